This is an optimization exercise on Yosys and OpenROAD, whose aim is small area, a short achievable clock period and few clock cycles per item, not a production implementation.
Where RTL was checked, it was by simulation tests only, not by an equivalence proof against the original.
Order is by start time. A run may have started before the one above it ended, and the first run may already hold edits.
The series may have gaps, and a smaller design here may also do less where the tests do not look.
For runs 3 to 9, 18, 19, 22 and 24, only the layout was checked, not whether the RTL still works.

==> design/flow/design.v <==
module dmr_fec (
    input  wire         clk,
    input  wire         rst,         
    input  wire         start,
    input  wire [1:0]   op,
    input  wire [195:0] din,
    output wire         ready,
    output reg          done,
    output reg  [195:0] dout,
    output reg          corr,
    output reg          fail,
    output reg  [7:0]   ncorr
);
    localparam OP_BPTC_ENC = 2'd0;
    localparam OP_BPTC_DEC = 2'd1;
    localparam OP_EMB_ENC  = 2'd2;
    localparam OP_EMB_DEC  = 2'd3;
    localparam S_IDLE = 2'd0;
    localparam S_ROW  = 2'd1;
    localparam S_COL  = 2'd2;
    localparam S_FIN  = 2'd3;
    function [3:0] h15_par;
        input [10:0] d;
        begin
            h15_par[0] = d[0] ^ d[1] ^ d[2] ^ d[3] ^ d[5] ^ d[7] ^ d[8];
            h15_par[1] = d[1] ^ d[2] ^ d[3] ^ d[4] ^ d[6] ^ d[8] ^ d[9];
            h15_par[2] = d[2] ^ d[3] ^ d[4] ^ d[5] ^ d[7] ^ d[9] ^ d[10];
            h15_par[3] = d[0] ^ d[1] ^ d[2] ^ d[4] ^ d[6] ^ d[7] ^ d[10];
        end
    endfunction
    function [3:0] h13_par;
        input [8:0] d;
        begin
            h13_par[0] = d[0] ^ d[1] ^ d[3] ^ d[5] ^ d[6];
            h13_par[1] = d[0] ^ d[1] ^ d[2] ^ d[4] ^ d[6] ^ d[7];
            h13_par[2] = d[0] ^ d[1] ^ d[2] ^ d[3] ^ d[5] ^ d[7] ^ d[8];
            h13_par[3] = d[0] ^ d[2] ^ d[4] ^ d[5] ^ d[8];
        end
    endfunction
    function [4:0] h16_par;
        input [10:0] d;
        begin
            h16_par[3:0] = h15_par(d);
            h16_par[4]   = d[0] ^ d[2] ^ d[5] ^ d[6] ^ d[8] ^ d[9] ^ d[10];
        end
    endfunction
    function [3:0] t15;
        input [3:0] s;
        begin
            case (s)
                4'h1: t15 = 4'd11; 4'h2: t15 = 4'd12; 4'h3: t15 = 4'd8;
                4'h4: t15 = 4'd13; 4'h5: t15 = 4'd5;  4'h6: t15 = 4'd9;
                4'h7: t15 = 4'd3;  4'h8: t15 = 4'd14; 4'h9: t15 = 4'd0;
                4'hA: t15 = 4'd6;  4'hB: t15 = 4'd1;  4'hC: t15 = 4'd10;
                4'hD: t15 = 4'd7;  4'hE: t15 = 4'd4;  4'hF: t15 = 4'd2;
                default: t15 = 4'd15;
            endcase
        end
    endfunction
    function [3:0] t13;
        input [3:0] s;
        begin
            case (s)
                4'h1: t13 = 4'd9;  4'h2: t13 = 4'd10; 4'h3: t13 = 4'd6;
                4'h4: t13 = 4'd11; 4'h5: t13 = 4'd3;  4'h6: t13 = 4'd7;
                4'h7: t13 = 4'd1;  4'h8: t13 = 4'd12; 4'hA: t13 = 4'd4;
                4'hC: t13 = 4'd8;  4'hD: t13 = 4'd5;  4'hE: t13 = 4'd2;
                4'hF: t13 = 4'd0;
                default: t13 = 4'd15;    
            endcase
        end
    endfunction
    function [4:0] t16;
        input [4:0] s;
        begin
            case (s)
                5'h01: t16 = 5'd11; 5'h02: t16 = 5'd12; 5'h04: t16 = 5'd13;
                5'h07: t16 = 5'd3;  5'h08: t16 = 5'd14; 5'h0B: t16 = 5'd1;
                5'h0D: t16 = 5'd7;  5'h0E: t16 = 5'd4;  5'h10: t16 = 5'd15;
                5'h13: t16 = 5'd8;  5'h15: t16 = 5'd5;  5'h16: t16 = 5'd9;
                5'h19: t16 = 5'd0;  5'h1A: t16 = 5'd6;  5'h1C: t16 = 5'd10;
                5'h1F: t16 = 5'd2;
                default: t16 = 5'd31;
            endcase
        end
    endfunction
    function [195:0] deinterleave;
        input [195:0] x;
        integer a;
        begin
            for (a = 0; a < 196; a = a + 1)
                deinterleave[a] = x[(a * 181) % 196];
        end
    endfunction
    function [195:0] interleave;
        input [195:0] d;
        integer a;
        begin
            for (a = 0; a < 196; a = a + 1)
                interleave[(a * 181) % 196] = d[a];
        end
    endfunction
    function integer infopos;
        input integer i;
        begin
            if (i < 8) infopos = 4 + i;
            else       infopos = 1 + 15 * ((i - 8) / 11 + 1) + (i - 8) % 11;
        end
    endfunction
    function [195:0] bptc_encode;
        input [95:0] info;
        reg [195:0] d;
        reg [10:0]  rd;
        reg [8:0]   cd;
        reg [3:0]   p;
        integer i, r, c, a;
        begin
            d = 196'd0;
            for (i = 0; i < 96; i = i + 1)
                d[infopos(i)] = info[i];
            for (r = 0; r < 9; r = r + 1) begin
                for (c = 0; c < 11; c = c + 1) rd[c] = d[1 + 15 * r + c];
                p = h15_par(rd);
                for (c = 0; c < 4; c = c + 1) d[1 + 15 * r + 11 + c] = p[c];
            end
            for (c = 0; c < 15; c = c + 1) begin
                for (a = 0; a < 9; a = a + 1) cd[a] = d[1 + c + 15 * a];
                p = h13_par(cd);
                for (a = 0; a < 4; a = a + 1) d[1 + c + 15 * (9 + a)] = p[a];
            end
            bptc_encode = interleave(d);
        end
    endfunction
    function [3:0] row_syn;
        input [195:0] d;
        input integer r;
        reg [10:0] rd;
        reg [3:0]  rp;
        integer c;
        begin
            for (c = 0; c < 11; c = c + 1) rd[c] = d[1 + 15 * r + c];
            for (c = 0; c < 4; c = c + 1)  rp[c] = d[1 + 15 * r + 11 + c];
            row_syn = h15_par(rd) ^ rp;
        end
    endfunction
    function [3:0] col_syn;
        input [195:0] d;
        input integer c;
        reg [8:0] cd;
        reg [3:0] cp;
        integer a;
        begin
            for (a = 0; a < 9; a = a + 1) cd[a] = d[1 + c + 15 * a];
            for (a = 0; a < 4; a = a + 1) cp[a] = d[1 + c + 15 * (9 + a)];
            col_syn = h13_par(cd) ^ cp;
        end
    endfunction
    function [7:0] popcount196;
        input [195:0] v;
        integer a;
        begin
            popcount196 = 8'd0;
            for (a = 0; a < 196; a = a + 1)
                popcount196 = popcount196 + {7'd0, v[a]};
        end
    endfunction
    function integer embinfo;
        input integer i;
        begin
            if (i < 22) embinfo = 16 * (i / 11) + i % 11;
            else        embinfo = 16 * ((i - 22) / 10 + 2) + (i - 22) % 10;
        end
    endfunction
    function [4:0] cs5;
        input [71:0] l;
        reg [11:0] sum;
        reg [7:0]  b;
        integer k, j;
        begin
            sum = 12'd0;
            for (k = 0; k < 9; k = k + 1) begin
                for (j = 0; j < 8; j = j + 1) b[7 - j] = l[8 * k + j];
                sum = sum + {4'd0, b};
            end
            cs5 = sum % 31;
        end
    endfunction
    function [127:0] emb_encode;
        input [71:0] l;
        reg [127:0] m;
        reg [10:0]  rd;
        reg [4:0]   p;
        reg [4:0]   cs;
        integer i, r, c, k;
        begin
            m = 128'd0;
            for (i = 0; i < 72; i = i + 1) m[embinfo(i)] = l[i];
            cs = cs5(l);
            for (i = 0; i < 5; i = i + 1) m[42 + 16 * i] = cs[4 - i];
            for (r = 0; r < 7; r = r + 1) begin
                for (c = 0; c < 11; c = c + 1) rd[c] = m[16 * r + c];
                p = h16_par(rd);
                for (c = 0; c < 5; c = c + 1) m[16 * r + 11 + c] = p[c];
            end
            for (c = 0; c < 16; c = c + 1) begin
                m[112 + c] = 1'b0;
                for (r = 0; r < 7; r = r + 1) m[112 + c] = m[112 + c] ^ m[16 * r + c];
            end
            for (k = 0; k < 128; k = k + 1)
                emb_encode[k] = m[(k % 8) * 16 + k / 8];
        end
    endfunction
    function [76:0] emb_decode;
        input [127:0] e;
        reg [127:0] m;
        reg [10:0]  rd;
        reg [4:0]   rp;
        reg [4:0]   s;
        reg [4:0]   pos;
        reg [15:0]  bad;
        reg [4:0]   nbad;
        reg [3:0]   badc;
        reg [3:0]   n;
        reg         fixed;
        reg         bad_fail;
        reg [71:0]  l;
        reg [4:0]   cs;
        integer r, c, k, i;
        begin
            for (k = 0; k < 128; k = k + 1)
                m[(k % 8) * 16 + k / 8] = e[k];
            n = 4'd0;
            fixed = 1'b0;
            bad_fail = 1'b0;
            for (r = 0; r < 7; r = r + 1) begin
                for (c = 0; c < 11; c = c + 1) rd[c] = m[16 * r + c];
                for (c = 0; c < 5; c = c + 1)  rp[c] = m[16 * r + 11 + c];
                s = h16_par(rd) ^ rp;
                pos = t16(s);
                if (s != 5'd0) begin
                    if (pos == 5'd31) begin
                        bad_fail = 1'b1;
                    end else begin
                        m[16 * r + pos] = ~m[16 * r + pos];
                        fixed = 1'b1;
                        n = n + 4'd1;
                    end
                end
            end
            nbad = 5'd0;
            badc = 4'd0;
            for (c = 0; c < 16; c = c + 1) begin
                bad[c] = 1'b0;
                for (r = 0; r < 8; r = r + 1) bad[c] = bad[c] ^ m[16 * r + c];
                if (bad[c]) begin
                    nbad = nbad + 5'd1;
                    badc = c;
                end
            end
            if (nbad != 5'd0) begin
                if (nbad == 5'd1 && !fixed) begin
                    m[112 + badc] = ~m[112 + badc];
                    n = n + 4'd1;
                end else begin
                    bad_fail = 1'b1;
                end
            end
            for (i = 0; i < 72; i = i + 1) l[i] = m[embinfo(i)];
            for (i = 0; i < 5; i = i + 1) cs[4 - i] = m[42 + 16 * i];
            if (cs != cs5(l)) bad_fail = 1'b1;
            if (bad_fail) emb_decode = {1'b1, 4'd0, 72'd0};
            else          emb_decode = {1'b0, n, l};
        end
    endfunction
    reg [1:0]   state;
    reg [2:0]   pass;
    reg         row_changed;
    reg [195:0] mat;         
    reg [195:0] mat0;        
    reg [195:0] mat_rows;
    reg         rows_hit;
    always @* begin : row_fix
        reg [3:0] s;
        reg [3:0] pos;
        integer r;
        mat_rows = mat;
        rows_hit = 1'b0;
        for (r = 0; r < 9; r = r + 1) begin
            s = row_syn(mat, r);
            pos = t15(s);
            if (s != 4'd0) begin
                mat_rows[1 + 15 * r + pos] = ~mat[1 + 15 * r + pos];
                rows_hit = 1'b1;
            end
        end
    end
    reg [195:0] mat_cols;
    reg         cols_hit;
    always @* begin : col_fix
        reg [3:0] s;
        reg [3:0] pos;
        integer c;
        mat_cols = mat;
        cols_hit = 1'b0;
        for (c = 0; c < 15; c = c + 1) begin
            s = col_syn(mat, c);
            pos = t13(s);
            if (pos != 4'd15) begin
                mat_cols[1 + c + 15 * pos] = ~mat[1 + c + 15 * pos];
                cols_hit = 1'b1;
            end
        end
    end
    reg consistent;
    always @* begin : check
        integer r, c;
        consistent = 1'b1;
        for (r = 0; r < 9; r = r + 1)
            if (row_syn(mat, r) != 4'd0) consistent = 1'b0;
        for (c = 0; c < 15; c = c + 1)
            if (col_syn(mat, c) != 4'd0) consistent = 1'b0;
    end
    reg [95:0] mat_info;
    always @* begin : extract
        integer i;
        for (i = 0; i < 96; i = i + 1)
            mat_info[i] = mat[infopos(i)];
    end
    wire [7:0] mat_ndiff = popcount196(mat ^ mat0);
    wire [127:0] emb_enc_out = emb_encode(din[71:0]);
    wire [76:0]  emb_dec_out = emb_decode(din[127:0]);
    wire [195:0] bptc_enc_out = bptc_encode(din[95:0]);
    assign ready = (state == S_IDLE);
    always @(posedge clk) begin
        if (rst) begin
            state <= S_IDLE;
            done  <= 1'b0;
            dout  <= 196'd0;
            corr  <= 1'b0;
            fail  <= 1'b0;
            ncorr <= 8'd0;
            pass  <= 3'd0;
            row_changed <= 1'b0;
        end else begin
            done <= 1'b0;
            case (state)
                S_IDLE: begin
                    if (start) begin
                        case (op)
                            OP_BPTC_ENC: begin
                                dout  <= bptc_enc_out;
                                corr  <= 1'b0;
                                fail  <= 1'b0;
                                ncorr <= 8'd0;
                                done  <= 1'b1;
                            end
                            OP_EMB_ENC: begin
                                dout  <= {68'd0, emb_enc_out};
                                corr  <= 1'b0;
                                fail  <= 1'b0;
                                ncorr <= 8'd0;
                                done  <= 1'b1;
                            end
                            OP_EMB_DEC: begin
                                dout  <= {124'd0, emb_dec_out[71:0]};
                                fail  <= emb_dec_out[76];
                                corr  <= (emb_dec_out[75:72] != 4'd0);
                                ncorr <= {4'd0, emb_dec_out[75:72]};
                                done  <= 1'b1;
                            end
                            default: begin   
                                mat   <= deinterleave(din);
                                mat0  <= deinterleave(din);
                                pass  <= 3'd1;
                                state <= S_ROW;
                            end
                        endcase
                    end
                end
                S_ROW: begin
                    mat <= mat_rows;
                    row_changed <= rows_hit;
                    state <= S_COL;
                end
                S_COL: begin
                    mat <= mat_cols;
                    if (!(row_changed || cols_hit) || pass == 3'd5) begin
                        state <= S_FIN;
                    end else begin
                        pass  <= pass + 3'd1;
                        state <= S_ROW;
                    end
                end
                S_FIN: begin
                    if (consistent) begin
                        dout  <= {100'd0, mat_info};
                        fail  <= 1'b0;
                        corr  <= (mat_ndiff != 8'd0);
                        ncorr <= mat_ndiff;
                    end else begin
                        dout  <= 196'd0;
                        fail  <= 1'b1;
                        corr  <= 1'b0;
                        ncorr <= 8'd0;
                    end
                    done  <= 1'b1;
                    state <= S_IDLE;
                end
            endcase
        end
    end
endmodule
==> design/flow/run.sh <==
#!/bin/bash
# synth_recipe.tcl (not shown) runs the flow's synth.tcl, then flattens the netlist and writes it again
# the make line also repeats each setting of config.mk as NAME=value (left out here)
make -C /OpenROAD-flow-scripts/flow DESIGN_CONFIG=/design/flow/config.mk WORK_HOME=/design/flow/orfs CLKGATE_MAP_FILE= SYNTH_SCRIPT=/design/flow/synth_recipe.tcl finish
==> design/flow/config.mk <==
export PLATFORM = sky130hd
export DESIGN_NAME = dmr_fec
export DESIGN_NICKNAME = dmr_fec
export VERILOG_FILES = /design/flow/design.v
export SDC_FILE = /design/flow/constraint.sdc
export NUM_CORES = 8
export LEC_CHECK = 0
export CAP_MARGIN = 20
export CORE_MARGIN = 2
export CORE_UTILIZATION = 25
export PLACE_DENSITY = 0.45
export SLEW_MARGIN = 20
==> design/flow/constraint.sdc <==
create_clock -name core_clock -period 50.0 [get_ports {clk}]
set_input_delay 10.0000 -clock core_clock [delete_from_list [all_inputs] [get_ports {clk}]]
set_output_delay 10.0000 -clock core_clock [all_outputs]
set_load 0.01 [all_outputs]
==> run notes, run 1 <==
Outcome:
- The flow ran to the end and the layout has no timing, DRC or antenna violations.

Final layout:
- For this run, the share of the core covered by cells in the final layout is 0.288.
- The number of nets in the finished design is 19177.
- The synthesis-to-finish area growth is 14.9%.
- Of the cells placed in the final design, the portion with a size suffix greater than 1 is 0.0898.

Setup path:
- Together, buffers and inverters on the worst path number 30.
- The worst register-to-register path has a setup slack of 35.11 ns.
- The worst reg2reg path startpoint is mat[107]$_DFFE_PP_.
- The worst register-to-register path ends at mat[86]$_DFFE_PP_.
- By instance count, the cell type seen most on the critical path is sky130_fd_sc_hd__buf_4.
- By startpoint and endpoint, the worst setup path is classified as input pin to flip-flop.
- The critical path endpoint category is a flip-flop.
- Of all nets on the critical path, the largest fanout is 35.
- The logic depth of the worst register-to-register path is 49.
- The element type at the critical path start is an input pin.
- The delay of the slowest cell on the worst path is 0.60 ns.
- The category of cells accounting for the largest share of critical-path delay is compound AO/OA/AOI/OAI gates.
- The data arrival time of the critical path is 48.44 ns.
- The required time at the worst-slack endpoint is 50.61 ns.
- The cell at the slowest stage of the critical path is sky130_fd_sc_hd__clkdlybuf4s50_1.

Clock network:
- The clock latency on the worst-skew pair is 0.73 ns.
- The buffer levels on the longest clock path is 3.
- The number of H-tree branching levels is 3.
- After clock tree synthesis, the clock-pin slew on the worst setup and hold paths is 0.07 ns.
- TritonCTS built the clock tree.
- The CTS sink count is 602.
- The CTS root buffer is sky130_fd_sc_hd__clkbuf_16.
- After clock tree synthesis, the flow added hold-fix buffers numbering 0.
- The total CTS buffers is 77.

Synth:
- The netlist area before placement is 0.122 mm2.
- Among all flip-flop cells after synthesis, the most frequent one is sky130_fd_sc_hd__edfxtp_1.
- Counting distinct cell types in the post-synthesis netlist gives 143.
- Counting flops and latches in the post-synthesis netlist gives 602.
- The share of the Yosys chip area taken by registers is 0.131.
- The average cell area after synthesis is 6.79 um2.
- The number of warnings issued by yosys is 1.
- The cell count after synthesis is 17921.
- After synthesis, the share of flip-flops with an asynchronous set or reset is 0.
- The number of enable flip-flop cells after synthesis is 392.

Timing:
- In the finished design, the share of the clock period the worst path needs comes to 0.957.
- The transition time at the pin with the least slew margin is 1.37 ns.
- The final critical path time including I/O delays and setup is 47.83 ns.
- The number of max-slew violations in the final report was 0.
- The number of failing hold endpoints at the final stage was 0.
- The final-report setup violation count is 0.
- The clock skew is 0.0556 ns.
- The maximum frequency from static timing analysis is 0.0209 GHz.
- In this run the tightest slew margin relative to its limit is 0.0673.

Placement:
- Buffers placed on the I/O ports in this run total 405.
- Routability-driven placement finished with a final weighted congestion of 1.09.
- The half-perimeter wire length of the detailed placement result is 849000 um.

Floorplanning:
- The core box area is 0.486 mm2.
- The floorplan step set the die height to 702 um.
- The number of I/O pins is 409.
- The initial utilization of the core area, before any placement, comes to 0.251.
- The floorplan die width is 702 um.
- The number of placement rows is 256.
- The die area is 0.493 mm2.

Hold path:
- The origin of the worst min-delay path is dout[103]$_SDFFE_PP0P_.
- In this run the worst hold path is classified as flip-flop to flip-flop.
- The worst hold path passes through 2 cells.
- The hold path endpoint is dout[103]$_SDFFE_PP0P_.

Global route:
- The first global-routing pass estimated 1360000 um of wire.
- The pin count of the biggest net entering global routing is 162.
- The number of global-route vias before repair came to 141294.
- The met1 track demand over resource is 0.511.
- The number of antenna violations at the first check in global routing was 148.
- In the global route stage, met3 resource usage came out at 0.115.
- Global routing finished with a remaining overflow of 0.
- The total routing resource utilization after global routing is 0.405.
- The met2 capacity usage during global routing is 0.574.
- The layer with the highest usage is met2.

Drt:
- The number of remaining DRC errors is 0.
- After detailed routing, the average wire length per cell comes to 42.5 um.
- Dividing the detail-routed via count by the number of cells gives 6.38.
- Before antenna repair, the detailed router went through 10 iterations.
- Once detail routing completed, the nets flagged for antenna violations numbered 0.
- The number of DRC markers after the initial detailed-route iteration is 27638.
- The aggregate routed wire length is 1050000 um.
- The via count is 157531.

Run:
- The max-capacitance violation count is 0.
[worst min-delay path, cell delays in order, from the launching register on]
cell and delay, ns:
sky130_fd_sc_hd__dfxtp_1 0.33, sky130_fd_sc_hd__nand2_1 0.06, sky130_fd_sc_hd__a21oi_1 0.05
[cells in the mapped netlist, drive strengths merged (67+ instances only)]
library cell | count | area, um2
a211oi | 97 | 776
nor4 | 72 | 544
nand3 | 376 | 1890
o211ai | 81 | 623
nor3 | 319 | 1610
fa | 335 | 6710
mux2i | 277 | 2790
a22oi | 779 | 5850
ha | 556 | 6960
and3 | 103 | 644
nor2b | 96 | 601
edfxtp | 392 | 11800
a221oi | 68 | 619
inv | 702 | 2640
mux2 | 93 | 1050
clkbuf | 1243 | 4670
a21oi | 1917 | 9620
dfxtp | 210 | 4200
and2 | 127 | 795
nand2b | 77 | 482
nor2 | 1851 | 6970
or3 | 67 | 419
a31oi | 166 | 1050
a21o | 72 | 541
o22ai | 604 | 3780
xnor2 | 1164 | 10400
xor2 | 499 | 4410
o21ai | 2782 | 14000
nand2 | 1854 | 6970
buf | 153 | 773
[cells by family after synthesis]
family,synth area share
buf+inv,0.0667
other cells,0.0000308
xor+xnor,0.129
mux,0.0356
flops,0.131
simple gates,0.183
fa+ha+maj,0.112
compound gates,0.342
[sequential cells by signal, indices dropped and copies added (netlist names), 2 cells and up]
register  count
mat         196
state         2
mat0        196
pass          3
ncorr         8
dout        193
[layout make-up]
cell class                 instances  area, um2
antenna                           89        223
clock buffer                      99       2130
fill                           54432     346000
timing repair buffer            1479      12100
clock inverter                    40        314
tap                             6450       8070
inverter                         715       2680
multi-input combinational      15210      98400
sequential                       602      16000
[per-layer routing]
metal	routed length, um	vias to the layer above
met3	121000	2756
met4	100000	42
met2	420000	11983
li1	-	64743
met5	328	-
met1	407000	78007
[worst max path at each step]
stage	start	to	slack, ns	depth (start not counted)
after floorplan	din[0]	dout[58]$_SDFFE_PP0P_	3.52	168
after global placement	din[16]	dout[58]$_SDFFE_PP0P_	0.53	174
after detailed placement	din[16]	dout[26]$_SDFFE_PP0P_	0.58	169
after CTS	din[16]	dout[5]$_SDFFE_PP0P_	1.04	171
after global routing	din[16]	dout[54]$_SDFFE_PP0P_	-0.02	172
final	din[16]	dout[5]$_SDFFE_PP0P_	2.17	170
[layout by cell type, fill, tap and decap left out, types with 295 or more instances in the layout]
cell and n:
sky130_fd_sc_hd__o21ai_0 2705, sky130_fd_sc_hd__clkdlybuf4s50_1 384, sky130_fd_sc_hd__nand2_1 1851, sky130_fd_sc_hd__xnor2_1 1126, sky130_fd_sc_hd__nand3_1 374, sky130_fd_sc_hd__xor2_1 490, sky130_fd_sc_hd__edfxtp_1 392, sky130_fd_sc_hd__nor2_1 1828
sky130_fd_sc_hd__a22oi_1 777, sky130_fd_sc_hd__inv_1 698, sky130_fd_sc_hd__buf_4 1063, sky130_fd_sc_hd__fa_1 333, sky130_fd_sc_hd__a21oi_1 1906, sky130_fd_sc_hd__nor3_1 295, sky130_fd_sc_hd__ha_1 549, sky130_fd_sc_hd__o22ai_1 604
[through the flow]
stage	hold slack, ns	cells	cell area, um2	worst slack [ns]	TNS [ns]
5_1_grt	0.535	24609	140000	-0.0166	-0.0222
3_3_place_gp	0.474	24433	137000	0.532	0
4_1_cts	0.481	24573	139000	1.04	0
2_1_floorplan	0.472	17923	122000	3.52	0
6_report	0.487	24684	140000	2.17	0
3_5_place_dp	0.462	24434	137000	0.581	0
[what timing repair did]
item	CTS	global route
setup buffers	0	17
setup endpoints to repair	0	78
gates resized for setup	0	69
endpoints found under the hold margin	0	0
Testbench counts, summed over its fixed seeds: cycles 15,935, items 4,800.
Power of run 1 is left out: the tool's default activity adds up to more than one toggle a clock period on the data nets, which glitch-free logic cannot reach.
==> run 2: too many edits to list; what changed since run 1 <==
design/flow/design.v: 412 -> 2353 lines; modules unchanged: 0
  dmr_fec: edited, 412 -> 2353 lines, shown in part
==> module dmr_fec as of run 2, first 46 of 2353 lines <==
module dmr_fec (
    input  wire         clk,
    input  wire         rst,         
    input  wire         start,
    input  wire [1:0]   op,
    input  wire [195:0] din,
    output wire         ready,
    output reg          done,
    output reg  [195:0] dout,
    output reg          corr,
    output reg          fail,
    output reg  [7:0]   ncorr
);
    reg         v;           
    reg [1:0]   rop;
    reg [195:0] rin;
    reg         iter;        
    reg [2:0]   npass;       
    reg [195:0] w0;          
    assign ready = !(iter && v);
    wire in_enc = (op == 2'd0);
    wire [195:0] din_m;
    assign din_m[0] = !in_enc & din[0];
    assign din_m[1] = !in_enc & din[181];
    assign din_m[2] = !in_enc & din[166];
    assign din_m[3] = !in_enc & din[151];
    assign din_m[4] = in_enc ? din[0] : din[136];
    assign din_m[5] = in_enc ? din[1] : din[121];
    assign din_m[6] = in_enc ? din[2] : din[106];
    assign din_m[7] = in_enc ? din[3] : din[91];
    assign din_m[8] = in_enc ? din[4] : din[76];
    assign din_m[9] = in_enc ? din[5] : din[61];
    assign din_m[10] = in_enc ? din[6] : din[46];
    assign din_m[11] = in_enc ? din[7] : din[31];
    assign din_m[12] = !in_enc & din[16];
    assign din_m[13] = !in_enc & din[1];
    assign din_m[14] = !in_enc & din[182];
    assign din_m[15] = !in_enc & din[167];
    assign din_m[16] = in_enc ? din[8] : din[152];
    assign din_m[17] = in_enc ? din[9] : din[137];
    assign din_m[18] = in_enc ? din[10] : din[122];
    assign din_m[19] = in_enc ? din[11] : din[107];
    assign din_m[20] = in_enc ? din[12] : din[92];
    assign din_m[21] = in_enc ? din[13] : din[77];
    assign din_m[22] = in_enc ? din[14] : din[62];
    assign din_m[23] = in_enc ? din[15] : din[47];
==> run 2 against run 1 <==
Cell area shrank 47%. Core utilization grew 1.6 points. Flip-flop and latch count rose by 3. Global-route usage down 5.4 points. Clock-buffer cell count grew 20. Critical path depth decreased by 107. Worst setup slack improved by 28 ns.
==> run notes, run 2 <==
Final layout:
- The leading cell type in the layout, fill and taps excluded is sky130_fd_sc_hd__xnor2_1.
- The final standard cell utilization of the core is 0.304 (+0.0156).
- The area growth from synthesis to layout is 21.1%.
- The sequential cell area in the final layout came to 0.0141 mm2 (-12%).
- The number of nets in the finished design is 7261 (-62%).
- In the layout the commonest cells are sky130_fd_sc_hd__xnor2_1 (863), sky130_fd_sc_hd__xor2_1 (619), sky130_fd_sc_hd__inv_1 (514).
- The largest registers in the layout are dout (196), rin (196), w0 (195).
- The layout cell share with drive strength beyond 1 was 0.117 (+0.0271).
- The count of fill cells added during filler insertion is 25556 (-53%).
- The area of the multi-input gates is 0.0442 mm2 (-55%).
- The post-route standard cell area excluding fillers came to 0.0737 mm2 (-47%).

Setup path:
- The critical path endpoint category is a flip-flop.
- The largest fanout on the critical path came to 24 (-31%).
- The required time at the worst-slack endpoint was 50.69 ns (+0.08 ns).
- The cell that appears most often on the critical path is sky130_fd_sc_hd__fa_1.
- Among cell families on the critical path, the largest total delay comes from adder cells.
- The worst setup path is launched from a flip-flop.
- The timing startpoint of the critical path is rin[62]$_DFFE_PN_.
- The data arrival time of the critical path came to 20.84 ns (-27.60 ns).
- The critical path is of the flip-flop to flip-flop type.
- The number of buffer and inverter instances along the worst setup path is 9 (-70%).
- The startpoint identified for the worst register-to-register timing path is rin[62]$_DFFE_PN_.
- The delay of the slowest cell on the worst path was 1.07 ns (+0.47 ns).
- The cell at the slowest stage of the critical path is sky130_fd_sc_hd__a31oi_1.

Clock network:
- The CTS root buffer is sky130_fd_sc_hd__clkbuf_16.
- The post-CTS resize count came to 0 (unchanged).
- The total CTS buffers is 88 (+14%).
- The buffer levels on the longest clock path is 3 (unchanged).
- The number of H-tree branching levels is 3 (unchanged).
- The post-CTS setup-driven buffer insertion count was 0 (unchanged).
- TritonCTS built the clock tree.
- The clock latency on the worst-skew pair is 0.81 ns (+0.08 ns).
- The number of buffers inserted by hold repair at cts is 0 (unchanged).
- The CTS clock-pin slew for the worst setup and hold paths is 0.06 ns (about the same).
- The CTS sink count came to 605 (+0.50%).

Synth:
- In the post-synthesis netlist, the cell with the most instances is sky130_fd_sc_hd__xnor2_1.
- The share of Yosys cell area claimed by the top area cell type came to 0.134 (+0.0218).
- The primary flip-flop cell chosen by synthesis mapping is sky130_fd_sc_hd__dfxtp_1.
- The biggest area consumer among synthesized cells is sky130_fd_sc_hd__dfxtp_1.
- The number of distinct library cells after synthesis came to 110 (-23%).
- The sequential element share of the synthesized area was 0.232 (+0.100).
- The proportion of register bits with asynchronous set or reset after synthesis is 0 (unchanged).
- The netlist area before placement is 0.0609 mm2 (-50%).
- The cell count after synthesis is 6206 (-65%).
- The number of enable flip-flop cells after synthesis was 198 (-49%).
- The average cell area after synthesis is 9.81 um2 (+44%).
- Yosys attributes the largest share of cell area to sky130_fd_sc_hd__dfxtp_1 (13%), sky130_fd_sc_hd__xnor2_1 (13%), sky130_fd_sc_hd__fa_1 (11%), sky130_fd_sc_hd__edfxtp_1 (9.8%), sky130_fd_sc_hd__xor2_1 (9.1%).
- After synthesis, the most frequently instantiated cells are sky130_fd_sc_hd__xnor2_1 (897), sky130_fd_sc_hd__xor2_1 (635), sky130_fd_sc_hd__inv_1 (514).
- The number of warnings issued by yosys is 1 (unchanged).
- The synthesized flop and latch total is 605 (+0.50%).

Floorplanning:
- The number of placement rows is 181 (-29%).
- The number of I/O pins was 409 (unchanged).
- The die extent in y is 497 um (-29%).
- The floorplan die width is 497 um (-29%).
- The core box area is 0.243 mm2 (-50%).
- The effective utilization at floorplan is 0.251 (about the same).
- The die area is 0.247 mm2 (-50%).

Placement:
- The number of buffers added on ports was 408 (+0.74%).
- The global placer's final weighted congestion was 1.05 (-3.6%).
- The half-perimeter wire length of the detailed placement result is 381000 um (-55%).
- The worst setup slack after placement was 30.26 ns (+29.68 ns).
- The cell area after placement is 0.0706 mm2 (-48%).

Timing:
- The transition time at the pin with the least slew margin is 1.37 ns (-0.00189 ns).
- The relative max-transition margin is 0.0783 (+0.0109).
- The final total negative setup slack is 0 ns (unchanged).
- The maximum frequency from static timing analysis is 0.0496 GHz (+140%).
- The number of failing hold endpoints at the final stage is 0 (unchanged).
- The minimum setup slack in the final design was 29.86 ns (+27.69 ns).
- Setup repair after global routing left no endpoint under its margin.
- The final critical path time including I/O delays and setup is 20.14 ns (-27.69 ns).
- The clock skew is 0.0711 ns (+0.0154 ns).
- The period utilization came to 0.403 (-0.554).
- The number of max-slew violations in the final report is 0 (unchanged).
- The final-report setup violation count is 0 (unchanged).

Outcome:
- The run finished with no timing, DRC or antenna violations.

Drt:
- The aggregate routed wire length is 449000 um (-57%).
- The ratio of routed vias to standard cells was 5.43 (-15%).
- The number of DRC markers after the initial detailed-route iteration is 7779 (-72%).
- The count of antenna-violating nets left after detailed routing is 0 (unchanged).
- The number of detailed-routing iterations run before antenna repair is 8 (-2).
- The number of remaining DRC errors came to 0 (unchanged).
- The via count was 54325 (-66%).
- The final routed wire length divided by cell count is 44.9 um (+5.6%).

Global route:
- The number of antenna violations at the first check in global routing was 48 (-68%).
- The pin count of the biggest net entering global routing is 96 (-41%).
- The number of global-route vias before repair was 51258 (-64%).
- The aggregate global routing overflow came to 0 (unchanged).
- The global-route wire length before repair came to 562000 um (-59%).
- The total routing resource utilization after global routing is 0.351 (-0.0537).

Hold path:
- The type of the worst min-delay path is flip-flop to flip-flop.
- The origin of the worst min-delay path is npass[0]$_SDFF_PN1_.

Run:
- The max-capacitance violation count is 0 (unchanged).
-- run 2: per-stage QoR --
| stage | std cells | hold slack (ns) |
|---|---|---|
| 2_1_floorplan | 6206 | 0.384 |
| 3_3_place_gp | 9818 | 0.398 |
| 3_5_place_dp | 9818 | 0.401 |
| 4_1_cts | 9982 | 0.415 |
| 5_1_grt | 9987 | 0.434 |
| 6_report | 10001 | 0.425 |
-- run 2: worst reg2reg max path: cells and delay by family, from the launching register on --
family,cells,cell delay (ns)
adders and majority gates,27,10.10
xor gates and xnor gates,2,1.07
buffers and inverters,9,1.33
AOI/OAI and AO/OA,11,3.37
and+or+nand+nor,12,2.78
DFF,1,1.02
muxes,2,0.38
-- run 2: final cells by class --
class / instances / share of cell area
Inverter: 515 / 0.0263
Timing Repair Buffer: 719 / 0.0876
Multi-Input combinational cell: 4779 / 0.599
Antenna cell: 17 / 0.000577
Sequential cell: 605 / 0.191
Tap cell: 3202 / 0.0543
Clock buffer: 119 / 0.0331
Clock inverter: 45 / 0.00794
-- run 2: worst paths after layout --
| path | depth (start not counted) | end | slack [ns] |
|---|---|---|---|
| min | 1 | npass[0]$_SDFF_PN1_ | 0.42 |
| max | 63 | dout[44]$_DFF_P_ | 29.86 |
| max reg2reg | 63 | dout[44]$_DFF_P_ | 29.86 |
| min reg2reg | 1 | npass[0]$_SDFF_PN1_ | 0.42 |
-- run 2: routing by layer --
metal  vias up  wire (um)  GRT usage  part of all wire
li1      21807          -          -                 -
met1     28275     199000      0.494              0.44
met2      3504     180000      0.495              0.40
met3       717      41700     0.0790             0.093
met4        22      28100      0.183             0.063
met5         -        148          0           0.00033
-- run 2: cell families (layout without fill, tap and decap cells) --
kind of cell | after synthesis | after routing | synth area share
xor gates and xnor gates | 1805 | 1805 | 0.319
and+or+nand+nor | 1409 | 1409 | 0.117
buffers and inverters | 822 | 1398 | 0.0550
AOI/OAI and AO/OA | 686 | 686 | 0.0759
DFF | 605 | 605 | 0.232
muxes | 527 | 527 | 0.0901
adders and majority gates | 352 | 352 | 0.112
other | 0 | 17 | 0
Testbench counts for the RTL of run 2, summed over its fixed seeds: cycles 5,628, items 4,800.
Power of run 2 is left out for the same reason.
==> run 3, diff against run 2 <==
--- a/design/flow/design.v
+++ b/design/flow/design.v
@@ -1246,7 +1246,57 @@
     wire pc_370 = (pc_364 & pc_365) | (pc_364 & pc_308) | (pc_365 & pc_308);
     wire pc_371 = pc_370 ^ pc_366 ^ pc_367;
     wire pc_372 = (pc_370 & pc_366) | (pc_370 & pc_367) | (pc_366 & pc_367);
-    wire [7:0] ndiff = {1'b0, pc_372, pc_371, pc_369, pc_363, pc_357, pc_347, pc_309} + {1'b0, pc_368, 1'b0, 1'b0, 1'b0, pc_303, 1'b0, 1'b0};
+    wire pc_a_g0_0 = pc_309 & 1'b0;
+    wire pc_a_p0_0 = pc_309 ^ 1'b0;
+    wire pc_a_g0_1 = pc_347 & 1'b0;
+    wire pc_a_p0_1 = pc_347 ^ 1'b0;
+    wire pc_a_g0_2 = pc_357 & pc_303;
+    wire pc_a_p0_2 = pc_357 ^ pc_303;
+    wire pc_a_g0_3 = pc_363 & 1'b0;
+    wire pc_a_p0_3 = pc_363 ^ 1'b0;
+    wire pc_a_g0_4 = pc_369 & 1'b0;
+    wire pc_a_p0_4 = pc_369 ^ 1'b0;
+    wire pc_a_g0_5 = pc_371 & 1'b0;
+    wire pc_a_p0_5 = pc_371 ^ 1'b0;
+    wire pc_a_g0_6 = pc_372 & pc_368;
+    wire pc_a_p0_6 = pc_372 ^ pc_368;
+    wire pc_a_g0_7 = 1'b0 & 1'b0;
+    wire pc_a_p0_7 = 1'b0 ^ 1'b0;
+    wire pc_a_g1_1 = pc_a_g0_1 | (pc_a_p0_1 & pc_a_g0_0);
+    wire pc_a_p1_1 = pc_a_p0_1 & pc_a_p0_0;
+    wire pc_a_g1_2 = pc_a_g0_2 | (pc_a_p0_2 & pc_a_g0_1);
+    wire pc_a_p1_2 = pc_a_p0_2 & pc_a_p0_1;
+    wire pc_a_g1_3 = pc_a_g0_3 | (pc_a_p0_3 & pc_a_g0_2);
+    wire pc_a_p1_3 = pc_a_p0_3 & pc_a_p0_2;
+    wire pc_a_g1_4 = pc_a_g0_4 | (pc_a_p0_4 & pc_a_g0_3);
+    wire pc_a_p1_4 = pc_a_p0_4 & pc_a_p0_3;
+    wire pc_a_g1_5 = pc_a_g0_5 | (pc_a_p0_5 & pc_a_g0_4);
+    wire pc_a_p1_5 = pc_a_p0_5 & pc_a_p0_4;
+    wire pc_a_g1_6 = pc_a_g0_6 | (pc_a_p0_6 & pc_a_g0_5);
+    wire pc_a_p1_6 = pc_a_p0_6 & pc_a_p0_5;
+    wire pc_a_g1_7 = pc_a_g0_7 | (pc_a_p0_7 & pc_a_g0_6);
+    wire pc_a_p1_7 = pc_a_p0_7 & pc_a_p0_6;
+    wire pc_a_g2_2 = pc_a_g1_2 | (pc_a_p1_2 & pc_a_g0_0);
+    wire pc_a_p2_2 = pc_a_p1_2 & pc_a_p0_0;
+    wire pc_a_g2_3 = pc_a_g1_3 | (pc_a_p1_3 & pc_a_g1_1);
+    wire pc_a_p2_3 = pc_a_p1_3 & pc_a_p1_1;
+    wire pc_a_g2_4 = pc_a_g1_4 | (pc_a_p1_4 & pc_a_g1_2);
+    wire pc_a_p2_4 = pc_a_p1_4 & pc_a_p1_2;
+    wire pc_a_g2_5 = pc_a_g1_5 | (pc_a_p1_5 & pc_a_g1_3);
+    wire pc_a_p2_5 = pc_a_p1_5 & pc_a_p1_3;
+    wire pc_a_g2_6 = pc_a_g1_6 | (pc_a_p1_6 & pc_a_g1_4);
+    wire pc_a_p2_6 = pc_a_p1_6 & pc_a_p1_4;
+    wire pc_a_g2_7 = pc_a_g1_7 | (pc_a_p1_7 & pc_a_g1_5);
+    wire pc_a_p2_7 = pc_a_p1_7 & pc_a_p1_5;
+    wire pc_a_g3_4 = pc_a_g2_4 | (pc_a_p2_4 & pc_a_g0_0);
+    wire pc_a_p3_4 = pc_a_p2_4 & pc_a_p0_0;
+    wire pc_a_g3_5 = pc_a_g2_5 | (pc_a_p2_5 & pc_a_g1_1);
+    wire pc_a_p3_5 = pc_a_p2_5 & pc_a_p1_1;
+    wire pc_a_g3_6 = pc_a_g2_6 | (pc_a_p2_6 & pc_a_g2_2);
+    wire pc_a_p3_6 = pc_a_p2_6 & pc_a_p2_2;
+    wire pc_a_g3_7 = pc_a_g2_7 | (pc_a_p2_7 & pc_a_g2_3);
+    wire pc_a_p3_7 = pc_a_p2_7 & pc_a_p2_3;
+    wire [7:0] ndiff = {(pc_a_p0_7 ^ pc_a_g3_6), (pc_a_p0_6 ^ pc_a_g3_5), (pc_a_p0_5 ^ pc_a_g3_4), (pc_a_p0_4 ^ pc_a_g2_3), (pc_a_p0_3 ^ pc_a_g2_2), (pc_a_p0_2 ^ pc_a_g1_1), (pc_a_p0_1 ^ pc_a_g0_0), (pc_a_p0_0)};
     wire e_enc = (rop == 2'd2);
     wire [71:0] el;     
     assign el[0] = rin[0];
@@ -1499,7 +1549,7 @@
     assign em[39] = e_enc ? el[29] : rin[166];
     assign em[40] = e_enc ? el[30] : rin[74];
     assign em[41] = e_enc ? el[31] : rin[178];
-    assign em[42] = e_enc ? cs_enc[4] : rin[86];
+    assign em[42] = !e_enc & rin[86];
     assign em[43] = !e_enc & rin[190];
     assign em[44] = !e_enc & rin[98];
     assign em[45] = !e_enc & rin[6];
@@ -1515,7 +1565,7 @@
     assign em[55] = e_enc ? el[39] : rin[179];
     assign em[56] = e_enc ? el[40] : rin[87];
     assign em[57] = e_enc ? el[41] : rin[191];
-    assign em[58] = e_enc ? cs_enc[3] : rin[99];
+    assign em[58] = !e_enc & rin[99];
     assign em[59] = !e_enc & rin[7];
     assign em[60] = !e_enc & rin[111];
     assign em[61] = !e_enc & rin[19];
@@ -1531,7 +1581,7 @@
     assign em[71] = e_enc ? el[49] : rin[192];
     assign em[72] = e_enc ? el[50] : rin[100];
     assign em[73] = e_enc ? el[51] : rin[8];
-    assign em[74] = e_enc ? cs_enc[2] : rin[112];
+    assign em[74] = !e_enc & rin[112];
     assign em[75] = !e_enc & rin[20];
     assign em[76] = !e_enc & rin[124];
     assign em[77] = !e_enc & rin[32];
@@ -1547,7 +1597,7 @@
     assign em[87] = e_enc ? el[59] : rin[9];
     assign em[88] = e_enc ? el[60] : rin[113];
     assign em[89] = e_enc ? el[61] : rin[21];
-    assign em[90] = e_enc ? cs_enc[1] : rin[125];
+    assign em[90] = !e_enc & rin[125];
     assign em[91] = !e_enc & rin[33];
     assign em[92] = !e_enc & rin[137];
     assign em[93] = !e_enc & rin[45];
@@ -1563,7 +1613,7 @@
     assign em[103] = e_enc ? el[69] : rin[22];
     assign em[104] = e_enc ? el[70] : rin[126];
     assign em[105] = e_enc ? el[71] : rin[34];
-    assign em[106] = e_enc ? cs_enc[0] : rin[138];
+    assign em[106] = !e_enc & rin[138];
     assign em[107] = !e_enc & rin[46];
     assign em[108] = !e_enc & rin[150];
     assign em[109] = !e_enc & rin[58];
@@ -1746,6 +1796,7 @@
     assign ecp[13] = emf[13] ^ emf[29] ^ emf[45] ^ emf[61] ^ emf[77] ^ emf[93] ^ emf[109] ^ emf[125];
     assign ecp[14] = emf[14] ^ emf[30] ^ emf[46] ^ emf[62] ^ emf[78] ^ emf[94] ^ emf[110] ^ emf[126];
     assign ecp[15] = emf[15] ^ emf[31] ^ emf[47] ^ emf[63] ^ emf[79] ^ emf[95] ^ emf[111] ^ emf[127];
+    wire cs_x = ^cs_enc;
     wire [127:0] e_out;    
     assign e_out[0] = emf[0];
     assign e_out[1] = emf[16];
@@ -1829,12 +1880,12 @@
     assign e_out[79] = ecp[9];
     assign e_out[80] = emf[10];
     assign e_out[81] = emf[26];
-    assign e_out[82] = emf[42];
-    assign e_out[83] = emf[58];
-    assign e_out[84] = emf[74];
-    assign e_out[85] = emf[90];
-    assign e_out[86] = emf[106];
-    assign e_out[87] = ecp[10];
+    assign e_out[82] = cs_enc[4];
+    assign e_out[83] = cs_enc[3];
+    assign e_out[84] = cs_enc[2];
+    assign e_out[85] = cs_enc[1];
+    assign e_out[86] = cs_enc[0];
+    assign e_out[87] = ecp[10] ^ cs_x;
     assign e_out[88] = emf[11];
     assign e_out[89] = emf[27];
     assign e_out[90] = emf[43];
@@ -1853,28 +1904,28 @@
     assign e_out[103] = ecp[12];
     assign e_out[104] = emf[13];
     assign e_out[105] = emf[29];
-    assign e_out[106] = emf[45];
-    assign e_out[107] = emf[61];
-    assign e_out[108] = emf[77];
-    assign e_out[109] = emf[93];
-    assign e_out[110] = emf[109];
-    assign e_out[111] = ecp[13];
+    assign e_out[106] = emf[45] ^ cs_enc[4];
+    assign e_out[107] = emf[61] ^ cs_enc[3];
+    assign e_out[108] = emf[77] ^ cs_enc[2];
+    assign e_out[109] = emf[93] ^ cs_enc[1];
+    assign e_out[110] = emf[109] ^ cs_enc[0];
+    assign e_out[111] = ecp[13] ^ cs_x;
     assign e_out[112] = emf[14];
     assign e_out[113] = emf[30];
-    assign e_out[114] = emf[46];
-    assign e_out[115] = emf[62];
-    assign e_out[116] = emf[78];
-    assign e_out[117] = emf[94];
-    assign e_out[118] = emf[110];
-    assign e_out[119] = ecp[14];
+    assign e_out[114] = emf[46] ^ cs_enc[4];
+    assign e_out[115] = emf[62] ^ cs_enc[3];
+    assign e_out[116] = emf[78] ^ cs_enc[2];
+    assign e_out[117] = emf[94] ^ cs_enc[1];
+    assign e_out[118] = emf[110] ^ cs_enc[0];
+    assign e_out[119] = ecp[14] ^ cs_x;
     assign e_out[120] = emf[15];
     assign e_out[121] = emf[31];
-    assign e_out[122] = emf[47];
-    assign e_out[123] = emf[63];
-    assign e_out[124] = emf[79];
-    assign e_out[125] = emf[95];
-    assign e_out[126] = emf[111];
-    assign e_out[127] = ecp[15];
+    assign e_out[122] = emf[47] ^ cs_enc[4];
+    assign e_out[123] = emf[63] ^ cs_enc[3];
+    assign e_out[124] = emf[79] ^ cs_enc[2];
+    assign e_out[125] = emf[95] ^ cs_enc[1];
+    assign e_out[126] = emf[111] ^ cs_enc[0];
+    assign e_out[127] = ecp[15] ^ cs_x;
     wire [71:0] dl;     
     assign dl[0] = emf[0];
     assign dl[1] = emf[1];
@@ -2001,8 +2052,8 @@
     wire cd_50 = (cd_1 & cd_3) | (cd_1 & cd_5) | (cd_3 & cd_5);
     wire cd_51 = cd_7 ^ cd_9 ^ cd_11;
     wire cd_52 = (cd_7 & cd_9) | (cd_7 & cd_11) | (cd_9 & cd_11);
-    wire cd_53 = cd_44 ^ cd_46 ^ cd_48;
-    wire cd_54 = (cd_44 & cd_46) | (cd_44 & cd_48) | (cd_46 & cd_48);
+    wire cd_53 = ~dcs[0] ^ cd_44 ^ cd_46;
+    wire cd_54 = (~dcs[0] & cd_44) | (~dcs[0] & cd_46) | (cd_44 & cd_46);
     wire cd_55 = cd_2 ^ cd_4 ^ cd_6;
     wire cd_56 = (cd_2 & cd_4) | (cd_2 & cd_6) | (cd_4 & cd_6);
     wire cd_57 = cd_8 ^ cd_10 ^ cd_12;
@@ -2031,59 +2082,69 @@
     wire cd_80 = (cd_43 & cd_45) | (cd_43 & cd_47) | (cd_45 & cd_47);
     wire cd_81 = cd_49 ^ cd_51 ^ cd_53;
     wire cd_82 = (cd_49 & cd_51) | (cd_49 & cd_53) | (cd_51 & cd_53);
-    wire cd_83 = cd_50 ^ cd_52 ^ cd_54;
-    wire cd_84 = (cd_50 & cd_52) | (cd_50 & cd_54) | (cd_52 & cd_54);
-    wire cd_85 = cd_55 ^ cd_57 ^ cd_59;
-    wire cd_86 = (cd_55 & cd_57) | (cd_55 & cd_59) | (cd_57 & cd_59);
-    wire cd_87 = cd_56 ^ cd_58 ^ cd_60;
-    wire cd_88 = (cd_56 & cd_58) | (cd_56 & cd_60) | (cd_58 & cd_60);
-    wire cd_89 = cd_62 ^ cd_63 ^ cd_65;
-    wire cd_90 = (cd_62 & cd_63) | (cd_62 & cd_65) | (cd_63 & cd_65);
-    wire cd_91 = cd_64 ^ cd_66 ^ cd_68;
-    wire cd_92 = (cd_64 & cd_66) | (cd_64 & cd_68) | (cd_66 & cd_68);
-    wire cd_93 = cd_70 ^ cd_71 ^ cd_73;
-    wire cd_94 = (cd_70 & cd_71) | (cd_70 & cd_73) | (cd_71 & cd_73);
-    wire cd_95 = cd_72 ^ cd_74 ^ cd_76;
-    wire cd_96 = (cd_72 & cd_74) | (cd_72 & cd_76) | (cd_74 & cd_76);
-    wire cd_97 = cd_81 ^ cd_78 ^ cd_80;
-    wire cd_98 = (cd_81 & cd_78) | (cd_81 & cd_80) | (cd_78 & cd_80);
-    wire cd_99 = cd_82 ^ cd_83 ^ cd_85;
-    wire cd_100 = (cd_82 & cd_83) | (cd_82 & cd_85) | (cd_83 & cd_85);
-    wire cd_101 = cd_84 ^ cd_86 ^ cd_87;
-    wire cd_102 = (cd_84 & cd_86) | (cd_84 & cd_87) | (cd_86 & cd_87);
-    wire cd_103 = cd_89 ^ cd_67 ^ cd_69;
-    wire cd_104 = (cd_89 & cd_67) | (cd_89 & cd_69) | (cd_67 & cd_69);
-    wire cd_105 = cd_88 ^ cd_90 ^ cd_91;
-    wire cd_106 = (cd_88 & cd_90) | (cd_88 & cd_91) | (cd_90 & cd_91);
-    wire cd_107 = cd_92 ^ cd_94 ^ cd_95;
-    wire cd_108 = (cd_92 & cd_94) | (cd_92 & cd_95) | (cd_94 & cd_95);
-    wire cd_109 = cd_97 ^ cd_96 ^ cd_108;
-    wire cd_110 = (cd_97 & cd_96) | (cd_97 & cd_108) | (cd_96 & cd_108);
-    wire cd_111 = cd_98 ^ cd_99 ^ cd_61;
-    wire cd_112 = (cd_98 & cd_99) | (cd_98 & cd_61) | (cd_99 & cd_61);
-    wire cd_113 = cd_100 ^ cd_101 ^ cd_103;
-    wire cd_114 = (cd_100 & cd_101) | (cd_100 & cd_103) | (cd_101 & cd_103);
-    wire cd_115 = cd_102 ^ cd_104 ^ cd_105;
-    wire cd_116 = (cd_102 & cd_104) | (cd_102 & cd_105) | (cd_104 & cd_105);
-    wire cd_117 = cd_106 ^ cd_107 ^ cd_77;
-    wire cd_118 = (cd_106 & cd_107) | (cd_106 & cd_77) | (cd_107 & cd_77);
-    wire cd_119 = cd_114 ^ cd_115 ^ cd_93;
-    wire cd_120 = (cd_114 & cd_115) | (cd_114 & cd_93) | (cd_115 & cd_93);
-    wire cd_121 = cd_116 ^ cd_117 ^ cd_79;
-    wire cd_122 = (cd_116 & cd_117) | (cd_116 & cd_79) | (cd_117 & cd_79);
-    wire cd_123 = cd_109 ^ cd_118 ^ cd_122;
-    wire cd_124 = (cd_109 & cd_118) | (cd_109 & cd_122) | (cd_118 & cd_122);
-    wire cd_125 = cd_124 ^ cd_110 ^ cd_111;
-    wire cd_126 = (cd_124 & cd_110) | (cd_124 & cd_111) | (cd_110 & cd_111);
-    wire cd_127 = cd_126 ^ cd_112 ^ cd_113;
-    wire cd_128 = (cd_126 & cd_112) | (cd_126 & cd_113) | (cd_112 & cd_113);
-    wire cd_129 = cd_128 ^ cd_119 ^ cd_75;
-    wire cd_130 = (cd_128 & cd_119) | (cd_128 & cd_75) | (cd_119 & cd_75);
-    wire cd_131 = cd_130 ^ cd_120 ^ cd_121;
-    wire cd_132 = (cd_130 & cd_120) | (cd_130 & cd_121) | (cd_120 & cd_121);
-    wire [5:0] cd_t = {1'b0, cd_131, cd_129, cd_127, cd_125, cd_123} + {1'b0, 1'b0, 1'b0, 1'b0, 1'b0, cd_132};
-    wire [4:0] cd_u = cd_t[4:0] + {4'd0, cd_t[5]};
-    wire [4:0] cs_dec = (cd_u == 5'd31) ? 5'd0 : cd_u;
+    wire cd_83 = cd_48 ^ cd_78 ^ cd_80;
+    wire cd_84 = (cd_48 & cd_78) | (cd_48 & cd_80) | (cd_78 & cd_80);
+    wire cd_85 = cd_50 ^ cd_52 ^ cd_54;
+    wire cd_86 = (cd_50 & cd_52) | (cd_50 & cd_54) | (cd_52 & cd_54);
+    wire cd_87 = cd_55 ^ cd_57 ^ cd_59;
+    wire cd_88 = (cd_55 & cd_57) | (cd_55 & cd_59) | (cd_57 & cd_59);
+    wire cd_89 = cd_56 ^ cd_58 ^ cd_60;
+    wire cd_90 = (cd_56 & cd_58) | (cd_56 & cd_60) | (cd_58 & cd_60);
+    wire cd_91 = cd_62 ^ cd_63 ^ cd_65;
+    wire cd_92 = (cd_62 & cd_63) | (cd_62 & cd_65) | (cd_63 & cd_65);
+    wire cd_93 = cd_67 ^ cd_69 ^ ~dcs[2];
+    wire cd_94 = (cd_67 & cd_69) | (cd_67 & ~dcs[2]) | (cd_69 & ~dcs[2]);
+    wire cd_95 = cd_64 ^ cd_66 ^ cd_68;
+    wire cd_96 = (cd_64 & cd_66) | (cd_64 & cd_68) | (cd_66 & cd_68);
+    wire cd_97 = cd_70 ^ cd_71 ^ cd_73;
+    wire cd_98 = (cd_70 & cd_71) | (cd_70 & cd_73) | (cd_71 & cd_73);
+    wire cd_99 = cd_72 ^ cd_74 ^ cd_76;
+    wire cd_100 = (cd_72 & cd_74) | (cd_72 & cd_76) | (cd_74 & cd_76);
+    wire cd_101 = cd_77 ^ cd_79 ^ ~dcs[4];
+    wire cd_102 = (cd_77 & cd_79) | (cd_77 & ~dcs[4]) | (cd_79 & ~dcs[4]);
+    wire cd_103 = cd_81 ^ cd_83 ^ cd_100;
+    wire cd_104 = (cd_81 & cd_83) | (cd_81 & cd_100) | (cd_83 & cd_100);
+    wire cd_105 = cd_82 ^ cd_84 ^ cd_85;
+    wire cd_106 = (cd_82 & cd_84) | (cd_82 & cd_85) | (cd_84 & cd_85);
+    wire cd_107 = cd_87 ^ cd_61 ^ ~dcs[1];
+    wire cd_108 = (cd_87 & cd_61) | (cd_87 & ~dcs[1]) | (cd_61 & ~dcs[1]);
+    wire cd_109 = cd_86 ^ cd_88 ^ cd_89;
+    wire cd_110 = (cd_86 & cd_88) | (cd_86 & cd_89) | (cd_88 & cd_89);
+    wire cd_111 = cd_90 ^ cd_92 ^ cd_94;
+    wire cd_112 = (cd_90 & cd_92) | (cd_90 & cd_94) | (cd_92 & cd_94);
+    wire cd_113 = cd_95 ^ cd_97 ^ cd_75;
+    wire cd_114 = (cd_95 & cd_97) | (cd_95 & cd_75) | (cd_97 & cd_75);
+    wire cd_115 = cd_96 ^ cd_98 ^ cd_99;
+    wire cd_116 = (cd_96 & cd_98) | (cd_96 & cd_99) | (cd_98 & cd_99);
+    wire cd_117 = cd_103 ^ cd_102 ^ cd_116;
+    wire cd_118 = (cd_103 & cd_102) | (cd_103 & cd_116) | (cd_102 & cd_116);
+    wire cd_119 = cd_104 ^ cd_105 ^ cd_107;
+    wire cd_120 = (cd_104 & cd_105) | (cd_104 & cd_107) | (cd_105 & cd_107);
+    wire cd_121 = cd_106 ^ cd_108 ^ cd_109;
+    wire cd_122 = (cd_106 & cd_108) | (cd_106 & cd_109) | (cd_108 & cd_109);
+    wire cd_123 = cd_110 ^ cd_111 ^ cd_113;
+    wire cd_124 = (cd_110 & cd_111) | (cd_110 & cd_113) | (cd_111 & cd_113);
+    wire cd_125 = cd_112 ^ cd_114 ^ cd_115;
+    wire cd_126 = (cd_112 & cd_114) | (cd_112 & cd_115) | (cd_114 & cd_115);
+    wire cd_127 = cd_120 ^ cd_121 ^ cd_91;
+    wire cd_128 = (cd_120 & cd_121) | (cd_120 & cd_91) | (cd_121 & cd_91);
+    wire cd_129 = cd_122 ^ cd_123 ^ ~dcs[3];
+    wire cd_130 = (cd_122 & cd_123) | (cd_122 & ~dcs[3]) | (cd_123 & ~dcs[3]);
+    wire cd_131 = cd_124 ^ cd_125 ^ cd_101;
+    wire cd_132 = (cd_124 & cd_125) | (cd_124 & cd_101) | (cd_125 & cd_101);
+    wire cd_133 = cd_117 ^ cd_126 ^ cd_132;
+    wire cd_134 = (cd_117 & cd_126) | (cd_117 & cd_132) | (cd_126 & cd_132);
+    wire cd_135 = cd_134 ^ cd_118 ^ cd_119;
+    wire cd_136 = (cd_134 & cd_118) | (cd_134 & cd_119) | (cd_118 & cd_119);
+    wire cd_137 = cd_136 ^ cd_127 ^ cd_93;
+    wire cd_138 = (cd_136 & cd_127) | (cd_136 & cd_93) | (cd_127 & cd_93);
+    wire cd_139 = cd_138 ^ cd_128 ^ cd_129;
+    wire cd_140 = (cd_138 & cd_128) | (cd_138 & cd_129) | (cd_128 & cd_129);
+    wire cd_141 = cd_140 ^ cd_130 ^ cd_131;
+    wire cd_142 = (cd_140 & cd_130) | (cd_140 & cd_131) | (cd_130 & cd_131);
+    wire [4:0] cd_a = {cd_141, cd_139, cd_137, cd_135, cd_133};
+    wire [4:0] cd_b = {1'b0, 1'b0, 1'b0, 1'b0, cd_142};
+    wire cs_bad = !((cd_a == ~cd_b) | (cd_a == 5'd0 & cd_b == 5'd0) | (cd_a == 5'd31 & cd_b == 5'd31)) | (dcs == 5'd31);
     wire [6:0] efix = {^es6, ^es5, ^es4, ^es3, ^es2, ^es1, ^es0};
     wire e_even = ((es0 != 5'd0) & ~^es0) | ((es1 != 5'd0) & ~^es1) | ((es2 != 5'd0) & ~^es2) | ((es3 != 5'd0) & ~^es3) | ((es4 != 5'd0) & ~^es4) | ((es5 != 5'd0) & ~^es5) | ((es6 != 5'd0) & ~^es6);
     wire [7:0] b1a, b1m; wire [3:0] b2a, b2m; wire [1:0] b3a, b3m;
@@ -2118,7 +2179,7 @@
     wire bad_any   = b3a[0] | b3a[1];
     wire bad_multi = b3m[0] | b3m[1] | (b3a[0] & b3a[1]);
     wire e_fixed   = |efix;
-    wire e_fail = e_even | (bad_any & (e_fixed | bad_multi)) | (dcs != cs_dec);
+    wire e_fail = e_even | (bad_any & (e_fixed | bad_multi)) | cs_bad;
     wire [2:0] e_nfix = {2'd0, efix[0]} + {2'd0, efix[1]} + {2'd0, efix[2]} + {2'd0, efix[3]}
                       + {2'd0, efix[4]} + {2'd0, efix[5]} + {2'd0, efix[6]};
     wire [3:0] e_n = {1'b0, e_nfix} + {3'd0, bad_any};
--- a/design/flow/config.mk
+++ b/design/flow/config.mk
@@ -5,6 +5,7 @@
 export SDC_FILE = /design/flow/constraint.sdc
 export NUM_CORES = 8
 export LEC_CHECK = 0
+export ABC_AREA = 1
 export CAP_MARGIN = 20
 export CORE_MARGIN = 2
 export CORE_UTILIZATION = 25
==> run 3 against run 2 <==
Largest cell class unchanged. Clock skew up 0.024 ns. Via count is 39% higher. Cell area grew 4.4%. Highest routed layer unchanged. Still clean. Global-route usage rose by 4.0 points.
==> run notes, run 3 <==
Global route:
- The number of antenna violations at the first check in global routing is 61 (+27%).
- The pin count of the biggest net entering global routing came to 199 (+110%).
- The total routing resource utilization after global routing is 0.391 (+0.0404).
- The aggregate global routing overflow is 0 (unchanged).
- The global-route wire length before repair was 676000 um (+20%).
- The number of global-route vias before repair is 68350 (+33%).

Synth:
- The sequential element share of the synthesized area is 0.216 (-0.0152).
- The number of warnings issued by yosys was 1 (unchanged).
- The dominant cell by count in the synthesized netlist is sky130_fd_sc_hd__nand2_1.
- The number of enable flip-flop cells after synthesis is 198 (unchanged).
- The synthesized design spends more area on one cell type than any other, namely sky130_fd_sc_hd__nand2_1.
- The proportion of register bits with asynchronous set or reset after synthesis was 0 (unchanged).
- The number of distinct library cells after synthesis is 63 (-43%).
- The share of Yosys cell area claimed by the top area cell type was 0.247 (+0.113).
- The netlist area before placement is 0.0652 mm2 (+7.0%).
- The primary flip-flop cell chosen by synthesis mapping is sky130_fd_sc_hd__dfxtp_1.
- The cell count after synthesis is 10389 (+67%).
- The average cell area after synthesis was 6.27 um2 (-36%).
- The synthesized flop and latch total is 605 (unchanged).
- After synthesis, the cell types taking the most area are sky130_fd_sc_hd__nand2_1 (25%), sky130_fd_sc_hd__dfxtp_1 (13%), sky130_fd_sc_hd__fa_1 (9.6%), sky130_fd_sc_hd__edfxtp_1 (9.1%), sky130_fd_sc_hd__nand3_1 (8.6%).
- The commonest cells after synthesis are sky130_fd_sc_hd__nand2_1 (4285), sky130_fd_sc_hd__inv_1 (1305), sky130_fd_sc_hd__nand3_1 (1120).

Timing:
- The final critical path time including I/O delays and setup is 14.87 ns (-5.27 ns).
- The transition time at the pin with the least slew margin was 1.40 ns (+0.0310 ns).
- The final total negative setup slack is 0 ns (unchanged).
- The number of failing hold endpoints at the final stage came to 0 (unchanged).
- The maximum frequency from static timing analysis came to 0.0673 GHz (+35%).
- The number of max-slew violations in the final report is 0 (unchanged).
- Setup repair after global routing left no endpoint under its margin.
- The final-report setup violation count was 0 (unchanged).
- The clock skew was 0.0955 ns (+0.0244 ns).
- The period utilization was 0.297 (-0.105).
- The relative max-transition margin is 0.0629 (-0.0154).

Floorplanning:
- The floorplan die width is 515 um (+3.4%).
- The die area is 0.265 mm2 (+7.0%).
- The number of placement rows is 187 (+3.3%).
- The core box area came to 0.259 mm2 (+6.9%).
- The number of I/O pins is 409 (unchanged).
- The die extent in y is 515 um (+3.4%).
- The effective utilization at floorplan is 0.251 (+0.000348).

Setup path:
- The data arrival time of the critical path is 15.55 ns (-5.29 ns).
- By startpoint and endpoint, the worst setup path is classified as flip-flop to flip-flop.
- The critical path ends at dout[65]$_DFF_P_.
- The largest fanout on the critical path is 65 (+170%).
- The cell at the slowest stage of the critical path is sky130_fd_sc_hd__o21ai_1.
- The element type at the critical path start is a flip-flop.
- The cell seen most often among critical-path stages is sky130_fd_sc_hd__fa_1.
- The required time at the worst-slack endpoint was 50.68 ns (about the same).
- The reg2reg setup slack is 35.13 ns (+5.27 ns).
- The worst register-to-register path ends at dout[65]$_DFF_P_.
- The delay of the slowest cell on the worst path is 0.82 ns (-0.25 ns).
- The logic depth of the worst register-to-register path is 45 (-29%).
- In this run the critical register-to-register path is launched from rop[1]$_DFFE_PN_.
- In this run the worst setup path begins at rop[1]$_DFFE_PN_.
- The worst setup path is captured at a flip-flop.

Placement:
- The number of buffers added on ports is 408 (unchanged).
- The global placer's final weighted congestion is 1.12 (+6.8%).
- The half-perimeter wire length of the detailed placement result is 469000 um (+23%).

Clock network:
- The number of H-tree branching levels is 3 (unchanged).
- The buffer levels on the longest clock path is 3 (unchanged).
- The clock latency on the worst-skew pair is 0.81 ns (about the same).
- CTS placed an instance of sky130_fd_sc_hd__clkbuf_16 at the clock tree root.
- The CTS sink count was 605 (unchanged).
- The post-CTS resize count is 0 (unchanged).
- The CTS clock-pin slew for the worst setup and hold paths was 0.06 ns (about the same).
- The CTS tree is done.
- The post-CTS setup-driven buffer insertion count is 0 (unchanged).
- The number of buffers inserted by hold repair at cts is 0 (unchanged).
- The total CTS buffers is 88 (unchanged).

Drt:
- The final routed wire length divided by cell count was 37.3 um (-17%).
- The ratio of routed vias to standard cells is 5.26 (-3.1%).
- The via count was 75303 (+39%).
- The aggregate routed wire length is 533000 um (+19%).
- The number of remaining DRC errors is 0 (unchanged).
- The count of antenna-violating nets left after detailed routing is 0 (unchanged).
- The number of detailed-routing iterations run before antenna repair is 9 (+1).
- The number of DRC markers after the initial detailed-route iteration is 10799 (+39%).

Final layout:
- In the final layout, the registers with the most flip-flops are dout (196), rin (196), w0 (195).
- The count of fill cells added during filler insertion is 28774 (+13%).
- The top cell types in the final layout, fill and taps aside, are sky130_fd_sc_hd__nand2_1 (4284), sky130_fd_sc_hd__inv_1 (1303), sky130_fd_sc_hd__nand3_1 (1119).
- The number of nets in the finished design came to 11360 (+56%).
- The library cell used most frequently in the layout, excluding fill and tap cells, is sky130_fd_sc_hd__nand2_1.
- Compared with the post-synthesis result, the final layout area differs by 18.1%.
- The layout cell share with drive strength beyond 1 is 0.0648 (-0.0521).

Outcome:
- The flow ran to the end and the layout has no timing, DRC or antenna violations.

Run:
- The max-capacitance violation count was 0 (unchanged).

Hold path:
- The type of the worst min-delay path is flip-flop to flip-flop.
[run 3: cell count changes in the layout (fill, tap and decap cells not counted), moves of 187 or more]
| cell | delta |
|---|---|
| sky130_fd_sc_hd__mux2i_1 | -376 |
| sky130_fd_sc_hd__xnor2_1 | -480 |
| sky130_fd_sc_hd__xnor3_1 | -187 |
| sky130_fd_sc_hd__inv_1 | +789 |
| sky130_fd_sc_hd__nand2_1 | +3836 |
| sky130_fd_sc_hd__nand3_1 | +1010 |
[run 3: worst min path at each step]
stage	start	end	slack, ns	cells after the start
detailed placement	npass[0]$_SDFF_PN1_	npass[0]$_SDFF_PN1_	0.40	1
global placement	npass[0]$_SDFF_PN1_	npass[0]$_SDFF_PN1_	0.39	1
finish	npass[0]$_SDFF_PN1_	npass[0]$_SDFF_PN1_	0.41	1
CTS	npass[0]$_SDFF_PN1_	npass[0]$_SDFF_PN1_	0.41	1
global route	npass[0]$_SDFF_PN1_	npass[0]$_SDFF_PN1_	0.43	1
floorplan	npass[0]$_SDFF_PN1_	npass[0]$_SDFF_PN1_	0.38	1
[run 3: routing by layer]
metal,up-vias,GRT usage,part of all wire
met2,4631,0.564,0.41
met5,-,0,0.00035
li1,32962,-,-
met3,944,0.0914,0.096
met1,36738,0.505,0.41
met4,28,0.292,0.089
[run 3: final cells by class]
| class | count | area [um2] | area share |
|---|---|---|---|
| flip-flops and latches | 605 | 14100 | 0.183 |
| clock buffers | 109 | 2390 | 0.0311 |
| well taps | 3402 | 4260 | 0.0553 |
| diodes | 27 | 67.6 | 0.000878 |
| clock inverters | 53 | 778 | 0.0101 |
| inverters | 1409 | 5310 | 0.0689 |
| repair buffers | 556 | 5220 | 0.0678 |
| multi-input cells | 8145 | 44900 | 0.583 |
[run 3: metrics by stage]
| step | std cells | area, um2 | util | hold WS [ns] | setup slack (ns) |
|---|---|---|---|---|---|
| 2_1_floorplan | 10389 | 65200 | - | 0.384 | 33.22 |
| 3_3_place_gp | 14113 | 73600 | 0.284 | 0.393 | 35.50 |
| 3_5_place_dp | 14116 | 73700 | 0.284 | 0.400 | 35.74 |
| 4_1_cts | 14278 | 76900 | 0.296 | 0.412 | 35.76 |
| 5_1_grt | 14283 | 76900 | 0.296 | 0.433 | 34.83 |
| 6_report | 14306 | 77000 | 0.297 | 0.411 | 35.13 |
[run 3: logic make-up (layout without fill, tap and decap cells)]
| kind of cell | after synthesis | after routing | synth area share |
|---|---|---|---|
| and+or+nand+nor | 6270 | 6270 | 0.405 |
| AOI/OAI and AO/OA | 569 | 569 | 0.0464 |
| other | 0 | 27 | 0 |
| muxes | 21 | 21 | 0.00353 |
| xor gates and xnor gates | 931 | 931 | 0.126 |
| adders and majority gates | 354 | 354 | 0.104 |
| buffers and inverters | 1639 | 2127 | 0.0991 |
| DFF | 605 | 605 | 0.216 |
[run 3: worst max-delay path, delay by kind of cell (launching register included)]
| family | cells | cell delay (ns) |
|---|---|---|
| compound gates | 3 | 1.57 |
| xor+xnor | 6 | 2.14 |
| fa+ha+maj | 11 | 4.57 |
| buf+inv | 12 | 2.68 |
| flops | 1 | 0.76 |
| simple gates | 13 | 2.86 |
Power of run 3 is left out for the same reason.
==> run 4, diff against run 3 <==
--- a/design/flow/config.mk
+++ b/design/flow/config.mk
@@ -5,7 +5,6 @@
 export SDC_FILE = /design/flow/constraint.sdc
 export NUM_CORES = 8
 export LEC_CHECK = 0
-export ABC_AREA = 1
 export CAP_MARGIN = 20
 export CORE_MARGIN = 2
 export CORE_UTILIZATION = 25
==> run 4 against run 3 <==
Worst setup slack worse by 0.27 ns. Core utilization is 0.68 points higher. Cell count down 28%. Sequential share of layout area increased by 0.42 points. Clock skew decreased by 0.026 ns. First-iteration DRC count is 23% lower. Global-route usage down 5.5 points. Via count is 28% lower. Die area down 4.5%. Register-to-register slack got worse by 0.27 ns. Critical endpoint is now corr$_DFF_P_. Highest routed layer unchanged.
==> run notes, run 4 <==
Outcome:
- The flow ran to the end and the layout has no timing, DRC or antenna violations.

Placement:
- The cell area after placement came to 0.0720 mm2 (-2.3%).
- The half-perimeter wire length of the detailed placement result was 370000 um (-21%).
- The global placer's final weighted congestion was 1.06 (-5.1%).
- The number of buffers added on ports is 408 (unchanged).

Floorplanning:
- The floorplan die width is 503 um (-2.3%).
- The number of I/O pins is 409 (unchanged).
- The die extent in y is 503 um (-2.3%).
- The die area was 0.253 mm2 (-4.5%).
- The core box area is 0.248 mm2 (-4.4%).
- The effective utilization at floorplan is 0.251 (-0.000274).
- The number of placement rows is 183 (-2.1%).

Final layout:
- The layout cell share with drive strength beyond 1 was 0.117 (+0.0519).
- Leaving out fill and tap cells, the most frequent cells in the layout are sky130_fd_sc_hd__xnor2_1 (867), sky130_fd_sc_hd__xor2_1 (609), sky130_fd_sc_hd__inv_1 (488).
- The number of nets in the finished design is 7394 (-35%).
- Compared with the post-synthesis result, the final layout area differs by 21.0%.
- The post-route standard cell area excluding fillers came to 0.0753 mm2 (-2.2%).
- The library cell used most frequently in the layout, excluding fill and tap cells, is sky130_fd_sc_hd__xnor2_1.
- The largest registers in the layout are dout (196), rin (196), w0 (195).

Global route:
- The aggregate global routing overflow is 0 (unchanged).
- The total routing resource utilization after global routing is 0.336 (-0.0554).
- The met2 capacity usage during global routing was 0.476 (-0.0878).
- The global-route wire length before repair is 551000 um (-18%).
- The global routing stage identified its most utilized layer as met2.
- The number of antenna violations at the first check in global routing is 40 (-34%).
- The number of global-route vias before repair came to 51976 (-24%).
- The met1 track demand over resource is 0.473 (-0.0320).
- The pin count of the biggest net entering global routing is 75 (-62%).
- The met3 usage in global routing is 0.0782 (-0.0132).

Setup path:
- The worst setup path is captured at a flip-flop.
- The cell at the slowest stage of the critical path is sky130_fd_sc_hd__o21ai_0.
- The terminus of the critical flop-to-flop path is corr$_DFF_P_.
- The reg2reg setup slack is 34.87 ns (-0.27 ns).
- The logic depth of the worst register-to-register path is 39 (-13%).
- The data arrival time of the critical path was 15.78 ns (+0.23 ns).
- The worst reg2reg path startpoint is rop[0]$_DFFE_PN_.
- The element type at the critical path start is a flip-flop.
- The kind of critical path is flip-flop to flip-flop.
- The cell seen most often among critical-path stages is sky130_fd_sc_hd__fa_1.
- The required time at the worst-slack endpoint is 50.65 ns (-0.03 ns).
- The largest fanout on the critical path is 52 (-20%).
- The delay of the slowest cell on the worst path is 0.96 ns (+0.14 ns).

Timing:
- The relative max-transition margin is 0.123 (+0.0604).
- The final-report setup violation count was 0 (unchanged).
- The clock skew is 0.0697 ns (-0.0258 ns).
- The number of max-slew violations in the final report is 0 (unchanged).
- The final total negative setup slack was 0 ns (unchanged).
- The transition time at the pin with the least slew margin is 1.32 ns (-0.0858 ns).
- The final critical path time including I/O delays and setup is 15.13 ns (+0.267 ns).
- The maximum frequency from static timing analysis was 0.0661 GHz (-1.8%).
- The number of failing hold endpoints at the final stage is 0 (unchanged).
- Setup repair after global routing left no endpoint under its margin.
- The period utilization was 0.303 (+0.00534).

Synth:
- The sequential element share of the synthesized area is 0.227 (+0.0103).
- The number of warnings issued by yosys is 1 (unchanged).
- sky130_fd_sc_hd__xnor2_1 is the most common cell in the netlist.
- The netlist area before placement is 0.0622 mm2 (-4.5%).
- The number of distinct library cells after synthesis came to 107 (+70%).
- The number of enable flip-flop cells after synthesis was 198 (unchanged).
- The biggest area consumer among synthesized cells is sky130_fd_sc_hd__dfxtp_1.
- The simple logic cell fraction of the synthesized area is 0.111 (-0.294).
- The proportion of register bits with asynchronous set or reset after synthesis is 0 (unchanged).
- The share of synthesized area spent on multiplexers is 0.0933 (+0.0898).
- The synthesized flop and latch total was 605 (unchanged).
- The combinational family with the most area after synthesis is XOR/XNOR gates.
- The cell count after synthesis is 6338 (-39%).
- In the synthesized netlist, the cells that appear most often are sky130_fd_sc_hd__xnor2_1 (911), sky130_fd_sc_hd__xor2_1 (623), sky130_fd_sc_hd__inv_1 (488).
- The fraction of the mapped netlist area in compound gates is 0.0862 (+0.0398).
- The average cell area after synthesis is 9.81 um2 (+56%).
- Among all flip-flop cells after synthesis, the most frequent one is sky130_fd_sc_hd__dfxtp_1.
- The XOR/XNOR share of the synthesized area is 0.321 (+0.195).
- The share of Yosys cell area claimed by the top area cell type came to 0.131 (-0.116).
- The adder and majority gate portion of the synthesized area is 0.109 (+0.00495).
- By area the synthesized netlist is led by sky130_fd_sc_hd__dfxtp_1 (13%), sky130_fd_sc_hd__xnor2_1 (13%), sky130_fd_sc_hd__fa_1 (10%), sky130_fd_sc_hd__edfxtp_1 (9.6%), sky130_fd_sc_hd__xor2_1 (8.8%).

Drt:
- The via count is 54521 (-28%).
- The final routed wire length divided by cell count is 42.4 um (+14%).
- The ratio of routed vias to standard cells came to 5.32 (+1.1%).
- The number of remaining DRC errors is 0 (unchanged).
- The number of DRC markers after the initial detailed-route iteration is 8289 (-23%).
- The count of antenna-violating nets left after detailed routing is 0 (unchanged).
- The number of detailed-routing iterations run before antenna repair is 7 (-2).
- The aggregate routed wire length came to 435000 um (-18%).

Clock network:
- The number of H-tree branching levels is 3 (unchanged).
- The post-CTS setup-driven buffer insertion count is 0 (unchanged).
- The CTS sink count was 605 (unchanged).
- The number of buffers inserted by hold repair at cts is 0 (unchanged).
- The clock latency on the worst-skew pair is 0.79 ns (-0.02 ns).
- The total CTS buffers is 90 (+2.3%).
- The CTS tree is done.
- The buffer levels on the longest clock path is 3 (unchanged).
- The root buffer cell chosen for the clock tree is sky130_fd_sc_hd__clkbuf_16.
- The CTS clock-pin slew for the worst setup and hold paths was 0.06 ns (about the same).
- The post-CTS resize count came to 0 (unchanged).

Hold path:
- The type of the worst min-delay path is flip-flop to flip-flop.
- The number of cells on the worst hold path was 1 (unchanged).
- In this run the most critical hold path is launched from npass[0]$_SDFF_PN1_.
- The path with the worst hold slack has its endpoint at npass[0]$_SDFF_PN1_.

Run:
- The max-capacitance violation count is 0 (unchanged).
[run 4: worst max path at each step]
stage	from	endpoint	slack (ns)
floorplan	iter$_SDFF_PP0_	ready	32.39
global placement	rop[0]$_DFFE_PN_	dout[22]$_DFF_P_	35.38
detailed placement	rop[0]$_DFFE_PN_	dout[46]$_DFF_P_	35.27
CTS	rop[0]$_DFFE_PN_	corr$_DFF_P_	35.23
global route	rop[0]$_DFFE_PN_	dout[17]$_DFF_P_	34.40
finish	rop[0]$_DFFE_PN_	corr$_DFF_P_	34.87
[run 4: kinds of logic after synthesis]
| group | count (synthesis) |
|---|---|
| flops | 605 |
| buf+inv | 807 |
| mux | 558 |
| simple gates | 1402 |
| xor+xnor | 1827 |
| compound gates | 785 |
| fa+ha+maj | 354 |
[run 4: final cells by class]
type,count,area (um2)
repair buffers,726,6490
flip-flops and latches,605,14100
clock inverters,54,714
inverters,490,1840
multi-input cells,4926,45400
fillers,25847,173000
diodes,7,17.5
clock buffers,112,2490
well taps,3330,4170
[run 4: critical path: cells and delay by family (launching register included)]
family / cells / cell delay, ns
fa+ha+maj: 11 / 4.61
buf+inv: 13 / 4.20
simple gates: 7 / 2.13
compound gates: 4 / 1.77
xor+xnor: 3 / 1.32
mux: 1 / 0.44
flops: 1 / 0.32
[run 4: routing by layer]
layer	part of all wire	vias up
met2	0.40	3247
met4	0.057	18
li1	-	22377
met5	0.00027	-
met3	0.094	609
met1	0.44	28270
[run 4: per-stage QoR]
stage | util | hold slack, ns | worst slack (ns) | std cells
2_1_floorplan | - | 0.384 | 32.39 | 6338
3_3_place_gp | 0.290 | 0.398 | 35.38 | 10072
3_5_place_dp | 0.290 | 0.402 | 35.27 | 10077
4_1_cts | 0.303 | 0.416 | 35.23 | 10243
5_1_grt | 0.303 | 0.440 | 34.40 | 10244
6_report | 0.303 | 0.416 | 34.87 | 10250
Power of run 4 is left out for the same reason.
==> run 5, diff against run 4 <==
==> design/flow/flow/run.sh (new file) <==
#!/bin/bash
# standard layout, with its output kept in a log file
bash standard.sh > standard.log 2>&1
==> design/flow/standard.sh (new file) <==
#!/bin/bash
# synth_recipe.tcl (not shown) runs the flow's synth.tcl, then flattens the netlist and writes it again
# the make line also repeats each setting of config.mk as NAME=value (left out here)
make -C /OpenROAD-flow-scripts/flow DESIGN_CONFIG=/design/flow/config.mk WORK_HOME=/design/flow/orfs CLKGATE_MAP_FILE= SYNTH_SCRIPT=/design/flow/synth_recipe.tcl "${@:-finish}"
removed: design/flow/run.sh
==> run 5 against run 4 <==
Largest cell class unchanged. Register-to-register slack about the same. Critical path type unchanged. Global-route usage unchanged. Routed wire length unchanged. First-iteration DRC count unchanged. Non-clock buffer count unchanged. Clock skew unchanged. Via count unchanged. Clock-buffer cell count unchanged. Flip-flop and latch count unchanged.
==> run notes, run 5 <==
Setup path:
- The data arrival time of the critical path is 15.78 ns (about the same).
- The delay of the slowest cell on the worst path is 0.96 ns (about the same).
- Among all stages on the critical path, the largest delay is contributed by sky130_fd_sc_hd__o21ai_0.
- The cell seen most often among critical-path stages is sky130_fd_sc_hd__fa_1.
- The element type at the critical path start is a flip-flop.
- The kind of critical path is flip-flop to flip-flop.
- The required time at the worst-slack endpoint is 50.65 ns (about the same).
- The worst setup path is captured at a flip-flop.
- The largest fanout on the critical path is 52 (unchanged).

Timing:
- The clock skew is 0.0697 ns (unchanged).
- The maximum frequency from static timing analysis is 0.0661 GHz (unchanged).
- The final critical path time including I/O delays and setup is 15.13 ns (unchanged).
- The relative max-transition margin is 0.123 (unchanged).
- The period utilization came to 0.303 (unchanged).
- Setup repair after global routing left no endpoint under its margin.
- The number of failing hold endpoints at the final stage came to 0 (unchanged).
- The number of max-slew violations in the final report is 0 (unchanged).
- The transition time at the pin with the least slew margin was 1.32 ns (unchanged).
- The final-report setup violation count is 0 (unchanged).
- The final total negative setup slack is 0 ns (unchanged).

Synth:
- The cell count after synthesis was 6338 (unchanged).
- The number of warnings issued by yosys was 1 (unchanged).
- In the post-synthesis netlist, the cell with the most instances is sky130_fd_sc_hd__xnor2_1.
- The synthesized flop and latch total is 605 (unchanged).
- Among all flip-flop cells after synthesis, the most frequent one is sky130_fd_sc_hd__dfxtp_1.
- By area the synthesized netlist is led by sky130_fd_sc_hd__dfxtp_1 (13%), sky130_fd_sc_hd__xnor2_1 (13%), sky130_fd_sc_hd__fa_1 (10%), sky130_fd_sc_hd__edfxtp_1 (9.6%), sky130_fd_sc_hd__xor2_1 (8.8%).
- The number of enable flip-flop cells after synthesis came to 198 (unchanged).
- The share of Yosys cell area claimed by the top area cell type is 0.131 (unchanged).
- Of all cell types, the one taking the most synthesized area is sky130_fd_sc_hd__dfxtp_1.
- The average cell area after synthesis is 9.81 um2 (unchanged).
- The number of distinct library cells after synthesis was 107 (unchanged).
- The netlist area before placement was 0.0622 mm2 (unchanged).
- The sequential element share of the synthesized area came to 0.227 (unchanged).
- Ranked by instance count, the synthesized netlist is headed by sky130_fd_sc_hd__xnor2_1 (911), sky130_fd_sc_hd__xor2_1 (623), sky130_fd_sc_hd__inv_1 (488).
- The proportion of register bits with asynchronous set or reset after synthesis came to 0 (unchanged).

Floorplanning:
- The floorplan die width is 503 um (unchanged).
- The core box area came to 0.248 mm2 (unchanged).
- The die extent in y is 503 um (unchanged).
- The die area was 0.253 mm2 (unchanged).
- The number of placement rows is 183 (unchanged).
- The effective utilization at floorplan is 0.251 (unchanged).
- The number of I/O pins was 409 (unchanged).

Final layout:
- The number of nets in the finished design was 7394 (unchanged).
- The post-route standard cell area excluding fillers came to 0.0753 mm2 (unchanged).
- The largest registers in the layout are dout (196), rin (196), w0 (195).
- The leading cell type in the layout, fill and taps excluded is sky130_fd_sc_hd__xnor2_1.
- The number of standard cells in the final layout excluding fillers came to 10250 (unchanged).
- The layout cell share with drive strength beyond 1 was 0.117 (unchanged).
- The synthesis-to-finish area growth is 21.0% (unchanged).
- Leaving out fill and tap cells, the most frequent cells in the layout are sky130_fd_sc_hd__xnor2_1 (867), sky130_fd_sc_hd__xor2_1 (609), sky130_fd_sc_hd__inv_1 (488).

Drt:
- The number of remaining DRC errors is 0 (unchanged).
- The aggregate routed wire length is 435000 um (unchanged).
- The via count is 54521 (unchanged).
- The number of DRC markers after the initial detailed-route iteration is 8289 (unchanged).
- The final routed wire length divided by cell count was 42.4 um (unchanged).
- The count of antenna-violating nets left after detailed routing was 0 (unchanged).
- The number of detailed-routing iterations run before antenna repair is 7 (unchanged).
- The ratio of routed vias to standard cells came to 5.32 (unchanged).

Outcome:
- The flow ran to the end and the layout has no timing, DRC or antenna violations.

Clock network:
- The post-CTS setup-driven buffer insertion count is 0 (unchanged).
- The total CTS buffers is 90 (unchanged).
- The clock latency on the worst-skew pair is 0.79 ns (about the same).
- The number of buffers inserted by hold repair at cts came to 0 (unchanged).
- The CTS sink count was 605 (unchanged).
- The buffer levels on the longest clock path is 3 (unchanged).
- The CTS root buffer is sky130_fd_sc_hd__clkbuf_16.
- TritonCTS built the clock tree.
- The post-CTS resize count came to 0 (unchanged).
- The number of H-tree branching levels is 3 (unchanged).
- The CTS clock-pin slew for the worst setup and hold paths was 0.06 ns (about the same).

Placement:
- The global placer's final weighted congestion came to 1.06 (unchanged).
- The half-perimeter wire length of the detailed placement result is 370000 um (unchanged).
- The cell total after placement is 10077 (unchanged).
- The cell area after placement was 0.0720 mm2 (unchanged).
- The number of buffers added on ports is 408 (unchanged).

Hold path:
- The type of the worst min-delay path is flip-flop to flip-flop.

Global route:
- The global-route wire length before repair is 551000 um (unchanged).
- The total routing resource utilization after global routing is 0.336 (unchanged).
- The pin count of the biggest net entering global routing is 75 (unchanged).
- The number of antenna violations at the first check in global routing is 40 (unchanged).
- The number of global-route vias before repair was 51976 (unchanged).
- The aggregate global routing overflow was 0 (unchanged).

Run:
- The max-capacitance violation count is 0 (unchanged).
==> run 5: cell counts after synthesis <==
Identical to the previous run, type by type.
==> run 5: path summary, 6_finish.rpt <==
path	from	endpoint	slack, ns	depth (start not counted)
worst max-delay path	rop[0]$_DFFE_PN_	corr$_DFF_P_	34.87	39
worst min-delay path	npass[0]$_SDFF_PN1_	npass[0]$_SDFF_PN1_	0.42	1
worst max register to register	rop[0]$_DFFE_PN_	corr$_DFF_P_	34.87	39
worst min register to register	npass[0]$_SDFF_PN1_	npass[0]$_SDFF_PN1_	0.42	1
==> run 5: cells by family (layout without fill, tap and decap cells) <==
| kind of cell | after synthesis | after routing | share of synthesized area |
|---|---|---|---|
| simple gates | 1402 | 1402 | 0.111 |
| other cells | 0 | 7 | 0 |
| mux | 558 | 558 | 0.0933 |
| buf+inv | 807 | 1382 | 0.0534 |
| fa+ha+maj | 354 | 354 | 0.109 |
| compound gates | 785 | 785 | 0.0862 |
| xor+xnor | 1827 | 1827 | 0.321 |
| flops | 605 | 605 | 0.227 |
==> run 5: metal layers <==
layer  track usage  part of all wire  up-vias
met5             0           0.00027        -
met4         0.166             0.057       18
met3        0.0782             0.094      609
met2         0.476              0.40     3247
met1         0.473              0.44    28270
li1              -                 -    22377
==> run 5: per-stage QoR <==
stage / setup slack, ns / utilization / hold slack, ns
6_report: 34.87 / 0.303 / 0.416
5_1_grt: 34.40 / 0.303 / 0.440
4_1_cts: 35.23 / 0.303 / 0.416
3_5_place_dp: 35.27 / 0.290 / 0.402
3_3_place_gp: 35.38 / 0.290 / 0.398
2_1_floorplan: 32.39 / - / 0.384
==> run 5: area by class of cell <==
type | instances | area [um2]
repair buffers | 726 | 6490
fillers | 25847 | 173000
clock inverters | 54 | 714
inverters | 490 | 1840
flip-flops and latches | 605 | 14100
diodes | 7 | 17.5
multi-input cells | 4926 | 45400
clock buffers | 112 | 2490
well taps | 3330 | 4170
==> run 5: critical path, delay by kind of cell (launching register included) <==
kind	cells	cell delay [ns]
AND/OR/NAND/NOR	7	2.13
adder cells (fa/ha/maj)	11	4.61
multiplexers	1	0.44
XOR/XNOR	3	1.32
flip-flops	1	0.32
AO/OA/AOI/OAI	4	1.77
buffers and inverters	13	4.20
Power of run 5 is left out for the same reason.
==> run 6, diff against run 5 <==
==> design/flow/flow/run.sh (replaced) <==
#!/bin/bash
# Standard ORFS layout at the design's clock and constraints; repair_timing
# is asked to leave a setup margin so that it shortens the critical paths.
bash standard.sh SETUP_SLACK_MARGIN=38 finish > standard.log 2>&1
==> run 6 against run 5 <==
Flip-flop and latch count unchanged. Synthesized cell count is the same. First-iteration DRC count decreased by 3.5%. Global-route usage shrank 1.1 points. Critical path depth down 38. Critical path type is now flip-flop to output port. Largest cell class unchanged.
==> run notes, run 6 <==
Timing:
- The final total negative setup slack was 0 ns (unchanged).
- The number of failing hold endpoints at the final stage came to 0 (unchanged).
- The maximum frequency from static timing analysis is 0.0833 GHz (+26%).
- Setup repair after global routing left no endpoint under its margin.
- The final-report setup violation count is 0 (unchanged).
- The transition time at the pin with the least slew margin is 1.32 ns (+0.00210 ns).
- The period utilization is 0.240 (-0.0625).
- The final critical path time including I/O delays and setup came to 12.01 ns (-3.13 ns).
- The number of max-slew violations in the final report is 0 (unchanged).
- The clock skew is 0.0789 ns (+0.00922 ns).
- The relative max-transition margin is 0.119 (-0.00438).

Final layout:
- In the layout the commonest cells are sky130_fd_sc_hd__xnor2_1 (786), sky130_fd_sc_hd__xor2_1 (557), sky130_fd_sc_hd__inv_1 (485).
- The largest registers in the layout are dout (196), rin (196), w0 (195).
- The layout cell share with drive strength beyond 1 came to 0.213 (+0.0961).
- The leading cell type in the layout, fill and taps excluded is sky130_fd_sc_hd__xnor2_1.
- The area growth from synthesis to layout is 30.5%.
- The number of nets in the finished design was 7601 (+2.8%).

Synth:
- The proportion of register bits with asynchronous set or reset after synthesis is 0 (unchanged).
- The sequential element share of the synthesized area came to 0.227 (unchanged).
- In the synthesized netlist, the cells that appear most often are sky130_fd_sc_hd__xnor2_1 (911), sky130_fd_sc_hd__xor2_1 (623), sky130_fd_sc_hd__inv_1 (488).
- The share of Yosys cell area claimed by the top area cell type came to 0.131 (unchanged).
- The number of distinct library cells after synthesis was 107 (unchanged).
- The number of enable flip-flop cells after synthesis is 198 (unchanged).
- The biggest area consumer among synthesized cells is sky130_fd_sc_hd__dfxtp_1.
- The synthesized flop and latch total is 605 (unchanged).
- The dominant cell by count in the synthesized netlist is sky130_fd_sc_hd__xnor2_1.
- The primary flip-flop cell chosen by synthesis mapping is sky130_fd_sc_hd__dfxtp_1.
- The cell count after synthesis is 6338 (unchanged).
- The average cell area after synthesis is 9.81 um2 (unchanged).
- The number of warnings issued by yosys is 1 (unchanged).
- Yosys attributes the largest share of cell area to sky130_fd_sc_hd__dfxtp_1 (13%), sky130_fd_sc_hd__xnor2_1 (13%), sky130_fd_sc_hd__fa_1 (10%), sky130_fd_sc_hd__edfxtp_1 (9.6%), sky130_fd_sc_hd__xor2_1 (8.8%).
- The netlist area before placement is 0.0622 mm2 (unchanged).

Drt:
- The final routed wire length divided by cell count came to 40.9 um (-3.6%).
- The aggregate routed wire length was 428000 um (-1.6%).
- The number of detailed-routing iterations run before antenna repair was 8 (+1).
- The number of remaining DRC errors was 0 (unchanged).
- The via count is 56257 (+3.2%).
- The count of antenna-violating nets left after detailed routing is 0 (unchanged).
- The number of DRC markers after the initial detailed-route iteration is 7996 (-3.5%).
- The ratio of routed vias to standard cells is 5.38 (+1.1%).

Setup path:
- The data arrival time of the critical path is 2.01 ns (-13.77 ns).
- Walking the worst path, the cells encountered are clkdlybuf4s50_1.
- The element type at the critical path start is a flip-flop.
- The slowest stage of the critical path belongs to the cell sky130_fd_sc_hd__clkdlybuf4s50_1.
- The delay of the slowest cell on the worst path is 0.63 ns (-0.33 ns).
- Grouping stages by cell kind, the critical path spends the most delay in buffers and inverters.
- The required time at the worst-slack endpoint is 40.00 ns (-10.65 ns).
- The number of buffer and inverter instances along the worst setup path is 1 (-12).
- The worst setup path is captured at an output port.
- The largest fanout on the critical path was 2 (-96%).
- The kind of critical path is flip-flop to output port.

Placement:
- The global placer's final weighted congestion is 1.08 (+1.4%).
- The half-perimeter wire length of the detailed placement result was 348000 um (-5.8%).
- The number of buffers added on ports is 408 (unchanged).

Clock network:
- The number of buffers inserted by hold repair at cts was 0 (unchanged).
- The CTS sink count came to 605 (unchanged).
- The CTS tree is done.
- The CTS clock-pin slew for the worst setup and hold paths was 0.06 ns (about the same).
- The CTS root buffer is sky130_fd_sc_hd__clkbuf_16.
- The buffer levels on the longest clock path came to 3 (unchanged).
- The total CTS buffers came to 87 (-3.3%).
- The clock latency on the worst-skew pair is 0.79 ns (about the same).
- The number of H-tree branching levels is 3 (unchanged).

Floorplanning:
- The number of placement rows is 183 (unchanged).
- The core box area came to 0.248 mm2 (unchanged).
- The die extent in y is 503 um (unchanged).
- The die area was 0.253 mm2 (unchanged).
- The effective utilization at floorplan is 0.251 (unchanged).
- The floorplan die width was 503 um (unchanged).
- The number of I/O pins is 409 (unchanged).

Global route:
- The global-route wire length before repair was 536000 um (-2.8%).
- The pin count of the biggest net entering global routing is 159 (+110%).
- The aggregate global routing overflow is 0 (unchanged).
- The number of antenna violations at the first check in global routing is 30 (-25%).
- The number of global-route vias before repair was 52501 (+1.0%).
- The total routing resource utilization after global routing was 0.325 (-0.0106).

Run:
- The max-capacitance violation count is 0 (unchanged).

Outcome:
- The run finished with no timing, DRC or antenna violations.

Hold path:
- The worst hold path belongs to the class flip-flop to flip-flop.
run 6: layer usage:
metal / track usage / vias to the layer above / share of wire
met4: 0.190 / 14 / 0.071
li1: - / 22789 / -
met2: 0.458 / 3753 / 0.40
met3: 0.0904 / 831 / 0.11
met1: 0.440 / 28870 / 0.42
met5: 0 / - / 0.00025
run 6: layout make-up:
cell class,instances,area [um2]
clock buffers,112,2420
inverters,490,1870
flip-flops and latches,605,14200
diodes,15,37.5
repair buffers,930,9060
multi-input cells,4932,48800
fillers,25560,167000
clock inverters,50,584
well taps,3330,4170
run 6: per-stage QoR:
| stage | instances | worst slack [ns] | hold slack [ns] | utilization | area (um2) |
|---|---|---|---|---|---|
| finish | 10464 | 37.99 | 0.408 | 0.327 | 81200 |
| CTS | 10246 | 37.78 | 0.412 | 0.310 | 76800 |
| global route | 10450 | 37.95 | 0.436 | 0.327 | 81100 |
| global placement | 10016 | 36.12 | 0.396 | 0.288 | 71400 |
| detailed placement | 10023 | 36.13 | 0.400 | 0.289 | 71700 |
| floorplan | 6338 | 36.53 | 0.383 | - | 62300 |
run 6: logic make-up after synthesis:
| group | after synthesis | share of synthesized area |
|---|---|---|
| buffers and inverters | 807 | 0.0534 |
| adder cells (fa/ha/maj) | 354 | 0.109 |
| AND/OR/NAND/NOR | 1402 | 0.111 |
| flip-flops | 605 | 0.227 |
| XOR/XNOR | 1827 | 0.321 |
| AO/OA/AOI/OAI | 785 | 0.0862 |
| multiplexers | 558 | 0.0933 |
run 6: path summary, 6_finish.rpt:
| check | startpoint | endpoint | slack, ns | cells past startpoint |
|---|---|---|---|---|
| worst max-delay path | dout[22]$_DFF_P_ | dout[22] | 37.99 | 1 |
| worst min-delay path | npass[0]$_SDFF_PN1_ | npass[0]$_SDFF_PN1_ | 0.41 | 1 |
| worst max register to register | rin[33]$_DFFE_PN_ | corr$_DFF_P_ | 38.23 | 39 |
| worst min register to register | npass[0]$_SDFF_PN1_ | npass[0]$_SDFF_PN1_ | 0.41 | 1 |
run 6: worst register-to-register path: cells and delay by family (launching register included):
family          cells  cell delay (ns)
compound gates      4             0.68
xor+xnor            5             2.00
flops               1             0.41
buf+inv            11             1.40
fa+ha+maj          12             5.24
simple gates        4             1.27
mux                 3             0.54
run 6: repair_timing:
action                     in CTS  in global routing
setup endpoints to repair     243                107
setup buffers                  55                190
cloned                          6                 12
pin swaps                      13                 79
resized for setup             328                428
Power of run 6 is left out for the same reason.
==> run 7, diff against run 6 <==
--- a/design/flow/design.v
+++ b/design/flow/design.v
@@ -17,7 +17,8 @@
     reg         iter;        
     reg [2:0]   npass;       
     reg [195:0] w0;          
-    assign ready = !(iter && v);
+    reg         rdy;         
+    assign ready = rdy;
     wire in_enc = (op == 2'd0);
     wire [195:0] din_m;
     assign din_m[0] = !in_enc & din[0];
@@ -32,10 +33,10 @@
     assign din_m[9] = in_enc ? din[5] : din[61];
     assign din_m[10] = in_enc ? din[6] : din[46];
     assign din_m[11] = in_enc ? din[7] : din[31];
-    assign din_m[12] = !in_enc & din[16];
-    assign din_m[13] = !in_enc & din[1];
-    assign din_m[14] = !in_enc & din[182];
-    assign din_m[15] = !in_enc & din[167];
+    assign din_m[12] = din[16];
+    assign din_m[13] = din[1];
+    assign din_m[14] = din[182];
+    assign din_m[15] = din[167];
     assign din_m[16] = in_enc ? din[8] : din[152];
     assign din_m[17] = in_enc ? din[9] : din[137];
     assign din_m[18] = in_enc ? din[10] : din[122];
@@ -47,10 +48,10 @@
     assign din_m[24] = in_enc ? din[16] : din[32];
     assign din_m[25] = in_enc ? din[17] : din[17];
     assign din_m[26] = in_enc ? din[18] : din[2];
-    assign din_m[27] = !in_enc & din[183];
-    assign din_m[28] = !in_enc & din[168];
-    assign din_m[29] = !in_enc & din[153];
-    assign din_m[30] = !in_enc & din[138];
+    assign din_m[27] = din[183];
+    assign din_m[28] = din[168];
+    assign din_m[29] = din[153];
+    assign din_m[30] = din[138];
     assign din_m[31] = in_enc ? din[19] : din[123];
     assign din_m[32] = in_enc ? din[20] : din[108];
     assign din_m[33] = in_enc ? din[21] : din[93];
@@ -62,10 +63,10 @@
     assign din_m[39] = in_enc ? din[27] : din[3];
     assign din_m[40] = in_enc ? din[28] : din[184];
     assign din_m[41] = in_enc ? din[29] : din[169];
-    assign din_m[42] = !in_enc & din[154];
-    assign din_m[43] = !in_enc & din[139];
-    assign din_m[44] = !in_enc & din[124];
-    assign din_m[45] = !in_enc & din[109];
+    assign din_m[42] = din[154];
+    assign din_m[43] = din[139];
+    assign din_m[44] = din[124];
+    assign din_m[45] = din[109];
     assign din_m[46] = in_enc ? din[30] : din[94];
     assign din_m[47] = in_enc ? din[31] : din[79];
     assign din_m[48] = in_enc ? din[32] : din[64];
@@ -77,10 +78,10 @@
     assign din_m[54] = in_enc ? din[38] : din[170];
     assign din_m[55] = in_enc ? din[39] : din[155];
     assign din_m[56] = in_enc ? din[40] : din[140];
-    assign din_m[57] = !in_enc & din[125];
-    assign din_m[58] = !in_enc & din[110];
-    assign din_m[59] = !in_enc & din[95];
-    assign din_m[60] = !in_enc & din[80];
+    assign din_m[57] = din[125];
+    assign din_m[58] = din[110];
+    assign din_m[59] = din[95];
+    assign din_m[60] = din[80];
     assign din_m[61] = in_enc ? din[41] : din[65];
     assign din_m[62] = in_enc ? din[42] : din[50];
     assign din_m[63] = in_enc ? din[43] : din[35];
@@ -92,10 +93,10 @@
     assign din_m[69] = in_enc ? din[49] : din[141];
     assign din_m[70] = in_enc ? din[50] : din[126];
     assign din_m[71] = in_enc ? din[51] : din[111];
-    assign din_m[72] = !in_enc & din[96];
-    assign din_m[73] = !in_enc & din[81];
-    assign din_m[74] = !in_enc & din[66];
-    assign din_m[75] = !in_enc & din[51];
+    assign din_m[72] = din[96];
+    assign din_m[73] = din[81];
+    assign din_m[74] = din[66];
+    assign din_m[75] = din[51];
     assign din_m[76] = in_enc ? din[52] : din[36];
     assign din_m[77] = in_enc ? din[53] : din[21];
     assign din_m[78] = in_enc ? din[54] : din[6];
@@ -107,10 +108,10 @@
     assign din_m[84] = in_enc ? din[60] : din[112];
     assign din_m[85] = in_enc ? din[61] : din[97];
     assign din_m[86] = in_enc ? din[62] : din[82];
-    assign din_m[87] = !in_enc & din[67];
-    assign din_m[88] = !in_enc & din[52];
-    assign din_m[89] = !in_enc & din[37];
-    assign din_m[90] = !in_enc & din[22];
+    assign din_m[87] = din[67];
+    assign din_m[88] = din[52];
+    assign din_m[89] = din[37];
+    assign din_m[90] = din[22];
     assign din_m[91] = in_enc ? din[63] : din[7];
     assign din_m[92] = in_enc ? din[64] : din[188];
     assign din_m[93] = in_enc ? din[65] : din[173];
@@ -122,10 +123,10 @@
     assign din_m[99] = in_enc ? din[71] : din[83];
     assign din_m[100] = in_enc ? din[72] : din[68];
     assign din_m[101] = in_enc ? din[73] : din[53];
-    assign din_m[102] = !in_enc & din[38];
-    assign din_m[103] = !in_enc & din[23];
-    assign din_m[104] = !in_enc & din[8];
-    assign din_m[105] = !in_enc & din[189];
+    assign din_m[102] = din[38];
+    assign din_m[103] = din[23];
+    assign din_m[104] = din[8];
+    assign din_m[105] = din[189];
     assign din_m[106] = in_enc ? din[74] : din[174];
     assign din_m[107] = in_enc ? din[75] : din[159];
     assign din_m[108] = in_enc ? din[76] : din[144];
@@ -137,10 +138,10 @@
     assign din_m[114] = in_enc ? din[82] : din[54];
     assign din_m[115] = in_enc ? din[83] : din[39];
     assign din_m[116] = in_enc ? din[84] : din[24];
-    assign din_m[117] = !in_enc & din[9];
-    assign din_m[118] = !in_enc & din[190];
-    assign din_m[119] = !in_enc & din[175];
-    assign din_m[120] = !in_enc & din[160];
+    assign din_m[117] = din[9];
+    assign din_m[118] = din[190];
+    assign din_m[119] = din[175];
+    assign din_m[120] = din[160];
     assign din_m[121] = in_enc ? din[85] : din[145];
     assign din_m[122] = in_enc ? din[86] : din[130];
     assign din_m[123] = in_enc ? din[87] : din[115];
@@ -152,70 +153,70 @@
     assign din_m[129] = in_enc ? din[93] : din[25];
     assign din_m[130] = in_enc ? din[94] : din[10];
     assign din_m[131] = in_enc ? din[95] : din[191];
-    assign din_m[132] = !in_enc & din[176];
-    assign din_m[133] = !in_enc & din[161];
-    assign din_m[134] = !in_enc & din[146];
-    assign din_m[135] = !in_enc & din[131];
-    assign din_m[136] = !in_enc & din[116];
-    assign din_m[137] = !in_enc & din[101];
-    assign din_m[138] = !in_enc & din[86];
-    assign din_m[139] = !in_enc & din[71];
-    assign din_m[140] = !in_enc & din[56];
-    assign din_m[141] = !in_enc & din[41];
-    assign din_m[142] = !in_enc & din[26];
-    assign din_m[143] = !in_enc & din[11];
-    assign din_m[144] = !in_enc & din[192];
-    assign din_m[145] = !in_enc & din[177];
-    assign din_m[146] = !in_enc & din[162];
-    assign din_m[147] = !in_enc & din[147];
-    assign din_m[148] = !in_enc & din[132];
-    assign din_m[149] = !in_enc & din[117];
-    assign din_m[150] = !in_enc & din[102];
-    assign din_m[151] = !in_enc & din[87];
-    assign din_m[152] = !in_enc & din[72];
-    assign din_m[153] = !in_enc & din[57];
-    assign din_m[154] = !in_enc & din[42];
-    assign din_m[155] = !in_enc & din[27];
-    assign din_m[156] = !in_enc & din[12];
-    assign din_m[157] = !in_enc & din[193];
-    assign din_m[158] = !in_enc & din[178];
-    assign din_m[159] = !in_enc & din[163];
-    assign din_m[160] = !in_enc & din[148];
-    assign din_m[161] = !in_enc & din[133];
-    assign din_m[162] = !in_enc & din[118];
-    assign din_m[163] = !in_enc & din[103];
-    assign din_m[164] = !in_enc & din[88];
-    assign din_m[165] = !in_enc & din[73];
-    assign din_m[166] = !in_enc & din[58];
-    assign din_m[167] = !in_enc & din[43];
-    assign din_m[168] = !in_enc & din[28];
-    assign din_m[169] = !in_enc & din[13];
-    assign din_m[170] = !in_enc & din[194];
-    assign din_m[171] = !in_enc & din[179];
-    assign din_m[172] = !in_enc & din[164];
-    assign din_m[173] = !in_enc & din[149];
-    assign din_m[174] = !in_enc & din[134];
-    assign din_m[175] = !in_enc & din[119];
-    assign din_m[176] = !in_enc & din[104];
-    assign din_m[177] = !in_enc & din[89];
-    assign din_m[178] = !in_enc & din[74];
-    assign din_m[179] = !in_enc & din[59];
-    assign din_m[180] = !in_enc & din[44];
-    assign din_m[181] = !in_enc & din[29];
-    assign din_m[182] = !in_enc & din[14];
-    assign din_m[183] = !in_enc & din[195];
-    assign din_m[184] = !in_enc & din[180];
-    assign din_m[185] = !in_enc & din[165];
-    assign din_m[186] = !in_enc & din[150];
-    assign din_m[187] = !in_enc & din[135];
-    assign din_m[188] = !in_enc & din[120];
-    assign din_m[189] = !in_enc & din[105];
-    assign din_m[190] = !in_enc & din[90];
-    assign din_m[191] = !in_enc & din[75];
-    assign din_m[192] = !in_enc & din[60];
-    assign din_m[193] = !in_enc & din[45];
-    assign din_m[194] = !in_enc & din[30];
-    assign din_m[195] = !in_enc & din[15];
+    assign din_m[132] = din[176];
+    assign din_m[133] = din[161];
+    assign din_m[134] = din[146];
+    assign din_m[135] = din[131];
+    assign din_m[136] = din[116];
+    assign din_m[137] = din[101];
+    assign din_m[138] = din[86];
+    assign din_m[139] = din[71];
+    assign din_m[140] = din[56];
+    assign din_m[141] = din[41];
+    assign din_m[142] = din[26];
+    assign din_m[143] = din[11];
+    assign din_m[144] = din[192];
+    assign din_m[145] = din[177];
+    assign din_m[146] = din[162];
+    assign din_m[147] = din[147];
+    assign din_m[148] = din[132];
+    assign din_m[149] = din[117];
+    assign din_m[150] = din[102];
+    assign din_m[151] = din[87];
+    assign din_m[152] = din[72];
+    assign din_m[153] = din[57];
+    assign din_m[154] = din[42];
+    assign din_m[155] = din[27];
+    assign din_m[156] = din[12];
+    assign din_m[157] = din[193];
+    assign din_m[158] = din[178];
+    assign din_m[159] = din[163];
+    assign din_m[160] = din[148];
+    assign din_m[161] = din[133];
+    assign din_m[162] = din[118];
+    assign din_m[163] = din[103];
+    assign din_m[164] = din[88];
+    assign din_m[165] = din[73];
+    assign din_m[166] = din[58];
+    assign din_m[167] = din[43];
+    assign din_m[168] = din[28];
+    assign din_m[169] = din[13];
+    assign din_m[170] = din[194];
+    assign din_m[171] = din[179];
+    assign din_m[172] = din[164];
+    assign din_m[173] = din[149];
+    assign din_m[174] = din[134];
+    assign din_m[175] = din[119];
+    assign din_m[176] = din[104];
+    assign din_m[177] = din[89];
+    assign din_m[178] = din[74];
+    assign din_m[179] = din[59];
+    assign din_m[180] = din[44];
+    assign din_m[181] = din[29];
+    assign din_m[182] = din[14];
+    assign din_m[183] = din[195];
+    assign din_m[184] = din[180];
+    assign din_m[185] = din[165];
+    assign din_m[186] = din[150];
+    assign din_m[187] = din[135];
+    assign din_m[188] = din[120];
+    assign din_m[189] = din[105];
+    assign din_m[190] = din[90];
+    assign din_m[191] = din[75];
+    assign din_m[192] = din[60];
+    assign din_m[193] = din[45];
+    assign din_m[194] = din[30];
+    assign din_m[195] = din[15];
     wire dec_act = iter || (v && rop == 2'd1);
     wire u1_enc  = !iter && (rop == 2'd0);
     wire [195:0] u1_in;
@@ -859,15 +860,15 @@
     assign cf[180] = (csd14 == 4'h4) | (u1_enc & cs14[2]);
     assign cf[195] = (csd14 == 4'h8) | (u1_enc & cs14[3]);
     wire [195:0] u1_out = m1 ^ cf;
-    wire [3:0] rt0 = {u1_out[1] ^ u1_out[2] ^ u1_out[3] ^ u1_out[5] ^ u1_out[7] ^ u1_out[8] ^ u1_out[11] ^ u1_out[15], u1_out[3] ^ u1_out[4] ^ u1_out[5] ^ u1_out[6] ^ u1_out[8] ^ u1_out[10] ^ u1_out[11] ^ u1_out[14], u1_out[2] ^ u1_out[3] ^ u1_out[4] ^ u1_out[5] ^ u1_out[7] ^ u1_out[9] ^ u1_out[10] ^ u1_out[13], u1_out[1] ^ u1_out[2] ^ u1_out[3] ^ u1_out[4] ^ u1_out[6] ^ u1_out[8] ^ u1_out[9] ^ u1_out[12]};
-    wire [3:0] rt1 = {u1_out[16] ^ u1_out[17] ^ u1_out[18] ^ u1_out[20] ^ u1_out[22] ^ u1_out[23] ^ u1_out[26] ^ u1_out[30], u1_out[18] ^ u1_out[19] ^ u1_out[20] ^ u1_out[21] ^ u1_out[23] ^ u1_out[25] ^ u1_out[26] ^ u1_out[29], u1_out[17] ^ u1_out[18] ^ u1_out[19] ^ u1_out[20] ^ u1_out[22] ^ u1_out[24] ^ u1_out[25] ^ u1_out[28], u1_out[16] ^ u1_out[17] ^ u1_out[18] ^ u1_out[19] ^ u1_out[21] ^ u1_out[23] ^ u1_out[24] ^ u1_out[27]};
-    wire [3:0] rt2 = {u1_out[31] ^ u1_out[32] ^ u1_out[33] ^ u1_out[35] ^ u1_out[37] ^ u1_out[38] ^ u1_out[41] ^ u1_out[45], u1_out[33] ^ u1_out[34] ^ u1_out[35] ^ u1_out[36] ^ u1_out[38] ^ u1_out[40] ^ u1_out[41] ^ u1_out[44], u1_out[32] ^ u1_out[33] ^ u1_out[34] ^ u1_out[35] ^ u1_out[37] ^ u1_out[39] ^ u1_out[40] ^ u1_out[43], u1_out[31] ^ u1_out[32] ^ u1_out[33] ^ u1_out[34] ^ u1_out[36] ^ u1_out[38] ^ u1_out[39] ^ u1_out[42]};
-    wire [3:0] rt3 = {u1_out[46] ^ u1_out[47] ^ u1_out[48] ^ u1_out[50] ^ u1_out[52] ^ u1_out[53] ^ u1_out[56] ^ u1_out[60], u1_out[48] ^ u1_out[49] ^ u1_out[50] ^ u1_out[51] ^ u1_out[53] ^ u1_out[55] ^ u1_out[56] ^ u1_out[59], u1_out[47] ^ u1_out[48] ^ u1_out[49] ^ u1_out[50] ^ u1_out[52] ^ u1_out[54] ^ u1_out[55] ^ u1_out[58], u1_out[46] ^ u1_out[47] ^ u1_out[48] ^ u1_out[49] ^ u1_out[51] ^ u1_out[53] ^ u1_out[54] ^ u1_out[57]};
-    wire [3:0] rt4 = {u1_out[61] ^ u1_out[62] ^ u1_out[63] ^ u1_out[65] ^ u1_out[67] ^ u1_out[68] ^ u1_out[71] ^ u1_out[75], u1_out[63] ^ u1_out[64] ^ u1_out[65] ^ u1_out[66] ^ u1_out[68] ^ u1_out[70] ^ u1_out[71] ^ u1_out[74], u1_out[62] ^ u1_out[63] ^ u1_out[64] ^ u1_out[65] ^ u1_out[67] ^ u1_out[69] ^ u1_out[70] ^ u1_out[73], u1_out[61] ^ u1_out[62] ^ u1_out[63] ^ u1_out[64] ^ u1_out[66] ^ u1_out[68] ^ u1_out[69] ^ u1_out[72]};
-    wire [3:0] rt5 = {u1_out[76] ^ u1_out[77] ^ u1_out[78] ^ u1_out[80] ^ u1_out[82] ^ u1_out[83] ^ u1_out[86] ^ u1_out[90], u1_out[78] ^ u1_out[79] ^ u1_out[80] ^ u1_out[81] ^ u1_out[83] ^ u1_out[85] ^ u1_out[86] ^ u1_out[89], u1_out[77] ^ u1_out[78] ^ u1_out[79] ^ u1_out[80] ^ u1_out[82] ^ u1_out[84] ^ u1_out[85] ^ u1_out[88], u1_out[76] ^ u1_out[77] ^ u1_out[78] ^ u1_out[79] ^ u1_out[81] ^ u1_out[83] ^ u1_out[84] ^ u1_out[87]};
-    wire [3:0] rt6 = {u1_out[91] ^ u1_out[92] ^ u1_out[93] ^ u1_out[95] ^ u1_out[97] ^ u1_out[98] ^ u1_out[101] ^ u1_out[105], u1_out[93] ^ u1_out[94] ^ u1_out[95] ^ u1_out[96] ^ u1_out[98] ^ u1_out[100] ^ u1_out[101] ^ u1_out[104], u1_out[92] ^ u1_out[93] ^ u1_out[94] ^ u1_out[95] ^ u1_out[97] ^ u1_out[99] ^ u1_out[100] ^ u1_out[103], u1_out[91] ^ u1_out[92] ^ u1_out[93] ^ u1_out[94] ^ u1_out[96] ^ u1_out[98] ^ u1_out[99] ^ u1_out[102]};
-    wire [3:0] rt7 = {u1_out[106] ^ u1_out[107] ^ u1_out[108] ^ u1_out[110] ^ u1_out[112] ^ u1_out[113] ^ u1_out[116] ^ u1_out[120], u1_out[108] ^ u1_out[109] ^ u1_out[110] ^ u1_out[111] ^ u1_out[113] ^ u1_out[115] ^ u1_out[116] ^ u1_out[119], u1_out[107] ^ u1_out[108] ^ u1_out[109] ^ u1_out[110] ^ u1_out[112] ^ u1_out[114] ^ u1_out[115] ^ u1_out[118], u1_out[106] ^ u1_out[107] ^ u1_out[108] ^ u1_out[109] ^ u1_out[111] ^ u1_out[113] ^ u1_out[114] ^ u1_out[117]};
-    wire [3:0] rt8 = {u1_out[121] ^ u1_out[122] ^ u1_out[123] ^ u1_out[125] ^ u1_out[127] ^ u1_out[128] ^ u1_out[131] ^ u1_out[135], u1_out[123] ^ u1_out[124] ^ u1_out[125] ^ u1_out[126] ^ u1_out[128] ^ u1_out[130] ^ u1_out[131] ^ u1_out[134], u1_out[122] ^ u1_out[123] ^ u1_out[124] ^ u1_out[125] ^ u1_out[127] ^ u1_out[129] ^ u1_out[130] ^ u1_out[133], u1_out[121] ^ u1_out[122] ^ u1_out[123] ^ u1_out[124] ^ u1_out[126] ^ u1_out[128] ^ u1_out[129] ^ u1_out[132]};
+    wire [3:0] rt0 = {cf[1] ^ cf[2] ^ cf[3] ^ cf[5] ^ cf[7] ^ cf[8] ^ cf[11] ^ cf[15], cf[3] ^ cf[4] ^ cf[5] ^ cf[6] ^ cf[8] ^ cf[10] ^ cf[11] ^ cf[14], cf[2] ^ cf[3] ^ cf[4] ^ cf[5] ^ cf[7] ^ cf[9] ^ cf[10] ^ cf[13], cf[1] ^ cf[2] ^ cf[3] ^ cf[4] ^ cf[6] ^ cf[8] ^ cf[9] ^ cf[12]};
+    wire [3:0] rt1 = {cf[16] ^ cf[17] ^ cf[18] ^ cf[20] ^ cf[22] ^ cf[23] ^ cf[26] ^ cf[30], cf[18] ^ cf[19] ^ cf[20] ^ cf[21] ^ cf[23] ^ cf[25] ^ cf[26] ^ cf[29], cf[17] ^ cf[18] ^ cf[19] ^ cf[20] ^ cf[22] ^ cf[24] ^ cf[25] ^ cf[28], cf[16] ^ cf[17] ^ cf[18] ^ cf[19] ^ cf[21] ^ cf[23] ^ cf[24] ^ cf[27]};
+    wire [3:0] rt2 = {cf[31] ^ cf[32] ^ cf[33] ^ cf[35] ^ cf[37] ^ cf[38] ^ cf[41] ^ cf[45], cf[33] ^ cf[34] ^ cf[35] ^ cf[36] ^ cf[38] ^ cf[40] ^ cf[41] ^ cf[44], cf[32] ^ cf[33] ^ cf[34] ^ cf[35] ^ cf[37] ^ cf[39] ^ cf[40] ^ cf[43], cf[31] ^ cf[32] ^ cf[33] ^ cf[34] ^ cf[36] ^ cf[38] ^ cf[39] ^ cf[42]};
+    wire [3:0] rt3 = {cf[46] ^ cf[47] ^ cf[48] ^ cf[50] ^ cf[52] ^ cf[53] ^ cf[56] ^ cf[60], cf[48] ^ cf[49] ^ cf[50] ^ cf[51] ^ cf[53] ^ cf[55] ^ cf[56] ^ cf[59], cf[47] ^ cf[48] ^ cf[49] ^ cf[50] ^ cf[52] ^ cf[54] ^ cf[55] ^ cf[58], cf[46] ^ cf[47] ^ cf[48] ^ cf[49] ^ cf[51] ^ cf[53] ^ cf[54] ^ cf[57]};
+    wire [3:0] rt4 = {cf[61] ^ cf[62] ^ cf[63] ^ cf[65] ^ cf[67] ^ cf[68] ^ cf[71] ^ cf[75], cf[63] ^ cf[64] ^ cf[65] ^ cf[66] ^ cf[68] ^ cf[70] ^ cf[71] ^ cf[74], cf[62] ^ cf[63] ^ cf[64] ^ cf[65] ^ cf[67] ^ cf[69] ^ cf[70] ^ cf[73], cf[61] ^ cf[62] ^ cf[63] ^ cf[64] ^ cf[66] ^ cf[68] ^ cf[69] ^ cf[72]};
+    wire [3:0] rt5 = {cf[76] ^ cf[77] ^ cf[78] ^ cf[80] ^ cf[82] ^ cf[83] ^ cf[86] ^ cf[90], cf[78] ^ cf[79] ^ cf[80] ^ cf[81] ^ cf[83] ^ cf[85] ^ cf[86] ^ cf[89], cf[77] ^ cf[78] ^ cf[79] ^ cf[80] ^ cf[82] ^ cf[84] ^ cf[85] ^ cf[88], cf[76] ^ cf[77] ^ cf[78] ^ cf[79] ^ cf[81] ^ cf[83] ^ cf[84] ^ cf[87]};
+    wire [3:0] rt6 = {cf[91] ^ cf[92] ^ cf[93] ^ cf[95] ^ cf[97] ^ cf[98] ^ cf[101] ^ cf[105], cf[93] ^ cf[94] ^ cf[95] ^ cf[96] ^ cf[98] ^ cf[100] ^ cf[101] ^ cf[104], cf[92] ^ cf[93] ^ cf[94] ^ cf[95] ^ cf[97] ^ cf[99] ^ cf[100] ^ cf[103], cf[91] ^ cf[92] ^ cf[93] ^ cf[94] ^ cf[96] ^ cf[98] ^ cf[99] ^ cf[102]};
+    wire [3:0] rt7 = {cf[106] ^ cf[107] ^ cf[108] ^ cf[110] ^ cf[112] ^ cf[113] ^ cf[116] ^ cf[120], cf[108] ^ cf[109] ^ cf[110] ^ cf[111] ^ cf[113] ^ cf[115] ^ cf[116] ^ cf[119], cf[107] ^ cf[108] ^ cf[109] ^ cf[110] ^ cf[112] ^ cf[114] ^ cf[115] ^ cf[118], cf[106] ^ cf[107] ^ cf[108] ^ cf[109] ^ cf[111] ^ cf[113] ^ cf[114] ^ cf[117]};
+    wire [3:0] rt8 = {cf[121] ^ cf[122] ^ cf[123] ^ cf[125] ^ cf[127] ^ cf[128] ^ cf[131] ^ cf[135], cf[123] ^ cf[124] ^ cf[125] ^ cf[126] ^ cf[128] ^ cf[130] ^ cf[131] ^ cf[134], cf[122] ^ cf[123] ^ cf[124] ^ cf[125] ^ cf[127] ^ cf[129] ^ cf[130] ^ cf[133], cf[121] ^ cf[122] ^ cf[123] ^ cf[124] ^ cf[126] ^ cf[128] ^ cf[129] ^ cf[132]};
     wire rows_nz = (|rt0) | (|rt1) | (|rt2) | (|rt3) | (|rt4) | (|rt5) | (|rt6) | (|rt7) | (|rt8);
     wire cols_left = (cs0 == 4'h9) | (cs0 == 4'hB) | (cs1 == 4'h9) | (cs1 == 4'hB) | (cs2 == 4'h9) | (cs2 == 4'hB) | (cs3 == 4'h9) | (cs3 == 4'hB) | (cs4 == 4'h9) | (cs4 == 4'hB) | (cs5 == 4'h9) | (cs5 == 4'hB) | (cs6 == 4'h9) | (cs6 == 4'hB) | (cs7 == 4'h9) | (cs7 == 4'hB) | (cs8 == 4'h9) | (cs8 == 4'hB) | (cs9 == 4'h9) | (cs9 == 4'hB) | (cs10 == 4'h9) | (cs10 == 4'hB) | (cs11 == 4'h9) | (cs11 == 4'hB) | (cs12 == 4'h9) | (cs12 == 4'hB) | (cs13 == 4'h9) | (cs13 == 4'hB) | (cs14 == 4'h9) | (cs14 == 4'hB);
     wire consistent = !rows_nz && !cols_left;
@@ -1518,11 +1519,11 @@
     assign em[8] = e_enc ? el[8] : rin[48];
     assign em[9] = e_enc ? el[9] : rin[152];
     assign em[10] = e_enc ? el[10] : rin[60];
-    assign em[11] = !e_enc & rin[164];
-    assign em[12] = !e_enc & rin[72];
-    assign em[13] = !e_enc & rin[176];
-    assign em[14] = !e_enc & rin[84];
-    assign em[15] = !e_enc & rin[188];
+    assign em[11] = rin[164];
+    assign em[12] = rin[72];
+    assign em[13] = rin[176];
+    assign em[14] = rin[84];
+    assign em[15] = rin[188];
     assign em[16] = e_enc ? el[11] : rin[13];
     assign em[17] = e_enc ? el[12] : rin[117];
     assign em[18] = e_enc ? el[13] : rin[25];
@@ -1534,11 +1535,11 @@
     assign em[24] = e_enc ? el[19] : rin[61];
     assign em[25] = e_enc ? el[20] : rin[165];
     assign em[26] = e_enc ? el[21] : rin[73];
-    assign em[27] = !e_enc & rin[177];
-    assign em[28] = !e_enc & rin[85];
-    assign em[29] = !e_enc & rin[189];
-    assign em[30] = !e_enc & rin[97];
-    assign em[31] = !e_enc & rin[5];
+    assign em[27] = rin[177];
+    assign em[28] = rin[85];
+    assign em[29] = rin[189];
+    assign em[30] = rin[97];
+    assign em[31] = rin[5];
     assign em[32] = e_enc ? el[22] : rin[26];
     assign em[33] = e_enc ? el[23] : rin[130];
     assign em[34] = e_enc ? el[24] : rin[38];
@@ -1550,11 +1551,11 @@
     assign em[40] = e_enc ? el[30] : rin[74];
     assign em[41] = e_enc ? el[31] : rin[178];
     assign em[42] = !e_enc & rin[86];
-    assign em[43] = !e_enc & rin[190];
-    assign em[44] = !e_enc & rin[98];
-    assign em[45] = !e_enc & rin[6];
-    assign em[46] = !e_enc & rin[110];
-    assign em[47] = !e_enc & rin[18];
+    assign em[43] = rin[190];
+    assign em[44] = rin[98];
+    assign em[45] = rin[6];
+    assign em[46] = rin[110];
+    assign em[47] = rin[18];
     assign em[48] = e_enc ? el[32] : rin[39];
     assign em[49] = e_enc ? el[33] : rin[143];
     assign em[50] = e_enc ? el[34] : rin[51];
@@ -1566,11 +1567,11 @@
     assign em[56] = e_enc ? el[40] : rin[87];
     assign em[57] = e_enc ? el[41] : rin[191];
     assign em[58] = !e_enc & rin[99];
-    assign em[59] = !e_enc & rin[7];
-    assign em[60] = !e_enc & rin[111];
-    assign em[61] = !e_enc & rin[19];
-    assign em[62] = !e_enc & rin[123];
-    assign em[63] = !e_enc & rin[31];
+    assign em[59] = rin[7];
+    assign em[60] = rin[111];
+    assign em[61] = rin[19];
+    assign em[62] = rin[123];
+    assign em[63] = rin[31];
     assign em[64] = e_enc ? el[42] : rin[52];
     assign em[65] = e_enc ? el[43] : rin[156];
     assign em[66] = e_enc ? el[44] : rin[64];
@@ -1582,11 +1583,11 @@
     assign em[72] = e_enc ? el[50] : rin[100];
     assign em[73] = e_enc ? el[51] : rin[8];
     assign em[74] = !e_enc & rin[112];
-    assign em[75] = !e_enc & rin[20];
-    assign em[76] = !e_enc & rin[124];
-    assign em[77] = !e_enc & rin[32];
-    assign em[78] = !e_enc & rin[136];
-    assign em[79] = !e_enc & rin[44];
+    assign em[75] = rin[20];
+    assign em[76] = rin[124];
+    assign em[77] = rin[32];
+    assign em[78] = rin[136];
+    assign em[79] = rin[44];
     assign em[80] = e_enc ? el[52] : rin[65];
     assign em[81] = e_enc ? el[53] : rin[169];
     assign em[82] = e_enc ? el[54] : rin[77];
@@ -1598,11 +1599,11 @@
     assign em[88] = e_enc ? el[60] : rin[113];
     assign em[89] = e_enc ? el[61] : rin[21];
     assign em[90] = !e_enc & rin[125];
-    assign em[91] = !e_enc & rin[33];
-    assign em[92] = !e_enc & rin[137];
-    assign em[93] = !e_enc & rin[45];
-    assign em[94] = !e_enc & rin[149];
-    assign em[95] = !e_enc & rin[57];
+    assign em[91] = rin[33];
+    assign em[92] = rin[137];
+    assign em[93] = rin[45];
+    assign em[94] = rin[149];
+    assign em[95] = rin[57];
     assign em[96] = e_enc ? el[62] : rin[78];
     assign em[97] = e_enc ? el[63] : rin[182];
     assign em[98] = e_enc ? el[64] : rin[90];
@@ -1614,11 +1615,11 @@
     assign em[104] = e_enc ? el[70] : rin[126];
     assign em[105] = e_enc ? el[71] : rin[34];
     assign em[106] = !e_enc & rin[138];
-    assign em[107] = !e_enc & rin[46];
-    assign em[108] = !e_enc & rin[150];
-    assign em[109] = !e_enc & rin[58];
-    assign em[110] = !e_enc & rin[162];
-    assign em[111] = !e_enc & rin[70];
+    assign em[107] = rin[46];
+    assign em[108] = rin[150];
+    assign em[109] = rin[58];
+    assign em[110] = rin[162];
+    assign em[111] = rin[70];
     assign em[112] = !e_enc & rin[91];
     assign em[113] = !e_enc & rin[195];
     assign em[114] = !e_enc & rin[103];
@@ -2384,6 +2385,8 @@
     assign dout_n[193] = (s_mat & u1_out[157]);
     assign dout_n[194] = (s_mat & u1_out[170]);
     assign dout_n[195] = (s_mat & u1_out[183]);
+    wire v_n    = !rst && (ready ? start : v);
+    wire iter_n = !rst && dec_act && !fin;
     always @(posedge clk) begin
         w0    <= pc_in;
         dout  <= dout_n;
@@ -2401,14 +2404,9 @@
             rin <= din_m;
             rop <= op;
         end
-        if (rst) begin
-            v    <= 1'b0;
-            iter <= 1'b0;
-            done <= 1'b0;
-        end else begin
-            if (ready) v <= start;
-            iter <= dec_act && !fin;
-            done <= dec_act ? fin : v;
-        end
+        v    <= v_n;
+        iter <= iter_n;
+        rdy  <= !(iter_n && v_n);
+        done <= !rst && (dec_act ? fin : v);
     end
 endmodule
==> run 7 against run 6 <==
Worst setup slack got worse by 0.0035 ns. Clock-buffer cell count increased by 1. Sequential share of layout area increased by 0.42 points. Cell count decreased by 3.7%. Register-to-register slack got worse by 0.15 ns. Non-clock buffer count decreased by 2. First-iteration DRC count decreased by 1.6%. Critical path depth unchanged.
==> run notes, run 7 <==
Outcome:
- The flow ran to the end and the layout has no timing, DRC or antenna violations.

Setup path:
- The largest fanout on the critical path is 4 (+2).
- The logic depth of the worst register-to-register path was 41 (+5.1%).
- The cell at the slowest stage of the critical path is sky130_fd_sc_hd__clkdlybuf4s50_1.
- The element type at the critical path start is a flip-flop.
- The terminus of the critical flop-to-flop path is dout[38]$_DFF_P_.
- The reg2reg setup slack was 38.08 ns (-0.15 ns).
- The worst setup path is captured at an output port.
- The worst reg2reg path startpoint is rop[1]$_DFFE_PP_.
- The required time at the worst-slack endpoint came to 40.00 ns (about the same).
- The critical path goes through clkdlybuf4s50_1.
- The category of cells accounting for the largest share of critical-path delay is buffers and inverters.
- The delay of the slowest cell on the worst path is 0.63 ns (about the same).
- The kind of critical path is flip-flop to output port.
- The number of buffer and inverter instances along the worst setup path was 1 (unchanged).
- The data arrival time of the critical path is 2.01 ns (about the same).

Global route:
- The aggregate global routing overflow is 0 (unchanged).
- The pin count of the biggest net entering global routing is 77 (-52%).
- The number of antenna violations at the first check in global routing is 34 (+13%).
- The total routing resource utilization after global routing is 0.329 (+0.00399).
- The global-route wire length before repair was 527000 um (-1.6%).
- The number of global-route vias before repair was 51378 (-2.1%).

Synth:
- The netlist area before placement is 0.0602 mm2 (-3.2%).
- The primary flip-flop cell chosen by synthesis mapping is sky130_fd_sc_hd__dfxtp_1.
- sky130_fd_sc_hd__dfxtp_1 takes more of the synthesized area than any other cell.
- After synthesis, the most frequently instantiated cells are sky130_fd_sc_hd__xnor2_1 (885), sky130_fd_sc_hd__xor2_1 (642), sky130_fd_sc_hd__inv_1 (455).
- The simple logic cell fraction of the synthesized area came to 0.107 (-0.00400).
- The fraction of the mapped netlist area in compound gates came to 0.0841 (-0.00211).
- The combinational family with the most area after synthesis is XOR/XNOR gates.
- The number of enable flip-flop cells after synthesis is 198 (unchanged).
- The adder and majority gate portion of the synthesized area is 0.113 (+0.00393).
- Yosys attributes the largest share of cell area to sky130_fd_sc_hd__dfxtp_1 (14%), sky130_fd_sc_hd__xnor2_1 (13%), sky130_fd_sc_hd__fa_1 (10%), sky130_fd_sc_hd__edfxtp_1 (9.9%), sky130_fd_sc_hd__xor2_1 (9.3%).
- The proportion of register bits with asynchronous set or reset after synthesis is 0 (unchanged).
- The number of distinct library cells after synthesis is 99 (-7.5%).
- The sequential element share of the synthesized area came to 0.234 (+0.00780).
- The share of Yosys cell area claimed by the top area cell type came to 0.136 (+0.00465).
- The average cell area after synthesis is 9.85 um2 (+0.39%).
- The cell count after synthesis is 6112 (-3.6%).
- The XOR/XNOR share of the synthesized area came to 0.315 (-0.00544).
- The synthesized flop and latch total is 606 (+0.17%).
- The most common cell in the synthesized netlist is sky130_fd_sc_hd__xnor2_1.
- The share of synthesized area spent on multiplexers is 0.0935 (+0.000144).
- The number of warnings issued by yosys is 1 (unchanged).

Run:
- The max-capacitance violation count was 0 (unchanged).

Final layout:
- In the layout the commonest cells are sky130_fd_sc_hd__xnor2_1 (766), sky130_fd_sc_hd__xor2_1 (562), sky130_fd_sc_hd__buf_4 (458).
- The count of fill cells added during filler insertion is 24760 (-3.1%).
- In the final layout, the registers with the most flip-flops are dout (196), rin (196), w0 (195).
- The number of nets in the finished design is 7358 (-3.2%).
- Leaving out fill and tap cells, the most frequent cell in the layout is sky130_fd_sc_hd__xnor2_1.
- The area growth from synthesis to layout is 31.5%.
- The layout cell share with drive strength beyond 1 is 0.222 (+0.00964).

Timing:
- The transition time at the pin with the least slew margin came to 1.41 ns (+0.0934 ns).
- The period utilization is 0.240 (about the same).
- The number of max-slew violations in the final report is 0 (unchanged).
- The final total negative setup slack is 0 ns (unchanged).
- Setup repair after global routing could not meet its margin everywhere.
- The final-report setup violation count was 0 (unchanged).
- The clock skew came to 0.0645 ns (-0.0145 ns).
- The maximum frequency from static timing analysis is 0.0833 GHz (about the same).
- The number of failing hold endpoints at the final stage was 0 (unchanged).
- The relative max-transition margin came to 0.0564 (-0.0624).
- The final critical path time including I/O delays and setup was 12.01 ns (+0.00350 ns).

Hold path:
- The path with the worst hold slack has its endpoint at npass[0]$_SDFF_PN1_.
- In this run the worst hold path is classified as flip-flop to flip-flop.
- In this run the most critical hold path is launched from npass[0]$_SDFF_PN1_.
- The number of cells on the worst hold path is 1 (unchanged).

Clock network:
- The number of H-tree branching levels is 3 (unchanged).
- The clock latency on the worst-skew pair was 0.81 ns (+0.02 ns).
- The total CTS buffers is 88 (+1.1%).
- The CTS sink count came to 606 (+0.17%).
- The CTS clock-pin slew for the worst setup and hold paths came to 0.06 ns (about the same).
- The number of buffers inserted by hold repair at cts came to 0 (unchanged).
- The root buffer cell chosen for the clock tree is sky130_fd_sc_hd__clkbuf_16.
- The buffer levels on the longest clock path came to 3 (unchanged).
- TritonCTS built the clock tree.

Floorplanning:
- The floorplan die width came to 495 um (-1.6%).
- The number of I/O pins was 409 (unchanged).
- The number of placement rows is 180 (-1.6%).
- The effective utilization at floorplan is 0.251 (about the same).
- The core box area came to 0.240 mm2 (-3.2%).
- The die extent in y is 495 um (-1.6%).
- The die area is 0.245 mm2 (-3.2%).

Drt:
- The via count is 54814 (-2.6%).
- The count of antenna-violating nets left after detailed routing is 0 (unchanged).
- The aggregate routed wire length is 416000 um (-2.8%).
- The ratio of routed vias to standard cells is 5.44 (+1.1%).
- The final routed wire length divided by cell count is 41.3 um (+0.89%).
- The number of detailed-routing iterations run before antenna repair was 9 (+1).
- The number of remaining DRC errors is 0 (unchanged).
- The number of DRC markers after the initial detailed-route iteration is 7870 (-1.6%).

Placement:
- The number of buffers added on ports is 408 (unchanged).
- The global placer's final weighted congestion is 1.09 (+0.99%).
- The half-perimeter wire length of the detailed placement result came to 341000 um (-2.1%).
run 7: changes by cell type after synthesis, sizes merged, moves of 21 or more:
cell     change
a21oi       -30
nor2b       -97
clkbuf      +45
xnor2       -38
nor2        -22
nand4       +21
xnor3       -33
mux2i       -33
buf         -31
a2bb2oi     -28
inv         -33
run 7: stage by stage:
step	setup WS, ns	hold slack [ns]	util	std cells	area [um2]
6_report	37.99	0.428	0.330	10080	79200
5_1_grt	37.91	0.476	0.330	10064	79200
4_1_cts	37.77	0.441	0.314	9892	75400
3_5_place_dp	34.10	0.401	0.289	9650	69300
3_3_place_gp	33.74	0.399	0.288	9647	69200
2_1_floorplan	38.36	0.384	-	6112	60200
run 7: cells by family (layout without fill, tap and decap cells):
group | count (synthesis) | in the layout
muxes | 543 | 543
xor gates and xnor gates | 1775 | 1776
and+or+nand+nor | 1302 | 1304
AOI/OAI and AO/OA | 742 | 742
other | 0 | 17
buffers and inverters | 788 | 1551
adders and majority gates | 356 | 356
DFF | 606 | 606
run 7: area by class of cell:
class / instances / area (um2) / share of cell area
Timing Repair inverter: 1 / 11.3 / 0.000142
Sequential cell: 606 / 14200 / 0.179
Clock buffer: 113 / 2390 / 0.0302
Antenna cell: 17 / 42.5 / 0.000537
Tap cell: 3185 / 3990 / 0.0503
Inverter: 457 / 1750 / 0.0220
Clock inverter: 52 / 717 / 0.00905
Timing Repair Buffer: 928 / 8780 / 0.111
Multi-Input combinational cell: 4721 / 47300 / 0.598
run 7: repair_timing:
action                     in CTS  in global routing
pin swaps                      31                 82
setup buffers                  68                167
resized for setup             430                404
setup endpoints to repair     208                 80
gates cloned                    9                  4
run 7: worst reg2reg max path: cells and delay by family (launching register included):
| kind | cells | cell delay (ns) |
|---|---|---|
| buf+inv | 11 | 1.85 |
| flops | 1 | 0.32 |
| compound gates | 6 | 1.97 |
| simple gates | 9 | 1.70 |
| fa+ha+maj | 11 | 4.58 |
| xor+xnor | 3 | 0.87 |
| mux | 1 | 0.39 |
run 7: how the worst max path moves through the flow:
stage | from | end | slack [ns] | depth (start not counted)
floorplan | rdy$_DFF_P_ | ready | 38.36 | 0
global placement | iter$_DFF_P_ | corr$_DFF_P_ | 33.74 | 36
detailed placement | iter$_DFF_P_ | corr$_DFF_P_ | 34.10 | 36
CTS | iter$_DFF_P_ | corr$_DFF_P_ | 37.77 | 37
global route | iter$_DFF_P_ | corr$_DFF_P_ | 37.91 | 37
finish | dout[69]$_DFF_P_ | dout[69] | 37.99 | 1
run 7: layer usage:
metal / wire (um) / global-route usage
met1: 175000 / 0.453
met2: 162000 / 0.454
met3: 52700 / 0.116
met4: 25700 / 0.152
met5: 126 / 0
Power of run 7 is left out for the same reason.
==> run 8, diff against run 7 <==
==> design/flow/flow/run.sh (replaced) <==
#!/bin/bash
# Standard ORFS layout at the design's clock and constraints, with:
#  - repair_timing asked to leave a setup margin (shorter critical paths),
#  - plain buf_2 cells as the port buffers.
bash standard.sh SETUP_SLACK_MARGIN=38.5 \
  BUFFER_PORTS_ARGS="-buffer_cell sky130_fd_sc_hd__buf_2" \
  finish > standard.log 2>&1
==> run 8 against run 7 <==
Cell count up 2.0%. First-iteration DRC count up 3.9%. Synthesized cell count unchanged. Non-clock buffer count up 198. Die area unchanged. Clock skew up 0.021 ns.
==> run notes, run 8 <==
Clock network:
- The total CTS buffers is 84 (-4.5%).
- The number of H-tree branching levels came to 3 (unchanged).
- The CTS clock-pin slew for the worst setup and hold paths is 0.06 ns (about the same).
- The buffer levels on the longest clock path is 3 (unchanged).
- The CTS sink count is 606 (unchanged).
- The number of buffers inserted by hold repair at cts came to 0 (unchanged).
- TritonCTS built the clock tree.
- CTS placed an instance of sky130_fd_sc_hd__clkbuf_16 at the clock tree root.
- The clock latency on the worst-skew pair is 0.80 ns (about the same).

Floorplanning:
- The die extent in y is 495 um (unchanged).
- The core box area is 0.240 mm2 (unchanged).
- The number of I/O pins was 409 (unchanged).
- The effective utilization at floorplan came to 0.251 (unchanged).
- The die area was 0.245 mm2 (unchanged).
- The number of placement rows is 180 (unchanged).
- The floorplan die width is 495 um (unchanged).

Final layout:
- In the final layout, the registers with the most flip-flops are dout (196), rin (196), w0 (195).
- The number of nets in the finished design is 7556 (+2.7%).
- The layout cell share with drive strength beyond 1 is 0.343 (+0.121).
- In the layout the commonest cells are sky130_fd_sc_hd__xnor2_1 (714), sky130_fd_sc_hd__buf_4 (592), sky130_fd_sc_hd__xor2_1 (552).
- The post-route standard cell area excluding fillers was 0.0812 mm2 (+2.5%).
- The count of fill cells added during filler insertion came to 24573 (-0.76%).
- The synthesis-to-finish area growth is 34.9%.
- The leading cell type in the layout, fill and taps excluded is sky130_fd_sc_hd__xnor2_1.

Setup path:
- The largest fanout on the critical path is 1 (-3).
- The critical path endpoint category is an output port.
- The cell at the slowest stage of the critical path is sky130_fd_sc_hd__dfxtp_1.
- The reg2reg setup slack came to 38.45 ns (+0.37 ns).
- Among cell families on the critical path, the largest total delay comes from flip-flops.
- The kind of critical path is flip-flop to output port.
- The number of buffer and inverter instances along the worst setup path is 1 (unchanged).
- The terminus of the critical flop-to-flop path is corr$_DFF_P_.
- Traced cell by cell, the critical path runs through buf_2.
- The logic depth of the worst register-to-register path is 36 (-12%).
- The data arrival time of the critical path is 1.66 ns (-0.35 ns).
- The delay of the slowest cell on the worst path came to 0.59 ns (-0.04 ns).
- STA classifies the critical path startpoint as a flip-flop.
- The required time at the worst-slack endpoint is 40.00 ns (about the same).
- The worst reg2reg path startpoint is rin[16]$_DFFE_PP_.

Synth:
- The synthesized flop and latch total is 606 (unchanged).
- The sequential element share of the synthesized area is 0.234 (unchanged).
- The share of Yosys cell area claimed by the top area cell type came to 0.136 (unchanged).
- The number of warnings issued by yosys is 1 (unchanged).
- Among all flip-flop cells after synthesis, the most frequent one is sky130_fd_sc_hd__dfxtp_1.
- The commonest cells after synthesis are sky130_fd_sc_hd__xnor2_1 (885), sky130_fd_sc_hd__xor2_1 (642), sky130_fd_sc_hd__inv_1 (455).
- The proportion of register bits with asynchronous set or reset after synthesis is 0 (unchanged).
- The number of enable flip-flop cells after synthesis is 198 (unchanged).
- The biggest area consumer among synthesized cells is sky130_fd_sc_hd__dfxtp_1.
- The netlist area before placement is 0.0602 mm2 (unchanged).
- The average cell area after synthesis is 9.85 um2 (unchanged).
- Yosys instantiated no cell more often than sky130_fd_sc_hd__xnor2_1.
- By area the synthesized netlist is led by sky130_fd_sc_hd__dfxtp_1 (14%), sky130_fd_sc_hd__xnor2_1 (13%), sky130_fd_sc_hd__fa_1 (10%), sky130_fd_sc_hd__edfxtp_1 (9.9%), sky130_fd_sc_hd__xor2_1 (9.3%).
- The number of distinct library cells after synthesis came to 99 (unchanged).
- The cell count after synthesis is 6112 (unchanged).

Global route:
- The global-route wire length before repair is 534000 um (+1.2%).
- The met2 capacity usage during global routing was 0.451 (-0.00355).
- The number of antenna violations at the first check in global routing was 51 (+50%).
- The aggregate global routing overflow came to 0 (unchanged).
- The number of global-route vias before repair is 52401 (+2.0%).
- The met1 track demand over resource is 0.455 (+0.00145).
- The total routing resource utilization after global routing is 0.333 (+0.00409).
- The layer with the highest usage is met1.
- The met3 usage in global routing came to 0.114 (-0.00240).
- The pin count of the biggest net entering global routing is 58 (-25%).

Placement:
- The global placer's final weighted congestion is 1.12 (+3.4%).
- The cell area after placement came to 0.0675 mm2 (-2.7%).
- The half-perimeter wire length of the detailed placement result is 340000 um (-0.31%).
- The worst setup slack after placement is 35.34 ns (+1.25 ns).
- The number of buffers added on ports was 408 (unchanged).

Timing:
- Setup repair after global routing could not meet its margin everywhere.
- The final critical path time including I/O delays and setup is 11.66 ns (-0.355 ns).
- The relative max-transition margin came to 0.106 (+0.0499).
- The number of failing hold endpoints at the final stage was 0 (unchanged).
- The final-report setup violation count is 0 (unchanged).
- The worst hold slack across all endpoints is 0.413 ns (-0.0152 ns).
- The maximum frequency from static timing analysis came to 0.0858 GHz (+3.0%).
- The final total negative setup slack is 0 ns (unchanged).
- The minimum setup slack in the final design is 38.34 ns (+0.355 ns).
- The period utilization is 0.233 (-0.00709).
- The clock skew was 0.0856 ns (+0.0212 ns).
- The transition time at the pin with the least slew margin was 1.34 ns (-0.0745 ns).
- The number of max-slew violations in the final report came to 0 (unchanged).

Hold path:
- The startpoint identified for the worst hold timing path is npass[0]$_SDFF_PN1_.
- The hold path endpoint is npass[0]$_SDFF_PN1_.
- The type of the worst min-delay path is flip-flop to flip-flop.
- The number of cells on the worst hold path is 1 (unchanged).

Drt:
- The number of remaining DRC errors came to 0 (unchanged).
- The via count came to 56367 (+2.8%).
- The count of antenna-violating nets left after detailed routing came to 0 (unchanged).
- The number of detailed-routing iterations run before antenna repair is 8 (-1).
- The final routed wire length divided by cell count was 41.3 um (about the same).
- The aggregate routed wire length was 424000 um (+1.9%).
- The ratio of routed vias to standard cells was 5.48 (+0.82%).
- The number of DRC markers after the initial detailed-route iteration is 8174 (+3.9%).

Run:
- The max-capacitance violation count is 0 (unchanged).

Outcome:
- The run finished with no timing, DRC or antenna violations.
-- run 8: changes by cell type in the layout (fill, tap and decap cells not counted), moves of 28 or more --
cell / delta
sky130_fd_sc_hd__buf_2: +407
sky130_fd_sc_hd__buf_4: +134
sky130_fd_sc_hd__clkdlybuf4s50_1: -407
sky130_fd_sc_hd__dfxtp_1: -44
sky130_fd_sc_hd__mux2i_1: -30
sky130_fd_sc_hd__xnor2_1: -52
sky130_fd_sc_hd__xnor2_2: +28
-- run 8: cells by family (layout without fill, tap and decap cells) --
logic type / after synthesis / count (layout) / share of synthesized area
flops: 606 / 606 / 0.234
fa+ha+maj: 356 / 356 / 0.113
simple gates: 1302 / 1305 / 0.107
buf+inv: 788 / 1743 / 0.0531
mux: 543 / 543 / 0.0935
other cells: 0 / 23 / 0
xor+xnor: 1775 / 1778 / 0.315
compound gates: 742 / 742 / 0.0841
-- run 8: metal layers --
layer | wire (um) | up-vias
li1 | - | 22463
met1 | 175000 | 28822
met2 | 164000 | 4123
met3 | 55300 | 919
met4 | 30000 | 40
met5 | 448 | -
-- run 8: per-stage QoR --
stage | instances | utilization
finish | 10281 | 0.338
detailed placement | 9666 | 0.281
floorplan | 6112 | -
global route | 10259 | 0.338
global placement | 9658 | 0.280
CTS | 10027 | 0.318
-- run 8: worst max path at each step --
stage,to,from,slack (ns),depth (start not counted)
floorplan,ready,rdy$_DFF_P_,38.36,0
global placement,corr$_DFF_P_,iter$_DFF_P_,34.87,32
detailed placement,corr$_DFF_P_,iter$_DFF_P_,35.34,32
CTS,corr$_DFF_P_,iter$_DFF_P_,38.32,37
global route,corr$_DFF_P_,iter$_DFF_P_,38.28,41
finish,corr,corr$_DFF_P_,38.34,1
-- run 8: timing repair --
item	4_1_cts	5_1_grt
pin swaps	90	176
setup buffers	183	219
gates cloned	20	11
hold endpoints to repair	0	0
endpoints found under the setup margin	227	119
gates resized for setup	809	493
-- run 8: area by class of cell --
class | instances | area, um2 | share of cell area
Antenna cell | 23 | 57.6 | 0.000709
Clock buffer | 105 | 2270 | 0.0280
Clock inverter | 53 | 508 | 0.00626
Inverter | 457 | 1750 | 0.0216
Multi-Input combinational cell | 4724 | 49300 | 0.607
Sequential cell | 606 | 14300 | 0.176
Tap cell | 3185 | 3990 | 0.0491
Timing Repair Buffer | 1126 | 8950 | 0.110
Timing Repair inverter | 2 | 46.3 | 0.000570
Power of run 8 is left out for the same reason.
## Run 9: large edit since run 8, in outline
design/flow/design.v: 2412 -> 2078 lines; modules unchanged: 0
  dmr_fec: edited, 2412 -> 2078 lines, shown in part
==> module dmr_fec, changes in run 9, first 41 of 1417 lines <==
@@ -19,152 +19,151 @@
     reg [195:0] w0;          
     reg         rdy;         
     assign ready = rdy;
-    wire in_enc = (op == 2'd0);
     wire [195:0] din_m;
-    assign din_m[0] = !in_enc & din[0];
-    assign din_m[1] = !in_enc & din[181];
-    assign din_m[2] = !in_enc & din[166];
-    assign din_m[3] = !in_enc & din[151];
-    assign din_m[4] = in_enc ? din[0] : din[136];
-    assign din_m[5] = in_enc ? din[1] : din[121];
-    assign din_m[6] = in_enc ? din[2] : din[106];
-    assign din_m[7] = in_enc ? din[3] : din[91];
-    assign din_m[8] = in_enc ? din[4] : din[76];
-    assign din_m[9] = in_enc ? din[5] : din[61];
-    assign din_m[10] = in_enc ? din[6] : din[46];
-    assign din_m[11] = in_enc ? din[7] : din[31];
-    assign din_m[12] = din[16];
-    assign din_m[13] = din[1];
-    assign din_m[14] = din[182];
-    assign din_m[15] = din[167];
-    assign din_m[16] = in_enc ? din[8] : din[152];
-    assign din_m[17] = in_enc ? din[9] : din[137];
-    assign din_m[18] = in_enc ? din[10] : din[122];
-    assign din_m[19] = in_enc ? din[11] : din[107];
-    assign din_m[20] = in_enc ? din[12] : din[92];
-    assign din_m[21] = in_enc ? din[13] : din[77];
-    assign din_m[22] = in_enc ? din[14] : din[62];
-    assign din_m[23] = in_enc ? din[15] : din[47];
-    assign din_m[24] = in_enc ? din[16] : din[32];
-    assign din_m[25] = in_enc ? din[17] : din[17];
-    assign din_m[26] = in_enc ? din[18] : din[2];
-    assign din_m[27] = din[183];
-    assign din_m[28] = din[168];
-    assign din_m[29] = din[153];
-    assign din_m[30] = din[138];
-    assign din_m[31] = in_enc ? din[19] : din[123];
-    assign din_m[32] = in_enc ? din[20] : din[108];
-    assign din_m[33] = in_enc ? din[21] : din[93];
-    assign din_m[34] = in_enc ? din[22] : din[78];
==> run 9 against run 8 <==
Worst hold slack better by 0.0013 ns. Worst setup slack worse by 0.58 ns. Clock-buffer cell count up 9. Core utilization up 1.7 points. Cell count down 9.0%. Critical path type is now flip-flop to flip-flop. Routed wire length down 6.4%. Synthesized cell count down 13%.
==> run notes, run 9 <==
Setup path:
- The largest fanout on the critical path is 7 (+6).
- The worst setup path is captured at a flip-flop.
- The data arrival time of the critical path is 12.90 ns (+11.24 ns).
- The critical path in this run is classified as flip-flop to flip-flop.
- The cell that appears most often on the critical path is sky130_fd_sc_hd__fa_2.
- STA classifies the critical path startpoint as a flip-flop.
- The delay of the slowest cell on the worst path is 0.76 ns (+0.17 ns).
- The required time at the worst-slack endpoint is 50.67 ns (+10.67 ns).
- The cell at the slowest stage of the critical path is sky130_fd_sc_hd__fa_2.

Synth:
- The synthesized flop and latch total is 606 (unchanged).
- The share of Yosys cell area claimed by the top area cell type is 0.152 (+0.0160).
- Among all cell types in the netlist, the one instantiated most often is sky130_fd_sc_hd__xnor2_1.
- The biggest area contributor in the post-synthesis netlist is sky130_fd_sc_hd__dfxtp_1.
- The average cell area after synthesis is 10.1 um2 (+2.3%).
- The cell count after synthesis was 5343 (-13%).
- In the synthesized netlist the dominant register cell turns out to be sky130_fd_sc_hd__dfxtp_1.
- The proportion of register bits with asynchronous set or reset after synthesis was 0 (unchanged).
- The number of distinct library cells after synthesis was 105 (+6.1%).
- The sequential element share of the synthesized area is 0.262 (+0.0276).
- The number of enable flip-flop cells after synthesis is 198 (unchanged).
- The number of warnings issued by yosys is 1 (unchanged).
- By count the netlist is led by sky130_fd_sc_hd__xnor2_1 (772), sky130_fd_sc_hd__xor2_1 (548), sky130_fd_sc_hd__nand2_1 (428).
- Sorting the synthesized cells by area gives the leading types as sky130_fd_sc_hd__dfxtp_1 (15%), sky130_fd_sc_hd__xnor2_1 (13%), sky130_fd_sc_hd__edfxtp_1 (11%), sky130_fd_sc_hd__fa_1 (9.2%), sky130_fd_sc_hd__xor2_1 (8.9%).
- The netlist area before placement is 0.0539 mm2 (-11%).

Clock network:
- Clock tree synthesis selected as its root buffer the cell sky130_fd_sc_hd__clkbuf_16.
- The clock latency on the worst-skew pair is 0.75 ns (-0.05 ns).
- The CTS tree is done.
- The CTS clock-pin slew for the worst setup and hold paths came to 0.06 ns (about the same).
- The buffer levels on the longest clock path is 3 (unchanged).
- The CTS sink count came to 606 (unchanged).
- The total CTS buffers is 80 (-4.8%).
- The number of H-tree branching levels came to 3 (unchanged).

Timing:
- The transition time at the pin with the least slew margin is 1.33 ns (-0.00885 ns).
- The final critical path time including I/O delays and setup came to 12.23 ns (+0.576 ns).
- The final-report setup violation count is 0 (unchanged).
- The clock skew came to 0.0402 ns (-0.0454 ns).
- The period utilization came to 0.245 (+0.0115).
- Setup repair after global routing could not meet its margin everywhere.
- The final total negative setup slack is 0 ns (unchanged).
- The number of failing hold endpoints at the final stage is 0 (unchanged).
- The maximum frequency from static timing analysis is 0.0817 GHz (-4.7%).
- The number of max-slew violations in the final report is 0 (unchanged).
- The relative max-transition margin was 0.112 (+0.00592).

Floorplanning:
- The floorplan die width came to 468 um (-5.4%).
- The number of I/O pins is 409 (unchanged).
- The die extent in y came to 468 um (-5.4%).
- The number of placement rows is 170 (-5.6%).
- The core box area is 0.214 mm2 (-11%).
- The die area is 0.219 mm2 (-10%).
- The effective utilization at floorplan is 0.251 (+0.000459).

Placement:
- The global placer's final weighted congestion came to 1.14 (+1.6%).
- The half-perimeter wire length of the detailed placement result is 314000 um (-7.6%).
- The number of buffers added on ports is 408 (unchanged).

Global route:
- The global-route wire length before repair was 499000 um (-6.5%).
- The number of global-route vias before repair was 48742 (-7.0%).
- The aggregate global routing overflow is 0 (unchanged).
- The number of antenna violations at the first check in global routing is 59 (+16%).
- The pin count of the biggest net entering global routing is 74 (+28%).
- The total routing resource utilization after global routing is 0.351 (+0.0174).

Drt:
- The highest routing layer actually used is met5.
- The aggregate routed wire length is 397000 um (-6.4%).
- The total length of routed met2 wires is 156000 um (-4.9%).
- The number of remaining DRC errors is 0 (unchanged).
- The via count was 52408 (-7.0%).
- The final routed wire length divided by cell count is 42.4 um (+2.9%).
- The post-route met1 wirelength was 156000 um (-11%).
- The routed wire length on met3 is 49100 um (-11%).
- The number of detailed-routing iterations run before antenna repair is 9 (+1).
- The count of antenna-violating nets left after detailed routing is 0 (unchanged).
- The ratio of routed vias to standard cells is 5.60 (+2.1%).
- The number of DRC markers after the initial detailed-route iteration came to 8176 (+0.024%).

Final layout:
- From synthesis to final layout, the design area changed by 41.4%.
- The layout cell share with drive strength beyond 1 is 0.397 (+0.0538).
- The library cell used most frequently in the layout, excluding fill and tap cells, is sky130_fd_sc_hd__buf_4.
- The largest registers in the layout are dout (196), rin (196), w0 (195).
- The library cells used most frequently in the layout, excluding fill and tap cells, are sky130_fd_sc_hd__buf_4 (656), sky130_fd_sc_hd__xnor2_1 (591), sky130_fd_sc_hd__xor2_1 (441).
- The number of nets in the finished design is 6932 (-8.3%).

Run:
- The max-capacitance violation count is 0 (unchanged).

Outcome:
- The flow ran to the end and the layout has no timing, DRC or antenna violations.

Hold path:
- The path class of the tightest hold or removal check is flip-flop to flip-flop.
## run 9: layout make-up
type                            count  area [um2]
Antenna cell                       14        35.0
Clock buffer                      114        2230
Clock inverter                     33         353
Fill cell                       21601      138000
Inverter                          436        1730
Multi-Input combinational cell   4079       44100
Sequential cell                   606       14200
Tap cell                         2838        3550
Timing Repair Buffer             1237        9900
Timing Repair inverter              3        28.8
## run 9: worst max-delay path: cells and delay by family (launching register included)
family	cells	cell delay [ns]
flip-flops	1	0.47
multiplexers	2	0.66
XOR/XNOR	8	1.75
AO/OA/AOI/OAI	6	1.37
AND/OR/NAND/NOR	3	0.40
adder cells (fa/ha/maj)	12	5.45
buffers and inverters	15	2.00
## run 9: stage by stage
stage / utilization / setup WS [ns] / hold slack (ns) / cell area, um2 / cells
6_report: 0.355 / 37.77 / 0.414 / 76200 / 9360
5_1_grt: 0.355 / 37.56 / 0.429 / 76100 / 9346
4_1_cts: 0.341 / 38.08 / 0.417 / 73100 / 9171
3_5_place_dp: 0.285 / 33.61 / 0.403 / 61000 / 8565
3_3_place_gp: 0.284 / 33.27 / 0.398 / 60900 / 8559
2_1_floorplan: - / 38.36 / 0.384 / 54600 / 5343
## run 9: cell families after synthesis
logic type,share of synthesized area
xor+xnor,0.298
simple gates,0.0977
compound gates,0.0911
buf+inv,0.0503
flops,0.262
mux,0.0991
fa+ha+maj,0.102
## run 9: repair_timing
action	CTS	global route
resized for setup	1030	320
setup buffers	439	171
hold buffers	0	0
endpoints found under the setup margin	277	123
gates cloned	20	4
pin swaps	292	176
## run 9: path summary, 6_finish.rpt
path / start / endpoint / slack [ns] / depth (start not counted)
max reg2reg: iter$_DFF_P_ / ncorr[6]$_SDFF_PN0_ / 37.77 / 46
min: npass[0]$_SDFF_PN1_ / npass[0]$_SDFF_PN1_ / 0.41 / 1
max: iter$_DFF_P_ / ncorr[6]$_SDFF_PN0_ / 37.77 / 46
min reg2reg: npass[0]$_SDFF_PN1_ / npass[0]$_SDFF_PN1_ / 0.41 / 1
## run 9: metal layers
| metal | track usage | up-vias |
|---|---|---|
| li1 | - | 20312 |
| met1 | 0.450 | 26990 |
| met2 | 0.484 | 4041 |
| met3 | 0.126 | 1039 |
| met4 | 0.244 | 26 |
| met5 | 0 | - |
Power of run 9 is left out for the same reason.
==> run 10, diff against run 9 <==
--- a/design/flow/design.v
+++ b/design/flow/design.v
@@ -17,6 +17,7 @@
     reg         iter;        
     reg [2:0]   npass;       
     reg [195:0] w0;          
+    reg [7:0]   ncnt;        
     reg         rdy;         
     assign ready = rdy;
     wire [195:0] din_m;
@@ -888,431 +889,205 @@
     wire cols_left = (cs0 == 4'h9) | (cs0 == 4'hB) | (cs1 == 4'h9) | (cs1 == 4'hB) | (cs2 == 4'h9) | (cs2 == 4'hB) | (cs3 == 4'h9) | (cs3 == 4'hB) | (cs4 == 4'h9) | (cs4 == 4'hB) | (cs5 == 4'h9) | (cs5 == 4'hB) | (cs6 == 4'h9) | (cs6 == 4'hB) | (cs7 == 4'h9) | (cs7 == 4'hB) | (cs8 == 4'h9) | (cs8 == 4'hB) | (cs9 == 4'h9) | (cs9 == 4'hB) | (cs10 == 4'h9) | (cs10 == 4'hB) | (cs11 == 4'h9) | (cs11 == 4'hB) | (cs12 == 4'h9) | (cs12 == 4'hB) | (cs13 == 4'h9) | (cs13 == 4'hB) | (cs14 == 4'h9) | (cs14 == 4'hB);
     wire consistent = !rows_nz && !cols_left;
     wire fin = !rows_nz || (iter && npass == 3'd4);
-    wire [195:0] pc_in = ({196{iter}} & w0) ^ rf ^ cf;
-    wire [194:0] pcv = pc_in[195:1];
-    wire pc_1 = pcv[0] ^ pcv[1] ^ pcv[2];
-    wire pc_2 = (pcv[0] & pcv[1]) | (pcv[0] & pcv[2]) | (pcv[1] & pcv[2]);
-    wire pc_3 = pcv[3] ^ pcv[4] ^ pcv[5];
-    wire pc_4 = (pcv[3] & pcv[4]) | (pcv[3] & pcv[5]) | (pcv[4] & pcv[5]);
-    wire pc_5 = pcv[6] ^ pcv[7] ^ pcv[8];
-    wire pc_6 = (pcv[6] & pcv[7]) | (pcv[6] & pcv[8]) | (pcv[7] & pcv[8]);
-    wire pc_7 = pcv[9] ^ pcv[10] ^ pcv[11];
-    wire pc_8 = (pcv[9] & pcv[10]) | (pcv[9] & pcv[11]) | (pcv[10] & pcv[11]);
-    wire pc_9 = pcv[12] ^ pcv[13] ^ pcv[14];
-    wire pc_10 = (pcv[12] & pcv[13]) | (pcv[12] & pcv[14]) | (pcv[13] & pcv[14]);
-    wire pc_11 = pcv[15] ^ pcv[16] ^ pcv[17];
-    wire pc_12 = (pcv[15] & pcv[16]) | (pcv[15] & pcv[17]) | (pcv[16] & pcv[17]);
-    wire pc_13 = pcv[18] ^ pcv[19] ^ pcv[20];
-    wire pc_14 = (pcv[18] & pcv[19]) | (pcv[18] & pcv[20]) | (pcv[19] & pcv[20]);
-    wire pc_15 = pcv[21] ^ pcv[22] ^ pcv[23];
-    wire pc_16 = (pcv[21] & pcv[22]) | (pcv[21] & pcv[23]) | (pcv[22] & pcv[23]);
-    wire pc_17 = pcv[24] ^ pcv[25] ^ pcv[26];
-    wire pc_18 = (pcv[24] & pcv[25]) | (pcv[24] & pcv[26]) | (pcv[25] & pcv[26]);
-    wire pc_19 = pcv[27] ^ pcv[28] ^ pcv[29];
-    wire pc_20 = (pcv[27] & pcv[28]) | (pcv[27] & pcv[29]) | (pcv[28] & pcv[29]);
-    wire pc_21 = pcv[30] ^ pcv[31] ^ pcv[32];
-    wire pc_22 = (pcv[30] & pcv[31]) | (pcv[30] & pcv[32]) | (pcv[31] & pcv[32]);
-    wire pc_23 = pcv[33] ^ pcv[34] ^ pcv[35];
-    wire pc_24 = (pcv[33] & pcv[34]) | (pcv[33] & pcv[35]) | (pcv[34] & pcv[35]);
-    wire pc_25 = pcv[36] ^ pcv[37] ^ pcv[38];
-    wire pc_26 = (pcv[36] & pcv[37]) | (pcv[36] & pcv[38]) | (pcv[37] & pcv[38]);
-    wire pc_27 = pcv[39] ^ pcv[40] ^ pcv[41];
-    wire pc_28 = (pcv[39] & pcv[40]) | (pcv[39] & pcv[41]) | (pcv[40] & pcv[41]);
-    wire pc_29 = pcv[42] ^ pcv[43] ^ pcv[44];
-    wire pc_30 = (pcv[42] & pcv[43]) | (pcv[42] & pcv[44]) | (pcv[43] & pcv[44]);
-    wire pc_31 = pcv[45] ^ pcv[46] ^ pcv[47];
-    wire pc_32 = (pcv[45] & pcv[46]) | (pcv[45] & pcv[47]) | (pcv[46] & pcv[47]);
-    wire pc_33 = pcv[48] ^ pcv[49] ^ pcv[50];
-    wire pc_34 = (pcv[48] & pcv[49]) | (pcv[48] & pcv[50]) | (pcv[49] & pcv[50]);
-    wire pc_35 = pcv[51] ^ pcv[52] ^ pcv[53];
-    wire pc_36 = (pcv[51] & pcv[52]) | (pcv[51] & pcv[53]) | (pcv[52] & pcv[53]);
-    wire pc_37 = pcv[54] ^ pcv[55] ^ pcv[56];
-    wire pc_38 = (pcv[54] & pcv[55]) | (pcv[54] & pcv[56]) | (pcv[55] & pcv[56]);
-    wire pc_39 = pcv[57] ^ pcv[58] ^ pcv[59];
-    wire pc_40 = (pcv[57] & pcv[58]) | (pcv[57] & pcv[59]) | (pcv[58] & pcv[59]);
-    wire pc_41 = pcv[60] ^ pcv[61] ^ pcv[62];
-    wire pc_42 = (pcv[60] & pcv[61]) | (pcv[60] & pcv[62]) | (pcv[61] & pcv[62]);
-    wire pc_43 = pcv[63] ^ pcv[64] ^ pcv[65];
-    wire pc_44 = (pcv[63] & pcv[64]) | (pcv[63] & pcv[65]) | (pcv[64] & pcv[65]);
-    wire pc_45 = pcv[66] ^ pcv[67] ^ pcv[68];
-    wire pc_46 = (pcv[66] & pcv[67]) | (pcv[66] & pcv[68]) | (pcv[67] & pcv[68]);
-    wire pc_47 = pcv[69] ^ pcv[70] ^ pcv[71];
-    wire pc_48 = (pcv[69] & pcv[70]) | (pcv[69] & pcv[71]) | (pcv[70] & pcv[71]);
-    wire pc_49 = pcv[72] ^ pcv[73] ^ pcv[74];
-    wire pc_50 = (pcv[72] & pcv[73]) | (pcv[72] & pcv[74]) | (pcv[73] & pcv[74]);
-    wire pc_51 = pcv[75] ^ pcv[76] ^ pcv[77];
-    wire pc_52 = (pcv[75] & pcv[76]) | (pcv[75] & pcv[77]) | (pcv[76] & pcv[77]);
-    wire pc_53 = pcv[78] ^ pcv[79] ^ pcv[80];
-    wire pc_54 = (pcv[78] & pcv[79]) | (pcv[78] & pcv[80]) | (pcv[79] & pcv[80]);
-    wire pc_55 = pcv[81] ^ pcv[82] ^ pcv[83];
-    wire pc_56 = (pcv[81] & pcv[82]) | (pcv[81] & pcv[83]) | (pcv[82] & pcv[83]);
-    wire pc_57 = pcv[84] ^ pcv[85] ^ pcv[86];
-    wire pc_58 = (pcv[84] & pcv[85]) | (pcv[84] & pcv[86]) | (pcv[85] & pcv[86]);
-    wire pc_59 = pcv[87] ^ pcv[88] ^ pcv[89];
-    wire pc_60 = (pcv[87] & pcv[88]) | (pcv[87] & pcv[89]) | (pcv[88] & pcv[89]);
-    wire pc_61 = pcv[90] ^ pcv[91] ^ pcv[92];
-    wire pc_62 = (pcv[90] & pcv[91]) | (pcv[90] & pcv[92]) | (pcv[91] & pcv[92]);
-    wire pc_63 = pcv[93] ^ pcv[94] ^ pcv[95];
-    wire pc_64 = (pcv[93] & pcv[94]) | (pcv[93] & pcv[95]) | (pcv[94] & pcv[95]);
-    wire pc_65 = pcv[96] ^ pcv[97] ^ pcv[98];
-    wire pc_66 = (pcv[96] & pcv[97]) | (pcv[96] & pcv[98]) | (pcv[97] & pcv[98]);
-    wire pc_67 = pcv[99] ^ pcv[100] ^ pcv[101];
-    wire pc_68 = (pcv[99] & pcv[100]) | (pcv[99] & pcv[101]) | (pcv[100] & pcv[101]);
-    wire pc_69 = pcv[102] ^ pcv[103] ^ pcv[104];
-    wire pc_70 = (pcv[102] & pcv[103]) | (pcv[102] & pcv[104]) | (pcv[103] & pcv[104]);
-    wire pc_71 = pcv[105] ^ pcv[106] ^ pcv[107];
-    wire pc_72 = (pcv[105] & pcv[106]) | (pcv[105] & pcv[107]) | (pcv[106] & pcv[107]);
-    wire pc_73 = pcv[108] ^ pcv[109] ^ pcv[110];
-    wire pc_74 = (pcv[108] & pcv[109]) | (pcv[108] & pcv[110]) | (pcv[109] & pcv[110]);
-    wire pc_75 = pcv[111] ^ pcv[112] ^ pcv[113];
-    wire pc_76 = (pcv[111] & pcv[112]) | (pcv[111] & pcv[113]) | (pcv[112] & pcv[113]);
-    wire pc_77 = pcv[114] ^ pcv[115] ^ pcv[116];
-    wire pc_78 = (pcv[114] & pcv[115]) | (pcv[114] & pcv[116]) | (pcv[115] & pcv[116]);
-    wire pc_79 = pcv[117] ^ pcv[118] ^ pcv[119];
-    wire pc_80 = (pcv[117] & pcv[118]) | (pcv[117] & pcv[119]) | (pcv[118] & pcv[119]);
-    wire pc_81 = pcv[120] ^ pcv[121] ^ pcv[122];
-    wire pc_82 = (pcv[120] & pcv[121]) | (pcv[120] & pcv[122]) | (pcv[121] & pcv[122]);
-    wire pc_83 = pcv[123] ^ pcv[124] ^ pcv[125];
-    wire pc_84 = (pcv[123] & pcv[124]) | (pcv[123] & pcv[125]) | (pcv[124] & pcv[125]);
-    wire pc_85 = pcv[126] ^ pcv[127] ^ pcv[128];
-    wire pc_86 = (pcv[126] & pcv[127]) | (pcv[126] & pcv[128]) | (pcv[127] & pcv[128]);
-    wire pc_87 = pcv[129] ^ pcv[130] ^ pcv[131];
-    wire pc_88 = (pcv[129] & pcv[130]) | (pcv[129] & pcv[131]) | (pcv[130] & pcv[131]);
-    wire pc_89 = pcv[132] ^ pcv[133] ^ pcv[134];
-    wire pc_90 = (pcv[132] & pcv[133]) | (pcv[132] & pcv[134]) | (pcv[133] & pcv[134]);
-    wire pc_91 = pcv[135] ^ pcv[136] ^ pcv[137];
-    wire pc_92 = (pcv[135] & pcv[136]) | (pcv[135] & pcv[137]) | (pcv[136] & pcv[137]);
-    wire pc_93 = pcv[138] ^ pcv[139] ^ pcv[140];
-    wire pc_94 = (pcv[138] & pcv[139]) | (pcv[138] & pcv[140]) | (pcv[139] & pcv[140]);
-    wire pc_95 = pcv[141] ^ pcv[142] ^ pcv[143];
-    wire pc_96 = (pcv[141] & pcv[142]) | (pcv[141] & pcv[143]) | (pcv[142] & pcv[143]);
-    wire pc_97 = pcv[144] ^ pcv[145] ^ pcv[146];
-    wire pc_98 = (pcv[144] & pcv[145]) | (pcv[144] & pcv[146]) | (pcv[145] & pcv[146]);
-    wire pc_99 = pcv[147] ^ pcv[148] ^ pcv[149];
-    wire pc_100 = (pcv[147] & pcv[148]) | (pcv[147] & pcv[149]) | (pcv[148] & pcv[149]);
-    wire pc_101 = pcv[150] ^ pcv[151] ^ pcv[152];
-    wire pc_102 = (pcv[150] & pcv[151]) | (pcv[150] & pcv[152]) | (pcv[151] & pcv[152]);
-    wire pc_103 = pcv[153] ^ pcv[154] ^ pcv[155];
-    wire pc_104 = (pcv[153] & pcv[154]) | (pcv[153] & pcv[155]) | (pcv[154] & pcv[155]);
-    wire pc_105 = pcv[156] ^ pcv[157] ^ pcv[158];
-    wire pc_106 = (pcv[156] & pcv[157]) | (pcv[156] & pcv[158]) | (pcv[157] & pcv[158]);
-    wire pc_107 = pcv[159] ^ pcv[160] ^ pcv[161];
-    wire pc_108 = (pcv[159] & pcv[160]) | (pcv[159] & pcv[161]) | (pcv[160] & pcv[161]);
-    wire pc_109 = pcv[162] ^ pcv[163] ^ pcv[164];
-    wire pc_110 = (pcv[162] & pcv[163]) | (pcv[162] & pcv[164]) | (pcv[163] & pcv[164]);
-    wire pc_111 = pcv[165] ^ pcv[166] ^ pcv[167];
-    wire pc_112 = (pcv[165] & pcv[166]) | (pcv[165] & pcv[167]) | (pcv[166] & pcv[167]);
-    wire pc_113 = pcv[168] ^ pcv[169] ^ pcv[170];
-    wire pc_114 = (pcv[168] & pcv[169]) | (pcv[168] & pcv[170]) | (pcv[169] & pcv[170]);
-    wire pc_115 = pcv[171] ^ pcv[172] ^ pcv[173];
-    wire pc_116 = (pcv[171] & pcv[172]) | (pcv[171] & pcv[173]) | (pcv[172] & pcv[173]);
-    wire pc_117 = pcv[174] ^ pcv[175] ^ pcv[176];
-    wire pc_118 = (pcv[174] & pcv[175]) | (pcv[174] & pcv[176]) | (pcv[175] & pcv[176]);
-    wire pc_119 = pcv[177] ^ pcv[178] ^ pcv[179];
-    wire pc_120 = (pcv[177] & pcv[178]) | (pcv[177] & pcv[179]) | (pcv[178] & pcv[179]);
-    wire pc_121 = pcv[180] ^ pcv[181] ^ pcv[182];
-    wire pc_122 = (pcv[180] & pcv[181]) | (pcv[180] & pcv[182]) | (pcv[181] & pcv[182]);
-    wire pc_123 = pcv[183] ^ pcv[184] ^ pcv[185];
-    wire pc_124 = (pcv[183] & pcv[184]) | (pcv[183] & pcv[185]) | (pcv[184] & pcv[185]);
-    wire pc_125 = pcv[186] ^ pcv[187] ^ pcv[188];
-    wire pc_126 = (pcv[186] & pcv[187]) | (pcv[186] & pcv[188]) | (pcv[187] & pcv[188]);
-    wire pc_127 = pcv[189] ^ pcv[190] ^ pcv[191];
-    wire pc_128 = (pcv[189] & pcv[190]) | (pcv[189] & pcv[191]) | (pcv[190] & pcv[191]);
-    wire pc_129 = pcv[192] ^ pcv[193] ^ pcv[194];
-    wire pc_130 = (pcv[192] & pcv[193]) | (pcv[192] & pcv[194]) | (pcv[193] & pcv[194]);
-    wire pc_131 = pc_1 ^ pc_3 ^ pc_5;
-    wire pc_132 = (pc_1 & pc_3) | (pc_1 & pc_5) | (pc_3 & pc_5);
-    wire pc_133 = pc_7 ^ pc_9 ^ pc_11;
-    wire pc_134 = (pc_7 & pc_9) | (pc_7 & pc_11) | (pc_9 & pc_11);
-    wire pc_135 = pc_13 ^ pc_15 ^ pc_17;
-    wire pc_136 = (pc_13 & pc_15) | (pc_13 & pc_17) | (pc_15 & pc_17);
-    wire pc_137 = pc_19 ^ pc_21 ^ pc_23;
-    wire pc_138 = (pc_19 & pc_21) | (pc_19 & pc_23) | (pc_21 & pc_23);
-    wire pc_139 = pc_25 ^ pc_27 ^ pc_29;
-    wire pc_140 = (pc_25 & pc_27) | (pc_25 & pc_29) | (pc_27 & pc_29);
-    wire pc_141 = pc_31 ^ pc_33 ^ pc_35;
-    wire pc_142 = (pc_31 & pc_33) | (pc_31 & pc_35) | (pc_33 & pc_35);
-    wire pc_143 = pc_37 ^ pc_39 ^ pc_41;
-    wire pc_144 = (pc_37 & pc_39) | (pc_37 & pc_41) | (pc_39 & pc_41);
-    wire pc_145 = pc_43 ^ pc_45 ^ pc_47;
-    wire pc_146 = (pc_43 & pc_45) | (pc_43 & pc_47) | (pc_45 & pc_47);
-    wire pc_147 = pc_49 ^ pc_51 ^ pc_53;
-    wire pc_148 = (pc_49 & pc_51) | (pc_49 & pc_53) | (pc_51 & pc_53);
-    wire pc_149 = pc_55 ^ pc_57 ^ pc_59;
-    wire pc_150 = (pc_55 & pc_57) | (pc_55 & pc_59) | (pc_57 & pc_59);
-    wire pc_151 = pc_61 ^ pc_63 ^ pc_65;
-    wire pc_152 = (pc_61 & pc_63) | (pc_61 & pc_65) | (pc_63 & pc_65);
-    wire pc_153 = pc_67 ^ pc_69 ^ pc_71;
-    wire pc_154 = (pc_67 & pc_69) | (pc_67 & pc_71) | (pc_69 & pc_71);
-    wire pc_155 = pc_73 ^ pc_75 ^ pc_77;
-    wire pc_156 = (pc_73 & pc_75) | (pc_73 & pc_77) | (pc_75 & pc_77);
-    wire pc_157 = pc_79 ^ pc_81 ^ pc_83;
-    wire pc_158 = (pc_79 & pc_81) | (pc_79 & pc_83) | (pc_81 & pc_83);
-    wire pc_159 = pc_85 ^ pc_87 ^ pc_89;
-    wire pc_160 = (pc_85 & pc_87) | (pc_85 & pc_89) | (pc_87 & pc_89);
-    wire pc_161 = pc_91 ^ pc_93 ^ pc_95;
-    wire pc_162 = (pc_91 & pc_93) | (pc_91 & pc_95) | (pc_93 & pc_95);
-    wire pc_163 = pc_97 ^ pc_99 ^ pc_101;
-    wire pc_164 = (pc_97 & pc_99) | (pc_97 & pc_101) | (pc_99 & pc_101);
-    wire pc_165 = pc_103 ^ pc_105 ^ pc_107;
-    wire pc_166 = (pc_103 & pc_105) | (pc_103 & pc_107) | (pc_105 & pc_107);
-    wire pc_167 = pc_109 ^ pc_111 ^ pc_113;
-    wire pc_168 = (pc_109 & pc_111) | (pc_109 & pc_113) | (pc_111 & pc_113);
-    wire pc_169 = pc_115 ^ pc_117 ^ pc_119;
-    wire pc_170 = (pc_115 & pc_117) | (pc_115 & pc_119) | (pc_117 & pc_119);
-    wire pc_171 = pc_121 ^ pc_123 ^ pc_125;
-    wire pc_172 = (pc_121 & pc_123) | (pc_121 & pc_125) | (pc_123 & pc_125);
-    wire pc_173 = pc_2 ^ pc_4 ^ pc_6;
-    wire pc_174 = (pc_2 & pc_4) | (pc_2 & pc_6) | (pc_4 & pc_6);
-    wire pc_175 = pc_8 ^ pc_10 ^ pc_12;
-    wire pc_176 = (pc_8 & pc_10) | (pc_8 & pc_12) | (pc_10 & pc_12);
-    wire pc_177 = pc_14 ^ pc_16 ^ pc_18;
-    wire pc_178 = (pc_14 & pc_16) | (pc_14 & pc_18) | (pc_16 & pc_18);
-    wire pc_179 = pc_20 ^ pc_22 ^ pc_24;
-    wire pc_180 = (pc_20 & pc_22) | (pc_20 & pc_24) | (pc_22 & pc_24);
-    wire pc_181 = pc_26 ^ pc_28 ^ pc_30;
-    wire pc_182 = (pc_26 & pc_28) | (pc_26 & pc_30) | (pc_28 & pc_30);
-    wire pc_183 = pc_32 ^ pc_34 ^ pc_36;
-    wire pc_184 = (pc_32 & pc_34) | (pc_32 & pc_36) | (pc_34 & pc_36);
-    wire pc_185 = pc_38 ^ pc_40 ^ pc_42;
-    wire pc_186 = (pc_38 & pc_40) | (pc_38 & pc_42) | (pc_40 & pc_42);
-    wire pc_187 = pc_44 ^ pc_46 ^ pc_48;
-    wire pc_188 = (pc_44 & pc_46) | (pc_44 & pc_48) | (pc_46 & pc_48);
-    wire pc_189 = pc_50 ^ pc_52 ^ pc_54;
-    wire pc_190 = (pc_50 & pc_52) | (pc_50 & pc_54) | (pc_52 & pc_54);
-    wire pc_191 = pc_56 ^ pc_58 ^ pc_60;
-    wire pc_192 = (pc_56 & pc_58) | (pc_56 & pc_60) | (pc_58 & pc_60);
-    wire pc_193 = pc_62 ^ pc_64 ^ pc_66;
-    wire pc_194 = (pc_62 & pc_64) | (pc_62 & pc_66) | (pc_64 & pc_66);
-    wire pc_195 = pc_68 ^ pc_70 ^ pc_72;
-    wire pc_196 = (pc_68 & pc_70) | (pc_68 & pc_72) | (pc_70 & pc_72);
-    wire pc_197 = pc_74 ^ pc_76 ^ pc_78;
-    wire pc_198 = (pc_74 & pc_76) | (pc_74 & pc_78) | (pc_76 & pc_78);
-    wire pc_199 = pc_80 ^ pc_82 ^ pc_84;
-    wire pc_200 = (pc_80 & pc_82) | (pc_80 & pc_84) | (pc_82 & pc_84);
-    wire pc_201 = pc_86 ^ pc_88 ^ pc_90;
-    wire pc_202 = (pc_86 & pc_88) | (pc_86 & pc_90) | (pc_88 & pc_90);
-    wire pc_203 = pc_92 ^ pc_94 ^ pc_96;
-    wire pc_204 = (pc_92 & pc_94) | (pc_92 & pc_96) | (pc_94 & pc_96);
-    wire pc_205 = pc_98 ^ pc_100 ^ pc_102;
-    wire pc_206 = (pc_98 & pc_100) | (pc_98 & pc_102) | (pc_100 & pc_102);
-    wire pc_207 = pc_104 ^ pc_106 ^ pc_108;
-    wire pc_208 = (pc_104 & pc_106) | (pc_104 & pc_108) | (pc_106 & pc_108);
-    wire pc_209 = pc_110 ^ pc_112 ^ pc_114;
-    wire pc_210 = (pc_110 & pc_112) | (pc_110 & pc_114) | (pc_112 & pc_114);
-    wire pc_211 = pc_116 ^ pc_118 ^ pc_120;
-    wire pc_212 = (pc_116 & pc_118) | (pc_116 & pc_120) | (pc_118 & pc_120);
-    wire pc_213 = pc_122 ^ pc_124 ^ pc_126;
-    wire pc_214 = (pc_122 & pc_124) | (pc_122 & pc_126) | (pc_124 & pc_126);
-    wire pc_215 = pc_131 ^ pc_133 ^ pc_135;
-    wire pc_216 = (pc_131 & pc_133) | (pc_131 & pc_135) | (pc_133 & pc_135);
-    wire pc_217 = pc_137 ^ pc_139 ^ pc_141;
-    wire pc_218 = (pc_137 & pc_139) | (pc_137 & pc_141) | (pc_139 & pc_141);
-    wire pc_219 = pc_143 ^ pc_145 ^ pc_147;
-    wire pc_220 = (pc_143 & pc_145) | (pc_143 & pc_147) | (pc_145 & pc_147);
-    wire pc_221 = pc_149 ^ pc_151 ^ pc_153;
-    wire pc_222 = (pc_149 & pc_151) | (pc_149 & pc_153) | (pc_151 & pc_153);
-    wire pc_223 = pc_155 ^ pc_157 ^ pc_159;
-    wire pc_224 = (pc_155 & pc_157) | (pc_155 & pc_159) | (pc_157 & pc_159);
-    wire pc_225 = pc_161 ^ pc_163 ^ pc_165;
-    wire pc_226 = (pc_161 & pc_163) | (pc_161 & pc_165) | (pc_163 & pc_165);
-    wire pc_227 = pc_167 ^ pc_169 ^ pc_171;
-    wire pc_228 = (pc_167 & pc_169) | (pc_167 & pc_171) | (pc_169 & pc_171);
-    wire pc_229 = pc_132 ^ pc_134 ^ pc_136;
-    wire pc_230 = (pc_132 & pc_134) | (pc_132 & pc_136) | (pc_134 & pc_136);
-    wire pc_231 = pc_138 ^ pc_140 ^ pc_142;
-    wire pc_232 = (pc_138 & pc_140) | (pc_138 & pc_142) | (pc_140 & pc_142);
-    wire pc_233 = pc_144 ^ pc_146 ^ pc_148;
-    wire pc_234 = (pc_144 & pc_146) | (pc_144 & pc_148) | (pc_146 & pc_148);
-    wire pc_235 = pc_150 ^ pc_152 ^ pc_154;
-    wire pc_236 = (pc_150 & pc_152) | (pc_150 & pc_154) | (pc_152 & pc_154);
-    wire pc_237 = pc_156 ^ pc_158 ^ pc_160;
-    wire pc_238 = (pc_156 & pc_158) | (pc_156 & pc_160) | (pc_158 & pc_160);
-    wire pc_239 = pc_162 ^ pc_164 ^ pc_166;
-    wire pc_240 = (pc_162 & pc_164) | (pc_162 & pc_166) | (pc_164 & pc_166);
-    wire pc_241 = pc_168 ^ pc_170 ^ pc_172;
-    wire pc_242 = (pc_168 & pc_170) | (pc_168 & pc_172) | (pc_170 & pc_172);
-    wire pc_243 = pc_173 ^ pc_175 ^ pc_177;
-    wire pc_244 = (pc_173 & pc_175) | (pc_173 & pc_177) | (pc_175 & pc_177);
-    wire pc_245 = pc_179 ^ pc_181 ^ pc_183;
-    wire pc_246 = (pc_179 & pc_181) | (pc_179 & pc_183) | (pc_181 & pc_183);
-    wire pc_247 = pc_185 ^ pc_187 ^ pc_189;
-    wire pc_248 = (pc_185 & pc_187) | (pc_185 & pc_189) | (pc_187 & pc_189);
-    wire pc_249 = pc_191 ^ pc_193 ^ pc_195;
-    wire pc_250 = (pc_191 & pc_193) | (pc_191 & pc_195) | (pc_193 & pc_195);
-    wire pc_251 = pc_197 ^ pc_199 ^ pc_201;
-    wire pc_252 = (pc_197 & pc_199) | (pc_197 & pc_201) | (pc_199 & pc_201);
-    wire pc_253 = pc_203 ^ pc_205 ^ pc_207;
-    wire pc_254 = (pc_203 & pc_205) | (pc_203 & pc_207) | (pc_205 & pc_207);
-    wire pc_255 = pc_209 ^ pc_211 ^ pc_213;
-    wire pc_256 = (pc_209 & pc_211) | (pc_209 & pc_213) | (pc_211 & pc_213);
-    wire pc_257 = pc_174 ^ pc_176 ^ pc_178;
-    wire pc_258 = (pc_174 & pc_176) | (pc_174 & pc_178) | (pc_176 & pc_178);
-    wire pc_259 = pc_180 ^ pc_182 ^ pc_184;
-    wire pc_260 = (pc_180 & pc_182) | (pc_180 & pc_184) | (pc_182 & pc_184);
-    wire pc_261 = pc_186 ^ pc_188 ^ pc_190;
-    wire pc_262 = (pc_186 & pc_188) | (pc_186 & pc_190) | (pc_188 & pc_190);
-    wire pc_263 = pc_192 ^ pc_194 ^ pc_196;
-    wire pc_264 = (pc_192 & pc_194) | (pc_192 & pc_196) | (pc_194 & pc_196);
-    wire pc_265 = pc_198 ^ pc_200 ^ pc_202;
-    wire pc_266 = (pc_198 & pc_200) | (pc_198 & pc_202) | (pc_200 & pc_202);
-    wire pc_267 = pc_204 ^ pc_206 ^ pc_208;
-    wire pc_268 = (pc_204 & pc_206) | (pc_204 & pc_208) | (pc_206 & pc_208);
-    wire pc_269 = pc_210 ^ pc_212 ^ pc_214;
-    wire pc_270 = (pc_210 & pc_212) | (pc_210 & pc_214) | (pc_212 & pc_214);
-    wire pc_271 = pc_215 ^ pc_217 ^ pc_219;
-    wire pc_272 = (pc_215 & pc_217) | (pc_215 & pc_219) | (pc_217 & pc_219);
-    wire pc_273 = pc_221 ^ pc_223 ^ pc_225;
-    wire pc_274 = (pc_221 & pc_223) | (pc_221 & pc_225) | (pc_223 & pc_225);
-    wire pc_275 = pc_227 ^ pc_127 ^ pc_129;
-    wire pc_276 = (pc_227 & pc_127) | (pc_227 & pc_129) | (pc_127 & pc_129);
-    wire pc_277 = pc_216 ^ pc_218 ^ pc_220;
-    wire pc_278 = (pc_216 & pc_218) | (pc_216 & pc_220) | (pc_218 & pc_220);
-    wire pc_279 = pc_222 ^ pc_224 ^ pc_226;
-    wire pc_280 = (pc_222 & pc_224) | (pc_222 & pc_226) | (pc_224 & pc_226);
-    wire pc_281 = pc_228 ^ pc_229 ^ pc_231;
-    wire pc_282 = (pc_228 & pc_229) | (pc_228 & pc_231) | (pc_229 & pc_231);
-    wire pc_283 = pc_233 ^ pc_235 ^ pc_237;
-    wire pc_284 = (pc_233 & pc_235) | (pc_233 & pc_237) | (pc_235 & pc_237);
-    wire pc_285 = pc_239 ^ pc_241 ^ pc_243;
-    wire pc_286 = (pc_239 & pc_241) | (pc_239 & pc_243) | (pc_241 & pc_243);
-    wire pc_287 = pc_245 ^ pc_247 ^ pc_249;
-    wire pc_288 = (pc_245 & pc_247) | (pc_245 & pc_249) | (pc_247 & pc_249);
-    wire pc_289 = pc_251 ^ pc_253 ^ pc_255;
-    wire pc_290 = (pc_251 & pc_253) | (pc_251 & pc_255) | (pc_253 & pc_255);
-    wire pc_291 = pc_230 ^ pc_232 ^ pc_234;
-    wire pc_292 = (pc_230 & pc_232) | (pc_230 & pc_234) | (pc_232 & pc_234);
-    wire pc_293 = pc_236 ^ pc_238 ^ pc_240;
-    wire pc_294 = (pc_236 & pc_238) | (pc_236 & pc_240) | (pc_238 & pc_240);
-    wire pc_295 = pc_242 ^ pc_244 ^ pc_246;
-    wire pc_296 = (pc_242 & pc_244) | (pc_242 & pc_246) | (pc_244 & pc_246);
-    wire pc_297 = pc_248 ^ pc_250 ^ pc_252;
-    wire pc_298 = (pc_248 & pc_250) | (pc_248 & pc_252) | (pc_250 & pc_252);
-    wire pc_299 = pc_254 ^ pc_256 ^ pc_257;
-    wire pc_300 = (pc_254 & pc_256) | (pc_254 & pc_257) | (pc_256 & pc_257);
-    wire pc_301 = pc_259 ^ pc_261 ^ pc_263;
-    wire pc_302 = (pc_259 & pc_261) | (pc_259 & pc_263) | (pc_261 & pc_263);
-    wire pc_303 = pc_265 ^ pc_267 ^ pc_269;
-    wire pc_304 = (pc_265 & pc_267) | (pc_265 & pc_269) | (pc_267 & pc_269);
-    wire pc_305 = pc_258 ^ pc_260 ^ pc_262;
-    wire pc_306 = (pc_258 & pc_260) | (pc_258 & pc_262) | (pc_260 & pc_262);
-    wire pc_307 = pc_264 ^ pc_266 ^ pc_268;
-    wire pc_308 = (pc_264 & pc_266) | (pc_264 & pc_268) | (pc_266 & pc_268);
-    wire pc_309 = pc_271 ^ pc_273 ^ pc_275;
-    wire pc_310 = (pc_271 & pc_273) | (pc_271 & pc_275) | (pc_273 & pc_275);
-    wire pc_311 = pc_272 ^ pc_274 ^ pc_276;
-    wire pc_312 = (pc_272 & pc_274) | (pc_272 & pc_276) | (pc_274 & pc_276);
-    wire pc_313 = pc_277 ^ pc_279 ^ pc_281;
-    wire pc_314 = (pc_277 & pc_279) | (pc_277 & pc_281) | (pc_279 & pc_281);
-    wire pc_315 = pc_283 ^ pc_285 ^ pc_287;
-    wire pc_316 = (pc_283 & pc_285) | (pc_283 & pc_287) | (pc_285 & pc_287);
-    wire pc_317 = pc_289 ^ pc_128 ^ pc_130;
-    wire pc_318 = (pc_289 & pc_128) | (pc_289 & pc_130) | (pc_128 & pc_130);
-    wire pc_319 = pc_278 ^ pc_280 ^ pc_282;
-    wire pc_320 = (pc_278 & pc_280) | (pc_278 & pc_282) | (pc_280 & pc_282);
-    wire pc_321 = pc_284 ^ pc_286 ^ pc_288;
-    wire pc_322 = (pc_284 & pc_286) | (pc_284 & pc_288) | (pc_286 & pc_288);
-    wire pc_323 = pc_290 ^ pc_291 ^ pc_293;
-    wire pc_324 = (pc_290 & pc_291) | (pc_290 & pc_293) | (pc_291 & pc_293);
-    wire pc_325 = pc_295 ^ pc_297 ^ pc_299;
-    wire pc_326 = (pc_295 & pc_297) | (pc_295 & pc_299) | (pc_297 & pc_299);
-    wire pc_327 = pc_292 ^ pc_294 ^ pc_296;
-    wire pc_328 = (pc_292 & pc_294) | (pc_292 & pc_296) | (pc_294 & pc_296);
-    wire pc_329 = pc_298 ^ pc_300 ^ pc_302;
-    wire pc_330 = (pc_298 & pc_300) | (pc_298 & pc_302) | (pc_300 & pc_302);
-    wire pc_331 = pc_304 ^ pc_305 ^ pc_307;
-    wire pc_332 = (pc_304 & pc_305) | (pc_304 & pc_307) | (pc_305 & pc_307);
-    wire pc_333 = pc_310 ^ pc_311 ^ pc_313;
-    wire pc_334 = (pc_310 & pc_311) | (pc_310 & pc_313) | (pc_311 & pc_313);
-    wire pc_335 = pc_312 ^ pc_314 ^ pc_316;
-    wire pc_336 = (pc_312 & pc_314) | (pc_312 & pc_316) | (pc_314 & pc_316);
-    wire pc_337 = pc_318 ^ pc_319 ^ pc_321;
-    wire pc_338 = (pc_318 & pc_319) | (pc_318 & pc_321) | (pc_319 & pc_321);
-    wire pc_339 = pc_323 ^ pc_325 ^ pc_301;
-    wire pc_340 = (pc_323 & pc_325) | (pc_323 & pc_301) | (pc_325 & pc_301);
-    wire pc_341 = pc_320 ^ pc_322 ^ pc_324;
-    wire pc_342 = (pc_320 & pc_322) | (pc_320 & pc_324) | (pc_322 & pc_324);
-    wire pc_343 = pc_326 ^ pc_327 ^ pc_329;
-    wire pc_344 = (pc_326 & pc_327) | (pc_326 & pc_329) | (pc_327 & pc_329);
-    wire pc_345 = pc_328 ^ pc_330 ^ pc_332;
-    wire pc_346 = (pc_328 & pc_330) | (pc_328 & pc_332) | (pc_330 & pc_332);
-    wire pc_347 = pc_333 ^ pc_315 ^ pc_317;
-    wire pc_348 = (pc_333 & pc_315) | (pc_333 & pc_317) | (pc_315 & pc_317);
-    wire pc_349 = pc_334 ^ pc_335 ^ pc_337;
-    wire pc_350 = (pc_334 & pc_335) | (pc_334 & pc_337) | (pc_335 & pc_337);
-    wire pc_351 = pc_336 ^ pc_338 ^ pc_340;
-    wire pc_352 = (pc_336 & pc_338) | (pc_336 & pc_340) | (pc_338 & pc_340);
-    wire pc_353 = pc_341 ^ pc_343 ^ pc_331;
-    wire pc_354 = (pc_341 & pc_343) | (pc_341 & pc_331) | (pc_343 & pc_331);
-    wire pc_355 = pc_342 ^ pc_344 ^ pc_345;
-    wire pc_356 = (pc_342 & pc_344) | (pc_342 & pc_345) | (pc_344 & pc_345);
-    wire pc_357 = pc_348 ^ pc_349 ^ pc_339;
-    wire pc_358 = (pc_348 & pc_349) | (pc_348 & pc_339) | (pc_349 & pc_339);
-    wire pc_359 = pc_350 ^ pc_351 ^ pc_353;
-    wire pc_360 = (pc_350 & pc_351) | (pc_350 & pc_353) | (pc_351 & pc_353);
-    wire pc_361 = pc_352 ^ pc_354 ^ pc_355;
-    wire pc_362 = (pc_352 & pc_354) | (pc_352 & pc_355) | (pc_354 & pc_355);
-    wire pc_363 = pc_358 ^ pc_359 ^ pc_270;
-    wire pc_364 = (pc_358 & pc_359) | (pc_358 & pc_270) | (pc_359 & pc_270);
-    wire pc_365 = pc_360 ^ pc_361 ^ pc_306;
-    wire pc_366 = (pc_360 & pc_361) | (pc_360 & pc_306) | (pc_361 & pc_306);
-    wire pc_367 = pc_362 ^ pc_356 ^ pc_346;
-    wire pc_368 = (pc_362 & pc_356) | (pc_362 & pc_346) | (pc_356 & pc_346);
-    wire pc_369 = pc_364 ^ pc_365 ^ pc_308;
-    wire pc_370 = (pc_364 & pc_365) | (pc_364 & pc_308) | (pc_365 & pc_308);
-    wire pc_371 = pc_370 ^ pc_366 ^ pc_367;
-    wire pc_372 = (pc_370 & pc_366) | (pc_370 & pc_367) | (pc_366 & pc_367);
-    wire pc_a_g0_0 = pc_309 & 1'b0;
-    wire pc_a_p0_0 = pc_309 ^ 1'b0;
-    wire pc_a_g0_1 = pc_347 & 1'b0;
-    wire pc_a_p0_1 = pc_347 ^ 1'b0;
-    wire pc_a_g0_2 = pc_357 & pc_303;
-    wire pc_a_p0_2 = pc_357 ^ pc_303;
-    wire pc_a_g0_3 = pc_363 & 1'b0;
-    wire pc_a_p0_3 = pc_363 ^ 1'b0;
-    wire pc_a_g0_4 = pc_369 & 1'b0;
-    wire pc_a_p0_4 = pc_369 ^ 1'b0;
-    wire pc_a_g0_5 = pc_371 & 1'b0;
-    wire pc_a_p0_5 = pc_371 ^ 1'b0;
-    wire pc_a_g0_6 = pc_372 & pc_368;
-    wire pc_a_p0_6 = pc_372 ^ pc_368;
-    wire pc_a_g0_7 = 1'b0 & 1'b0;
-    wire pc_a_p0_7 = 1'b0 ^ 1'b0;
-    wire pc_a_g1_1 = pc_a_g0_1 | (pc_a_p0_1 & pc_a_g0_0);
-    wire pc_a_p1_1 = pc_a_p0_1 & pc_a_p0_0;
-    wire pc_a_g1_2 = pc_a_g0_2 | (pc_a_p0_2 & pc_a_g0_1);
-    wire pc_a_p1_2 = pc_a_p0_2 & pc_a_p0_1;
-    wire pc_a_g1_3 = pc_a_g0_3 | (pc_a_p0_3 & pc_a_g0_2);
-    wire pc_a_p1_3 = pc_a_p0_3 & pc_a_p0_2;
-    wire pc_a_g1_4 = pc_a_g0_4 | (pc_a_p0_4 & pc_a_g0_3);
-    wire pc_a_p1_4 = pc_a_p0_4 & pc_a_p0_3;
-    wire pc_a_g1_5 = pc_a_g0_5 | (pc_a_p0_5 & pc_a_g0_4);
-    wire pc_a_p1_5 = pc_a_p0_5 & pc_a_p0_4;
-    wire pc_a_g1_6 = pc_a_g0_6 | (pc_a_p0_6 & pc_a_g0_5);
-    wire pc_a_p1_6 = pc_a_p0_6 & pc_a_p0_5;
-    wire pc_a_g1_7 = pc_a_g0_7 | (pc_a_p0_7 & pc_a_g0_6);
-    wire pc_a_p1_7 = pc_a_p0_7 & pc_a_p0_6;
-    wire pc_a_g2_2 = pc_a_g1_2 | (pc_a_p1_2 & pc_a_g0_0);
-    wire pc_a_p2_2 = pc_a_p1_2 & pc_a_p0_0;
-    wire pc_a_g2_3 = pc_a_g1_3 | (pc_a_p1_3 & pc_a_g1_1);
-    wire pc_a_p2_3 = pc_a_p1_3 & pc_a_p1_1;
-    wire pc_a_g2_4 = pc_a_g1_4 | (pc_a_p1_4 & pc_a_g1_2);
-    wire pc_a_p2_4 = pc_a_p1_4 & pc_a_p1_2;
-    wire pc_a_g2_5 = pc_a_g1_5 | (pc_a_p1_5 & pc_a_g1_3);
-    wire pc_a_p2_5 = pc_a_p1_5 & pc_a_p1_3;
-    wire pc_a_g2_6 = pc_a_g1_6 | (pc_a_p1_6 & pc_a_g1_4);
-    wire pc_a_p2_6 = pc_a_p1_6 & pc_a_p1_4;
-    wire pc_a_g2_7 = pc_a_g1_7 | (pc_a_p1_7 & pc_a_g1_5);
-    wire pc_a_p2_7 = pc_a_p1_7 & pc_a_p1_5;
-    wire pc_a_g3_4 = pc_a_g2_4 | (pc_a_p2_4 & pc_a_g0_0);
-    wire pc_a_p3_4 = pc_a_p2_4 & pc_a_p0_0;
-    wire pc_a_g3_5 = pc_a_g2_5 | (pc_a_p2_5 & pc_a_g1_1);
-    wire pc_a_p3_5 = pc_a_p2_5 & pc_a_p1_1;
-    wire pc_a_g3_6 = pc_a_g2_6 | (pc_a_p2_6 & pc_a_g2_2);
-    wire pc_a_p3_6 = pc_a_p2_6 & pc_a_p2_2;
-    wire pc_a_g3_7 = pc_a_g2_7 | (pc_a_p2_7 & pc_a_g2_3);
-    wire pc_a_p3_7 = pc_a_p2_7 & pc_a_p2_3;
-    wire [7:0] ndiff = {(pc_a_p0_7 ^ pc_a_g3_6), (pc_a_p0_6 ^ pc_a_g3_5), (pc_a_p0_5 ^ pc_a_g3_4), (pc_a_p0_4 ^ pc_a_g2_3), (pc_a_p0_3 ^ pc_a_g2_2), (pc_a_p0_2 ^ pc_a_g1_1), (pc_a_p0_1 ^ pc_a_g0_0), (pc_a_p0_0)};
+    wire [195:0] mg = {196{iter}} & w0;
+    wire [195:0] mx = mg ^ rf;
+    wire [195:0] pc_in = mx ^ cf;       
+    wire [7:0] ncg = {8{iter}} & ncnt;
+    wire rfl0 = |rsd0;
+    wire rhit0 = (rf[1] & mg[1]) | (rf[2] & mg[2]) | (rf[3] & mg[3]) | (rf[4] & mg[4]) | (rf[5] & mg[5]) | (rf[6] & mg[6]) | (rf[7] & mg[7]) | (rf[8] & mg[8]) | (rf[9] & mg[9]) | (rf[10] & mg[10]) | (rf[11] & mg[11]) | (rf[12] & mg[12]) | (rf[13] & mg[13]) | (rf[14] & mg[14]) | (rf[15] & mg[15]);
+    wire rfl1 = |rsd1;
+    wire rhit1 = (rf[16] & mg[16]) | (rf[17] & mg[17]) | (rf[18] & mg[18]) | (rf[19] & mg[19]) | (rf[20] & mg[20]) | (rf[21] & mg[21]) | (rf[22] & mg[22]) | (rf[23] & mg[23]) | (rf[24] & mg[24]) | (rf[25] & mg[25]) | (rf[26] & mg[26]) | (rf[27] & mg[27]) | (rf[28] & mg[28]) | (rf[29] & mg[29]) | (rf[30] & mg[30]);
+    wire rfl2 = |rsd2;
+    wire rhit2 = (rf[31] & mg[31]) | (rf[32] & mg[32]) | (rf[33] & mg[33]) | (rf[34] & mg[34]) | (rf[35] & mg[35]) | (rf[36] & mg[36]) | (rf[37] & mg[37]) | (rf[38] & mg[38]) | (rf[39] & mg[39]) | (rf[40] & mg[40]) | (rf[41] & mg[41]) | (rf[42] & mg[42]) | (rf[43] & mg[43]) | (rf[44] & mg[44]) | (rf[45] & mg[45]);
+    wire rfl3 = |rsd3;
+    wire rhit3 = (rf[46] & mg[46]) | (rf[47] & mg[47]) | (rf[48] & mg[48]) | (rf[49] & mg[49]) | (rf[50] & mg[50]) | (rf[51] & mg[51]) | (rf[52] & mg[52]) | (rf[53] & mg[53]) | (rf[54] & mg[54]) | (rf[55] & mg[55]) | (rf[56] & mg[56]) | (rf[57] & mg[57]) | (rf[58] & mg[58]) | (rf[59] & mg[59]) | (rf[60] & mg[60]);
+    wire rfl4 = |rsd4;
+    wire rhit4 = (rf[61] & mg[61]) | (rf[62] & mg[62]) | (rf[63] & mg[63]) | (rf[64] & mg[64]) | (rf[65] & mg[65]) | (rf[66] & mg[66]) | (rf[67] & mg[67]) | (rf[68] & mg[68]) | (rf[69] & mg[69]) | (rf[70] & mg[70]) | (rf[71] & mg[71]) | (rf[72] & mg[72]) | (rf[73] & mg[73]) | (rf[74] & mg[74]) | (rf[75] & mg[75]);
+    wire rfl5 = |rsd5;
+    wire rhit5 = (rf[76] & mg[76]) | (rf[77] & mg[77]) | (rf[78] & mg[78]) | (rf[79] & mg[79]) | (rf[80] & mg[80]) | (rf[81] & mg[81]) | (rf[82] & mg[82]) | (rf[83] & mg[83]) | (rf[84] & mg[84]) | (rf[85] & mg[85]) | (rf[86] & mg[86]) | (rf[87] & mg[87]) | (rf[88] & mg[88]) | (rf[89] & mg[89]) | (rf[90] & mg[90]);
+    wire rfl6 = |rsd6;
+    wire rhit6 = (rf[91] & mg[91]) | (rf[92] & mg[92]) | (rf[93] & mg[93]) | (rf[94] & mg[94]) | (rf[95] & mg[95]) | (rf[96] & mg[96]) | (rf[97] & mg[97]) | (rf[98] & mg[98]) | (rf[99] & mg[99]) | (rf[100] & mg[100]) | (rf[101] & mg[101]) | (rf[102] & mg[102]) | (rf[103] & mg[103]) | (rf[104] & mg[104]) | (rf[105] & mg[105]);
+    wire rfl7 = |rsd7;
+    wire rhit7 = (rf[106] & mg[106]) | (rf[107] & mg[107]) | (rf[108] & mg[108]) | (rf[109] & mg[109]) | (rf[110] & mg[110]) | (rf[111] & mg[111]) | (rf[112] & mg[112]) | (rf[113] & mg[113]) | (rf[114] & mg[114]) | (rf[115] & mg[115]) | (rf[116] & mg[116]) | (rf[117] & mg[117]) | (rf[118] & mg[118]) | (rf[119] & mg[119]) | (rf[120] & mg[120]);
+    wire rfl8 = |rsd8;
+    wire rhit8 = (rf[121] & mg[121]) | (rf[122] & mg[122]) | (rf[123] & mg[123]) | (rf[124] & mg[124]) | (rf[125] & mg[125]) | (rf[126] & mg[126]) | (rf[127] & mg[127]) | (rf[128] & mg[128]) | (rf[129] & mg[129]) | (rf[130] & mg[130]) | (rf[131] & mg[131]) | (rf[132] & mg[132]) | (rf[133] & mg[133]) | (rf[134] & mg[134]) | (rf[135] & mg[135]);
+    wire cfl0 = cf[1] | cf[16] | cf[31] | cf[46] | cf[61] | cf[76] | cf[91] | cf[106] | cf[121] | cf[136] | cf[151] | cf[166] | cf[181];
+    wire chit0 = (cf[1] & mx[1]) | (cf[16] & mx[16]) | (cf[31] & mx[31]) | (cf[46] & mx[46]) | (cf[61] & mx[61]) | (cf[76] & mx[76]) | (cf[91] & mx[91]) | (cf[106] & mx[106]) | (cf[121] & mx[121]) | (cf[136] & mx[136]) | (cf[151] & mx[151]) | (cf[166] & mx[166]) | (cf[181] & mx[181]);
+    wire cfl1 = cf[2] | cf[17] | cf[32] | cf[47] | cf[62] | cf[77] | cf[92] | cf[107] | cf[122] | cf[137] | cf[152] | cf[167] | cf[182];
+    wire chit1 = (cf[2] & mx[2]) | (cf[17] & mx[17]) | (cf[32] & mx[32]) | (cf[47] & mx[47]) | (cf[62] & mx[62]) | (cf[77] & mx[77]) | (cf[92] & mx[92]) | (cf[107] & mx[107]) | (cf[122] & mx[122]) | (cf[137] & mx[137]) | (cf[152] & mx[152]) | (cf[167] & mx[167]) | (cf[182] & mx[182]);
+    wire cfl2 = cf[3] | cf[18] | cf[33] | cf[48] | cf[63] | cf[78] | cf[93] | cf[108] | cf[123] | cf[138] | cf[153] | cf[168] | cf[183];
+    wire chit2 = (cf[3] & mx[3]) | (cf[18] & mx[18]) | (cf[33] & mx[33]) | (cf[48] & mx[48]) | (cf[63] & mx[63]) | (cf[78] & mx[78]) | (cf[93] & mx[93]) | (cf[108] & mx[108]) | (cf[123] & mx[123]) | (cf[138] & mx[138]) | (cf[153] & mx[153]) | (cf[168] & mx[168]) | (cf[183] & mx[183]);
+    wire cfl3 = cf[4] | cf[19] | cf[34] | cf[49] | cf[64] | cf[79] | cf[94] | cf[109] | cf[124] | cf[139] | cf[154] | cf[169] | cf[184];
+    wire chit3 = (cf[4] & mx[4]) | (cf[19] & mx[19]) | (cf[34] & mx[34]) | (cf[49] & mx[49]) | (cf[64] & mx[64]) | (cf[79] & mx[79]) | (cf[94] & mx[94]) | (cf[109] & mx[109]) | (cf[124] & mx[124]) | (cf[139] & mx[139]) | (cf[154] & mx[154]) | (cf[169] & mx[169]) | (cf[184] & mx[184]);
+    wire cfl4 = cf[5] | cf[20] | cf[35] | cf[50] | cf[65] | cf[80] | cf[95] | cf[110] | cf[125] | cf[140] | cf[155] | cf[170] | cf[185];
+    wire chit4 = (cf[5] & mx[5]) | (cf[20] & mx[20]) | (cf[35] & mx[35]) | (cf[50] & mx[50]) | (cf[65] & mx[65]) | (cf[80] & mx[80]) | (cf[95] & mx[95]) | (cf[110] & mx[110]) | (cf[125] & mx[125]) | (cf[140] & mx[140]) | (cf[155] & mx[155]) | (cf[170] & mx[170]) | (cf[185] & mx[185]);
+    wire cfl5 = cf[6] | cf[21] | cf[36] | cf[51] | cf[66] | cf[81] | cf[96] | cf[111] | cf[126] | cf[141] | cf[156] | cf[171] | cf[186];
+    wire chit5 = (cf[6] & mx[6]) | (cf[21] & mx[21]) | (cf[36] & mx[36]) | (cf[51] & mx[51]) | (cf[66] & mx[66]) | (cf[81] & mx[81]) | (cf[96] & mx[96]) | (cf[111] & mx[111]) | (cf[126] & mx[126]) | (cf[141] & mx[141]) | (cf[156] & mx[156]) | (cf[171] & mx[171]) | (cf[186] & mx[186]);
+    wire cfl6 = cf[7] | cf[22] | cf[37] | cf[52] | cf[67] | cf[82] | cf[97] | cf[112] | cf[127] | cf[142] | cf[157] | cf[172] | cf[187];
+    wire chit6 = (cf[7] & mx[7]) | (cf[22] & mx[22]) | (cf[37] & mx[37]) | (cf[52] & mx[52]) | (cf[67] & mx[67]) | (cf[82] & mx[82]) | (cf[97] & mx[97]) | (cf[112] & mx[112]) | (cf[127] & mx[127]) | (cf[142] & mx[142]) | (cf[157] & mx[157]) | (cf[172] & mx[172]) | (cf[187] & mx[187]);
+    wire cfl7 = cf[8] | cf[23] | cf[38] | cf[53] | cf[68] | cf[83] | cf[98] | cf[113] | cf[128] | cf[143] | cf[158] | cf[173] | cf[188];
+    wire chit7 = (cf[8] & mx[8]) | (cf[23] & mx[23]) | (cf[38] & mx[38]) | (cf[53] & mx[53]) | (cf[68] & mx[68]) | (cf[83] & mx[83]) | (cf[98] & mx[98]) | (cf[113] & mx[113]) | (cf[128] & mx[128]) | (cf[143] & mx[143]) | (cf[158] & mx[158]) | (cf[173] & mx[173]) | (cf[188] & mx[188]);
+    wire cfl8 = cf[9] | cf[24] | cf[39] | cf[54] | cf[69] | cf[84] | cf[99] | cf[114] | cf[129] | cf[144] | cf[159] | cf[174] | cf[189];
+    wire chit8 = (cf[9] & mx[9]) | (cf[24] & mx[24]) | (cf[39] & mx[39]) | (cf[54] & mx[54]) | (cf[69] & mx[69]) | (cf[84] & mx[84]) | (cf[99] & mx[99]) | (cf[114] & mx[114]) | (cf[129] & mx[129]) | (cf[144] & mx[144]) | (cf[159] & mx[159]) | (cf[174] & mx[174]) | (cf[189] & mx[189]);
+    wire cfl9 = cf[10] | cf[25] | cf[40] | cf[55] | cf[70] | cf[85] | cf[100] | cf[115] | cf[130] | cf[145] | cf[160] | cf[175] | cf[190];
+    wire chit9 = (cf[10] & mx[10]) | (cf[25] & mx[25]) | (cf[40] & mx[40]) | (cf[55] & mx[55]) | (cf[70] & mx[70]) | (cf[85] & mx[85]) | (cf[100] & mx[100]) | (cf[115] & mx[115]) | (cf[130] & mx[130]) | (cf[145] & mx[145]) | (cf[160] & mx[160]) | (cf[175] & mx[175]) | (cf[190] & mx[190]);
+    wire cfl10 = cf[11] | cf[26] | cf[41] | cf[56] | cf[71] | cf[86] | cf[101] | cf[116] | cf[131] | cf[146] | cf[161] | cf[176] | cf[191];
+    wire chit10 = (cf[11] & mx[11]) | (cf[26] & mx[26]) | (cf[41] & mx[41]) | (cf[56] & mx[56]) | (cf[71] & mx[71]) | (cf[86] & mx[86]) | (cf[101] & mx[101]) | (cf[116] & mx[116]) | (cf[131] & mx[131]) | (cf[146] & mx[146]) | (cf[161] & mx[161]) | (cf[176] & mx[176]) | (cf[191] & mx[191]);
+    wire cfl11 = cf[12] | cf[27] | cf[42] | cf[57] | cf[72] | cf[87] | cf[102] | cf[117] | cf[132] | cf[147] | cf[162] | cf[177] | cf[192];
+    wire chit11 = (cf[12] & mx[12]) | (cf[27] & mx[27]) | (cf[42] & mx[42]) | (cf[57] & mx[57]) | (cf[72] & mx[72]) | (cf[87] & mx[87]) | (cf[102] & mx[102]) | (cf[117] & mx[117]) | (cf[132] & mx[132]) | (cf[147] & mx[147]) | (cf[162] & mx[162]) | (cf[177] & mx[177]) | (cf[192] & mx[192]);
+    wire cfl12 = cf[13] | cf[28] | cf[43] | cf[58] | cf[73] | cf[88] | cf[103] | cf[118] | cf[133] | cf[148] | cf[163] | cf[178] | cf[193];
+    wire chit12 = (cf[13] & mx[13]) | (cf[28] & mx[28]) | (cf[43] & mx[43]) | (cf[58] & mx[58]) | (cf[73] & mx[73]) | (cf[88] & mx[88]) | (cf[103] & mx[103]) | (cf[118] & mx[118]) | (cf[133] & mx[133]) | (cf[148] & mx[148]) | (cf[163] & mx[163]) | (cf[178] & mx[178]) | (cf[193] & mx[193]);
+    wire cfl13 = cf[14] | cf[29] | cf[44] | cf[59] | cf[74] | cf[89] | cf[104] | cf[119] | cf[134] | cf[149] | cf[164] | cf[179] | cf[194];
+    wire chit13 = (cf[14] & mx[14]) | (cf[29] & mx[29]) | (cf[44] & mx[44]) | (cf[59] & mx[59]) | (cf[74] & mx[74]) | (cf[89] & mx[89]) | (cf[104] & mx[104]) | (cf[119] & mx[119]) | (cf[134] & mx[134]) | (cf[149] & mx[149]) | (cf[164] & mx[164]) | (cf[179] & mx[179]) | (cf[194] & mx[194]);
+    wire cfl14 = cf[15] | cf[30] | cf[45] | cf[60] | cf[75] | cf[90] | cf[105] | cf[120] | cf[135] | cf[150] | cf[165] | cf[180] | cf[195];
+    wire chit14 = (cf[15] & mx[15]) | (cf[30] & mx[30]) | (cf[45] & mx[45]) | (cf[60] & mx[60]) | (cf[75] & mx[75]) | (cf[90] & mx[90]) | (cf[105] & mx[105]) | (cf[120] & mx[120]) | (cf[135] & mx[135]) | (cf[150] & mx[150]) | (cf[165] & mx[165]) | (cf[180] & mx[180]) | (cf[195] & mx[195]);
+    wire nc_1 = ncg[0] ^ rfl0 ^ rfl1;
+    wire nc_2 = (ncg[0] & rfl0) | (ncg[0] & rfl1) | (rfl0 & rfl1);
+    wire nc_3 = rfl2 ^ rfl3 ^ rfl4;
+    wire nc_4 = (rfl2 & rfl3) | (rfl2 & rfl4) | (rfl3 & rfl4);
+    wire nc_5 = rfl5 ^ rfl6 ^ rfl7;
+    wire nc_6 = (rfl5 & rfl6) | (rfl5 & rfl7) | (rfl6 & rfl7);
+    wire nc_7 = rfl8 ^ cfl0 ^ cfl1;
+    wire nc_8 = (rfl8 & cfl0) | (rfl8 & cfl1) | (cfl0 & cfl1);
+    wire nc_9 = cfl2 ^ cfl3 ^ cfl4;
+    wire nc_10 = (cfl2 & cfl3) | (cfl2 & cfl4) | (cfl3 & cfl4);
+    wire nc_11 = cfl5 ^ cfl6 ^ cfl7;
+    wire nc_12 = (cfl5 & cfl6) | (cfl5 & cfl7) | (cfl6 & cfl7);
+    wire nc_13 = cfl8 ^ cfl9 ^ cfl10;
+    wire nc_14 = (cfl8 & cfl9) | (cfl8 & cfl10) | (cfl9 & cfl10);
+    wire nc_15 = cfl11 ^ cfl12 ^ cfl13;
+    wire nc_16 = (cfl11 & cfl12) | (cfl11 & cfl13) | (cfl12 & cfl13);
+    wire nc_17 = ncg[1] ^ ~rhit0 ^ ~rhit1;
+    wire nc_18 = (ncg[1] & ~rhit0) | (ncg[1] & ~rhit1) | (~rhit0 & ~rhit1);
+    wire nc_19 = ~rhit2 ^ ~rhit3 ^ ~rhit4;
+    wire nc_20 = (~rhit2 & ~rhit3) | (~rhit2 & ~rhit4) | (~rhit3 & ~rhit4);
+    wire nc_21 = ~rhit5 ^ ~rhit6 ^ ~rhit7;
+    wire nc_22 = (~rhit5 & ~rhit6) | (~rhit5 & ~rhit7) | (~rhit6 & ~rhit7);
+    wire nc_23 = ~rhit8 ^ ~chit0 ^ ~chit1;
+    wire nc_24 = (~rhit8 & ~chit0) | (~rhit8 & ~chit1) | (~chit0 & ~chit1);
+    wire nc_25 = ~chit2 ^ ~chit3 ^ ~chit4;
+    wire nc_26 = (~chit2 & ~chit3) | (~chit2 & ~chit4) | (~chit3 & ~chit4);
+    wire nc_27 = ~chit5 ^ ~chit6 ^ ~chit7;
+    wire nc_28 = (~chit5 & ~chit6) | (~chit5 & ~chit7) | (~chit6 & ~chit7);
+    wire nc_29 = ~chit8 ^ ~chit9 ^ ~chit10;
+    wire nc_30 = (~chit8 & ~chit9) | (~chit8 & ~chit10) | (~chit9 & ~chit10);
+    wire nc_31 = ~chit11 ^ ~chit12 ^ ~chit13;
+    wire nc_32 = (~chit11 & ~chit12) | (~chit11 & ~chit13) | (~chit12 & ~chit13);
+    wire nc_33 = nc_1 ^ nc_3 ^ nc_5;
+    wire nc_34 = (nc_1 & nc_3) | (nc_1 & nc_5) | (nc_3 & nc_5);
+    wire nc_35 = nc_7 ^ nc_9 ^ nc_11;
+    wire nc_36 = (nc_7 & nc_9) | (nc_7 & nc_11) | (nc_9 & nc_11);
+    wire nc_37 = nc_13 ^ nc_15 ^ cfl14;
+    wire nc_38 = (nc_13 & nc_15) | (nc_13 & cfl14) | (nc_15 & cfl14);
+    wire nc_39 = nc_2 ^ nc_4 ^ nc_6;
+    wire nc_40 = (nc_2 & nc_4) | (nc_2 & nc_6) | (nc_4 & nc_6);
+    wire nc_41 = nc_8 ^ nc_10 ^ nc_12;
+    wire nc_42 = (nc_8 & nc_10) | (nc_8 & nc_12) | (nc_10 & nc_12);
+    wire nc_43 = nc_14 ^ nc_16 ^ nc_17;
+    wire nc_44 = (nc_14 & nc_16) | (nc_14 & nc_17) | (nc_16 & nc_17);
+    wire nc_45 = nc_19 ^ nc_21 ^ nc_23;
+    wire nc_46 = (nc_19 & nc_21) | (nc_19 & nc_23) | (nc_21 & nc_23);
+    wire nc_47 = nc_25 ^ nc_27 ^ nc_29;
+    wire nc_48 = (nc_25 & nc_27) | (nc_25 & nc_29) | (nc_27 & nc_29);
+    wire nc_49 = nc_18 ^ nc_20 ^ nc_22;
+    wire nc_50 = (nc_18 & nc_20) | (nc_18 & nc_22) | (nc_20 & nc_22);
+    wire nc_51 = nc_24 ^ nc_26 ^ nc_28;
+    wire nc_52 = (nc_24 & nc_26) | (nc_24 & nc_28) | (nc_26 & nc_28);
+    wire nc_53 = nc_30 ^ nc_32 ^ ncg[2];
+    wire nc_54 = (nc_30 & nc_32) | (nc_30 & ncg[2]) | (nc_32 & ncg[2]);
+    wire nc_55 = nc_33 ^ nc_35 ^ nc_37;
+    wire nc_56 = (nc_33 & nc_35) | (nc_33 & nc_37) | (nc_35 & nc_37);
+    wire nc_57 = nc_34 ^ nc_36 ^ nc_38;
+    wire nc_58 = (nc_34 & nc_36) | (nc_34 & nc_38) | (nc_36 & nc_38);
+    wire nc_59 = nc_39 ^ nc_41 ^ nc_43;
+    wire nc_60 = (nc_39 & nc_41) | (nc_39 & nc_43) | (nc_41 & nc_43);
+    wire nc_61 = nc_45 ^ nc_47 ^ nc_31;
+    wire nc_62 = (nc_45 & nc_47) | (nc_45 & nc_31) | (nc_47 & nc_31);
+    wire nc_63 = nc_40 ^ nc_42 ^ nc_44;
+    wire nc_64 = (nc_40 & nc_42) | (nc_40 & nc_44) | (nc_42 & nc_44);
+    wire nc_65 = nc_46 ^ nc_48 ^ nc_49;
+    wire nc_66 = (nc_46 & nc_48) | (nc_46 & nc_49) | (nc_48 & nc_49);
+    wire nc_67 = nc_50 ^ nc_52 ^ nc_54;
+    wire nc_68 = (nc_50 & nc_52) | (nc_50 & nc_54) | (nc_52 & nc_54);
+    wire nc_69 = nc_56 ^ nc_57 ^ nc_59;
+    wire nc_70 = (nc_56 & nc_57) | (nc_56 & nc_59) | (nc_57 & nc_59);
+    wire nc_71 = nc_58 ^ nc_60 ^ nc_62;
+    wire nc_72 = (nc_58 & nc_60) | (nc_58 & nc_62) | (nc_60 & nc_62);
+    wire nc_73 = nc_63 ^ nc_65 ^ nc_51;
+    wire nc_74 = (nc_63 & nc_65) | (nc_63 & nc_51) | (nc_65 & nc_51);
+    wire nc_75 = nc_64 ^ nc_66 ^ nc_67;
+    wire nc_76 = (nc_64 & nc_66) | (nc_64 & nc_67) | (nc_66 & nc_67);
+    wire nc_77 = nc_68 ^ ncg[4] ^ 1'b1;
+    wire nc_78 = (nc_68 & ncg[4]) | (nc_68 & 1'b1) | (ncg[4] & 1'b1);
+    wire nc_79 = nc_69 ^ nc_61 ^ ~chit14;
+    wire nc_80 = (nc_69 & nc_61) | (nc_69 & ~chit14) | (nc_61 & ~chit14);
+    wire nc_81 = nc_70 ^ nc_71 ^ nc_73;
+    wire nc_82 = (nc_70 & nc_71) | (nc_70 & nc_73) | (nc_71 & nc_73);
+    wire nc_83 = nc_72 ^ nc_74 ^ nc_75;
+    wire nc_84 = (nc_72 & nc_74) | (nc_72 & nc_75) | (nc_74 & nc_75);
+    wire nc_85 = nc_80 ^ nc_81 ^ nc_53;
+    wire nc_86 = (nc_80 & nc_81) | (nc_80 & nc_53) | (nc_81 & nc_53);
+    wire nc_87 = nc_82 ^ nc_83 ^ ncg[3];
+    wire nc_88 = (nc_82 & nc_83) | (nc_82 & ncg[3]) | (nc_83 & ncg[3]);
+    wire nc_89 = nc_84 ^ nc_76 ^ nc_77;
+    wire nc_90 = (nc_84 & nc_76) | (nc_84 & nc_77) | (nc_76 & nc_77);
+    wire nc_91 = nc_90 ^ nc_78 ^ ncg[5];
+    wire nc_92 = (nc_90 & nc_78) | (nc_90 & ncg[5]) | (nc_78 & ncg[5]);
+    wire nc_93 = nc_92 ^ ncg[6] ^ 1'b1;
+    wire nc_94 = (nc_92 & ncg[6]) | (nc_92 & 1'b1) | (ncg[6] & 1'b1);
+    wire nc_95 = nc_94 ^ ncg[7] ^ 1'b1;
+    wire nc_96 = (nc_94 & ncg[7]) | (nc_94 & 1'b1) | (ncg[7] & 1'b1);
+    wire nc_a_g0_0 = nc_55 & 1'b0;
+    wire nc_a_p0_0 = nc_55 ^ 1'b0;
+    wire nc_a_g0_1 = nc_79 & 1'b0;
+    wire nc_a_p0_1 = nc_79 ^ 1'b0;
+    wire nc_a_g0_2 = nc_85 & 1'b0;
+    wire nc_a_p0_2 = nc_85 ^ 1'b0;
+    wire nc_a_g0_3 = nc_86 & nc_87;
+    wire nc_a_p0_3 = nc_86 ^ nc_87;
+    wire nc_a_g0_4 = nc_88 & nc_89;
+    wire nc_a_p0_4 = nc_88 ^ nc_89;
+    wire nc_a_g0_5 = nc_91 & 1'b0;
+    wire nc_a_p0_5 = nc_91 ^ 1'b0;
+    wire nc_a_g0_6 = nc_93 & 1'b0;
+    wire nc_a_p0_6 = nc_93 ^ 1'b0;
+    wire nc_a_g0_7 = nc_95 & 1'b0;
+    wire nc_a_p0_7 = nc_95 ^ 1'b0;
+    wire nc_a_g1_1 = nc_a_g0_1 | (nc_a_p0_1 & nc_a_g0_0);
+    wire nc_a_p1_1 = nc_a_p0_1 & nc_a_p0_0;
+    wire nc_a_g1_2 = nc_a_g0_2 | (nc_a_p0_2 & nc_a_g0_1);
+    wire nc_a_p1_2 = nc_a_p0_2 & nc_a_p0_1;
+    wire nc_a_g1_3 = nc_a_g0_3 | (nc_a_p0_3 & nc_a_g0_2);
+    wire nc_a_p1_3 = nc_a_p0_3 & nc_a_p0_2;
+    wire nc_a_g1_4 = nc_a_g0_4 | (nc_a_p0_4 & nc_a_g0_3);
+    wire nc_a_p1_4 = nc_a_p0_4 & nc_a_p0_3;
+    wire nc_a_g1_5 = nc_a_g0_5 | (nc_a_p0_5 & nc_a_g0_4);
+    wire nc_a_p1_5 = nc_a_p0_5 & nc_a_p0_4;
+    wire nc_a_g1_6 = nc_a_g0_6 | (nc_a_p0_6 & nc_a_g0_5);
+    wire nc_a_p1_6 = nc_a_p0_6 & nc_a_p0_5;
+    wire nc_a_g1_7 = nc_a_g0_7 | (nc_a_p0_7 & nc_a_g0_6);
+    wire nc_a_p1_7 = nc_a_p0_7 & nc_a_p0_6;
+    wire nc_a_g2_2 = nc_a_g1_2 | (nc_a_p1_2 & nc_a_g0_0);
+    wire nc_a_p2_2 = nc_a_p1_2 & nc_a_p0_0;
+    wire nc_a_g2_3 = nc_a_g1_3 | (nc_a_p1_3 & nc_a_g1_1);
+    wire nc_a_p2_3 = nc_a_p1_3 & nc_a_p1_1;
+    wire nc_a_g2_4 = nc_a_g1_4 | (nc_a_p1_4 & nc_a_g1_2);
+    wire nc_a_p2_4 = nc_a_p1_4 & nc_a_p1_2;
+    wire nc_a_g2_5 = nc_a_g1_5 | (nc_a_p1_5 & nc_a_g1_3);
+    wire nc_a_p2_5 = nc_a_p1_5 & nc_a_p1_3;
+    wire nc_a_g2_6 = nc_a_g1_6 | (nc_a_p1_6 & nc_a_g1_4);
+    wire nc_a_p2_6 = nc_a_p1_6 & nc_a_p1_4;
+    wire nc_a_g2_7 = nc_a_g1_7 | (nc_a_p1_7 & nc_a_g1_5);
+    wire nc_a_p2_7 = nc_a_p1_7 & nc_a_p1_5;
+    wire nc_a_g3_4 = nc_a_g2_4 | (nc_a_p2_4 & nc_a_g0_0);
+    wire nc_a_p3_4 = nc_a_p2_4 & nc_a_p0_0;
+    wire nc_a_g3_5 = nc_a_g2_5 | (nc_a_p2_5 & nc_a_g1_1);
+    wire nc_a_p3_5 = nc_a_p2_5 & nc_a_p1_1;
+    wire nc_a_g3_6 = nc_a_g2_6 | (nc_a_p2_6 & nc_a_g2_2);
+    wire nc_a_p3_6 = nc_a_p2_6 & nc_a_p2_2;
+    wire nc_a_g3_7 = nc_a_g2_7 | (nc_a_p2_7 & nc_a_g2_3);
+    wire nc_a_p3_7 = nc_a_p2_7 & nc_a_p2_3;
+    wire [7:0] ndiff = {(nc_a_p0_7 ^ nc_a_g3_6), (nc_a_p0_6 ^ nc_a_g3_5), (nc_a_p0_5 ^ nc_a_g3_4), (nc_a_p0_4 ^ nc_a_g2_3), (nc_a_p0_3 ^ nc_a_g2_2), (nc_a_p0_2 ^ nc_a_g1_1), (nc_a_p0_1 ^ nc_a_g0_0), (nc_a_p0_0)};
     wire e_enc = (rop == 2'd2);
     wire [127:0] emf;    
     assign emf[0] = m1[1];
@@ -1679,9 +1454,95 @@
     wire [4:0] cd_a = {cd_141, cd_139, cd_137, cd_135, cd_133};
     wire [4:0] cd_b = {1'b0, 1'b0, 1'b0, 1'b0, cd_142};
     wire cs_bad = !((cd_a == ~cd_b) | (cd_a == 5'd0 & cd_b == 5'd0) | (cd_a == 5'd31 & cd_b == 5'd31)) | (dcs == 5'd31);
-    wire [5:0] cd_t = {1'b0, cd_a} + {1'b0, cd_b};
-    wire [4:0] cd_u = cd_t[4:0] + {4'd0, cd_t[5]};
-    wire [4:0] cs_enc = (cd_u == 5'd31) ? 5'd0 : cd_u;
+    wire cd_p_g0_0 = 1'b0 & 1'b0;
+    wire cd_p_p0_0 = 1'b0 ^ 1'b0;
+    wire cd_p_g0_1 = cd_a[0] & cd_b[0];
+    wire cd_p_p0_1 = cd_a[0] ^ cd_b[0];
+    wire cd_p_g0_2 = cd_a[1] & cd_b[1];
+    wire cd_p_p0_2 = cd_a[1] ^ cd_b[1];
+    wire cd_p_g0_3 = cd_a[2] & cd_b[2];
+    wire cd_p_p0_3 = cd_a[2] ^ cd_b[2];
+    wire cd_p_g0_4 = cd_a[3] & cd_b[3];
+    wire cd_p_p0_4 = cd_a[3] ^ cd_b[3];
+    wire cd_p_g0_5 = cd_a[4] & cd_b[4];
+    wire cd_p_p0_5 = cd_a[4] ^ cd_b[4];
+    wire cd_p_g0_6 = 1'b0 & 1'b0;
+    wire cd_p_p0_6 = 1'b0 ^ 1'b0;
+    wire cd_p_g1_1 = cd_p_g0_1 | (cd_p_p0_1 & cd_p_g0_0);
+    wire cd_p_p1_1 = cd_p_p0_1 & cd_p_p0_0;
+    wire cd_p_g1_2 = cd_p_g0_2 | (cd_p_p0_2 & cd_p_g0_1);
+    wire cd_p_p1_2 = cd_p_p0_2 & cd_p_p0_1;
+    wire cd_p_g1_3 = cd_p_g0_3 | (cd_p_p0_3 & cd_p_g0_2);
+    wire cd_p_p1_3 = cd_p_p0_3 & cd_p_p0_2;
+    wire cd_p_g1_4 = cd_p_g0_4 | (cd_p_p0_4 & cd_p_g0_3);
+    wire cd_p_p1_4 = cd_p_p0_4 & cd_p_p0_3;
+    wire cd_p_g1_5 = cd_p_g0_5 | (cd_p_p0_5 & cd_p_g0_4);
+    wire cd_p_p1_5 = cd_p_p0_5 & cd_p_p0_4;
+    wire cd_p_g1_6 = cd_p_g0_6 | (cd_p_p0_6 & cd_p_g0_5);
+    wire cd_p_p1_6 = cd_p_p0_6 & cd_p_p0_5;
+    wire cd_p_g2_2 = cd_p_g1_2 | (cd_p_p1_2 & cd_p_g0_0);
+    wire cd_p_p2_2 = cd_p_p1_2 & cd_p_p0_0;
+    wire cd_p_g2_3 = cd_p_g1_3 | (cd_p_p1_3 & cd_p_g1_1);
+    wire cd_p_p2_3 = cd_p_p1_3 & cd_p_p1_1;
+    wire cd_p_g2_4 = cd_p_g1_4 | (cd_p_p1_4 & cd_p_g1_2);
+    wire cd_p_p2_4 = cd_p_p1_4 & cd_p_p1_2;
+    wire cd_p_g2_5 = cd_p_g1_5 | (cd_p_p1_5 & cd_p_g1_3);
+    wire cd_p_p2_5 = cd_p_p1_5 & cd_p_p1_3;
+    wire cd_p_g2_6 = cd_p_g1_6 | (cd_p_p1_6 & cd_p_g1_4);
+    wire cd_p_p2_6 = cd_p_p1_6 & cd_p_p1_4;
+    wire cd_p_g3_4 = cd_p_g2_4 | (cd_p_p2_4 & cd_p_g0_0);
+    wire cd_p_p3_4 = cd_p_p2_4 & cd_p_p0_0;
+    wire cd_p_g3_5 = cd_p_g2_5 | (cd_p_p2_5 & cd_p_g1_1);
+    wire cd_p_p3_5 = cd_p_p2_5 & cd_p_p1_1;
+    wire cd_p_g3_6 = cd_p_g2_6 | (cd_p_p2_6 & cd_p_g2_2);
+    wire cd_p_p3_6 = cd_p_p2_6 & cd_p_p2_2;
+    wire [6:0] cd_p_x = {(cd_p_p0_6 ^ cd_p_g3_5), (cd_p_p0_5 ^ cd_p_g3_4), (cd_p_p0_4 ^ cd_p_g2_3), (cd_p_p0_3 ^ cd_p_g2_2), (cd_p_p0_2 ^ cd_p_g1_1), (cd_p_p0_1 ^ cd_p_g0_0), (cd_p_p0_0)};
+    wire [5:0] cd_p = cd_p_x[6:1];
+    wire cd_q_g0_0 = 1'b1 & 1'b1;
+    wire cd_q_p0_0 = 1'b1 ^ 1'b1;
+    wire cd_q_g0_1 = cd_a[0] & cd_b[0];
+    wire cd_q_p0_1 = cd_a[0] ^ cd_b[0];
+    wire cd_q_g0_2 = cd_a[1] & cd_b[1];
+    wire cd_q_p0_2 = cd_a[1] ^ cd_b[1];
+    wire cd_q_g0_3 = cd_a[2] & cd_b[2];
+    wire cd_q_p0_3 = cd_a[2] ^ cd_b[2];
+    wire cd_q_g0_4 = cd_a[3] & cd_b[3];
+    wire cd_q_p0_4 = cd_a[3] ^ cd_b[3];
+    wire cd_q_g0_5 = cd_a[4] & cd_b[4];
+    wire cd_q_p0_5 = cd_a[4] ^ cd_b[4];
+    wire cd_q_g0_6 = 1'b0 & 1'b0;
+    wire cd_q_p0_6 = 1'b0 ^ 1'b0;
+    wire cd_q_g1_1 = cd_q_g0_1 | (cd_q_p0_1 & cd_q_g0_0);
+    wire cd_q_p1_1 = cd_q_p0_1 & cd_q_p0_0;
+    wire cd_q_g1_2 = cd_q_g0_2 | (cd_q_p0_2 & cd_q_g0_1);
+    wire cd_q_p1_2 = cd_q_p0_2 & cd_q_p0_1;
+    wire cd_q_g1_3 = cd_q_g0_3 | (cd_q_p0_3 & cd_q_g0_2);
+    wire cd_q_p1_3 = cd_q_p0_3 & cd_q_p0_2;
+    wire cd_q_g1_4 = cd_q_g0_4 | (cd_q_p0_4 & cd_q_g0_3);
+    wire cd_q_p1_4 = cd_q_p0_4 & cd_q_p0_3;
+    wire cd_q_g1_5 = cd_q_g0_5 | (cd_q_p0_5 & cd_q_g0_4);
+    wire cd_q_p1_5 = cd_q_p0_5 & cd_q_p0_4;
+    wire cd_q_g1_6 = cd_q_g0_6 | (cd_q_p0_6 & cd_q_g0_5);
+    wire cd_q_p1_6 = cd_q_p0_6 & cd_q_p0_5;
+    wire cd_q_g2_2 = cd_q_g1_2 | (cd_q_p1_2 & cd_q_g0_0);
+    wire cd_q_p2_2 = cd_q_p1_2 & cd_q_p0_0;
+    wire cd_q_g2_3 = cd_q_g1_3 | (cd_q_p1_3 & cd_q_g1_1);
+    wire cd_q_p2_3 = cd_q_p1_3 & cd_q_p1_1;
+    wire cd_q_g2_4 = cd_q_g1_4 | (cd_q_p1_4 & cd_q_g1_2);
+    wire cd_q_p2_4 = cd_q_p1_4 & cd_q_p1_2;
+    wire cd_q_g2_5 = cd_q_g1_5 | (cd_q_p1_5 & cd_q_g1_3);
+    wire cd_q_p2_5 = cd_q_p1_5 & cd_q_p1_3;
+    wire cd_q_g2_6 = cd_q_g1_6 | (cd_q_p1_6 & cd_q_g1_4);
+    wire cd_q_p2_6 = cd_q_p1_6 & cd_q_p1_4;
+    wire cd_q_g3_4 = cd_q_g2_4 | (cd_q_p2_4 & cd_q_g0_0);
+    wire cd_q_p3_4 = cd_q_p2_4 & cd_q_p0_0;
+    wire cd_q_g3_5 = cd_q_g2_5 | (cd_q_p2_5 & cd_q_g1_1);
+    wire cd_q_p3_5 = cd_q_p2_5 & cd_q_p1_1;
+    wire cd_q_g3_6 = cd_q_g2_6 | (cd_q_p2_6 & cd_q_g2_2);
+    wire cd_q_p3_6 = cd_q_p2_6 & cd_q_p2_2;
+    wire [6:0] cd_q_x = {(cd_q_p0_6 ^ cd_q_g3_5), (cd_q_p0_5 ^ cd_q_g3_4), (cd_q_p0_4 ^ cd_q_g2_3), (cd_q_p0_3 ^ cd_q_g2_2), (cd_q_p0_2 ^ cd_q_g1_1), (cd_q_p0_1 ^ cd_q_g0_0), (cd_q_p0_0)};
+    wire [5:0] cd_q = cd_q_x[6:1];
+    wire [4:0] cs_enc = cd_q[5] ? ((cd_q[4:0] == 5'd31) ? 5'd0 : cd_q[4:0]) : cd_p[4:0];
     wire cs_x = ^cs_enc;
     wire [127:0] e_out;    
     assign e_out[0] = emf[0];
@@ -2055,6 +1916,7 @@
     wire iter_n = !rst && dec_act && !fin;
     always @(posedge clk) begin
         w0    <= pc_in;
+        ncnt  <= ndiff;
         dout  <= dout_n;
         npass <= iter ? npass + 3'd1 : 3'd1;
         if (dec_act) begin
==> design/flow/flow/run.sh (replaced) <==
#!/bin/bash
# Standard ORFS layout at the design's clock and constraints, with:
#  - repair_timing asked to leave a setup margin (shorter critical paths),
#  - plain buf_2 cells as the port buffers.
bash standard.sh SETUP_SLACK_MARGIN=39 \
  BUFFER_PORTS_ARGS="-buffer_cell sky130_fd_sc_hd__buf_2" \
  finish > standard.log 2>&1
==> run 10 against run 9 <==
Still clean on timing, DRC and antenna. Fmax rose by 6.5%. Routed wire length fell by 1.5%. Cell area fell by 4.1%. Sequential share of layout area rose by 1.8 points. Via count fell by 5.2%. Flip-flop and latch count rose by 8. Worst setup slack improved by 0.75 ns. Core utilization fell by 1.2 points. Critical path type is now flip-flop to output port. Critical endpoint is now dout[62].
==> run notes, run 10 <==
Final layout:
- The number of standard cells in the final layout excluding fillers is 8919 (-4.7%).
- The synthesis-to-finish area growth is 36.4%.
- The number of nets in the finished design came to 6692 (-3.5%).
- The post-route standard cell area excluding fillers is 0.0730 mm2 (-4.1%).
- In the layout the commonest cells are sky130_fd_sc_hd__buf_4 (546), sky130_fd_sc_hd__xnor2_1 (507), sky130_fd_sc_hd__ha_1 (353).
- The leading cell type in the layout, fill and taps excluded is sky130_fd_sc_hd__buf_4.
- The largest registers in the layout are dout (196), rin (196), w0 (195).
- The layout cell share with drive strength beyond 1 is 0.369 (-0.0283).

Global route:
- The aggregate global routing overflow is 0 (unchanged).
- The pin count of the biggest net entering global routing is 137 (+85%).
- The global-route wire length before repair is 485000 um (-2.8%).
- The number of global-route vias before repair is 45845 (-5.9%).
- The total routing resource utilization after global routing is 0.344 (-0.00615).
- The number of antenna violations at the first check in global routing is 49 (-17%).

Clock network:
- The total CTS buffers was 84 (+5.0%).
- The CTS clock-pin slew for the worst setup and hold paths is 0.07 ns (about the same).
- Clock tree synthesis selected as its root buffer the cell sky130_fd_sc_hd__clkbuf_16.
- The buffer levels on the longest clock path is 3 (unchanged).
- The number of H-tree branching levels is 3 (unchanged).
- The CTS sink count is 614 (+1.3%).
- The CTS tree is done.
- The clock latency on the worst-skew pair came to 0.79 ns (+0.04 ns).

Synth:
- The share of Yosys cell area claimed by the top area cell type is 0.156 (+0.00401).
- Of all cell types, the one taking the most synthesized area is sky130_fd_sc_hd__dfxtp_1.
- In the post-synthesis netlist, the biggest area contributors are sky130_fd_sc_hd__dfxtp_1 (16%), sky130_fd_sc_hd__edfxtp_1 (11%), sky130_fd_sc_hd__xnor2_1 (9.7%), sky130_fd_sc_hd__ha_1 (8.3%), sky130_fd_sc_hd__xnor3_1 (7.1%).
- Among all cell types in the netlist, the one instantiated most often is sky130_fd_sc_hd__xnor2_1.
- The cell count after synthesis came to 5061 (-5.3%).
- The netlist area before placement is 0.0535 mm2 (-0.66%).
- The number of distinct library cells after synthesis is 115 (+9.5%).
- The commonest cells after synthesis are sky130_fd_sc_hd__xnor2_1 (590), sky130_fd_sc_hd__dfxtp_1 (416), sky130_fd_sc_hd__ha_1 (357).
- The sequential element share of the synthesized area is 0.267 (+0.00474).
- The synthesized flop and latch total came to 614 (+1.3%).
- The primary flip-flop cell chosen by synthesis mapping is sky130_fd_sc_hd__dfxtp_1.
- The number of enable flip-flop cells after synthesis is 198 (unchanged).
- The proportion of register bits with asynchronous set or reset after synthesis came to 0 (unchanged).
- The average cell area after synthesis is 10.6 um2 (+4.9%).
- The number of warnings issued by yosys is 1 (unchanged).

Setup path:
- The data arrival time of the critical path is 1.49 ns (-11.41 ns).
- The reg2reg setup slack is 38.65 ns (+0.88 ns).
- The element type at the critical path start is a flip-flop.
- The required time at the worst-slack endpoint is 40.00 ns (-10.67 ns).
- The largest fanout on the critical path was 2 (-5).
- The critical path endpoint category is an output port.
- The kind of critical path is flip-flop to output port.

Timing:
- Setup repair after global routing could not meet its margin everywhere.
- The relative max-transition margin is 0.0946 (-0.0176).
- The final-report setup violation count is 0 (unchanged).
- The period utilization is 0.230 (-0.0149).
- The number of failing hold endpoints at the final stage is 0 (unchanged).
- The number of max-slew violations in the final report is 0 (unchanged).
- The clock skew came to 0.0556 ns (+0.0154 ns).
- The final total negative setup slack is 0 ns (unchanged).
- The final critical path time including I/O delays and setup was 11.49 ns (-0.745 ns).
- The transition time at the pin with the least slew margin is 1.36 ns (+0.0309 ns).
- The maximum frequency from static timing analysis is 0.0870 GHz (+6.5%).

Drt:
- The count of antenna-violating nets left after detailed routing was 0 (unchanged).
- The number of DRC markers after the initial detailed-route iteration came to 6838 (-16%).
- The final routed wire length divided by cell count is 43.9 um (+3.3%).
- The aggregate routed wire length is 391000 um (-1.5%).
- The number of remaining DRC errors is 0 (unchanged).
- The via count came to 49675 (-5.2%).
- The number of detailed-routing iterations run before antenna repair is 6 (-3).
- The ratio of routed vias to standard cells came to 5.57 (-0.53%).

Run:
- The max-capacitance violation count is 0 (unchanged).

Floorplanning:
- The effective utilization at floorplan is 0.252 (+0.000557).
- The floorplan die width is 467 um (-0.33%).
- The core box area is 0.213 mm2 (-0.88%).
- The die area is 0.218 mm2 (-0.66%).
- The number of I/O pins is 409 (unchanged).
- The number of placement rows is 169 (-0.59%).
- The die extent in y came to 467 um (-0.33%).

Placement:
- The global placer's final weighted congestion is 1.09 (-4.3%).
- The half-perimeter wire length of the detailed placement result is 317000 um (+0.82%).
- The cell total after placement came to 8298 (-3.1%).
- The number of buffers added on ports came to 408 (unchanged).
- The cell area after placement is 0.0602 mm2 (-1.4%).

Outcome:
- The flow ran to the end and the layout has no timing, DRC or antenna violations.

Hold path:
- The type of the worst min-delay path is flip-flop to flip-flop.
run 10: cell count changes in the layout (fill, tap and decap cells not counted), moves of 146 or more:
cell                      before  now
sky130_fd_sc_hd__buf_2       408  199
sky130_fd_sc_hd__and2_1       32  234
sky130_fd_sc_hd__buf_6        77  238
sky130_fd_sc_hd__ha_1         26  353
sky130_fd_sc_hd__dfxtp_1     353  207
sky130_fd_sc_hd__nand2_1     383  168
sky130_fd_sc_hd__dfxtp_4       5  168
run 10: repair_timing:
| item | CTS | global route |
|---|---|---|
| setup buffers | 270 | 159 |
| pin swaps | 83 | 138 |
| cloned | 12 | 8 |
| resized for setup | 994 | 366 |
| hold buffers | 0 | 0 |
| setup endpoints to repair | 520 | 363 |
run 10: kinds of logic after synthesis:
| kind of cell | count (synthesis) | share of synthesized area |
|---|---|---|
| AND/OR/NAND/NOR | 1240 | 0.124 |
| flip-flops | 614 | 0.267 |
| AO/OA/AOI/OAI | 609 | 0.0821 |
| multiplexers | 466 | 0.104 |
| adder cells (fa/ha/maj) | 480 | 0.129 |
| buffers and inverters | 474 | 0.0408 |
| XOR/XNOR | 1178 | 0.253 |
run 10: cell type report:
class	count	area (um2)
repair buffers	1055	9380
clock buffers	111	2290
diodes	13	32.5
flip-flops and latches	614	15000
repair inverters	1	11.3
clock inverters	47	612
fillers	21612	139000
multi-input cells	3974	41100
well taps	2821	3530
inverters	283	1140
run 10: worst paths after layout:
kind / startpoint / endpoint / depth (start not counted)
worst max-delay path: dout[62]$_DFF_P_ / dout[62] / 2
worst min-delay path: npass[0]$_SDFF_PN1_ / npass[0]$_SDFF_PN1_ / 1
worst max register to register: iter$_DFF_P_ / dout[70]$_DFF_P_ / 46
worst min register to register: npass[0]$_SDFF_PN1_ / npass[0]$_SDFF_PN1_ / 1
run 10: routing by layer:
layer  up-vias  global-route usage  wire (um)
li1      19840                   -          -
met1     25601               0.456     158000
met2      3342               0.485     158000
met3       874              0.0986      43200
met4        18               0.225      32000
met5         -                   0        131
run 10: worst max-delay path, cell delays in order (launching register included):
cell                      delay (ns)
sky130_fd_sc_hd__dfxtp_4        0.48
sky130_fd_sc_hd__buf_12         0.15
sky130_fd_sc_hd__buf_6          0.09
run 10: per-stage QoR:
| step | setup slack, ns | util | hold slack, ns |
|---|---|---|---|
| 2_1_floorplan | 38.36 | - | 0.384 |
| 3_3_place_gp | 34.72 | 0.283 | 0.466 |
| 3_5_place_dp | 34.68 | 0.283 | 0.428 |
| 4_1_cts | 38.50 | 0.328 | 0.443 |
| 5_1_grt | 38.50 | 0.343 | 0.453 |
| 6_report | 38.51 | 0.344 | 0.453 |
Testbench counts for the RTL of run 10, summed over its fixed seeds: cycles 5,628, items 4,800.
Power of run 10 is left out for the same reason.
==> run 11, diff against run 10 <==
==> design/flow/flow/run.sh (replaced) <==
#!/bin/bash
# Standard ORFS layout at the design's clock and constraints, with:
#  - repair_timing asked to leave a setup margin (shorter critical paths),
#  - plain buf_2 cells as the port buffers.
bash standard.sh SETUP_SLACK_MARGIN=38 \
  BUFFER_PORTS_ARGS="-buffer_cell sky130_fd_sc_hd__buf_2" \
  finish > standard.log 2>&1
--- a/design/flow/config.mk
+++ b/design/flow/config.mk
@@ -5,7 +5,7 @@
 export SDC_FILE = /design/flow/constraint.sdc
 export NUM_CORES = 8
 export LEC_CHECK = 0
-export CAP_MARGIN = 20
+export CAP_MARGIN = 30
 export CORE_MARGIN = 2
 export CORE_UTILIZATION = 25
 export PLACE_DENSITY = 0.45
==> run 11 against run 10 <==
Die area stayed put. Sequential share of layout area up 0.98 points. First-iteration DRC count fell by 3.5%. Cell area is 8.8% lower. Still clean on timing, DRC and antenna.
==> run notes, run 11 <==
Timing:
- The relative max-transition margin is 0.238 (+0.143).
- The final-report setup violation count is 0 (unchanged).
- The minimum setup slack in the final design is 37.97 ns (-0.539 ns).
- The clock skew was 0.0396 ns (-0.0159 ns).
- The maximum frequency from static timing analysis is 0.0831 GHz (-4.5%).
- Setup repair after global routing could not meet its margin everywhere.
- The final total negative setup slack is 0 ns (unchanged).
- The number of max-slew violations in the final report is 0 (unchanged).
- The transition time at the pin with the least slew margin is 1.14 ns (-0.223 ns).
- The final critical path time including I/O delays and setup is 12.03 ns (+0.539 ns).
- The period utilization is 0.241 (+0.0108).
- The number of failing hold endpoints at the final stage came to 0 (unchanged).

Final layout:
- The largest registers in the layout are dout (196), rin (196), w0 (195).
- The count of fill cells added during filler insertion came to 22074 (+2.1%).
- The layout cell share with drive strength beyond 1 is 0.262 (-0.107).
- Leaving out fill and tap cells, the most frequent cell in the layout is sky130_fd_sc_hd__xnor2_1.
- The number of nets in the finished design is 6407 (-4.3%).
- The library cells used most frequently in the layout, excluding fill and tap cells, are sky130_fd_sc_hd__xnor2_1 (530), sky130_fd_sc_hd__buf_2 (415), sky130_fd_sc_hd__dfxtp_1 (399).
- The area growth from synthesis to layout is 24.5%.

Floorplanning:
- The die area was 0.218 mm2 (unchanged).
- The effective utilization at floorplan came to 0.252 (unchanged).
- The floorplan die width is 467 um (unchanged).
- The number of I/O pins was 409 (unchanged).
- The number of placement rows is 169 (unchanged).
- The die extent in y is 467 um (unchanged).
- The core box area is 0.213 mm2 (unchanged).

Global route:
- The total routing resource utilization after global routing is 0.340 (-0.00398).
- The global-route wire length before repair is 477000 um (-1.5%).
- The number of global-route vias before repair was 44460 (-3.0%).
- The pin count of the biggest net entering global routing was 101 (-26%).
- The aggregate global routing overflow is 0 (unchanged).
- The number of antenna violations at the first check in global routing is 81 (+65%).

Drt:
- The aggregate routed wire length is 384000 um (-1.8%).
- The number of DRC markers after the initial detailed-route iteration came to 6596 (-3.5%).
- The count of antenna-violating nets left after detailed routing came to 0 (unchanged).
- The final routed wire length divided by cell count is 44.4 um (+1.3%).
- The via count was 47934 (-3.5%).
- The ratio of routed vias to standard cells is 5.55 (-0.41%).
- The number of detailed-routing iterations run before antenna repair is 6 (unchanged).
- The number of remaining DRC errors is 0 (unchanged).

Synth:
- The share of Yosys cell area claimed by the top area cell type is 0.156 (unchanged).
- Of all cell types, the one taking the most synthesized area is sky130_fd_sc_hd__dfxtp_1.
- Among all cell types in the netlist, the one instantiated most often is sky130_fd_sc_hd__xnor2_1.
- The netlist area before placement is 0.0535 mm2 (unchanged).
- The number of enable flip-flop cells after synthesis is 198 (unchanged).
- The cell count after synthesis came to 5061 (unchanged).
- The number of distinct library cells after synthesis is 115 (unchanged).
- In the synthesized netlist the dominant register cell turns out to be sky130_fd_sc_hd__dfxtp_1.
- After synthesis, the cell types taking the most area are sky130_fd_sc_hd__dfxtp_1 (16%), sky130_fd_sc_hd__edfxtp_1 (11%), sky130_fd_sc_hd__xnor2_1 (9.7%), sky130_fd_sc_hd__ha_1 (8.3%), sky130_fd_sc_hd__xnor3_1 (7.1%).
- The proportion of register bits with asynchronous set or reset after synthesis is 0 (unchanged).
- Ranked by instance count, the synthesized netlist is headed by sky130_fd_sc_hd__xnor2_1 (590), sky130_fd_sc_hd__dfxtp_1 (416), sky130_fd_sc_hd__ha_1 (357).
- The average cell area after synthesis came to 10.6 um2 (unchanged).
- The synthesized flop and latch total is 614 (unchanged).
- The number of warnings issued by yosys is 1 (unchanged).
- The sequential element share of the synthesized area was 0.267 (unchanged).

Placement:
- The worst setup slack after placement came to 35.46 ns (+0.780 ns).
- The half-perimeter wire length of the detailed placement result is 323000 um (+2.0%).
- The number of buffers added on ports was 408 (unchanged).
- The global placer's final weighted congestion is 1.05 (-3.6%).

Setup path:
- On the critical path the largest part of the delay comes from flip-flops.
- The data arrival time of the critical path is 2.03 ns (+0.54 ns).
- The critical path goes through buf_2.
- The reg2reg setup slack was 38.00 ns (-0.65 ns).
- The worst reg2reg path startpoint is iter$_DFF_P_.
- The number of buffer and inverter instances along the worst setup path was 1 (-1).
- The worst setup path is launched from a flip-flop.
- The critical path endpoint category is an output port.
- The delay of the slowest cell on the worst path was 0.99 ns (+0.51 ns).
- The critical path is of the flip-flop to output port type.
- The largest fanout on the critical path is 4 (+2).
- On the critical path, the stage with the largest delay is an instance of sky130_fd_sc_hd__dfxtp_1.
- The required time at the worst-slack endpoint came to 40.00 ns (about the same).
- In this run the worst setup path begins at dout[96]$_DFF_P_.

Clock network:
- The CTS sink count is 614 (unchanged).
- The clock latency on the worst-skew pair was 0.76 ns (-0.03 ns).
- The CTS tree is done.
- The cell sitting at the root of the clock tree is a sky130_fd_sc_hd__clkbuf_16.
- The number of H-tree branching levels came to 3 (unchanged).
- The buffer levels on the longest clock path came to 3 (unchanged).
- The CTS clock-pin slew for the worst setup and hold paths is 0.06 ns (about the same).
- The total CTS buffers is 86 (+2.4%).

Run:
- The max-capacitance violation count is 0 (unchanged).

Hold path:
- The origin of the worst min-delay path is npass[0]$_SDFF_PN1_.
- The min-delay analysis places its worst path in the category flip-flop to flip-flop.

Outcome:
- The run finished with no timing, DRC or antenna violations.
run 11: cell type report:
cell class / instances / area, um2 / area share
multi-input cells: 3973 / 39400 / 0.591
repair buffers: 770 / 5270 / 0.0791
clock inverters: 52 / 662 / 0.00993
clock buffers: 106 / 2330 / 0.0350
diodes: 23 / 57.6 / 0.000864
inverters: 283 / 1110 / 0.0166
flip-flops and latches: 614 / 14300 / 0.215
well taps: 2821 / 3530 / 0.0530
run 11: logic make-up (layout without fill, tap and decap cells):
family / Yosys count / after routing / synth area share
simple gates: 1240 / 1240 / 0.124
xor+xnor: 1178 / 1178 / 0.253
fa+ha+maj: 480 / 480 / 0.129
buf+inv: 474 / 1211 / 0.0408
flops: 614 / 614 / 0.267
other cells: 0 / 23 / 0
compound gates: 609 / 609 / 0.0821
mux: 466 / 466 / 0.104
run 11: stage by stage:
step / utilization / instance area, um2 / std cells / hold WS (ns)
after floorplan: - / 53500 / 5061 / 0.384
after global placement: 0.283 / 60100 / 8305 / 0.396
after detailed placement: 0.285 / 60500 / 8346 / 0.403
after CTS: 0.305 / 64800 / 8538 / 0.416
after global routing: 0.313 / 66600 / 8621 / 0.464
final: 0.314 / 66600 / 8642 / 0.414
run 11: per-layer routing:
metal  share of wire  GRT usage  up-vias
met5         0.00038          0        -
li1                -          -    19269
met2            0.42      0.495     3113
met4           0.072      0.198       20
met1            0.41      0.454    24819
met3            0.10     0.0864      713
run 11: worst paths after layout:
check             depth (start not counted)             endpoint
setup / recovery                          1             dout[96]
hold / removal                            1  npass[0]$_SDFF_PN1_
setup reg to reg                         32      dout[3]$_DFF_P_
hold reg to reg                           1  npass[0]$_SDFF_PN1_
run 11: repair_timing:
action | 4_1_cts | 5_1_grt
gates cloned | 4 | 4
gates resized for setup | 182 | 177
setup endpoints to repair | 208 | 160
setup buffers | 30 | 69
hold endpoints to repair | 0 | 0
hold buffers | 0 | 0
pin swaps | 25 | 44
Power of run 11 is left out for the same reason.
==> run 12, diff against run 11 <==
==> design/flow/flow/run.sh (replaced) <==
#!/bin/bash
# Standard ORFS layout at the design's clock and constraints, with:
#  - repair_timing asked to leave a setup margin (shorter critical paths),
#  - plain buf_2 cells as the port buffers.
bash standard.sh SETUP_SLACK_MARGIN=38.5 \
  BUFFER_PORTS_ARGS="-buffer_cell sky130_fd_sc_hd__buf_2" \
  finish > standard.log 2>&1
==> run 12 against run 11 <==
Global-route usage increased by 0.20 points. Cell area rose by 1.5%. Die area stayed put. First-iteration DRC count rose by 6.5%. Fmax up 4.4%. Still clean on timing, DRC and antenna. Clock-buffer cell count rose by 7. Worst hold slack lost 0.00070 ns. Register-to-register slack improved by 0.65 ns. Flip-flop and latch count unchanged. Via count increased by 1.2%. Sequential share of layout area about the same. Critical endpoint is now dout[157]. Synthesized area is the same.
==> run notes, run 12 <==
Outcome:
- The flow ran to the end and the layout has no timing, DRC or antenna violations.

Placement:
- The global placer's final weighted congestion is 1.07 (+1.8%).
- The cell area after placement is 0.0605 mm2 (unchanged).
- The worst setup slack after placement is 35.32 ns (-0.143 ns).
- The half-perimeter wire length of the detailed placement result came to 323000 um (about the same).
- The number of buffers added on ports was 408 (unchanged).

Drt:
- The ratio of routed vias to standard cells is 5.59 (+0.85%).
- The via count is 48513 (+1.2%).
- The count of antenna-violating nets left after detailed routing was 0 (unchanged).
- The aggregate routed wire length is 388000 um (+1.0%).
- The highest routing layer actually used is met5.
- The total length of routed met2 wires is 160000 um (+0.20%).
- The post-route met1 wirelength is 157000 um (-0.60%).
- The number of remaining DRC errors is 0 (unchanged).
- The final routed wire length divided by cell count is 44.7 um (+0.64%).
- The number of DRC markers after the initial detailed-route iteration came to 7024 (+6.5%).
- The number of detailed-routing iterations run before antenna repair is 6 (unchanged).
- The routed wire length on met3 is 41700 um (+8.6%).

Setup path:
- The worst setup path is captured at an output port.
- The delay of the slowest cell on the worst path is 0.53 ns (-0.46 ns).
- The element type at the critical path start is a flip-flop.
- The largest fanout on the critical path is 3 (-1).
- In this run the critical register-to-register path is captured at corr$_DFF_P_.
- The worst reg2reg path startpoint is iter$_DFF_P_.
- The critical path goes through buf_2.
- The worst setup path is of the flip-flop to output port kind.
- The logic depth of the worst register-to-register path came to 36 (+13%).
- The data arrival time of the critical path was 1.52 ns (-0.51 ns).
- The category of cells accounting for the largest share of critical-path delay is flip-flops.
- The reg2reg setup slack is 38.65 ns (+0.65 ns).
- The number of buffer and inverter instances along the worst setup path came to 1 (unchanged).
- The slowest stage of the critical path belongs to the cell sky130_fd_sc_hd__dfxtp_1.
- The required time at the worst-slack endpoint came to 40.00 ns (about the same).

Timing:
- The final critical path time including I/O delays and setup is 11.52 ns (-0.509 ns).
- The period utilization is 0.230 (-0.0102).
- Setup repair after global routing could not meet its margin everywhere.
- The relative max-transition margin was 0.195 (-0.0428).
- The number of max-slew violations in the final report was 0 (unchanged).
- The number of failing hold endpoints at the final stage is 0 (unchanged).
- The transition time at the pin with the least slew margin is 1.18 ns (+0.0489 ns).
- The final-report setup violation count was 0 (unchanged).
- The minimum setup slack in the final design was 38.48 ns (+0.509 ns).
- The clock skew was 0.0529 ns (+0.0133 ns).
- The maximum frequency from static timing analysis is 0.0868 GHz (+4.4%).
- The final total negative setup slack is 0 ns (unchanged).

Synth:
- The number of distinct library cells after synthesis is 115 (unchanged).
- The number of enable flip-flop cells after synthesis was 198 (unchanged).
- The most common cell in the synthesized netlist is sky130_fd_sc_hd__xnor2_1.
- The biggest area consumer among synthesized cells is sky130_fd_sc_hd__dfxtp_1.
- The sequential element share of the synthesized area is 0.267 (unchanged).
- The number of warnings issued by yosys is 1 (unchanged).
- The synthesized flop and latch total is 614 (unchanged).
- The cell count after synthesis is 5061 (unchanged).
- The share of Yosys cell area claimed by the top area cell type is 0.156 (unchanged).
- After synthesis, the most frequently instantiated cells are sky130_fd_sc_hd__xnor2_1 (590), sky130_fd_sc_hd__dfxtp_1 (416), sky130_fd_sc_hd__ha_1 (357).
- The proportion of register bits with asynchronous set or reset after synthesis came to 0 (unchanged).
- In the post-synthesis netlist, the biggest area contributors are sky130_fd_sc_hd__dfxtp_1 (16%), sky130_fd_sc_hd__edfxtp_1 (11%), sky130_fd_sc_hd__xnor2_1 (9.7%), sky130_fd_sc_hd__ha_1 (8.3%), sky130_fd_sc_hd__xnor3_1 (7.1%).
- The netlist area before placement is 0.0535 mm2 (unchanged).
- The primary flip-flop cell chosen by synthesis mapping is sky130_fd_sc_hd__dfxtp_1.
- The average cell area after synthesis is 10.6 um2 (unchanged).

Final layout:
- The count of fill cells added during filler insertion is 21956 (-0.53%).
- The layout cell share with drive strength beyond 1 was 0.295 (+0.0329).
- The synthesis-to-finish area growth is 26.4%.
- The largest registers in the layout are dout (196), rin (196), w0 (195).
- In the layout the commonest cells are sky130_fd_sc_hd__xnor2_1 (526), sky130_fd_sc_hd__buf_2 (409), sky130_fd_sc_hd__ha_1 (355).
- The number of nets in the finished design came to 6440 (+0.52%).
- Leaving out fill and tap cells, the most frequent cell in the layout is sky130_fd_sc_hd__xnor2_1.
- The post-route standard cell area excluding fillers is 0.0676 mm2 (+1.5%).

Clock network:
- The total CTS buffers is 87 (+1.2%).
- The clock latency on the worst-skew pair is 0.78 ns (+0.02 ns).
- The number of buffers inserted by hold repair at cts is 0 (unchanged).
- The CTS tree is done.
- The CTS sink count is 614 (unchanged).
- In this run the clock root is driven by a sky130_fd_sc_hd__clkbuf_16.
- The buffer levels on the longest clock path was 3 (unchanged).
- The CTS clock-pin slew for the worst setup and hold paths is 0.06 ns (about the same).
- The number of H-tree branching levels is 3 (unchanged).

Global route:
- The total routing resource utilization after global routing is 0.342 (+0.00197).
- The aggregate global routing overflow is 0 (unchanged).
- The global-route wire length before repair is 480000 um (+0.65%).
- The number of antenna violations at the first check in global routing was 80 (-1.2%).
- The number of global-route vias before repair came to 44972 (+1.2%).
- The pin count of the biggest net entering global routing is 120 (+19%).

Floorplanning:
- The die area came to 0.218 mm2 (unchanged).
- The effective utilization at floorplan came to 0.252 (unchanged).
- The die extent in y is 467 um (unchanged).
- The number of placement rows is 169 (unchanged).
- The core box area is 0.213 mm2 (unchanged).
- The number of I/O pins is 409 (unchanged).
- The floorplan die width is 467 um (unchanged).

Hold path:
- The origin of the worst min-delay path is npass[0]$_SDFF_PN1_.
- The path class of the tightest hold or removal check is flip-flop to flip-flop.
- The number of cells on the worst hold path came to 1 (unchanged).
- For hold timing, the worst endpoint is npass[0]$_SDFF_PN1_.

Run:
- The max-capacitance violation count was 0 (unchanged).
## run 12: cell counts after synthesis
No cell type changed its count.
## run 12: layout make-up
type | count | area [um2] | area share
antenna | 19 | 47.5 | 0.000703
clock buffer | 113 | 2380 | 0.0353
clock inverter | 48 | 577 | 0.00853
inverter | 283 | 1100 | 0.0163
multi-input combinational | 3973 | 39800 | 0.589
sequential | 614 | 14500 | 0.215
tap | 2821 | 3530 | 0.0522
timing repair buffer | 802 | 5670 | 0.0838
## run 12: what timing repair did
item                                    CTS  global route
setup buffers                            61            79
cloned                                    5             4
gates resized for setup                 413           196
endpoints found under the setup margin  332           111
pin swaps                                35            53
## run 12: layer usage
layer  up-vias  track usage
met5         -            0
li1      19297            -
met4        22        0.206
met2      3340        0.496
met1     25090        0.450
met3       764       0.0960
## run 12: how the worst max path moves through the flow
stage,end,depth (start not counted),from,slack (ns)
floorplan,ready,0,rdy$_DFF_P_,38.36
global placement,corr$_DFF_P_,38,iter$_DFF_P_,34.99
detailed placement,dout[59]$_DFF_P_,39,iter$_DFF_P_,35.32
CTS,dout[38],1,dout[38]$_DFF_P_,38.46
global route,dout[15]$_DFF_P_,39,rin[16]$_DFFE_PP_,38.37
finish,dout[157],1,dout[157]$_DFF_P_,38.48
## run 12: cell families after synthesis
group	Yosys count	synth area share
multiplexers	466	0.104
flip-flops	614	0.267
AND/OR/NAND/NOR	1240	0.124
adder cells (fa/ha/maj)	480	0.129
buffers and inverters	474	0.0408
AO/OA/AOI/OAI	609	0.0821
XOR/XNOR	1178	0.253
## run 12: through the flow
stage / instances / utilization / hold WS (ns)
final: 8673 / 0.318 / 0.413
after global routing: 8656 / 0.318 / 0.430
after CTS: 8567 / 0.310 / 0.412
after detailed placement: 8340 / 0.285 / 0.397
after global placement: 8301 / 0.282 / 0.393
after floorplan: 5061 / - / 0.384
## run 12: worst register-to-register path: cells and delay by family, from the launching register on
family | cells | cell delay, ns
and+or+nand+nor | 8 | 2.06
buffers and inverters | 6 | 0.91
adders and majority gates | 10 | 4.15
AOI/OAI and AO/OA | 2 | 0.37
DFF | 1 | 0.41
muxes | 1 | 0.36
xor gates and xnor gates | 9 | 2.98
Power of run 12 is left out for the same reason.
==> run 13, diff against run 12 <==
--- a/design/flow/config.mk
+++ b/design/flow/config.mk
@@ -7,6 +7,6 @@
 export LEC_CHECK = 0
 export CAP_MARGIN = 30
 export CORE_MARGIN = 2
-export CORE_UTILIZATION = 25
-export PLACE_DENSITY = 0.45
+export CORE_UTILIZATION = 35
+export PLACE_DENSITY = 0.55
 export SLEW_MARGIN = 20
==> run 13 against run 12 <==
Clock-buffer cell count down 8. Synthesized cell count stayed put. Via count down 0.85%. Flip-flop and latch count stayed put. Routed wire length is 7.0% lower. Non-clock buffer count decreased by 4. Worst hold slack better by 0.0025 ns. Core utilization grew 12 points. Still clean. Worst setup slack worse by 0.035 ns. Clock skew grew 0.018 ns. Die area fell by 28%. Cell count shrank 9.2%.
==> run notes, run 13 <==
Final layout:
- The number of nets in the finished design came to 6432 (-0.12%).
- The layout cell share with drive strength beyond 1 is 0.279 (-0.0157).
- The leading cell type in the layout, fill and taps excluded is sky130_fd_sc_hd__xnor2_1.
- The area growth from synthesis to layout is 23.0%.
- The number of standard cells in the final layout excluding fillers is 7874 (-9.2%).
- In the layout the commonest cells are sky130_fd_sc_hd__xnor2_1 (541), sky130_fd_sc_hd__buf_2 (414), sky130_fd_sc_hd__ha_1 (353).
- The largest registers in the layout are dout (196), rin (196), w0 (195).
- The count of fill cells added during filler insertion is 14824 (-32%).

Global route:
- The aggregate global routing overflow is 0 (unchanged).
- The global-route wire length before repair was 454000 um (-5.5%).
- The number of antenna violations at the first check in global routing is 65 (-19%).
- The number of global-route vias before repair was 45362 (+0.87%).
- The total routing resource utilization after global routing is 0.447 (+0.105).
- The pin count of the biggest net entering global routing was 134 (+12%).

Timing:
- The number of max-slew violations in the final report is 0 (unchanged).
- The clock skew was 0.0708 ns (+0.0179 ns).
- The final-report setup violation count is 0 (unchanged).
- The transition time at the pin with the least slew margin is 1.24 ns (+0.0563 ns).
- The number of failing hold endpoints at the final stage is 0 (unchanged).
- The worst hold slack across all endpoints is 0.416 ns (+0.00254 ns).
- The period utilization was 0.231 (+0.000692).
- Setup repair after global routing could not meet its margin everywhere.
- The maximum frequency from static timing analysis came to 0.0866 GHz (-0.30%).
- The final critical path time including I/O delays and setup came to 11.55 ns (+0.0346 ns).
- The final total negative setup slack was 0 ns (unchanged).
- The relative max-transition margin is 0.167 (-0.0279).

Clock network:
- TritonCTS built the clock tree.
- The cell sitting at the root of the clock tree is a sky130_fd_sc_hd__clkbuf_16.
- The total CTS buffers is 81 (-6.9%).
- The clock latency on the worst-skew pair came to 0.76 ns (-0.02 ns).
- The CTS sink count came to 614 (unchanged).
- The number of H-tree branching levels is 3 (unchanged).
- The buffer levels on the longest clock path is 3 (unchanged).
- The CTS clock-pin slew for the worst setup and hold paths is 0.06 ns (about the same).

Setup path:
- The number of buffer and inverter instances along the worst setup path is 1 (unchanged).
- The kind of critical path is flip-flop to output port.
- On the critical path, the stage with the largest delay is an instance of sky130_fd_sc_hd__dfxtp_1.
- The delay of the slowest cell on the worst path is 0.60 ns (+0.07 ns).
- The critical path endpoint category is an output port.
- The required time at the worst-slack endpoint is 40.00 ns (about the same).
- The data arrival time of the critical path is 1.55 ns (+0.03 ns).
- The element type at the critical path start is a flip-flop.
- The largest fanout on the critical path is 2 (-1).
- The category of cells accounting for the largest share of critical-path delay is flip-flops.
- Walking the worst path, the cells encountered are buf_2.

Synth:
- Among all flip-flop cells after synthesis, the most frequent one is sky130_fd_sc_hd__dfxtp_1.
- The proportion of register bits with asynchronous set or reset after synthesis was 0 (unchanged).
- The number of warnings issued by yosys is 1 (unchanged).
- The number of distinct library cells after synthesis came to 115 (unchanged).
- Ranked by total cell area, the synthesized netlist is headed by sky130_fd_sc_hd__dfxtp_1 (16%), sky130_fd_sc_hd__edfxtp_1 (11%), sky130_fd_sc_hd__xnor2_1 (9.7%), sky130_fd_sc_hd__ha_1 (8.3%), sky130_fd_sc_hd__xnor3_1 (7.1%).
- The biggest area consumer among synthesized cells is sky130_fd_sc_hd__dfxtp_1.
- The number of enable flip-flop cells after synthesis is 198 (unchanged).
- The sequential element share of the synthesized area came to 0.267 (unchanged).
- The share of Yosys cell area claimed by the top area cell type was 0.156 (unchanged).
- The commonest cells after synthesis are sky130_fd_sc_hd__xnor2_1 (590), sky130_fd_sc_hd__dfxtp_1 (416), sky130_fd_sc_hd__ha_1 (357).
- The average cell area after synthesis was 10.6 um2 (unchanged).
- The dominant cell by count in the synthesized netlist is sky130_fd_sc_hd__xnor2_1.
- The netlist area before placement came to 0.0535 mm2 (unchanged).
- The cell count after synthesis was 5061 (unchanged).
- The synthesized flop and latch total was 614 (unchanged).

Floorplanning:
- The die extent in y was 395 um (-15%).
- The core box area is 0.152 mm2 (-29%).
- The die area is 0.156 mm2 (-28%).
- The effective utilization at floorplan is 0.352 (+0.100).
- The number of placement rows is 143 (-15%).
- The number of I/O pins is 409 (unchanged).
- The floorplan die width came to 395 um (-15%).

Drt:
- The ratio of routed vias to standard cells is 6.11 (+9.2%).
- The count of antenna-violating nets left after detailed routing is 0 (unchanged).
- The aggregate routed wire length is 361000 um (-7.0%).
- The final routed wire length divided by cell count is 45.8 um (+2.4%).
- The via count is 48101 (-0.85%).
- The number of detailed-routing iterations run before antenna repair is 6 (unchanged).
- The number of remaining DRC errors came to 0 (unchanged).
- The number of DRC markers after the initial detailed-route iteration was 7158 (+1.9%).

Placement:
- The global placer's final weighted congestion was 1.13 (+5.1%).
- The cell total after placement was 7545 (-9.5%).
- The half-perimeter wire length of the detailed placement result is 300000 um (-7.1%).
- The number of buffers added on ports is 408 (unchanged).

Run:
- The max-capacitance violation count is 0 (unchanged).

Hold path:
- The worst hold path belongs to the class flip-flop to flip-flop.

Outcome:
- The run finished with no timing, DRC or antenna violations.
run 13: cell counts after synthesis:
Identical to the previous run, type by type.
run 13: path summary, 6_finish.rpt:
kind                             from  slack [ns]  depth (start not counted)                  end
hold reg to reg   npass[0]$_SDFF_PN1_        0.42                          1  npass[0]$_SDFF_PN1_
hold / removal    npass[0]$_SDFF_PN1_        0.42                          1  npass[0]$_SDFF_PN1_
setup reg to reg    dout[151]$_DFF_P_       38.58                         27     dout[79]$_DFF_P_
setup / recovery     dout[26]$_DFF_P_       38.45                          1             dout[26]
run 13: layout make-up:
| cell class | count | area (um2) | share of cell area |
|---|---|---|---|
| flip-flops and latches | 614 | 14400 | 0.219 |
| multi-input cells | 3974 | 39400 | 0.598 |
| repair buffers | 798 | 5390 | 0.0819 |
| clock buffers | 105 | 2230 | 0.0339 |
| clock inverters | 46 | 723 | 0.0110 |
| well taps | 2030 | 2540 | 0.0386 |
| inverters | 283 | 1100 | 0.0168 |
| diodes | 23 | 57.6 | 0.000874 |
| repair inverters | 1 | 16.3 | 0.000247 |
run 13: what timing repair did:
action                                  in CTS  in global routing
cloned                                       5                  2
endpoints found under the setup margin     307                111
pin swaps                                   40                 45
hold buffers                                 0                  0
setup buffers                               64                 75
gates resized for setup                    321                153
run 13: logic make-up after synthesis:
logic type,after synthesis,synth area share
multiplexers,466,0.104
buffers and inverters,474,0.0408
AND/OR/NAND/NOR,1240,0.124
XOR/XNOR,1178,0.253
adder cells (fa/ha/maj),480,0.129
AO/OA/AOI/OAI,609,0.0821
flip-flops,614,0.267
run 13: through the flow:
stage | cell area, um2 | setup WS [ns] | utilization
floorplan | 53500 | 38.36 | -
global placement | 59000 | 35.44 | 0.388
detailed placement | 59200 | 35.33 | 0.390
CTS | 64200 | 38.42 | 0.423
global route | 65800 | 38.47 | 0.433
finish | 65800 | 38.45 | 0.433
run 13: per-layer routing:
| layer | vias to the layer above | global-route usage | part of all wire |
|---|---|---|---|
| met5 | - | 0.00400 | 0.00074 |
| met4 | 26 | 0.359 | 0.098 |
| met3 | 974 | 0.145 | 0.12 |
| met2 | 3547 | 0.645 | 0.41 |
| met1 | 24288 | 0.544 | 0.37 |
| li1 | 19266 | - | - |
Power of run 13 is left out for the same reason.
==> run 14, diff against run 13 <==
==> design/flow/flow/run.sh (replaced) <==
#!/bin/bash
# Standard ORFS layout at the design's clock and constraints, with:
#  - repair_timing asked to leave a setup margin (shorter critical paths),
#  - plain buf_2 cells as the port buffers,
#  - no dummy loads in the clock tree.
bash standard.sh SETUP_SLACK_MARGIN=38.5 \
  BUFFER_PORTS_ARGS="-buffer_cell sky130_fd_sc_hd__buf_2" \
  CTS_ARGS="-sink_clustering_enable -repair_clock_nets -dont_use_dummy_load -sink_clustering_size 20 -sink_clustering_max_diameter 80" \
  finish > standard.log 2>&1
--- a/design/flow/config.mk
+++ b/design/flow/config.mk
@@ -8,5 +8,7 @@
 export CAP_MARGIN = 30
 export CORE_MARGIN = 2
 export CORE_UTILIZATION = 35
+export CTS_CLUSTER_DIAMETER = 80
+export CTS_CLUSTER_SIZE = 20
 export PLACE_DENSITY = 0.55
 export SLEW_MARGIN = 20
==> run 14 against run 13 <==
Flip-flop and latch count unchanged. Synthesized area unchanged. Worst setup slack lost 0.14 ns. Cell count decreased by 1.7%. Clock skew increased by 0.015 ns.
==> run notes, run 14 <==
Outcome:
- The flow ran to the end and the layout has no timing, DRC or antenna violations.

Clock network:
- The CTS sink count is 614 (unchanged).
- Clock tree synthesis selected as its root buffer the cell sky130_fd_sc_hd__clkbuf_16.
- TritonCTS built the clock tree.
- The number of H-tree branching levels is 3 (unchanged).
- The CTS clock-pin slew for the worst setup and hold paths came to 0.07 ns (about the same).
- The total CTS buffers was 67 (-17%).
- The buffer levels on the longest clock path is 3 (unchanged).
- The clock latency on the worst-skew pair is 0.72 ns (-0.04 ns).

Drt:
- The ratio of routed vias to standard cells is 6.18 (+1.2%).
- The aggregate routed wire length was 359000 um (-0.42%).
- The number of detailed-routing iterations run before antenna repair came to 6 (unchanged).
- The count of antenna-violating nets left after detailed routing is 0 (unchanged).
- The number of remaining DRC errors was 0 (unchanged).
- The final routed wire length divided by cell count is 46.4 um (+1.3%).
- The via count is 47848 (-0.53%).
- The number of DRC markers after the initial detailed-route iteration was 6950 (-2.9%).

Setup path:
- The logic depth of the worst register-to-register path is 38 (+41%).
- The required time at the worst-slack endpoint is 50.52 ns (+10.52 ns).
- The reg2reg setup slack is 38.31 ns (-0.27 ns).
- The kind of critical path is flip-flop to flip-flop.
- The terminus of the critical flop-to-flop path is corr$_DFF_P_.
- The cell at the slowest stage of the critical path is sky130_fd_sc_hd__nor3_2.
- The data arrival time of the critical path came to 12.22 ns (+10.67 ns).
- The delay of the slowest cell on the worst path was 0.84 ns (+0.24 ns).
- The cell seen most often among critical-path stages is sky130_fd_sc_hd__fa_1.
- The element type at the critical path start is a flip-flop.
- The worst reg2reg path startpoint is iter$_DFF_P_.
- The worst setup path is captured at a flip-flop.
- The largest fanout on the critical path was 31 (+29).

Synth:
- Among all flip-flop cells after synthesis, the most frequent one is sky130_fd_sc_hd__dfxtp_1.
- The biggest area consumer among synthesized cells is sky130_fd_sc_hd__dfxtp_1.
- The proportion of register bits with asynchronous set or reset after synthesis is 0 (unchanged).
- The dominant cell by count in the synthesized netlist is sky130_fd_sc_hd__xnor2_1.
- In the synthesized netlist, the cells that appear most often are sky130_fd_sc_hd__xnor2_1 (590), sky130_fd_sc_hd__dfxtp_1 (416), sky130_fd_sc_hd__ha_1 (357).
- The number of warnings issued by yosys is 1 (unchanged).
- The average cell area after synthesis is 10.6 um2 (unchanged).
- The sequential element share of the synthesized area came to 0.267 (unchanged).
- Ranked by total cell area, the synthesized netlist is headed by sky130_fd_sc_hd__dfxtp_1 (16%), sky130_fd_sc_hd__edfxtp_1 (11%), sky130_fd_sc_hd__xnor2_1 (9.7%), sky130_fd_sc_hd__ha_1 (8.3%), sky130_fd_sc_hd__xnor3_1 (7.1%).
- The netlist area before placement is 0.0535 mm2 (unchanged).
- The synthesized flop and latch total is 614 (unchanged).
- The cell count after synthesis was 5061 (unchanged).
- The number of enable flip-flop cells after synthesis is 198 (unchanged).
- The share of Yosys cell area claimed by the top area cell type came to 0.156 (unchanged).
- The number of distinct library cells after synthesis is 115 (unchanged).

Final layout:
- The synthesis-to-finish area growth is 19.3%.
- The library cell used most frequently in the layout, excluding fill and tap cells, is sky130_fd_sc_hd__xnor2_1.
- The number of nets in the finished design came to 6375 (-0.89%).
- The layout cell share with drive strength beyond 1 is 0.254 (-0.0245).
- The post-route standard cell area excluding fillers is 0.0638 mm2 (-3.1%).
- The count of fill cells added during filler insertion is 14955 (+0.88%).
- In the layout the commonest cells are sky130_fd_sc_hd__xnor2_1 (550), sky130_fd_sc_hd__buf_2 (414), sky130_fd_sc_hd__dfxtp_1 (370).
- The sequential cell area in the final layout came to 0.0143 mm2 (-0.48%).
- The area of the multi-input gates is 0.0391 mm2 (-0.75%).
- In the final layout, the registers with the most flip-flops are dout (196), rin (196), w0 (195).

Floorplanning:
- The die extent in y was 395 um (unchanged).
- The effective utilization at floorplan was 0.352 (unchanged).
- The core box area was 0.152 mm2 (unchanged).
- The floorplan die width is 395 um (unchanged).
- The number of I/O pins came to 409 (unchanged).
- The die area is 0.156 mm2 (unchanged).
- The number of placement rows is 143 (unchanged).

Hold path:
- The number of cells on the worst hold path came to 1 (unchanged).
- The origin of the worst min-delay path is npass[0]$_SDFF_PN1_.
- The path class of the tightest hold or removal check is flip-flop to flip-flop.
- The path with the worst hold slack has its endpoint at npass[0]$_SDFF_PN1_.

Timing:
- The final critical path time including I/O delays and setup came to 11.69 ns (+0.138 ns).
- Setup repair after global routing could not meet its margin everywhere.
- The number of failing hold endpoints at the final stage was 0 (unchanged).
- The number of max-slew violations in the final report is 0 (unchanged).
- The final total negative setup slack is 0 ns (unchanged).
- The final-report setup violation count is 0 (unchanged).
- The maximum frequency from static timing analysis is 0.0855 GHz (-1.2%).
- The minimum setup slack in the final design came to 38.31 ns (-0.138 ns).
- The clock skew came to 0.0859 ns (+0.0151 ns).
- The period utilization came to 0.234 (+0.00276).
- The transition time at the pin with the least slew margin is 1.26 ns (+0.0196 ns).
- The relative max-transition margin came to 0.157 (-0.0102).

Placement:
- The half-perimeter wire length of the detailed placement result is 300000 um (unchanged).
- The number of buffers added on ports was 408 (unchanged).
- The global placer's final weighted congestion is 1.13 (unchanged).
- The worst setup slack after placement came to 35.33 ns (unchanged).
- The cell area after placement was 0.0592 mm2 (unchanged).

Global route:
- The pin count of the biggest net entering global routing was 134 (unchanged).
- The global-route wire length before repair is 453000 um (-0.37%).
- The total routing resource utilization after global routing is 0.446 (-0.00131).
- The number of global-route vias before repair is 45180 (-0.40%).
- The number of antenna violations at the first check in global routing is 73 (+12%).
- The aggregate global routing overflow came to 0 (unchanged).

Run:
- The max-capacitance violation count is 0 (unchanged).
[run 14: worst max-delay path: cells and delay by family (launching register included)]
| family | cells | cell delay [ns] |
|---|---|---|
| muxes | 1 | 0.27 |
| AOI/OAI and AO/OA | 2 | 0.33 |
| buffers and inverters | 8 | 0.95 |
| adders and majority gates | 10 | 4.05 |
| and+or+nand+nor | 9 | 2.85 |
| DFF | 1 | 0.40 |
| xor gates and xnor gates | 8 | 2.54 |
[run 14: worst max path at each step]
stage                          start               end  slack, ns  cells past startpoint
CTS                     iter$_DFF_P_  dout[15]$_DFF_P_      38.50                     42
finish                  iter$_DFF_P_      corr$_DFF_P_      38.31                     38
detailed placement      iter$_DFF_P_  dout[59]$_DFF_P_      35.33                     38
global route        rin[3]$_DFFE_PP_  dout[57]$_DFF_P_      38.38                     40
floorplan                rdy$_DFF_P_             ready      38.36                      0
global placement        iter$_DFF_P_  dout[59]$_DFF_P_      35.44                     38
[run 14: metrics by stage]
step,hold slack [ns],std cells,util
floorplan,0.384,5061,-
global placement,0.393,7518,0.388
detailed placement,0.403,7545,0.390
CTS,0.421,7679,0.414
global route,0.437,7724,0.420
finish,0.419,7743,0.420
[run 14: cell families (layout without fill, tap and decap cells)]
logic type      after synthesis  after routing  synth area share
xor+xnor                   1178           1178             0.253
compound gates              609            609            0.0821
buf+inv                     474           1106            0.0408
flops                       614            614             0.267
mux                         466            466             0.104
other cells                   0             19                 0
simple gates               1240           1241             0.124
fa+ha+maj                   480            480             0.129
[run 14: routing by layer]
layer | share of wire | vias to the layer above | GRT usage
li1 | - | 19076 | -
met1 | 0.37 | 24338 | 0.539
met2 | 0.42 | 3402 | 0.645
met3 | 0.11 | 990 | 0.153
met4 | 0.097 | 42 | 0.352
met5 | 0.00079 | - | 0
[run 14: layout make-up]
type / instances / area share
well taps: 2030 / 0.0398
multi-input cells: 3974 / 0.612
repair buffers: 755 / 0.0790
diodes: 19 / 0.000745
inverters: 283 / 0.0171
repair inverters: 1 / 0.000137
flip-flops and latches: 614 / 0.225
clock buffers: 67 / 0.0263
[run 14: what timing repair did]
action	CTS	global route
resized for setup	282	100
setup endpoints to repair	279	100
setup buffers	62	37
cloned	5	0
pin swaps	38	29
hold buffers	0	0
endpoints found under the hold margin	0	0
Power of run 14 is left out for the same reason.
==> run 15, diff against run 14 <==
==> design/flow/flow/run.sh (replaced) <==
#!/bin/bash
# Standard ORFS layout at the design's clock and constraints, with:
#  - repair_timing asked to leave a setup margin (shorter critical paths),
#  - plain buf_2 cells as the port buffers,
#  - no dummy loads in the clock tree.
bash standard.sh SETUP_SLACK_MARGIN=38.3 \
  BUFFER_PORTS_ARGS="-buffer_cell sky130_fd_sc_hd__buf_2" \
  CTS_ARGS="-sink_clustering_enable -repair_clock_nets -dont_use_dummy_load" \
  finish > standard.log 2>&1
--- a/design/flow/config.mk
+++ b/design/flow/config.mk
@@ -8,7 +8,5 @@
 export CAP_MARGIN = 30
 export CORE_MARGIN = 2
 export CORE_UTILIZATION = 35
-export CTS_CLUSTER_DIAMETER = 80
-export CTS_CLUSTER_SIZE = 20
 export PLACE_DENSITY = 0.55
 export SLEW_MARGIN = 20
==> run 15 against run 14 <==
Non-clock buffer count is 26 higher. Still clean. Highest routed layer unchanged. Die area stayed put. Worst setup slack worse by 0.042 ns. Critical endpoint is now dout[25]. Core utilization is 0.73 points higher.
==> run notes, run 15 <==
Outcome:
- The flow ran to the end and the layout has no timing, DRC or antenna violations.

Final layout:
- In the layout the commonest cells are sky130_fd_sc_hd__xnor2_1 (527), sky130_fd_sc_hd__buf_2 (418), sky130_fd_sc_hd__dfxtp_1 (394).
- The final standard cell utilization of the core is 0.428 (+0.00735).
- The number of nets in the finished design is 6416 (+0.64%).
- The post-route standard cell area excluding fillers came to 0.0650 mm2 (+1.7%).
- The layout cell share with drive strength beyond 1 is 0.261 (+0.00655).
- The leading cell type in the layout, fill and taps excluded is sky130_fd_sc_hd__xnor2_1.
- Compared with the post-synthesis result, the final layout area differs by 21.4%.
- The largest registers in the layout are dout (196), rin (196), w0 (195).

Drt:
- The number of detailed-routing iterations run before antenna repair is 6 (unchanged).
- The aggregate routed wire length is 367000 um (+2.2%).
- The number of remaining DRC errors is 0 (unchanged).
- The final routed wire length divided by cell count is 47.1 um (+1.5%).
- The via count was 48303 (+0.95%).
- The count of antenna-violating nets left after detailed routing is 0 (unchanged).
- The ratio of routed vias to standard cells is 6.20 (+0.28%).
- The number of DRC markers after the initial detailed-route iteration is 6742 (-3.0%).

Timing:
- The clock skew is 0.0915 ns (+0.00553 ns).
- The relative max-transition margin is 0.178 (+0.0213).
- The period utilization is 0.235 (+0.000850).
- The maximum frequency from static timing analysis was 0.0852 GHz (-0.36%).
- The number of failing hold endpoints at the final stage is 0 (unchanged).
- The final critical path time including I/O delays and setup is 11.73 ns (+0.0425 ns).
- The final total negative setup slack came to 0 ns (unchanged).
- The transition time at the pin with the least slew margin is 1.22 ns (-0.0361 ns).
- Setup repair after global routing could not meet its margin everywhere.
- The final-report setup violation count was 0 (unchanged).
- The number of max-slew violations in the final report is 0 (unchanged).

Synth:
- Sorting the synthesized cells by area gives the leading types as sky130_fd_sc_hd__dfxtp_1 (16%), sky130_fd_sc_hd__edfxtp_1 (11%), sky130_fd_sc_hd__xnor2_1 (9.7%), sky130_fd_sc_hd__ha_1 (8.3%), sky130_fd_sc_hd__xnor3_1 (7.1%).
- The netlist area before placement is 0.0535 mm2 (unchanged).
- The number of distinct library cells after synthesis is 115 (unchanged).
- The synthesized design spends more area on one cell type than any other, namely sky130_fd_sc_hd__dfxtp_1.
- The average cell area after synthesis is 10.6 um2 (unchanged).
- The number of enable flip-flop cells after synthesis is 198 (unchanged).
- By count the netlist is led by sky130_fd_sc_hd__xnor2_1 (590), sky130_fd_sc_hd__dfxtp_1 (416), sky130_fd_sc_hd__ha_1 (357).
- The number of warnings issued by yosys is 1 (unchanged).
- The synthesized flop and latch total was 614 (unchanged).
- The sequential element share of the synthesized area is 0.267 (unchanged).
- The dominant cell by count in the synthesized netlist is sky130_fd_sc_hd__xnor2_1.
- The most used flip-flop cell after synthesis is sky130_fd_sc_hd__dfxtp_1.
- The share of Yosys cell area claimed by the top area cell type is 0.156 (unchanged).
- The proportion of register bits with asynchronous set or reset after synthesis was 0 (unchanged).
- The cell count after synthesis is 5061 (unchanged).

Placement:
- The half-perimeter wire length of the detailed placement result is 307000 um (+2.4%).
- The global placer's final weighted congestion is 1.14 (+1.4%).
- The number of buffers added on ports is 408 (unchanged).
- The cell area after placement came to 0.0593 mm2 (+0.14%).

Floorplanning:
- The number of I/O pins is 409 (unchanged).
- The die extent in y came to 395 um (unchanged).
- The effective utilization at floorplan is 0.352 (unchanged).
- The number of placement rows came to 143 (unchanged).
- The die area came to 0.156 mm2 (unchanged).
- The core box area is 0.152 mm2 (unchanged).
- The floorplan die width came to 395 um (unchanged).

Hold path:
- In this run the worst hold path is classified as flip-flop to flip-flop.

Clock network:
- The buffer levels on the longest clock path is 3 (unchanged).
- The CTS sink count is 614 (unchanged).
- TritonCTS built the clock tree.
- The number of H-tree branching levels is 3 (unchanged).
- The clock latency on the worst-skew pair is 0.71 ns (about the same).
- In this run the clock root is driven by a sky130_fd_sc_hd__clkbuf_16.
- The CTS clock-pin slew for the worst setup and hold paths was 0.06 ns (about the same).
- The total CTS buffers was 83 (+24%).

Global route:
- The number of antenna violations at the first check in global routing is 65 (-11%).
- The number of global-route vias before repair came to 44777 (-0.89%).
- The aggregate global routing overflow is 0 (unchanged).
- The global-route wire length before repair is 459000 um (+1.3%).
- The pin count of the biggest net entering global routing was 78 (-42%).
- The total routing resource utilization after global routing was 0.453 (+0.00730).

Setup path:
- Traced cell by cell, the critical path runs through buf_2.
- The required time at the worst-slack endpoint is 40.00 ns (-10.52 ns).
- The worst setup path is of the flip-flop to output port kind.
- The cell at the slowest stage of the critical path is sky130_fd_sc_hd__dfxtp_1.
- The worst setup path is launched from a flip-flop.
- The cell family contributing the most delay on the critical path is flip-flops.
- The delay of the slowest cell on the worst path is 0.76 ns (-0.08 ns).
- The number of buffer and inverter instances along the worst setup path is 1 (-7).
- The reg2reg setup slack is 38.35 ns (+0.04 ns).
- The critical path endpoint category is an output port.
- The largest fanout on the critical path is 3 (-90%).
- The data arrival time of the critical path is 1.73 ns (-10.49 ns).

Run:
- The max-capacitance violation count was 0 (unchanged).
## run 15: timing repair
| item | in CTS | in global routing |
|---|---|---|
| pin swaps | 35 | 47 |
| setup buffers | 44 | 60 |
| gates cloned | 3 | 4 |
| resized for setup | 254 | 171 |
| hold buffers | 0 | 0 |
| endpoints found under the setup margin | 221 | 103 |
## run 15: metrics by stage
| stage | std cells | hold slack, ns | setup WS (ns) |
|---|---|---|---|
| after CTS | 7687 | 0.410 | 38.13 |
| final | 7795 | 0.408 | 38.27 |
| after global placement | 7524 | 0.396 | 35.01 |
| after global routing | 7768 | 0.430 | 38.17 |
| after detailed placement | 7557 | 0.398 | 35.67 |
| after floorplan | 5061 | 0.384 | 38.36 |
## run 15: cell families (layout without fill, tap and decap cells)
family | Yosys count | after routing | share of synthesized area
AOI/OAI and AO/OA | 609 | 609 | 0.0821
xor gates and xnor gates | 1178 | 1178 | 0.253
adders and majority gates | 480 | 480 | 0.129
buffers and inverters | 474 | 1147 | 0.0408
DFF | 614 | 614 | 0.267
muxes | 466 | 466 | 0.104
other | 0 | 30 | 0
and+or+nand+nor | 1240 | 1241 | 0.124
## run 15: routing by layer
metal / up-vias / routed length (um) / track usage
met2: 3346 / 152000 / 0.654
met3: 944 / 39500 / 0.137
met4: 14 / 34200 / 0.351
li1: 19177 / - / -
met5: - / 93 / 0
met1: 24822 / 141000 / 0.563
## run 15: worst paths after layout
path | cells past startpoint | endpoint | start
setup / recovery | 1 | dout[25] | dout[25]$_DFF_P_
hold / removal | 1 | npass[0]$_SDFF_PN1_ | npass[0]$_SDFF_PN1_
setup reg to reg | 36 | corr$_DFF_P_ | iter$_DFF_P_
hold reg to reg | 1 | npass[0]$_SDFF_PN1_ | npass[0]$_SDFF_PN1_
## run 15: cell type report
cell class	instances	area, um2
sequential	614	14300
timing repair buffer	781	5320
multi-input combinational	3974	39500
tap	2030	2540
fill	14789	86900
antenna	30	75.1
inverter	283	1110
clock buffer	83	2080
Power of run 15 is left out for the same reason.
==> run 16, diff against run 15 <==
==> design/flow/flow/run.sh (replaced) <==
#!/bin/bash
# Standard ORFS layout at the design's clock and constraints, with:
#  - repair_timing asked to leave a setup margin (shorter critical paths),
#  - plain buf_2 cells as the port buffers,
#  - no dummy loads in the clock tree.
bash standard.sh SETUP_SLACK_MARGIN=38.5 \
  BUFFER_PORTS_ARGS="-buffer_cell sky130_fd_sc_hd__buf_2" \
  CTS_ARGS="-sink_clustering_enable -repair_clock_nets -dont_use_dummy_load" \
  finish > standard.log 2>&1
==> run 16 against run 15 <==
Still clean on timing, DRC and antenna. Clock-buffer cell count is 2 lower. First-iteration DRC count is 4.6% higher. Clock skew is 0.0068 ns higher. Critical path depth stayed put. Via count is 0.22% lower. Cell area is 0.57% lower. Cell count hardly changed. Flip-flop and latch count stayed put. Die area stayed put. Non-clock buffer count is 14 higher. Core utilization is 0.24 points lower.
==> run notes, run 16 <==
Setup path:
- The data arrival time of the critical path came to 1.55 ns (-0.18 ns).
- The endpoint identified for the worst register-to-register timing path is corr$_DFF_P_.
- The signal on the critical path passes through buf_2.
- The cell at the slowest stage of the critical path is sky130_fd_sc_hd__dfxtp_1.
- The critical path endpoint category is an output port.
- The logic depth of the worst register-to-register path is 35 (-2.8%).
- The kind of critical path is flip-flop to output port.
- The required time at the worst-slack endpoint came to 40.00 ns (about the same).
- The element type at the critical path start is a flip-flop.
- The kind of cell with the highest combined delay along the critical path is flip-flops.
- The reg2reg setup slack came to 38.47 ns (+0.12 ns).
- The number of buffer and inverter instances along the worst setup path is 1 (unchanged).
- The worst reg2reg path startpoint is iter$_DFF_P_.
- The delay of the slowest cell on the worst path is 0.63 ns (-0.13 ns).
- The timing startpoint of the critical path is dout[34]$_DFF_P_.
- The largest fanout on the critical path is 3 (unchanged).

Synth:
- The number of enable flip-flop cells after synthesis came to 198 (unchanged).
- The biggest area consumer among synthesized cells is sky130_fd_sc_hd__dfxtp_1.
- The cell count after synthesis is 5061 (unchanged).
- The sequential element share of the synthesized area is 0.267 (unchanged).
- The average cell area after synthesis is 10.6 um2 (unchanged).
- The number of distinct library cells after synthesis is 115 (unchanged).
- The netlist area before placement is 0.0535 mm2 (unchanged).
- The dominant cell by count in the synthesized netlist is sky130_fd_sc_hd__xnor2_1.
- The synthesized flop and latch total came to 614 (unchanged).
- The commonest cells after synthesis are sky130_fd_sc_hd__xnor2_1 (590), sky130_fd_sc_hd__dfxtp_1 (416), sky130_fd_sc_hd__ha_1 (357).
- The primary flip-flop cell chosen by synthesis mapping is sky130_fd_sc_hd__dfxtp_1.
- The share of Yosys cell area claimed by the top area cell type was 0.156 (unchanged).
- The proportion of register bits with asynchronous set or reset after synthesis is 0 (unchanged).
- The number of warnings issued by yosys came to 1 (unchanged).
- By area the synthesized netlist is led by sky130_fd_sc_hd__dfxtp_1 (16%), sky130_fd_sc_hd__edfxtp_1 (11%), sky130_fd_sc_hd__xnor2_1 (9.7%), sky130_fd_sc_hd__ha_1 (8.3%), sky130_fd_sc_hd__xnor3_1 (7.1%).

Floorplanning:
- The number of placement rows is 143 (unchanged).
- The floorplan die width is 395 um (unchanged).
- The die extent in y is 395 um (unchanged).
- The effective utilization at floorplan was 0.352 (unchanged).
- The die area is 0.156 mm2 (unchanged).
- The number of I/O pins is 409 (unchanged).
- The core box area is 0.152 mm2 (unchanged).

Drt:
- The aggregate routed wire length is 361000 um (-1.7%).
- The final routed wire length divided by cell count is 46.3 um (-1.7%).
- The number of remaining DRC errors was 0 (unchanged).
- The number of detailed-routing iterations run before antenna repair is 8 (+2).
- The number of DRC markers after the initial detailed-route iteration is 7053 (+4.6%).
- The count of antenna-violating nets left after detailed routing came to 0 (unchanged).
- The via count is 48197 (-0.22%).
- The ratio of routed vias to standard cells is 6.18 (-0.26%).

Placement:
- The global placer's final weighted congestion is 1.13 (-1.3%).
- The half-perimeter wire length of the detailed placement result was 300000 um (-2.3%).
- The number of buffers added on ports is 408 (unchanged).
- The cell area after placement is 0.0592 mm2 (-0.13%).

Final layout:
- The number of nets in the finished design was 6429 (+0.20%).
- The post-route standard cell area excluding fillers is 0.0646 mm2 (-0.57%).
- The layout cell share with drive strength beyond 1 is 0.266 (+0.00515).
- The leading cell type in the layout, fill and taps excluded is sky130_fd_sc_hd__xnor2_1.
- The library cells used most frequently in the layout, excluding fill and tap cells, are sky130_fd_sc_hd__xnor2_1 (543), sky130_fd_sc_hd__buf_2 (414), sky130_fd_sc_hd__dfxtp_1 (361).
- The largest registers in the layout are dout (196), rin (196), w0 (195).
- Compared with the post-synthesis result, the final layout area differs by 20.7%.

Clock network:
- The clock latency on the worst-skew pair came to 0.74 ns (+0.03 ns).
- The total CTS buffers is 81 (-2.4%).
- Clock tree synthesis selected as its root buffer the cell sky130_fd_sc_hd__clkbuf_16.
- TritonCTS built the clock tree.
- The number of H-tree branching levels is 3 (unchanged).
- The buffer levels on the longest clock path is 3 (unchanged).
- The CTS clock-pin slew for the worst setup and hold paths came to 0.06 ns (about the same).
- The CTS sink count is 614 (unchanged).

Hold path:
- The type of the worst min-delay path is flip-flop to flip-flop.
- The path with the worst hold slack has its endpoint at npass[0]$_SDFF_PN1_.
- The number of cells on the worst hold path is 1 (unchanged).
- The origin of the worst min-delay path is npass[0]$_SDFF_PN1_.

Global route:
- The pin count of the biggest net entering global routing was 134 (+72%).
- The global-route wire length before repair is 455000 um (-0.73%).
- The number of global-route vias before repair came to 45346 (+1.3%).
- The number of antenna violations at the first check in global routing was 61 (-6.2%).
- The aggregate global routing overflow was 0 (unchanged).
- The total routing resource utilization after global routing is 0.449 (-0.00449).

Timing:
- The maximum frequency from static timing analysis came to 0.0866 GHz (+1.6%).
- The relative max-transition margin is 0.186 (+0.00827).
- The clock skew is 0.0983 ns (+0.00682 ns).
- The period utilization is 0.231 (-0.00374).
- The transition time at the pin with the least slew margin was 1.19 ns (-0.0375 ns).
- The final-report setup violation count is 0 (unchanged).
- Setup repair after global routing could not meet its margin everywhere.
- The number of max-slew violations in the final report is 0 (unchanged).
- The final total negative setup slack came to 0 ns (unchanged).
- The final critical path time including I/O delays and setup is 11.55 ns (-0.187 ns).
- The number of failing hold endpoints at the final stage is 0 (unchanged).

Run:
- The max-capacitance violation count is 0 (unchanged).

Outcome:
- The flow ran to the end and the layout has no timing, DRC or antenna violations.
run 16: cell counts after synthesis:
No cell type changed its count.
run 16: worst max path at each step:
| stage | end | depth (start not counted) | slack, ns |
|---|---|---|---|
| 6_report | dout[34] | 1 | 38.45 |
| 2_1_floorplan | ready | 0 | 38.36 |
| 4_1_cts | dout[34] | 1 | 38.46 |
| 3_3_place_gp | dout[59]$_DFF_P_ | 38 | 35.44 |
| 5_1_grt | corr$_DFF_P_ | 41 | 38.42 |
| 3_5_place_dp | dout[59]$_DFF_P_ | 38 | 35.33 |
run 16: what timing repair did:
item	4_1_cts	5_1_grt
hold buffers	0	0
setup buffers	72	63
pin swaps	39	46
gates resized for setup	298	112
cloned	6	0
endpoints found under the setup margin	286	112
run 16: cells by family (layout without fill, tap and decap cells):
family          count (synthesis)  count (layout)  share of synthesized area
compound gates                609             609                     0.0821
xor+xnor                     1178            1178                      0.253
fa+ha+maj                     480             480                      0.129
buf+inv                       474            1160                     0.0408
flops                         614             614                      0.267
mux                           466             466                      0.104
other cells                     0              20                          0
simple gates                 1240            1241                      0.124
run 16: metal layers:
metal | vias to the layer above | GRT usage | wire, um
met1 | 24400 | 0.548 | 134000
met4 | 28 | 0.363 | 35300
met2 | 3491 | 0.645 | 149000
met5 | - | 0 | 241
met3 | 1038 | 0.145 | 41600
li1 | 19240 | - | -
run 16: area by class of cell:
class	instances	area, um2
inverters	283	1100
repair buffers	795	5330
fillers	14922	87300
repair inverters	1	16.3
multi-input cells	3974	39200
flip-flops and latches	614	14400
clock buffers	81	2030
diodes	20	50.0
well taps	2030	2540
run 16: stage by stage:
stage                util  cells  setup WS [ns]  hold slack, ns
floorplan               -   5061          38.36           0.384
global placement    0.388   7518          35.44           0.393
detailed placement  0.390   7545          35.33           0.403
CTS                 0.417   7704          38.46           0.418
global route        0.425   7779          38.42           0.433
finish              0.425   7798          38.45           0.414
Power of run 16 is left out for the same reason.
==> run 17, diff against run 16 <==
==> design/flow/flow/run.sh (replaced) <==
#!/bin/bash
# Standard ORFS layout at the design's clock and constraints, with:
#  - repair_timing asked to leave a setup margin (shorter critical paths),
#  - plain buf_1 cells as the port buffers,
#  - no dummy loads in the clock tree.
bash standard.sh SETUP_SLACK_MARGIN=38.5 \
  BUFFER_PORTS_ARGS="-buffer_cell sky130_fd_sc_hd__buf_1" \
  CTS_ARGS="-sink_clustering_enable -repair_clock_nets -dont_use_dummy_load" \
  finish > standard.log 2>&1
==> run 17 against run 16 <==
Still clean on timing, DRC and antenna. Non-clock buffer count rose by 14. Cell count barely moved. Critical path depth did not move. Routed wire length barely moved. Worst hold slack got worse by 0.0021 ns. Die area did not move. Synthesized area did not move. Via count rose by 0.12%. First-iteration DRC count fell by 3.7%. Global-route usage fell by 0.30 points. Clock skew fell by 0.028 ns. Fmax rose by 0.37%. Largest cell class unchanged.
==> run notes, run 17 <==
Outcome:
- The flow ran to the end and the layout has no timing, DRC or antenna violations.

Setup path:
- The kind of critical path is flip-flop to output port.
- The data arrival time of the critical path is 1.50 ns (-0.05 ns).
- The signal on the critical path passes through buf_1.
- The critical path endpoint category is an output port.
- The terminus of the critical flop-to-flop path is dout[79]$_DFF_P_.
- The largest individual stage delay along the critical path comes from the cell sky130_fd_sc_hd__dfxtp_1.
- The logic depth of the worst register-to-register path is 29 (-17%).
- The largest fanout on the critical path is 4 (+1).
- The delay of the slowest cell on the worst path is 0.60 ns (-0.03 ns).
- The required time at the worst-slack endpoint is 40.00 ns (about the same).
- The worst reg2reg path startpoint is dout[151]$_DFF_P_.
- The reg2reg setup slack came to 38.59 ns (+0.12 ns).
- The number of buffer and inverter instances along the worst setup path was 1 (unchanged).
- The worst setup path is launched from a flip-flop.
- Broken down by cell family, the worst path's largest delay share belongs to flip-flops.

Drt:
- The number of DRC markers after the initial detailed-route iteration is 6793 (-3.7%).
- The via count came to 48253 (+0.12%).
- The final routed wire length divided by cell count was 46.2 um (about the same).
- The number of detailed-routing iterations run before antenna repair is 6 (-2).
- The number of remaining DRC errors is 0 (unchanged).
- The ratio of routed vias to standard cells is 6.18 (about the same).
- The count of antenna-violating nets left after detailed routing is 0 (unchanged).
- The aggregate routed wire length is 361000 um (about the same).

Final layout:
- Compared with the post-synthesis result, the final layout area differs by 21.3%.
- The count of fill cells added during filler insertion is 14940 (+0.12%).
- The leading cell type in the layout, fill and taps excluded is sky130_fd_sc_hd__xnor2_1.
- The top cell types in the final layout, fill and taps aside, are sky130_fd_sc_hd__xnor2_1 (529), sky130_fd_sc_hd__buf_1 (406), sky130_fd_sc_hd__dfxtp_1 (364).
- The largest registers in the layout are dout (196), rin (196), w0 (195).
- The layout cell share with drive strength beyond 1 came to 0.206 (-0.0601).
- The number of nets in the finished design came to 6446 (+0.26%).

Synth:
- The share of synthesized area spent on multiplexers came to 0.104 (unchanged).
- sky130_fd_sc_hd__dfxtp_1 takes more of the synthesized area than any other cell.
- The number of enable flip-flop cells after synthesis is 198 (unchanged).
- The combinational family with the most area after synthesis is XOR/XNOR gates.
- The sequential element share of the synthesized area is 0.267 (unchanged).
- The share of Yosys cell area claimed by the top area cell type is 0.156 (unchanged).
- By instance count, the leading cell after synthesis is sky130_fd_sc_hd__xnor2_1.
- The primary flip-flop cell chosen by synthesis mapping is sky130_fd_sc_hd__dfxtp_1.
- The adder and majority gate portion of the synthesized area is 0.129 (unchanged).
- The fraction of the mapped netlist area in compound gates is 0.0821 (unchanged).
- The average cell area after synthesis was 10.6 um2 (unchanged).
- The number of distinct library cells after synthesis is 115 (unchanged).
- The commonest cells after synthesis are sky130_fd_sc_hd__xnor2_1 (590), sky130_fd_sc_hd__dfxtp_1 (416), sky130_fd_sc_hd__ha_1 (357).
- The number of warnings issued by yosys is 1 (unchanged).
- The XOR/XNOR share of the synthesized area is 0.253 (unchanged).
- The proportion of register bits with asynchronous set or reset after synthesis is 0 (unchanged).
- The netlist area before placement is 0.0535 mm2 (unchanged).
- The simple logic cell fraction of the synthesized area is 0.124 (unchanged).
- The cell count after synthesis came to 5061 (unchanged).
- By area the synthesized netlist is led by sky130_fd_sc_hd__dfxtp_1 (16%), sky130_fd_sc_hd__edfxtp_1 (11%), sky130_fd_sc_hd__xnor2_1 (9.7%), sky130_fd_sc_hd__ha_1 (8.3%), sky130_fd_sc_hd__xnor3_1 (7.1%).
- The synthesized flop and latch total came to 614 (unchanged).

Timing:
- The relative max-transition margin is 0.174 (-0.0129).
- The number of max-slew violations in the final report is 0 (unchanged).
- The clock skew was 0.0700 ns (-0.0283 ns).
- The final total negative setup slack is 0 ns (unchanged).
- The final critical path time including I/O delays and setup is 11.50 ns (-0.0421 ns).
- The number of failing hold endpoints at the final stage is 0 (unchanged).
- The final-report setup violation count is 0 (unchanged).
- The transition time at the pin with the least slew margin is 1.23 ns (+0.0478 ns).
- The maximum frequency from static timing analysis is 0.0869 GHz (+0.37%).
- Setup repair after global routing could not meet its margin everywhere.
- The period utilization is 0.230 (-0.000842).

Floorplanning:
- The number of placement rows is 143 (unchanged).
- The die extent in y is 395 um (unchanged).
- The core box area came to 0.152 mm2 (unchanged).
- The number of I/O pins is 409 (unchanged).
- The effective utilization at floorplan was 0.352 (unchanged).
- The floorplan die width is 395 um (unchanged).
- The die area is 0.156 mm2 (unchanged).

Global route:
- The met2 capacity usage during global routing is 0.638 (-0.00707).
- In this run the most used layer during global routing was met2.
- The aggregate global routing overflow came to 0 (unchanged).
- The total routing resource utilization after global routing is 0.446 (-0.00295).
- The pin count of the biggest net entering global routing is 154 (+15%).
- The number of global-route vias before repair was 45066 (-0.62%).
- The global-route wire length before repair is 452000 um (-0.63%).
- The met1 track demand over resource is 0.554 (+0.00618).
- The number of antenna violations at the first check in global routing was 54 (-11%).
- The met3 usage in global routing is 0.133 (-0.0118).

Placement:
- The global placer's final weighted congestion is 1.10 (-1.9%).
- The number of buffers added on ports was 408 (unchanged).
- The half-perimeter wire length of the detailed placement result is 301000 um (+0.31%).

Clock network:
- The total CTS buffers is 83 (+2.5%).
- The number of buffers inserted by hold repair at cts was 0 (unchanged).
- The CTS clock-pin slew for the worst setup and hold paths was 0.06 ns (about the same).
- The root buffer cell chosen for the clock tree is sky130_fd_sc_hd__clkbuf_16.
- The buffer levels on the longest clock path is 3 (unchanged).
- The clock latency on the worst-skew pair is 0.72 ns (-0.02 ns).
- TritonCTS built the clock tree.
- The number of H-tree branching levels is 3 (unchanged).
- The CTS sink count was 614 (unchanged).

Hold path:
- The hold path endpoint is npass[0]$_SDFF_PN1_.
- The type of the worst min-delay path is flip-flop to flip-flop.
- The worst hold path begins at npass[0]$_SDFF_PN1_.
- The number of cells on the worst hold path is 1 (unchanged).

Run:
- The max-capacitance violation count was 0 (unchanged).
==> run 17: worst max path at each step <==
stage / from / endpoint / slack, ns / cells past startpoint
6_report: dout[40]$_DFF_P_ / dout[40] / 38.50 / 1
3_5_place_dp: iter$_DFF_P_ / dout[59]$_DFF_P_ / 36.06 / 38
3_3_place_gp: iter$_DFF_P_ / dout[57]$_DFF_P_ / 36.01 / 38
4_1_cts: dout[94]$_DFF_P_ / dout[94] / 38.46 / 1
5_1_grt: iter$_DFF_P_ / corr$_DFF_P_ / 38.43 / 40
2_1_floorplan: rdy$_DFF_P_ / ready / 38.36 / 0
==> run 17: routing by layer <==
| metal | part of all wire | vias to the layer above |
|---|---|---|
| met5 | 0.00030 | - |
| met4 | 0.098 | 16 |
| met3 | 0.11 | 1007 |
| met2 | 0.41 | 3503 |
| met1 | 0.38 | 24495 |
| li1 | - | 19232 |
==> run 17: per-stage QoR <==
step,hold WS [ns],worst slack (ns),std cells,util,instance area (um2)
final,0.412,38.50,7805,0.427,64900
after global routing,0.450,38.43,7795,0.427,64900
after CTS,0.414,38.46,7666,0.412,62600
after detailed placement,0.404,36.06,7533,0.386,58700
after global placement,0.395,36.01,7506,0.384,58400
after floorplan,0.384,38.36,5061,-,53500
==> run 17: cell families after synthesis <==
group,after synthesis
AND/OR/NAND/NOR,1240
XOR/XNOR,1178
flip-flops,614
AO/OA/AOI/OAI,609
adder cells (fa/ha/maj),480
buffers and inverters,474
multiplexers,466
==> run 17: timing repair <==
| item | CTS | global route |
|---|---|---|
| endpoints found under the setup margin | 252 | 176 |
| pin swaps | 29 | 73 |
| resized for setup | 274 | 212 |
| setup buffers | 44 | 116 |
| cloned | 6 | 5 |
==> run 17: layout make-up <==
class	instances	area (um2)	share of cell area
diodes	10	25.0	0.000385
clock buffers	83	2080	0.0320
inverters	283	1110	0.0171
multi-input cells	3975	39600	0.611
flip-flops and latches	614	14300	0.221
well taps	2030	2540	0.0391
repair buffers	809	5170	0.0796
repair inverters	1	11.3	0.000173
Power of run 17 is left out for the same reason.
==> run 18, diff against run 17 <==
--- a/design/flow/design.v
+++ b/design/flow/design.v
@@ -18,6 +18,7 @@
     reg [2:0]   npass;       
     reg [195:0] w0;          
     reg [7:0]   ncnt;        
+    reg [29:0]  cq;          
     reg         rdy;         
     assign ready = rdy;
     wire [195:0] din_m;
@@ -876,6 +877,21 @@
     assign cf[180] = (csd14 == 4'h4) | (u1_enc & cs14[2]);
     assign cf[195] = (csd14 == 4'h8) | (u1_enc & cs14[3]);
     wire [195:0] u1_out = m1 ^ cf;
+    wire cfl0 = cf[1] | cf[16] | cf[31] | cf[46] | cf[61] | cf[76] | cf[91] | cf[106] | cf[121] | cf[136] | cf[151] | cf[166] | cf[181];
+    wire cfl1 = cf[2] | cf[17] | cf[32] | cf[47] | cf[62] | cf[77] | cf[92] | cf[107] | cf[122] | cf[137] | cf[152] | cf[167] | cf[182];
+    wire cfl2 = cf[3] | cf[18] | cf[33] | cf[48] | cf[63] | cf[78] | cf[93] | cf[108] | cf[123] | cf[138] | cf[153] | cf[168] | cf[183];
+    wire cfl3 = cf[4] | cf[19] | cf[34] | cf[49] | cf[64] | cf[79] | cf[94] | cf[109] | cf[124] | cf[139] | cf[154] | cf[169] | cf[184];
+    wire cfl4 = cf[5] | cf[20] | cf[35] | cf[50] | cf[65] | cf[80] | cf[95] | cf[110] | cf[125] | cf[140] | cf[155] | cf[170] | cf[185];
+    wire cfl5 = cf[6] | cf[21] | cf[36] | cf[51] | cf[66] | cf[81] | cf[96] | cf[111] | cf[126] | cf[141] | cf[156] | cf[171] | cf[186];
+    wire cfl6 = cf[7] | cf[22] | cf[37] | cf[52] | cf[67] | cf[82] | cf[97] | cf[112] | cf[127] | cf[142] | cf[157] | cf[172] | cf[187];
+    wire cfl7 = cf[8] | cf[23] | cf[38] | cf[53] | cf[68] | cf[83] | cf[98] | cf[113] | cf[128] | cf[143] | cf[158] | cf[173] | cf[188];
+    wire cfl8 = cf[9] | cf[24] | cf[39] | cf[54] | cf[69] | cf[84] | cf[99] | cf[114] | cf[129] | cf[144] | cf[159] | cf[174] | cf[189];
+    wire cfl9 = cf[10] | cf[25] | cf[40] | cf[55] | cf[70] | cf[85] | cf[100] | cf[115] | cf[130] | cf[145] | cf[160] | cf[175] | cf[190];
+    wire cfl10 = cf[11] | cf[26] | cf[41] | cf[56] | cf[71] | cf[86] | cf[101] | cf[116] | cf[131] | cf[146] | cf[161] | cf[176] | cf[191];
+    wire cfl11 = cf[12] | cf[27] | cf[42] | cf[57] | cf[72] | cf[87] | cf[102] | cf[117] | cf[132] | cf[147] | cf[162] | cf[177] | cf[192];
+    wire cfl12 = cf[13] | cf[28] | cf[43] | cf[58] | cf[73] | cf[88] | cf[103] | cf[118] | cf[133] | cf[148] | cf[163] | cf[178] | cf[193];
+    wire cfl13 = cf[14] | cf[29] | cf[44] | cf[59] | cf[74] | cf[89] | cf[104] | cf[119] | cf[134] | cf[149] | cf[164] | cf[179] | cf[194];
+    wire cfl14 = cf[15] | cf[30] | cf[45] | cf[60] | cf[75] | cf[90] | cf[105] | cf[120] | cf[135] | cf[150] | cf[165] | cf[180] | cf[195];
     wire [3:0] rt0 = {cf[1] ^ cf[2] ^ cf[3] ^ cf[5] ^ cf[7] ^ cf[8] ^ cf[11] ^ cf[15], cf[3] ^ cf[4] ^ cf[5] ^ cf[6] ^ cf[8] ^ cf[10] ^ cf[11] ^ cf[14], cf[2] ^ cf[3] ^ cf[4] ^ cf[5] ^ cf[7] ^ cf[9] ^ cf[10] ^ cf[13], cf[1] ^ cf[2] ^ cf[3] ^ cf[4] ^ cf[6] ^ cf[8] ^ cf[9] ^ cf[12]};
     wire [3:0] rt1 = {cf[16] ^ cf[17] ^ cf[18] ^ cf[20] ^ cf[22] ^ cf[23] ^ cf[26] ^ cf[30], cf[18] ^ cf[19] ^ cf[20] ^ cf[21] ^ cf[23] ^ cf[25] ^ cf[26] ^ cf[29], cf[17] ^ cf[18] ^ cf[19] ^ cf[20] ^ cf[22] ^ cf[24] ^ cf[25] ^ cf[28], cf[16] ^ cf[17] ^ cf[18] ^ cf[19] ^ cf[21] ^ cf[23] ^ cf[24] ^ cf[27]};
     wire [3:0] rt2 = {cf[31] ^ cf[32] ^ cf[33] ^ cf[35] ^ cf[37] ^ cf[38] ^ cf[41] ^ cf[45], cf[33] ^ cf[34] ^ cf[35] ^ cf[36] ^ cf[38] ^ cf[40] ^ cf[41] ^ cf[44], cf[32] ^ cf[33] ^ cf[34] ^ cf[35] ^ cf[37] ^ cf[39] ^ cf[40] ^ cf[43], cf[31] ^ cf[32] ^ cf[33] ^ cf[34] ^ cf[36] ^ cf[38] ^ cf[39] ^ cf[42]};
@@ -887,8 +903,56 @@
     wire [3:0] rt8 = {cf[121] ^ cf[122] ^ cf[123] ^ cf[125] ^ cf[127] ^ cf[128] ^ cf[131] ^ cf[135], cf[123] ^ cf[124] ^ cf[125] ^ cf[126] ^ cf[128] ^ cf[130] ^ cf[131] ^ cf[134], cf[122] ^ cf[123] ^ cf[124] ^ cf[125] ^ cf[127] ^ cf[129] ^ cf[130] ^ cf[133], cf[121] ^ cf[122] ^ cf[123] ^ cf[124] ^ cf[126] ^ cf[128] ^ cf[129] ^ cf[132]};
     wire rows_nz = (|rt0) | (|rt1) | (|rt2) | (|rt3) | (|rt4) | (|rt5) | (|rt6) | (|rt7) | (|rt8);
     wire cols_left = (cs0 == 4'h9) | (cs0 == 4'hB) | (cs1 == 4'h9) | (cs1 == 4'hB) | (cs2 == 4'h9) | (cs2 == 4'hB) | (cs3 == 4'h9) | (cs3 == 4'hB) | (cs4 == 4'h9) | (cs4 == 4'hB) | (cs5 == 4'h9) | (cs5 == 4'hB) | (cs6 == 4'h9) | (cs6 == 4'hB) | (cs7 == 4'h9) | (cs7 == 4'hB) | (cs8 == 4'h9) | (cs8 == 4'hB) | (cs9 == 4'h9) | (cs9 == 4'hB) | (cs10 == 4'h9) | (cs10 == 4'hB) | (cs11 == 4'h9) | (cs11 == 4'hB) | (cs12 == 4'h9) | (cs12 == 4'hB) | (cs13 == 4'h9) | (cs13 == 4'hB) | (cs14 == 4'h9) | (cs14 == 4'hB);
+    wire osc_rows = (rt0 == rsd0) & (rt1 == rsd1) & (rt2 == rsd2) & (rt3 == rsd3) & (rt4 == rsd4) & (rt5 == rsd5) & (rt6 == rsd6) & (rt7 == rsd7) & (rt8 == rsd8);
+    wire c9_0 = (cs0 == 4'h9);
+    wire cB_0 = (cs0 == 4'hB);
+    wire ocol0 = (cfl0 | (cs0 == 4'h0)) ? (cq[1:0] == 2'b00) : (c9_0 ? cq[0] : cq[1]);
+    wire c9_1 = (cs1 == 4'h9);
+    wire cB_1 = (cs1 == 4'hB);
+    wire ocol1 = (cfl1 | (cs1 == 4'h0)) ? (cq[3:2] == 2'b00) : (c9_1 ? cq[2] : cq[3]);
+    wire c9_2 = (cs2 == 4'h9);
+    wire cB_2 = (cs2 == 4'hB);
+    wire ocol2 = (cfl2 | (cs2 == 4'h0)) ? (cq[5:4] == 2'b00) : (c9_2 ? cq[4] : cq[5]);
+    wire c9_3 = (cs3 == 4'h9);
+    wire cB_3 = (cs3 == 4'hB);
+    wire ocol3 = (cfl3 | (cs3 == 4'h0)) ? (cq[7:6] == 2'b00) : (c9_3 ? cq[6] : cq[7]);
+    wire c9_4 = (cs4 == 4'h9);
+    wire cB_4 = (cs4 == 4'hB);
+    wire ocol4 = (cfl4 | (cs4 == 4'h0)) ? (cq[9:8] == 2'b00) : (c9_4 ? cq[8] : cq[9]);
+    wire c9_5 = (cs5 == 4'h9);
+    wire cB_5 = (cs5 == 4'hB);
+    wire ocol5 = (cfl5 | (cs5 == 4'h0)) ? (cq[11:10] == 2'b00) : (c9_5 ? cq[10] : cq[11]);
+    wire c9_6 = (cs6 == 4'h9);
+    wire cB_6 = (cs6 == 4'hB);
+    wire ocol6 = (cfl6 | (cs6 == 4'h0)) ? (cq[13:12] == 2'b00) : (c9_6 ? cq[12] : cq[13]);
+    wire c9_7 = (cs7 == 4'h9);
+    wire cB_7 = (cs7 == 4'hB);
+    wire ocol7 = (cfl7 | (cs7 == 4'h0)) ? (cq[15:14] == 2'b00) : (c9_7 ? cq[14] : cq[15]);
+    wire c9_8 = (cs8 == 4'h9);
+    wire cB_8 = (cs8 == 4'hB);
+    wire ocol8 = (cfl8 | (cs8 == 4'h0)) ? (cq[17:16] == 2'b00) : (c9_8 ? cq[16] : cq[17]);
+    wire c9_9 = (cs9 == 4'h9);
+    wire cB_9 = (cs9 == 4'hB);
+    wire ocol9 = (cfl9 | (cs9 == 4'h0)) ? (cq[19:18] == 2'b00) : (c9_9 ? cq[18] : cq[19]);
+    wire c9_10 = (cs10 == 4'h9);
+    wire cB_10 = (cs10 == 4'hB);
+    wire ocol10 = (cfl10 | (cs10 == 4'h0)) ? (cq[21:20] == 2'b00) : (c9_10 ? cq[20] : cq[21]);
+    wire c9_11 = (cs11 == 4'h9);
+    wire cB_11 = (cs11 == 4'hB);
+    wire ocol11 = (cfl11 | (cs11 == 4'h0)) ? (cq[23:22] == 2'b00) : (c9_11 ? cq[22] : cq[23]);
+    wire c9_12 = (cs12 == 4'h9);
+    wire cB_12 = (cs12 == 4'hB);
+    wire ocol12 = (cfl12 | (cs12 == 4'h0)) ? (cq[25:24] == 2'b00) : (c9_12 ? cq[24] : cq[25]);
+    wire c9_13 = (cs13 == 4'h9);
+    wire cB_13 = (cs13 == 4'hB);
+    wire ocol13 = (cfl13 | (cs13 == 4'h0)) ? (cq[27:26] == 2'b00) : (c9_13 ? cq[26] : cq[27]);
+    wire c9_14 = (cs14 == 4'h9);
+    wire cB_14 = (cs14 == 4'hB);
+    wire ocol14 = (cfl14 | (cs14 == 4'h0)) ? (cq[29:28] == 2'b00) : (c9_14 ? cq[28] : cq[29]);
+    wire [29:0] cq_n = {cB_14, c9_14, cB_13, c9_13, cB_12, c9_12, cB_11, c9_11, cB_10, c9_10, cB_9, c9_9, cB_8, c9_8, cB_7, c9_7, cB_6, c9_6, cB_5, c9_5, cB_4, c9_4, cB_3, c9_3, cB_2, c9_2, cB_1, c9_1, cB_0, c9_0};
+    wire osc = iter && rows_nz && osc_rows && ocol0 && ocol1 && ocol2 && ocol3 && ocol4 && ocol5 && ocol6 && ocol7 && ocol8 && ocol9 && ocol10 && ocol11 && ocol12 && ocol13 && ocol14;
     wire consistent = !rows_nz && !cols_left;
-    wire fin = !rows_nz || (iter && npass == 3'd4);
+    wire fin = !rows_nz || osc || (iter && npass == 3'd4);
     wire [195:0] mg = {196{iter}} & w0;
     wire [195:0] mx = mg ^ rf;
     wire [195:0] pc_in = mx ^ cf;       
@@ -911,35 +975,20 @@
     wire rhit7 = (rf[106] & mg[106]) | (rf[107] & mg[107]) | (rf[108] & mg[108]) | (rf[109] & mg[109]) | (rf[110] & mg[110]) | (rf[111] & mg[111]) | (rf[112] & mg[112]) | (rf[113] & mg[113]) | (rf[114] & mg[114]) | (rf[115] & mg[115]) | (rf[116] & mg[116]) | (rf[117] & mg[117]) | (rf[118] & mg[118]) | (rf[119] & mg[119]) | (rf[120] & mg[120]);
     wire rfl8 = |rsd8;
     wire rhit8 = (rf[121] & mg[121]) | (rf[122] & mg[122]) | (rf[123] & mg[123]) | (rf[124] & mg[124]) | (rf[125] & mg[125]) | (rf[126] & mg[126]) | (rf[127] & mg[127]) | (rf[128] & mg[128]) | (rf[129] & mg[129]) | (rf[130] & mg[130]) | (rf[131] & mg[131]) | (rf[132] & mg[132]) | (rf[133] & mg[133]) | (rf[134] & mg[134]) | (rf[135] & mg[135]);
-    wire cfl0 = cf[1] | cf[16] | cf[31] | cf[46] | cf[61] | cf[76] | cf[91] | cf[106] | cf[121] | cf[136] | cf[151] | cf[166] | cf[181];
     wire chit0 = (cf[1] & mx[1]) | (cf[16] & mx[16]) | (cf[31] & mx[31]) | (cf[46] & mx[46]) | (cf[61] & mx[61]) | (cf[76] & mx[76]) | (cf[91] & mx[91]) | (cf[106] & mx[106]) | (cf[121] & mx[121]) | (cf[136] & mx[136]) | (cf[151] & mx[151]) | (cf[166] & mx[166]) | (cf[181] & mx[181]);
-    wire cfl1 = cf[2] | cf[17] | cf[32] | cf[47] | cf[62] | cf[77] | cf[92] | cf[107] | cf[122] | cf[137] | cf[152] | cf[167] | cf[182];
     wire chit1 = (cf[2] & mx[2]) | (cf[17] & mx[17]) | (cf[32] & mx[32]) | (cf[47] & mx[47]) | (cf[62] & mx[62]) | (cf[77] & mx[77]) | (cf[92] & mx[92]) | (cf[107] & mx[107]) | (cf[122] & mx[122]) | (cf[137] & mx[137]) | (cf[152] & mx[152]) | (cf[167] & mx[167]) | (cf[182] & mx[182]);
-    wire cfl2 = cf[3] | cf[18] | cf[33] | cf[48] | cf[63] | cf[78] | cf[93] | cf[108] | cf[123] | cf[138] | cf[153] | cf[168] | cf[183];
     wire chit2 = (cf[3] & mx[3]) | (cf[18] & mx[18]) | (cf[33] & mx[33]) | (cf[48] & mx[48]) | (cf[63] & mx[63]) | (cf[78] & mx[78]) | (cf[93] & mx[93]) | (cf[108] & mx[108]) | (cf[123] & mx[123]) | (cf[138] & mx[138]) | (cf[153] & mx[153]) | (cf[168] & mx[168]) | (cf[183] & mx[183]);
-    wire cfl3 = cf[4] | cf[19] | cf[34] | cf[49] | cf[64] | cf[79] | cf[94] | cf[109] | cf[124] | cf[139] | cf[154] | cf[169] | cf[184];
     wire chit3 = (cf[4] & mx[4]) | (cf[19] & mx[19]) | (cf[34] & mx[34]) | (cf[49] & mx[49]) | (cf[64] & mx[64]) | (cf[79] & mx[79]) | (cf[94] & mx[94]) | (cf[109] & mx[109]) | (cf[124] & mx[124]) | (cf[139] & mx[139]) | (cf[154] & mx[154]) | (cf[169] & mx[169]) | (cf[184] & mx[184]);
-    wire cfl4 = cf[5] | cf[20] | cf[35] | cf[50] | cf[65] | cf[80] | cf[95] | cf[110] | cf[125] | cf[140] | cf[155] | cf[170] | cf[185];
     wire chit4 = (cf[5] & mx[5]) | (cf[20] & mx[20]) | (cf[35] & mx[35]) | (cf[50] & mx[50]) | (cf[65] & mx[65]) | (cf[80] & mx[80]) | (cf[95] & mx[95]) | (cf[110] & mx[110]) | (cf[125] & mx[125]) | (cf[140] & mx[140]) | (cf[155] & mx[155]) | (cf[170] & mx[170]) | (cf[185] & mx[185]);
-    wire cfl5 = cf[6] | cf[21] | cf[36] | cf[51] | cf[66] | cf[81] | cf[96] | cf[111] | cf[126] | cf[141] | cf[156] | cf[171] | cf[186];
     wire chit5 = (cf[6] & mx[6]) | (cf[21] & mx[21]) | (cf[36] & mx[36]) | (cf[51] & mx[51]) | (cf[66] & mx[66]) | (cf[81] & mx[81]) | (cf[96] & mx[96]) | (cf[111] & mx[111]) | (cf[126] & mx[126]) | (cf[141] & mx[141]) | (cf[156] & mx[156]) | (cf[171] & mx[171]) | (cf[186] & mx[186]);
-    wire cfl6 = cf[7] | cf[22] | cf[37] | cf[52] | cf[67] | cf[82] | cf[97] | cf[112] | cf[127] | cf[142] | cf[157] | cf[172] | cf[187];
     wire chit6 = (cf[7] & mx[7]) | (cf[22] & mx[22]) | (cf[37] & mx[37]) | (cf[52] & mx[52]) | (cf[67] & mx[67]) | (cf[82] & mx[82]) | (cf[97] & mx[97]) | (cf[112] & mx[112]) | (cf[127] & mx[127]) | (cf[142] & mx[142]) | (cf[157] & mx[157]) | (cf[172] & mx[172]) | (cf[187] & mx[187]);
-    wire cfl7 = cf[8] | cf[23] | cf[38] | cf[53] | cf[68] | cf[83] | cf[98] | cf[113] | cf[128] | cf[143] | cf[158] | cf[173] | cf[188];
     wire chit7 = (cf[8] & mx[8]) | (cf[23] & mx[23]) | (cf[38] & mx[38]) | (cf[53] & mx[53]) | (cf[68] & mx[68]) | (cf[83] & mx[83]) | (cf[98] & mx[98]) | (cf[113] & mx[113]) | (cf[128] & mx[128]) | (cf[143] & mx[143]) | (cf[158] & mx[158]) | (cf[173] & mx[173]) | (cf[188] & mx[188]);
-    wire cfl8 = cf[9] | cf[24] | cf[39] | cf[54] | cf[69] | cf[84] | cf[99] | cf[114] | cf[129] | cf[144] | cf[159] | cf[174] | cf[189];
     wire chit8 = (cf[9] & mx[9]) | (cf[24] & mx[24]) | (cf[39] & mx[39]) | (cf[54] & mx[54]) | (cf[69] & mx[69]) | (cf[84] & mx[84]) | (cf[99] & mx[99]) | (cf[114] & mx[114]) | (cf[129] & mx[129]) | (cf[144] & mx[144]) | (cf[159] & mx[159]) | (cf[174] & mx[174]) | (cf[189] & mx[189]);
-    wire cfl9 = cf[10] | cf[25] | cf[40] | cf[55] | cf[70] | cf[85] | cf[100] | cf[115] | cf[130] | cf[145] | cf[160] | cf[175] | cf[190];
     wire chit9 = (cf[10] & mx[10]) | (cf[25] & mx[25]) | (cf[40] & mx[40]) | (cf[55] & mx[55]) | (cf[70] & mx[70]) | (cf[85] & mx[85]) | (cf[100] & mx[100]) | (cf[115] & mx[115]) | (cf[130] & mx[130]) | (cf[145] & mx[145]) | (cf[160] & mx[160]) | (cf[175] & mx[175]) | (cf[190] & mx[190]);
-    wire cfl10 = cf[11] | cf[26] | cf[41] | cf[56] | cf[71] | cf[86] | cf[101] | cf[116] | cf[131] | cf[146] | cf[161] | cf[176] | cf[191];
     wire chit10 = (cf[11] & mx[11]) | (cf[26] & mx[26]) | (cf[41] & mx[41]) | (cf[56] & mx[56]) | (cf[71] & mx[71]) | (cf[86] & mx[86]) | (cf[101] & mx[101]) | (cf[116] & mx[116]) | (cf[131] & mx[131]) | (cf[146] & mx[146]) | (cf[161] & mx[161]) | (cf[176] & mx[176]) | (cf[191] & mx[191]);
-    wire cfl11 = cf[12] | cf[27] | cf[42] | cf[57] | cf[72] | cf[87] | cf[102] | cf[117] | cf[132] | cf[147] | cf[162] | cf[177] | cf[192];
     wire chit11 = (cf[12] & mx[12]) | (cf[27] & mx[27]) | (cf[42] & mx[42]) | (cf[57] & mx[57]) | (cf[72] & mx[72]) | (cf[87] & mx[87]) | (cf[102] & mx[102]) | (cf[117] & mx[117]) | (cf[132] & mx[132]) | (cf[147] & mx[147]) | (cf[162] & mx[162]) | (cf[177] & mx[177]) | (cf[192] & mx[192]);
-    wire cfl12 = cf[13] | cf[28] | cf[43] | cf[58] | cf[73] | cf[88] | cf[103] | cf[118] | cf[133] | cf[148] | cf[163] | cf[178] | cf[193];
     wire chit12 = (cf[13] & mx[13]) | (cf[28] & mx[28]) | (cf[43] & mx[43]) | (cf[58] & mx[58]) | (cf[73] & mx[73]) | (cf[88] & mx[88]) | (cf[103] & mx[103]) | (cf[118] & mx[118]) | (cf[133] & mx[133]) | (cf[148] & mx[148]) | (cf[163] & mx[163]) | (cf[178] & mx[178]) | (cf[193] & mx[193]);
-    wire cfl13 = cf[14] | cf[29] | cf[44] | cf[59] | cf[74] | cf[89] | cf[104] | cf[119] | cf[134] | cf[149] | cf[164] | cf[179] | cf[194];
     wire chit13 = (cf[14] & mx[14]) | (cf[29] & mx[29]) | (cf[44] & mx[44]) | (cf[59] & mx[59]) | (cf[74] & mx[74]) | (cf[89] & mx[89]) | (cf[104] & mx[104]) | (cf[119] & mx[119]) | (cf[134] & mx[134]) | (cf[149] & mx[149]) | (cf[164] & mx[164]) | (cf[179] & mx[179]) | (cf[194] & mx[194]);
-    wire cfl14 = cf[15] | cf[30] | cf[45] | cf[60] | cf[75] | cf[90] | cf[105] | cf[120] | cf[135] | cf[150] | cf[165] | cf[180] | cf[195];
     wire chit14 = (cf[15] & mx[15]) | (cf[30] & mx[30]) | (cf[45] & mx[45]) | (cf[60] & mx[60]) | (cf[75] & mx[75]) | (cf[90] & mx[90]) | (cf[105] & mx[105]) | (cf[120] & mx[120]) | (cf[135] & mx[135]) | (cf[150] & mx[150]) | (cf[165] & mx[165]) | (cf[180] & mx[180]) | (cf[195] & mx[195]);
     wire nc_1 = ncg[0] ^ rfl0 ^ rfl1;
     wire nc_2 = (ncg[0] & rfl0) | (ncg[0] & rfl1) | (rfl0 & rfl1);
@@ -1917,6 +1966,7 @@
     always @(posedge clk) begin
         w0    <= pc_in;
         ncnt  <= ndiff;
+        cq    <= cq_n;
         dout  <= dout_n;
         npass <= iter ? npass + 3'd1 : 3'd1;
         if (dec_act) begin
==> design/flow/flow/run.sh (replaced) <==
#!/bin/bash
# Standard ORFS layout at the design's clock and constraints, with:
#  - repair_timing asked to leave a setup margin (shorter critical paths),
#  - plain buf_2 cells as the port buffers,
#  - no dummy loads in the clock tree.
bash standard.sh SETUP_SLACK_MARGIN=38.5 \
  BUFFER_PORTS_ARGS="-buffer_cell sky130_fd_sc_hd__buf_2" \
  CTS_ARGS="-sink_clustering_enable -repair_clock_nets -dont_use_dummy_load" \
  finish > standard.log 2>&1
==> run 18 against run 17 <==
Still clean on timing, DRC and antenna. Cell area up 11%. Worst setup slack worse by 0.46 ns. Synthesized cell count up 9.0%. Non-clock buffer count up 219. First-iteration DRC count up 33%. Sequential share of layout area down 1.3 points. Critical endpoint is now corr$_DFF_P_. Largest cell class unchanged. Highest routed layer unchanged.
==> run notes, run 18 <==
Final layout:
- The layout cell share with drive strength beyond 1 is 0.310 (+0.104).
- The post-route standard cell area excluding fillers is 0.0719 mm2 (+11%).
- The synthesis-to-finish area growth is 27.0%.
- The number of standard cells in the final layout excluding fillers came to 8598 (+10%).
- The number of nets in the finished design is 7079 (+9.8%).
- The final standard cell utilization of the core is 0.448 (+0.0205).
- In the layout the commonest cells are sky130_fd_sc_hd__xnor2_1 (529), sky130_fd_sc_hd__buf_4 (508), sky130_fd_sc_hd__buf_2 (415).
- The leading cell type in the layout, fill and taps excluded is sky130_fd_sc_hd__xnor2_1.
- The largest registers in the layout are dout (196), rin (196), w0 (195).
- The count of fill cells added during filler insertion is 15381 (+3.0%).

Placement:
- The half-perimeter wire length of the detailed placement result is 362000 um (+20%).
- The global placer's final weighted congestion came to 1.18 (+6.9%).
- The cell area after placement is 0.0632 mm2 (+7.7%).
- The cell total after placement is 8151 (+8.2%).
- The number of buffers added on ports is 408 (unchanged).

Setup path:
- The cell at the slowest stage of the critical path is sky130_fd_sc_hd__nor4b_4.
- The largest fanout on the critical path came to 11 (+7).
- The cell that appears most often on the critical path is sky130_fd_sc_hd__fa_1.
- The required time at the worst-slack endpoint is 50.59 ns (+10.59 ns).
- STA classifies the critical path startpoint as a flip-flop.
- The most critical setup path has its startpoint at iter$_DFF_P_.
- The delay of the slowest cell on the worst path is 0.78 ns (+0.18 ns).
- In this run the critical register-to-register path is launched from iter$_DFF_P_.
- The data arrival time of the critical path is 12.56 ns (+11.06 ns).
- The reg2reg setup slack came to 38.03 ns (-0.56 ns).
- STA classifies the critical path endpoint as a flip-flop.
- The kind of critical path is flip-flop to flip-flop.

Synth:
- The number of warnings issued by yosys is 1 (unchanged).
- The number of enable flip-flop cells after synthesis is 198 (unchanged).
- For this run, the leading register cell type out of synthesis is sky130_fd_sc_hd__dfxtp_1.
- The biggest area contributor in the post-synthesis netlist is sky130_fd_sc_hd__dfxtp_1.
- The proportion of register bits with asynchronous set or reset after synthesis was 0 (unchanged).
- The synthesized flop and latch total came to 644 (+4.9%).
- The dominant cell by count in the synthesized netlist is sky130_fd_sc_hd__xnor2_1.
- The cell count after synthesis is 5517 (+9.0%).
- The number of distinct library cells after synthesis is 119 (+3.5%).
- The sequential element share of the synthesized area is 0.263 (-0.00408).
- After synthesis, the most frequently instantiated cells are sky130_fd_sc_hd__xnor2_1 (604), sky130_fd_sc_hd__nor2_1 (454), sky130_fd_sc_hd__dfxtp_1 (446).
- In the post-synthesis netlist, the biggest area contributors are sky130_fd_sc_hd__dfxtp_1 (16%), sky130_fd_sc_hd__edfxtp_1 (10%), sky130_fd_sc_hd__xnor2_1 (9.3%), sky130_fd_sc_hd__ha_1 (7.8%), sky130_fd_sc_hd__xnor3_1 (6.6%).
- The netlist area before placement is 0.0566 mm2 (+5.8%).
- The average cell area after synthesis is 10.3 um2 (-2.9%).
- The share of Yosys cell area claimed by the top area cell type is 0.158 (+0.00204).

Global route:
- The aggregate global routing overflow is 0 (unchanged).
- The total routing resource utilization after global routing came to 0.521 (+0.0757).
- The global-route wire length before repair is 547000 um (+21%).
- The number of antenna violations at the first check in global routing is 71 (+31%).
- The pin count of the biggest net entering global routing is 83 (-46%).
- The number of global-route vias before repair is 50324 (+12%).

Run:
- The max-capacitance violation count is 0 (unchanged).

Hold path:
- The startpoint identified for the worst hold timing path is npass[0]$_SDFF_PN1_.
- The path class of the tightest hold or removal check is flip-flop to flip-flop.

Timing:
- The final critical path time including I/O delays and setup is 11.97 ns (+0.465 ns).
- The number of max-slew violations in the final report is 0 (unchanged).
- The final-report setup violation count was 0 (unchanged).
- The maximum frequency from static timing analysis is 0.0836 GHz (-3.9%).
- The number of failing hold endpoints at the final stage is 0 (unchanged).
- Setup repair after global routing could not meet its margin everywhere.
- The period utilization is 0.239 (+0.00929).
- The clock skew is 0.0779 ns (+0.00788 ns).
- The relative max-transition margin is 0.134 (-0.0395).
- The final total negative setup slack was 0 ns (unchanged).
- The transition time at the pin with the least slew margin came to 1.28 ns (+0.0478 ns).

Drt:
- The number of detailed-routing iterations run before antenna repair came to 9 (+3).
- The count of antenna-violating nets left after detailed routing is 0 (unchanged).
- The number of remaining DRC errors is 0 (unchanged).
- The final routed wire length divided by cell count is 51.6 um (+12%).
- The ratio of routed vias to standard cells was 6.45 (+4.4%).
- The number of DRC markers after the initial detailed-route iteration is 9066 (+33%).
- The via count came to 55486 (+15%).
- The aggregate routed wire length is 443000 um (+23%).

Outcome:
- The flow ran to the end and the layout has no timing, DRC or antenna violations.

Clock network:
- The number of buffers inserted by hold repair at cts is 0 (unchanged).
- The total CTS buffers was 86 (+3.6%).
- TritonCTS built the clock tree.
- The CTS clock-pin slew for the worst setup and hold paths is 0.06 ns (about the same).
- The number of H-tree branching levels came to 3 (unchanged).
- The clock latency on the worst-skew pair came to 0.77 ns (+0.05 ns).
- The buffer levels on the longest clock path was 3 (unchanged).
- The CTS root buffer is sky130_fd_sc_hd__clkbuf_16.
- The CTS sink count is 644 (+4.9%).

Floorplanning:
- The die area came to 0.165 mm2 (+5.8%).
- The floorplan die width came to 406 um (+2.8%).
- The die extent in y is 406 um (+2.8%).
- The number of placement rows is 147 (+2.8%).
- The effective utilization at floorplan is 0.353 (+0.000410).
- The core box area was 0.161 mm2 (+5.7%).
- The number of I/O pins is 409 (unchanged).
-- run 18: changes by cell type after synthesis, moves of 22 or more --
| cell | previous run | this run |
|---|---|---|
| sky130_fd_sc_hd__nand2_1 | 186 | 262 |
| sky130_fd_sc_hd__a21oi_1 | 132 | 185 |
| sky130_fd_sc_hd__dfxtp_1 | 416 | 446 |
| sky130_fd_sc_hd__clkbuf_1 | 82 | 125 |
| sky130_fd_sc_hd__a221o_1 | 0 | 24 |
| sky130_fd_sc_hd__and3_1 | 14 | 36 |
| sky130_fd_sc_hd__o22a_1 | 43 | 5 |
| sky130_fd_sc_hd__nor2_1 | 312 | 454 |
| sky130_fd_sc_hd__o21ai_0 | 76 | 120 |
-- run 18: routing by layer --
| metal | GRT usage | share of wire | vias to the layer above | wire (um) |
|---|---|---|---|---|
| met3 | 0.236 | 0.14 | 1424 | 61000 |
| met1 | 0.619 | 0.36 | 28086 | 162000 |
| met5 | 0 | 0.0013 | - | 571 |
| met4 | 0.451 | 0.11 | 28 | 48100 |
| li1 | - | - | 21225 | - |
| met2 | 0.705 | 0.39 | 4723 | 172000 |
-- run 18: final timing paths --
path,endpoint,cells past startpoint
setup / recovery,corr$_DFF_P_,35
hold / removal,npass[0]$_SDFF_PN1_,1
setup reg to reg,corr$_DFF_P_,35
hold reg to reg,npass[0]$_SDFF_PN1_,1
-- run 18: cells by family after synthesis --
group / Yosys count / synth area share
and+or+nand+nor: 1515 / 0.142
xor gates and xnor gates: 1223 / 0.252
AOI/OAI and AO/OA: 683 / 0.0845
DFF: 644 / 0.263
buffers and inverters: 507 / 0.0389
adders and majority gates: 474 / 0.121
muxes: 471 / 0.0996
-- run 18: critical path, delay by kind of cell (launching register included) --
kind	cells	cell delay, ns
muxes	1	0.49
adders and majority gates	9	3.95
and+or+nand+nor	8	2.67
xor gates and xnor gates	5	2.43
AOI/OAI and AO/OA	3	0.62
DFF	1	0.40
buffers and inverters	9	1.19
-- run 18: layout make-up --
class | instances | area [um2] | share of cell area
repair buffers | 1028 | 7720 | 0.107
well taps | 2160 | 2700 | 0.0376
clock buffers | 86 | 2150 | 0.0299
flip-flops and latches | 644 | 15000 | 0.208
inverters | 272 | 1110 | 0.0155
multi-input cells | 4373 | 43200 | 0.600
diodes | 35 | 87.6 | 0.00122
-- run 18: per-stage QoR --
| stage | worst slack, ns | hold slack [ns] |
|---|---|---|
| 2_1_floorplan | 38.36 | 0.384 |
| 3_3_place_gp | 33.88 | 0.394 |
| 3_5_place_dp | 35.10 | 0.417 |
| 4_1_cts | 38.31 | 0.429 |
| 5_1_grt | 38.11 | 0.445 |
| 6_report | 38.03 | 0.429 |
-- run 18: repair_timing --
action	CTS	global route
gates cloned	16	5
resized for setup	483	183
setup endpoints to repair	305	119
setup buffers	164	125
pin swaps	102	61
Power of run 18 is left out for the same reason.
==> run 19, diff against run 18 <==
--- a/design/flow/design.v
+++ b/design/flow/design.v
@@ -950,7 +950,7 @@
     wire cB_14 = (cs14 == 4'hB);
     wire ocol14 = (cfl14 | (cs14 == 4'h0)) ? (cq[29:28] == 2'b00) : (c9_14 ? cq[28] : cq[29]);
     wire [29:0] cq_n = {cB_14, c9_14, cB_13, c9_13, cB_12, c9_12, cB_11, c9_11, cB_10, c9_10, cB_9, c9_9, cB_8, c9_8, cB_7, c9_7, cB_6, c9_6, cB_5, c9_5, cB_4, c9_4, cB_3, c9_3, cB_2, c9_2, cB_1, c9_1, cB_0, c9_0};
-    wire osc = iter && rows_nz && osc_rows && ocol0 && ocol1 && ocol2 && ocol3 && ocol4 && ocol5 && ocol6 && ocol7 && ocol8 && ocol9 && ocol10 && ocol11 && ocol12 && ocol13 && ocol14;
+    wire osc = iter && osc_rows && ocol0 && ocol1 && ocol2 && ocol3 && ocol4 && ocol5 && ocol6 && ocol7 && ocol8 && ocol9 && ocol10 && ocol11 && ocol12 && ocol13 && ocol14;
     wire consistent = !rows_nz && !cols_left;
     wire fin = !rows_nz || osc || (iter && npass == 3'd4);
     wire [195:0] mg = {196{iter}} & w0;
--- a/design/flow/config.mk
+++ b/design/flow/config.mk
@@ -7,6 +7,6 @@
 export LEC_CHECK = 0
 export CAP_MARGIN = 30
 export CORE_MARGIN = 2
-export CORE_UTILIZATION = 35
-export PLACE_DENSITY = 0.55
+export CORE_UTILIZATION = 25
+export PLACE_DENSITY = 0.45
 export SLEW_MARGIN = 20
==> run 19 against run 18 <==
Still clean on timing, DRC and antenna. Worst hold slack worse by 0.015 ns. Clock-buffer cell count is 2 higher. Highest routed layer unchanged. Die area is 40% higher. Critical path type unchanged. Largest cell class unchanged. Clock skew is 0.028 ns higher.
==> run notes, run 19 <==
Global route:
- The layer with the highest usage is met2.
- The met2 capacity usage during global routing is 0.514 (-0.192).
- The global-route wire length before repair is 548000 um (+0.16%).
- The pin count of the biggest net entering global routing is 73 (-12%).
- The number of antenna violations at the first check in global routing came to 87 (+23%).
- The aggregate global routing overflow is 0 (unchanged).
- The met1 track demand over resource was 0.472 (-0.147).
- The total routing resource utilization after global routing is 0.367 (-0.155).
- The number of global-route vias before repair is 50844 (+1.0%).
- The met3 usage in global routing was 0.124 (-0.111).

Setup path:
- The largest fanout on the critical path is 31 (+20).
- The kind of critical path is flip-flop to flip-flop.
- The worst setup path is launched from a flip-flop.
- The data arrival time of the critical path is 12.31 ns (-0.25 ns).
- The required time at the worst-slack endpoint is 50.55 ns (-0.04 ns).
- The critical path endpoint category is a flip-flop.
- The delay of the slowest cell on the worst path is 0.70 ns (-0.08 ns).
- The number of buffer and inverter instances along the worst setup path is 9 (unchanged).
- The cell at the slowest stage of the critical path is sky130_fd_sc_hd__fa_2.
- The category of cells accounting for the largest share of critical-path delay is adder cells.

Clock network:
- The number of buffers inserted by hold repair at cts came to 0 (unchanged).
- The number of H-tree branching levels is 3 (unchanged).
- The clock latency on the worst-skew pair came to 0.80 ns (+0.03 ns).
- The buffer levels on the longest clock path is 3 (unchanged).
- The total CTS buffers came to 88 (+2.3%).
- The CTS sink count is 644 (unchanged).
- The CTS clock-pin slew for the worst setup and hold paths is 0.06 ns (about the same).
- The CTS root buffer is sky130_fd_sc_hd__clkbuf_16.
- TritonCTS built the clock tree.

Floorplanning:
- The effective utilization at floorplan is 0.251 (-0.102).
- The die area is 0.232 mm2 (+40%).
- The die extent in y is 481 um (+18%).
- The number of placement rows is 175 (+19%).
- The core box area is 0.227 mm2 (+41%).
- The floorplan die width is 481 um (+18%).
- The number of I/O pins is 409 (unchanged).

Hold path:
- The type of the worst min-delay path is flip-flop to flip-flop.

Timing:
- The number of max-slew violations in the final report is 0 (unchanged).
- The period utilization was 0.235 (-0.00418).
- The minimum setup slack in the final design is 38.24 ns (+0.209 ns).
- The relative max-transition margin is 0.124 (-0.00998).
- The worst hold slack across all endpoints is 0.415 ns (-0.0146 ns).
- The final critical path time including I/O delays and setup is 11.76 ns (-0.209 ns).
- The final total negative setup slack is 0 ns (unchanged).
- The maximum frequency from static timing analysis is 0.0850 GHz (+1.8%).
- The final-report setup violation count is 0 (unchanged).
- The clock skew is 0.106 ns (+0.0282 ns).
- The transition time at the pin with the least slew margin is 1.31 ns (+0.0231 ns).
- Setup repair after global routing could not meet its margin everywhere.
- The number of failing hold endpoints at the final stage is 0 (unchanged).

Drt:
- The aggregate routed wire length was 441000 um (-0.54%).
- The count of antenna-violating nets left after detailed routing is 0 (unchanged).
- The number of remaining DRC errors is 0 (unchanged).
- The final routed wire length divided by cell count is 45.8 um (-11%).
- The number of detailed-routing iterations run before antenna repair came to 7 (-2).
- The number of DRC markers after the initial detailed-route iteration is 7985 (-12%).
- The ratio of routed vias to standard cells is 5.72 (-11%).
- The via count came to 55076 (-0.74%).

Final layout:
- The count of fill cells added during filler insertion is 23366 (+52%).
- The post-route standard cell area excluding fillers is 0.0744 mm2 (+3.5%).
- The leading cell type in the layout, fill and taps excluded is sky130_fd_sc_hd__buf_4.
- The largest registers in the layout are dout (196), rin (196), w0 (195).
- The number of nets in the finished design is 7263 (+2.6%).
- The top cell types in the final layout, fill and taps aside, are sky130_fd_sc_hd__buf_4 (602), sky130_fd_sc_hd__xnor2_1 (543), sky130_fd_sc_hd__buf_2 (414).
- Compared with the post-synthesis result, the final layout area differs by 30.6%.
- The layout cell share with drive strength beyond 1 is 0.320 (+0.00940).

Placement:
- The half-perimeter wire length of the detailed placement result is 365000 um (+0.77%).
- The global placer's final weighted congestion is 1.13 (-4.3%).
- The number of buffers added on ports is 408 (unchanged).
- The worst setup slack after placement was 33.90 ns (-1.20 ns).
- The cell area after placement is 0.0650 mm2 (+2.9%).

Outcome:
- The flow ran to the end and the layout has no timing, DRC or antenna violations.

Synth:
- The cell count after synthesis is 5615 (+1.8%).
- The average cell area after synthesis was 10.1 um2 (-1.2%).
- The biggest area consumer among synthesized cells is sky130_fd_sc_hd__dfxtp_1.
- The share of Yosys cell area claimed by the top area cell type is 0.157 (-0.000914).
- The proportion of register bits with asynchronous set or reset after synthesis is 0 (unchanged).
- After synthesis, the cell types taking the most area are sky130_fd_sc_hd__dfxtp_1 (16%), sky130_fd_sc_hd__edfxtp_1 (10%), sky130_fd_sc_hd__xnor2_1 (9.8%), sky130_fd_sc_hd__ha_1 (7.7%), sky130_fd_sc_hd__xnor3_1 (7.3%).
- The commonest cells after synthesis are sky130_fd_sc_hd__xnor2_1 (636), sky130_fd_sc_hd__dfxtp_1 (446), sky130_fd_sc_hd__nor2_1 (430).
- The primary flip-flop cell chosen by synthesis mapping is sky130_fd_sc_hd__dfxtp_1.
- The netlist area before placement is 0.0570 mm2 (+0.58%).
- Among all cell types in the netlist, the one instantiated most often is sky130_fd_sc_hd__xnor2_1.
- The synthesized flop and latch total is 644 (unchanged).
- The sequential element share of the synthesized area came to 0.261 (-0.00152).
- The number of warnings issued by yosys is 1 (unchanged).
- The number of enable flip-flop cells after synthesis was 198 (unchanged).
- The number of distinct library cells after synthesis is 112 (-5.9%).

Run:
- The max-capacitance violation count was 0 (unchanged).
run 19: cells by family (layout without fill, tap and decap cells):
logic type | Yosys count | after routing | synth area share
multiplexers | 489 | 489 | 0.101
flip-flops | 644 | 644 | 0.261
buffers and inverters | 498 | 1468 | 0.0367
XOR/XNOR | 1248 | 1249 | 0.251
adder cells (fa/ha/maj) | 476 | 476 | 0.120
AO/OA/AOI/OAI | 741 | 742 | 0.0923
other | 0 | 35 | 0
AND/OR/NAND/NOR | 1519 | 1519 | 0.138
run 19: cell type report:
class	count	area [um2]	share of cell area
Tap cell	3009	3760	0.0506
Inverter	270	1120	0.0150
Clock buffer	88	2200	0.0296
Timing Repair Buffer	1109	8160	0.110
Sequential cell	644	15000	0.202
Timing Repair inverter	1	8.76	0.000118
Antenna cell	35	87.6	0.00118
Multi-Input combinational cell	4475	44000	0.592
run 19: timing repair:
item,4_1_cts,5_1_grt
setup endpoints to repair,334,167
hold endpoints to repair,0,0
cloned,9,3
gates resized for setup,532,255
setup buffers,172,183
pin swaps,90,122
run 19: per-stage QoR:
stage,instances,util
2_1_floorplan,5615,-
3_3_place_gp,9086,0.284
3_5_place_dp,9131,0.286
4_1_cts,9400,0.315
5_1_grt,9608,0.327
6_report,9631,0.328
run 19: final timing paths:
path                            slack (ns)                 from                   to  cells past startpoint
worst max-delay path                 38.24     rop[0]$_DFFE_PP_         corr$_DFF_P_                     32
worst min register to register        0.41  npass[0]$_SDFF_PN1_  npass[0]$_SDFF_PN1_                      1
worst max register to register       38.24     rop[0]$_DFFE_PP_         corr$_DFF_P_                     32
worst min-delay path                  0.41  npass[0]$_SDFF_PN1_  npass[0]$_SDFF_PN1_                      1
run 19: per-layer routing:
| metal | share of wire | vias up |
|---|---|---|
| li1 | - | 21805 |
| met1 | 0.40 | 28290 |
| met2 | 0.40 | 3941 |
| met3 | 0.12 | 1006 |
| met4 | 0.085 | 34 |
| met5 | 0.00049 | - |
Power of run 19 is left out for the same reason.
==> run 20, diff against run 19 <==
==> design/flow/design.v: back to that of run 10 <==
==> design/flow/config.mk (replaced) <==
export PLATFORM = sky130hd
export DESIGN_NAME = dmr_fec
export DESIGN_NICKNAME = dmr_fec
export VERILOG_FILES = /design/flow/design.v
export SDC_FILE = /design/flow/constraint.sdc
export NUM_CORES = 8
export LEC_CHECK = 0
export ABC_CLOCK_PERIOD_IN_PS = 11000
export CAP_MARGIN = 30
export CORE_MARGIN = 2
export CORE_UTILIZATION = 35
export PLACE_DENSITY = 0.55
export SLEW_MARGIN = 20
==> run 20 against run 19 <==
Via count is 12% lower. Die area is 33% lower. Synthesized area is 6.1% lower. Clock-buffer cell count is 7 lower. Critical endpoint is now dout[34]. Flip-flop and latch count is 30 lower. Worst setup slack better by 0.21 ns. Fmax is 1.9% higher. Register-to-register slack better by 0.23 ns. Largest cell class unchanged. Global-route usage is 8.2 points higher. Sequential share of layout area is 2.0 points higher. Critical path type is now flip-flop to output port.
==> run notes, run 20 <==
Global route:
- The aggregate global routing overflow was 0 (unchanged).
- The number of antenna violations at the first check in global routing is 61 (-30%).
- The pin count of the biggest net entering global routing is 134 (+84%).
- The number of global-route vias before repair is 45346 (-11%).
- The global-route wire length before repair came to 455000 um (-17%).
- The total routing resource utilization after global routing was 0.449 (+0.0818).

Synth:
- The XOR/XNOR share of the synthesized area is 0.253 (+0.00206).
- The dominant cell by count in the synthesized netlist is sky130_fd_sc_hd__xnor2_1.
- The sequential element share of the synthesized area is 0.267 (+0.00560).
- The biggest area consumer among synthesized cells is sky130_fd_sc_hd__dfxtp_1.
- The number of distinct library cells after synthesis is 115 (+2.7%).
- The primary flip-flop cell chosen by synthesis mapping is sky130_fd_sc_hd__dfxtp_1.
- After synthesis, the largest family of logic cells by area is XOR/XNOR gates.
- The fraction of the mapped netlist area in compound gates came to 0.0821 (-0.0102).
- The simple logic cell fraction of the synthesized area was 0.124 (-0.0132).
- The synthesized flop and latch total came to 614 (-4.7%).
- The share of Yosys cell area claimed by the top area cell type is 0.156 (-0.00112).
- The proportion of register bits with asynchronous set or reset after synthesis was 0 (unchanged).
- The cell count after synthesis was 5061 (-9.9%).
- The average cell area after synthesis is 10.6 um2 (+4.2%).
- Sorting the synthesized cells by area gives the leading types as sky130_fd_sc_hd__dfxtp_1 (16%), sky130_fd_sc_hd__edfxtp_1 (11%), sky130_fd_sc_hd__xnor2_1 (9.7%), sky130_fd_sc_hd__ha_1 (8.3%), sky130_fd_sc_hd__xnor3_1 (7.1%).
- The share of synthesized area spent on multiplexers is 0.104 (+0.00287).
- The number of warnings issued by yosys came to 1 (unchanged).
- The adder and majority gate portion of the synthesized area is 0.129 (+0.00874).
- The number of enable flip-flop cells after synthesis is 198 (unchanged).
- The commonest cells after synthesis are sky130_fd_sc_hd__xnor2_1 (590), sky130_fd_sc_hd__dfxtp_1 (416), sky130_fd_sc_hd__ha_1 (357).
- The netlist area before placement came to 0.0535 mm2 (-6.1%).

Drt:
- The via count is 48197 (-12%).
- The number of remaining DRC errors was 0 (unchanged).
- The number of detailed-routing iterations run before antenna repair was 8 (+1).
- The number of DRC markers after the initial detailed-route iteration came to 7053 (-12%).
- The aggregate routed wire length is 361000 um (-18%).
- The final routed wire length divided by cell count was 46.3 um (+1.0%).
- The ratio of routed vias to standard cells is 6.18 (+8.1%).
- The count of antenna-violating nets left after detailed routing was 0 (unchanged).

Timing:
- The number of failing hold endpoints at the final stage was 0 (unchanged).
- The final-report setup violation count is 0 (unchanged).
- The period utilization is 0.231 (-0.00427).
- Setup repair after global routing could not meet its margin everywhere.
- The final total negative setup slack is 0 ns (unchanged).
- The transition time at the pin with the least slew margin is 1.19 ns (-0.119 ns).
- The final critical path time including I/O delays and setup is 11.55 ns (-0.214 ns).
- The relative max-transition margin is 0.186 (+0.0624).
- The clock skew is 0.0983 ns (-0.00775 ns).
- The maximum frequency from static timing analysis is 0.0866 GHz (+1.9%).
- The number of max-slew violations in the final report is 0 (unchanged).
- The worst hold slack across all endpoints is 0.414 ns (-0.000438 ns).

Floorplanning:
- The die extent in y is 395 um (-18%).
- The number of placement rows is 143 (-18%).
- The die area was 0.156 mm2 (-33%).
- The core box area came to 0.152 mm2 (-33%).
- The effective utilization at floorplan is 0.352 (+0.101).
- The floorplan die width is 395 um (-18%).
- The number of I/O pins is 409 (unchanged).

Final layout:
- Relative to the synthesized area, the layout overhead comes to 20.7%.
- The library cell used most frequently in the layout, excluding fill and tap cells, is sky130_fd_sc_hd__xnor2_1.
- In the layout the commonest cells are sky130_fd_sc_hd__xnor2_1 (543), sky130_fd_sc_hd__buf_2 (414), sky130_fd_sc_hd__dfxtp_1 (361).
- The layout cell share with drive strength beyond 1 came to 0.266 (-0.0536).
- The largest registers in the layout are dout (196), rin (196), w0 (195).
- The final standard cell utilization of the core was 0.425 (+0.0975).
- The number of nets in the finished design is 6429 (-11%).

Clock network:
- The CTS tree is done.
- The CTS clock-pin slew for the worst setup and hold paths is 0.06 ns (about the same).
- The total CTS buffers is 81 (-8.0%).
- The clock latency on the worst-skew pair is 0.74 ns (-0.06 ns).
- The CTS root buffer is sky130_fd_sc_hd__clkbuf_16.
- The buffer levels on the longest clock path was 3 (unchanged).
- The number of H-tree branching levels is 3 (unchanged).
- The CTS sink count came to 614 (-4.7%).

Placement:
- The number of buffers added on ports came to 408 (unchanged).
- The global placer's final weighted congestion came to 1.13 (-0.35%).
- The half-perimeter wire length of the detailed placement result was 300000 um (-18%).

Setup path:
- The delay of the slowest cell on the worst path is 0.63 ns (-0.07 ns).
- STA classifies the critical path endpoint as an output port.
- The largest fanout on the critical path is 3 (-90%).
- The largest individual stage delay along the critical path comes from the cell sky130_fd_sc_hd__dfxtp_1.
- The number of buffer and inverter instances along the worst setup path is 1 (-8).
- The required time at the worst-slack endpoint is 40.00 ns (-10.55 ns).
- The critical path is of the flip-flop to output port type.
- The data arrival time of the critical path is 1.55 ns (-10.76 ns).
- The worst setup path is launched from a flip-flop.
- On the critical path the largest part of the delay comes from flip-flops.
- The signal on the critical path passes through buf_2.

Outcome:
- The flow ran to the end and the layout has no timing, DRC or antenna violations.

Hold path:
- The type of the worst min-delay path is flip-flop to flip-flop.

Run:
- The max-capacitance violation count is 0 (unchanged).
run 20: changes by cell type after synthesis, moves of 35 or more:
cell,change
sky130_fd_sc_hd__a21oi_1,-38
sky130_fd_sc_hd__clkbuf_1,-49
sky130_fd_sc_hd__nand2_1,-89
sky130_fd_sc_hd__nor2_1,-118
sky130_fd_sc_hd__o21ai_0,-72
sky130_fd_sc_hd__o22a_1,+35
sky130_fd_sc_hd__xnor2_1,-46
run 20: final cells by class:
cell class,instances,area (um2)
repair buffers,795,5330
fillers,14922,87300
repair inverters,1,16.3
well taps,2030,2540
diodes,20,50.0
flip-flops and latches,614,14400
clock buffers,81,2030
inverters,283,1100
multi-input cells,3974,39200
run 20: kinds of logic after synthesis:
family	after synthesis
simple gates	1240
mux	466
buf+inv	474
fa+ha+maj	480
compound gates	609
xor+xnor	1178
flops	614
run 20: what timing repair did:
action                                  CTS  global route
pin swaps                                39            46
endpoints found under the setup margin  286           112
cloned                                    6             0
setup buffers                            72            63
hold buffers                              0             0
gates resized for setup                 298           112
run 20: through the flow:
stage          cells  worst slack [ns]  area (um2)
5_1_grt         7779             38.42       64500
2_1_floorplan   5061             38.36       53500
4_1_cts         7704             38.46       63400
6_report        7798             38.45       64600
3_5_place_dp    7545             35.33       59200
3_3_place_gp    7518             35.44       59000
run 20: worst paths after layout:
path	depth (start not counted)	start	slack (ns)	end
worst max-delay path	1	dout[34]$_DFF_P_	38.45	dout[34]
worst min-delay path	1	npass[0]$_SDFF_PN1_	0.41	npass[0]$_SDFF_PN1_
worst max register to register	35	iter$_DFF_P_	38.47	corr$_DFF_P_
worst min register to register	1	npass[0]$_SDFF_PN1_	0.41	npass[0]$_SDFF_PN1_
run 20: routing by layer:
metal,global-route usage,share of wire,vias to the layer above
li1,-,-,19240
met1,0.548,0.37,24400
met2,0.645,0.41,3491
met3,0.145,0.12,1038
met4,0.363,0.098,28
met5,0,0.00067,-
Testbench counts for the RTL of run 20, summed over its fixed seeds: cycles 5,628, items 4,800.
Power of run 20 is left out for the same reason.
==> run 21, diff against run 20 <==
==> design/flow/config.mk (replaced) <==
export PLATFORM = sky130hd
export DESIGN_NAME = dmr_fec
export DESIGN_NICKNAME = dmr_fec
export VERILOG_FILES = /design/flow/design.v
export SDC_FILE = /design/flow/constraint.sdc
export NUM_CORES = 8
export LEC_CHECK = 0
export CAP_MARGIN = 40
export CORE_MARGIN = 2
export CORE_UTILIZATION = 35
export PLACE_DENSITY = 0.55
export SLEW_MARGIN = 40
==> run 21 against run 20 <==
Still clean. Fmax increased by 0.12%. Routed wire length decreased by 0.41%. Sequential share of layout area decreased by 0.10 points. Clock skew decreased by 0.014 ns. Largest cell class unchanged.
==> run notes, run 21 <==
Setup path:
- The data arrival time of the critical path came to 1.53 ns (-0.02 ns).
- The largest fanout on the critical path is 2 (-1).
- The signal on the critical path passes through buf_2.
- In this design, the largest share of critical-path delay is due to flip-flops.
- The logic depth of the worst register-to-register path is 29 (-17%).
- The critical path endpoint category is an output port.
- The number of buffer and inverter instances along the worst setup path is 1 (unchanged).
- The kind of critical path is flip-flop to output port.
- The delay of the slowest cell on the worst path was 0.61 ns (-0.02 ns).
- In this run the critical register-to-register path is launched from iter$_DFF_P_.
- The cell at the slowest stage of the critical path is sky130_fd_sc_hd__dfxtp_1.
- The required time at the worst-slack endpoint is 40.00 ns (about the same).
- The reg2reg setup slack was 38.49 ns (+0.02 ns).
- In this run the critical register-to-register path is captured at dout[114]$_DFF_P_.
- STA classifies the critical path startpoint as a flip-flop.

Clock network:
- The clock latency on the worst-skew pair is 0.75 ns (about the same).
- The CTS clock-pin slew for the worst setup and hold paths is 0.06 ns (about the same).
- The buffer levels on the longest clock path is 3 (unchanged).
- TritonCTS built the clock tree.
- The CTS root buffer is sky130_fd_sc_hd__clkbuf_16.
- The total CTS buffers came to 83 (+2.5%).
- The CTS sink count is 614 (unchanged).
- The number of H-tree branching levels is 3 (unchanged).

Hold path:
- The number of cells on the worst hold path was 1 (unchanged).
- The origin of the worst min-delay path is npass[0]$_SDFF_PN1_.
- The path class of the tightest hold or removal check is flip-flop to flip-flop.
- The hold path endpoint is npass[0]$_SDFF_PN1_.

Drt:
- The aggregate routed wire length is 359000 um (-0.41%).
- The number of remaining DRC errors was 0 (unchanged).
- The ratio of routed vias to standard cells is 6.14 (-0.59%).
- The final routed wire length divided by cell count is 46.2 um (-0.10%).
- The via count was 47764 (-0.90%).
- The count of antenna-violating nets left after detailed routing is 0 (unchanged).
- The number of detailed-routing iterations run before antenna repair came to 8 (unchanged).
- The number of DRC markers after the initial detailed-route iteration was 6564 (-6.9%).

Global route:
- The number of antenna violations at the first check in global routing is 64 (+4.9%).
- The global-route wire length before repair is 454000 um (-0.33%).
- The aggregate global routing overflow is 0 (unchanged).
- The number of global-route vias before repair is 45152 (-0.43%).
- The total routing resource utilization after global routing is 0.448 (-0.00118).
- The pin count of the biggest net entering global routing was 134 (unchanged).

Synth:
- The proportion of register bits with asynchronous set or reset after synthesis came to 0 (unchanged).
- The sequential element share of the synthesized area is 0.267 (unchanged).
- The synthesized flop and latch total is 614 (unchanged).
- The number of warnings issued by yosys came to 1 (unchanged).
- Yosys instantiated no cell more often than sky130_fd_sc_hd__xnor2_1.
- The cell count after synthesis was 5061 (unchanged).
- The number of enable flip-flop cells after synthesis came to 198 (unchanged).
- By count the netlist is led by sky130_fd_sc_hd__xnor2_1 (590), sky130_fd_sc_hd__dfxtp_1 (416), sky130_fd_sc_hd__ha_1 (357).
- The netlist area before placement is 0.0535 mm2 (unchanged).
- Yosys attributes the largest share of cell area to sky130_fd_sc_hd__dfxtp_1 (16%), sky130_fd_sc_hd__edfxtp_1 (11%), sky130_fd_sc_hd__xnor2_1 (9.7%), sky130_fd_sc_hd__ha_1 (8.3%), sky130_fd_sc_hd__xnor3_1 (7.1%).
- The average cell area after synthesis is 10.6 um2 (unchanged).
- The primary flip-flop cell chosen by synthesis mapping is sky130_fd_sc_hd__dfxtp_1.
- The share of Yosys cell area claimed by the top area cell type is 0.156 (unchanged).
- sky130_fd_sc_hd__dfxtp_1 takes more of the synthesized area than any other cell.
- The number of distinct library cells after synthesis is 115 (unchanged).

Timing:
- The number of max-slew violations in the final report is 0 (unchanged).
- The clock skew is 0.0847 ns (-0.0136 ns).
- Setup repair after global routing could not meet its margin everywhere.
- The relative max-transition margin was 0.308 (+0.121).
- The period utilization is 0.231 (-0.000282).
- The maximum frequency from static timing analysis is 0.0867 GHz (+0.12%).
- The final total negative setup slack is 0 ns (unchanged).
- The final critical path time including I/O delays and setup is 11.53 ns (-0.0141 ns).
- The final-report setup violation count came to 0 (unchanged).
- The transition time at the pin with the least slew margin was 1.03 ns (-0.155 ns).
- The number of failing hold endpoints at the final stage is 0 (unchanged).

Final layout:
- The library cell used most frequently in the layout, excluding fill and tap cells, is sky130_fd_sc_hd__xnor2_1.
- The area of the multi-input gates is 0.0397 mm2 (+1.4%).
- The number of standard cells in the final layout excluding fillers is 7774 (-0.31%).
- The layout cell share with drive strength beyond 1 came to 0.273 (+0.00731).
- The synthesis-to-finish area growth is 21.3%.
- The top cell types in the final layout, fill and taps aside, are sky130_fd_sc_hd__xnor2_1 (526), sky130_fd_sc_hd__buf_2 (406), sky130_fd_sc_hd__dfxtp_1 (356).
- The number of nets in the finished design is 6396 (-0.51%).
- The count of fill cells added during filler insertion came to 14841 (-0.54%).
- The sequential cell area in the final layout was 0.0144 mm2 (about the same).
- In the final layout, the registers with the most flip-flops are dout (196), rin (196), w0 (195).

Placement:
- The cell total after placement came to 7533 (-0.16%).
- The number of buffers added on ports is 408 (unchanged).
- The half-perimeter wire length of the detailed placement result is 300000 um (about the same).
- The global placer's final weighted congestion is 1.13 (unchanged).

Floorplanning:
- The die area is 0.156 mm2 (unchanged).
- The number of placement rows came to 143 (unchanged).
- The effective utilization at floorplan is 0.352 (unchanged).
- The floorplan die width is 395 um (unchanged).
- The core box area is 0.152 mm2 (unchanged).
- The number of I/O pins is 409 (unchanged).
- The die extent in y came to 395 um (unchanged).

Run:
- The max-capacitance violation count is 0 (unchanged).

Outcome:
- The flow ran to the end and the layout has no timing, DRC or antenna violations.
run 21: final cells by class:
| cell class | instances | area share |
|---|---|---|
| multi-input cells | 3975 | 0.612 |
| flip-flops and latches | 614 | 0.221 |
| repair buffers | 759 | 0.0778 |
| well taps | 2030 | 0.0391 |
| clock buffers | 83 | 0.0320 |
| inverters | 283 | 0.0169 |
| diodes | 29 | 0.00112 |
| repair inverters | 1 | 0.000135 |
run 21: worst max-delay path by stage:
stage                       from               end  slack (ns)  cells after the start
2_1_floorplan        rdy$_DFF_P_             ready       38.36                      0
3_3_place_gp        iter$_DFF_P_  dout[59]$_DFF_P_       35.44                     38
3_5_place_dp        iter$_DFF_P_  dout[87]$_DFF_P_       35.56                     39
4_1_cts        rin[78]$_DFFE_PP_  dout[57]$_DFF_P_       38.42                     41
5_1_grt        rin[76]$_DFFE_PP_  dout[71]$_DFF_P_       38.41                     41
6_report        dout[45]$_DFF_P_          dout[45]       38.47                      1
run 21: metal layers:
| metal | track usage | vias to the layer above | wire length (um) |
|---|---|---|---|
| li1 | - | 19178 | - |
| met3 | 0.153 | 974 | 41500 |
| met1 | 0.543 | 24227 | 134000 |
| met4 | 0.342 | 26 | 34300 |
| met5 | 0 | - | 179 |
| met2 | 0.651 | 3359 | 150000 |
run 21: stage by stage:
step,instance area [um2],setup WS [ns],hold slack [ns],utilization
2_1_floorplan,53500,38.36,0.384,-
3_3_place_gp,59000,35.44,0.393,0.388
3_5_place_dp,59700,35.56,0.399,0.393
4_1_cts,63600,38.42,0.414,0.419
5_1_grt,64900,38.41,0.425,0.427
6_report,64900,38.47,0.412,0.427
run 21: kinds of logic (layout without fill, tap and decap cells):
group           Yosys count  count (layout)  synth area share
simple gates           1240            1241             0.124
flops                   614             614             0.267
xor+xnor               1178            1178             0.253
buf+inv                 474            1126            0.0408
other cells               0              29                 0
mux                     466             466             0.104
fa+ha+maj               480             480             0.129
compound gates          609             610            0.0821
run 21: repair_timing:
action                     CTS  global route
pin swaps                   42            48
hold buffers                 0             0
setup buffers               63            60
hold endpoints to repair     0             0
cloned                       6             0
setup endpoints to repair  269           145
gates resized for setup    274           135
Power of run 21 is left out for the same reason.
==> run 22, diff against run 21 <==
--- a/design/flow/design.v
+++ b/design/flow/design.v
@@ -1921,7 +1921,7 @@
         npass <= iter ? npass + 3'd1 : 3'd1;
         if (dec_act) begin
             fail  <= !consistent;
-            corr  <= consistent && (ndiff != 8'd0);
+            corr  <= consistent && (|pc_in[195:1]);    
             ncorr <= consistent ? ndiff : 8'd0;
         end else begin
             fail  <= (rop == 2'd3) && e_fail;
--- a/design/flow/config.mk
+++ b/design/flow/config.mk
@@ -5,8 +5,8 @@
 export SDC_FILE = /design/flow/constraint.sdc
 export NUM_CORES = 8
 export LEC_CHECK = 0
-export CAP_MARGIN = 40
+export CAP_MARGIN = 30
 export CORE_MARGIN = 2
 export CORE_UTILIZATION = 35
 export PLACE_DENSITY = 0.55
-export SLEW_MARGIN = 40
+export SLEW_MARGIN = 20
==> run 22 against run 21 <==
Core utilization rose by 1.5 points. Highest routed layer unchanged. Synthesized area shrank 0.96%. Die area fell by 0.95%. Largest cell class unchanged. Cell count up 0.55%. First-iteration DRC count grew 3.7%.
==> run notes, run 22 <==
Outcome:
- The run finished with no timing, DRC or antenna violations.

Setup path:
- The slowest stage of the critical path is the sky130_fd_sc_hd__dfxtp_1 cell.
- The signal on the critical path passes through buf_2.
- The startpoint identified for the worst register-to-register timing path is dout[1]$_DFF_P_.
- The terminus of the critical flop-to-flop path is dout[114]$_DFF_P_.
- The critical path endpoint category is an output port.
- The critical path capture point is dout[79].
- The reg2reg setup slack is 38.50 ns (about the same).
- The largest fanout on the critical path was 4 (+2).
- The data arrival time of the critical path was 1.52 ns (about the same).
- Tracing the worst setup path back leads to its startpoint at dout[79]$_DFF_P_.
- In this design, the largest share of critical-path delay is due to flip-flops.
- The logic depth of the worst register-to-register path is 28 (-3.4%).
- The number of buffer and inverter instances along the worst setup path is 1 (unchanged).
- The setup path with the least slack is of type flip-flop to output port.
- The element type at the critical path start is a flip-flop.
- The required time at the worst-slack endpoint is 40.00 ns (about the same).
- The delay of the slowest cell on the worst path is 0.61 ns (about the same).
- The cell count along the critical path is 1 (unchanged).

Timing:
- The transition time at the pin with the least slew margin is 1.22 ns (+0.193 ns).
- The clock skew is 0.0726 ns (-0.0120 ns).
- Setup repair after global routing could not meet its margin everywhere.
- The final total negative setup slack is 0 ns (unchanged).
- The final critical path time including I/O delays and setup is 11.52 ns (-0.0152 ns).
- The number of failing hold endpoints at the final stage is 0 (unchanged).
- The number of max-slew violations in the final report came to 0 (unchanged).
- The maximum frequency from static timing analysis is 0.0868 GHz (+0.13%).
- The final-report setup violation count is 0 (unchanged).
- The relative max-transition margin came to 0.160 (-0.148).
- The minimum setup slack in the final design is 38.48 ns (+0.0152 ns).
- The period utilization is 0.230 (-0.000304).
- The worst hold slack across all endpoints is 0.414 ns (+0.00154 ns).

Clock network:
- The buffer levels on the longest clock path is 3 (unchanged).
- The total CTS buffers is 81 (-2.4%).
- The CTS clock-pin slew for the worst setup and hold paths is 0.06 ns (about the same).
- The CTS sink count is 614 (unchanged).
- The number of buffers inserted by hold repair at cts is 0 (unchanged).
- CTS placed an instance of sky130_fd_sc_hd__clkbuf_16 at the clock tree root.
- The number of H-tree branching levels is 3 (unchanged).
- The CTS tree is done.
- The clock latency on the worst-skew pair is 0.73 ns (-0.02 ns).

Placement:
- The half-perimeter wire length of the detailed placement result is 324000 um (+7.8%).
- The number of buffers added on ports is 408 (unchanged).
- The global placer's final weighted congestion is 1.09 (-3.6%).
- The worst setup slack after placement is 34.43 ns (-1.13 ns).

Floorplanning:
- The die extent in y is 393 um (-0.48%).
- The floorplan die width was 393 um (-0.48%).
- The effective utilization at floorplan came to 0.353 (+0.000727).
- The number of I/O pins is 409 (unchanged).
- The core box area is 0.150 mm2 (-1.2%).
- The number of placement rows came to 142 (-0.70%).
- The die area is 0.155 mm2 (-0.95%).

Synth:
- The netlist area before placement is 0.0530 mm2 (-0.96%).
- The share of Yosys cell area claimed by the top area cell type is 0.157 (+0.00151).
- The number of distinct library cells after synthesis was 107 (-7.0%).
- The sequential element share of the synthesized area is 0.269 (+0.00259).
- In the synthesized netlist the dominant register cell turns out to be sky130_fd_sc_hd__dfxtp_1.
- Ranked by total cell area, the synthesized netlist is headed by sky130_fd_sc_hd__dfxtp_1 (16%), sky130_fd_sc_hd__edfxtp_1 (11%), sky130_fd_sc_hd__xnor2_1 (10%), sky130_fd_sc_hd__ha_1 (8.4%), sky130_fd_sc_hd__xnor3_1 (7.9%).
- The number of warnings issued by yosys is 1 (unchanged).
- The synthesized flop and latch total came to 614 (unchanged).
- The average cell area after synthesis is 10.6 um2 (+0.51%).
- The cell count after synthesis came to 4987 (-1.5%).
- The commonest cells after synthesis are sky130_fd_sc_hd__xnor2_1 (627), sky130_fd_sc_hd__dfxtp_1 (416), sky130_fd_sc_hd__ha_1 (357).
- The proportion of register bits with asynchronous set or reset after synthesis is 0 (unchanged).
- The dominant cell by count in the synthesized netlist is sky130_fd_sc_hd__xnor2_1.
- The biggest area consumer among synthesized cells is sky130_fd_sc_hd__dfxtp_1.
- The number of enable flip-flop cells after synthesis is 198 (unchanged).

Final layout:
- The top cell types in the final layout, fill and taps aside, are sky130_fd_sc_hd__xnor2_1 (567), sky130_fd_sc_hd__buf_4 (431), sky130_fd_sc_hd__buf_2 (417).
- The synthesis-to-finish area growth is 25.2%.
- The largest registers in the layout are dout (196), rin (196), w0 (195).
- The leading cell type in the layout, fill and taps excluded is sky130_fd_sc_hd__xnor2_1.
- The number of nets in the finished design was 6463 (+1.0%).
- The layout cell share with drive strength beyond 1 is 0.294 (+0.0204).
- The count of fill cells added during filler insertion was 14536 (-2.1%).

Drt:
- The ratio of routed vias to standard cells came to 6.21 (+1.1%).
- The number of remaining DRC errors was 0 (unchanged).
- The final routed wire length divided by cell count is 49.6 um (+7.2%).
- The number of detailed-routing iterations run before antenna repair is 5 (-3).
- The via count is 48540 (+1.6%).
- The aggregate routed wire length is 387000 um (+7.8%).
- The number of DRC markers after the initial detailed-route iteration came to 6808 (+3.7%).
- The count of antenna-violating nets left after detailed routing was 0 (unchanged).

Hold path:
- The type of the worst min-delay path is flip-flop to flip-flop.

Global route:
- The pin count of the biggest net entering global routing is 93 (-31%).
- The met1 track demand over resource is 0.601 (+0.0581).
- The number of antenna violations at the first check in global routing is 59 (-7.8%).
- The met2 capacity usage during global routing is 0.678 (+0.0272).
- The number of global-route vias before repair is 45595 (+0.98%).
- The total routing resource utilization after global routing is 0.490 (+0.0427).
- The global-route wire length before repair came to 482000 um (+6.3%).
- The met3 usage in global routing came to 0.164 (+0.0112).
- The global routing stage identified its most utilized layer as met2.
- The aggregate global routing overflow came to 0 (unchanged).

Run:
- The max-capacitance violation count is 0 (unchanged).
run 22: cell types whose count changed after synthesis, moves of 18 or more:
cell	delta
sky130_fd_sc_hd__o22ai_1	+21
sky130_fd_sc_hd__clkbuf_1	+23
sky130_fd_sc_hd__o221ai_1	-37
sky130_fd_sc_hd__mux2_2	-18
sky130_fd_sc_hd__o211ai_1	-19
sky130_fd_sc_hd__nor4_1	+61
sky130_fd_sc_hd__o22a_1	-41
sky130_fd_sc_hd__nor2_1	-57
sky130_fd_sc_hd__a221o_1	+49
sky130_fd_sc_hd__nor3_1	-19
sky130_fd_sc_hd__xnor2_1	+37
sky130_fd_sc_hd__inv_1	-29
run 22: repair_timing:
| item | in CTS | in global routing |
|---|---|---|
| pin swaps | 54 | 76 |
| resized for setup | 349 | 186 |
| setup buffers | 120 | 87 |
| setup endpoints to repair | 274 | 159 |
| cloned | 14 | 1 |
run 22: worst min path at each step:
stage | from | endpoint | slack [ns] | cells past startpoint
after detailed placement | npass[0]$_SDFF_PN1_ | npass[0]$_SDFF_PN1_ | 0.40 | 1
after global routing | npass[0]$_SDFF_PN1_ | npass[0]$_SDFF_PN1_ | 0.44 | 1
after floorplan | npass[0]$_SDFF_PN1_ | npass[0]$_SDFF_PN1_ | 0.38 | 1
final | npass[0]$_SDFF_PN1_ | npass[0]$_SDFF_PN1_ | 0.41 | 1
after CTS | npass[0]$_SDFF_PN1_ | npass[0]$_SDFF_PN1_ | 0.42 | 1
after global placement | npass[0]$_SDFF_PN1_ | npass[0]$_SDFF_PN1_ | 0.40 | 1
run 22: layout make-up:
type	count	area [um2]	share of cell area
Tap cell	2016	2520	0.0380
Antenna cell	14	35.0	0.000528
Timing Repair Buffer	905	6370	0.0960
Multi-Input combinational cell	3926	40000	0.603
Sequential cell	614	14400	0.216
Inverter	260	1040	0.0157
Timing Repair inverter	1	11.3	0.000170
Clock buffer	81	2030	0.0306
run 22: cell families (layout without fill, tap and decap cells):
| family | after synthesis | in the layout | synth area share |
|---|---|---|---|
| compound gates | 552 | 552 | 0.0769 |
| xor+xnor | 1219 | 1219 | 0.260 |
| fa+ha+maj | 477 | 477 | 0.129 |
| buf+inv | 453 | 1247 | 0.0362 |
| flops | 614 | 614 | 0.269 |
| mux | 439 | 439 | 0.0982 |
| other cells | 0 | 14 | 0 |
| simple gates | 1233 | 1239 | 0.131 |
run 22: layer usage:
metal	share of wire	vias to the layer above
met3	0.12	968
met4	0.11	16
met2	0.40	3519
met5	0.0012	-
met1	0.37	24716
li1	-	19321
run 22: stage by stage:
stage	area, um2	instances	utilization
floorplan	53000	4987	-
CTS	64700	7711	0.431
global placement	58900	7450	0.393
finish	66300	7817	0.442
detailed placement	59300	7496	0.395
global route	66300	7804	0.442
Power of run 22 is left out for the same reason.
==> run 23, diff against run 22 <==
--- a/design/flow/design.v
+++ b/design/flow/design.v
@@ -1921,7 +1921,7 @@
         npass <= iter ? npass + 3'd1 : 3'd1;
         if (dec_act) begin
             fail  <= !consistent;
-            corr  <= consistent && (|pc_in[195:1]);    
+            corr  <= consistent && (ndiff != 8'd0);
             ncorr <= consistent ? ndiff : 8'd0;
         end else begin
             fail  <= (rop == 2'd3) && e_fail;
==> design/flow/run.sh (new file) <==
#!/bin/bash
# synth_recipe.tcl (not shown) runs the flow's synth.tcl, then flattens the netlist and writes it again
# the make line also repeats each setting of config.mk as NAME=value (left out here)
make -C /OpenROAD-flow-scripts/flow DESIGN_CONFIG=/design/flow/config.mk WORK_HOME=/design/flow/orfs CLKGATE_MAP_FILE= SYNTH_SCRIPT=/design/flow/synth_recipe.tcl finish
--- a/design/flow/config.mk
+++ b/design/flow/config.mk
@@ -9,4 +9,4 @@
 export CORE_MARGIN = 2
 export CORE_UTILIZATION = 35
 export PLACE_DENSITY = 0.55
-export SLEW_MARGIN = 20
+export SLEW_MARGIN = 40
removed: design/flow/flow/run.sh
removed: design/flow/standard.sh
==> run 23 against run 22 <==
Non-clock buffer count decreased by 280. Register-to-register slack got worse by 2.8 ns. Routed wire length down 8.3%. Critical endpoint is now dout[57]$_DFF_P_. Cell area decreased by 2.5%. Largest cell class unchanged. First-iteration DRC count increased by 1.1%. Sequential share of layout area grew 0.43 points. Critical path type is now flip-flop to flip-flop. Fmax is 20% lower. Worst setup slack got worse by 2.8 ns.
==> run notes, run 23 <==
Outcome:
- The run finished with no timing, DRC or antenna violations.

Placement:
- The number of buffers added on ports is 408 (unchanged).
- The cell area after placement is 0.0617 mm2 (+3.9%).
- The half-perimeter wire length of the detailed placement result is 301000 um (-7.1%).
- The global placer's final weighted congestion is 1.11 (+1.8%).

Clock network:
- The post-CTS setup-driven buffer insertion count is 0 (-100%).
- The total CTS buffers came to 82 (+1.2%).
- TritonCTS built the clock tree.
- The number of H-tree branching levels is 3 (unchanged).
- The CTS clock-pin slew for the worst setup and hold paths is 0.06 ns (about the same).
- The buffer levels on the longest clock path is 3 (unchanged).
- The CTS sink count is 614 (unchanged).
- The number of buffers inserted by hold repair at cts is 0 (unchanged).
- The post-CTS resize count came to 0 (-100%).
- The clock latency on the worst-skew pair is 0.73 ns (about the same).
- The CTS root buffer is sky130_fd_sc_hd__clkbuf_16.

Timing:
- The final total negative setup slack was 0 ns (unchanged).
- The final-report setup violation count is 0 (unchanged).
- The maximum frequency from static timing analysis is 0.0698 GHz (-20%).
- The transition time at the pin with the least slew margin is 1.13 ns (-0.0970 ns).
- The number of max-slew violations in the final report is 0 (unchanged).
- The relative max-transition margin is 0.248 (+0.0880).
- The clock skew is 0.0458 ns (-0.0268 ns).
- The final critical path time including I/O delays and setup is 14.33 ns (+2.81 ns).
- The period utilization is 0.287 (+0.0562).
- The number of failing hold endpoints at the final stage came to 0 (unchanged).
- The worst hold slack across all endpoints is 0.418 ns (+0.00476 ns).
- Setup repair after global routing left no endpoint under its margin.

Global route:
- The pin count of the biggest net entering global routing is 127 (+37%).
- The met2 capacity usage during global routing is 0.640 (-0.0381).
- The number of global-route vias before repair is 44152 (-3.2%).
- The met1 track demand over resource is 0.553 (-0.0480).
- The aggregate global routing overflow is 0 (unchanged).
- The met3 usage in global routing is 0.120 (-0.0437).
- The total routing resource utilization after global routing is 0.441 (-0.0490).
- The layer flagged by global routing as most heavily used is met2.
- The global-route wire length before repair is 447000 um (-7.2%).
- The number of antenna violations at the first check in global routing is 54 (-8.5%).

Final layout:
- The post-route standard cell area excluding fillers came to 0.0647 mm2 (-2.5%).
- The largest registers in the layout are dout (196), rin (196), w0 (195).
- The leading cell type in the layout, fill and taps excluded is sky130_fd_sc_hd__xnor2_1.
- In the layout the commonest cells are sky130_fd_sc_hd__xnor2_1 (558), sky130_fd_sc_hd__dfxtp_1 (413), sky130_fd_sc_hd__clkdlybuf4s50_1 (406).
- The layout cell share with drive strength beyond 1 was 0.143 (-0.150).
- The synthesis-to-finish area growth is 20.9%.
- The number of nets in the finished design is 6258 (-3.2%).

Floorplanning:
- The floorplan die width is 395 um (+0.48%).
- The number of I/O pins is 409 (unchanged).
- The core box area is 0.152 mm2 (+1.2%).
- The die extent in y came to 395 um (+0.48%).
- The die area is 0.156 mm2 (+0.96%).
- The number of placement rows is 143 (+0.70%).
- The effective utilization at floorplan is 0.352 (-0.000727).

Drt:
- The number of detailed-routing iterations run before antenna repair was 6 (+1).
- The ratio of routed vias to standard cells was 6.12 (-1.4%).
- The final routed wire length divided by cell count is 46.1 um (-6.9%).
- The number of remaining DRC errors is 0 (unchanged).
- The via count is 47097 (-3.0%).
- The aggregate routed wire length is 355000 um (-8.3%).
- The number of DRC markers after the initial detailed-route iteration is 6885 (+1.1%).
- The count of antenna-violating nets left after detailed routing is 0 (unchanged).

Synth:
- The number of warnings issued by yosys is 1 (unchanged).
- The adder and majority gate portion of the synthesized area is 0.129 (+0.000255).
- By area the synthesized netlist is led by sky130_fd_sc_hd__dfxtp_1 (16%), sky130_fd_sc_hd__edfxtp_1 (11%), sky130_fd_sc_hd__xnor2_1 (9.7%), sky130_fd_sc_hd__ha_1 (8.3%), sky130_fd_sc_hd__xnor3_1 (7.1%).
- Counting instances in the post-synthesis netlist gives the leading cell types as sky130_fd_sc_hd__xnor2_1 (590), sky130_fd_sc_hd__dfxtp_1 (416), sky130_fd_sc_hd__ha_1 (357).
- The number of enable flip-flop cells after synthesis is 198 (unchanged).
- The XOR/XNOR share of the synthesized area is 0.253 (-0.00659).
- The combinational family with the most area after synthesis is XOR/XNOR gates.
- The share of Yosys cell area claimed by the top area cell type is 0.156 (-0.00151).
- Of all cell types, the one taking the most synthesized area is sky130_fd_sc_hd__dfxtp_1.
- The sequential element share of the synthesized area is 0.267 (-0.00259).
- The simple logic cell fraction of the synthesized area is 0.124 (-0.00638).
- The average cell area after synthesis was 10.6 um2 (-0.50%).
- The proportion of register bits with asynchronous set or reset after synthesis is 0 (unchanged).
- The cell count after synthesis is 5061 (+1.5%).
- The synthesized flop and latch total is 614 (unchanged).
- The netlist area before placement was 0.0535 mm2 (+0.97%).
- The share of synthesized area spent on multiplexers is 0.104 (+0.00553).
- The dominant cell by count in the synthesized netlist is sky130_fd_sc_hd__xnor2_1.
- The primary flip-flop cell chosen by synthesis mapping is sky130_fd_sc_hd__dfxtp_1.
- The fraction of the mapped netlist area in compound gates is 0.0821 (+0.00515).
- The number of distinct library cells after synthesis was 115 (+7.5%).

Setup path:
- The delay of the slowest cell on the worst path is 0.77 ns (+0.16 ns).
- The reg2reg setup slack came to 35.67 ns (-2.83 ns).
- The element type at the critical path start is a flip-flop.
- The largest fanout on the critical path is 44 (+40).
- The required time at the worst-slack endpoint is 50.61 ns (+10.61 ns).
- The terminus of the critical flop-to-flop path is dout[57]$_DFF_P_.
- The worst reg2reg path startpoint is iter$_DFF_P_.
- The data arrival time of the critical path was 14.94 ns (+13.42 ns).
- The cell seen most often among critical-path stages is sky130_fd_sc_hd__fa_1.
- The cell at the slowest stage of the critical path is sky130_fd_sc_hd__or4_4.
- The critical path ends at dout[57]$_DFF_P_.
- The timing startpoint of the critical path is iter$_DFF_P_.
- The logic depth of the worst register-to-register path came to 39 (+39%).
- STA classifies the critical path endpoint as a flip-flop.
- The kind of critical path is flip-flop to flip-flop.

Hold path:
- The type of the worst min-delay path is flip-flop to flip-flop.

Run:
- The max-capacitance violation count is 0 (unchanged).
run 23: how the worst min path moves through the flow:
stage | startpoint | end | slack, ns | cells after the start
after floorplan | npass[0]$_SDFF_PN1_ | npass[0]$_SDFF_PN1_ | 0.38 | 1
after global placement | npass[0]$_SDFF_PN1_ | npass[0]$_SDFF_PN1_ | 0.40 | 1
after detailed placement | npass[0]$_SDFF_PN1_ | npass[0]$_SDFF_PN1_ | 0.40 | 1
after CTS | npass[0]$_SDFF_PN1_ | npass[0]$_SDFF_PN1_ | 0.42 | 1
after global routing | npass[0]$_SDFF_PN1_ | npass[0]$_SDFF_PN1_ | 0.43 | 1
final | npass[0]$_SDFF_PN1_ | npass[0]$_SDFF_PN1_ | 0.42 | 1
run 23: metrics by stage:
| stage | instances | util | setup WS [ns] |
|---|---|---|---|
| 2_1_floorplan | 5061 | - | 35.29 |
| 3_3_place_gp | 7513 | 0.401 | 35.43 |
| 3_5_place_dp | 7520 | 0.406 | 36.05 |
| 4_1_cts | 7672 | 0.425 | 35.97 |
| 5_1_grt | 7677 | 0.426 | 35.28 |
| 6_report | 7695 | 0.426 | 35.67 |
run 23: kinds of logic (layout without fill, tap and decap cells):
family,after synthesis,count (layout)
AND/OR/NAND/NOR,1240,1240
XOR/XNOR,1178,1178
flip-flops,614,614
AO/OA/AOI/OAI,609,609
adder cells (fa/ha/maj),480,480
buffers and inverters,474,1060
multiplexers,466,466
other,0,18
run 23: area by class of cell:
cell class | instances | area (um2)
antenna | 18 | 45.0
clock buffer | 111 | 2280
clock inverter | 41 | 609
fill | 14747 | 87200
inverter | 283 | 1070
multi-input combinational | 3973 | 38100
sequential | 614 | 14300
tap | 2030 | 2540
timing repair buffer | 625 | 5780
run 23: metal layers:
layer	up-vias	share of wire	wire, um
met5	-	0.0013	463
met4	24	0.092	32700
met3	810	0.11	39000
met2	3313	0.42	148000
met1	23993	0.38	135000
li1	18957	-	-
run 23: critical path, delay by kind of cell, from the launching register on:
family          cells  cell delay, ns
buf+inv            10            1.99
compound gates      6            1.89
xor+xnor            5            2.56
mux                 1            0.37
flops               1            0.51
fa+ha+maj          12            4.66
simple gates        5            1.98
Testbench counts for the RTL of run 23, summed over its fixed seeds: cycles 5,628, items 4,800.
Power of run 23 is left out for the same reason.
==> run 24, diff against run 23 <==
--- a/design/flow/design.v
+++ b/design/flow/design.v
@@ -18,6 +18,8 @@
     reg [2:0]   npass;       
     reg [195:0] w0;          
     reg [7:0]   ncnt;        
+    reg [29:0]  cq;          
+    reg         oscq;        
     reg         rdy;         
     assign ready = rdy;
     wire [195:0] din_m;
@@ -876,6 +878,21 @@
     assign cf[180] = (csd14 == 4'h4) | (u1_enc & cs14[2]);
     assign cf[195] = (csd14 == 4'h8) | (u1_enc & cs14[3]);
     wire [195:0] u1_out = m1 ^ cf;
+    wire cfl0 = cf[1] | cf[16] | cf[31] | cf[46] | cf[61] | cf[76] | cf[91] | cf[106] | cf[121] | cf[136] | cf[151] | cf[166] | cf[181];
+    wire cfl1 = cf[2] | cf[17] | cf[32] | cf[47] | cf[62] | cf[77] | cf[92] | cf[107] | cf[122] | cf[137] | cf[152] | cf[167] | cf[182];
+    wire cfl2 = cf[3] | cf[18] | cf[33] | cf[48] | cf[63] | cf[78] | cf[93] | cf[108] | cf[123] | cf[138] | cf[153] | cf[168] | cf[183];
+    wire cfl3 = cf[4] | cf[19] | cf[34] | cf[49] | cf[64] | cf[79] | cf[94] | cf[109] | cf[124] | cf[139] | cf[154] | cf[169] | cf[184];
+    wire cfl4 = cf[5] | cf[20] | cf[35] | cf[50] | cf[65] | cf[80] | cf[95] | cf[110] | cf[125] | cf[140] | cf[155] | cf[170] | cf[185];
+    wire cfl5 = cf[6] | cf[21] | cf[36] | cf[51] | cf[66] | cf[81] | cf[96] | cf[111] | cf[126] | cf[141] | cf[156] | cf[171] | cf[186];
+    wire cfl6 = cf[7] | cf[22] | cf[37] | cf[52] | cf[67] | cf[82] | cf[97] | cf[112] | cf[127] | cf[142] | cf[157] | cf[172] | cf[187];
+    wire cfl7 = cf[8] | cf[23] | cf[38] | cf[53] | cf[68] | cf[83] | cf[98] | cf[113] | cf[128] | cf[143] | cf[158] | cf[173] | cf[188];
+    wire cfl8 = cf[9] | cf[24] | cf[39] | cf[54] | cf[69] | cf[84] | cf[99] | cf[114] | cf[129] | cf[144] | cf[159] | cf[174] | cf[189];
+    wire cfl9 = cf[10] | cf[25] | cf[40] | cf[55] | cf[70] | cf[85] | cf[100] | cf[115] | cf[130] | cf[145] | cf[160] | cf[175] | cf[190];
+    wire cfl10 = cf[11] | cf[26] | cf[41] | cf[56] | cf[71] | cf[86] | cf[101] | cf[116] | cf[131] | cf[146] | cf[161] | cf[176] | cf[191];
+    wire cfl11 = cf[12] | cf[27] | cf[42] | cf[57] | cf[72] | cf[87] | cf[102] | cf[117] | cf[132] | cf[147] | cf[162] | cf[177] | cf[192];
+    wire cfl12 = cf[13] | cf[28] | cf[43] | cf[58] | cf[73] | cf[88] | cf[103] | cf[118] | cf[133] | cf[148] | cf[163] | cf[178] | cf[193];
+    wire cfl13 = cf[14] | cf[29] | cf[44] | cf[59] | cf[74] | cf[89] | cf[104] | cf[119] | cf[134] | cf[149] | cf[164] | cf[179] | cf[194];
+    wire cfl14 = cf[15] | cf[30] | cf[45] | cf[60] | cf[75] | cf[90] | cf[105] | cf[120] | cf[135] | cf[150] | cf[165] | cf[180] | cf[195];
     wire [3:0] rt0 = {cf[1] ^ cf[2] ^ cf[3] ^ cf[5] ^ cf[7] ^ cf[8] ^ cf[11] ^ cf[15], cf[3] ^ cf[4] ^ cf[5] ^ cf[6] ^ cf[8] ^ cf[10] ^ cf[11] ^ cf[14], cf[2] ^ cf[3] ^ cf[4] ^ cf[5] ^ cf[7] ^ cf[9] ^ cf[10] ^ cf[13], cf[1] ^ cf[2] ^ cf[3] ^ cf[4] ^ cf[6] ^ cf[8] ^ cf[9] ^ cf[12]};
     wire [3:0] rt1 = {cf[16] ^ cf[17] ^ cf[18] ^ cf[20] ^ cf[22] ^ cf[23] ^ cf[26] ^ cf[30], cf[18] ^ cf[19] ^ cf[20] ^ cf[21] ^ cf[23] ^ cf[25] ^ cf[26] ^ cf[29], cf[17] ^ cf[18] ^ cf[19] ^ cf[20] ^ cf[22] ^ cf[24] ^ cf[25] ^ cf[28], cf[16] ^ cf[17] ^ cf[18] ^ cf[19] ^ cf[21] ^ cf[23] ^ cf[24] ^ cf[27]};
     wire [3:0] rt2 = {cf[31] ^ cf[32] ^ cf[33] ^ cf[35] ^ cf[37] ^ cf[38] ^ cf[41] ^ cf[45], cf[33] ^ cf[34] ^ cf[35] ^ cf[36] ^ cf[38] ^ cf[40] ^ cf[41] ^ cf[44], cf[32] ^ cf[33] ^ cf[34] ^ cf[35] ^ cf[37] ^ cf[39] ^ cf[40] ^ cf[43], cf[31] ^ cf[32] ^ cf[33] ^ cf[34] ^ cf[36] ^ cf[38] ^ cf[39] ^ cf[42]};
@@ -887,8 +904,56 @@
     wire [3:0] rt8 = {cf[121] ^ cf[122] ^ cf[123] ^ cf[125] ^ cf[127] ^ cf[128] ^ cf[131] ^ cf[135], cf[123] ^ cf[124] ^ cf[125] ^ cf[126] ^ cf[128] ^ cf[130] ^ cf[131] ^ cf[134], cf[122] ^ cf[123] ^ cf[124] ^ cf[125] ^ cf[127] ^ cf[129] ^ cf[130] ^ cf[133], cf[121] ^ cf[122] ^ cf[123] ^ cf[124] ^ cf[126] ^ cf[128] ^ cf[129] ^ cf[132]};
     wire rows_nz = (|rt0) | (|rt1) | (|rt2) | (|rt3) | (|rt4) | (|rt5) | (|rt6) | (|rt7) | (|rt8);
     wire cols_left = (cs0 == 4'h9) | (cs0 == 4'hB) | (cs1 == 4'h9) | (cs1 == 4'hB) | (cs2 == 4'h9) | (cs2 == 4'hB) | (cs3 == 4'h9) | (cs3 == 4'hB) | (cs4 == 4'h9) | (cs4 == 4'hB) | (cs5 == 4'h9) | (cs5 == 4'hB) | (cs6 == 4'h9) | (cs6 == 4'hB) | (cs7 == 4'h9) | (cs7 == 4'hB) | (cs8 == 4'h9) | (cs8 == 4'hB) | (cs9 == 4'h9) | (cs9 == 4'hB) | (cs10 == 4'h9) | (cs10 == 4'hB) | (cs11 == 4'h9) | (cs11 == 4'hB) | (cs12 == 4'h9) | (cs12 == 4'hB) | (cs13 == 4'h9) | (cs13 == 4'hB) | (cs14 == 4'h9) | (cs14 == 4'hB);
-    wire consistent = !rows_nz && !cols_left;
-    wire fin = !rows_nz || (iter && npass == 3'd4);
+    wire osc_rows = (rt0 == rsd0) & (rt1 == rsd1) & (rt2 == rsd2) & (rt3 == rsd3) & (rt4 == rsd4) & (rt5 == rsd5) & (rt6 == rsd6) & (rt7 == rsd7) & (rt8 == rsd8);
+    wire c9_0 = (cs0 == 4'h9);
+    wire cB_0 = (cs0 == 4'hB);
+    wire ocol0 = (cfl0 | (cs0 == 4'h0)) ? (cq[1:0] == 2'b00) : (c9_0 ? cq[0] : cq[1]);
+    wire c9_1 = (cs1 == 4'h9);
+    wire cB_1 = (cs1 == 4'hB);
+    wire ocol1 = (cfl1 | (cs1 == 4'h0)) ? (cq[3:2] == 2'b00) : (c9_1 ? cq[2] : cq[3]);
+    wire c9_2 = (cs2 == 4'h9);
+    wire cB_2 = (cs2 == 4'hB);
+    wire ocol2 = (cfl2 | (cs2 == 4'h0)) ? (cq[5:4] == 2'b00) : (c9_2 ? cq[4] : cq[5]);
+    wire c9_3 = (cs3 == 4'h9);
+    wire cB_3 = (cs3 == 4'hB);
+    wire ocol3 = (cfl3 | (cs3 == 4'h0)) ? (cq[7:6] == 2'b00) : (c9_3 ? cq[6] : cq[7]);
+    wire c9_4 = (cs4 == 4'h9);
+    wire cB_4 = (cs4 == 4'hB);
+    wire ocol4 = (cfl4 | (cs4 == 4'h0)) ? (cq[9:8] == 2'b00) : (c9_4 ? cq[8] : cq[9]);
+    wire c9_5 = (cs5 == 4'h9);
+    wire cB_5 = (cs5 == 4'hB);
+    wire ocol5 = (cfl5 | (cs5 == 4'h0)) ? (cq[11:10] == 2'b00) : (c9_5 ? cq[10] : cq[11]);
+    wire c9_6 = (cs6 == 4'h9);
+    wire cB_6 = (cs6 == 4'hB);
+    wire ocol6 = (cfl6 | (cs6 == 4'h0)) ? (cq[13:12] == 2'b00) : (c9_6 ? cq[12] : cq[13]);
+    wire c9_7 = (cs7 == 4'h9);
+    wire cB_7 = (cs7 == 4'hB);
+    wire ocol7 = (cfl7 | (cs7 == 4'h0)) ? (cq[15:14] == 2'b00) : (c9_7 ? cq[14] : cq[15]);
+    wire c9_8 = (cs8 == 4'h9);
+    wire cB_8 = (cs8 == 4'hB);
+    wire ocol8 = (cfl8 | (cs8 == 4'h0)) ? (cq[17:16] == 2'b00) : (c9_8 ? cq[16] : cq[17]);
+    wire c9_9 = (cs9 == 4'h9);
+    wire cB_9 = (cs9 == 4'hB);
+    wire ocol9 = (cfl9 | (cs9 == 4'h0)) ? (cq[19:18] == 2'b00) : (c9_9 ? cq[18] : cq[19]);
+    wire c9_10 = (cs10 == 4'h9);
+    wire cB_10 = (cs10 == 4'hB);
+    wire ocol10 = (cfl10 | (cs10 == 4'h0)) ? (cq[21:20] == 2'b00) : (c9_10 ? cq[20] : cq[21]);
+    wire c9_11 = (cs11 == 4'h9);
+    wire cB_11 = (cs11 == 4'hB);
+    wire ocol11 = (cfl11 | (cs11 == 4'h0)) ? (cq[23:22] == 2'b00) : (c9_11 ? cq[22] : cq[23]);
+    wire c9_12 = (cs12 == 4'h9);
+    wire cB_12 = (cs12 == 4'hB);
+    wire ocol12 = (cfl12 | (cs12 == 4'h0)) ? (cq[25:24] == 2'b00) : (c9_12 ? cq[24] : cq[25]);
+    wire c9_13 = (cs13 == 4'h9);
+    wire cB_13 = (cs13 == 4'hB);
+    wire ocol13 = (cfl13 | (cs13 == 4'h0)) ? (cq[27:26] == 2'b00) : (c9_13 ? cq[26] : cq[27]);
+    wire c9_14 = (cs14 == 4'h9);
+    wire cB_14 = (cs14 == 4'hB);
+    wire ocol14 = (cfl14 | (cs14 == 4'h0)) ? (cq[29:28] == 2'b00) : (c9_14 ? cq[28] : cq[29]);
+    wire [29:0] cq_n = {cB_14, c9_14, cB_13, c9_13, cB_12, c9_12, cB_11, c9_11, cB_10, c9_10, cB_9, c9_9, cB_8, c9_8, cB_7, c9_7, cB_6, c9_6, cB_5, c9_5, cB_4, c9_4, cB_3, c9_3, cB_2, c9_2, cB_1, c9_1, cB_0, c9_0};
+    wire osc = iter && rows_nz && osc_rows && ocol0 && ocol1 && ocol2 && ocol3 && ocol4 && ocol5 && ocol6 && ocol7 && ocol8 && ocol9 && ocol10 && ocol11 && ocol12 && ocol13 && ocol14;
+    wire consistent = !rows_nz && !cols_left && !oscq;
+    wire fin = !rows_nz || oscq || (iter && npass == 3'd4);
     wire [195:0] mg = {196{iter}} & w0;
     wire [195:0] mx = mg ^ rf;
     wire [195:0] pc_in = mx ^ cf;       
@@ -911,35 +976,20 @@
     wire rhit7 = (rf[106] & mg[106]) | (rf[107] & mg[107]) | (rf[108] & mg[108]) | (rf[109] & mg[109]) | (rf[110] & mg[110]) | (rf[111] & mg[111]) | (rf[112] & mg[112]) | (rf[113] & mg[113]) | (rf[114] & mg[114]) | (rf[115] & mg[115]) | (rf[116] & mg[116]) | (rf[117] & mg[117]) | (rf[118] & mg[118]) | (rf[119] & mg[119]) | (rf[120] & mg[120]);
     wire rfl8 = |rsd8;
     wire rhit8 = (rf[121] & mg[121]) | (rf[122] & mg[122]) | (rf[123] & mg[123]) | (rf[124] & mg[124]) | (rf[125] & mg[125]) | (rf[126] & mg[126]) | (rf[127] & mg[127]) | (rf[128] & mg[128]) | (rf[129] & mg[129]) | (rf[130] & mg[130]) | (rf[131] & mg[131]) | (rf[132] & mg[132]) | (rf[133] & mg[133]) | (rf[134] & mg[134]) | (rf[135] & mg[135]);
-    wire cfl0 = cf[1] | cf[16] | cf[31] | cf[46] | cf[61] | cf[76] | cf[91] | cf[106] | cf[121] | cf[136] | cf[151] | cf[166] | cf[181];
     wire chit0 = (cf[1] & mx[1]) | (cf[16] & mx[16]) | (cf[31] & mx[31]) | (cf[46] & mx[46]) | (cf[61] & mx[61]) | (cf[76] & mx[76]) | (cf[91] & mx[91]) | (cf[106] & mx[106]) | (cf[121] & mx[121]) | (cf[136] & mx[136]) | (cf[151] & mx[151]) | (cf[166] & mx[166]) | (cf[181] & mx[181]);
-    wire cfl1 = cf[2] | cf[17] | cf[32] | cf[47] | cf[62] | cf[77] | cf[92] | cf[107] | cf[122] | cf[137] | cf[152] | cf[167] | cf[182];
     wire chit1 = (cf[2] & mx[2]) | (cf[17] & mx[17]) | (cf[32] & mx[32]) | (cf[47] & mx[47]) | (cf[62] & mx[62]) | (cf[77] & mx[77]) | (cf[92] & mx[92]) | (cf[107] & mx[107]) | (cf[122] & mx[122]) | (cf[137] & mx[137]) | (cf[152] & mx[152]) | (cf[167] & mx[167]) | (cf[182] & mx[182]);
-    wire cfl2 = cf[3] | cf[18] | cf[33] | cf[48] | cf[63] | cf[78] | cf[93] | cf[108] | cf[123] | cf[138] | cf[153] | cf[168] | cf[183];
     wire chit2 = (cf[3] & mx[3]) | (cf[18] & mx[18]) | (cf[33] & mx[33]) | (cf[48] & mx[48]) | (cf[63] & mx[63]) | (cf[78] & mx[78]) | (cf[93] & mx[93]) | (cf[108] & mx[108]) | (cf[123] & mx[123]) | (cf[138] & mx[138]) | (cf[153] & mx[153]) | (cf[168] & mx[168]) | (cf[183] & mx[183]);
-    wire cfl3 = cf[4] | cf[19] | cf[34] | cf[49] | cf[64] | cf[79] | cf[94] | cf[109] | cf[124] | cf[139] | cf[154] | cf[169] | cf[184];
     wire chit3 = (cf[4] & mx[4]) | (cf[19] & mx[19]) | (cf[34] & mx[34]) | (cf[49] & mx[49]) | (cf[64] & mx[64]) | (cf[79] & mx[79]) | (cf[94] & mx[94]) | (cf[109] & mx[109]) | (cf[124] & mx[124]) | (cf[139] & mx[139]) | (cf[154] & mx[154]) | (cf[169] & mx[169]) | (cf[184] & mx[184]);
-    wire cfl4 = cf[5] | cf[20] | cf[35] | cf[50] | cf[65] | cf[80] | cf[95] | cf[110] | cf[125] | cf[140] | cf[155] | cf[170] | cf[185];
     wire chit4 = (cf[5] & mx[5]) | (cf[20] & mx[20]) | (cf[35] & mx[35]) | (cf[50] & mx[50]) | (cf[65] & mx[65]) | (cf[80] & mx[80]) | (cf[95] & mx[95]) | (cf[110] & mx[110]) | (cf[125] & mx[125]) | (cf[140] & mx[140]) | (cf[155] & mx[155]) | (cf[170] & mx[170]) | (cf[185] & mx[185]);
-    wire cfl5 = cf[6] | cf[21] | cf[36] | cf[51] | cf[66] | cf[81] | cf[96] | cf[111] | cf[126] | cf[141] | cf[156] | cf[171] | cf[186];
     wire chit5 = (cf[6] & mx[6]) | (cf[21] & mx[21]) | (cf[36] & mx[36]) | (cf[51] & mx[51]) | (cf[66] & mx[66]) | (cf[81] & mx[81]) | (cf[96] & mx[96]) | (cf[111] & mx[111]) | (cf[126] & mx[126]) | (cf[141] & mx[141]) | (cf[156] & mx[156]) | (cf[171] & mx[171]) | (cf[186] & mx[186]);
-    wire cfl6 = cf[7] | cf[22] | cf[37] | cf[52] | cf[67] | cf[82] | cf[97] | cf[112] | cf[127] | cf[142] | cf[157] | cf[172] | cf[187];
     wire chit6 = (cf[7] & mx[7]) | (cf[22] & mx[22]) | (cf[37] & mx[37]) | (cf[52] & mx[52]) | (cf[67] & mx[67]) | (cf[82] & mx[82]) | (cf[97] & mx[97]) | (cf[112] & mx[112]) | (cf[127] & mx[127]) | (cf[142] & mx[142]) | (cf[157] & mx[157]) | (cf[172] & mx[172]) | (cf[187] & mx[187]);
-    wire cfl7 = cf[8] | cf[23] | cf[38] | cf[53] | cf[68] | cf[83] | cf[98] | cf[113] | cf[128] | cf[143] | cf[158] | cf[173] | cf[188];
     wire chit7 = (cf[8] & mx[8]) | (cf[23] & mx[23]) | (cf[38] & mx[38]) | (cf[53] & mx[53]) | (cf[68] & mx[68]) | (cf[83] & mx[83]) | (cf[98] & mx[98]) | (cf[113] & mx[113]) | (cf[128] & mx[128]) | (cf[143] & mx[143]) | (cf[158] & mx[158]) | (cf[173] & mx[173]) | (cf[188] & mx[188]);
-    wire cfl8 = cf[9] | cf[24] | cf[39] | cf[54] | cf[69] | cf[84] | cf[99] | cf[114] | cf[129] | cf[144] | cf[159] | cf[174] | cf[189];
     wire chit8 = (cf[9] & mx[9]) | (cf[24] & mx[24]) | (cf[39] & mx[39]) | (cf[54] & mx[54]) | (cf[69] & mx[69]) | (cf[84] & mx[84]) | (cf[99] & mx[99]) | (cf[114] & mx[114]) | (cf[129] & mx[129]) | (cf[144] & mx[144]) | (cf[159] & mx[159]) | (cf[174] & mx[174]) | (cf[189] & mx[189]);
-    wire cfl9 = cf[10] | cf[25] | cf[40] | cf[55] | cf[70] | cf[85] | cf[100] | cf[115] | cf[130] | cf[145] | cf[160] | cf[175] | cf[190];
     wire chit9 = (cf[10] & mx[10]) | (cf[25] & mx[25]) | (cf[40] & mx[40]) | (cf[55] & mx[55]) | (cf[70] & mx[70]) | (cf[85] & mx[85]) | (cf[100] & mx[100]) | (cf[115] & mx[115]) | (cf[130] & mx[130]) | (cf[145] & mx[145]) | (cf[160] & mx[160]) | (cf[175] & mx[175]) | (cf[190] & mx[190]);
-    wire cfl10 = cf[11] | cf[26] | cf[41] | cf[56] | cf[71] | cf[86] | cf[101] | cf[116] | cf[131] | cf[146] | cf[161] | cf[176] | cf[191];
     wire chit10 = (cf[11] & mx[11]) | (cf[26] & mx[26]) | (cf[41] & mx[41]) | (cf[56] & mx[56]) | (cf[71] & mx[71]) | (cf[86] & mx[86]) | (cf[101] & mx[101]) | (cf[116] & mx[116]) | (cf[131] & mx[131]) | (cf[146] & mx[146]) | (cf[161] & mx[161]) | (cf[176] & mx[176]) | (cf[191] & mx[191]);
-    wire cfl11 = cf[12] | cf[27] | cf[42] | cf[57] | cf[72] | cf[87] | cf[102] | cf[117] | cf[132] | cf[147] | cf[162] | cf[177] | cf[192];
     wire chit11 = (cf[12] & mx[12]) | (cf[27] & mx[27]) | (cf[42] & mx[42]) | (cf[57] & mx[57]) | (cf[72] & mx[72]) | (cf[87] & mx[87]) | (cf[102] & mx[102]) | (cf[117] & mx[117]) | (cf[132] & mx[132]) | (cf[147] & mx[147]) | (cf[162] & mx[162]) | (cf[177] & mx[177]) | (cf[192] & mx[192]);
-    wire cfl12 = cf[13] | cf[28] | cf[43] | cf[58] | cf[73] | cf[88] | cf[103] | cf[118] | cf[133] | cf[148] | cf[163] | cf[178] | cf[193];
     wire chit12 = (cf[13] & mx[13]) | (cf[28] & mx[28]) | (cf[43] & mx[43]) | (cf[58] & mx[58]) | (cf[73] & mx[73]) | (cf[88] & mx[88]) | (cf[103] & mx[103]) | (cf[118] & mx[118]) | (cf[133] & mx[133]) | (cf[148] & mx[148]) | (cf[163] & mx[163]) | (cf[178] & mx[178]) | (cf[193] & mx[193]);
-    wire cfl13 = cf[14] | cf[29] | cf[44] | cf[59] | cf[74] | cf[89] | cf[104] | cf[119] | cf[134] | cf[149] | cf[164] | cf[179] | cf[194];
     wire chit13 = (cf[14] & mx[14]) | (cf[29] & mx[29]) | (cf[44] & mx[44]) | (cf[59] & mx[59]) | (cf[74] & mx[74]) | (cf[89] & mx[89]) | (cf[104] & mx[104]) | (cf[119] & mx[119]) | (cf[134] & mx[134]) | (cf[149] & mx[149]) | (cf[164] & mx[164]) | (cf[179] & mx[179]) | (cf[194] & mx[194]);
-    wire cfl14 = cf[15] | cf[30] | cf[45] | cf[60] | cf[75] | cf[90] | cf[105] | cf[120] | cf[135] | cf[150] | cf[165] | cf[180] | cf[195];
     wire chit14 = (cf[15] & mx[15]) | (cf[30] & mx[30]) | (cf[45] & mx[45]) | (cf[60] & mx[60]) | (cf[75] & mx[75]) | (cf[90] & mx[90]) | (cf[105] & mx[105]) | (cf[120] & mx[120]) | (cf[135] & mx[135]) | (cf[150] & mx[150]) | (cf[165] & mx[165]) | (cf[180] & mx[180]) | (cf[195] & mx[195]);
     wire nc_1 = ncg[0] ^ rfl0 ^ rfl1;
     wire nc_2 = (ncg[0] & rfl0) | (ncg[0] & rfl1) | (rfl0 & rfl1);
@@ -1917,6 +1967,8 @@
     always @(posedge clk) begin
         w0    <= pc_in;
         ncnt  <= ndiff;
+        cq    <= cq_n;
+        oscq  <= !rst && osc && !fin;
         dout  <= dout_n;
         npass <= iter ? npass + 3'd1 : 3'd1;
         if (dec_act) begin
==> design/flow/flow/run.sh (new file) <==
#!/bin/bash
# Standard ORFS layout at the design's clock and constraints, with:
#  - repair_timing asked to leave a setup margin (shorter critical paths),
#  - plain buf_2 cells as the port buffers,
#  - no dummy loads in the clock tree.
bash standard.sh SETUP_SLACK_MARGIN=38.5 \
  BUFFER_PORTS_ARGS="-buffer_cell sky130_fd_sc_hd__buf_2" \
  CTS_ARGS="-sink_clustering_enable -repair_clock_nets -dont_use_dummy_load" \
  finish > standard.log 2>&1
==> design/flow/standard.sh (new file) <==
#!/bin/bash
# synth_recipe.tcl (not shown) runs the flow's synth.tcl, then flattens the netlist and writes it again
# the make line also repeats each setting of config.mk as NAME=value (left out here)
make -C /OpenROAD-flow-scripts/flow DESIGN_CONFIG=/design/flow/config.mk WORK_HOME=/design/flow/orfs CLKGATE_MAP_FILE= SYNTH_SCRIPT=/design/flow/synth_recipe.tcl "${@:-finish}"
--- a/design/flow/config.mk
+++ b/design/flow/config.mk
@@ -9,4 +9,4 @@
 export CORE_MARGIN = 2
 export CORE_UTILIZATION = 35
 export PLACE_DENSITY = 0.55
-export SLEW_MARGIN = 40
+export SLEW_MARGIN = 20
removed: design/flow/run.sh
==> run 24 against run 23 <==
First-iteration DRC count grew 5.4%. Non-clock buffer count grew 277. Worst hold slack is essentially flat. Register-to-register slack gained 2.6 ns. Still clean. Synthesized cell count grew 5.2%. Synthesized area grew 2.8%. Core utilization grew 1.1 points. Die area grew 2.7%.
==> run notes, run 24 <==
Setup path:
- The required time at the worst-slack endpoint came to 50.49 ns (-0.12 ns).
- In this run the critical register-to-register path is captured at dout[93]$_DFF_P_.
- The cell seen most often among critical-path stages is sky130_fd_sc_hd__buf_4.
- The worst reg2reg path startpoint is rin[3]$_DFFE_PP_.
- The data arrival time of the critical path came to 12.23 ns (-2.71 ns).
- The number of buffer and inverter instances along the worst setup path came to 5 (-5).
- The delay of the slowest cell on the worst path is 0.91 ns (+0.14 ns).
- The reg2reg setup slack is 38.26 ns (+2.59 ns).
- STA classifies the critical path startpoint as a flip-flop.
- STA classifies the critical path endpoint as a flip-flop.
- Among all stages on the critical path, the largest delay is contributed by sky130_fd_sc_hd__o221ai_1.
- The largest fanout on the critical path came to 47 (+6.8%).
- The logic depth of the worst register-to-register path is 28 (-28%).
- The kind of critical path is flip-flop to flip-flop.
- On the critical path the largest part of the delay comes from XOR/XNOR gates.

Synth:
- The number of warnings issued by yosys was 1 (unchanged).
- The simple logic cell fraction of the synthesized area came to 0.144 (+0.0202).
- The sequential element share of the synthesized area is 0.271 (+0.00410).
- The XOR/XNOR share of the synthesized area is 0.252 (-0.00138).
- The primary flip-flop cell chosen by synthesis mapping is sky130_fd_sc_hd__dfxtp_1.
- The average cell area after synthesis is 10.3 um2 (-2.3%).
- The number of distinct library cells after synthesis was 113 (-1.7%).
- The cell count after synthesis is 5323 (+5.2%).
- The dominant cell by count in the synthesized netlist is sky130_fd_sc_hd__xnor2_1.
- By area, the combinational part of the netlist is dominated by XOR/XNOR gates.
- The proportion of register bits with asynchronous set or reset after synthesis came to 0 (unchanged).
- The number of enable flip-flop cells after synthesis is 198 (unchanged).
- The share of synthesized area spent on multiplexers is 0.0972 (-0.00650).
- The adder and majority gate portion of the synthesized area was 0.126 (-0.00348).
- The netlist area before placement is 0.0550 mm2 (+2.8%).
- The share of Yosys cell area claimed by the top area cell type is 0.163 (+0.00709).
- The fraction of the mapped netlist area in compound gates came to 0.0708 (-0.0113).
- Sorting the synthesized cells by how often they occur yields sky130_fd_sc_hd__xnor2_1 (648), sky130_fd_sc_hd__dfxtp_1 (447), sky130_fd_sc_hd__nor2_1 (368).
- Ranked by total cell area, the synthesized netlist is headed by sky130_fd_sc_hd__dfxtp_1 (16%), sky130_fd_sc_hd__edfxtp_1 (11%), sky130_fd_sc_hd__xnor2_1 (10%), sky130_fd_sc_hd__ha_1 (8.1%), sky130_fd_sc_hd__xnor3_1 (7.2%).
- The biggest area consumer among synthesized cells is sky130_fd_sc_hd__dfxtp_1.
- The synthesized flop and latch total came to 645 (+5.0%).

Global route:
- The pin count of the biggest net entering global routing is 82 (-35%).
- The aggregate global routing overflow is 0 (unchanged).
- The number of global-route vias before repair is 47910 (+8.5%).
- The global-route wire length before repair came to 509000 um (+14%).
- The number of antenna violations at the first check in global routing is 78 (+44%).
- The total routing resource utilization after global routing is 0.493 (+0.0520).

Timing:
- The clock skew was 0.0833 ns (+0.0374 ns).
- The final-report setup violation count came to 0 (unchanged).
- The final total negative setup slack is 0 ns (unchanged).
- The final critical path time including I/O delays and setup is 11.74 ns (-2.59 ns).
- The relative max-transition margin came to 0.149 (-0.0989).
- The period utilization is 0.235 (-0.0517).
- The number of failing hold endpoints at the final stage came to 0 (unchanged).
- Setup repair after global routing could not meet its margin everywhere.
- The worst hold slack across all endpoints is 0.419 ns (+0.000124 ns).
- The maximum frequency from static timing analysis is 0.0852 GHz (+22%).
- The number of max-slew violations in the final report is 0 (unchanged).
- The transition time at the pin with the least slew margin came to 1.27 ns (+0.139 ns).

Drt:
- The number of detailed-routing iterations run before antenna repair is 5 (-1).
- The ratio of routed vias to standard cells is 6.29 (+2.8%).
- The number of remaining DRC errors is 0 (unchanged).
- The aggregate routed wire length was 410000 um (+15%).
- The via count is 51518 (+9.4%).
- The number of DRC markers after the initial detailed-route iteration is 7259 (+5.4%).
- The final routed wire length divided by cell count came to 50.0 um (+8.4%).
- The count of antenna-violating nets left after detailed routing is 0 (unchanged).

Floorplanning:
- The floorplan die width was 400 um (+1.4%).
- The number of placement rows is 145 (+1.4%).
- The effective utilization at floorplan came to 0.352 (about the same).
- The die area was 0.160 mm2 (+2.7%).
- The core box area is 0.156 mm2 (+2.8%).
- The die extent in y came to 400 um (+1.4%).
- The number of I/O pins came to 409 (unchanged).

Final layout:
- The area of the multi-input gates is 0.0409 mm2 (+7.3%).
- The library cells used most frequently in the layout, excluding fill and tap cells, are sky130_fd_sc_hd__xnor2_1 (572), sky130_fd_sc_hd__buf_4 (418), sky130_fd_sc_hd__buf_2 (414).
- In the final layout, the registers with the most flip-flops are dout (196), rin (196), w0 (195).
- The area growth from synthesis to layout is 24.2%.
- The number of nets in the finished design came to 6782 (+8.4%).
- The leading cell type in the layout, fill and taps excluded is sky130_fd_sc_hd__xnor2_1.
- The count of fill cells added during filler insertion is 15271 (+3.6%).
- The sequential cell area in the final layout is 0.0150 mm2 (+4.9%).
- The layout cell share with drive strength beyond 1 is 0.287 (+0.144).

Outcome:
- The flow ran to the end and the layout has no timing, DRC or antenna violations.

Placement:
- The half-perimeter wire length of the detailed placement result is 339000 um (+13%).
- The number of buffers added on ports came to 408 (unchanged).
- The global placer's final weighted congestion came to 1.10 (about the same).

Clock network:
- The CTS clock-pin slew for the worst setup and hold paths is 0.06 ns (about the same).
- The clock latency on the worst-skew pair is 0.73 ns (about the same).
- TritonCTS built the clock tree.
- CTS placed an instance of sky130_fd_sc_hd__clkbuf_16 at the clock tree root.
- The total CTS buffers came to 85 (+3.7%).
- The CTS sink count is 645 (+5.0%).
- The number of H-tree branching levels is 3 (unchanged).
- The buffer levels on the longest clock path is 3 (unchanged).
- The number of buffers inserted by hold repair at cts is 0 (unchanged).

Hold path:
- The number of cells on the worst hold path is 1 (unchanged).
- In this run the most critical hold path is launched from npass[0]$_SDFF_PN1_.
- The hold path endpoint is npass[0]$_SDFF_PN1_.
- The tightest min-delay check is of the flip-flop to flip-flop type.

Run:
- The max-capacitance violation count came to 0 (unchanged).
[run 24: area by class of cell]
class	count	area share
inverters	278	0.0165
flip-flops and latches	645	0.219
multi-input cells	4190	0.599
diodes	30	0.00110
repair inverters	1	0.000165
well taps	2058	0.0377
clock buffers	85	0.0311
repair buffers	902	0.0955
[run 24: logic make-up (layout without fill, tap and decap cells)]
group                    Yosys count  in the layout
adder cells (fa/ha/maj)          480            480
AND/OR/NAND/NOR                 1505           1505
flip-flops                       645            645
other                              0             30
XOR/XNOR                        1215           1215
buffers and inverters            488           1266
AO/OA/AOI/OAI                    541            541
multiplexers                     449            449
[run 24: how the worst max path moves through the flow]
stage                       from  cells after the start          endpoint
2_1_floorplan        rdy$_DFF_P_                      0             ready
3_3_place_gp        iter$_DFF_P_                     37      corr$_DFF_P_
3_5_place_dp        iter$_DFF_P_                     37      corr$_DFF_P_
4_1_cts             iter$_DFF_P_                     41      corr$_DFF_P_
5_1_grt        rin[32]$_DFFE_PP_                     36      corr$_DFF_P_
6_report        rin[3]$_DFFE_PP_                     28  dout[93]$_DFF_P_
[run 24: stage by stage]
stage               cell area [um2]  setup WS, ns  cells   util
floorplan                     55000         38.36   5323      -
global placement              61200         34.87   7848  0.392
detailed placement            61600         35.48   7880  0.394
CTS                           66400         38.30   8056  0.425
global route                  68200         38.39   8162  0.437
finish                        68300         38.26   8189  0.437
[run 24: repair_timing]
| action | 4_1_cts | 5_1_grt |
|---|---|---|
| pin swaps | 46 | 71 |
| setup endpoints to repair | 288 | 104 |
| setup buffers | 84 | 95 |
| gates resized for setup | 345 | 192 |
| cloned | 7 | 3 |
[run 24: per-layer routing]
layer  share of wire  track usage  vias to the layer above
met5         0.00056            0                        -
met4            0.11        0.429                       32
met3            0.12        0.164                     1179
met2            0.41        0.709                     3827
met1            0.37        0.590                    26267
li1                -            -                    20213
Power of run 24 is left out for the same reason.

==> re-timing with driven ports <==
No port has a modelled driver above. Below, the same layouts with a new extraction and two added sets of constraints. Step 1: set_driving_cell puts a clkbuf_16 on clk and a buf_2 on each other input, an assumption about the parent block. Step 2 times the ports against the registers' clock, not the clock port: input delays grow and output delays shrink by t, the midpoint of the rising clock arrivals with the driver on. a / b / c = ideal / step 1 / step 2; a / b = the first two.
| run | shift t [ns] | slack for setup (ns) | clock arrival spread, ns | worst register clock-pin slew, ns | pins driven straight from the clock port |
|---|---|---|---|---|---|
| run 1 | 0.792 | 2.170 / 2.240 / 1.448 | 0.055 / 0.055 | 0.08 / 0.08 | 1 |
| run 2 | 0.881 | 29.858 / 29.858 / 29.858 | 0.071 / 0.071 | 0.08 / 0.08 | 1 |
| run 3 | 0.875 | 35.132 / 35.132 / 35.132 | 0.095 / 0.095 | 0.07 / 0.07 | 1 |
| run 4 | 0.859 | 34.865 / 34.865 / 34.865 | 0.072 / 0.071 | 0.08 / 0.08 | 1 |
| run 5 | 0.859 | 34.865 / 34.865 / 34.865 | 0.072 / 0.071 | 0.08 / 0.08 | 1 |
| run 6 | 0.857 | 37.992 / 37.888 / 37.435 | 0.079 / 0.079 | 0.07 / 0.07 | 1 |
| run 7 | 0.877 | 37.988 / 37.886 / 37.334 | 0.064 / 0.065 | 0.07 / 0.07 | 1 |
| run 8 | 0.863 | 38.343 / 38.241 / 37.934 | 0.086 / 0.085 | 0.08 / 0.08 | 1 |
| run 9 | 0.823 | 37.766 / 37.766 / 37.766 | 0.040 / 0.040 | 0.08 / 0.08 | 1 |
| run 10 | 0.853 | 38.512 / 38.423 / 38.196 | 0.056 / 0.055 | 0.07 / 0.07 | 1 |
| run 11 | 0.845 | 37.973 / 37.869 / 37.635 | 0.040 / 0.039 | 0.07 / 0.07 | 1 |
| run 12 | 0.861 | 38.482 / 38.376 / 37.868 | 0.053 / 0.053 | 0.07 / 0.07 | 1 |
| run 13 | 0.820 | 38.447 / 38.348 / 37.834 | 0.071 / 0.071 | 0.08 / 0.08 | 1 |
| run 14 | 0.782 | 38.309 / 38.309 / 37.874 | 0.086 / 0.087 | 0.09 / 0.09 | 1 |
| run 15 | 0.764 | 38.267 / 38.171 / 37.806 | 0.091 / 0.091 | 0.07 / 0.07 | 1 |
| run 16 | 0.784 | 38.454 / 38.357 / 37.904 | 0.098 / 0.098 | 0.07 / 0.07 | 1 |
| run 17 | 0.779 | 38.496 / 38.406 / 37.792 | 0.070 / 0.070 | 0.07 / 0.07 | 1 |
| run 18 | 0.827 | 38.031 / 38.031 / 37.730 | 0.078 / 0.078 | 0.07 / 0.07 | 1 |
| run 19 | 0.851 | 38.240 / 38.240 / 37.788 | 0.106 / 0.106 | 0.07 / 0.07 | 1 |
| run 20 | 0.784 | 38.454 / 38.357 / 37.904 | 0.098 / 0.098 | 0.07 / 0.07 | 1 |
| run 21 | 0.808 | 38.468 / 38.363 / 37.850 | 0.085 / 0.084 | 0.07 / 0.07 | 1 |
| run 22 | 0.790 | 38.483 / 38.388 / 37.850 | 0.072 / 0.073 | 0.06 / 0.06 | 1 |
| run 23 | 0.796 | 35.673 / 35.673 / 35.673 | 0.045 / 0.046 | 0.07 / 0.07 | 1 |
| run 24 | 0.782 | 38.258 / 38.258 / 37.655 | 0.083 / 0.083 | 0.07 / 0.07 | 1 |
After both steps every run listed still meets setup and hold. The setup slack of run 1, which loses most, moves by +0.070 ns with the drivers and by -0.722 ns with both steps.
